Background: an optimization exercise with open tools, aiming at small area, a short achievable clock period and few clock cycles per item. Do not read the settings as production practice.
At most, simulation tests tie the RTL to the original design; equivalence was not proved.
Runs are listed by start time; runs that overlapped did not see each other's results, and the first one shown may already differ from the original design.
Not every run is shown, and edits may drop behaviour that the tests do not exercise.
For runs 4 to 6, 9, 12 to 17, 22 to 26, 30, 33, 34 and 40, only the layout was checked, not whether the RTL still works.

==> design/flow/design.v <==
module sfd_tx (
    input  wire        clk,
    input  wire        rst,
    input  wire        in_valid,
    input  wire [7:0]  in_op,
    input  wire [7:0]  in_dest,
    input  wire [7:0]  in_byte,
    input  wire        in_last,
    input  wire        in_empty,
    output wire        in_ready,
    output wire        tx_valid,
    output wire [7:0]  tx_byte,
    input  wire        tx_ready
);
    localparam [7:0] MARKER       = 8'h1B;
    localparam [7:0] LIT_SENTINEL = 8'h1C;
    localparam [7:0] OP_DATA      = 8'h44;
    localparam       MAX_PAYLOAD  = 32;
    localparam FILL = 1'b0;    
    localparam SEND = 1'b1;    
    reg         state;
    reg  [7:0]  chunk [0:MAX_PAYLOAD-1];
    reg  [5:0]  cnt;           
    reg         pair;          
    reg         in_cmd;        
    reg  [7:0]  cmd_op;
    reg  [7:0]  cmd_dest;
    reg         cmd_end;       
    reg         pend;          
    reg  [7:0]  pend_byte;
    reg         pend_last;
    reg  [15:0] seq;
    reg  [5:0]  idx;           
    assign in_ready = (state == FILL) && !pend;
    wire        fire    = in_valid && in_ready;
    wire [7:0]  op      = in_cmd ? cmd_op : in_op;
    wire        is_data = (op == OP_DATA);
    wire        two     = is_data && (in_byte == MARKER) && pair;    
    wire [5:0]  room    = MAX_PAYLOAD - cnt;
    wire        fits    = two ? (room >= 6'd2) : (room >= 6'd1);
    reg  [7:0]  hdr_byte;
    always @(*) begin
        case (idx)
            6'd0, 6'd1, 6'd2: hdr_byte = MARKER;
            6'd3: hdr_byte = 8'h00;
            6'd4: hdr_byte = seq[15:8];
            6'd5: hdr_byte = seq[7:0];
            6'd6: hdr_byte = cmd_op;
            6'd7: hdr_byte = cmd_dest;
            6'd8: hdr_byte = 8'h00;
            default: hdr_byte = {2'b00, cnt};
        endcase
    end
    wire [5:0] body_idx = idx - 6'd10;
    assign tx_valid = (state == SEND);
    assign tx_byte  = (idx < 6'd10) ? hdr_byte : chunk[body_idx[4:0]];
    integer i;
    always @(posedge clk) begin
        if (rst) begin
            state     <= FILL;
            cnt       <= 6'd0;
            pair      <= 1'b0;
            in_cmd    <= 1'b0;
            cmd_op    <= 8'h00;
            cmd_dest  <= 8'h00;
            cmd_end   <= 1'b0;
            pend      <= 1'b0;
            pend_byte <= 8'h00;
            pend_last <= 1'b0;
            seq       <= 16'h0000;
            idx       <= 6'd0;
            for (i = 0; i < MAX_PAYLOAD; i = i + 1) chunk[i] <= 8'h00;
        end else if (state == FILL) begin
            if (fire) begin
                if (!in_cmd) begin
                    in_cmd   <= 1'b1;
                    cmd_op   <= in_op;
                    cmd_dest <= in_dest;
                end
                if (in_empty) begin
                    cmd_end <= 1'b1;
                    idx     <= 6'd0;
                    state   <= SEND;
                end else if (!fits) begin
                    pend      <= 1'b1;
                    pend_byte <= in_byte;
                    pend_last <= in_last;
                    cmd_end   <= 1'b0;
                    idx       <= 6'd0;
                    state     <= SEND;
                end else begin
                    if (two) begin
                        chunk[cnt]         <= MARKER;
                        chunk[cnt + 6'd1]  <= LIT_SENTINEL;
                        cnt                <= cnt + 6'd2;
                    end else begin
                        chunk[cnt] <= in_byte;
                        cnt        <= cnt + 6'd1;
                    end
                    pair <= is_data && (in_byte == MARKER) && !pair;
                    if (in_last || cnt + (two ? 6'd2 : 6'd1) == MAX_PAYLOAD) begin
                        cmd_end <= in_last;
                        idx     <= 6'd0;
                        state   <= SEND;
                    end
                end
            end
        end else if (tx_ready) begin
            if (idx == cnt + 6'd9) begin
                seq   <= (seq == 16'hFFFE) ? 16'h0000 : seq + 16'd1;
                idx   <= 6'd0;
                if (cmd_end)
                    in_cmd <= 1'b0;
                if (pend) begin
                    pend     <= 1'b0;
                    chunk[0] <= pend_byte;
                    cnt      <= 6'd1;
                    pair     <= (cmd_op == OP_DATA) && (pend_byte == MARKER);
                    if (pend_last) begin
                        cmd_end <= 1'b1;
                        state   <= SEND;
                    end else begin
                        state   <= FILL;
                    end
                end else begin
                    cnt   <= 6'd0;
                    pair  <= 1'b0;
                    state <= FILL;
                end
            end else begin
                idx <= idx + 6'd1;
            end
        end
    end
endmodule
==> design/flow/run.sh <==
#!/bin/bash
# synth_recipe.tcl (not shown) runs the flow's synth.tcl, then flattens the netlist and writes it again
# the make line also repeats each setting of config.mk as NAME=value (left out here)
make -C /OpenROAD-flow-scripts/flow DESIGN_CONFIG=/design/flow/config.mk WORK_HOME=/design/flow/orfs CLKGATE_MAP_FILE= SYNTH_SCRIPT=/design/flow/synth_recipe.tcl finish
==> design/flow/config.mk <==
export PLATFORM = sky130hd
export DESIGN_NAME = sfd_tx
export DESIGN_NICKNAME = sfd_tx
export VERILOG_FILES = /design/flow/design.v
export SDC_FILE = /design/flow/constraint.sdc
export NUM_CORES = 4
export LEC_CHECK = 0
export CAP_MARGIN = 20
export CORE_MARGIN = 2
export CORE_UTILIZATION = 40
export PLACE_DENSITY = 0.6
export SLEW_MARGIN = 20
==> design/flow/constraint.sdc <==
create_clock -name core_clock -period 6.0 [get_ports {clk}]
set_input_delay 1.2000 -clock core_clock [delete_from_list [all_inputs] [get_ports {clk}]]
set_output_delay 1.2000 -clock core_clock [all_outputs]
set_load 0.01 [all_outputs]
==> run_results.csv, run 1 <==
group,metric,value,unit
timing,fin_skew,0.0143,ns
synth,yosys_warnings,1,
grt,grt_pass1_wl,77900,µm
die,ios,40,
timing,worst_pin_slew,1.11,ns
timing,period_share,89.6,%
finish,fin_area,17800,µm²
clock_tree,cts_hold_buf,0,
grt,grt_pass1_vias,12988,
timing,setup_slack,0.622,ns
clock_tree,cts_buffer_depth,3,
timing,fmax,186,MHz
clock_tree,cts_resized,0,
die,start_util,40.6,%
hold_path,min_to,"chunk[0][3]$_SDFFE_PP1P_",
outcome,status,"timing/DRC/antenna clean",
place,portBuffers,39,
worst_setup_path,reg2reg_slack,1.83,ns
finish,area_growth,10.3,%
die,core_area,39800,µm²
worst_setup_path,path_max_fanout,26,
synth,synth_top_area_share,38.8,%
die,placementRows,73,
worst_setup_path,worst_r2r_path_depth,9,
grt,grt_max_degree,93,
worst_setup_path,cp_data_arrival_time,4.18,ns
clock_tree,cts_sinks,314,
grt,grt_use_total,24.1,%
timing,timing.final.max_slew_violations,0,
synth,yosysTopAreaCell,"dfxtp_1",
worst_setup_path,critPathKind,"reg2out",
grt,grt.met1_usage,34.4,%
synth,synthArstFlopShare,0,%
place,dp_slack,1.14,ns
synth,netlist_instances,1770,
routing,routedWlPerCell,22.3,µm
clock_tree,htree_levels,2,
die,die_area,42100,µm²
synth,synth_edf_count,0,
timing,max_slew_margin,26.0,%
grt,use_met3,4.33,%
synth,synth_top_flop_cell,"dfxtp_1",
finish,nets,1759,
worst_setup_path,cp_data_required_time,4.80,ns
synth,synth_area_leaders,"dfxtp_1 (39%), mux4_2 (11%), a21oi_1 (6.2%)",
worst_setup_path,rr_startpoint,"cnt[1]$_SDFFE_PP0P_",
synth,synth_nets,1819,
hold_path,min_delay_path_depth,2,
grt,overflow,0,
worst_setup_path,end_kind,"output pin",
routing,vias_per_cell,6.07,
synth,ys_seq_elements,314,
timing,setup_viol,0,
die,fp.dieH,205,µm
grt,antenna_found_initial,2,
routing,ant_nets,0,
synth,synth_cell_type_count,80,
synth,synth.cell_area,16200,µm²
clock_tree,cts_tree,"done",
synth,ys_seq_area_share,38.8,%
timing,finalWorstPathRequiredPeriod,5.38,ns
hold_path,holdCritStartpoint,"chunk[0][3]$_SDFFE_PP1P_",
routing,dr.first_iter.drc_count,1240,
clock_tree,cts-root-buf,"clkbuf_16",
hold_path,hp-class,"reg2reg",
job,cap_violations,0,
clock_tree,cts_setup_buffers,0,
grt,grtUsageMet2,36.8,%
worst_setup_path,r2r-end,"chunk[0][1]$_SDFFE_PP0P_",
finish,drive_above_1_share,12.2,%
die,fp.dieW,205,µm
routing,dr_total_vias,13702,
place,hpwl,32700,µm
routing,wl,50400,µm
place,gp_congestion,0.865,
timing,fin_tns_setup,0,ns
clock_tree,cts_made_buffers,37,
grt,top_usage_layer,"met2",
timing,hold_viol_final,0,
routing,firstDrtPassIters,5,
routing,drc,0,
place,placed_area,16700,µm²
clock_tree,clock_latency,0.52,ns
clock_tree,clkTransAtPathRegs,0.06,ns
timing,rsz0062_at_grt,"false",
worst_setup_path,cp-start-kind,"register",
synth,syn_avg_cell_area,9.14,µm²
-- critical path, stage by stage (launching register included) --
cell	delay, ns
dfxtp_4	0.67
inv_1	0.17
ha_1	0.28
o311ai_0	0.82
nand3b_1	0.14
nor3_1	0.59
a211oi_1	0.16
a21oi_1	0.24
clkdlybuf4s50_1	0.58
-- final cells by class --
class | count | area [µm²]
diodes | 1 | 2.50
clock buffers | 55 | 1060
clock inverters | 6 | 105
fillers | 3874 | 22000
inverters | 26 | 98.8
multi-input cells | 1263 | 8990
flip-flops and latches | 314 | 6290
well taps | 525 | 657
repair buffers | 68 | 634
-- registers in the layout, indices dropped and copies added (netlist names), 6 cells and up --
| name | count |
|---|---|
| chunk | 256 |
| cmd_dest | 8 |
| cmd_op | 8 |
| cnt | 6 |
| idx | 6 |
| pend_byte | 8 |
| seq | 16 |
-- kinds of logic after synthesis --
| family | Yosys count | share of synthesized area [%] |
|---|---|---|
| and+or+nand+nor | 720 | 24.4 |
| AOI/OAI and AO/OA | 396 | 15.3 |
| DFF | 314 | 38.8 |
| buffers and inverters | 193 | 5.73 |
| muxes | 98 | 12.5 |
| xor gates and xnor gates | 30 | 1.72 |
| adders and majority gates | 19 | 1.52 |
-- how the worst max path moves through the flow --
stage	start	to	slack (ns)	depth (start not counted)
6_report	idx[1]$_SDFFE_PP0P_	tx_byte[3]	0.62	8
5_1_grt	idx[1]$_SDFFE_PP0P_	tx_byte[1]	0.21	8
4_1_cts	idx[1]$_SDFFE_PP0P_	tx_byte[1]	0.58	8
3_5_place_dp	in_byte[4]	idx[1]$_SDFFE_PP0P_	1.14	15
3_3_place_gp	in_byte[1]	idx[1]$_SDFFE_PP0P_	1.03	15
2_1_floorplan	idx[1]$_SDFFE_PP0P_	tx_byte[0]	1.35	10
-- layer usage --
metal,share of wire [%],vias to the layer above
met5,0,-
met4,3.2,0
met3,6.8,106
met2,44,480
met1,46,6770
li1,-,6346
-- stage by stage --
stage | utilization, % | hold WS, ns | std cells
2_1_floorplan | - | 0.411 | 1770
4_1_cts | 44.8 | 0.446 | 2257
3_5_place_dp | 41.9 | 0.438 | 2196
5_1_grt | 44.8 | 0.474 | 2257
6_report | 44.8 | 0.446 | 2258
3_3_place_gp | 41.9 | 0.432 | 2196
-- cells in the final DEF (no fill, tap or decap), types with 16 or more instances in the layout --
master           instances
o21ai_0                 40
clkbuf_16               37
nand3_1                101
o211ai_1                28
dfxtp_1                312
xor2_1                  16
mux4_2                  80
nand2b_1                33
buf_4                   27
a22oi_1                 17
ha_1                    18
a211o_1                 43
nor3_1                  17
nand4_1                 32
nor2_1                 141
nor3b_1                120
inv_1                   25
a21oi_1                200
and3_1                  32
nand2_1                140
or2_0                   16
clkdlybuf4s50_1         38
-- cells in the mapped netlist, types with 7 or more instances --
cell type	n
xor2_1	17
nand3_1	101
nand4_1	32
a21oi_1	200
clkbuf_1	69
or2_2	9
mux2i_1	11
nand2_1	140
inv_1	26
nor2_1	141
nor3b_1	120
a211oi_1	14
a31oi_1	11
buf_1	15
nand2b_1	33
nand3b_1	11
buf_4	18
mux4_2	80
o211ai_1	28
nor3_1	17
o41ai_1	13
and3_1	32
buf_6	7
dfxtp_1	314
buf_2	44
and2_1	11
or2_0	16
o21ai_0	40
clkbuf_2	13
a211o_1	43
xnor2_1	12
ha_1	18
a22oi_1	17
Testbench counts, summed over its fixed seeds: cycles 78,165, bytes 31,638.
Power of run 1 is not shown: the default activity estimate is doubtful for this run.
==> inputs of run 2 (changes only) <==
==> design/flow/design.v (replaced) <==
module sfd_tx (
    input  wire        clk,
    input  wire        rst,
    input  wire        in_valid,
    input  wire [7:0]  in_op,
    input  wire [7:0]  in_dest,
    input  wire [7:0]  in_byte,
    input  wire        in_last,
    input  wire        in_empty,
    output wire        in_ready,
    output wire        tx_valid,
    output wire [7:0]  tx_byte,
    input  wire        tx_ready
);
    localparam [7:0] MARKER       = 8'h1B;
    localparam [7:0] LIT_SENTINEL = 8'h1C;
    localparam [7:0] OP_DATA      = 8'h44;
    reg  [7:0]  buf_mem [0:31];
    reg  [5:0]  wp;            
    reg  [5:0]  rp;            
    wire        buf_full = (wp[5] != rp[5]) && (wp[4:0] == rp[4:0]);
    reg         in_cmd;        
    reg  [7:0]  col_op;
    reg  [7:0]  col_dest;
    reg  [5:0]  cnt;           
    reg         pair;          
    reg         s_pend;        
    reg         col_closed;    
    reg         carry;         
    reg         carry_last;    
    reg         rdy_valid;
    reg  [7:0]  rdy_op;
    reg  [7:0]  rdy_dest;
    reg  [5:0]  rdy_len;
    reg         active;        
    reg  [5:0]  pos;           
    reg  [7:0]  out_op;
    reg  [7:0]  out_dest;
    reg  [5:0]  out_len;
    reg  [15:0] seq;
    reg         tx_v;
    reg  [7:0]  tx_b;
    assign in_ready = !s_pend && !col_closed && !buf_full;
    assign tx_valid = tx_v;
    assign tx_byte  = tx_b;
    wire        fire     = in_valid && in_ready;
    wire [7:0]  op       = in_cmd ? col_op : in_op;
    wire        is_data  = (op == OP_DATA);
    wire        is_m     = is_data && (in_byte == MARKER);
    wire        two      = is_m && pair;
    wire        nofit    = two && (cnt == 6'd31);
    wire [5:0]  ncnt     = cnt + (two ? 6'd2 : 6'd1);
    wire        in_end   = in_last || in_empty;
    wire        close    = in_empty || nofit || in_last || (ncnt == 6'd32);
    wire [5:0]  close_len = in_empty ? cnt : nofit ? 6'd31 : ncnt;
    reg  [7:0]  hdr;
    always @(*) begin
        case (pos[3:0])
            4'd0, 4'd1, 4'd2: hdr = MARKER;
            4'd4:             hdr = seq[15:8];
            4'd5:             hdr = seq[7:0];
            4'd6:             hdr = out_op;
            4'd7:             hdr = out_dest;
            4'd9:             hdr = {2'b00, out_len};
            default:          hdr = 8'h00;
        endcase
    end
    wire        in_body  = (pos >= 6'd10);
    wire [7:0]  next_b   = in_body ? buf_mem[rp[4:0]] : hdr;
    wire        adv      = !tx_v || tx_ready;
    wire        emit     = adv && active;
    wire        done     = emit && (pos == out_len + 6'd9);
    wire        want     = done || (adv && !active);
    wire        take_rdy = want && rdy_valid;
    wire        take_col = want && !rdy_valid && col_closed;
    wire        to_rdy   = col_closed && !take_col && (!rdy_valid || take_rdy);
    wire        col_move = take_col || to_rdy;
    wire        wr       = (fire && !in_empty) || (s_pend && !buf_full);
    always @(posedge clk) begin
        if (wr)
            buf_mem[wp[4:0]] <= s_pend ? LIT_SENTINEL : in_byte;
    end
    always @(posedge clk) begin
        if (rst) begin
            wp         <= 6'd0;
            rp         <= 6'd0;
            in_cmd     <= 1'b0;
            col_op     <= 8'h00;
            col_dest   <= 8'h00;
            cnt        <= 6'd0;
            pair       <= 1'b0;
            s_pend     <= 1'b0;
            col_closed <= 1'b0;
            carry      <= 1'b0;
            carry_last <= 1'b0;
            rdy_valid  <= 1'b0;
            rdy_op     <= 8'h00;
            rdy_dest   <= 8'h00;
            rdy_len    <= 6'd0;
            active     <= 1'b0;
            pos        <= 6'd0;
            out_op     <= 8'h00;
            out_dest   <= 8'h00;
            out_len    <= 6'd0;
            seq        <= 16'h0000;
            tx_v       <= 1'b0;
            tx_b       <= 8'h00;
        end else begin
            if (wr)
                wp <= wp + 6'd1;
            if (s_pend && !buf_full)
                s_pend <= 1'b0;
            if (adv) begin
                if (emit) begin
                    tx_v <= 1'b1;
                    tx_b <= next_b;
                    if (in_body)
                        rp <= rp + 6'd1;
                    if (done) begin
                        seq <= (seq == 16'hFFFE) ? 16'h0000 : seq + 16'd1;
                        pos <= 6'd0;
                    end else begin
                        pos <= pos + 6'd1;
                    end
                end else if (take_rdy || take_col) begin
                    tx_v <= 1'b1;
                    tx_b <= MARKER;
                    pos  <= 6'd1;
                end else begin
                    tx_v <= 1'b0;
                end
            end
            if (want)
                active <= take_rdy || take_col;
            if (take_rdy) begin
                out_op   <= rdy_op;
                out_dest <= rdy_dest;
                out_len  <= rdy_len;
            end
            if (take_col) begin
                out_op   <= col_op;
                out_dest <= col_dest;
                out_len  <= cnt;
            end
            if (take_rdy)
                rdy_valid <= 1'b0;
            if (to_rdy) begin
                rdy_valid <= 1'b1;
                rdy_op    <= col_op;
                rdy_dest  <= col_dest;
                rdy_len   <= cnt;
            end
            if (col_move) begin
                col_closed <= carry_last;
                cnt        <= carry ? 6'd1 : 6'd0;
                pair       <= carry;
                carry      <= 1'b0;
                carry_last <= 1'b0;
            end
            if (fire) begin
                in_cmd <= !in_end;
                if (!in_cmd) begin
                    col_op   <= in_op;
                    col_dest <= in_dest;
                end
                if (!in_empty && !nofit)
                    s_pend <= two;
                if (close) begin
                    col_closed <= 1'b1;
                    cnt        <= close_len;
                    carry      <= nofit;
                    carry_last <= nofit && in_last;
                end else begin
                    cnt        <= ncnt;
                    pair       <= is_m && !pair;
                end
            end
        end
    end
endmodule
==> run 2 against run 1 <==
Compared with the run above: global-route usage decreased by 6.7 points; routed wire length decreased by 29%; first-iteration DRC count decreased by 32%; count of clock-buffer cells in the layout increased by 3; area after synthesis decreased by 1.7%; via count decreased by 32%; hold slack improved by 0.0077 ns; synthesized cell count decreased by 36%; still clean; cell count decreased by 24%; clock skew increased by 0.0016 ns.
==> run_results.csv, run 2 <==
group,metric,value,unit
clock_tree,clock_latency,0.54,ns
synth,netlist_instances,1129,
die,fp.dieW,203,µm
place,gp_congestion,0.802,
finish,nets,1197,
worst_setup_path,end_kind,"register",
die,die_area,41400,µm²
finish,drive_above_1_share,15.4,%
die,start_util,40.3,%
worst_setup_path,reg2reg_slack,2.33,ns
routing,routedWlPerCell,21.0,µm
die,core_area,39500,µm²
timing,setup_viol,0,
die,fp.dieH,203,µm
synth,ys_seq_area_share,63.7,%
synth,syn_avg_cell_area,14.1,µm²
synth,synth_area_leaders,"edfxtp_1 (48%), dfxtp_1 (15%), mux4_2 (11%)",
timing,worst_pin_slew,1.07,ns
synth,synth.cell_area,15900,µm²
routing,dr.first_iter.drc_count,840,
timing,fmax,232,MHz
worst_setup_path,path_max_fanout,6,
worst_setup_path,cp_data_required_time,6.38,ns
routing,firstDrtPassIters,7,
routing,vias_per_cell,5.46,
routing,wl_met3,1760,µm
routing,route.met2.wl,16700,µm
synth,synth_nets,1174,
timing,hold_viol_final,0,
finish,layout_commonest_cell,"edfxtp_1",
finish,area_growth,13.5,%
grt,grt_pass1_vias,9185,
synth,ys_seq_elements,378,
clock_tree,htree_levels,2,
routing,drc,0,
timing,period_share,71.8,%
clock_tree,cts_buffer_depth,3,
synth,synthArstFlopShare,0,%
timing,timing.final.max_slew_violations,0,
timing,rsz0062_at_grt,"false",
grt,grt_use_total,17.5,%
clock_tree,cts_sinks,378,
finish,largest_reg_flops,256,
clock_tree,cts_made_buffers,39,
timing,fin_skew,0.0158,ns
synth,synth_top_flop_cell,"edfxtp_1",
worst_setup_path,cp_data_arrival_time,4.69,ns
synth,synth_edf_count,256,
timing,finalWorstPathRequiredPeriod,4.31,ns
worst_setup_path,cp_slowest_cell,"or4b_1",
timing,max_slew_margin,28.6,%
worst_setup_path,crit_buf_inv,1,
routing,top_layer_used,"met4",
die,placementRows,73,
worst_setup_path,crit_family,"simple AND/OR/NAND/NOR gates",
grt,antenna_found_initial,0,
clock_tree,cts_hold_buf,0,
place,portBuffers,39,
outcome,status,"timing/DRC/antenna clean",
finish,antenna_cells,0,
worst_setup_path,critPathKind,"in2reg",
timing,fin_tns_setup,0,ns
synth,yosysTopAreaCell,"edfxtp_1",
grt,grt_pass1_wl,55100,µm
place,hpwl,22800,µm
grt,grt_max_degree,70,
worst_setup_path,cp-start-kind,"primary input",
clock_tree,cts_resized,0,
routing,wl,35700,µm
clock_tree,cts-root-buf,"clkbuf_16",
job,cap_violations,0,
routing,ant_nets,0,
synth,synth_top_cells_by_count,"edfxtp_1 (256), dfxtp_1 (122), nor2_1 (119)",
routing,wl_met1,16700,µm
clock_tree,cts_tree,"done",
synth,yosys_warnings,1,
hold_path,hp-class,"reg2reg",
worst_setup_path,slowest_delay,0.65,ns
die,ios,40,
clock_tree,clkTransAtPathRegs,0.06,ns
synth,synth_top_area_share,48.3,%
routing,dr_total_vias,9314,
grt,overflow,0,
synth,synth.most_common_cell,"edfxtp_1",
clock_tree,cts_setup_buffers,0,
worst_setup_path,crit_path_cell_trace,"clkdlybuf4s50_1, or4_1, o22ai_1, or4b_1, fa_1, nor2b_1, a22oi_1, o41a_1, a21o_1, nand3_1, a21oi_1",
synth,synth_cell_type_count,66,
finish,final_cell_mix,"edfxtp_1 (256), dfxtp_1 (120), nor2_1 (119)",
run 2: cell count changes after synthesis, moves of 43 or more:
cell and change:
dfxtp_1 -192, nand3_1 -89, edfxtp_1 +256, nor3b_1 -116, a211o_1 -43, a21oi_1 -154
mux2i_1 +43
run 2: tightest hold or removal path, delay by kind of cell, from the launching register on:
kind          cells  cell delay [ns]
mux               1             0.05
flops             1             0.31
simple gates      1             0.05
run 2: path summary, 6_finish.rpt:
kind | startpoint | endpoint | cells past startpoint
worst max register to register | in_cmd$_SDFFE_PP0P_ | carry_last$_SDFF_PP0_ | 10
worst max-delay path | in_op[5] | carry_last$_SDFF_PP0_ | 11
worst min-delay path | rdy_op[0]$_SDFFE_PP0P_ | rdy_op[0]$_SDFFE_PP0P_ | 2
worst min register to register | rdy_op[0]$_SDFFE_PP0P_ | rdy_op[0]$_SDFFE_PP0P_ | 2
run 2: metrics by stage:
step	cells	instance area, µm²	utilization [%]	setup WS (ns)	hold WS, ns
after floorplan	1129	15900	-	2.00	0.434
after global placement	1636	16800	42.5	1.28	0.442
after detailed placement	1636	16800	42.5	1.19	0.446
after CTS	1706	18100	45.8	1.73	0.457
after global routing	1706	18100	45.8	1.46	0.464
final	1706	18100	45.8	1.69	0.454
run 2: final cells by class:
class / count / area [µm²]
fillers: 3469 / 21400
flip-flops and latches: 378 / 10100
clock inverters: 12 / 126
repair buffers: 53 / 490
clock buffers: 58 / 1150
inverters: 14 / 52.6
well taps: 525 / 657
multi-input cells: 666 / 5460
run 2: cells by family (layout without fill, tap and decap cells):
| family | after synthesis | in the layout | synth area share, % |
|---|---|---|---|
| adders and majority gates | 15 | 15 | 1.23 |
| muxes | 138 | 138 | 15.0 |
| xor gates and xnor gates | 40 | 40 | 2.20 |
| DFF | 378 | 378 | 63.7 |
| buffers and inverters | 85 | 137 | 2.31 |
| AOI/OAI and AO/OA | 149 | 149 | 6.32 |
| and+or+nand+nor | 324 | 324 | 9.28 |
run 2: routing by layer:
metal / vias to the layer above / GRT usage, %
met2: 227 / 27.6
li1: 4316 / -
met3: 51 / 2.80
met1: 4720 / 25.4
met4: 0 / 4.17
met5: - / 0
Testbench counts for the RTL of run 2, summed over its fixed seeds: cycles 47,582, bytes 31,638.
Power of run 2 is not shown: the default activity estimate is doubtful for this run.
==> inputs of run 3 (changes only) <==
--- a/design/flow/config.mk
+++ b/design/flow/config.mk
@@ -9,4 +9,5 @@
 export CORE_MARGIN = 2
 export CORE_UTILIZATION = 40
 export PLACE_DENSITY = 0.6
+export SETUP_SLACK_MARGIN = 3.0
 export SLEW_MARGIN = 20
==> run 3 against run 2 <==
Compared with the run above: still clean; first-iteration DRC count decreased by 7.7%; cell count increased by 1.5%; die area unchanged; register-to-register slack improved by 0.25 ns; sequential cell count unchanged; hold slack improved by 0.0025 ns; sequential share of layout area decreased by 2.2 points; area after synthesis unchanged; worst setup slack improved by 0.69 ns; clock skew increased by 0.0031 ns; global-route usage increased by 0.69 points; critical path depth decreased by 6.
==> run_results.csv, run 3 <==
group,metric,value,unit
outcome,status,"timing/DRC/antenna clean",
finish,largest_reg_flops,256,
grt,grt_pass1_vias,9514,
synth,synth.cell_area,15900,µm²
hold_path,min_delay_path_depth,2,
clock_tree,cts_buffer_depth,3,
synth,synth.most_common_cell,"edfxtp_1",
die,die_area,41400,µm²
synth,synth_top_cells_by_count,"edfxtp_1 (256), dfxtp_1 (122), nor2_1 (119)",
grt,overflow,0,
worst_setup_path,rr_startpoint,"in_cmd$_SDFFE_PP0P_",
worst_setup_path,end_kind,"output pin",
finish,area_growth,18.3,%
routing,ant_nets,0,
worst_setup_path,cp_data_required_time,4.80,ns
clock_tree,cts-root-buf,"clkbuf_16",
synth,synth_area_leaders,"edfxtp_1 (48%), dfxtp_1 (15%), mux4_2 (11%)",
synth,synth_comb_area_leader,"multiplexers",
hold_path,min_to,"rdy_dest[6]$_SDFFE_PP0P_",
routing,dr_total_vias,9549,
grt,antenna_found_initial,1,
clock_tree,clock_latency,0.56,ns
routing,routedWlPerCell,21.2,µm
worst_setup_path,cp_data_arrival_time,2.43,ns
place,placed_area,16800,µm²
finish,nets,1222,
job,cap_violations,0,
synth,synth_top_flop_cell,"edfxtp_1",
place,gp_congestion,0.808,
finish,final_core_util,47.7,%
routing,wl,36700,µm
finish,antenna_cells,0,
grt,grt_max_degree,70,
routing,firstDrtPassIters,5,
routing,dr.first_iter.drc_count,775,
worst_setup_path,path_max_fanout,10,
synth,synth_cell_type_count,66,
place,portBuffers,39,
synth,netlist_instances,1129,
finish,drive_above_1_share,23.6,%
synth,yosys_warnings,1,
clock_tree,clkTransAtPathRegs,0.06,ns
die,placementRows,73,
worst_setup_path,critPathKind,"reg2out",
timing,period_share,60.4,%
timing,max_slew_margin,38.0,%
synth,synth_top_area_share,48.3,%
synth,syn_avg_cell_area,14.1,µm²
timing,rsz0062_at_grt,"true",
timing,worst_pin_slew,0.927,ns
synth,synthSimpleGateAreaFrac,9.28,%
synth,synth_compound_area_share,6.32,%
timing,finalWorstPathRequiredPeriod,3.63,ns
die,core_area,39500,µm²
synth,synthArstFlopShare,0,%
synth,yosysTopAreaCell,"edfxtp_1",
place,dp_slack,0.667,ns
grt,grt_use_total,18.2,%
synth,synth_edf_count,256,
timing,timing.final.max_slew_violations,0,
hold_path,holdCritStartpoint,"rdy_dest[6]$_SDFFE_PP0P_",
routing,vias_per_cell,5.51,
finish,fin_area,18800,µm²
synth,synth.area.mux_share,15.0,%
synth,ys_seq_area_share,63.7,%
timing,setup_viol,0,
die,fp.dieH,203,µm
hold_path,hp-class,"reg2reg",
synth,synth-xor-area-share,2.20,%
clock_tree,cts_tree,"done",
worst_setup_path,cp-start-kind,"register",
worst_setup_path,worst_r2r_path_depth,9,
die,ios,40,
grt,grt_pass1_wl,56900,µm
clock_tree,cts_made_buffers,41,
timing,fin_tns_setup,0,ns
finish,layout_commonest_cell,"edfxtp_1",
timing,hold_viol_final,0,
timing,fin_skew,0.0190,ns
synth,synth_fa_ha_area_share,1.23,%
timing,setup_slack,2.37,ns
clock_tree,cts_sinks,378,
clock_tree,htree_levels,2,
synth,synth_nets,1174,
worst_setup_path,r2r-end,"carry_last$_SDFF_PP0_",
routing,drc,0,
place,hpwl,22900,µm
synth,ys_seq_elements,378,
die,start_util,40.3,%
die,fp.dieW,203,µm
worst_setup_path,reg2reg_slack,2.58,ns
timing,fmax,276,MHz
finish,final_cell_mix,"edfxtp_1 (256), dfxtp_1 (115), nand2_1 (106)",
## run 3: logic make-up (layout without fill, tap and decap cells)
family	after synthesis	after routing
flops	378	378
simple gates	324	324
compound gates	149	152
xor+xnor	40	40
fa+ha+maj	15	15
mux	138	138
buf+inv	85	160
## run 3: area by class of cell
| class | instances | area, µm² |
|---|---|---|
| sequential | 378 | 10100 |
| timing repair buffer | 73 | 704 |
| multi-input combinational | 669 | 5960 |
| clock buffer | 54 | 1140 |
| fill | 3375 | 20600 |
| clock inverter | 19 | 163 |
| inverter | 14 | 55.1 |
| tap | 525 | 657 |
## run 3: per-stage QoR
stage | std cells | hold WS (ns)
after floorplan | 1129 | 0.434
after CTS | 1725 | 0.459
after global routing | 1732 | 0.474
after global placement | 1635 | 0.442
after detailed placement | 1636 | 0.451
final | 1732 | 0.456
## run 3: what timing repair did
| item | 4_1_cts | 5_1_grt |
|---|---|---|
| hold buffers | 0 | 0 |
| gates resized for setup | 134 | 37 |
| pin swaps | 19 | 13 |
| setup buffers | 13 | 7 |
| cloned | 3 | 0 |
| endpoints found under the setup margin | 340 | 247 |
## run 3: worst max-delay path by stage
stage / startpoint / endpoint / slack (ns) / cells after the start
6_report: wp[4]$_SDFFE_PP0P_ / in_ready / 2.37 / 5
5_1_grt: in_byte[2] / carry_last$_SDFF_PP0_ / 2.29 / 11
4_1_cts: in_byte[6] / carry_last$_SDFF_PP0_ / 2.32 / 13
3_5_place_dp: in_byte[5] / carry_last$_SDFF_PP0_ / 0.67 / 11
3_3_place_gp: in_byte[5] / carry_last$_SDFF_PP0_ / 0.71 / 12
2_1_floorplan: in_op[7] / carry_last$_SDFF_PP0_ / 2.10 / 13
## run 3: metal layers
layer	share of wire [%]	global-route usage [%]	wire length, µm
met5	0.035	0	13
met4	2.4	5.84	878
met3	5.4	3.90	1970
met2	48	29.3	17500
met1	44	24.6	16300
## run 3: worst max-delay path, cell delays in order, from the launching register on
cell and delay [ns]:
dfxtp_4 0.43, xor2_1 0.20, nor4_2 0.08, and2_2 0.24
nor3_2 0.31, clkdlybuf4s50_1 0.61
Power of run 3 is not shown: the default activity estimate is doubtful for this run.
==> inputs of run 4 (changes only) <==
==> design/flow/design.v (replaced) <==
module sfd_tx (
    input  wire        clk,
    input  wire        rst,
    input  wire        in_valid,
    input  wire [7:0]  in_op,
    input  wire [7:0]  in_dest,
    input  wire [7:0]  in_byte,
    input  wire        in_last,
    input  wire        in_empty,
    output wire        in_ready,
    output wire        tx_valid,
    output wire [7:0]  tx_byte,
    input  wire        tx_ready
);
    localparam [7:0] MARKER       = 8'h1B;
    localparam [7:0] LIT_SENTINEL = 8'h1C;
    localparam [7:0] OP_DATA      = 8'h44;
    reg  [7:0]  buf_mem [0:31];
    reg  [4:0]  wp;            
    reg  [4:0]  rp;            
    reg  [5:0]  occ;           
    reg         in_cmd;        
    reg         col_isd;       
    reg  [7:0]  col_op;
    reg  [7:0]  col_dest;
    reg  [5:0]  cnt;           
    reg         pair;          
    reg         s_pend;        
    reg         col_closed;    
    reg         carry;         
    reg         carry_last;    
    reg         in_rdy;        
    reg         rdy_valid;
    reg  [7:0]  rdy_op;
    reg  [7:0]  rdy_dest;
    reg  [5:0]  rdy_len;
    reg         active;        
    reg  [5:0]  pos;           
    reg  [7:0]  out_op;
    reg  [7:0]  out_dest;
    reg  [5:0]  out_len;
    reg  [15:0] seq;
    reg         tx_v;
    reg  [7:0]  tx_b;
    assign in_ready = in_rdy;
    assign tx_valid = tx_v;
    assign tx_byte  = tx_b;
    wire        fire     = in_valid && in_rdy;
    wire        is_data  = in_cmd ? col_isd : (in_op == OP_DATA);
    wire        is_mk    = (in_byte == MARKER) && !in_empty;
    wire        is_m     = is_data && is_mk;
    wire        two      = is_m && pair;
    wire        c30      = (cnt == 6'd30);
    wire        c31      = (cnt == 6'd31);
    wire        nofit    = two && c31;
    wire [5:0]  cnt1     = cnt + 6'd1;
    wire [5:0]  cnt2     = cnt + 6'd2;
    wire [5:0]  ncnt     = two ? cnt2 : cnt1;
    wire        in_end   = in_last || in_empty;
    wire        close    = in_end || c31 || (c30 && two);
    wire [5:0]  close_len = in_empty ? cnt : nofit ? 6'd31 : ncnt;
    reg  [7:0]  hdr;
    always @(*) begin
        case (pos[3:0])
            4'd0, 4'd1, 4'd2: hdr = MARKER;
            4'd4:             hdr = seq[15:8];
            4'd5:             hdr = seq[7:0];
            4'd6:             hdr = out_op;
            4'd7:             hdr = out_dest;
            4'd9:             hdr = {2'b00, out_len};
            default:          hdr = 8'h00;
        endcase
    end
    wire        in_body  = (pos >= 6'd10);
    wire [7:0]  next_b   = in_body ? buf_mem[rp] : hdr;
    wire        adv      = !tx_v || tx_ready;
    wire        emit     = adv && active;
    wire        done     = emit && (pos == out_len + 6'd9);
    wire        want     = done || (adv && !active);
    wire        take_rdy = want && rdy_valid;
    wire        take_col = want && !rdy_valid && col_closed;
    wire        to_rdy   = col_closed && !take_col && (!rdy_valid || take_rdy);
    wire        col_move = take_col || to_rdy;
    wire        rd       = emit && in_body;
    wire        wr_in    = fire && !in_empty;
    wire        wr_s     = s_pend && (occ != 6'd32);
    wire        wr       = wr_in || wr_s;
    wire        full_n   = rd ? 1'b0 : ((occ == 6'd32) || (occ == 6'd31 && wr));
    wire        spend_n  = fire ? (two && !nofit) : (s_pend && !wr_s);
    wire        closed_n = (fire && close) || (col_closed && (col_move ? carry_last : 1'b1));
    always @(posedge clk) begin
        if (wr)
            buf_mem[wp] <= s_pend ? LIT_SENTINEL : in_byte;
        if (fire && !in_cmd) begin
            col_op   <= in_op;
            col_dest <= in_dest;
        end
        if (to_rdy) begin
            rdy_op   <= col_op;
            rdy_dest <= col_dest;
            rdy_len  <= cnt;
        end
        if (take_rdy) begin
            out_op   <= rdy_op;
            out_dest <= rdy_dest;
            out_len  <= rdy_len;
        end
        if (take_col) begin
            out_op   <= col_op;
            out_dest <= col_dest;
            out_len  <= cnt;
        end
        if (emit)
            tx_b <= next_b;
        else if (adv)
            tx_b <= MARKER;
    end
    always @(posedge clk) begin
        if (rst) begin
            wp         <= 5'd0;
            rp         <= 5'd0;
            occ        <= 6'd0;
            in_cmd     <= 1'b0;
            col_isd    <= 1'b0;
            cnt        <= 6'd0;
            pair       <= 1'b0;
            s_pend     <= 1'b0;
            col_closed <= 1'b0;
            carry      <= 1'b0;
            carry_last <= 1'b0;
            in_rdy     <= 1'b1;
            rdy_valid  <= 1'b0;
            active     <= 1'b0;
            pos        <= 6'd0;
            seq        <= 16'h0000;
            tx_v       <= 1'b0;
        end else begin
            if (wr)
                wp <= wp + 5'd1;
            if (rd)
                rp <= rp + 5'd1;
            occ    <= occ + {5'd0, wr} - {5'd0, rd};
            in_rdy <= !spend_n && !closed_n && !full_n;
            s_pend <= spend_n;
            if (adv) begin
                if (emit) begin
                    tx_v <= 1'b1;
                    if (done) begin
                        seq <= (seq == 16'hFFFE) ? 16'h0000 : seq + 16'd1;
                        pos <= 6'd0;
                    end else begin
                        pos <= pos + 6'd1;
                    end
                end else begin
                    tx_v <= take_rdy || take_col;
                    pos  <= 6'd1;
                end
            end
            if (want)
                active <= take_rdy || take_col;
            if (take_rdy)
                rdy_valid <= 1'b0;
            if (to_rdy)
                rdy_valid <= 1'b1;
            if (col_move) begin
                col_closed <= carry_last;
                cnt        <= carry ? 6'd1 : 6'd0;
                pair       <= carry;
                carry      <= 1'b0;
                carry_last <= 1'b0;
            end
            if (fire) begin
                in_cmd <= !in_end;
                if (!in_cmd)
                    col_isd <= (in_op == OP_DATA);
                if (close) begin
                    col_closed <= 1'b1;
                    cnt        <= close_len;
                    carry      <= nofit;
                    carry_last <= nofit && in_last;
                end else begin
                    cnt        <= ncnt;
                    pair       <= is_m && !pair;
                end
            end
        end
    end
endmodule
--- a/design/flow/config.mk
+++ b/design/flow/config.mk
@@ -9,5 +9,4 @@
 export CORE_MARGIN = 2
 export CORE_UTILIZATION = 40
 export PLACE_DENSITY = 0.6
-export SETUP_SLACK_MARGIN = 3.0
 export SLEW_MARGIN = 20
==> run 4 against run 3 <==
Compared with the run above: first-iteration DRC count down 0.77%; die area up 0.76%; worst setup slack worse by 0.74 ns; design area down 3.1%; via count down 9.4%; cell count down 9.4%; register-to-register slack worse by 0.43 ns.
==> run_results.csv, run 4 <==
group,metric,value,unit
timing,period_share,72.8,%
job,cap_violations,0,
hold_path,hp-class,"reg2reg",
synth,syn_avg_cell_area,16.5,µm²
worst_setup_path,cp_slowest_cell,"clkdlybuf4s50_1",
synth,yosys_warnings,1,
grt,grtUsageMet2,27.0,%
timing,setup_viol,0,
synth,synth_edf_count,324,
clock_tree,cts_resized,0,
synth,ys_seq_elements,384,
worst_setup_path,cp-start-kind,"primary input",
finish,area_growth,13.7,%
timing,hold_viol_final,0,
finish,final_cell_mix,"edfxtp_1 (324), nor2_1 (84), mux4_2 (80)",
die,die_area,41700,µm²
worst_setup_path,critPathKind,"in2reg",
grt,grt_use_total,17.3,%
synth,synth.most_common_cell,"edfxtp_1",
clock_tree,cts_tree,"done",
worst_setup_path,cp_data_required_time,6.43,ns
finish,seqCellArea,10900,µm²
synth,synth_nets,1028,
routing,vias_per_cell,5.51,
grt,antenna_found_initial,0,
clock_tree,cts_hold_buf,0,
outcome,status,"timing/DRC/antenna clean",
grt,grt_max_degree,51,
synth,synth_top_flop_cell,"edfxtp_1",
clock_tree,htree_levels,2,
clock_tree,cts_setup_buffers,0,
worst_setup_path,cp_data_arrival_time,4.79,ns
timing,finalWorstPathRequiredPeriod,4.37,ns
finish,multiInputGateArea,4790,µm²
worst_setup_path,slowest_delay,0.50,ns
finish,fillerInstances,3438,
worst_setup_path,path_max_fanout,16,
synth,synth_top_area_share,60.7,%
timing,max_slew_margin,33.3,%
timing,rsz0062_at_grt,"false",
timing,timing.hold.ws,0.455,ns
place,gp_congestion,0.822,
worst_setup_path,end_kind,"register",
timing,fin_skew,0.0208,ns
timing,timing.final.max_slew_violations,0,
synth,synth_cell_type_count,78,
timing,worst_pin_slew,0.997,ns
clock_tree,cts-root-buf,"clkbuf_16",
grt,grt.met1_usage,24.9,%
die,start_util,40.5,%
clock_tree,cts_buffer_depth,3,
clock_tree,cts_sinks,384,
routing,wl,34500,µm
clock_tree,clkTransAtPathRegs,0.06,ns
place,hpwl,22000,µm
die,ios,40,
routing,drc,0,
die,placementRows,73,
grt,use_met3,2.98,%
clock_tree,cts_made_buffers,40,
routing,routedWlPerCell,22.0,µm
routing,dr_total_vias,8648,
die,fp.dieH,204,µm
synth,synth_top_cells_by_count,"edfxtp_1 (324), nor2_1 (85), mux4_2 (80)",
grt,grt_pass1_wl,54200,µm
die,fp.dieW,204,µm
synth,netlist_instances,972,
finish,antenna_cells,0,
die,core_area,39600,µm²
worst_setup_path,crit_path_cell_trace,"clkdlybuf4s50_1, nor2b_4, clkinv_1, and2_1, nand2b_1, clkinv_1, ha_1, inv_1, ha_1, inv_1, fa_1, inv_1, a21oi_1, nor2_1, nor2_1, xor2_1, nor2_1",
synth,synthArstFlopShare,0,%
grt,overflow,0,
synth,yosysTopAreaCell,"edfxtp_1",
grt,top_usage_layer,"met2",
finish,nets,1072,
grt,grt_pass1_vias,8703,
routing,firstDrtPassIters,5,
routing,dr.first_iter.drc_count,769,
finish,layout_commonest_cell,"edfxtp_1",
routing,ant_nets,0,
place,portBuffers,39,
timing,fin_tns_setup,0,ns
synth,synth.cell_area,16000,µm²
finish,largest_reg_flops,256,
synth,synth_area_leaders,"edfxtp_1 (61%), mux4_2 (11%), dfxtp_1 (7.5%)",
clock_tree,clock_latency,0.55,ns
finish,drive_above_1_share,18.3,%
timing,fmax,229,MHz
synth,ys_seq_area_share,68.2,%
[run 4: kinds of logic after synthesis]
| kind of cell | Yosys count | share of synthesized area, % |
|---|---|---|
| buffers and inverters | 78 | 2.09 |
| DFF | 384 | 68.2 |
| xor gates and xnor gates | 34 | 1.90 |
| and+or+nand+nor | 227 | 7.23 |
| muxes | 113 | 13.5 |
| AOI/OAI and AO/OA | 109 | 5.00 |
| adders and majority gates | 27 | 2.14 |
[run 4: path summary, 6_finish.rpt]
| path | from | end | slack, ns | depth (start not counted) |
|---|---|---|---|---|
| setup / recovery | tx_ready | occ[4]$_SDFF_PP0_ | 1.63 | 17 |
| hold / removal | col_dest[2]$_DFFE_PP_ | rdy_dest[2]$_DFFE_PP_ | 0.46 | 0 |
| setup reg to reg | pos[0]$_SDFFE_PP0N_ | occ[4]$_SDFF_PP0_ | 2.15 | 17 |
| hold reg to reg | col_dest[2]$_DFFE_PP_ | rdy_dest[2]$_DFFE_PP_ | 0.46 | 0 |
[run 4: critical path, delay by kind of cell]
kind | cells | cell delay [ns]
compound gates | 1 | 0.06
buf+inv | 6 | 1.37
xor+xnor | 1 | 0.13
fa+ha+maj | 3 | 0.89
simple gates | 6 | 1.15
[run 4: layer usage]
layer	up-vias	part of all wire, %
li1	3945	-
met1	4429	46
met2	217	47
met3	57	4.4
met4	0	2.4
met5	-	0
[run 4: layout make-up]
cell class              instances  share of cell area [%]
multi-input cells             510                    26.3
flip-flops and latches        384                    60.0
inverters                      27                   0.556
clock inverters                15                   0.679
well taps                     525                    3.60
clock buffers                  55                    6.08
repair buffers                 53                    2.83
[run 4: stage by stage]
step | setup slack (ns) | instances | util [%] | area (µm²)
2_1_floorplan | 1.93 | 972 | - | 16000
3_3_place_gp | 1.11 | 1498 | 42.8 | 17000
3_5_place_dp | 1.07 | 1498 | 42.8 | 17000
4_1_cts | 1.63 | 1568 | 45.9 | 18200
5_1_grt | 1.30 | 1569 | 46.0 | 18200
6_report | 1.63 | 1569 | 46.0 | 18200
Power of run 4 is not shown: the default activity estimate is doubtful for this run.
==> inputs of run 5 (changes only) <==
--- a/design/flow/design.v
+++ b/design/flow/design.v
@@ -75,17 +75,22 @@
     wire [7:0]  next_b   = in_body ? buf_mem[rp] : hdr;
     wire        adv      = !tx_v || tx_ready;
     wire        emit     = adv && active;
-    wire        done     = emit && (pos == out_len + 6'd9);
-    wire        want     = done || (adv && !active);
+    wire        pos_last = (pos == out_len + 6'd9);
+    wire        done     = emit && pos_last;
+    wire        want     = adv && (pos_last || !active);
     wire        take_rdy = want && rdy_valid;
     wire        take_col = want && !rdy_valid && col_closed;
     wire        to_rdy   = col_closed && !take_col && (!rdy_valid || take_rdy);
     wire        col_move = take_col || to_rdy;
     wire        rd       = emit && in_body;
+    wire [5:0]  occ_p1   = occ + 6'd1;
+    wire [5:0]  occ_m1   = occ - 6'd1;
+    wire        occ31    = (occ == 6'd31);
+    wire        occ32    = occ[5];
     wire        wr_in    = fire && !in_empty;
-    wire        wr_s     = s_pend && (occ != 6'd32);
+    wire        wr_s     = s_pend && !occ32;
     wire        wr       = wr_in || wr_s;
-    wire        full_n   = rd ? 1'b0 : ((occ == 6'd32) || (occ == 6'd31 && wr));
+    wire        full_n   = !rd && (occ32 || (occ31 && wr));
     wire        spend_n  = fire ? (two && !nofit) : (s_pend && !wr_s);
     wire        closed_n = (fire && close) || (col_closed && (col_move ? carry_last : 1'b1));
     always @(posedge clk) begin
@@ -139,7 +144,10 @@
                 wp <= wp + 5'd1;
             if (rd)
                 rp <= rp + 5'd1;
-            occ    <= occ + {5'd0, wr} - {5'd0, rd};
+            if (wr && !rd)
+                occ <= occ_p1;
+            else if (rd && !wr)
+                occ <= occ_m1;
             in_rdy <= !spend_n && !closed_n && !full_n;
             s_pend <= spend_n;
             if (adv) begin
--- a/design/flow/config.mk
+++ b/design/flow/config.mk
@@ -7,6 +7,6 @@
 export LEC_CHECK = 0
 export CAP_MARGIN = 20
 export CORE_MARGIN = 2
-export CORE_UTILIZATION = 40
-export PLACE_DENSITY = 0.6
+export CORE_UTILIZATION = 65
+export PLACE_DENSITY = 0.75
 export SLEW_MARGIN = 20
==> run 5 against run 4 <==
Compared with the run above: global-route usage is 11 points higher; cell count fell by 13%; synthesized cell count fell by 2.0%; register-to-register slack got worse by 0.15 ns; critical path type unchanged; critical endpoint is now occ[5]$_SDFFE_PP0P_; largest cell class unchanged.
==> run_results.csv, run 5 <==
group,metric,value,unit
outcome,status,"timing/DRC/antenna clean",
synth,synth_top_area_share,61.3,%
finish,final_cell_mix,"edfxtp_1 (324), nor2_1 (80), mux4_2 (80)",
die,start_util,65.7,%
routing,routedWlPerCell,25.9,µm
synth,yosysTopAreaCell,"edfxtp_1",
timing,rsz0062_at_grt,"false",
worst_setup_path,path_max_fanout,13,
clock_tree,cts_made_buffers,40,
clock_tree,cts_resized,0,
synth,synth_edf_count,324,
timing,hold_viol_final,0,
timing,period_share,76.3,%
job,cap_violations,0,
worst_setup_path,slowest_delay,0.47,ns
routing,vias_per_cell,6.60,
synth,ys_seq_area_share,68.8,%
finish,nets,1055,
finish,area_growth,12.9,%
finish,largest_reg_flops,256,
clock_tree,cts_tree,"done",
clock_tree,cts-root-buf,"clkbuf_16",
place,gp_congestion,0.854,
grt,grt_pass1_wl,54600,µm
synth,syn_avg_cell_area,16.7,µm²
synth,netlist_instances,953,
die,placementRows,57,
clock_tree,clock_latency,0.55,ns
timing,timing.hold.ws,0.444,ns
finish,layout_commonest_cell,"edfxtp_1",
routing,ant_nets,0,
worst_setup_path,cp_data_arrival_time,4.97,ns
hold_path,hp-class,"reg2reg",
clock_tree,htree_levels,2,
grt,overflow,0,
clock_tree,cts_hold_buf,0,
timing,setup_viol,0,
routing,dr.first_iter.drc_count,838,
clock_tree,cts_sinks,384,
routing,drc,0,
grt,grt_max_degree,54,
routing,dr_total_vias,8960,
timing,timing.final.max_slew_violations,0,
die,die_area,25700,µm²
synth,synth_nets,1004,
worst_setup_path,crit_top_cell,"inv_1",
timing,fin_tns_setup,0,ns
synth,synthArstFlopShare,0,%
worst_setup_path,cp_slowest_cell,"clkdlybuf4s50_1",
finish,drive_above_1_share,19.5,%
place,portBuffers,39,
synth,synth_area_leaders,"edfxtp_1 (61%), mux4_2 (11%), dfxtp_1 (7.6%)",
clock_tree,cts_setup_buffers,0,
clock_tree,clkTransAtPathRegs,0.06,ns
die,core_area,24200,µm²
timing,worst_pin_slew,1.05,ns
routing,wl,35100,µm
synth,yosys_warnings,1,
worst_setup_path,critPathKind,"in2reg",
clock_tree,cts_buffer_depth,3,
timing,max_slew_margin,28.9,%
synth,synth_cell_type_count,64,
finish,antenna_cells,0,
synth,ys_seq_elements,384,
die,fp.dieW,160,µm
synth,synth.most_common_cell,"edfxtp_1",
timing,fmax,218,MHz
die,fp.dieH,160,µm
routing,firstDrtPassIters,5,
grt,antenna_found_initial,0,
synth,synth.cell_area,15900,µm²
worst_setup_path,cp_data_required_time,6.39,ns
worst_setup_path,end_kind,"register",
die,ios,40,
grt,grt_pass1_vias,9204,
grt,grt_use_total,28.4,%
worst_setup_path,cp-start-kind,"primary input",
place,hpwl,21700,µm
synth,synth_top_cells_by_count,"edfxtp_1 (324), nor2_1 (81), mux4_2 (80)",
timing,finalWorstPathRequiredPeriod,4.58,ns
synth,synth_top_flop_cell,"edfxtp_1",
timing,fin_skew,0.0252,ns
finish,final_core_util,74.2,%
worst_setup_path,crit_path_cell_trace,"clkdlybuf4s50_1, nor2b_1, buf_4, inv_1, nand2_1, nor2_1, inv_1, ha_1, inv_1, ha_1, a21o_1, a21o_1, a211o_1, o211ai_1, xnor2_1, nor2_1",
==> run 5: changes by cell type after synthesis, moves of 5 or more <==
cell,delta
nand2_1,+15
inv_1,-10
nor4_1,-9
a22oi_1,-6
nor3_2,+6
a21oi_1,+5
and3_1,-5
buf_2,+5
clkbuf_1,-5
ha_1,-5
nor3_1,-5
o211ai_1,+5
==> run 5: critical path, delay by kind of cell <==
family	cells	cell delay [ns]
adder cells (fa/ha/maj)	2	0.60
buffers and inverters	5	1.38
XOR/XNOR	1	0.14
AND/OR/NAND/NOR	4	0.82
AO/OA/AOI/OAI	4	0.80
==> run 5: metrics by stage <==
step / setup WS (ns) / instance area [µm²] / std cells
5_1_grt: 1.08 / 17900 / 1358
6_report: 1.42 / 17900 / 1358
3_5_place_dp: 0.948 / 16600 / 1286
3_3_place_gp: 1.10 / 16600 / 1286
2_1_floorplan: 2.12 / 15900 / 953
4_1_cts: 1.45 / 17900 / 1358
==> run 5: cell type report <==
cell class / count / area (µm²)
clock buffers: 47 / 1060
fillers: 1415 / 6240
inverters: 15 / 56.3
well taps: 324 / 405
flip-flops and latches: 384 / 10900
multi-input cells: 512 / 4750
clock inverters: 25 / 253
repair buffers: 51 / 480
==> run 5: final timing paths <==
path	from	end	slack [ns]	depth (start not counted)
setup reg to reg	pos[1]$_SDFFE_PP0N_	occ[5]$_SDFFE_PP0P_	2.00	14
hold reg to reg	col_dest[2]$_DFFE_PP_	rdy_dest[2]$_DFFE_PP_	0.44	0
hold / removal	col_dest[2]$_DFFE_PP_	rdy_dest[2]$_DFFE_PP_	0.44	0
setup / recovery	tx_ready	occ[5]$_SDFFE_PP0P_	1.42	16
==> run 5: layer usage <==
layer  track usage [%]  share of wire, %  vias to the layer above
li1                  -                 -                     3901
met1              37.4                38                     4547
met2              48.6                51                      403
met3              4.18               6.7                      109
met4              11.3               4.0                        0
met5                 0                 0                        -
==> run 5: kinds of logic after synthesis <==
family,count (synthesis),share of synthesized area (%)
flip-flops,384,68.8
AND/OR/NAND/NOR,229,7.37
AO/OA/AOI/OAI,116,5.14
multiplexers,113,13.6
buffers and inverters,57,1.47
XOR/XNOR,33,1.91
adder cells (fa/ha/maj),21,1.70
Power of run 5 is not shown: the default activity estimate is doubtful for this run.
==> inputs of run 6 (changes only) <==
--- a/design/flow/config.mk
+++ b/design/flow/config.mk
@@ -9,4 +9,5 @@
 export CORE_MARGIN = 2
 export CORE_UTILIZATION = 65
 export PLACE_DENSITY = 0.75
+export SETUP_SLACK_MARGIN = 3.3
 export SLEW_MARGIN = 20
==> run 6 against run 5 <==
Compared with the run above: design area up 3.4%; hold slack better by 0.0030 ns; critical path depth down 8; clock skew down 0.00068 ns; first-iteration DRC count up 26%; die area unchanged; highest routed layer unchanged; largest cell class unchanged; register-to-register slack better by 1.3 ns; sequential cell count unchanged.
==> run_results.csv, run 6 <==
group,metric,value,unit
worst_setup_path,reg2reg_slack,3.33,ns
timing,rsz0062_at_grt,"true",
place,placed_area,16700,µm²
timing,hold_viol_final,0,
timing,fin_skew,0.0245,ns
finish,area_growth,16.8,%
timing,period_share,46.5,%
synth,synth_cell_type_count,64,
clock_tree,cts-root-buf,"clkbuf_16",
routing,routedWlPerCell,27.0,µm
routing,drc,0,
clock_tree,clkTransAtPathRegs,0.06,ns
outcome,status,"timing/DRC/antenna clean",
clock_tree,cts_made_buffers,38,
finish,final_cell_mix,"edfxtp_1 (324), mux4_2 (80), dfxtp_1 (55)",
synth,synth.cell_area,15900,µm²
routing,ant_nets,0,
finish,antenna_cells,0,
worst_setup_path,critPathKind,"in2reg",
synth,synth_top_cells_by_count,"edfxtp_1 (324), nor2_1 (81), mux4_2 (80)",
synth,synth_fa_ha_area_share,1.70,%
place,portBuffers,39,
timing,max_slew_margin,37.6,%
hold_path,hp-class,"reg2reg",
synth,synth_area_leaders,"edfxtp_1 (61%), mux4_2 (11%), dfxtp_1 (7.6%)",
synth,yosysTopAreaCell,"edfxtp_1",
die,placementRows,57,
routing,vias_per_cell,6.60,
timing,fmax,359,MHz
synth,synth.most_common_cell,"edfxtp_1",
place,gp_congestion,0.937,
timing,fin_tns_setup,0,ns
clock_tree,htree_levels,2,
worst_setup_path,cp_data_arrival_time,2.96,ns
synth,synthSimpleGateAreaFrac,7.37,%
finish,fin_area,18600,µm²
timing,finalWorstPathRequiredPeriod,2.79,ns
hold_path,min_delay_path_depth,0,
timing,timing.final.max_slew_violations,0,
synth,synth_top_flop_cell,"edfxtp_1",
die,fp.dieH,160,µm
synth,yosys_warnings,1,
clock_tree,cts_buffer_depth,3,
clock_tree,cts_hold_buf,0,
finish,nets,1087,
timing,setup_viol,0,
synth,synth_comb_area_leader,"multiplexers",
grt,grt_max_degree,41,
hold_path,holdCritStartpoint,"col_dest[3]$_DFFE_PP_",
finish,largest_reg_flops,256,
synth,synth.area.mux_share,13.6,%
worst_setup_path,path_max_fanout,8,
finish,fillerInstances,1280,
die,fp.dieW,160,µm
place,hpwl,21600,µm
synth,netlist_instances,953,
timing,worst_pin_slew,0.934,ns
worst_setup_path,rr_startpoint,"pos[3]$_SDFFE_PP0N_",
worst_setup_path,end_kind,"register",
grt,overflow,0,
routing,dr.first_iter.drc_count,1058,
clock_tree,clock_latency,0.54,ns
routing,dr_total_vias,9165,
synth,synth-xor-area-share,1.91,%
finish,layout_commonest_cell,"edfxtp_1",
worst_setup_path,worst_r2r_path_depth,13,
synth,ys_seq_area_share,68.8,%
clock_tree,cts_sinks,384,
die,start_util,65.7,%
synth,synth_edf_count,324,
routing,wl,37400,µm
synth,synth_compound_area_share,5.14,%
synth,syn_avg_cell_area,16.7,µm²
worst_setup_path,cp_data_required_time,6.18,ns
grt,antenna_found_initial,0,
die,core_area,24200,µm²
worst_setup_path,cp-start-kind,"primary input",
hold_path,min_to,"rdy_dest[3]$_DFFE_PP_",
finish,seqCellArea,10900,µm²
die,die_area,25700,µm²
clock_tree,cts_tree,"done",
routing,firstDrtPassIters,5,
grt,grt_pass1_wl,56800,µm
worst_setup_path,r2r-end,"occ[5]$_SDFFE_PP0P_",
grt,grt_use_total,29.8,%
finish,multiInputGateArea,5110,µm²
grt,grt_pass1_vias,9334,
synth,synth_top_area_share,61.3,%
synth,ys_seq_elements,384,
finish,drive_above_1_share,27.6,%
die,ios,40,
synth,synth_nets,1004,
synth,synthArstFlopShare,0,%
job,cap_violations,0,
[run 6: cell type report]
cell class	count	share of cell area (%)
Sequential cell	384	59.0
Multi-Input combinational cell	515	27.5
Clock buffer	59	5.89
Timing Repair Buffer	82	4.52
Tap cell	324	2.18
Clock inverter	9	0.533
Inverter	15	0.357
[run 6: worst max path at each step]
stage	startpoint	to	slack, ns	depth (start not counted)
2_1_floorplan	tx_ready	occ[5]$_SDFFE_PP0P_	2.91	14
3_3_place_gp	tx_ready	occ[5]$_SDFFE_PP0P_	2.11	15
3_5_place_dp	tx_ready	occ[5]$_SDFFE_PP0P_	2.07	15
4_1_cts	in_valid	buf_mem[19][3]$_DFFE_PP_	3.29	8
5_1_grt	in_valid	buf_mem[14][4]$_DFFE_PP_	3.17	8
6_report	in_valid	buf_mem[10][5]$_DFFE_PP_	3.21	8
[run 6: kinds of logic (layout without fill, tap and decap cells)]
family | after synthesis | after routing
simple gates | 229 | 231
buf+inv | 57 | 165
flops | 384 | 384
xor+xnor | 33 | 33
mux | 113 | 114
fa+ha+maj | 21 | 21
compound gates | 116 | 116
[run 6: what timing repair did]
action,CTS,global route
resized for setup,73,20
pin swaps,19,9
cloned,3,0
setup buffers,29,4
setup endpoints to repair,361,226
[run 6: layer usage]
layer	up-vias	share of wire, %	GRT usage [%]
met5	-	0	0
met4	0	3.8	12.0
met3	94	6.4	3.85
met2	473	52	51.4
met1	4635	37	39.3
li1	3963	-	-
[run 6: through the flow]
step,setup slack (ns),hold WS [ns],util (%),cells
after floorplan,2.91,0.422,-,953
after global placement,2.11,0.427,69.1,1284
after detailed placement,2.07,0.432,69.1,1284
after CTS,3.29,0.446,76.4,1384
after global routing,3.17,0.462,76.7,1388
final,3.21,0.447,76.7,1388
[run 6: worst max-delay path, stage by stage]
cell             delay, ns
clkdlybuf4s15_1       0.18
and2_4                0.16
nand2b_4              0.07
o21ai_4               0.09
buf_12                0.15
buf_12                0.10
nand2_1               0.41
nor2_2                0.60
Power of run 6 is not shown: the default activity estimate is doubtful for this run.
==> inputs of run 7 (changes only) <==
--- a/design/flow/design.v
+++ b/design/flow/design.v
@@ -16,9 +16,8 @@
     localparam [7:0] LIT_SENTINEL = 8'h1C;
     localparam [7:0] OP_DATA      = 8'h44;
     reg  [7:0]  buf_mem [0:31];
-    reg  [4:0]  wp;            
-    reg  [4:0]  rp;            
-    reg  [5:0]  occ;           
+    reg  [5:0]  wp;            
+    reg  [5:0]  rp;            
     reg         in_cmd;        
     reg         col_isd;       
     reg  [7:0]  col_op;
@@ -38,13 +37,19 @@
     reg  [5:0]  pos;           
     reg  [7:0]  out_op;
     reg  [7:0]  out_dest;
-    reg  [5:0]  out_len;
+    reg  [5:0]  out_end;       
     reg  [15:0] seq;
     reg         tx_v;
     reg  [7:0]  tx_b;
     assign in_ready = in_rdy;
     assign tx_valid = tx_v;
     assign tx_byte  = tx_b;
+    function [5:0] inc6(input [5:0] x);
+        inc6 = x ^ {&x[4:0], &x[3:0], &x[2:0], &x[1:0], x[0], 1'b1};
+    endfunction
+    function [4:0] inc5(input [4:0] x);
+        inc5 = x ^ {&x[3:0], &x[2:0], &x[1:0], x[0], 1'b1};
+    endfunction
     wire        fire     = in_valid && in_rdy;
     wire        is_data  = in_cmd ? col_isd : (in_op == OP_DATA);
     wire        is_mk    = (in_byte == MARKER) && !in_empty;
@@ -53,8 +58,8 @@
     wire        c30      = (cnt == 6'd30);
     wire        c31      = (cnt == 6'd31);
     wire        nofit    = two && c31;
-    wire [5:0]  cnt1     = cnt + 6'd1;
-    wire [5:0]  cnt2     = cnt + 6'd2;
+    wire [5:0]  cnt1     = inc6(cnt);
+    wire [5:0]  cnt2     = {inc5(cnt[5:1]), cnt[0]};
     wire [5:0]  ncnt     = two ? cnt2 : cnt1;
     wire        in_end   = in_last || in_empty;
     wire        close    = in_end || c31 || (c30 && two);
@@ -67,15 +72,15 @@
             4'd5:             hdr = seq[7:0];
             4'd6:             hdr = out_op;
             4'd7:             hdr = out_dest;
-            4'd9:             hdr = {2'b00, out_len};
+            4'd9:             hdr = {2'b00, out_end - 6'd9};
             default:          hdr = 8'h00;
         endcase
     end
     wire        in_body  = (pos >= 6'd10);
-    wire [7:0]  next_b   = in_body ? buf_mem[rp] : hdr;
+    wire [7:0]  next_b   = in_body ? buf_mem[rp[4:0]] : hdr;
     wire        adv      = !tx_v || tx_ready;
     wire        emit     = adv && active;
-    wire        pos_last = (pos == out_len + 6'd9);
+    wire        pos_last = (pos == out_end);
     wire        done     = emit && pos_last;
     wire        want     = adv && (pos_last || !active);
     wire        take_rdy = want && rdy_valid;
@@ -83,10 +88,10 @@
     wire        to_rdy   = col_closed && !take_col && (!rdy_valid || take_rdy);
     wire        col_move = take_col || to_rdy;
     wire        rd       = emit && in_body;
-    wire [5:0]  occ_p1   = occ + 6'd1;
-    wire [5:0]  occ_m1   = occ - 6'd1;
-    wire        occ31    = (occ == 6'd31);
-    wire        occ32    = occ[5];
+    wire [5:0]  wp1      = wp + 6'd1;
+    wire [5:0]  rp_lap   = {~rp[5], rp[4:0]};
+    wire        occ31    = (wp1 == rp_lap);
+    wire        occ32    = (wp == rp_lap);
     wire        wr_in    = fire && !in_empty;
     wire        wr_s     = s_pend && !occ32;
     wire        wr       = wr_in || wr_s;
@@ -95,7 +100,7 @@
     wire        closed_n = (fire && close) || (col_closed && (col_move ? carry_last : 1'b1));
     always @(posedge clk) begin
         if (wr)
-            buf_mem[wp] <= s_pend ? LIT_SENTINEL : in_byte;
+            buf_mem[wp[4:0]] <= s_pend ? LIT_SENTINEL : in_byte;
         if (fire && !in_cmd) begin
             col_op   <= in_op;
             col_dest <= in_dest;
@@ -108,12 +113,12 @@
         if (take_rdy) begin
             out_op   <= rdy_op;
             out_dest <= rdy_dest;
-            out_len  <= rdy_len;
+            out_end  <= rdy_len + 6'd9;
         end
         if (take_col) begin
             out_op   <= col_op;
             out_dest <= col_dest;
-            out_len  <= cnt;
+            out_end  <= cnt + 6'd9;
         end
         if (emit)
             tx_b <= next_b;
@@ -122,9 +127,8 @@
     end
     always @(posedge clk) begin
         if (rst) begin
-            wp         <= 5'd0;
-            rp         <= 5'd0;
-            occ        <= 6'd0;
+            wp         <= 6'd0;
+            rp         <= 6'd0;
             in_cmd     <= 1'b0;
             col_isd    <= 1'b0;
             cnt        <= 6'd0;
@@ -141,13 +145,9 @@
             tx_v       <= 1'b0;
         end else begin
             if (wr)
-                wp <= wp + 5'd1;
+                wp <= wp1;
             if (rd)
-                rp <= rp + 5'd1;
-            if (wr && !rd)
-                occ <= occ_p1;
-            else if (rd && !wr)
-                occ <= occ_m1;
+                rp <= rp + 6'd1;
             in_rdy <= !spend_n && !closed_n && !full_n;
             s_pend <= spend_n;
             if (adv) begin
==> run 7 against run 6 <==
Compared with the run above: non-clock buffer count up 8; sequential cell count down 4; sequential share of layout area down 0.92 points; fmax up 5.1%; global-route usage down 1.8 points; critical path depth down 3.
==> run_results.csv, run 7 <==
group,metric,value,unit
outcome,status,"timing/DRC/antenna clean",
worst_setup_path,reg2reg_slack,3.35,ns
clock_tree,cts_sinks,380,
hold_path,min_to,"rdy_dest[5]$_DFFE_PP_",
routing,dr.first_iter.drc_count,952,
synth,synth.cell_area,15900,µm²
place,portBuffers,39,
synth,synthArstFlopShare,0,%
synth,synth_top_cells_by_count,"edfxtp_1 (324), nor2_1 (93), mux4_2 (70)",
timing,rsz0062_at_grt,"true",
job,cap_violations,0,
finish,layout_commonest_cell,"edfxtp_1",
finish,fin_area,18700,µm²
hold_path,min_delay_path_depth,0,
synth,synth_nets,1036,
die,ios,40,
finish,final_cell_mix,"edfxtp_1 (324), mux4_2 (70), nor2_1 (55)",
timing,fin_skew,0.0164,ns
grt,grt_use_total,28.1,%
finish,nets,1124,
grt,grt_max_degree,38,
worst_setup_path,end_kind,"register",
finish,largest_reg_flops,256,
routing,routedWlPerCell,24.4,µm
timing,timing.final.max_slew_violations,0,
worst_setup_path,worst_r2r_path_depth,5,
synth,synth_edf_count,324,
worst_setup_path,r2r-end,"tx_b[4]$_SDFFCE_PN1P_",
die,placementRows,57,
synth,syn_avg_cell_area,16.1,µm²
clock_tree,cts_tree,"done",
synth,synth_cell_type_count,73,
worst_setup_path,cp_data_required_time,6.26,ns
place,hpwl,20500,µm
grt,grt_pass1_vias,9184,
timing,worst_pin_slew,0.673,ns
worst_setup_path,crit_top_cell,"mux4_2",
hold_path,hp-class,"reg2reg",
clock_tree,htree_levels,2,
grt,overflow,0,
routing,vias_per_cell,6.46,
die,fp.dieW,160,µm
finish,area_growth,17.8,%
routing,firstDrtPassIters,5,
synth,ys_seq_elements,380,
worst_setup_path,path_max_fanout,28,
routing,drc,0,
die,die_area,25700,µm²
synth,synth_top_area_share,61.3,%
worst_setup_path,critPathKind,"reg2reg",
worst_setup_path,cp_slowest_cell,"dfxtp_4",
hold_path,holdCritStartpoint,"col_dest[5]$_DFFE_PP_",
synth,ys_seq_area_share,68.3,%
clock_tree,clock_latency,0.53,ns
synth,yosysTopAreaCell,"edfxtp_1",
routing,ant_nets,0,
routing,dr_total_vias,9216,
timing,period_share,44.2,%
synth,synth.most_common_cell,"edfxtp_1",
worst_setup_path,cp-start-kind,"register",
finish,antenna_cells,0,
finish,drive_above_1_share,25.4,%
synth,yosys_warnings,1,
timing,max_slew_margin,55.2,%
synth,synth_area_leaders,"edfxtp_1 (61%), mux4_2 (9.9%), dfxtp_1 (7.1%)",
timing,setup_viol,0,
grt,antenna_found_initial,0,
grt,grt_pass1_wl,54200,µm
worst_setup_path,cp_data_arrival_time,2.92,ns
synth,synth_top_flop_cell,"edfxtp_1",
routing,wl,34800,µm
clock_tree,cts_hold_buf,0,
timing,fin_tns_setup,0,ns
die,core_area,24200,µm²
worst_setup_path,crit_buf_inv,1,
place,placed_area,16600,µm²
clock_tree,cts_made_buffers,38,
finish,fillerInstances,1327,
place,gp_congestion,0.856,
timing,fmax,377,MHz
clock_tree,clkTransAtPathRegs,0.06,ns
synth,netlist_instances,987,
worst_setup_path,slowest_delay,0.58,ns
timing,finalWorstPathRequiredPeriod,2.65,ns
worst_setup_path,crit_path_cell_trace,"buf_4, mux4_2, mux4_2, o2111ai_1, nand3_1",
clock_tree,cts-root-buf,"clkbuf_16",
timing,hold_viol_final,0,
die,fp.dieH,160,µm
worst_setup_path,crit_family,"multiplexers",
clock_tree,cts_buffer_depth,3,
die,start_util,65.7,%
## run 7: cell types whose count changed in the layout (fill, tap and decap cells not counted), moves of 9 or more
cell	delta
mux2i_1	+12
mux4_2	-10
o21ai_0	+9
nor2_2	-28
xor2_1	+10
nor2_4	+32
## run 7: worst register-to-register path, cell delays in order, from the launching register on
cell	delay [ns]
dfxtp_4	0.58
buf_4	0.46
mux4_2	0.40
mux4_2	0.50
o2111ai_1	0.32
nand3_1	0.13
## run 7: metrics by stage
step / setup slack [ns] / hold slack, ns / util (%) / cells
2_1_floorplan: 2.99 / 0.422 / - / 987
3_3_place_gp: 1.96 / 0.426 / 68.8 / 1316
3_5_place_dp: 1.84 / 0.430 / 68.8 / 1316
4_1_cts: 3.25 / 0.444 / 76.8 / 1416
5_1_grt: 3.27 / 0.460 / 77.4 / 1427
6_report: 3.35 / 0.442 / 77.4 / 1427
## run 7: how the worst max path moves through the flow
stage	start	cells after the start	end
2_1_floorplan	tx_ready	9	out_end[4]$_DFFE_PP_
3_3_place_gp	tx_ready	7	seq[1]$_SDFFE_PP0P_
3_5_place_dp	tx_ready	7	seq[14]$_SDFFE_PP0P_
4_1_cts	pos[2]$_SDFFE_PP0N_	6	rdy_op[1]$_DFFE_PP_
5_1_grt	tx_ready	8	in_rdy$_SDFF_PP1_
6_report	register	5	tx_b[4]$_SDFFCE_PN1P_
## run 7: layout make-up
class | instances | area, µm² | share of cell area, %
Clock inverter | 19 | 164 | 0.876
Multi-Input combinational cell | 548 | 5260 | 28.1
Inverter | 17 | 65.1 | 0.348
Timing Repair Buffer | 90 | 915 | 4.89
Tap cell | 324 | 405 | 2.17
Sequential cell | 380 | 10900 | 58.1
Clock buffer | 49 | 1030 | 5.53
## run 7: layer usage
layer	GRT usage (%)	vias up	routed length, µm
met5	0	-	0
met4	9.46	0	1140
met3	5.42	87	2910
met2	42.9	441	16400
met1	41.7	4616	14300
li1	-	4072	-
## run 7: timing repair
action,in CTS,in global routing
pin swaps,24,7
cloned,1,1
endpoints found under the setup margin,356,127
setup buffers,31,10
gates resized for setup,103,18
## run 7: kinds of logic (layout without fill, tap and decap cells)
family	after synthesis	in the layout	synth area share, %
AO/OA/AOI/OAI	117	118	5.33
XOR/XNOR	48	48	2.65
adder cells (fa/ha/maj)	20	20	1.56
buffers and inverters	61	175	1.74
flip-flops	380	380	68.3
multiplexers	113	113	12.8
AND/OR/NAND/NOR	248	249	7.59
Testbench counts for the RTL of run 7, summed over its fixed seeds: cycles 47,582, bytes 31,638.
Power of run 7 is not shown: the default activity estimate is doubtful for this run.
==> inputs of run 8 (changes only) <==
--- a/design/flow/config.mk
+++ b/design/flow/config.mk
@@ -9,5 +9,5 @@
 export CORE_MARGIN = 2
 export CORE_UTILIZATION = 65
 export PLACE_DENSITY = 0.75
-export SETUP_SLACK_MARGIN = 3.3
+export SETUP_SLACK_MARGIN = 3.6
 export SLEW_MARGIN = 20
==> run 8 against run 7 <==
Compared with the run above: critical path type is now in2reg; largest cell class unchanged; sequential share of layout area is 2.4 points lower; first-iteration DRC count is 11% higher; area after synthesis stayed put; global-route usage is 0.33 points higher; core utilization is 3.3 points higher; hold slack better by 0.010 ns.
==> run_results.csv, run 8 <==
group,metric,value,unit
outcome,status,"timing/DRC/antenna clean",
clock_tree,htree_levels,2,
die,fp.dieH,160,µm
synth,synth_edf_count,324,
place,hpwl,20900,µm
timing,hold_viol_final,0,
timing,max_slew_margin,47.8,%
timing,timing.final.max_slew_violations,0,
routing,firstDrtPassIters,6,
timing,fmax,392,MHz
finish,antenna_cells,0,
worst_setup_path,path_max_fanout,4,
grt,grt_pass1_vias,9183,
synth,ys_seq_elements,380,
routing,routedWlPerCell,26.3,µm
worst_setup_path,startpoint,"in_byte[2]",
grt,overflow,0,
clock_tree,cts_sinks,380,
finish,area_growth,22.8,%
die,die_area,25700,µm²
clock_tree,clock_latency,0.53,ns
timing,rsz0062_at_grt,"true",
synth,synthArstFlopShare,0,%
synth,synth_area_leaders,"edfxtp_1 (61%), mux4_2 (9.9%), dfxtp_1 (7.1%)",
synth,netlist_instances,987,
clock_tree,cts-root-buf,"clkbuf_16",
finish,fillerInstances,1230,
synth,yosysTopAreaCell,"edfxtp_1",
routing,drc,0,
job,cap_violations,0,
routing,dr_total_vias,9634,
synth,synth_cell_type_count,73,
timing,period_share,42.5,%
synth,synth_top_area_share,61.3,%
synth,synth_nets,1036,
routing,wl,38500,µm
timing,setup_viol,0,
place,gp_congestion,0.856,
clock_tree,cts_made_buffers,39,
finish,final_cell_mix,"edfxtp_1 (324), mux4_2 (70), nor2_1 (54)",
finish,layout_commonest_cell,"edfxtp_1",
grt,grt_pass1_wl,54400,µm
clock_tree,cts_hold_buf,0,
grt,grt_use_total,28.4,%
routing,dr.first_iter.drc_count,1055,
worst_setup_path,cp-start-kind,"primary input",
grt,grtUsageMet2,43.6,%
worst_setup_path,cp_slowest_cell,"or4_4",
die,placementRows,57,
worst_setup_path,end_kind,"register",
synth,synth.most_common_cell,"edfxtp_1",
worst_setup_path,critPathKind,"in2reg",
worst_setup_path,crit_buf_inv,1,
die,ios,40,
grt,grt.met1_usage,42.8,%
synth,ys_seq_area_share,68.3,%
timing,worst_pin_slew,0.781,ns
die,start_util,65.7,%
worst_setup_path,slowest_delay,0.59,ns
grt,top_usage_layer,"met2",
synth,yosys_warnings,1,
worst_setup_path,cp_data_required_time,6.43,ns
finish,drive_above_1_share,31.3,%
timing,fin_tns_setup,0,ns
place,portBuffers,39,
synth,syn_avg_cell_area,16.1,µm²
synth,synth_top_cells_by_count,"edfxtp_1 (324), nor2_1 (93), mux4_2 (70)",
clock_tree,clkTransAtPathRegs,0.06,ns
worst_setup_path,crit_path_cell_trace,"buf_6, nand3b_1, or4_4, nor3b_4, nor2_2, a21o_1, a2111oi_2",
die,core_area,24200,µm²
grt,use_met3,4.39,%
worst_setup_path,rr_startpoint,"out_end[2]$_DFFE_PP_",
finish,multiInputGateArea,5560,µm²
hold_path,holdCritStartpoint,"col_op[7]$_DFFE_PP_",
finish,seqCellArea,10900,µm²
worst_setup_path,cp_data_arrival_time,2.98,ns
place,dp.cells,1315,
grt,grt_max_degree,38,
die,fp.dieW,160,µm
routing,ant_nets,0,
synth,synth_top_flop_cell,"edfxtp_1",
grt,antenna_found_initial,0,
finish,fin_cells,1463,
timing,finalWorstPathRequiredPeriod,2.55,ns
finish,largest_reg_flops,256,
clock_tree,cts_tree,"done",
routing,vias_per_cell,6.59,
synth,synth.cell_area,15900,µm²
timing,fin_skew,0.0107,ns
hold_path,hp-class,"reg2reg",
clock_tree,cts_buffer_depth,3,
finish,nets,1158,
worst_setup_path,crit_family,"simple AND/OR/NAND/NOR gates",
==> run 8: timing repair <==
item / in CTS / in global routing
cloned: 4 / 2
endpoints found under the setup margin: 407 / 343
pin swaps: 36 / 22
setup buffers: 37 / 34
resized for setup: 109 / 60
==> run 8: logic make-up after synthesis <==
logic type	share of synthesized area, %
AOI/OAI and AO/OA	5.33
xor gates and xnor gates	2.65
adders and majority gates	1.56
buffers and inverters	1.74
DFF	68.3
muxes	12.8
and+or+nand+nor	7.59
==> run 8: per-layer routing <==
layer	vias to the layer above	part of all wire, %
met5	-	0
met4	0	2.7
met3	70	8.3
met2	501	48
met1	4908	41
li1	4155	-
==> run 8: final timing paths <==
check	depth (start not counted)	slack (ns)	to
worst max register to register	7	3.46	rdy_op[6]$_DFFE_PP_
worst min-delay path	0	0.45	rdy_op[7]$_DFFE_PP_
worst max-delay path	7	3.45	cnt[5]$_SDFFE_PP0P_
worst min register to register	0	0.45	rdy_op[7]$_DFFE_PP_
==> run 8: cell type report <==
class,count,share of cell area (%)
timing repair buffer,122,6.93
inverter,17,0.391
clock buffer,46,5.41
tap,324,2.08
multi-input combinational,549,28.5
sequential,380,55.7
clock inverter,25,1.00
==> run 8: per-stage QoR <==
step           hold WS [ns]  util [%]  cell area (µm²)  worst slack [ns]
6_report              0.452      80.7            19500              3.45
5_1_grt               0.461      80.7            19500              3.42
4_1_cts               0.452      78.6            19000              3.41
3_5_place_dp          0.436      70.2            17000              2.02
3_3_place_gp          0.436      70.2            17000              2.07
2_1_floorplan         0.422         -            16300              2.99
Power of run 8 is not shown: the default activity estimate is doubtful for this run.
==> inputs of run 9 (changes only) <==
--- a/design/flow/design.v
+++ b/design/flow/design.v
@@ -16,8 +16,7 @@
     localparam [7:0] LIT_SENTINEL = 8'h1C;
     localparam [7:0] OP_DATA      = 8'h44;
     reg  [7:0]  buf_mem [0:31];
-    reg  [5:0]  wp;            
-    reg  [5:0]  rp;            
+    reg  [5:0]  top;           
     reg         in_cmd;        
     reg         col_isd;       
     reg  [7:0]  col_op;
@@ -46,6 +45,9 @@
     assign tx_byte  = tx_b;
     function [5:0] inc6(input [5:0] x);
         inc6 = x ^ {&x[4:0], &x[3:0], &x[2:0], &x[1:0], x[0], 1'b1};
+    endfunction
+    function [5:0] dec6(input [5:0] x);
+        dec6 = x ^ {~|x[4:0], ~|x[3:0], ~|x[2:0], ~|x[1:0], ~x[0], 1'b1};
     endfunction
     function [4:0] inc5(input [4:0] x);
         inc5 = x ^ {&x[3:0], &x[2:0], &x[1:0], x[0], 1'b1};
@@ -77,7 +79,7 @@
         endcase
     end
     wire        in_body  = (pos >= 6'd10);
-    wire [7:0]  next_b   = in_body ? buf_mem[rp[4:0]] : hdr;
+    wire [7:0]  next_b   = in_body ? buf_mem[top[4:0]] : hdr;
     wire        adv      = !tx_v || tx_ready;
     wire        emit     = adv && active;
     wire        pos_last = (pos == out_end);
@@ -88,19 +90,21 @@
     wire        to_rdy   = col_closed && !take_col && (!rdy_valid || take_rdy);
     wire        col_move = take_col || to_rdy;
     wire        rd       = emit && in_body;
-    wire [5:0]  wp1      = wp + 6'd1;
-    wire [5:0]  rp_lap   = {~rp[5], rp[4:0]};
-    wire        occ31    = (wp1 == rp_lap);
-    wire        occ32    = (wp == rp_lap);
+    wire        occ31    = (top == 6'd30);
+    wire        occ32    = (top == 6'd31);
     wire        wr_in    = fire && !in_empty;
     wire        wr_s     = s_pend && !occ32;
     wire        wr       = wr_in || wr_s;
     wire        full_n   = !rd && (occ32 || (occ31 && wr));
     wire        spend_n  = fire ? (two && !nofit) : (s_pend && !wr_s);
     wire        closed_n = (fire && close) || (col_closed && (col_move ? carry_last : 1'b1));
+    integer i;
     always @(posedge clk) begin
-        if (wr)
-            buf_mem[wp[4:0]] <= s_pend ? LIT_SENTINEL : in_byte;
+        if (wr) begin
+            for (i = 31; i > 0; i = i - 1)
+                buf_mem[i] <= buf_mem[i - 1];
+            buf_mem[0] <= s_pend ? LIT_SENTINEL : in_byte;
+        end
         if (fire && !in_cmd) begin
             col_op   <= in_op;
             col_dest <= in_dest;
@@ -127,8 +131,7 @@
     end
     always @(posedge clk) begin
         if (rst) begin
-            wp         <= 6'd0;
-            rp         <= 6'd0;
+            top        <= 6'h3F;
             in_cmd     <= 1'b0;
             col_isd    <= 1'b0;
             cnt        <= 6'd0;
@@ -144,10 +147,10 @@
             seq        <= 16'h0000;
             tx_v       <= 1'b0;
         end else begin
-            if (wr)
-                wp <= wp1;
-            if (rd)
-                rp <= rp + 6'd1;
+            if (wr && !rd)
+                top <= inc6(top);
+            else if (rd && !wr)
+                top <= dec6(top);
             in_rdy <= !spend_n && !closed_n && !full_n;
             s_pend <= spend_n;
             if (adv) begin
--- a/design/flow/config.mk
+++ b/design/flow/config.mk
@@ -9,5 +9,5 @@
 export CORE_MARGIN = 2
 export CORE_UTILIZATION = 65
 export PLACE_DENSITY = 0.75
-export SETUP_SLACK_MARGIN = 3.6
+export SETUP_SLACK_MARGIN = 3.3
 export SLEW_MARGIN = 20
==> run 9 against run 8 <==
Compared with the run above: still clean on timing, DRC and antenna; first-iteration DRC count is 22% higher; via count is 9.0% higher; hold slack worse by 0.014 ns; sequential share of layout area is 3.2 points higher; fmax is 8.8% lower; clock skew is 0.0012 ns higher; non-clock buffer count is 23 lower; cell count is 5.7% higher; register-to-register slack worse by 0.26 ns; area after synthesis is 2.4% lower; highest routed layer unchanged.
==> run_results.csv, run 9 <==
group,metric,value,unit
timing,worst_pin_slew,1.01,ns
synth,synth_area_leaders,"edfxtp_1 (63%), dfxtp_1 (5.8%), mux2_2 (2.3%)",
routing,wl,39600,µm
routing,drc,0,
worst_setup_path,path_max_fanout,14,
routing,vias_per_cell,6.79,
die,die_area,25100,µm²
synth,ys_seq_area_share,68.6,%
hold_path,min_delay_path_depth,0,
worst_setup_path,critPathKind,"reg2reg",
clock_tree,cts_tree,"done",
die,placementRows,56,
routing,ant_nets,0,
routing,dr.first_iter.drc_count,1283,
clock_tree,cts_sinks,369,
job,cap_violations,0,
synth,syn_avg_cell_area,13.9,µm²
die,core_area,23500,µm²
timing,max_slew_margin,32.6,%
die,ios,40,
finish,drive_above_1_share,18.5,%
place,gp_congestion,0.930,
finish,area_growth,16.5,%
grt,grt_pass1_vias,10173,
synth,ys_seq_elements,369,
worst_setup_path,cp-start-kind,"register",
clock_tree,cts_made_buffers,37,
grt,antenna_found_initial,1,
die,fp.dieW,158,µm
synth,synth_nets,1163,
synth,synth_cell_type_count,79,
synth,synthArstFlopShare,0,%
place,dp.cells,1436,
routing,firstDrtPassIters,6,
synth,synth.most_common_cell,"edfxtp_1",
worst_setup_path,cp_data_arrival_time,3.04,ns
grt,grt_use_total,31.6,%
worst_setup_path,worst_r2r_path_depth,7,
finish,fin_cells,1546,
synth,synth_top_area_share,62.8,%
timing,setup_viol,0,
hold_path,hp-class,"reg2reg",
grt,grt_pass1_wl,58600,µm
clock_tree,htree_levels,2,
timing,finalWorstPathRequiredPeriod,2.80,ns
synth,synth_edf_count,324,
finish,largest_reg_flops,256,
place,dp_slack,1.96,ns
synth,netlist_instances,1118,
clock_tree,cts-root-buf,"clkbuf_16",
timing,fmax,358,MHz
timing,fin_tns_setup,0,ns
worst_setup_path,end_kind,"register",
outcome,status,"timing/DRC/antenna clean",
clock_tree,clkTransAtPathRegs,0.06,ns
clock_tree,clock_latency,0.52,ns
timing,period_share,46.6,%
synth,yosys_warnings,2,
place,hpwl,24900,µm
synth,synth.cell_area,15500,µm²
finish,nets,1242,
place,portBuffers,39,
finish,final_cell_mix,"edfxtp_1 (324), nand3_1 (62), nor2_1 (59)",
timing,setup_slack,3.20,ns
timing,fin_skew,0.0119,ns
routing,routedWlPerCell,25.6,µm
timing,timing.final.max_slew_violations,0,
synth,yosysTopAreaCell,"edfxtp_1",
routing,dr_total_vias,10503,
finish,fillerInstances,1418,
die,fp.dieH,158,µm
synth,synth_top_cells_by_count,"edfxtp_1 (324), nor2_1 (66), nand3_1 (63)",
synth,synth_top_flop_cell,"edfxtp_1",
worst_setup_path,cp_data_required_time,6.24,ns
die,start_util,66.1,%
timing,rsz0062_at_grt,"true",
clock_tree,cts_buffer_depth,3,
timing,hold_viol_final,0,
grt,grt_max_degree,189,
finish,layout_commonest_cell,"edfxtp_1",
grt,overflow,0,
-- run 9: cell count changes after synthesis, sizes merged, moves of 12 or more --
cell / delta
a32oi: +24
nand3: +33
mux2i: -12
buf: +17
a22oi: +34
a21oi: +17
mux4: -70
and3: +19
nor2: -26
nor3: +13
o21ai: +26
-- run 9: area by class of cell --
type	count	area, µm²	area share (%)
antenna	1	2.50	0.0138
sequential	369	10700	58.9
timing repair buffer	99	900	4.98
tap	319	399	2.21
clock inverter	16	134	0.741
inverter	21	87.6	0.485
multi-input combinational	668	4840	26.8
timing repair inverter	1	7.51	0.0415
clock buffer	52	1040	5.78
-- run 9: kinds of logic after synthesis --
kind of cell | Yosys count | synth area share (%)
DFF | 369 | 68.6
AOI/OAI and AO/OA | 234 | 10.7
buffers and inverters | 83 | 2.63
and+or+nand+nor | 341 | 12.0
xor gates and xnor gates | 36 | 2.03
muxes | 40 | 2.86
adders and majority gates | 15 | 1.21
-- run 9: path summary, 6_finish.rpt --
path / start / end / slack [ns]
hold / removal: buf_mem[13][5]$_DFFE_PP_ / buf_mem[14][5]$_DFFE_PP_ / 0.44
setup reg to reg: top[3]$_SDFFE_PP1P_ / tx_b[3]$_SDFFCE_PN1P_ / 3.20
hold reg to reg: buf_mem[13][5]$_DFFE_PP_ / buf_mem[14][5]$_DFFE_PP_ / 0.44
setup / recovery: top[3]$_SDFFE_PP1P_ / tx_b[3]$_SDFFCE_PN1P_ / 3.20
-- run 9: critical path, stage by stage (launching register included) --
cell,delay [ns]
dfxtp_4,0.44
buf_6,0.20
and3b_1,0.30
and3_1,0.24
a2111oi_1,0.48
nand4_1,0.21
nor4_4,0.46
o211ai_1,0.17
-- run 9: through the flow --
stage	instance area, µm²	hold WS (ns)	utilization [%]
detailed placement	16300	0.428	69.3
global route	18100	0.450	77.0
CTS	17700	0.443	75.6
global placement	16300	0.423	69.3
finish	18100	0.437	77.0
floorplan	15600	0.417	-
-- run 9: per-layer routing --
layer	wire length, µm	GRT usage [%]	up-vias
met2	19100	52.7	730
met5	0	0	-
met3	3870	5.25	155
li1	-	-	4557
met1	14600	40.6	5061
met4	2060	15.6	0
-- run 9: repair_timing --
item,4_1_cts,5_1_grt
pin swaps,7,8
setup endpoints to repair,361,315
gates resized for setup,47,30
hold buffers,0,0
setup buffers,11,27
endpoints found under the hold margin,0,0
cloned,3,0
Power of run 9 is not shown: the default activity estimate is doubtful for this run.
==> inputs of run 10 (changes only) <==
==> design/flow/design.v: back to that of run 7 <==
--- a/design/flow/config.mk
+++ b/design/flow/config.mk
@@ -8,6 +8,7 @@
 export CAP_MARGIN = 20
 export CORE_MARGIN = 2
 export CORE_UTILIZATION = 65
+export CTS_BUF_LIST = sky130_fd_sc_hd__clkbuf_4 sky130_fd_sc_hd__clkbuf_8
 export PLACE_DENSITY = 0.75
 export SETUP_SLACK_MARGIN = 3.3
 export SLEW_MARGIN = 20
==> run 10 against run 9 <==
Compared with the run above: count of clock-buffer cells in the layout rose by 37; design area up 3.3%; first-iteration DRC count is 31% lower; worst setup slack improved by 0.12 ns; core utilization is 0.24 points higher; hold slack improved by 0.011 ns; cell count is 5.6% lower; synthesized cell count fell by 12%; register-to-register slack better by 0.18 ns; area after synthesis up 2.4%; global-route usage down 4.5 points; largest cell class unchanged.
==> run_results.csv, run 10 <==
group,metric,value,unit
outcome,status,"timing/DRC/antenna clean",
grt,grt_pass1_vias,9236,
finish,nets,1134,
die,placementRows,57,
synth,syn_avg_cell_area,16.1,µm²
routing,ant_nets,0,
timing,worst_pin_slew,0.670,ns
worst_setup_path,path_max_fanout,9,
routing,vias_per_cell,6.34,
worst_setup_path,end_kind,"register",
synth,synth_top_flop_cell,"edfxtp_1",
die,die_area,25700,µm²
timing,fin_skew,0.0218,ns
synth,ys_seq_elements,380,
worst_setup_path,critPathKind,"in2reg",
timing,hold_viol_final,0,
clock_tree,cts_made_buffers,58,
timing,fmax,374,MHz
synth,synth_top_area_share,61.3,%
synth,synthArstFlopShare,0,%
worst_setup_path,cp_data_arrival_time,2.92,ns
worst_setup_path,cp-start-kind,"primary input",
synth,synth_area_leaders,"edfxtp_1 (61%), mux4_2 (9.9%), dfxtp_1 (7.1%)",
synth,yosys_warnings,1,
grt,overflow,0,
die,core_area,24200,µm²
timing,rsz0062_at_grt,"true",
die,fp.dieW,160,µm
synth,synth.cell_area,15900,µm²
finish,largest_reg_flops,256,
routing,dr_total_vias,9248,
timing,max_slew_margin,55.3,%
routing,firstDrtPassIters,5,
timing,finalWorstPathRequiredPeriod,2.67,ns
die,start_util,65.7,%
worst_setup_path,cp_data_required_time,6.24,ns
clock_tree,cts_hold_buf,0,
finish,final_cell_mix,"edfxtp_1 (324), mux4_2 (70), clkbuf_8 (68)",
place,gp_congestion,0.856,
finish,layout_commonest_cell,"edfxtp_1",
synth,synth_top_cells_by_count,"edfxtp_1 (324), nor2_1 (93), mux4_2 (70)",
routing,dr.first_iter.drc_count,879,
finish,seqCellArea,10900,µm²
grt,grt_pass1_wl,52900,µm
timing,period_share,44.5,%
finish,multiInputGateArea,5240,µm²
finish,drive_above_1_share,28.3,%
synth,synth_edf_count,324,
synth,netlist_instances,987,
clock_tree,cts_buffer_depth,3,
synth,synth.most_common_cell,"edfxtp_1",
place,hpwl,20500,µm
clock_tree,cts_tree,"done",
clock_tree,htree_levels,2,
timing,setup_viol,0,
synth,yosysTopAreaCell,"edfxtp_1",
synth,synth_cell_type_count,73,
timing,fin_tns_setup,0,ns
clock_tree,cts-root-buf,"clkbuf_8",
routing,drc,0,
finish,area_growth,17.5,%
die,fp.dieH,160,µm
finish,antenna_cells,0,
hold_path,hp-class,"reg2reg",
job,cap_violations,0,
clock_tree,cts_sinks,380,
place,portBuffers,39,
grt,grt_max_degree,38,
routing,routedWlPerCell,23.4,µm
clock_tree,clkTransAtPathRegs,0.06,ns
finish,fillerInstances,1363,
synth,synth_nets,1036,
clock_tree,clock_latency,0.61,ns
die,ios,40,
synth,ys_seq_area_share,68.3,%
routing,wl,34100,µm
timing,timing.final.max_slew_violations,0,
grt,antenna_found_initial,0,
grt,grt_use_total,27.1,%
run 10: cell count changes in the layout (fill, tap and decap cells not counted), moves of 14 or more:
cell,change
mux4_2,+70
clkbuf_8,+66
clkbuf_16,-39
a22oi_1,-34
nand3_1,-33
nor2_4,+32
a32oi_1,-25
buf_4,-21
clkbuf_4,+21
clkdlybuf4s50_1,-20
o21ai_0,-20
and3_1,-17
dfxtp_1,+15
a21oi_1,-14
run 10: cells by family (layout without fill, tap and decap cells):
| logic type | after synthesis | after routing | share of synthesized area (%) |
|---|---|---|---|
| fa+ha+maj | 20 | 20 | 1.56 |
| buf+inv | 61 | 207 | 1.74 |
| mux | 113 | 113 | 12.8 |
| compound gates | 117 | 118 | 5.33 |
| xor+xnor | 48 | 48 | 2.65 |
| flops | 380 | 380 | 68.3 |
| simple gates | 248 | 249 | 7.59 |
run 10: critical path, cell delays in order:
cell             delay [ns]
clkdlybuf4s50_1        0.50
nand2_1                0.20
nor2_2                 0.26
o221ai_4               0.14
buf_12                 0.19
nor2_2                 0.41
run 10: final timing paths:
kind	startpoint	endpoint	slack, ns	cells after the start
worst max-delay path	in_valid	buf_mem[27][1]$_DFFE_PP_	3.33	6
worst min-delay path	col_dest[5]$_DFFE_PP_	rdy_dest[5]$_DFFE_PP_	0.45	0
worst max register to register	register	tx_b[4]$_SDFFCE_PN1P_	3.38	5
worst min register to register	col_dest[5]$_DFFE_PP_	rdy_dest[5]$_DFFE_PP_	0.45	0
run 10: cell type report:
| class | count | area share (%) |
|---|---|---|
| Inverter | 17 | 0.348 |
| Tap cell | 324 | 2.17 |
| Timing Repair Buffer | 80 | 4.53 |
| Sequential cell | 380 | 58.2 |
| Clock buffer | 89 | 5.86 |
| Multi-Input combinational cell | 548 | 28.0 |
| Clock inverter | 21 | 0.878 |
run 10: what timing repair did:
action                                  in CTS  in global routing
pin swaps                                    8                 15
setup buffers                               17                 14
resized for setup                           89                 27
gates cloned                                 1                  1
endpoints found under the setup margin     362                256
endpoints found under the hold margin        0                  0
run 10: per-stage QoR:
stage               util, %  instances  hold WS, ns  setup WS [ns]  area [µm²]
global placement       68.8       1316        0.426           1.96       16600
floorplan                 -        987        0.422           2.99       16000
detailed placement     68.8       1316        0.430           1.84       16600
CTS                    76.2       1444        0.446           3.23       18400
global route           77.2       1459        0.464           3.27       18700
finish                 77.2       1459        0.448           3.33       18700
run 10: layer usage:
| layer | wire length [µm] | vias up | share of wire (%) | track usage, % |
|---|---|---|---|---|
| met3 | 2700 | 63 | 7.9 | 4.75 |
| li1 | - | 4119 | - | - |
| met5 | 0 | - | 0 | 0 |
| met1 | 14300 | 4662 | 42 | 40.1 |
| met4 | 812 | 0 | 2.4 | 8.60 |
| met2 | 16400 | 404 | 48 | 42.3 |
Testbench counts for the RTL of run 10, summed over its fixed seeds: cycles 47,582, bytes 31,638.
Power of run 10 is not shown: the default activity estimate is doubtful for this run.
==> inputs of run 11 (changes only) <==
==> design/flow/flow/run.sh (new file) <==
#!/bin/bash
# The standard layout (standard.sh, ORFS make targets), with one change:
# the port buffers that buffer_ports inserts are sky130_fd_sc_hd__buf_4 cells
# instead of the default choice (clkdlybuf4s50_1, a slow delay cell).
# Each tool's output goes to a log of its own: ORFS keeps its per-step logs
# under orfs/logs/, and make's own output goes to make_finish.log here.
set -euo pipefail
bash standard.sh "BUFFER_PORTS_ARGS=-buffer_cell sky130_fd_sc_hd__buf_4" finish > make_finish.log 2>&1
==> design/flow/standard.sh (new file) <==
#!/bin/bash
# synth_recipe.tcl (not shown) runs the flow's synth.tcl, then flattens the netlist and writes it again
# the make line also repeats each setting of config.mk as NAME=value (left out here)
make -C /OpenROAD-flow-scripts/flow DESIGN_CONFIG=/design/flow/config.mk WORK_HOME=/design/flow/orfs CLKGATE_MAP_FILE= SYNTH_SCRIPT=/design/flow/synth_recipe.tcl "${@:-finish}"
--- a/design/flow/config.mk
+++ b/design/flow/config.mk
@@ -8,7 +8,6 @@
 export CAP_MARGIN = 20
 export CORE_MARGIN = 2
 export CORE_UTILIZATION = 65
-export CTS_BUF_LIST = sky130_fd_sc_hd__clkbuf_4 sky130_fd_sc_hd__clkbuf_8
 export PLACE_DENSITY = 0.75
 export SETUP_SLACK_MARGIN = 3.3
 export SLEW_MARGIN = 20
removed: design/flow/run.sh
==> run 11 against run 10 <==
Compared with the run above: still clean on timing, DRC and antenna; sequential cell count stayed put; register-to-register slack worse by 0.25 ns; hold slack improved by 0.0023 ns; cell count decreased by 4.1%; via count down 2.0%; area after synthesis unchanged; routed wire length up 0.52%; sequential share of layout area increased by 1.8 points; worst setup slack worse by 0.19 ns; count of clock-buffer cells in the layout decreased by 40.
==> run_results.csv, run 11 <==
group,metric,value,unit
synth,synth_top_area_share,61.3,%
grt,grt_pass1_wl,52200,µm
synth,synth-xor-area-share,2.65,%
routing,routedWlPerCell,24.5,µm
clock_tree,cts_made_buffers,39,
synth,synth_compound_area_share,5.33,%
clock_tree,cts_buffer_depth,3,
worst_setup_path,cp_data_arrival_time,3.03,ns
synth,synth_fa_ha_area_share,1.56,%
timing,timing.final.max_slew_violations,0,
finish,area_growth,13.9,%
grt,overflow,0,
routing,wl,34300,µm
timing,setup_viol,0,
finish,multiInputGateArea,5010,µm²
timing,finalWorstPathRequiredPeriod,2.87,ns
synth,synth_comb_area_leader,"multiplexers",
die,core_area,24200,µm²
clock_tree,cts_tree,"done",
synth,synth_nets,1036,
grt,grt_use_total,27.2,%
place,gp_congestion,0.865,
finish,fillerInstances,1436,
synth,synthArstFlopShare,0,%
worst_setup_path,path_max_fanout,11,
synth,synth.area.mux_share,12.8,%
die,fp.dieH,160,µm
synth,synthSimpleGateAreaFrac,7.59,%
die,die_area,25700,µm²
grt,antenna_found_initial,1,
synth,synth.cell_area,15900,µm²
synth,syn_avg_cell_area,16.1,µm²
routing,ant_nets,0,
finish,nets,1095,
synth,synth_cell_type_count,73,
grt,grt_max_degree,38,
synth,synth_top_cells_by_count,"edfxtp_1 (324), nor2_1 (93), mux4_2 (70)",
clock_tree,clock_latency,0.54,ns
finish,final_cell_mix,"edfxtp_1 (324), mux4_2 (70), nor2_1 (58)",
routing,dr.first_iter.drc_count,1069,
timing,fmax,349,MHz
worst_setup_path,cp-start-kind,"register",
clock_tree,cts-root-buf,"clkbuf_16",
die,placementRows,57,
job,cap_violations,0,
synth,synth_top_flop_cell,"edfxtp_1",
synth,netlist_instances,987,
synth,ys_seq_elements,380,
timing,max_slew_margin,29.6,%
place,portBuffers,39,
synth,yosys_warnings,1,
worst_setup_path,cp_data_required_time,6.16,ns
die,start_util,65.7,%
place,hpwl,20900,µm
finish,antenna_cells,0,
grt,grt_pass1_vias,8899,
finish,largest_reg_flops,256,
routing,dr_total_vias,9067,
worst_setup_path,critPathKind,"reg2reg",
die,ios,40,
synth,synth_area_leaders,"edfxtp_1 (61%), mux4_2 (9.9%), dfxtp_1 (7.1%)",
outcome,status,"timing/DRC/antenna clean",
finish,layout_commonest_cell,"edfxtp_1",
timing,fin_tns_setup,0,ns
timing,period_share,47.8,%
synth,synth_edf_count,324,
synth,yosysTopAreaCell,"edfxtp_1",
die,fp.dieW,160,µm
clock_tree,cts_sinks,380,
finish,seqCellArea,10900,µm²
timing,hold_viol_final,0,
finish,drive_above_1_share,26.0,%
timing,rsz0062_at_grt,"true",
worst_setup_path,end_kind,"register",
synth,ys_seq_area_share,68.3,%
routing,drc,0,
hold_path,hp-class,"reg2reg",
clock_tree,clkTransAtPathRegs,0.06,ns
timing,fin_skew,0.0200,ns
clock_tree,htree_levels,2,
routing,firstDrtPassIters,6,
synth,synth.most_common_cell,"edfxtp_1",
timing,worst_pin_slew,1.06,ns
routing,vias_per_cell,6.48,
run 11: kinds of logic (layout without fill, tap and decap cells):
kind of cell    Yosys count  count (layout)
xor+xnor                 48              48
simple gates            248             248
flops                   380             380
compound gates          117             118
fa+ha+maj                20              20
buf+inv                  61             148
mux                     113             113
run 11: worst max-delay path, stage by stage (launching register included):
cell     delay, ns
dfxtp_1       0.63
xnor2_1       0.22
nand4_1       0.27
o21ai_0       0.13
nand2_1       0.17
nand2_1       0.47
nor2_2        0.60
run 11: layout make-up:
cell class,count,share of cell area [%]
clock buffer,49,5.82
clock inverter,21,1.00
inverter,17,0.366
multi-input combinational,547,27.7
sequential,380,60.0
tap,324,2.24
timing repair buffer,61,2.88
run 11: timing repair:
action	4_1_cts	5_1_grt
pin swaps	2	1
setup endpoints to repair	318	345
gates cloned	1	0
hold buffers	0	0
resized for setup	38	14
setup buffers	11	1
run 11: final timing paths:
check / from / to / slack, ns / depth (start not counted)
min reg2reg: col_dest[5]$_DFFE_PP_ / rdy_dest[5]$_DFFE_PP_ / 0.45 / 0
min: col_dest[5]$_DFFE_PP_ / rdy_dest[5]$_DFFE_PP_ / 0.45 / 0
max reg2reg: wp[4]$_SDFFE_PP0P_ / buf_mem[14][6]$_DFFE_PP_ / 3.13 / 6
max: wp[4]$_SDFFE_PP0P_ / buf_mem[14][6]$_DFFE_PP_ / 3.13 / 6
run 11: layer usage:
layer | part of all wire [%] | wire length (µm) | track usage [%] | up-vias
met1 | 41 | 13900 | 39.4 | 4577
met3 | 8.2 | 2810 | 4.73 | 79
met4 | 3.3 | 1150 | 9.62 | 0
li1 | - | - | - | 4007
met2 | 48 | 16400 | 42.9 | 404
met5 | 0 | 0 | 0 | -
run 11: metrics by stage:
stage                     utilization (%)  std cells  hold slack, ns  instance area [µm²]  setup slack [ns]
after floorplan                         -        987           0.422                16000              2.99
after global placement               68.3       1315           0.432                16500              2.37
after detailed placement             68.4       1316           0.437                16500              2.26
after CTS                            74.6       1398           0.451                18000              3.14
after global routing                 74.8       1399           0.455                18100              3.10
final                                74.8       1399           0.450                18100              3.13
Power of run 11 is not shown: the default activity estimate is doubtful for this run.
==> inputs of run 12 (changes only) <==
--- a/design/flow/design.v
+++ b/design/flow/design.v
@@ -16,8 +16,7 @@
     localparam [7:0] LIT_SENTINEL = 8'h1C;
     localparam [7:0] OP_DATA      = 8'h44;
     reg  [7:0]  buf_mem [0:31];
-    reg  [5:0]  wp;            
-    reg  [5:0]  rp;            
+    reg  [5:0]  top;           
     reg         in_cmd;        
     reg         col_isd;       
     reg  [7:0]  col_op;
@@ -35,8 +34,7 @@
     reg  [5:0]  rdy_len;
     reg         active;        
     reg  [5:0]  pos;           
-    reg  [7:0]  out_op;
-    reg  [7:0]  out_dest;
+    reg         out_src;       
     reg  [5:0]  out_end;       
     reg  [15:0] seq;
     reg         tx_v;
@@ -46,6 +44,9 @@
     assign tx_byte  = tx_b;
     function [5:0] inc6(input [5:0] x);
         inc6 = x ^ {&x[4:0], &x[3:0], &x[2:0], &x[1:0], x[0], 1'b1};
+    endfunction
+    function [5:0] dec6(input [5:0] x);
+        dec6 = x ^ {~|x[4:0], ~|x[3:0], ~|x[2:0], ~|x[1:0], ~x[0], 1'b1};
     endfunction
     function [4:0] inc5(input [4:0] x);
         inc5 = x ^ {&x[3:0], &x[2:0], &x[1:0], x[0], 1'b1};
@@ -70,14 +71,14 @@
             4'd0, 4'd1, 4'd2: hdr = MARKER;
             4'd4:             hdr = seq[15:8];
             4'd5:             hdr = seq[7:0];
-            4'd6:             hdr = out_op;
-            4'd7:             hdr = out_dest;
+            4'd6:             hdr = out_src ? col_op : rdy_op;
+            4'd7:             hdr = out_src ? col_dest : rdy_dest;
             4'd9:             hdr = {2'b00, out_end - 6'd9};
             default:          hdr = 8'h00;
         endcase
     end
     wire        in_body  = (pos >= 6'd10);
-    wire [7:0]  next_b   = in_body ? buf_mem[rp[4:0]] : hdr;
+    wire [7:0]  next_b   = in_body ? buf_mem[top[4:0]] : hdr;
     wire        adv      = !tx_v || tx_ready;
     wire        emit     = adv && active;
     wire        pos_last = (pos == out_end);
@@ -85,22 +86,31 @@
     wire        want     = adv && (pos_last || !active);
     wire        take_rdy = want && rdy_valid;
     wire        take_col = want && !rdy_valid && col_closed;
-    wire        to_rdy   = col_closed && !take_col && (!rdy_valid || take_rdy);
+    wire        pos_lt8  = (pos[5:3] == 3'd0);
+    wire        hold     = active && pos_lt8;
+    wire        to_rdy   = col_closed && !take_col && !rdy_valid && !(hold && !out_src);
     wire        col_move = take_col || to_rdy;
     wire        rd       = emit && in_body;
-    wire [5:0]  wp1      = wp + 6'd1;
-    wire [5:0]  rp_lap   = {~rp[5], rp[4:0]};
-    wire        occ31    = (wp1 == rp_lap);
-    wire        occ32    = (wp == rp_lap);
+    wire        occ31    = (top == 6'd30);
+    wire        occ32    = (top == 6'd31);
     wire        wr_in    = fire && !in_empty;
     wire        wr_s     = s_pend && !occ32;
     wire        wr       = wr_in || wr_s;
     wire        full_n   = !rd && (occ32 || (occ31 && wr));
     wire        spend_n  = fire ? (two && !nofit) : (s_pend && !wr_s);
     wire        closed_n = (fire && close) || (col_closed && (col_move ? carry_last : 1'b1));
+    wire        active_n = want ? (take_rdy || take_col) : active;
+    wire        lt8_n    = adv ? (!emit || done || (pos[5:3] == 3'd0 && pos[2:0] != 3'd7)) : pos_lt8;
+    wire        src_n    = take_rdy ? 1'b0 : take_col ? 1'b1 : out_src;
+    wire        in_cmd_n = fire ? !in_end : in_cmd;
+    wire        newblk_n = !in_cmd_n && active_n && lt8_n && src_n;
+    integer i;
     always @(posedge clk) begin
-        if (wr)
-            buf_mem[wp[4:0]] <= s_pend ? LIT_SENTINEL : in_byte;
+        if (wr) begin
+            for (i = 31; i > 0; i = i - 1)
+                buf_mem[i] <= buf_mem[i - 1];
+            buf_mem[0] <= s_pend ? LIT_SENTINEL : in_byte;
+        end
         if (fire && !in_cmd) begin
             col_op   <= in_op;
             col_dest <= in_dest;
@@ -111,13 +121,11 @@
             rdy_len  <= cnt;
         end
         if (take_rdy) begin
-            out_op   <= rdy_op;
-            out_dest <= rdy_dest;
+            out_src  <= 1'b0;
             out_end  <= rdy_len + 6'd9;
         end
         if (take_col) begin
-            out_op   <= col_op;
-            out_dest <= col_dest;
+            out_src  <= 1'b1;
             out_end  <= cnt + 6'd9;
         end
         if (emit)
@@ -127,8 +135,7 @@
     end
     always @(posedge clk) begin
         if (rst) begin
-            wp         <= 6'd0;
-            rp         <= 6'd0;
+            top        <= 6'h3F;
             in_cmd     <= 1'b0;
             col_isd    <= 1'b0;
             cnt        <= 6'd0;
@@ -144,11 +151,11 @@
             seq        <= 16'h0000;
             tx_v       <= 1'b0;
         end else begin
-            if (wr)
-                wp <= wp1;
-            if (rd)
-                rp <= rp + 6'd1;
-            in_rdy <= !spend_n && !closed_n && !full_n;
+            if (wr && !rd)
+                top <= inc6(top);
+            else if (rd && !wr)
+                top <= dec6(top);
+            in_rdy <= !spend_n && !closed_n && !full_n && !newblk_n;
             s_pend <= spend_n;
             if (adv) begin
                 if (emit) begin
==> design/flow/run.sh (new file) <==
#!/bin/bash
# synth_recipe.tcl (not shown) runs the flow's synth.tcl, then flattens the netlist and writes it again
# the make line also repeats each setting of config.mk as NAME=value (left out here)
make -C /OpenROAD-flow-scripts/flow DESIGN_CONFIG=/design/flow/config.mk WORK_HOME=/design/flow/orfs CLKGATE_MAP_FILE= SYNTH_SCRIPT=/design/flow/synth_recipe.tcl finish
removed: design/flow/flow/run.sh
removed: design/flow/standard.sh
==> run 12 against run 11 <==
Compared with the run above: sequential share of layout area fell by 1.7 points; area after synthesis fell by 5.5%; register-to-register slack improved by 0.18 ns; first-iteration DRC count rose by 18%; worst setup slack improved by 0.18 ns; die area fell by 5.4%; sequential cell count fell by 26; design area fell by 3.5%; critical endpoint is now tx_b[3]$_SDFFCE_PN1P_.
==> run_results.csv, run 12 <==
group,metric,value,unit
worst_setup_path,path_max_fanout,16,
synth,syn_avg_cell_area,14.2,µm²
synth,ys_seq_area_share,67.8,%
worst_setup_path,reg2reg_slack,3.31,ns
grt,antenna_found_initial,0,
place,hpwl,24300,µm
synth,synth_top_area_share,61.6,%
finish,layout_commonest_cell,"edfxtp_1",
grt,grt_pass1_wl,57300,µm
timing,fin_skew,0.0186,ns
routing,dr.first_iter.drc_count,1258,
clock_tree,cts_tree,"done",
synth,yosys_warnings,2,
clock_tree,cts_hold_buf,0,
die,placementRows,55,
worst_setup_path,r2r-end,"tx_b[3]$_SDFFCE_PN1P_",
finish,antenna_cells,0,
worst_setup_path,end_kind,"register",
synth,synth.cell_area,15000,µm²
hold_path,min_to,"buf_mem[3][2]$_DFFE_PP_",
timing,fmax,372,MHz
job,cap_violations,0,
synth,synth_edf_count,308,
worst_setup_path,cp_slowest_cell,"dfxtp_4",
die,die_area,24300,µm²
synth,synth_cell_type_count,90,
worst_setup_path,cp_data_required_time,6.24,ns
timing,max_slew_margin,36.0,%
finish,largest_reg_flops,256,
grt,overflow,0,
routing,vias_per_cell,7.01,
place,gp_congestion,0.911,
worst_setup_path,slowest_delay,0.49,ns
synth,synth_area_leaders,"edfxtp_1 (62%), dfxtp_1 (6.1%), a32oi_1 (2.5%)",
worst_setup_path,crit_family,"simple AND/OR/NAND/NOR gates",
die,fp.dieW,156,µm
worst_setup_path,crit_path_cell_trace,"buf_4, nand2b_1, nor2_1, a2111oi_1, nand4_1, nor4_4, o221ai_1",
clock_tree,cts_made_buffers,36,
synth,synth_top_cells_by_count,"edfxtp_1 (308), nor2_1 (57), dfxtp_1 (46)",
finish,drive_above_1_share,17.7,%
grt,grt_use_total,31.5,%
routing,dr_total_vias,10057,
synth,yosysTopAreaCell,"edfxtp_1",
timing,timing.final.max_slew_violations,0,
routing,firstDrtPassIters,5,
finish,nets,1170,
worst_setup_path,crit_buf_inv,1,
die,core_area,22600,µm²
die,ios,40,
clock_tree,clkTransAtPathRegs,0.06,ns
worst_setup_path,cp_data_arrival_time,2.93,ns
routing,routedWlPerCell,26.8,µm
synth,synth_top_flop_cell,"edfxtp_1",
timing,fin_tns_setup,0,ns
worst_setup_path,cp-start-kind,"register",
timing,worst_pin_slew,0.954,ns
routing,wl,38400,µm
hold_path,min_delay_path_depth,0,
finish,area_growth,16.4,%
outcome,status,"timing/DRC/antenna clean",
grt,grt_max_degree,97,
place,portBuffers,39,
synth,ys_seq_elements,354,
synth,synth_nets,1105,
hold_path,holdCritStartpoint,"buf_mem[2][2]$_DFFE_PP_",
place,dp_slack,1.80,ns
timing,setup_viol,0,
routing,drc,0,
timing,period_share,44.8,%
clock_tree,cts-root-buf,"clkbuf_16",
routing,ant_nets,0,
worst_setup_path,rr_startpoint,"top[1]$_SDFFE_PP1P_",
synth,netlist_instances,1059,
hold_path,hp-class,"reg2reg",
worst_setup_path,critPathKind,"reg2reg",
clock_tree,htree_levels,2,
synth,synth.most_common_cell,"edfxtp_1",
timing,setup_slack,3.31,ns
clock_tree,cts_sinks,354,
grt,grt_pass1_vias,9666,
clock_tree,clock_latency,0.52,ns
die,start_util,66.3,%
synth,synthArstFlopShare,0,%
timing,finalWorstPathRequiredPeriod,2.69,ns
clock_tree,cts_buffer_depth,3,
die,fp.dieH,156,µm
timing,rsz0062_at_grt,"false",
finish,final_cell_mix,"edfxtp_1 (308), nor2_1 (50), a32oi_1 (41)",
worst_setup_path,worst_r2r_path_depth,7,
timing,hold_viol_final,0,
run 12: what timing repair did:
item,CTS,global route
pin swaps,12,11
resized for setup,61,20
endpoints found under the setup margin,296,172
setup buffers,17,7
gates cloned,2,0
endpoints found under the hold margin,0,0
run 12: worst register-to-register path, stage by stage (launching register included):
cell	delay, ns
dfxtp_4	0.49
buf_4	0.23
nand2b_1	0.29
nor2_1	0.23
a2111oi_1	0.49
nand4_1	0.22
nor4_4	0.29
o221ai_1	0.18
run 12: cell families (layout without fill, tap and decap cells):
logic type,Yosys count,in the layout,share of synthesized area [%]
flip-flops,354,354,67.8
multiplexers,28,28,2.05
adder cells (fa/ha/maj),16,16,1.33
AND/OR/NAND/NOR,310,310,11.9
AO/OA/AOI/OAI,236,236,12.2
buffers and inverters,77,168,2.46
XOR/XNOR,38,38,2.27
run 12: area by class of cell:
| type | count | area [µm²] |
|---|---|---|
| clock buffers | 46 | 980 |
| clock inverters | 18 | 201 |
| fillers | 1363 | 5170 |
| inverters | 18 | 75.1 |
| multi-input cells | 628 | 4840 |
| flip-flops and latches | 354 | 10200 |
| well taps | 285 | 357 |
| repair buffers | 85 | 817 |
| repair inverters | 1 | 6.26 |
run 12: metrics by stage:
stage                     hold WS (ns)  instances  utilization [%]  instance area, µm²
final                            0.435       1435             77.2               17500
after global routing             0.443       1435             77.2               17500
after CTS                        0.437       1428             76.5               17300
after detailed placement         0.423       1345             69.4               15700
after global placement           0.424       1345             69.4               15700
after floorplan                  0.416       1059                -               15100
run 12: per-layer routing:
| layer | share of wire, % | vias to the layer above | GRT usage (%) |
|---|---|---|---|
| met1 | 38 | 4893 | 43.5 |
| met3 | 10 | 116 | 5.83 |
| met4 | 3.7 | 0 | 11.0 |
| met5 | 0 | - | 0 |
| met2 | 48 | 674 | 50.9 |
| li1 | - | 4374 | - |
run 12: worst max path at each step:
stage	start	endpoint	slack, ns	depth (start not counted)
floorplan	top[4]$_SDFFE_PP1P_	top[4]$_SDFFE_PP1P_	-0.27	10
global placement	tx_ready	top[5]$_SDFFE_PP1P_	1.82	11
detailed placement	tx_ready	top[5]$_SDFFE_PP1P_	1.80	11
CTS	in_valid	top[5]$_SDFFE_PP1P_	3.26	10
global route	top[1]$_SDFFE_PP1P_	tx_b[3]$_SDFFCE_PN1P_	3.27	7
finish	top[1]$_SDFFE_PP1P_	tx_b[3]$_SDFFCE_PN1P_	3.31	7
Power of run 12 is not shown: the default activity estimate is doubtful for this run.
==> inputs of run 13 (changes only) <==
--- a/design/flow/design.v
+++ b/design/flow/design.v
@@ -16,7 +16,8 @@
     localparam [7:0] LIT_SENTINEL = 8'h1C;
     localparam [7:0] OP_DATA      = 8'h44;
     reg  [7:0]  buf_mem [0:31];
-    reg  [5:0]  top;           
+    reg  [5:0]  wp;            
+    reg  [5:0]  rp;            
     reg         in_cmd;        
     reg         col_isd;       
     reg  [7:0]  col_op;
@@ -34,7 +35,8 @@
     reg  [5:0]  rdy_len;
     reg         active;        
     reg  [5:0]  pos;           
-    reg         out_src;       
+    reg  [7:0]  out_op;
+    reg  [7:0]  out_dest;
     reg  [5:0]  out_end;       
     reg  [15:0] seq;
     reg         tx_v;
@@ -44,9 +46,6 @@
     assign tx_byte  = tx_b;
     function [5:0] inc6(input [5:0] x);
         inc6 = x ^ {&x[4:0], &x[3:0], &x[2:0], &x[1:0], x[0], 1'b1};
-    endfunction
-    function [5:0] dec6(input [5:0] x);
-        dec6 = x ^ {~|x[4:0], ~|x[3:0], ~|x[2:0], ~|x[1:0], ~x[0], 1'b1};
     endfunction
     function [4:0] inc5(input [4:0] x);
         inc5 = x ^ {&x[3:0], &x[2:0], &x[1:0], x[0], 1'b1};
@@ -71,14 +70,14 @@
             4'd0, 4'd1, 4'd2: hdr = MARKER;
             4'd4:             hdr = seq[15:8];
             4'd5:             hdr = seq[7:0];
-            4'd6:             hdr = out_src ? col_op : rdy_op;
-            4'd7:             hdr = out_src ? col_dest : rdy_dest;
+            4'd6:             hdr = out_op;
+            4'd7:             hdr = out_dest;
             4'd9:             hdr = {2'b00, out_end - 6'd9};
             default:          hdr = 8'h00;
         endcase
     end
     wire        in_body  = (pos >= 6'd10);
-    wire [7:0]  next_b   = in_body ? buf_mem[top[4:0]] : hdr;
+    wire [7:0]  next_b   = in_body ? buf_mem[rp[4:0]] : hdr;
     wire        adv      = !tx_v || tx_ready;
     wire        emit     = adv && active;
     wire        pos_last = (pos == out_end);
@@ -86,32 +85,23 @@
     wire        want     = adv && (pos_last || !active);
     wire        take_rdy = want && rdy_valid;
     wire        take_col = want && !rdy_valid && col_closed;
-    wire        pos_lt8  = (pos[5:3] == 3'd0);
-    wire        hold     = active && pos_lt8;
-    wire        to_rdy   = col_closed && !take_col && !rdy_valid && !(hold && !out_src);
+    wire        to_rdy   = col_closed && !take_col && (!rdy_valid || take_rdy);
     wire        col_move = take_col || to_rdy;
     wire        rd       = emit && in_body;
-    wire        occ31    = (top == 6'd30);
-    wire        occ32    = (top == 6'd31);
+    wire [5:0]  wp1      = wp + 6'd1;
+    wire [5:0]  rp_lap   = {~rp[5], rp[4:0]};
+    wire        occ31    = (wp1 == rp_lap);
+    wire        occ32    = (wp == rp_lap);
     wire        wr_in    = fire && !in_empty;
     wire        wr_s     = s_pend && !occ32;
     wire        wr       = wr_in || wr_s;
     wire        full_n   = !rd && (occ32 || (occ31 && wr));
     wire        spend_n  = fire ? (two && !nofit) : (s_pend && !wr_s);
     wire        closed_n = (fire && close) || (col_closed && (col_move ? carry_last : 1'b1));
-    wire        active_n = want ? (take_rdy || take_col) : active;
-    wire        lt8_n    = adv ? (!emit || done || (pos[5:3] == 3'd0 && pos[2:0] != 3'd7)) : pos_lt8;
-    wire        src_n    = take_rdy ? 1'b0 : take_col ? 1'b1 : out_src;
-    wire        in_cmd_n = fire ? !in_end : in_cmd;
-    wire        newblk_n = !in_cmd_n && active_n && lt8_n && src_n;
-    integer i;
     always @(posedge clk) begin
-        if (wr) begin
-            for (i = 31; i > 0; i = i - 1)
-                buf_mem[i] <= buf_mem[i - 1];
-            buf_mem[0] <= s_pend ? LIT_SENTINEL : in_byte;
-        end
-        if (fire && !in_cmd) begin
+        if (in_rdy || wr_s)
+            buf_mem[wp[4:0]] <= s_pend ? LIT_SENTINEL : in_byte;
+        if (in_rdy && !in_cmd) begin
             col_op   <= in_op;
             col_dest <= in_dest;
         end
@@ -121,11 +111,13 @@
             rdy_len  <= cnt;
         end
         if (take_rdy) begin
-            out_src  <= 1'b0;
+            out_op   <= rdy_op;
+            out_dest <= rdy_dest;
             out_end  <= rdy_len + 6'd9;
         end
         if (take_col) begin
-            out_src  <= 1'b1;
+            out_op   <= col_op;
+            out_dest <= col_dest;
             out_end  <= cnt + 6'd9;
         end
         if (emit)
@@ -135,7 +127,8 @@
     end
     always @(posedge clk) begin
         if (rst) begin
-            top        <= 6'h3F;
+            wp         <= 6'd0;
+            rp         <= 6'd0;
             in_cmd     <= 1'b0;
             col_isd    <= 1'b0;
             cnt        <= 6'd0;
@@ -151,11 +144,11 @@
             seq        <= 16'h0000;
             tx_v       <= 1'b0;
         end else begin
-            if (wr && !rd)
-                top <= inc6(top);
-            else if (rd && !wr)
-                top <= dec6(top);
-            in_rdy <= !spend_n && !closed_n && !full_n && !newblk_n;
+            if (wr)
+                wp <= wp1;
+            if (rd)
+                rp <= rp + 6'd1;
+            in_rdy <= !spend_n && !closed_n && !full_n;
             s_pend <= spend_n;
             if (adv) begin
                 if (emit) begin
@@ -184,10 +177,10 @@
                 carry      <= 1'b0;
                 carry_last <= 1'b0;
             end
+            if (in_rdy && !in_cmd)
+                col_isd <= (in_op == OP_DATA);
             if (fire) begin
                 in_cmd <= !in_end;
-                if (!in_cmd)
-                    col_isd <= (in_op == OP_DATA);
                 if (close) begin
                     col_closed <= 1'b1;
                     cnt        <= close_len;
==> design/flow/flow/run.sh (new file) <==
#!/bin/bash
# The standard layout (standard.sh, ORFS make targets), with one change:
# the port buffers that buffer_ports inserts are sky130_fd_sc_hd__buf_4 cells
# instead of the default choice (clkdlybuf4s50_1, a slow delay cell).
# Each tool's output goes to a log of its own: ORFS keeps its per-step logs
# under orfs/logs/, and make's own output goes to make_finish.log here.
set -euo pipefail
bash standard.sh "BUFFER_PORTS_ARGS=-buffer_cell sky130_fd_sc_hd__buf_4" finish > make_finish.log 2>&1
==> design/flow/standard.sh (new file) <==
#!/bin/bash
# synth_recipe.tcl (not shown) runs the flow's synth.tcl, then flattens the netlist and writes it again
# the make line also repeats each setting of config.mk as NAME=value (left out here)
make -C /OpenROAD-flow-scripts/flow DESIGN_CONFIG=/design/flow/config.mk WORK_HOME=/design/flow/orfs CLKGATE_MAP_FILE= SYNTH_SCRIPT=/design/flow/synth_recipe.tcl "${@:-finish}"
removed: design/flow/run.sh
==> run 13 against run 12 <==
Compared with the run above: hold slack improved by 0.010 ns; still clean on timing, DRC and antenna; largest cell class unchanged; clock skew decreased by 0.0020 ns; critical path type unchanged; sequential share of layout area increased by 2.0 points; die area increased by 5.2%; sequential cell count increased by 26; non-clock buffer count decreased by 28; worst setup slack got worse by 0.061 ns; critical path depth decreased by 2.
==> run_results.csv, run 13 <==
group,metric,value,unit
worst_setup_path,critPathKind,"reg2reg",
routing,firstDrtPassIters,5,
timing,fmax,364,MHz
synth,synth_nets,1019,
place,portBuffers,39,
grt,grt_pass1_wl,50800,µm
routing,wl,33200,µm
grt,grt_use_total,26.5,%
finish,nets,1073,
die,placementRows,57,
timing,setup_viol,0,
grt,overflow,0,
timing,rsz0062_at_grt,"true",
worst_setup_path,crit_path_cell_trace,"xor2_1, o31ai_1, nand2b_1, nand2_1, nor2_2",
worst_setup_path,cp_data_required_time,6.16,ns
clock_tree,cts_buffer_depth,3,
hold_path,hp-class,"reg2reg",
worst_setup_path,cp_data_arrival_time,2.91,ns
clock_tree,cts-root-buf,"clkbuf_16",
clock_tree,cts_hold_buf,0,
timing,finalWorstPathRequiredPeriod,2.75,ns
routing,ant_nets,0,
timing,fin_tns_setup,0,ns
synth,yosys_warnings,1,
grt,antenna_found_initial,1,
grt,grt_max_degree,42,
die,ios,40,
synth,synth_edf_count,324,
die,die_area,25600,µm²
clock_tree,htree_levels,2,
hold_path,min_delay_path_depth,0,
job,cap_violations,0,
finish,largest_reg_flops,256,
synth,synth.most_common_cell,"edfxtp_1",
timing,worst_pin_slew,0.913,ns
worst_setup_path,worst_r2r_path_depth,5,
synth,synth_area_leaders,"edfxtp_1 (62%), mux4_2 (11%), dfxtp_1 (7.1%)",
clock_tree,cts_sinks,380,
die,fp.dieH,160,µm
finish,area_growth,13.9,%
finish,layout_commonest_cell,"edfxtp_1",
worst_setup_path,cp_slowest_cell,"dfxtp_1",
synth,synthArstFlopShare,0,%
outcome,status,"timing/DRC/antenna clean",
finish,antenna_cells,0,
die,core_area,24100,µm²
die,start_util,65.5,%
synth,ys_seq_elements,380,
routing,vias_per_cell,6.39,
synth,yosysTopAreaCell,"edfxtp_1",
clock_tree,clock_latency,0.53,ns
place,hpwl,20400,µm
timing,period_share,45.8,%
timing,fin_skew,0.0166,ns
clock_tree,cts_tree,"done",
synth,ys_seq_area_share,68.7,%
synth,synth_top_cells_by_count,"edfxtp_1 (324), nor2_1 (99), mux4_2 (80)",
routing,dr_total_vias,8768,
worst_setup_path,cp-start-kind,"register",
synth,synth_top_area_share,61.6,%
worst_setup_path,slowest_delay,0.63,ns
place,gp_congestion,0.819,
finish,final_cell_mix,"edfxtp_1 (324), mux4_2 (80), nor2_1 (64)",
routing,dr.first_iter.drc_count,743,
clock_tree,cts_made_buffers,39,
die,fp.dieW,160,µm
synth,synth_top_flop_cell,"edfxtp_1",
timing,hold_viol_final,0,
finish,drive_above_1_share,26.7,%
timing,timing.final.max_slew_violations,0,
timing,max_slew_margin,38.9,%
synth,synth_cell_type_count,63,
synth,synth.cell_area,15800,µm²
routing,drc,0,
worst_setup_path,path_max_fanout,15,
synth,syn_avg_cell_area,16.3,µm²
routing,routedWlPerCell,24.2,µm
clock_tree,clkTransAtPathRegs,0.06,ns
grt,grt_pass1_vias,8607,
worst_setup_path,end_kind,"register",
synth,netlist_instances,970,
## run 13: path summary, 6_finish.rpt
| path | start | to | slack (ns) |
|---|---|---|---|
| hold reg to reg | col_dest[1]$_DFFE_PP_ | rdy_dest[1]$_DFFE_PP_ | 0.45 |
| setup / recovery | wp[3]$_SDFFE_PP0N_ | buf_mem[7][7]$_DFFE_PP_ | 3.25 |
| hold / removal | col_dest[1]$_DFFE_PP_ | rdy_dest[1]$_DFFE_PP_ | 0.45 |
| setup reg to reg | wp[3]$_SDFFE_PP0N_ | buf_mem[7][7]$_DFFE_PP_ | 3.25 |
## run 13: kinds of logic (layout without fill, tap and decap cells)
| kind of cell | after synthesis | after routing | share of synthesized area [%] |
|---|---|---|---|
| compound gates | 116 | 117 | 4.97 |
| xor+xnor | 46 | 46 | 2.55 |
| fa+ha+maj | 19 | 19 | 1.50 |
| buf+inv | 67 | 144 | 1.69 |
| flops | 380 | 380 | 68.7 |
| mux | 108 | 108 | 13.3 |
| simple gates | 234 | 235 | 7.27 |
## run 13: final cells by class
cell class              count  area [µm²]
inverters                  21        78.8
clock buffers              48        1030
flip-flops and latches    380       10900
well taps                 324         405
repair buffers             57         518
fillers                  1461        6120
multi-input cells         525        4940
clock inverters            18         156
## run 13: timing repair
action	in CTS	in global routing
setup buffers	11	2
pin swaps	4	1
resized for setup	19	31
cloned	2	0
endpoints found under the hold margin	0	0
endpoints found under the setup margin	272	335
## run 13: critical path, delay by kind of cell, from the launching register on
| kind | cells | cell delay [ns] |
|---|---|---|
| simple gates | 3 | 1.32 |
| xor+xnor | 1 | 0.27 |
| flops | 1 | 0.63 |
| compound gates | 1 | 0.17 |
## run 13: through the flow
stage | util [%] | setup slack, ns | std cells | hold WS (ns) | area [µm²]
floorplan | - | 2.99 | 970 | 0.422 | 15900
global placement | 68.1 | 2.19 | 1292 | 0.441 | 16400
detailed placement | 68.2 | 2.11 | 1292 | 0.436 | 16400
CTS | 74.1 | 3.22 | 1371 | 0.450 | 17900
global route | 74.6 | 3.13 | 1373 | 0.464 | 18000
finish | 74.6 | 3.25 | 1373 | 0.445 | 18000
## run 13: per-layer routing
layer	vias up	share of wire, %	GRT usage [%]
met3	63	6.4	4.83
met2	327	47	40.6
met4	2	2.8	8.35
met5	-	0.048	0
li1	3923	-	-
met1	4453	44	39.8
Power of run 13 is not shown: the default activity estimate is doubtful for this run.
==> inputs of run 14 (changes only) <==
--- a/design/flow/design.v
+++ b/design/flow/design.v
@@ -35,8 +35,7 @@
     reg  [5:0]  rdy_len;
     reg         active;        
     reg  [5:0]  pos;           
-    reg  [7:0]  out_op;
-    reg  [7:0]  out_dest;
+    reg         out_src;       
     reg  [5:0]  out_end;       
     reg  [15:0] seq;
     reg         tx_v;
@@ -70,8 +69,8 @@
             4'd0, 4'd1, 4'd2: hdr = MARKER;
             4'd4:             hdr = seq[15:8];
             4'd5:             hdr = seq[7:0];
-            4'd6:             hdr = out_op;
-            4'd7:             hdr = out_dest;
+            4'd6:             hdr = out_src ? col_op : rdy_op;
+            4'd7:             hdr = out_src ? col_dest : rdy_dest;
             4'd9:             hdr = {2'b00, out_end - 6'd9};
             default:          hdr = 8'h00;
         endcase
@@ -85,7 +84,9 @@
     wire        want     = adv && (pos_last || !active);
     wire        take_rdy = want && rdy_valid;
     wire        take_col = want && !rdy_valid && col_closed;
-    wire        to_rdy   = col_closed && !take_col && (!rdy_valid || take_rdy);
+    wire        pos_lt8  = (pos[5:3] == 3'd0);
+    wire        hold     = active && pos_lt8;
+    wire        to_rdy   = col_closed && !take_col && !rdy_valid && !(hold && !out_src);
     wire        col_move = take_col || to_rdy;
     wire        rd       = emit && in_body;
     wire [5:0]  wp1      = wp + 6'd1;
@@ -98,6 +99,11 @@
     wire        full_n   = !rd && (occ32 || (occ31 && wr));
     wire        spend_n  = fire ? (two && !nofit) : (s_pend && !wr_s);
     wire        closed_n = (fire && close) || (col_closed && (col_move ? carry_last : 1'b1));
+    wire        active_n = want ? (take_rdy || take_col) : active;
+    wire        lt8_n    = adv ? (!emit || done || (pos[5:3] == 3'd0 && pos[2:0] != 3'd7)) : pos_lt8;
+    wire        src_n    = take_rdy ? 1'b0 : take_col ? 1'b1 : out_src;
+    wire        in_cmd_n = fire ? !in_end : in_cmd;
+    wire        newblk_n = !in_cmd_n && active_n && lt8_n && src_n;
     always @(posedge clk) begin
         if (in_rdy || wr_s)
             buf_mem[wp[4:0]] <= s_pend ? LIT_SENTINEL : in_byte;
@@ -111,13 +117,11 @@
             rdy_len  <= cnt;
         end
         if (take_rdy) begin
-            out_op   <= rdy_op;
-            out_dest <= rdy_dest;
+            out_src  <= 1'b0;
             out_end  <= rdy_len + 6'd9;
         end
         if (take_col) begin
-            out_op   <= col_op;
-            out_dest <= col_dest;
+            out_src  <= 1'b1;
             out_end  <= cnt + 6'd9;
         end
         if (emit)
@@ -148,7 +152,7 @@
                 wp <= wp1;
             if (rd)
                 rp <= rp + 6'd1;
-            in_rdy <= !spend_n && !closed_n && !full_n;
+            in_rdy <= !spend_n && !closed_n && !full_n && !newblk_n;
             s_pend <= spend_n;
             if (adv) begin
                 if (emit) begin
==> run 14 against run 13 <==
Compared with the run above: still clean on timing, DRC and antenna; hold slack better by 0.0084 ns; register-to-register slack improved by 0.14 ns; worst setup slack better by 0.13 ns; routed wire length up 4.7%; sequential cell count decreased by 15; area after synthesis shrank 2.4%; cell count is 1.5% higher; non-clock buffer count grew 14; critical path type is now in2reg.
==> run_results.csv, run 14 <==
group,metric,value,unit
timing,max_slew_margin,43.0,%
clock_tree,cts_buffer_depth,3,
worst_setup_path,reg2reg_slack,3.39,ns
synth,synth_top_cells_by_count,"edfxtp_1 (308), nor2_1 (89), mux4_2 (74)",
timing,finalWorstPathRequiredPeriod,2.62,ns
synth,synth_area_leaders,"edfxtp_1 (60%), mux4_2 (11%), dfxtp_1 (7.4%)",
synth,yosys_warnings,1,
finish,antenna_cells,0,
clock_tree,cts_made_buffers,38,
synth,syn_avg_cell_area,15.8,µm²
die,core_area,23400,µm²
clock_tree,cts_hold_buf,0,
worst_setup_path,r2r-end,"tx_b[7]$_SDFFCE_PN0P_",
finish,layout_commonest_cell,"edfxtp_1",
place,dp_slack,2.21,ns
clock_tree,clock_latency,0.54,ns
routing,wl,34700,µm
clock_tree,htree_levels,2,
timing,fin_tns_setup,0,ns
synth,synth_fa_ha_area_share,1.62,%
worst_setup_path,path_max_fanout,8,
die,fp.dieH,158,µm
finish,nets,1094,
finish,fin_cells,1393,
hold_path,min_to,"rdy_op[1]$_DFFE_PP_",
worst_setup_path,slowest_delay,0.55,ns
synth,synth.area.mux_share,12.4,%
die,die_area,25000,µm²
place,gp_congestion,0.853,
hold_path,holdCritStartpoint,"col_op[1]$_DFFE_PP_",
timing,fin_skew,0.0255,ns
finish,final_cell_mix,"edfxtp_1 (308), mux4_2 (74), buf_4 (64)",
synth,synth.cell_area,15400,µm²
routing,routedWlPerCell,24.9,µm
place,placed_area,16100,µm²
outcome,status,"timing/DRC/antenna clean",
finish,fillerInstances,1358,
routing,firstDrtPassIters,7,
worst_setup_path,crit_buf_inv,3,
grt,grt_pass1_wl,52400,µm
synth,synthArstFlopShare,0,%
finish,fin_area,17900,µm²
worst_setup_path,critPathKind,"in2reg",
synth,yosysTopAreaCell,"edfxtp_1",
routing,vias_per_cell,6.41,
synth,synth_cell_type_count,74,
synth,ys_seq_area_share,67.4,%
synth,synth_top_flop_cell,"edfxtp_1",
clock_tree,cts_sinks,365,
grt,overflow,0,
grt,grt_pass1_vias,8950,
clock_tree,cts-root-buf,"clkbuf_16",
grt,grt_use_total,28.7,%
worst_setup_path,cp_data_required_time,6.39,ns
synth,netlist_instances,978,
timing,timing.final.max_slew_violations,0,
hold_path,min_delay_path_depth,0,
worst_setup_path,end_kind,"register",
worst_setup_path,cp_data_arrival_time,3.01,ns
grt,grt_max_degree,34,
synth,synth-xor-area-share,3.12,%
finish,drive_above_1_share,26.7,%
worst_setup_path,crit_path_cell_trace,"buf_4, or4b_4, o31ai_4, buf_6, buf_4, and3_1, nor3_1, o21ai_1, o21ai_0",
job,cap_violations,0,
die,start_util,65.9,%
timing,setup_slack,3.38,ns
worst_setup_path,crit_top_cell,"buf_4",
die,placementRows,56,
die,fp.dieW,158,µm
routing,ant_nets,0,
place,portBuffers,39,
routing,drc,0,
grt,antenna_found_initial,1,
synth,synthSimpleGateAreaFrac,8.41,%
timing,setup_viol,0,
worst_setup_path,worst_r2r_path_depth,6,
timing,fmax,381,MHz
worst_setup_path,crit_family,"simple AND/OR/NAND/NOR gates",
synth,ys_seq_elements,365,
worst_setup_path,cp_slowest_cell,"or4b_4",
synth,synth_edf_count,308,
clock_tree,clkTransAtPathRegs,0.06,ns
timing,hold_viol_final,0,
timing,period_share,43.7,%
clock_tree,cts_tree,"done",
timing,worst_pin_slew,0.854,ns
place,hpwl,20800,µm
synth,synth.most_common_cell,"edfxtp_1",
finish,area_growth,16.2,%
synth,synth_top_area_share,60.0,%
place,dp.cells,1304,
synth,synth_compound_area_share,5.36,%
die,ios,40,
timing,rsz0062_at_grt,"true",
routing,dr_total_vias,8936,
finish,largest_reg_flops,256,
routing,dr.first_iter.drc_count,949,
synth,synth_comb_area_leader,"multiplexers",
worst_setup_path,cp-start-kind,"primary input",
synth,synth_nets,1028,
hold_path,hp-class,"reg2reg",
[run 14: worst max path at each step]
stage,startpoint,endpoint,cells past startpoint
global route,wp[3]$_SDFFE_PP0N_,buf_mem[14][0]$_DFFE_PP_,7
CTS,register,tx_b[2]$_SDFFCE_PN0P_,5
finish,in_op[5],cnt[5]$_SDFFE_PP0P_,9
global placement,tx_ready,rdy_dest[2]$_DFFE_PP_,5
floorplan,tx_ready,rdy_dest[0]$_DFFE_PP_,7
detailed placement,tx_ready,rdy_dest[5]$_DFFE_PP_,5
[run 14: final cells by class]
class	instances	area [µm²]	area share, %
repair buffers	71	609	3.40
clock buffers	48	1030	5.75
multi-input cells	548	5120	28.6
flip-flops and latches	365	10400	58.1
well taps	319	399	2.23
inverters	20	75.1	0.419
clock inverters	22	279	1.56
[run 14: kinds of logic after synthesis]
group,Yosys count
AO/OA/AOI/OAI,117
XOR/XNOR,55
adder cells (fa/ha/maj),20
buffers and inverters,66
flip-flops,365
multiplexers,97
AND/OR/NAND/NOR,258
[run 14: repair_timing]
| action | in CTS | in global routing |
|---|---|---|
| setup endpoints to repair | 305 | 273 |
| gates resized for setup | 74 | 9 |
| cloned | 1 | 0 |
| endpoints found under the hold margin | 0 | 0 |
| setup buffers | 7 | 10 |
| pin swaps | 3 | 1 |
[run 14: through the flow]
| stage | hold WS [ns] | util (%) |
|---|---|---|
| floorplan | 0.420 | - |
| global placement | 0.433 | 68.7 |
| detailed placement | 0.440 | 68.7 |
| CTS | 0.454 | 76.0 |
| global route | 0.465 | 76.6 |
| finish | 0.454 | 76.6 |
[run 14: per-layer routing]
layer	part of all wire, %	vias to the layer above	routed length (µm)	global-route usage, %
li1	-	3955	-	-
met4	3.8	2	1330	11.8
met1	38	4491	13300	38.0
met3	7.6	90	2640	5.09
met5	0.029	-	10	0
met2	50	398	17500	47.8
Power of run 14 is not shown: the default activity estimate is doubtful for this run.
==> inputs of run 15 (changes only) <==
--- a/design/flow/design.v
+++ b/design/flow/design.v
@@ -29,6 +29,7 @@
     reg         carry;         
     reg         carry_last;    
     reg         in_rdy;        
+    reg         wen;           
     reg         rdy_valid;
     reg  [7:0]  rdy_op;
     reg  [7:0]  rdy_dest;
@@ -105,7 +106,7 @@
     wire        in_cmd_n = fire ? !in_end : in_cmd;
     wire        newblk_n = !in_cmd_n && active_n && lt8_n && src_n;
     always @(posedge clk) begin
-        if (in_rdy || wr_s)
+        if (wen)
             buf_mem[wp[4:0]] <= s_pend ? LIT_SENTINEL : in_byte;
         if (in_rdy && !in_cmd) begin
             col_op   <= in_op;
@@ -142,6 +143,7 @@
             carry      <= 1'b0;
             carry_last <= 1'b0;
             in_rdy     <= 1'b1;
+            wen        <= 1'b1;
             rdy_valid  <= 1'b0;
             active     <= 1'b0;
             pos        <= 6'd0;
@@ -153,6 +155,7 @@
             if (rd)
                 rp <= rp + 6'd1;
             in_rdy <= !spend_n && !closed_n && !full_n && !newblk_n;
+            wen    <= (!spend_n && !closed_n && !full_n && !newblk_n) || (spend_n && !full_n);
             s_pend <= spend_n;
             if (adv) begin
                 if (emit) begin
==> run 15 against run 14 <==
Compared with the run above: still clean; non-clock buffer count grew 5; routed wire length grew 2.6%; area after synthesis grew 0.83%; worst setup slack lost 0.032 ns; clock skew shrank 0.00062 ns; critical endpoint unchanged; highest routed layer is now met4.
==> run_results.csv, run 15 <==
group,metric,value,unit
clock_tree,htree_levels,2,
worst_setup_path,crit_path_cell_trace,"buf_4, or4b_4, o31ai_4, buf_4, nand3_4, mux2i_1, or4_1, a31oi_1",
worst_setup_path,path_max_fanout,3,
timing,fin_tns_setup,0,ns
place,hpwl,21500,µm
clock_tree,cts_tree,"done",
timing,timing.final.max_slew_violations,0,
die,placementRows,56,
synth,yosysTopAreaCell,"edfxtp_1",
clock_tree,cts_made_buffers,39,
grt,grt_use_total,29.4,%
outcome,status,"timing/DRC/antenna clean",
routing,vias_per_cell,6.48,
timing,period_share,44.2,%
routing,ant_nets,0,
finish,final_cell_mix,"edfxtp_1 (308), nor2_1 (88), mux4_2 (80)",
timing,rsz0062_at_grt,"false",
synth,netlist_instances,976,
routing,firstDrtPassIters,5,
timing,hold_viol_final,0,
die,die_area,25200,µm²
die,fp.dieH,159,µm
synth,ys_seq_area_share,67.0,%
grt,grt_max_degree,56,
die,ios,40,
synth,synth_top_area_share,59.5,%
synth,synth_top_flop_cell,"edfxtp_1",
synth,synth.most_common_cell,"edfxtp_1",
timing,worst_pin_slew,0.996,ns
finish,largest_reg_flops,256,
clock_tree,cts_hold_buf,0,
clock_tree,cts_sinks,366,
grt,overflow,0,
synth,synth_nets,1026,
timing,finalWorstPathRequiredPeriod,2.65,ns
worst_setup_path,crit_top_cell,"buf_4",
hold_path,hp-class,"reg2reg",
synth,synth_top_cells_by_count,"edfxtp_1 (308), nor2_1 (92), mux4_2 (80)",
timing,setup_viol,0,
grt,grt_pass1_wl,53500,µm
finish,fin_cells,1392,
finish,antenna_cells,0,
finish,area_growth,14.6,%
job,cap_violations,0,
routing,dr.first_iter.drc_count,787,
synth,ys_seq_elements,366,
finish,drive_above_1_share,25.7,%
synth,yosys_warnings,1,
clock_tree,clkTransAtPathRegs,0.06,ns
timing,timing.hold.ws,0.443,ns
finish,layout_commonest_cell,"edfxtp_1",
die,core_area,23500,µm²
worst_setup_path,cp_data_arrival_time,3.09,ns
routing,wl,35600,µm
die,fp.dieW,159,µm
clock_tree,cts_buffer_depth,3,
routing,drc,0,
grt,grt_pass1_vias,8912,
synth,syn_avg_cell_area,15.9,µm²
worst_setup_path,slowest_delay,0.56,ns
synth,synth_cell_type_count,76,
worst_setup_path,cp_slowest_cell,"or4b_4",
worst_setup_path,critPathKind,"in2reg",
place,portBuffers,39,
routing,routedWlPerCell,25.6,µm
routing,dr_total_vias,9017,
synth,synth_edf_count,308,
timing,max_slew_margin,33.4,%
synth,synthArstFlopShare,0,%
synth,synth_area_leaders,"edfxtp_1 (59%), mux4_2 (12%), dfxtp_1 (7.5%)",
place,gp_congestion,0.879,
worst_setup_path,cp-start-kind,"primary input",
place,dp.cells,1292,
worst_setup_path,end_kind,"register",
timing,fmax,377,MHz
clock_tree,clock_latency,0.54,ns
finish,fillerInstances,1344,
clock_tree,cts-root-buf,"clkbuf_16",
finish,nets,1094,
worst_setup_path,cp_data_required_time,6.44,ns
timing,fin_skew,0.0249,ns
synth,synth.cell_area,15500,µm²
die,start_util,66.2,%
grt,antenna_found_initial,0,
run 15: what timing repair did:
action	4_1_cts	5_1_grt
setup endpoints to repair	40	32
pin swaps	4	5
setup buffers	16	14
endpoints found under the hold margin	0	0
resized for setup	11	13
run 15: final timing paths:
check,startpoint,to,slack [ns],cells past startpoint
worst max-delay path,in_op[5],cnt[5]$_SDFFE_PP0P_,3.35,8
worst min-delay path,col_dest[7]$_DFFE_PP_,rdy_dest[7]$_DFFE_PP_,0.44,0
worst min register to register,col_dest[7]$_DFFE_PP_,rdy_dest[7]$_DFFE_PP_,0.44,0
worst max register to register,out_end[3]$_DFFE_PP_,out_end[4]$_DFFE_PP_,3.35,10
run 15: area by class of cell:
cell class,count,area (µm²),share of cell area [%]
clock inverters,30,298,1.67
repair buffers,76,624,3.50
multi-input cells,548,5040,28.3
well taps,319,399,2.24
flip-flops and latches,366,10400,58.5
inverters,13,48.8,0.274
clock buffers,40,980,5.50
run 15: per-stage QoR:
stage          setup slack (ns)  cell area [µm²]  util (%)
2_1_floorplan              3.09            15600         -
3_5_place_dp               2.50            16200      68.8
5_1_grt                    3.28            17800      75.9
3_3_place_gp               2.56            16100      68.8
4_1_cts                    3.29            17600      75.1
6_report                   3.35            17800      75.9
run 15: cell families (layout without fill, tap and decap cells):
group | Yosys count | count (layout) | share of synthesized area, %
compound gates | 113 | 113 | 5.20
xor+xnor | 53 | 53 | 2.99
fa+ha+maj | 20 | 20 | 1.61
buf+inv | 62 | 159 | 1.67
flops | 366 | 366 | 67.0
mux | 104 | 104 | 13.2
simple gates | 258 | 258 | 8.38
run 15: per-layer routing:
layer,vias up,track usage [%],share of wire (%)
li1,3984,-,-
met1,4541,39.0,39
met2,411,49.2,51
met3,81,6.04,7.8
met4,0,10.0,3.0
met5,-,0,0
run 15: critical path: cells and delay by family:
family                 cells  cell delay, ns
AND/OR/NAND/NOR            3            1.06
buffers and inverters      2            0.31
multiplexers               1            0.16
AO/OA/AOI/OAI              2            0.37
Power of run 15 is not shown: the default activity estimate is doubtful for this run.
==> inputs of run 16 (changes only) <==
--- a/design/flow/config.mk
+++ b/design/flow/config.mk
@@ -9,5 +9,5 @@
 export CORE_MARGIN = 2
 export CORE_UTILIZATION = 65
 export PLACE_DENSITY = 0.75
-export SETUP_SLACK_MARGIN = 3.3
+export SETUP_SLACK_MARGIN = 3.8
 export SLEW_MARGIN = 20
==> run 16 against run 15 <==
Compared with the run above: hold slack gained 0.0055 ns; register-to-register slack lost 0.03 ns; sequential cell count is the same; count of clock-buffer cells in the layout grew 2; highest routed layer unchanged; core utilization grew 3.2 points; still clean.
==> run_results.csv, run 16 <==
group,metric,value,unit
synth,syn_avg_cell_area,15.9,µm²
synth,synth.most_common_cell,"edfxtp_1",
routing,vias_per_cell,6.56,
timing,timing.final.max_slew_violations,0,
timing,hold_viol_final,0,
routing,ant_nets,0,
worst_setup_path,cp-start-kind,"register",
synth,ys_seq_elements,366,
synth,netlist_instances,976,
grt,grt_pass1_wl,54300,µm
routing,wl,37200,µm
worst_setup_path,rr_startpoint,"out_end[4]$_DFFE_PP_",
place,portBuffers,39,
synth,synth_nets,1026,
timing,period_share,44.6,%
grt,grt_max_degree,37,
worst_setup_path,startpoint,"out_end[4]$_DFFE_PP_",
place,hpwl,21100,µm
die,fp.dieH,159,µm
timing,fmax,373,MHz
grt,antenna_found_initial,0,
finish,antenna_cells,0,
place,placed_area,16300,µm²
synth,synth_top_area_share,59.5,%
clock_tree,cts_sinks,366,
timing,fin_skew,0.00966,ns
synth,yosysTopAreaCell,"edfxtp_1",
timing,fin_tns_setup,0,ns
routing,drc,0,
synth,synth_edf_count,308,
synth,ys_seq_area_share,67.0,%
finish,nets,1117,
grt,grt_pass1_vias,8945,
synth,synth_cell_type_count,76,
clock_tree,cts_made_buffers,37,
finish,fin_cells,1409,
synth,synth_top_flop_cell,"edfxtp_1",
job,cap_violations,0,
worst_setup_path,reg2reg_slack,3.32,ns
die,core_area,23500,µm²
routing,firstDrtPassIters,5,
grt,grt_use_total,29.9,%
worst_setup_path,path_max_fanout,5,
outcome,status,"timing/DRC/antenna clean",
synth,yosys_warnings,1,
worst_setup_path,critPathKind,"reg2reg",
clock_tree,cts_buffer_depth,3,
routing,dr.first_iter.drc_count,1090,
hold_path,hp-class,"reg2reg",
timing,rsz0062_at_grt,"true",
clock_tree,clkTransAtPathRegs,0.06,ns
worst_setup_path,cp_data_required_time,6.26,ns
timing,max_slew_margin,39.1,%
finish,final_cell_mix,"edfxtp_1 (308), mux4_2 (80), nor2_1 (65)",
hold_path,holdCritStartpoint,"col_dest[1]$_DFFE_PP_",
die,fp.dieW,159,µm
synth,synth.cell_area,15500,µm²
timing,worst_pin_slew,0.913,ns
clock_tree,htree_levels,2,
routing,routedWlPerCell,26.4,µm
worst_setup_path,cp_data_arrival_time,2.94,ns
place,dp.cells,1293,
finish,largest_reg_flops,256,
clock_tree,cts_tree,"done",
finish,fin_area,18600,µm²
finish,fillerInstances,1219,
place,gp_congestion,0.870,
synth,synth_area_leaders,"edfxtp_1 (59%), mux4_2 (12%), dfxtp_1 (7.5%)",
die,start_util,66.2,%
finish,area_growth,19.5,%
timing,setup_viol,0,
die,die_area,25200,µm²
synth,synthArstFlopShare,0,%
finish,drive_above_1_share,32.8,%
die,placementRows,56,
finish,layout_commonest_cell,"edfxtp_1",
routing,dr_total_vias,9246,
grt,overflow,0,
finish,final_core_util,79.1,%
clock_tree,cts-root-buf,"clkbuf_16",
worst_setup_path,end_kind,"register",
timing,finalWorstPathRequiredPeriod,2.68,ns
die,ios,40,
synth,synth_top_cells_by_count,"edfxtp_1 (308), nor2_1 (92), mux4_2 (80)",
clock_tree,clock_latency,0.52,ns
[run 16: cell types whose count changed in the layout (fill, tap and decap cells not counted), sizes merged]
cell	change
nor2	+1
clkinv	-12
clkbuf	+2
inv	+2
a41o	+1
buf	+23
[run 16: through the flow]
stage | setup slack [ns] | hold slack (ns)
finish | 3.32 | 0.449
global route | 3.27 | 0.462
CTS | 3.33 | 0.451
detailed placement | 2.55 | 0.437
global placement | 2.54 | 0.432
floorplan | 3.09 | 0.420
[run 16: logic make-up (layout without fill, tap and decap cells)]
kind of cell | Yosys count | in the layout | share of synthesized area [%]
xor gates and xnor gates | 53 | 53 | 2.99
DFF | 366 | 366 | 67.0
AOI/OAI and AO/OA | 113 | 114 | 5.20
adders and majority gates | 20 | 20 | 1.61
muxes | 104 | 104 | 13.2
and+or+nand+nor | 258 | 259 | 8.38
buffers and inverters | 62 | 174 | 1.67
[run 16: area by class of cell]
| cell class | count | area, µm² | share of cell area (%) |
|---|---|---|---|
| clock buffer | 42 | 945 | 5.09 |
| clock inverter | 20 | 239 | 1.29 |
| inverter | 13 | 61.3 | 0.330 |
| multi-input combinational | 550 | 5470 | 29.4 |
| sequential | 366 | 10400 | 56.2 |
| tap | 319 | 399 | 2.15 |
| timing repair buffer | 99 | 1030 | 5.56 |
[run 16: timing repair]
item | in CTS | in global routing
hold buffers | 0 | 0
setup buffers | 32 | 16
gates cloned | 5 | 1
gates resized for setup | 63 | 62
pin swaps | 30 | 22
setup endpoints to repair | 99 | 254
[run 16: critical path: stages (launching register included)]
cell	delay [ns]
edfxtp_1	0.42
nor2b_1	0.18
or4_4	0.54
o21ai_4	0.17
nand2_4	0.09
mux2_4	0.32
ha_4	0.16
and2_4	0.14
o2bb2ai_4	0.14
nand3_1	0.11
xnor2_1	0.15
[run 16: final timing paths]
check                                        endpoint  cells after the start
worst max-delay path             out_end[4]$_DFFE_PP_                     10
worst min-delay path            rdy_dest[1]$_DFFE_PP_                      0
worst max register to register   out_end[4]$_DFFE_PP_                     10
worst min register to register  rdy_dest[1]$_DFFE_PP_                      0
[run 16: per-layer routing]
layer  GRT usage (%)  routed length [µm]  part of all wire [%]
met1            39.8               14300                    39
met2            50.9               19200                    52
met3            4.38                2290                   6.2
met4            11.3                1340                   3.6
met5               0                   0                     0
Power of run 16 is not shown: the default activity estimate is doubtful for this run.
==> inputs of run 17 (changes only) <==
--- a/design/flow/config.mk
+++ b/design/flow/config.mk
@@ -9,5 +9,5 @@
 export CORE_MARGIN = 2
 export CORE_UTILIZATION = 65
 export PLACE_DENSITY = 0.75
-export SETUP_SLACK_MARGIN = 3.8
+export SETUP_SLACK_MARGIN = 3.6
 export SLEW_MARGIN = 20
==> run 17 against run 16 <==
Compared with the run above: still clean; sequential cell count unchanged; cell count down 1.1%; die area unchanged; count of clock-buffer cells in the layout up 6; design area down 2.1%; highest routed layer unchanged.
==> run_results.csv, run 17 <==
group,metric,value,unit
grt,top_usage_layer,"met2",
worst_setup_path,cp_data_required_time,6.45,ns
finish,final_cell_mix,"edfxtp_1 (308), nor2_1 (86), mux4_2 (80)",
synth,netlist_instances,976,
timing,worst_pin_slew,1.03,ns
synth,synth_edf_count,308,
grt,grt_pass1_vias,8927,
routing,dr_total_vias,9240,
finish,nets,1101,
finish,drive_above_1_share,28.0,%
die,fp.dieW,159,µm
grt,grtUsageMet2,48.0,%
synth,syn_avg_cell_area,15.9,µm²
clock_tree,cts_tree,"done",
finish,layout_commonest_cell,"edfxtp_1",
worst_setup_path,critPathKind,"in2reg",
grt,grt.met1_usage,38.6,%
clock_tree,cts_sinks,366,
synth,synth.most_common_cell,"edfxtp_1",
timing,rsz0062_at_grt,"true",
synth,yosysTopAreaCell,"edfxtp_1",
routing,dr.first_iter.drc_count,979,
routing,wl,37100,µm
routing,firstDrtPassIters,5,
worst_setup_path,cp_slowest_cell,"or4b_4",
synth,synth_area_leaders,"edfxtp_1 (59%), mux4_2 (12%), dfxtp_1 (7.5%)",
finish,antenna_cells,0,
timing,setup_slack,3.36,ns
finish,largest_reg_flops,256,
synth,synth.cell_area,15500,µm²
clock_tree,cts-root-buf,"clkbuf_16",
die,start_util,66.2,%
timing,fin_tns_setup,0,ns
die,ios,40,
timing,fin_skew,0.0186,ns
hold_path,hp-class,"reg2reg",
clock_tree,htree_levels,2,
grt,use_met3,6.31,%
clock_tree,cts_made_buffers,38,
place,portBuffers,39,
synth,synth_top_area_share,59.5,%
worst_setup_path,slowest_delay,0.55,ns
timing,finalWorstPathRequiredPeriod,2.64,ns
die,die_area,25200,µm²
timing,setup_viol,0,
timing,fmax,378,MHz
worst_setup_path,crit_path_cell_trace,"buf_6, or4b_4, o31ai_4, buf_12, nand3_4, mux2i_1, or4_1, a31oi_1",
synth,ys_seq_area_share,67.0,%
grt,grt_pass1_wl,53000,µm
die,fp.dieH,159,µm
routing,vias_per_cell,6.63,
synth,synthArstFlopShare,0,%
clock_tree,clkTransAtPathRegs,0.06,ns
timing,max_slew_margin,30.8,%
clock_tree,clock_latency,0.54,ns
grt,antenna_found_initial,0,
routing,drc,0,
job,cap_violations,0,
timing,period_share,44.1,%
worst_setup_path,cp-start-kind,"primary input",
place,gp_congestion,0.931,
die,core_area,23500,µm²
worst_setup_path,crit_buf_inv,2,
clock_tree,cts_buffer_depth,3,
place,dp_slack,2.52,ns
clock_tree,cts_hold_buf,0,
worst_setup_path,cp_data_arrival_time,3.10,ns
grt,grt_max_degree,37,
synth,synth_cell_type_count,76,
die,placementRows,56,
timing,timing.final.max_slew_violations,0,
synth,synth_nets,1026,
synth,synth_top_flop_cell,"edfxtp_1",
worst_setup_path,path_max_fanout,4,
finish,area_growth,16.9,%
timing,hold_viol_final,0,
worst_setup_path,end_kind,"register",
worst_setup_path,crit_family,"simple AND/OR/NAND/NOR gates",
synth,synth_top_cells_by_count,"edfxtp_1 (308), nor2_1 (92), mux4_2 (80)",
routing,ant_nets,0,
synth,yosys_warnings,1,
place,hpwl,21100,µm
outcome,status,"timing/DRC/antenna clean",
grt,grt_use_total,29.0,%
synth,ys_seq_elements,366,
routing,routedWlPerCell,26.6,µm
grt,overflow,0,
run 17: changes by cell type in the layout (fill, tap and decap cells not counted), sizes merged:
| cell | delta |
|---|---|
| clkinvlp | -1 |
| bufinv | -3 |
| inv | -3 |
| buf | -19 |
| clkbuf | +9 |
| clkinv | +3 |
| a41o | -1 |
run 17: metrics by stage:
stage               instances  hold slack (ns)  utilization (%)  cell area (µm²)
floorplan                 976            0.420                -            15700
global placement         1291            0.429             69.0            16200
detailed placement       1291            0.431             69.0            16200
CTS                      1377            0.445             76.0            17800
global route             1394            0.461             77.4            18200
finish                   1394            0.445             77.4            18200
run 17: final cells by class:
class                           count  area, µm²
Clock buffer                       48       1020
Clock inverter                     16        146
Fill cell                        1300       5300
Inverter                           13       61.3
Multi-Input combinational cell    549       5280
Sequential cell                   366      10400
Tap cell                          319        399
Timing Repair Buffer               83        850
run 17: what timing repair did:
item	CTS	global route
cloned	1	4
resized for setup	37	30
pin swaps	21	15
endpoints found under the setup margin	78	57
endpoints found under the hold margin	0	0
setup buffers	21	13
run 17: worst paths after layout:
path                                             from               endpoint  slack [ns]  cells past startpoint
worst max-delay path                         in_op[5]    cnt[5]$_SDFFE_PP0P_        3.36                      8
worst min-delay path            col_dest[7]$_DFFE_PP_  rdy_dest[7]$_DFFE_PP_        0.45                      0
worst max register to register   out_end[4]$_DFFE_PP_   out_end[4]$_DFFE_PP_        3.36                     10
worst min register to register  col_dest[7]$_DFFE_PP_  rdy_dest[7]$_DFFE_PP_        0.45                      0
run 17: cells by family after synthesis:
group	count (synthesis)	synth area share (%)
compound gates	113	5.20
xor+xnor	53	2.99
fa+ha+maj	20	1.61
buf+inv	62	1.67
flops	366	67.0
mux	104	13.2
simple gates	258	8.38
run 17: worst register-to-register path: cells and delay by family (launching register included):
kind,cells,cell delay (ns)
DFF,1,0.43
and+or+nand+nor,5,1.06
AOI/OAI and AO/OA,2,0.28
muxes,1,0.32
xor gates and xnor gates,1,0.13
adders and majority gates,1,0.17
run 17: per-layer routing:
layer | routed length (µm) | share of wire [%] | up-vias
li1 | - | - | 3992
met1 | 13900 | 37 | 4650
met2 | 18900 | 51 | 487
met3 | 3030 | 8.2 | 111
met4 | 1360 | 3.7 | 0
met5 | 0 | 0 | -
Power of run 17 is not shown: the default activity estimate is doubtful for this run.
==> inputs of run 18 (changes only) <==
--- a/design/flow/design.v
+++ b/design/flow/design.v
@@ -33,7 +33,7 @@
     reg         rdy_valid;
     reg  [7:0]  rdy_op;
     reg  [7:0]  rdy_dest;
-    reg  [5:0]  rdy_len;
+    reg  [5:0]  rdy_end;       
     reg         active;        
     reg  [5:0]  pos;           
     reg         out_src;       
@@ -54,16 +54,16 @@
     wire        is_data  = in_cmd ? col_isd : (in_op == OP_DATA);
     wire        is_mk    = (in_byte == MARKER) && !in_empty;
     wire        is_m     = is_data && is_mk;
-    wire        two      = is_m && pair;
-    wire        c30      = (cnt == 6'd30);
-    wire        c31      = (cnt == 6'd31);
+    wire        two      = pair && col_isd && is_mk;
+    wire        c30      = (cnt == 6'd39);
+    wire        c31      = (cnt == 6'd40);
     wire        nofit    = two && c31;
     wire [5:0]  cnt1     = inc6(cnt);
     wire [5:0]  cnt2     = {inc5(cnt[5:1]), cnt[0]};
     wire [5:0]  ncnt     = two ? cnt2 : cnt1;
     wire        in_end   = in_last || in_empty;
     wire        close    = in_end || c31 || (c30 && two);
-    wire [5:0]  close_len = in_empty ? cnt : nofit ? 6'd31 : ncnt;
+    wire [5:0]  close_len = in_empty ? cnt : nofit ? 6'd40 : ncnt;
     reg  [7:0]  hdr;
     always @(*) begin
         case (pos[3:0])
@@ -115,15 +115,15 @@
         if (to_rdy) begin
             rdy_op   <= col_op;
             rdy_dest <= col_dest;
-            rdy_len  <= cnt;
+            rdy_end  <= cnt;
         end
         if (take_rdy) begin
             out_src  <= 1'b0;
-            out_end  <= rdy_len + 6'd9;
+            out_end  <= rdy_end;
         end
         if (take_col) begin
             out_src  <= 1'b1;
-            out_end  <= cnt + 6'd9;
+            out_end  <= cnt;
         end
         if (emit)
             tx_b <= next_b;
@@ -136,7 +136,7 @@
             rp         <= 6'd0;
             in_cmd     <= 1'b0;
             col_isd    <= 1'b0;
-            cnt        <= 6'd0;
+            cnt        <= 6'd9;
             pair       <= 1'b0;
             s_pend     <= 1'b0;
             col_closed <= 1'b0;
@@ -179,7 +179,7 @@
                 rdy_valid <= 1'b1;
             if (col_move) begin
                 col_closed <= carry_last;
-                cnt        <= carry ? 6'd1 : 6'd0;
+                cnt        <= carry ? 6'd10 : 6'd9;
                 pair       <= carry;
                 carry      <= 1'b0;
                 carry_last <= 1'b0;
--- a/design/flow/config.mk
+++ b/design/flow/config.mk
@@ -9,5 +9,5 @@
 export CORE_MARGIN = 2
 export CORE_UTILIZATION = 65
 export PLACE_DENSITY = 0.75
-export SETUP_SLACK_MARGIN = 3.6
+export SETUP_SLACK_MARGIN = 3.3
 export SLEW_MARGIN = 20
==> run 18 against run 17 <==
Compared with the run above: still clean; fmax shrank 1.7%; register-to-register slack lost 0.02 ns; sequential share of layout area grew 1.9 points; cell count shrank 1.1%.
==> run_results.csv, run 18 <==
group,metric,value,unit
routing,routedWlPerCell,24.9,µm
synth,synth_nets,1018,
clock_tree,cts_made_buffers,37,
timing,fin_skew,0.0240,ns
routing,dr.first_iter.drc_count,889,
grt,grt_max_degree,34,
synth,syn_avg_cell_area,15.9,µm²
synth,synth_top_flop_cell,"edfxtp_1",
routing,wl,34400,µm
clock_tree,cts_tree,"done",
finish,multiInputGateArea,4850,µm²
grt,grt_pass1_vias,8486,
routing,ant_nets,0,
timing,max_slew_margin,32.4,%
synth,synth_edf_count,308,
clock_tree,clock_latency,0.54,ns
routing,drc,0,
timing,fin_tns_setup,0,ns
timing,fmax,372,MHz
job,cap_violations,0,
synth,netlist_instances,969,
place,dp_slack,2.50,ns
worst_setup_path,end_kind,"register",
timing,timing.final.max_slew_violations,0,
grt,grt_pass1_wl,51100,µm
finish,final_core_util,75.4,%
worst_setup_path,crit_top_cell,"buf_4",
timing,rsz0062_at_grt,"true",
die,placementRows,56,
die,fp.dieH,158,µm
synth,synthArstFlopShare,0,%
worst_setup_path,critPathKind,"in2reg",
clock_tree,cts_hold_buf,0,
die,core_area,23300,µm²
place,gp_congestion,0.899,
timing,hold_viol_final,0,
finish,area_growth,14.3,%
routing,dr_total_vias,8888,
timing,worst_pin_slew,1.01,ns
finish,layout_commonest_cell,"edfxtp_1",
worst_setup_path,cp_slowest_cell,"or4_4",
die,die_area,24900,µm²
grt,overflow,0,
worst_setup_path,slowest_delay,0.61,ns
finish,drive_above_1_share,22.7,%
synth,synth_top_area_share,60.1,%
routing,vias_per_cell,6.45,
clock_tree,htree_levels,2,
finish,final_cell_mix,"edfxtp_1 (308), nor2_1 (97), mux4_2 (79)",
finish,fillerInstances,1346,
finish,largest_reg_flops,256,
timing,setup_viol,0,
clock_tree,cts-root-buf,"clkbuf_16",
worst_setup_path,crit_path_cell_trace,"buf_4, or4b_4, or4_4, buf_4, nor3_1, a21oi_1, a2bb2oi_1, nor2_1",
clock_tree,cts_sinks,366,
synth,yosysTopAreaCell,"edfxtp_1",
grt,antenna_found_initial,0,
worst_setup_path,cp_data_arrival_time,3.15,ns
die,fp.dieW,158,µm
synth,synth_area_leaders,"edfxtp_1 (60%), mux4_2 (12%), dfxtp_1 (7.5%)",
synth,ys_seq_elements,366,
place,portBuffers,39,
worst_setup_path,cp-start-kind,"primary input",
timing,setup_slack,3.31,ns
timing,finalWorstPathRequiredPeriod,2.69,ns
synth,synth_cell_type_count,64,
finish,antenna_cells,0,
synth,ys_seq_area_share,67.6,%
die,ios,40,
place,hpwl,21000,µm
worst_setup_path,cp_data_required_time,6.46,ns
timing,period_share,44.8,%
synth,synth_top_cells_by_count,"edfxtp_1 (308), nor2_1 (97), mux4_2 (79)",
die,start_util,66.0,%
synth,yosys_warnings,1,
hold_path,hp-class,"reg2reg",
synth,synth.most_common_cell,"edfxtp_1",
routing,firstDrtPassIters,5,
grt,grt_use_total,28.2,%
finish,nets,1080,
clock_tree,cts_buffer_depth,3,
worst_setup_path,path_max_fanout,8,
clock_tree,clkTransAtPathRegs,0.06,ns
timing,timing.hold.ws,0.447,ns
outcome,status,"timing/DRC/antenna clean",
synth,synth.cell_area,15400,µm²
finish,seqCellArea,10400,µm²
[run 18: cell count changes in the layout (fill, tap and decap cells not counted), moves of 6 or more]
cell,before,now
nor2_4,6,0
nor3_1,4,14
nor2_1,86,97
mux2i_1,10,18
nand2_1,43,52
[run 18: final cells by class]
| class | count | share of cell area [%] |
|---|---|---|
| Clock inverter | 23 | 1.62 |
| Clock buffer | 45 | 5.55 |
| Tap cell | 319 | 2.27 |
| Sequential cell | 366 | 59.2 |
| Multi-Input combinational cell | 542 | 27.6 |
| Timing Repair Buffer | 66 | 3.37 |
| Inverter | 18 | 0.384 |
[run 18: final timing paths]
check                         from                    end  slack (ns)  depth (start not counted)
min reg2reg  col_dest[5]$_DFFE_PP_  rdy_dest[5]$_DFFE_PP_        0.45                          0
max                       in_empty    cnt[4]$_SDFFE_PP0P_        3.31                          8
min          col_dest[5]$_DFFE_PP_  rdy_dest[5]$_DFFE_PP_        0.45                          0
max reg2reg    pos[2]$_SDFFE_PP0N_   out_end[2]$_DFFE_PP_        3.34                          6
[run 18: logic make-up (layout without fill, tap and decap cells)]
| logic type | Yosys count | after routing | share of synthesized area, % |
|---|---|---|---|
| adders and majority gates | 19 | 19 | 1.54 |
| AOI/OAI and AO/OA | 102 | 102 | 4.43 |
| buffers and inverters | 62 | 152 | 1.66 |
| muxes | 107 | 107 | 13.5 |
| and+or+nand+nor | 261 | 262 | 8.32 |
| xor gates and xnor gates | 52 | 52 | 2.96 |
| DFF | 366 | 366 | 67.6 |
[run 18: worst max-delay path: cells and delay by family]
| family | cells | cell delay [ns] |
|---|---|---|
| AND/OR/NAND/NOR | 4 | 1.44 |
| buffers and inverters | 2 | 0.32 |
| AO/OA/AOI/OAI | 2 | 0.19 |
[run 18: per-stage QoR]
step / instance area [µm²] / cells
final: 17600 / 1379
after global routing: 17600 / 1379
after CTS: 17400 / 1367
after detailed placement: 16000 / 1291
after global placement: 16000 / 1291
after floorplan: 15400 / 969
[run 18: what timing repair did]
action,CTS,global route
pin swaps,1,3
setup buffers,7,12
cloned,1,0
endpoints found under the setup margin,56,64
gates resized for setup,6,10
[run 18: metal layers]
metal | track usage, % | up-vias | part of all wire [%]
li1 | - | 3914 | -
met1 | 38.8 | 4445 | 39
met2 | 46.3 | 444 | 50
met3 | 4.90 | 85 | 7.1
met4 | 9.83 | 0 | 3.7
met5 | 0 | - | 0
Testbench counts for the RTL of run 18, summed over its fixed seeds: cycles 48,257, bytes 31,638.
Power of run 18 is not shown: the default activity estimate is doubtful for this run.
==> inputs of run 19 (changes only) <==
--- a/design/flow/config.mk
+++ b/design/flow/config.mk
@@ -8,6 +8,8 @@
 export CAP_MARGIN = 20
 export CORE_MARGIN = 2
 export CORE_UTILIZATION = 65
+export CTS_CLUSTER_DIAMETER = 100
+export CTS_CLUSTER_SIZE = 24
 export PLACE_DENSITY = 0.75
 export SETUP_SLACK_MARGIN = 3.3
 export SLEW_MARGIN = 20
==> run 19 against run 18 <==
Compared with the run above: routed wire length decreased by 5.3%; design area decreased by 4.8%; fmax increased by 2.6%; clock skew decreased by 0.0054 ns; sequential cell count unchanged; cell count decreased by 3.6%; area after synthesis unchanged; via count decreased by 3.4%.
==> run_results.csv, run 19 <==
group,metric,value,unit
outcome,status,"timing/DRC/antenna clean",
timing,rsz0062_at_grt,"true",
grt,grt_max_degree,34,
job,cap_violations,0,
finish,area_growth,8.77,%
synth,yosysTopAreaCell,"edfxtp_1",
synth,synth.area.mux_share,13.5,%
timing,timing.final.max_slew_violations,0,
synth,synth_area_leaders,"edfxtp_1 (60%), mux4_2 (12%), dfxtp_1 (7.5%)",
grt,grt_pass1_wl,48900,µm
place,hpwl,21000,µm
grt,overflow,0,
routing,vias_per_cell,6.45,
die,placementRows,56,
place,gp_congestion,0.899,
grt,antenna_found_initial,0,
timing,period_share,43.7,%
grt,use_met3,3.01,%
synth,synth_top_cells_by_count,"edfxtp_1 (308), nor2_1 (97), mux4_2 (79)",
synth,synth_cell_type_count,64,
clock_tree,cts_made_buffers,19,
timing,fmax,382,MHz
worst_setup_path,path_max_fanout,11,
synth,synthArstFlopShare,0,%
clock_tree,htree_levels,1,
timing,hold_viol_final,0,
die,fp.dieW,158,µm
synth,synth_comb_area_leader,"multiplexers",
timing,fin_tns_setup,0,ns
clock_tree,clock_latency,0.53,ns
clock_tree,cts_sinks,366,
finish,final_cell_mix,"edfxtp_1 (308), nor2_1 (97), mux4_2 (79)",
die,start_util,66.0,%
synth,yosys_warnings,1,
worst_setup_path,end_kind,"register",
timing,max_slew_margin,40.9,%
worst_setup_path,critPathKind,"in2reg",
synth,synth-xor-area-share,2.96,%
finish,nets,1054,
routing,drc,0,
finish,layout_commonest_cell,"edfxtp_1",
finish,antenna_cells,0,
clock_tree,clkTransAtPathRegs,0.10,ns
hold_path,hp-class,"reg2reg",
place,dp.cells,1291,
finish,multiInputGateArea,4810,µm²
finish,seqCellArea,10400,µm²
routing,firstDrtPassIters,5,
die,die_area,24900,µm²
clock_tree,cts-root-buf,"clkbuf_16",
synth,ys_seq_area_share,67.6,%
routing,dr_total_vias,8585,
finish,largest_reg_flops,256,
grt,grtUsageMet2,45.4,%
grt,grt_pass1_vias,8058,
routing,wl,32600,µm
die,fp.dieH,158,µm
clock_tree,cts_tree,"done",
synth,syn_avg_cell_area,15.9,µm²
routing,routedWlPerCell,24.5,µm
synth,synth.most_common_cell,"edfxtp_1",
synth,synth_nets,1018,
grt,grt.met1_usage,37.8,%
worst_setup_path,cp-start-kind,"primary input",
clock_tree,cts_hold_buf,0,
worst_setup_path,cp_data_required_time,6.40,ns
grt,grt_use_total,26.7,%
timing,worst_pin_slew,0.883,ns
finish,drive_above_1_share,19.3,%
finish,fillerInstances,1475,
worst_setup_path,cp_data_arrival_time,3.02,ns
timing,fin_skew,0.0186,ns
clock_tree,cts_buffer_depth,3,
grt,top_usage_layer,"met2",
place,portBuffers,39,
die,ios,40,
synth,synth_compound_area_share,4.43,%
timing,setup_viol,0,
finish,fin_cells,1330,
worst_setup_path,reg2reg_slack,3.44,ns
synth,synthSimpleGateAreaFrac,8.32,%
synth,synth_top_area_share,60.1,%
synth,synth_fa_ha_area_share,1.54,%
synth,synth.cell_area,15400,µm²
routing,ant_nets,0,
routing,dr.first_iter.drc_count,852,
die,core_area,23300,µm²
timing,finalWorstPathRequiredPeriod,2.62,ns
synth,synth_top_flop_cell,"edfxtp_1",
synth,netlist_instances,969,
synth,ys_seq_elements,366,
synth,synth_edf_count,308,
-- run 19: what timing repair did --
item / 4_1_cts / 5_1_grt
gates cloned: 0 / 0
endpoints found under the hold margin: 0 / 0
setup buffers: 7 / 4
resized for setup: 6 / 5
pin swaps: 0 / 1
endpoints found under the setup margin: 55 / 37
-- run 19: cell families after synthesis --
kind of cell / count (synthesis)
flops: 366
simple gates: 261
mux: 107
compound gates: 102
buf+inv: 62
xor+xnor: 52
fa+ha+maj: 19
-- run 19: worst max-delay path: stages --
cell and delay, ns:
buf_4 0.14, or4b_4 0.56, or4_4 0.58, o211ai_2 0.23
a32oi_2 0.10, o32ai_1 0.13, a31oi_1 0.07
-- run 19: final timing paths --
path / from / cells after the start / to
max reg2reg: pos[3]$_SDFFE_PP0N_ / 6 / cnt[3]$_SDFFE_PP1P_
min: col_dest[5]$_DFFE_PP_ / 0 / rdy_dest[5]$_DFFE_PP_
min reg2reg: col_dest[5]$_DFFE_PP_ / 0 / rdy_dest[5]$_DFFE_PP_
max: in_empty / 7 / wen$_SDFF_PP1_
-- run 19: per-layer routing --
layer,share of wire (%),vias up
met5,0,-
met4,2.1,0
met3,5.9,36
met2,51,326
met1,41,4391
li1,-,3832
-- run 19: through the flow --
step	setup WS (ns)	utilization, %	area [µm²]	hold WS [ns]
2_1_floorplan	3.09	-	15400	0.420
3_3_place_gp	2.55	68.5	16000	0.433
3_5_place_dp	2.50	68.5	16000	0.434
4_1_cts	3.18	71.4	16700	0.456
5_1_grt	3.30	71.8	16700	0.464
6_report	3.38	71.8	16700	0.454
-- run 19: area by class of cell --
| type | count | area share [%] |
|---|---|---|
| Sequential cell | 366 | 62.2 |
| Timing Repair Buffer | 59 | 3.10 |
| Multi-Input combinational cell | 541 | 28.7 |
| Clock buffer | 25 | 2.97 |
| Tap cell | 319 | 2.38 |
| Clock inverter | 2 | 0.172 |
| Inverter | 18 | 0.404 |
Power of run 19 is not shown: the default activity estimate is doubtful for this run.
==> inputs of run 20 (changes only) <==
--- a/design/flow/config.mk
+++ b/design/flow/config.mk
@@ -5,6 +5,7 @@
 export SDC_FILE = /design/flow/constraint.sdc
 export NUM_CORES = 4
 export LEC_CHECK = 0
+export ABC_CLOCK_PERIOD_IN_PS = 2600
 export CAP_MARGIN = 20
 export CORE_MARGIN = 2
 export CORE_UTILIZATION = 65
==> run 20 against run 19 <==
Compared with the run above: global-route usage unchanged; count of clock-buffer cells in the layout is the same; fmax did not move; clock skew is the same; first-iteration DRC count did not move; sequential cell count did not move; area after synthesis is the same; routed wire length did not move; hold slack unchanged; sequential share of layout area is the same; via count is the same; critical path type unchanged.
==> run_results.csv, run 20 <==
group,metric,value,unit
outcome,status,"timing/DRC/antenna clean",
timing,period_share,43.7,%
worst_setup_path,cp_data_required_time,6.40,ns
synth,synth_nets,1018,
place,gp_congestion,0.899,
clock_tree,clkTransAtPathRegs,0.10,ns
finish,antenna_cells,0,
clock_tree,cts_tree,"done",
finish,layout_commonest_cell,"edfxtp_1",
place,portBuffers,39,
place,hpwl,21000,µm
finish,nets,1054,
routing,dr.first_iter.drc_count,852,
job,cap_violations,0,
timing,rsz0062_at_grt,"true",
finish,area_growth,8.77,%
grt,grt_pass1_wl,48900,µm
worst_setup_path,slowest_delay,0.58,ns
die,die_area,24900,µm²
die,fp.dieH,158,µm
die,start_util,66.0,%
routing,firstDrtPassIters,5,
clock_tree,cts_buffer_depth,3,
synth,synth_top_area_share,60.1,%
timing,fmax,382,MHz
grt,antenna_found_initial,0,
die,placementRows,56,
finish,fillerInstances,1475,
synth,syn_avg_cell_area,15.9,µm²
routing,ant_nets,0,
routing,wl,32600,µm
synth,synth.cell_area,15400,µm²
clock_tree,clock_latency,0.53,ns
synth,synth_top_flop_cell,"edfxtp_1",
timing,setup_viol,0,
worst_setup_path,end_kind,"register",
die,ios,40,
synth,synth_top_cells_by_count,"edfxtp_1 (308), nor2_1 (97), mux4_2 (79)",
routing,vias_per_cell,6.45,
synth,ys_seq_area_share,67.6,%
synth,netlist_instances,969,
timing,hold_viol_final,0,
timing,timing.final.max_slew_violations,0,
grt,overflow,0,
grt,grt_pass1_vias,8058,
grt,grt_max_degree,34,
routing,routedWlPerCell,24.5,µm
synth,synth.most_common_cell,"edfxtp_1",
worst_setup_path,crit_path_cell_trace,"buf_4, or4b_4, or4_4, o211ai_2, a32oi_2, o32ai_1, a31oi_1",
grt,grt_use_total,26.7,%
worst_setup_path,reg2reg_slack,3.44,ns
clock_tree,cts_made_buffers,19,
clock_tree,cts-root-buf,"clkbuf_16",
synth,synth_area_leaders,"edfxtp_1 (60%), mux4_2 (12%), dfxtp_1 (7.5%)",
synth,synth_edf_count,308,
synth,synth_cell_type_count,64,
clock_tree,cts_sinks,366,
timing,fin_skew,0.0186,ns
routing,dr_total_vias,8585,
finish,drive_above_1_share,19.3,%
timing,timing.hold.ws,0.454,ns
finish,largest_reg_flops,256,
synth,ys_seq_elements,366,
synth,yosysTopAreaCell,"edfxtp_1",
worst_setup_path,critPathKind,"in2reg",
synth,yosys_warnings,1,
clock_tree,htree_levels,1,
routing,drc,0,
die,fp.dieW,158,µm
timing,max_slew_margin,40.9,%
finish,final_cell_mix,"edfxtp_1 (308), nor2_1 (97), mux4_2 (79)",
synth,synthArstFlopShare,0,%
worst_setup_path,cp-start-kind,"primary input",
hold_path,hp-class,"reg2reg",
timing,fin_tns_setup,0,ns
worst_setup_path,cp_data_arrival_time,3.02,ns
die,core_area,23300,µm²
worst_setup_path,cp_slowest_cell,"or4_4",
worst_setup_path,path_max_fanout,11,
timing,worst_pin_slew,0.883,ns
timing,finalWorstPathRequiredPeriod,2.62,ns
-- run 20: cell counts in the layout (fill, tap and decap cells not counted) --
No cell type changed its count.
-- run 20: area by class of cell --
class                   count  area (µm²)  area share (%)
flip-flops and latches    366       10400            62.2
clock inverters             2        28.8           0.172
inverters                  18        67.6           0.404
well taps                 319         399            2.38
repair buffers             59         519            3.10
clock buffers              25         498            2.97
multi-input cells         541        4810            28.7
-- run 20: metal layers --
metal	global-route usage, %	wire length (µm)	vias up
met5	0	0	-
met3	3.01	1910	36
li1	-	-	3832
met1	37.8	13400	4391
met4	6.23	687	0
met2	45.4	16500	326
-- run 20: repair_timing --
| item | in CTS | in global routing |
|---|---|---|
| setup buffers | 7 | 4 |
| resized for setup | 6 | 5 |
| endpoints found under the setup margin | 55 | 37 |
| hold buffers | 0 | 0 |
| pin swaps | 0 | 1 |
-- run 20: worst max-delay path, delay by kind of cell --
family | cells | cell delay [ns]
and+or+nand+nor | 2 | 1.14
buffers and inverters | 1 | 0.14
AOI/OAI and AO/OA | 4 | 0.53
-- run 20: kinds of logic (layout without fill, tap and decap cells) --
kind of cell               count (synthesis)  in the layout  synth area share [%]
AOI/OAI and AO/OA                        102            102                  4.43
xor gates and xnor gates                  52             52                  2.96
adders and majority gates                 19             19                  1.54
buffers and inverters                     62            104                  1.66
DFF                                      366            366                  67.6
muxes                                    107            107                  13.5
and+or+nand+nor                          261            261                  8.32
-- run 20: final timing paths --
kind                                             from               endpoint  depth (start not counted)
worst min-delay path            col_dest[5]$_DFFE_PP_  rdy_dest[5]$_DFFE_PP_                          0
worst max-delay path                         in_empty         wen$_SDFF_PP1_                          7
worst min register to register  col_dest[5]$_DFFE_PP_  rdy_dest[5]$_DFFE_PP_                          0
worst max register to register    pos[3]$_SDFFE_PP0N_    cnt[3]$_SDFFE_PP1P_                          6
-- run 20: per-stage QoR --
| step | util, % | area (µm²) | setup WS [ns] | cells |
|---|---|---|---|---|
| floorplan | - | 15400 | 3.09 | 969 |
| global placement | 68.5 | 16000 | 2.55 | 1291 |
| detailed placement | 68.5 | 16000 | 2.50 | 1291 |
| CTS | 71.4 | 16700 | 3.18 | 1325 |
| global route | 71.8 | 16700 | 3.30 | 1330 |
| finish | 71.8 | 16700 | 3.38 | 1330 |
Power of run 20 is not shown: the default activity estimate is doubtful for this run.
==> inputs of run 21 (changes only) <==
--- a/design/flow/config.mk
+++ b/design/flow/config.mk
@@ -5,7 +5,7 @@
 export SDC_FILE = /design/flow/constraint.sdc
 export NUM_CORES = 4
 export LEC_CHECK = 0
-export ABC_CLOCK_PERIOD_IN_PS = 2600
+export ABC_CLOCK_PERIOD_IN_PS = 2000
 export CAP_MARGIN = 20
 export CORE_MARGIN = 2
 export CORE_UTILIZATION = 65
==> run 21 against run 20 <==
Compared with the run above: cell count did not move; via count is the same; synthesized cell count stayed put; clock skew unchanged; first-iteration DRC count unchanged; routed wire length did not move; register-to-register slack about the same; largest cell class unchanged.
==> run_results.csv, run 21 <==
group,metric,value,unit
outcome,status,"timing/DRC/antenna clean",
job,cap_violations,0,
die,die_area,24900,µm²
grt,overflow,0,
worst_setup_path,critPathKind,"in2reg",
finish,final_cell_mix,"edfxtp_1 (308), nor2_1 (97), mux4_2 (79)",
routing,routedWlPerCell,24.5,µm
routing,wl,32600,µm
synth,synth_edf_count,308,
clock_tree,htree_levels,1,
die,placementRows,56,
die,core_area,23300,µm²
place,gp_congestion,0.899,
timing,finalWorstPathRequiredPeriod,2.62,ns
die,fp.dieH,158,µm
grt,antenna_found_initial,0,
finish,antenna_cells,0,
grt,grt_pass1_wl,48900,µm
timing,timing.hold.ws,0.454,ns
worst_setup_path,cp-start-kind,"primary input",
grt,grt_max_degree,34,
die,ios,40,
synth,synth_cell_type_count,64,
timing,worst_pin_slew,0.883,ns
finish,fillerInstances,1475,
finish,area_growth,8.77,%
die,start_util,66.0,%
synth,ys_seq_elements,366,
clock_tree,cts_sinks,366,
worst_setup_path,end_kind,"register",
hold_path,min_delay_path_depth,0,
routing,firstDrtPassIters,5,
synth,yosys_warnings,1,
clock_tree,clkTransAtPathRegs,0.10,ns
place,portBuffers,39,
timing,setup_viol,0,
synth,netlist_instances,969,
timing,rsz0062_at_grt,"true",
synth,synth_top_area_share,60.1,%
clock_tree,clock_latency,0.53,ns
place,hpwl,21000,µm
routing,dr_total_vias,8585,
worst_setup_path,cp_data_required_time,6.40,ns
die,fp.dieW,158,µm
routing,dr.first_iter.drc_count,852,
finish,drive_above_1_share,19.3,%
grt,grt_use_total,26.7,%
clock_tree,cts_buffer_depth,3,
clock_tree,cts_made_buffers,19,
finish,layout_commonest_cell,"edfxtp_1",
timing,timing.final.max_slew_violations,0,
synth,synthArstFlopShare,0,%
finish,largest_reg_flops,256,
clock_tree,cts_tree,"done",
synth,synth.most_common_cell,"edfxtp_1",
clock_tree,cts-root-buf,"clkbuf_16",
clock_tree,cts_hold_buf,0,
synth,syn_avg_cell_area,15.9,µm²
worst_setup_path,worst_r2r_path_depth,6,
timing,period_share,43.7,%
synth,synth_area_leaders,"edfxtp_1 (60%), mux4_2 (12%), dfxtp_1 (7.5%)",
worst_setup_path,cp_data_arrival_time,3.02,ns
finish,final_core_util,71.8,%
synth,synth_top_flop_cell,"edfxtp_1",
timing,max_slew_margin,40.9,%
synth,yosysTopAreaCell,"edfxtp_1",
synth,ys_seq_area_share,67.6,%
worst_setup_path,path_max_fanout,11,
routing,vias_per_cell,6.45,
synth,synth_top_cells_by_count,"edfxtp_1 (308), nor2_1 (97), mux4_2 (79)",
synth,synth.cell_area,15400,µm²
timing,fin_skew,0.0186,ns
timing,fmax,382,MHz
routing,drc,0,
synth,synth_nets,1018,
finish,nets,1054,
grt,grt_pass1_vias,8058,
timing,fin_tns_setup,0,ns
timing,hold_viol_final,0,
hold_path,hp-class,"reg2reg",
routing,ant_nets,0,
-- run 21: cell counts in the layout (fill, tap and decap cells not counted) --
Identical to the previous run, type by type.
-- run 21: final cells by class --
class                   count  area [µm²]  area share (%)
inverters                  18        67.6           0.404
clock buffers              25         498            2.97
repair buffers             59         519            3.10
flip-flops and latches    366       10400            62.2
clock inverters             2        28.8           0.172
multi-input cells         541        4810            28.7
well taps                 319         399            2.38
-- run 21: layer usage --
layer,global-route usage (%),vias to the layer above,share of wire [%]
met3,3.01,36,5.9
met2,45.4,326,51
met5,0,-,0
li1,-,3832,-
met4,6.23,0,2.1
met1,37.8,4391,41
-- run 21: worst paths after layout --
path | from | endpoint | slack, ns
hold / removal | col_dest[5]$_DFFE_PP_ | rdy_dest[5]$_DFFE_PP_ | 0.45
setup reg to reg | pos[3]$_SDFFE_PP0N_ | cnt[3]$_SDFFE_PP1P_ | 3.44
setup / recovery | in_empty | wen$_SDFF_PP1_ | 3.38
hold reg to reg | col_dest[5]$_DFFE_PP_ | rdy_dest[5]$_DFFE_PP_ | 0.45
-- run 21: metrics by stage --
stage	cells	worst slack [ns]	area (µm²)
detailed placement	1291	2.50	16000
global route	1330	3.30	16700
global placement	1291	2.55	16000
floorplan	969	3.09	15400
finish	1330	3.38	16700
CTS	1325	3.18	16700
-- run 21: logic make-up (layout without fill, tap and decap cells) --
family,after synthesis,after routing,share of synthesized area (%)
flip-flops,366,366,67.6
AND/OR/NAND/NOR,261,261,8.32
multiplexers,107,107,13.5
AO/OA/AOI/OAI,102,102,4.43
buffers and inverters,62,104,1.66
XOR/XNOR,52,52,2.96
adder cells (fa/ha/maj),19,19,1.54
-- run 21: critical path, stage by stage --
cell,delay (ns)
buf_4,0.14
or4b_4,0.56
or4_4,0.58
o211ai_2,0.23
a32oi_2,0.10
o32ai_1,0.13
a31oi_1,0.07
-- run 21: timing repair --
action / CTS / global route
endpoints found under the setup margin: 55 / 37
pin swaps: 0 / 1
resized for setup: 6 / 5
setup buffers: 7 / 4
Power of run 21 is not shown: the default activity estimate is doubtful for this run.
==> inputs of run 22 (changes only) <==
--- a/design/flow/design.v
+++ b/design/flow/design.v
@@ -18,7 +18,12 @@
     reg  [7:0]  buf_mem [0:31];
     reg  [5:0]  wp;            
     reg  [5:0]  rp;            
+    reg         in_rdy;        
     reg         in_cmd;        
+    reg         ib_v;          
+    reg  [7:0]  ib_byte;
+    reg         ib_last;
+    reg         ib_empty;
     reg         col_isd;       
     reg  [7:0]  col_op;
     reg  [7:0]  col_dest;
@@ -28,7 +33,7 @@
     reg         col_closed;    
     reg         carry;         
     reg         carry_last;    
-    reg         in_rdy;        
+    reg         cap;           
     reg         wen;           
     reg         rdy_valid;
     reg  [7:0]  rdy_op;
@@ -41,6 +46,8 @@
     reg  [15:0] seq;
     reg         tx_v;
     reg  [7:0]  tx_b;
+    reg         q_v;
+    reg  [7:0]  q_b;
     assign in_ready = in_rdy;
     assign tx_valid = tx_v;
     assign tx_byte  = tx_b;
@@ -51,19 +58,18 @@
         inc5 = x ^ {&x[3:0], &x[2:0], &x[1:0], x[0], 1'b1};
     endfunction
     wire        fire     = in_valid && in_rdy;
-    wire        is_data  = in_cmd ? col_isd : (in_op == OP_DATA);
-    wire        is_mk    = (in_byte == MARKER) && !in_empty;
-    wire        is_m     = is_data && is_mk;
-    wire        two      = pair && col_isd && is_mk;
+    wire        consume  = ib_v && cap;
+    wire        is_mk    = (ib_byte == MARKER) && !ib_empty;
+    wire        is_m     = col_isd && is_mk;
+    wire        two      = is_m && pair;
     wire        c30      = (cnt == 6'd39);
     wire        c31      = (cnt == 6'd40);
     wire        nofit    = two && c31;
     wire [5:0]  cnt1     = inc6(cnt);
     wire [5:0]  cnt2     = {inc5(cnt[5:1]), cnt[0]};
     wire [5:0]  ncnt     = two ? cnt2 : cnt1;
-    wire        in_end   = in_last || in_empty;
-    wire        close    = in_end || c31 || (c30 && two);
-    wire [5:0]  close_len = in_empty ? cnt : nofit ? 6'd40 : ncnt;
+    wire        close    = ib_last || ib_empty || c31 || (c30 && two);
+    wire [5:0]  close_len = ib_empty ? cnt : nofit ? 6'd40 : ncnt;
     reg  [7:0]  hdr;
     always @(*) begin
         case (pos[3:0])
@@ -78,7 +84,7 @@
     end
     wire        in_body  = (pos >= 6'd10);
     wire [7:0]  next_b   = in_body ? buf_mem[rp[4:0]] : hdr;
-    wire        adv      = !tx_v || tx_ready;
+    wire        adv      = !(tx_v && q_v);     
     wire        emit     = adv && active;
     wire        pos_last = (pos == out_end);
     wire        done     = emit && pos_last;
@@ -89,28 +95,41 @@
     wire        hold     = active && pos_lt8;
     wire        to_rdy   = col_closed && !take_col && !rdy_valid && !(hold && !out_src);
     wire        col_move = take_col || to_rdy;
+    wire        push     = emit || take_rdy || take_col;
+    wire [7:0]  push_b   = emit ? next_b : MARKER;
+    wire        pop      = tx_v && tx_ready;
+    wire        stay     = tx_v && !tx_ready;
     wire        rd       = emit && in_body;
     wire [5:0]  wp1      = wp + 6'd1;
     wire [5:0]  rp_lap   = {~rp[5], rp[4:0]};
     wire        occ31    = (wp1 == rp_lap);
     wire        occ32    = (wp == rp_lap);
-    wire        wr_in    = fire && !in_empty;
+    wire        wr_in    = consume && !ib_empty;
     wire        wr_s     = s_pend && !occ32;
     wire        wr       = wr_in || wr_s;
     wire        full_n   = !rd && (occ32 || (occ31 && wr));
-    wire        spend_n  = fire ? (two && !nofit) : (s_pend && !wr_s);
-    wire        closed_n = (fire && close) || (col_closed && (col_move ? carry_last : 1'b1));
+    wire        spend_n  = consume ? (two && !nofit) : (s_pend && !wr_s);
+    wire        closed_n = (consume && close) || (col_closed && (col_move ? carry_last : 1'b1));
+    wire        cap_n    = !spend_n && !closed_n && !full_n;
+    wire        ibv_n    = fire || (ib_v && !consume);
     wire        active_n = want ? (take_rdy || take_col) : active;
     wire        lt8_n    = adv ? (!emit || done || (pos[5:3] == 3'd0 && pos[2:0] != 3'd7)) : pos_lt8;
     wire        src_n    = take_rdy ? 1'b0 : take_col ? 1'b1 : out_src;
-    wire        in_cmd_n = fire ? !in_end : in_cmd;
-    wire        newblk_n = !in_cmd_n && active_n && lt8_n && src_n;
+    wire        in_cmd_n = fire ? !(in_last || in_empty) : in_cmd;
+    wire        colbusy_n = ibv_n || closed_n || (active_n && lt8_n && src_n);
+    wire        in_rdy_n = (!ibv_n || cap_n) && !(!in_cmd_n && colbusy_n);
     always @(posedge clk) begin
         if (wen)
-            buf_mem[wp[4:0]] <= s_pend ? LIT_SENTINEL : in_byte;
+            buf_mem[wp[4:0]] <= s_pend ? LIT_SENTINEL : ib_byte;
+        if (in_rdy) begin
+            ib_byte  <= in_byte;
+            ib_last  <= in_last;
+            ib_empty <= in_empty;
+        end
         if (in_rdy && !in_cmd) begin
             col_op   <= in_op;
             col_dest <= in_dest;
+            col_isd  <= (in_op == OP_DATA);
         end
         if (to_rdy) begin
             rdy_op   <= col_op;
@@ -125,41 +144,47 @@
             out_src  <= 1'b1;
             out_end  <= cnt;
         end
-        if (emit)
-            tx_b <= next_b;
-        else if (adv)
-            tx_b <= MARKER;
+        if (push)
+            q_b <= push_b;
+        if (!stay)
+            tx_b <= q_v ? q_b : push_b;
     end
     always @(posedge clk) begin
         if (rst) begin
             wp         <= 6'd0;
             rp         <= 6'd0;
+            in_rdy     <= 1'b1;
             in_cmd     <= 1'b0;
-            col_isd    <= 1'b0;
+            ib_v       <= 1'b0;
             cnt        <= 6'd9;
             pair       <= 1'b0;
             s_pend     <= 1'b0;
             col_closed <= 1'b0;
             carry      <= 1'b0;
             carry_last <= 1'b0;
-            in_rdy     <= 1'b1;
+            cap        <= 1'b1;
             wen        <= 1'b1;
             rdy_valid  <= 1'b0;
             active     <= 1'b0;
             pos        <= 6'd0;
             seq        <= 16'h0000;
             tx_v       <= 1'b0;
+            q_v        <= 1'b0;
         end else begin
             if (wr)
                 wp <= wp1;
             if (rd)
                 rp <= rp + 6'd1;
-            in_rdy <= !spend_n && !closed_n && !full_n && !newblk_n;
-            wen    <= (!spend_n && !closed_n && !full_n && !newblk_n) || (spend_n && !full_n);
+            in_rdy <= in_rdy_n;
+            in_cmd <= in_cmd_n;
+            ib_v   <= ibv_n;
+            cap    <= cap_n;
+            wen    <= cap_n || (spend_n && !full_n);
             s_pend <= spend_n;
+            tx_v <= stay || q_v || push;
+            q_v  <= stay ? (q_v || push) : (q_v && push);
             if (adv) begin
                 if (emit) begin
-                    tx_v <= 1'b1;
                     if (done) begin
                         seq <= (seq == 16'hFFFE) ? 16'h0000 : seq + 16'd1;
                         pos <= 6'd0;
@@ -167,7 +192,6 @@
                         pos <= pos + 6'd1;
                     end
                 end else begin
-                    tx_v <= take_rdy || take_col;
                     pos  <= 6'd1;
                 end
             end
@@ -184,15 +208,12 @@
                 carry      <= 1'b0;
                 carry_last <= 1'b0;
             end
-            if (in_rdy && !in_cmd)
-                col_isd <= (in_op == OP_DATA);
-            if (fire) begin
-                in_cmd <= !in_end;
+            if (consume) begin
                 if (close) begin
                     col_closed <= 1'b1;
                     cnt        <= close_len;
                     carry      <= nofit;
-                    carry_last <= nofit && in_last;
+                    carry_last <= nofit && ib_last;
                 end else begin
                     cnt        <= ncnt;
                     pair       <= is_m && !pair;
--- a/design/flow/config.mk
+++ b/design/flow/config.mk
@@ -5,7 +5,6 @@
 export SDC_FILE = /design/flow/constraint.sdc
 export NUM_CORES = 4
 export LEC_CHECK = 0
-export ABC_CLOCK_PERIOD_IN_PS = 2000
 export CAP_MARGIN = 20
 export CORE_MARGIN = 2
 export CORE_UTILIZATION = 65
==> run 22 against run 21 <==
Compared with the run above: still clean on timing, DRC and antenna; global-route usage is 0.38 points higher; critical path depth unchanged; cell count is 4.1% higher; routed wire length is 6.4% higher; hold slack got worse by 0.00084 ns; fmax fell by 0.68%; core utilization is 0.051 points higher; first-iteration DRC count up 32%.
==> run_results.csv, run 22 <==
group,metric,value,unit
synth,synth_area_leaders,"edfxtp_1 (61%), mux4_2 (10%), dfxtp_1 (7.5%)",
timing,fin_skew,0.0278,ns
place,portBuffers,39,
place,dp.cells,1349,
worst_setup_path,slowest_delay,0.51,ns
finish,drive_above_1_share,18.1,%
clock_tree,clock_latency,0.53,ns
worst_setup_path,crit_top_cell,"mux4_2",
die,ios,40,
worst_setup_path,cp_slowest_cell,"mux4_2",
synth,yosysTopAreaCell,"edfxtp_1",
finish,area_growth,8.52,%
synth,yosys_warnings,1,
finish,final_core_util,71.8,%
worst_setup_path,crit_end,"tx_b[0]$_DFFE_PN_",
worst_setup_path,critPathKind,"reg2reg",
finish,nets,1103,
clock_tree,cts-root-buf,"clkbuf_16",
routing,routedWlPerCell,25.0,µm
synth,ys_seq_area_share,68.5,%
worst_setup_path,reg2reg_slack,3.36,ns
clock_tree,htree_levels,1,
routing,wl,34700,µm
clock_tree,cts_buffer_depth,3,
worst_setup_path,crit_path_cell_trace,"buf_12, mux4_2, mux4_2, nor2_1, a21oi_1, a221o_1, mux2_2",
synth,synth_top_flop_cell,"edfxtp_1",
place,hpwl,22100,µm
timing,rsz0062_at_grt,"true",
clock_tree,cts_hold_buf,0,
timing,setup_slack,3.36,ns
job,cap_violations,0,
synth,synth.most_common_cell,"edfxtp_1",
die,fp.dieW,161,µm
finish,layout_commonest_cell,"edfxtp_1",
routing,ant_nets,0,
clock_tree,clkTransAtPathRegs,0.10,ns
timing,setup_viol,0,
synth,synth_edf_count,327,
synth,synth_nets,1070,
hold_path,hp-class,"reg2reg",
finish,seqCellArea,11000,µm²
place,gp_congestion,0.820,
synth,ys_seq_elements,387,
finish,final_cell_mix,"edfxtp_1 (327), nor2_1 (91), mux4_2 (72)",
die,placementRows,57,
worst_setup_path,worst_r2r_path_depth,7,
worst_setup_path,r2r-end,"tx_b[0]$_DFFE_PN_",
synth,synthArstFlopShare,0,%
worst_setup_path,end_kind,"register",
finish,fillerInstances,1581,
timing,fin_tns_setup,0,ns
timing,finalWorstPathRequiredPeriod,2.64,ns
grt,grt_use_total,27.1,%
routing,vias_per_cell,6.61,
worst_setup_path,path_max_fanout,5,
routing,dr.first_iter.drc_count,1128,
grt,grt_pass1_wl,52400,µm
grt,overflow,0,
die,fp.dieH,161,µm
die,start_util,66.2,%
routing,dr_total_vias,9153,
timing,worst_pin_slew,1.10,ns
synth,synth_top_cells_by_count,"edfxtp_1 (327), nor2_1 (93), mux4_2 (72)",
finish,multiInputGateArea,4850,µm²
grt,antenna_found_initial,2,
clock_tree,cts_made_buffers,20,
synth,synth_top_area_share,61.0,%
timing,fmax,379,MHz
die,core_area,24300,µm²
worst_setup_path,cp_data_arrival_time,2.93,ns
timing,max_slew_margin,26.4,%
worst_setup_path,cp_data_required_time,6.29,ns
synth,synth.cell_area,16100,µm²
timing,period_share,44.0,%
clock_tree,cts_sinks,387,
place,dp_slack,2.66,ns
timing,hold_viol_final,0,
routing,firstDrtPassIters,8,
routing,drc,0,
finish,fin_cells,1384,
synth,synth_cell_type_count,65,
synth,syn_avg_cell_area,15.8,µm²
clock_tree,cts_tree,"done",
timing,timing.final.max_slew_violations,0,
grt,grt_max_degree,37,
finish,largest_reg_flops,256,
synth,netlist_instances,1021,
die,die_area,26000,µm²
outcome,status,"timing/DRC/antenna clean",
grt,grt_pass1_vias,8942,
worst_setup_path,cp-start-kind,"register",
[run 22: cell count changes after synthesis, sizes merged, moves of 5 or more]
cell,delta
clkbuf,+9
a221oi,+8
mux2,+7
mux4,-7
a21oi,+6
edfxtp,+19
o22ai,-10
mux2i,-6
nor3,+7
a31oi,-5
or3,+6
[run 22: logic make-up (layout without fill, tap and decap cells)]
logic type	count (synthesis)	after routing	synth area share [%]
xor+xnor	48	48	2.61
flops	387	387	68.5
simple gates	271	271	8.18
other cells	0	1	0
mux	101	101	12.0
compound gates	123	123	5.38
buf+inv	71	109	1.79
fa+ha+maj	20	20	1.54
[run 22: worst max-delay path: cells and delay by family (launching register included)]
family,cells,cell delay [ns]
compound gates,2,0.43
buf+inv,1,0.15
flops,1,0.45
mux,3,1.26
simple gates,1,0.11
[run 22: worst min path at each step]
stage                                  to  cells after the start                  start
floorplan           rdy_dest[0]$_DFFE_PP_                      0  col_dest[0]$_DFFE_PP_
global placement      rdy_op[5]$_DFFE_PP_                      0    col_op[5]$_DFFE_PP_
detailed placement  rdy_dest[0]$_DFFE_PP_                      0  col_dest[0]$_DFFE_PP_
global route          rdy_op[4]$_DFFE_PP_                      0    col_op[4]$_DFFE_PP_
CTS                 rdy_dest[0]$_DFFE_PP_                      0  col_dest[0]$_DFFE_PP_
finish              rdy_dest[0]$_DFFE_PP_                      0  col_dest[0]$_DFFE_PP_
[run 22: final cells by class]
class | instances | share of cell area, %
Antenna cell | 1 | 0.0143
Clock buffer | 26 | 3.12
Multi-Input combinational cell | 563 | 27.8
Sequential cell | 387 | 63.2
Clock inverter | 1 | 0.172
Tap cell | 324 | 2.32
Timing Repair Buffer | 60 | 2.94
Inverter | 22 | 0.473
[run 22: stage by stage]
stage / area [µm²] / hold WS [ns]
2_1_floorplan: 16100 / 0.420
4_1_cts: 17400 / 0.455
3_5_place_dp: 16700 / 0.433
3_3_place_gp: 16700 / 0.425
5_1_grt: 17500 / 0.467
6_report: 17500 / 0.454
[run 22: timing repair]
| item | in CTS | in global routing |
|---|---|---|
| endpoints found under the hold margin | 0 | 0 |
| setup endpoints to repair | 24 | 8 |
| gates resized for setup | 10 | 6 |
| setup buffers | 7 | 0 |
[run 22: metal layers]
metal | wire length [µm] | track usage, % | vias up
met5 | 16 | 0 | -
met3 | 3060 | 4.21 | 48
met4 | 794 | 6.62 | 2
met2 | 16100 | 41.7 | 436
met1 | 14700 | 41.8 | 4634
li1 | - | - | 4033
Power of run 22 is not shown: the default activity estimate is doubtful for this run.
==> inputs of run 23 (changes only) <==
--- a/design/flow/config.mk
+++ b/design/flow/config.mk
@@ -11,5 +11,5 @@
 export CTS_CLUSTER_DIAMETER = 100
 export CTS_CLUSTER_SIZE = 24
 export PLACE_DENSITY = 0.75
-export SETUP_SLACK_MARGIN = 3.3
+export SETUP_SLACK_MARGIN = 3.65
 export SLEW_MARGIN = 20
==> run 23 against run 22 <==
Compared with the run above: still clean on timing, DRC and antenna; critical path depth unchanged; worst setup slack gained 0.054 ns; sequential share of layout area shrank 1.6 points; routed wire length is 4.8% higher; via count is 3.0% higher; critical path type unchanged.
==> run_results.csv, run 23 <==
group,metric,value,unit
job,cap_violations,0,
routing,wl,36300,µm
clock_tree,htree_levels,1,
finish,largest_reg_flops,256,
routing,routedWlPerCell,25.7,µm
timing,worst_pin_slew,1.11,ns
clock_tree,clkTransAtPathRegs,0.10,ns
finish,antenna_cells,0,
hold_path,min_delay_path_depth,0,
synth,synth_top_cells_by_count,"edfxtp_1 (327), nor2_1 (93), mux4_2 (72)",
die,placementRows,57,
worst_setup_path,cp_slowest_cell,"mux4_2",
grt,use_met3,4.39,%
die,fp.dieW,161,µm
timing,rsz0062_at_grt,"true",
place,portBuffers,39,
synth,synth_edf_count,327,
place,gp_congestion,0.840,
grt,overflow,0,
hold_path,holdCritStartpoint,"col_op[1]$_DFFE_PP_",
die,ios,40,
routing,firstDrtPassIters,5,
worst_setup_path,path_max_fanout,8,
synth,syn_avg_cell_area,15.8,µm²
clock_tree,cts-root-buf,"clkbuf_16",
worst_setup_path,crit_top_cell,"mux4_2",
timing,fin_skew,0.0228,ns
synth,yosysTopAreaCell,"edfxtp_1",
outcome,status,"timing/DRC/antenna clean",
timing,fin_tns_setup,0,ns
timing,period_share,43.1,%
finish,drive_above_1_share,23.1,%
synth,synth.cell_area,16100,µm²
synth,yosys_warnings,1,
timing,hold_viol_final,0,
worst_setup_path,end_kind,"register",
finish,nets,1128,
finish,area_growth,11.5,%
routing,ant_nets,0,
synth,synth_nets,1070,
synth,ys_seq_elements,387,
synth,synth_area_leaders,"edfxtp_1 (61%), mux4_2 (10%), dfxtp_1 (7.5%)",
die,fp.dieH,161,µm
clock_tree,cts_sinks,387,
clock_tree,cts_hold_buf,0,
worst_setup_path,r2r-end,"tx_b[0]$_DFFE_PN_",
clock_tree,cts_buffer_depth,3,
hold_path,min_to,"rdy_op[1]$_DFFE_PP_",
clock_tree,cts_tree,"done",
grt,top_usage_layer,"met2",
synth,synth.most_common_cell,"edfxtp_1",
routing,dr.first_iter.drc_count,1175,
place,hpwl,22900,µm
finish,layout_commonest_cell,"edfxtp_1",
synth,synthArstFlopShare,0,%
grt,grt_pass1_wl,54400,µm
die,die_area,26000,µm²
clock_tree,cts_made_buffers,20,
routing,dr_total_vias,9432,
die,start_util,66.2,%
synth,ys_seq_area_share,68.5,%
worst_setup_path,worst_r2r_path_depth,7,
timing,timing.final.max_slew_violations,0,
timing,fmax,387,MHz
timing,finalWorstPathRequiredPeriod,2.58,ns
worst_setup_path,reg2reg_slack,3.42,ns
die,core_area,24300,µm²
worst_setup_path,cp-start-kind,"register",
synth,synth_top_flop_cell,"edfxtp_1",
timing,max_slew_margin,25.6,%
hold_path,hp-class,"reg2reg",
worst_setup_path,cp_data_required_time,6.29,ns
synth,netlist_instances,1021,
grt,grt.met1_usage,42.2,%
worst_setup_path,slowest_delay,0.51,ns
grt,grt_max_degree,37,
synth,synth_top_area_share,61.0,%
worst_setup_path,critPathKind,"reg2reg",
timing,setup_viol,0,
clock_tree,clock_latency,0.53,ns
grt,grtUsageMet2,44.4,%
worst_setup_path,cp_data_arrival_time,2.88,ns
worst_setup_path,crit_path_cell_trace,"buf_12, mux4_2, mux4_2, nor2_1, a21oi_1, a221o_1, mux2_2",
grt,grt_pass1_vias,8977,
finish,final_cell_mix,"edfxtp_1 (327), nor2_1 (79), mux4_2 (72)",
routing,drc,0,
synth,synth_cell_type_count,65,
grt,grt_use_total,28.2,%
routing,vias_per_cell,6.66,
grt,antenna_found_initial,0,
==> run 23: cells by family (layout without fill, tap and decap cells) <==
| family | after synthesis | in the layout | share of synthesized area [%] |
|---|---|---|---|
| flops | 387 | 387 | 68.5 |
| simple gates | 271 | 272 | 8.18 |
| compound gates | 123 | 123 | 5.38 |
| mux | 101 | 101 | 12.0 |
| buf+inv | 71 | 142 | 1.79 |
| xor+xnor | 48 | 48 | 2.61 |
| fa+ha+maj | 20 | 20 | 1.54 |
==> run 23: per-stage QoR <==
| stage | setup slack [ns] | instances | hold WS (ns) | area, µm² | util [%] |
|---|---|---|---|---|---|
| after global routing | 3.37 | 1417 | 0.472 | 17900 | 73.8 |
| final | 3.42 | 1417 | 0.452 | 17900 | 73.8 |
| after global placement | 2.62 | 1347 | 0.430 | 16700 | 68.7 |
| after detailed placement | 2.58 | 1347 | 0.430 | 16700 | 68.8 |
| after CTS | 3.43 | 1400 | 0.453 | 17700 | 72.7 |
| after floorplan | 3.61 | 1021 | 0.420 | 16100 | - |
==> run 23: repair_timing <==
action,4_1_cts,5_1_grt
endpoints found under the hold margin,0,0
setup buffers,15,16
setup endpoints to repair,87,132
pin swaps,5,6
resized for setup,37,29
gates cloned,2,0
==> run 23: worst max-delay path, delay by kind of cell, from the launching register on <==
| kind | cells | cell delay [ns] |
|---|---|---|
| DFF | 1 | 0.41 |
| buffers and inverters | 1 | 0.15 |
| AOI/OAI and AO/OA | 2 | 0.40 |
| and+or+nand+nor | 1 | 0.12 |
| muxes | 3 | 1.26 |
==> run 23: worst max-delay path by stage <==
stage                         from                 to  cells past startpoint
after floorplan           register  tx_b[0]$_DFFE_PN_                      7
after global placement    register  tx_b[7]$_DFFE_PN_                      5
after detailed placement  register  tx_b[7]$_DFFE_PN_                      5
after CTS                 register  tx_b[0]$_DFFE_PN_                      7
after global routing      register  tx_b[0]$_DFFE_PN_                      7
final                     register  tx_b[0]$_DFFE_PN_                      7
==> run 23: final cells by class <==
class / count / area, µm²
Clock inverter: 1 / 30.0
Sequential cell: 387 / 11000
Multi-Input combinational cell: 564 / 5030
Inverter: 22 / 82.6
Tap cell: 324 / 405
Timing Repair Buffer: 84 / 769
Fill cell: 1484 / 6380
Clock buffer: 35 / 578
==> run 23: per-layer routing <==
layer	share of wire, %	vias up	routed length [µm]
li1	-	4095	-
met3	8.4	58	3060
met1	41	4804	15000
met2	48	475	17300
met4	2.5	0	901
met5	0	-	0
Power of run 23 is not shown: the default activity estimate is doubtful for this run.
==> inputs of run 24 (changes only) <==
--- a/design/flow/design.v
+++ b/design/flow/design.v
@@ -18,6 +18,8 @@
     reg  [7:0]  buf_mem [0:31];
     reg  [5:0]  wp;            
     reg  [5:0]  rp;            
+    reg         pf_v;          
+    reg  [7:0]  pf_b;
     reg         in_rdy;        
     reg         in_cmd;        
     reg         ib_v;          
@@ -83,12 +85,14 @@
         endcase
     end
     wire        in_body  = (pos >= 6'd10);
-    wire [7:0]  next_b   = in_body ? buf_mem[rp[4:0]] : hdr;
+    wire [7:0]  next_b   = in_body ? pf_b : hdr;
     wire        adv      = !(tx_v && q_v);     
-    wire        emit     = adv && active;
+    wire        ready_b  = !in_body || pf_v;   
+    wire        emit     = adv && active && ready_b;
+    wire        idle     = adv && !active;
     wire        pos_last = (pos == out_end);
     wire        done     = emit && pos_last;
-    wire        want     = adv && (pos_last || !active);
+    wire        want     = done || idle;
     wire        take_rdy = want && rdy_valid;
     wire        take_col = want && !rdy_valid && col_closed;
     wire        pos_lt8  = (pos[5:3] == 3'd0);
@@ -100,6 +104,7 @@
     wire        pop      = tx_v && tx_ready;
     wire        stay     = tx_v && !tx_ready;
     wire        rd       = emit && in_body;
+    wire        buf_rd   = (wp != rp) && (!pf_v || rd);
     wire [5:0]  wp1      = wp + 6'd1;
     wire [5:0]  rp_lap   = {~rp[5], rp[4:0]};
     wire        occ31    = (wp1 == rp_lap);
@@ -107,13 +112,13 @@
     wire        wr_in    = consume && !ib_empty;
     wire        wr_s     = s_pend && !occ32;
     wire        wr       = wr_in || wr_s;
-    wire        full_n   = !rd && (occ32 || (occ31 && wr));
+    wire        full_n   = !buf_rd && (occ32 || (occ31 && wr));
     wire        spend_n  = consume ? (two && !nofit) : (s_pend && !wr_s);
     wire        closed_n = (consume && close) || (col_closed && (col_move ? carry_last : 1'b1));
     wire        cap_n    = !spend_n && !closed_n && !full_n;
     wire        ibv_n    = fire || (ib_v && !consume);
     wire        active_n = want ? (take_rdy || take_col) : active;
-    wire        lt8_n    = adv ? (!emit || done || (pos[5:3] == 3'd0 && pos[2:0] != 3'd7)) : pos_lt8;
+    wire        lt8_n    = emit ? (done || (pos[5:3] == 3'd0 && pos[2:0] != 3'd7)) : (idle || pos_lt8);
     wire        src_n    = take_rdy ? 1'b0 : take_col ? 1'b1 : out_src;
     wire        in_cmd_n = fire ? !(in_last || in_empty) : in_cmd;
     wire        colbusy_n = ibv_n || closed_n || (active_n && lt8_n && src_n);
@@ -144,6 +149,8 @@
             out_src  <= 1'b1;
             out_end  <= cnt;
         end
+        if (buf_rd)
+            pf_b <= buf_mem[rp[4:0]];
         if (push)
             q_b <= push_b;
         if (!stay)
@@ -153,6 +160,7 @@
         if (rst) begin
             wp         <= 6'd0;
             rp         <= 6'd0;
+            pf_v       <= 1'b0;
             in_rdy     <= 1'b1;
             in_cmd     <= 1'b0;
             ib_v       <= 1'b0;
@@ -173,8 +181,9 @@
         end else begin
             if (wr)
                 wp <= wp1;
-            if (rd)
+            if (buf_rd)
                 rp <= rp + 6'd1;
+            pf_v <= buf_rd || (pf_v && !rd);
             in_rdy <= in_rdy_n;
             in_cmd <= in_cmd_n;
             ib_v   <= ibv_n;
@@ -183,17 +192,15 @@
             s_pend <= spend_n;
             tx_v <= stay || q_v || push;
             q_v  <= stay ? (q_v || push) : (q_v && push);
-            if (adv) begin
-                if (emit) begin
-                    if (done) begin
-                        seq <= (seq == 16'hFFFE) ? 16'h0000 : seq + 16'd1;
-                        pos <= 6'd0;
-                    end else begin
-                        pos <= pos + 6'd1;
-                    end
+            if (emit) begin
+                if (done) begin
+                    seq <= (seq == 16'hFFFE) ? 16'h0000 : seq + 16'd1;
+                    pos <= 6'd0;
                 end else begin
-                    pos  <= 6'd1;
+                    pos <= pos + 6'd1;
                 end
+            end else if (idle) begin
+                pos <= 6'd1;
             end
             if (want)
                 active <= take_rdy || take_col;
--- a/design/flow/config.mk
+++ b/design/flow/config.mk
@@ -11,5 +11,5 @@
 export CTS_CLUSTER_DIAMETER = 100
 export CTS_CLUSTER_SIZE = 24
 export PLACE_DENSITY = 0.75
-export SETUP_SLACK_MARGIN = 3.65
+export SETUP_SLACK_MARGIN = 3.3
 export SLEW_MARGIN = 20
==> run 24 against run 23 <==
Compared with the run above: still clean on timing, DRC and antenna; first-iteration DRC count decreased by 18%; synthesized cell count increased by 0.98%; critical path depth decreased by 1; count of clock-buffer cells in the layout decreased by 9; core utilization decreased by 2.3 points; non-clock buffer count decreased by 19; critical path type unchanged; largest cell class unchanged.
==> run_results.csv, run 24 <==
group,metric,value,unit
finish,area_growth,8.23,%
routing,dr.first_iter.drc_count,964,
die,start_util,66.0,%
synth,synth.most_common_cell,"edfxtp_1",
timing,period_share,43.8,%
hold_path,hp-class,"reg2reg",
clock_tree,cts_made_buffers,20,
worst_setup_path,slowest_delay,0.87,ns
worst_setup_path,cp-start-kind,"register",
clock_tree,clkTransAtPathRegs,0.10,ns
worst_setup_path,crit_path_cell_trace,"mux2_2, o2bb2ai_1, a221oi_1, a21oi_1, a211o_1, mux2_2",
synth,synth_area_leaders,"edfxtp_1 (61%), mux4_2 (11%), dfxtp_1 (6.8%)",
grt,grt_pass1_vias,8935,
grt,grt_pass1_wl,52800,µm
synth,synth_top_area_share,60.7,%
clock_tree,cts_tree,"done",
synth,synth.cell_area,16600,µm²
routing,vias_per_cell,6.57,
finish,multiInputGateArea,5140,µm²
routing,ant_nets,0,
grt,grt_max_degree,70,
timing,hold_viol_final,0,
clock_tree,clock_latency,0.54,ns
die,placementRows,58,
die,ios,40,
timing,setup_viol,0,
synth,yosys_warnings,1,
clock_tree,cts-root-buf,"clkbuf_16",
worst_setup_path,end_kind,"register",
finish,seqCellArea,11200,µm²
timing,timing.final.max_slew_violations,0,
job,cap_violations,0,
synth,syn_avg_cell_area,16.1,µm²
grt,overflow,0,
grt,grt_use_total,26.9,%
finish,final_cell_mix,"edfxtp_1 (335), nor2_1 (101), mux4_2 (80)",
routing,routedWlPerCell,25.2,µm
place,portBuffers,39,
worst_setup_path,path_max_fanout,16,
die,fp.dieH,164,µm
worst_setup_path,critPathKind,"reg2reg",
finish,fillerInstances,1602,
synth,netlist_instances,1031,
routing,dr_total_vias,9230,
place,gp_congestion,0.852,
synth,ys_seq_area_share,67.5,%
routing,wl,35400,µm
worst_setup_path,cp_slowest_cell,"dfxtp_1",
synth,yosysTopAreaCell,"edfxtp_1",
synth,synth_top_cells_by_count,"edfxtp_1 (335), nor2_1 (103), mux4_2 (80)",
synth,synth_top_flop_cell,"edfxtp_1",
finish,largest_reg_flops,256,
synth,synth_nets,1080,
die,die_area,26800,µm²
clock_tree,cts_hold_buf,0,
finish,antenna_cells,0,
finish,nets,1118,
clock_tree,cts_buffer_depth,3,
clock_tree,cts_sinks,391,
timing,rsz0062_at_grt,"false",
finish,layout_commonest_cell,"edfxtp_1",
synth,synthArstFlopShare,0,%
finish,drive_above_1_share,22.1,%
synth,ys_seq_elements,391,
routing,firstDrtPassIters,5,
timing,fin_skew,0.0171,ns
timing,max_slew_margin,21.0,%
synth,synth_edf_count,335,
die,fp.dieW,164,µm
clock_tree,htree_levels,1,
routing,drc,0,
grt,antenna_found_initial,0,
worst_setup_path,cp_data_arrival_time,2.91,ns
timing,finalWorstPathRequiredPeriod,2.63,ns
die,core_area,25100,µm²
worst_setup_path,cp_data_required_time,6.28,ns
timing,worst_pin_slew,1.18,ns
timing,fin_tns_setup,0,ns
timing,fmax,380,MHz
worst_setup_path,crit_top_cell,"mux2_2",
synth,synth_cell_type_count,74,
place,hpwl,22000,µm
outcome,status,"timing/DRC/antenna clean",
## run 24: kinds of logic (layout without fill, tap and decap cells)
family	after synthesis	in the layout	synth area share, %
AO/OA/AOI/OAI	120	121	5.29
XOR/XNOR	45	45	2.51
adder cells (fa/ha/maj)	19	19	1.43
buffers and inverters	74	117	2.05
flip-flops	391	391	67.5
multiplexers	109	109	12.8
AND/OR/NAND/NOR	273	273	8.41
## run 24: worst max-delay path: cells and delay by family, from the launching register on
kind	cells	cell delay, ns
AO/OA/AOI/OAI	4	0.79
flip-flops	1	0.87
multiplexers	2	0.72
## run 24: layer usage
metal	share of wire [%]	track usage, %
met1	41	37.9
met5	0	0
met2	50	45.1
met4	3.1	7.93
met3	6.2	3.25
## run 24: final cells by class
cell class	count	share of cell area (%)
inverters	24	0.502
multi-input cells	567	28.7
repair buffers	65	2.99
flip-flops and latches	391	62.4
clock inverters	2	0.202
well taps	330	2.30
clock buffers	26	2.92
## run 24: what timing repair did
item                                   4_1_cts  5_1_grt
pin swaps                                    2        3
cloned                                       0        1
setup buffers                                6       11
endpoints found under the hold margin        0        0
resized for setup                            8       10
setup endpoints to repair                   67       70
## run 24: stage by stage
step	setup slack, ns	area, µm²	std cells	utilization (%)	hold WS, ns
finish	3.37	17900	1405	71.4	0.452
global route	3.30	17900	1405	71.4	0.464
global placement	2.81	17100	1359	68.2	0.427
floorplan	3.31	16600	1031	-	0.420
detailed placement	2.78	17100	1359	68.2	0.435
CTS	3.30	17800	1393	70.9	0.454
## run 24: worst paths after layout
kind	from	to	slack, ns	cells past startpoint
max	out_src$_SDFFE_PN1P_	tx_b[0]$_DFFE_PN_	3.37	6
min	col_op[4]$_DFFE_PP_	rdy_op[4]$_DFFE_PP_	0.45	0
max reg2reg	out_src$_SDFFE_PN1P_	tx_b[0]$_DFFE_PN_	3.37	6
min reg2reg	col_op[4]$_DFFE_PP_	rdy_op[4]$_DFFE_PP_	0.45	0
Power of run 24 is not shown: the default activity estimate is doubtful for this run.
==> inputs of run 25 (changes only) <==
--- a/design/flow/config.mk
+++ b/design/flow/config.mk
@@ -11,5 +11,5 @@
 export CTS_CLUSTER_DIAMETER = 100
 export CTS_CLUSTER_SIZE = 24
 export PLACE_DENSITY = 0.75
-export SETUP_SLACK_MARGIN = 3.3
+export SETUP_SLACK_MARGIN = 3.65
 export SLEW_MARGIN = 20
==> run 25 against run 24 <==
Compared with the run above: count of clock-buffer cells in the layout unchanged; fmax rose by 12%; design area rose by 2.2%; largest cell class unchanged.
==> run_results.csv, run 25 <==
group,metric,value,unit
outcome,status,"timing/DRC/antenna clean",
routing,dr_total_vias,9335,
timing,fmax,428,MHz
synth,yosys_warnings,1,
finish,final_cell_mix,"edfxtp_1 (335), nor2_1 (100), mux4_2 (80)",
timing,rsz0062_at_grt,"true",
worst_setup_path,cp-start-kind,"register",
timing,max_slew_margin,30.0,%
routing,ant_nets,0,
grt,grt.met1_usage,37.8,%
grt,overflow,0,
timing,timing.final.max_slew_violations,0,
synth,synthArstFlopShare,0,%
finish,largest_reg_flops,256,
synth,synth_top_flop_cell,"edfxtp_1",
grt,top_usage_layer,"met2",
finish,area_growth,10.6,%
clock_tree,htree_levels,1,
synth,syn_avg_cell_area,16.1,µm²
grt,antenna_found_initial,0,
timing,fin_tns_setup,0,ns
synth,ys_seq_elements,391,
worst_setup_path,cp_data_required_time,6.39,ns
worst_setup_path,crit_buf_inv,0,
job,cap_violations,0,
synth,netlist_instances,1031,
timing,fin_skew,0.0161,ns
worst_setup_path,cp_data_arrival_time,2.73,ns
worst_setup_path,path_max_fanout,8,
clock_tree,cts_sinks,391,
worst_setup_path,cp_slowest_cell,"edfxtp_1",
grt,use_met3,3.73,%
finish,antenna_cells,0,
clock_tree,cts_made_buffers,20,
finish,final_core_util,73.0,%
synth,ys_seq_area_share,67.5,%
die,start_util,66.0,%
timing,period_share,39.0,%
routing,firstDrtPassIters,5,
finish,drive_above_1_share,25.9,%
timing,worst_pin_slew,1.04,ns
synth,synth_nets,1080,
synth,synth_top_area_share,60.7,%
finish,nets,1138,
synth,yosysTopAreaCell,"edfxtp_1",
synth,synth.cell_area,16600,µm²
synth,synth_edf_count,335,
grt,grt_use_total,27.7,%
grt,grtUsageMet2,46.9,%
routing,dr.first_iter.drc_count,993,
die,fp.dieW,164,µm
hold_path,hp-class,"reg2reg",
clock_tree,clkTransAtPathRegs,0.09,ns
clock_tree,cts-root-buf,"clkbuf_16",
timing,finalWorstPathRequiredPeriod,2.34,ns
synth,synth_area_leaders,"edfxtp_1 (61%), mux4_2 (11%), dfxtp_1 (6.8%)",
clock_tree,clock_latency,0.54,ns
clock_tree,cts_hold_buf,0,
worst_setup_path,crit_path_cell_trace,"and3b_1, nor4_1, a21oi_2, a31oi_1, or4_1, a21boi_0",
place,gp_congestion,0.887,
worst_setup_path,crit_family,"simple AND/OR/NAND/NOR gates",
die,core_area,25100,µm²
worst_setup_path,end_kind,"register",
timing,setup_viol,0,
die,placementRows,58,
place,portBuffers,39,
worst_setup_path,slowest_delay,0.52,ns
routing,routedWlPerCell,25.4,µm
grt,grt_pass1_wl,54900,µm
die,fp.dieH,164,µm
die,ios,40,
routing,wl,36200,µm
place,hpwl,22700,µm
die,die_area,26800,µm²
timing,hold_viol_final,0,
routing,vias_per_cell,6.55,
clock_tree,cts_tree,"done",
synth,synth.most_common_cell,"edfxtp_1",
grt,grt_pass1_vias,9317,
synth,synth_top_cells_by_count,"edfxtp_1 (335), nor2_1 (103), mux4_2 (80)",
synth,synth_cell_type_count,74,
worst_setup_path,critPathKind,"reg2reg",
clock_tree,cts_buffer_depth,3,
routing,drc,0,
grt,grt_max_degree,36,
finish,layout_commonest_cell,"edfxtp_1",
==> run 25: final timing paths <==
| path | startpoint | to | slack [ns] | depth (start not counted) |
|---|---|---|---|---|
| worst min register to register | col_op[2]$_DFFE_PP_ | rdy_op[2]$_DFFE_PP_ | 0.46 | 0 |
| worst min-delay path | col_op[2]$_DFFE_PP_ | rdy_op[2]$_DFFE_PP_ | 0.46 | 0 |
| worst max-delay path | ib_empty$_DFFE_PP_ | cap$_SDFF_PP1_ | 3.66 | 6 |
| worst max register to register | ib_empty$_DFFE_PP_ | cap$_SDFF_PP1_ | 3.66 | 6 |
==> run 25: final cells by class <==
cell class / count / area [µm²]
sequential: 391 / 11200
timing repair buffer: 83 / 752
inverter: 24 / 90.1
clock inverter: 2 / 36.3
multi-input combinational: 569 / 5290
clock buffer: 26 / 523
tap: 330 / 413
fill: 1541 / 6790
==> run 25: cell families (layout without fill, tap and decap cells) <==
logic type	count (synthesis)	in the layout	synth area share, %
compound gates	120	120	5.29
xor+xnor	45	45	2.51
fa+ha+maj	19	19	1.43
buf+inv	74	135	2.05
flops	391	391	67.5
mux	109	109	12.8
simple gates	273	276	8.41
==> run 25: worst reg2reg max path, cell delays in order (launching register included) <==
cell and delay, ns:
edfxtp_1 0.52, and3b_1 0.40, nor4_1 0.09, a21oi_2 0.37, a31oi_1 0.16, or4_1 0.51, a21boi_0 0.15
==> run 25: stage by stage <==
step,hold slack (ns),instance area [µm²],setup slack (ns),std cells
after floorplan,0.420,16600,3.66,1031
after global placement,0.427,17100,2.88,1358
after detailed placement,0.440,17100,2.83,1358
after CTS,0.463,18000,3.63,1403
after global routing,0.483,18300,3.56,1425
final,0.465,18300,3.66,1425
==> run 25: repair_timing <==
action	CTS	global route
gates cloned	1	2
resized for setup	38	26
hold endpoints to repair	0	0
pin swaps	5	8
setup buffers	16	20
setup endpoints to repair	100	87
==> run 25: metal layers <==
| layer | vias to the layer above | part of all wire (%) | wire length (µm) |
|---|---|---|---|
| met3 | 82 | 6.6 | 2400 |
| met2 | 403 | 50 | 18200 |
| li1 | 4152 | - | - |
| met1 | 4698 | 40 | 14400 |
| met4 | 0 | 3.4 | 1240 |
| met5 | - | 0 | 0 |
Power of run 25 is not shown: the default activity estimate is doubtful for this run.
==> inputs of run 26 (changes only) <==
--- a/design/flow/config.mk
+++ b/design/flow/config.mk
@@ -11,5 +11,5 @@
 export CTS_CLUSTER_DIAMETER = 100
 export CTS_CLUSTER_SIZE = 24
 export PLACE_DENSITY = 0.75
-export SETUP_SLACK_MARGIN = 3.65
+export SETUP_SLACK_MARGIN = 3.85
 export SLEW_MARGIN = 20
==> run 26 against run 25 <==
Compared with the run above: design area rose by 6.3%; core utilization rose by 4.6 points; critical endpoint is now tx_byte[0]; critical path depth fell by 5; routed wire length rose by 7.8%; count of clock-buffer cells in the layout rose by 7; area after synthesis did not move; cell count rose by 3.8%; die area did not move; highest routed layer unchanged; non-clock buffer count rose by 48.
==> run_results.csv, run 26 <==
group,metric,value,unit
worst_setup_path,rr_startpoint,"rp[0]$_SDFFE_PP0P_",
clock_tree,cts_tree,"done",
place,placed_area,17200,µm²
routing,drc,0,
die,core_area,25100,µm²
finish,largest_reg_flops,256,
place,portBuffers,39,
synth,netlist_instances,1031,
worst_setup_path,crit_cells,1,
timing,fin_tns_setup,0,ns
finish,drive_above_1_share,35.2,%
synth,yosys_warnings,1,
worst_setup_path,cp_data_arrival_time,1.15,ns
worst_setup_path,path_max_fanout,1,
synth,synth_top_cells_by_count,"edfxtp_1 (335), nor2_1 (103), mux4_2 (80)",
worst_setup_path,cp_slowest_cell,"edfxtp_1",
worst_setup_path,crit_buf_inv,1,
synth,synth_top_flop_cell,"edfxtp_1",
worst_setup_path,cp_data_required_time,4.80,ns
timing,rsz0062_at_grt,"true",
die,ios,40,
grt,grt_max_degree,45,
job,cap_violations,0,
grt,grt_pass1_vias,9684,
synth,syn_avg_cell_area,16.1,µm²
synth,synth_nets,1080,
synth,ys_seq_area_share,67.5,%
die,fp.dieW,164,µm
worst_setup_path,crit_path_cell_trace,"buf_6",
finish,fin_area,19500,µm²
grt,overflow,0,
timing,timing.final.max_slew_violations,0,
finish,final_cell_mix,"edfxtp_1 (335), buf_4 (97), mux4_2 (80)",
finish,antenna_cells,0,
clock_tree,cts_hold_buf,0,
synth,synth_top_area_share,60.7,%
routing,firstDrtPassIters,5,
worst_setup_path,worst_r2r_path_depth,5,
clock_tree,cts_made_buffers,20,
routing,ant_nets,0,
routing,routedWlPerCell,26.4,µm
finish,seqCellArea,11200,µm²
timing,hold_viol_final,0,
finish,area_growth,17.6,%
synth,yosysTopAreaCell,"edfxtp_1",
place,gp_congestion,0.849,
finish,multiInputGateArea,5810,µm²
synth,ys_seq_elements,391,
timing,finalWorstPathRequiredPeriod,2.35,ns
timing,max_slew_margin,29.0,%
routing,wl,39100,µm
clock_tree,cts-root-buf,"clkbuf_16",
outcome,status,"timing/DRC/antenna clean",
finish,layout_commonest_cell,"edfxtp_1",
synth,synthArstFlopShare,0,%
timing,fmax,425,MHz
synth,synth_edf_count,335,
synth,synth.cell_area,16600,µm²
grt,grt_use_total,29.4,%
finish,nets,1185,
clock_tree,cts_buffer_depth,3,
hold_path,hp-class,"reg2reg",
timing,setup_viol,0,
place,hpwl,23000,µm
clock_tree,cts_sinks,391,
hold_path,holdCritStartpoint,"col_dest[7]$_DFFE_PP_",
die,placementRows,58,
worst_setup_path,startpoint,"tx_b[0]$_DFFE_PN_",
synth,synth_cell_type_count,74,
timing,period_share,39.2,%
timing,fin_skew,0.0206,ns
worst_setup_path,slowest_delay,0.46,ns
routing,dr.first_iter.drc_count,1191,
clock_tree,clkTransAtPathRegs,0.10,ns
grt,antenna_found_initial,0,
die,die_area,26800,µm²
synth,synth.most_common_cell,"edfxtp_1",
clock_tree,htree_levels,1,
finish,fillerInstances,1405,
die,fp.dieH,164,µm
routing,dr_total_vias,9746,
routing,vias_per_cell,6.59,
timing,worst_pin_slew,1.06,ns
worst_setup_path,end_kind,"output pin",
hold_path,min_delay_path_depth,0,
synth,synth_area_leaders,"edfxtp_1 (61%), mux4_2 (11%), dfxtp_1 (6.8%)",
worst_setup_path,critPathKind,"reg2out",
grt,grt_pass1_wl,57600,µm
clock_tree,clock_latency,0.54,ns
worst_setup_path,crit_family,"flip-flops",
worst_setup_path,cp-start-kind,"register",
die,start_util,66.0,%
## run 26: cell counts after synthesis
Identical to the previous run, type by type.
## run 26: logic make-up after synthesis
kind of cell               Yosys count  share of synthesized area (%)
muxes                              109                           12.8
and+or+nand+nor                    273                           8.41
DFF                                391                           67.5
adders and majority gates           19                           1.43
buffers and inverters               74                           2.05
AOI/OAI and AO/OA                  120                           5.29
xor gates and xnor gates            45                           2.51
## run 26: path summary, 6_finish.rpt
check	end	slack, ns
setup / recovery	tx_byte[0]	3.65
hold / removal	rdy_dest[7]$_DFFE_PP_	0.45
setup reg to reg	pf_b[6]$_DFFE_PP_	3.66
hold reg to reg	rdy_dest[7]$_DFFE_PP_	0.45
## run 26: final cells by class
class	count	area share (%)
clock buffers	33	2.82
clock inverters	2	0.186
inverters	24	0.501
multi-input cells	568	29.8
flip-flops and latches	391	57.7
well taps	330	2.12
repair buffers	131	6.82
## run 26: repair_timing
item | 4_1_cts | 5_1_grt
endpoints found under the setup margin | 183 | 146
cloned | 8 | 0
endpoints found under the hold margin | 0 | 0
setup buffers | 51 | 26
resized for setup | 112 | 90
pin swaps | 25 | 49
## run 26: through the flow
stage,setup slack [ns],utilization (%),std cells,hold WS [ns]
floorplan,3.82,-,1031,0.420
global placement,2.89,68.3,1358,0.429
detailed placement,2.83,68.4,1358,0.436
CTS,3.63,75.1,1452,0.454
global route,3.61,77.6,1479,0.466
finish,3.65,77.6,1479,0.447
## run 26: per-layer routing
layer	up-vias	track usage (%)	wire, µm
li1	4275	-	-
met1	4921	39.3	14900
met3	84	4.80	2830
met4	0	11.3	1510
met2	466	49.2	19800
met5	-	0	0
## run 26: worst reg2reg max path, stage by stage (launching register included)
cell	delay, ns
dfxtp_4	0.41
buf_12	0.19
buf_12	0.17
mux4_2	0.51
mux4_2	0.55
mux2_4	0.28
Power of run 26 is not shown: the default activity estimate is doubtful for this run.
==> inputs of run 27 (changes only) <==
--- a/design/flow/design.v
+++ b/design/flow/design.v
@@ -48,8 +48,6 @@
     reg  [15:0] seq;
     reg         tx_v;
     reg  [7:0]  tx_b;
-    reg         q_v;
-    reg  [7:0]  q_b;
     assign in_ready = in_rdy;
     assign tx_valid = tx_v;
     assign tx_byte  = tx_b;
@@ -86,7 +84,7 @@
     end
     wire        in_body  = (pos >= 6'd10);
     wire [7:0]  next_b   = in_body ? pf_b : hdr;
-    wire        adv      = !(tx_v && q_v);     
+    wire        adv      = !tx_v || tx_ready;  
     wire        ready_b  = !in_body || pf_v;   
     wire        emit     = adv && active && ready_b;
     wire        idle     = adv && !active;
@@ -101,8 +99,6 @@
     wire        col_move = take_col || to_rdy;
     wire        push     = emit || take_rdy || take_col;
     wire [7:0]  push_b   = emit ? next_b : MARKER;
-    wire        pop      = tx_v && tx_ready;
-    wire        stay     = tx_v && !tx_ready;
     wire        rd       = emit && in_body;
     wire        buf_rd   = (wp != rp) && (!pf_v || rd);
     wire [5:0]  wp1      = wp + 6'd1;
@@ -151,10 +147,8 @@
         end
         if (buf_rd)
             pf_b <= buf_mem[rp[4:0]];
-        if (push)
-            q_b <= push_b;
-        if (!stay)
-            tx_b <= q_v ? q_b : push_b;
+        if (adv)
+            tx_b <= push_b;
     end
     always @(posedge clk) begin
         if (rst) begin
@@ -177,7 +171,6 @@
             pos        <= 6'd0;
             seq        <= 16'h0000;
             tx_v       <= 1'b0;
-            q_v        <= 1'b0;
         end else begin
             if (wr)
                 wp <= wp1;
@@ -190,8 +183,8 @@
             cap    <= cap_n;
             wen    <= cap_n || (spend_n && !full_n);
             s_pend <= spend_n;
-            tx_v <= stay || q_v || push;
-            q_v  <= stay ? (q_v || push) : (q_v && push);
+            if (adv)
+                tx_v <= push;
             if (emit) begin
                 if (done) begin
                     seq <= (seq == 16'hFFFE) ? 16'h0000 : seq + 16'd1;
--- a/design/flow/config.mk
+++ b/design/flow/config.mk
@@ -11,5 +11,5 @@
 export CTS_CLUSTER_DIAMETER = 100
 export CTS_CLUSTER_SIZE = 24
 export PLACE_DENSITY = 0.75
-export SETUP_SLACK_MARGIN = 3.85
+export SETUP_SLACK_MARGIN = 3.65
 export SLEW_MARGIN = 20
==> run 27 against run 26 <==
Compared with the run above: cell count down 7.2%; fmax down 2.5%; register-to-register slack about the same; hold slack better by 0.017 ns; sequential cell count down 9; area after synthesis down 3.7%; critical endpoint is now seq[3]$_SDFFE_PP0P_; first-iteration DRC count down 12%; core utilization down 4.0 points; global-route usage down 2.3 points; via count down 9.6%; sequential share of layout area up 3.8 points; critical path depth up 8; critical path type is now in2reg; highest routed layer is now met5.
==> run_results.csv, run 27 <==
group,metric,value,unit
clock_tree,clkTransAtPathRegs,0.09,ns
clock_tree,cts_sinks,382,
finish,fin_area,17800,µm²
synth,synth_edf_count,327,
hold_path,min_to,"rdy_dest[0]$_DFFE_PP_",
synth,synth_top_area_share,61.6,%
clock_tree,cts_made_buffers,19,
timing,period_share,40.2,%
synth,synth_nets,1017,
synth,yosys_warnings,1,
timing,rsz0062_at_grt,"true",
worst_setup_path,cp-start-kind,"primary input",
synth,synth_top_flop_cell,"edfxtp_1",
grt,grt_pass1_wl,52200,µm
die,core_area,24200,µm²
worst_setup_path,end_kind,"register",
place,gp_congestion,0.882,
synth,synth_top_cells_by_count,"edfxtp_1 (327), nor2_1 (103), mux4_2 (80)",
die,die_area,25800,µm²
synth,synth.cell_area,16000,µm²
routing,dr_total_vias,8806,
grt,antenna_found_initial,1,
worst_setup_path,critPathKind,"in2reg",
clock_tree,clock_latency,0.54,ns
routing,drc,0,
timing,fmax,414,MHz
synth,synth_cell_type_count,75,
worst_setup_path,rr_startpoint,"pos[0]$_SDFFE_PP0P_",
timing,timing.hold.ws,0.465,ns
routing,routedWlPerCell,24.9,µm
finish,antenna_cells,0,
die,fp.dieW,161,µm
finish,final_cell_mix,"edfxtp_1 (327), nor2_1 (89), mux4_2 (80)",
timing,max_slew_margin,31.3,%
hold_path,holdCritStartpoint,"col_dest[0]$_DFFE_PP_",
timing,worst_pin_slew,1.03,ns
routing,wl,34100,µm
hold_path,hp-class,"reg2reg",
synth,yosysTopAreaCell,"edfxtp_1",
place,hpwl,20600,µm
synth,synthArstFlopShare,0,%
routing,vias_per_cell,6.42,
worst_setup_path,worst_r2r_path_depth,9,
timing,finalWorstPathRequiredPeriod,2.41,ns
grt,overflow,0,
worst_setup_path,reg2reg_slack,3.66,ns
worst_setup_path,cp_data_required_time,6.42,ns
finish,layout_commonest_cell,"edfxtp_1",
die,placementRows,57,
grt,grt_use_total,27.1,%
synth,syn_avg_cell_area,16.5,µm²
grt,grt_max_degree,44,
timing,timing.final.max_slew_violations,0,
finish,drive_above_1_share,27.3,%
place,portBuffers,39,
hold_path,min_delay_path_depth,0,
place,placed_area,16600,µm²
die,start_util,66.0,%
synth,synth.most_common_cell,"edfxtp_1",
clock_tree,cts_buffer_depth,3,
synth,netlist_instances,968,
synth,ys_seq_elements,382,
timing,fin_tns_setup,0,ns
worst_setup_path,path_max_fanout,7,
timing,fin_skew,0.0276,ns
finish,fillerInstances,1462,
job,cap_violations,0,
timing,setup_viol,0,
finish,area_growth,11.5,%
finish,nets,1085,
timing,hold_viol_final,0,
routing,firstDrtPassIters,5,
die,ios,40,
die,fp.dieH,161,µm
clock_tree,cts_hold_buf,0,
clock_tree,cts_tree,"done",
clock_tree,htree_levels,1,
worst_setup_path,cp_data_arrival_time,2.83,ns
routing,dr.first_iter.drc_count,1051,
synth,ys_seq_area_share,68.5,%
outcome,status,"timing/DRC/antenna clean",
grt,grt_pass1_vias,8657,
synth,synth_area_leaders,"edfxtp_1 (62%), mux4_2 (11%), dfxtp_1 (6.9%)",
worst_setup_path,r2r-end,"seq[3]$_SDFFE_PP0P_",
finish,largest_reg_flops,256,
clock_tree,cts-root-buf,"clkbuf_16",
routing,ant_nets,0,
[run 27: through the flow]
step / cells / utilization (%) / worst slack [ns]
floorplan: 968 / - / 2.73
global placement: 1297 / 68.6 / 2.38
detailed placement: 1297 / 68.6 / 2.31
CTS: 1359 / 72.6 / 3.62
global route: 1372 / 73.6 / 3.53
finish: 1372 / 73.6 / 3.59
[run 27: cell families after synthesis]
logic type	Yosys count	synth area share (%)
AOI/OAI and AO/OA	106	4.74
xor gates and xnor gates	46	2.53
adders and majority gates	19	1.49
buffers and inverters	61	1.73
DFF	382	68.5
muxes	112	13.4
and+or+nand+nor	242	7.62
[run 27: worst max-delay path, stage by stage]
cell and delay (ns):
buf_6 0.06, and2b_2 0.23, inv_4 0.05, o2111a_2 0.23, and4_4 0.26, nand3_4 0.10
nor3_4 0.30, a41o_4 0.34, nor2_1 0.06
[run 27: timing repair]
item,in CTS,in global routing
setup endpoints to repair,99,99
cloned,3,0
setup buffers,26,13
gates resized for setup,33,37
pin swaps,13,11
[run 27: worst max path at each step]
stage / from / end / slack [ns]
after global routing: tx_ready / seq[13]$_SDFFE_PP0P_ / 3.53
after detailed placement: tx_ready / rdy_dest[0]$_DFFE_PP_ / 2.31
after floorplan: tx_ready / rdy_dest[0]$_DFFE_PP_ / 2.73
after global placement: tx_ready / rdy_dest[0]$_DFFE_PP_ / 2.38
after CTS: tx_ready / rdy_dest[0]$_DFFE_PP_ / 3.62
final: tx_ready / seq[3]$_SDFFE_PP0P_ / 3.59
[run 27: final cells by class]
class	count	area [µm²]	share of cell area, %
inverter	19	73.8	0.415
clock buffer	32	534	3.00
tap	324	405	2.28
sequential	382	10900	61.6
timing repair buffer	87	773	4.35
clock inverter	1	8.76	0.0492
multi-input combinational	527	5040	28.3
[run 27: per-layer routing]
layer,GRT usage [%],wire length [µm]
met5,0,13
met3,4.36,2490
met1,38.4,13600
met4,7.66,1030
met2,44.6,17000
Testbench counts for the RTL of run 27, summed over its fixed seeds: cycles 47,888, bytes 31,638.
Power of run 27 is not shown: the default activity estimate is doubtful for this run.
==> inputs of run 28 (changes only) <==
--- a/design/flow/design.v
+++ b/design/flow/design.v
@@ -16,8 +16,7 @@
     localparam [7:0] LIT_SENTINEL = 8'h1C;
     localparam [7:0] OP_DATA      = 8'h44;
     reg  [7:0]  buf_mem [0:31];
-    reg  [5:0]  wp;            
-    reg  [5:0]  rp;            
+    reg  [5:0]  top;           
     reg         pf_v;          
     reg  [7:0]  pf_b;
     reg         in_rdy;        
@@ -36,7 +35,6 @@
     reg         carry;         
     reg         carry_last;    
     reg         cap;           
-    reg         wen;           
     reg         rdy_valid;
     reg  [7:0]  rdy_op;
     reg  [7:0]  rdy_dest;
@@ -53,6 +51,9 @@
     assign tx_byte  = tx_b;
     function [5:0] inc6(input [5:0] x);
         inc6 = x ^ {&x[4:0], &x[3:0], &x[2:0], &x[1:0], x[0], 1'b1};
+    endfunction
+    function [5:0] dec6(input [5:0] x);
+        dec6 = x ^ {~|x[4:0], ~|x[3:0], ~|x[2:0], ~|x[1:0], ~x[0], 1'b1};
     endfunction
     function [4:0] inc5(input [4:0] x);
         inc5 = x ^ {&x[3:0], &x[2:0], &x[1:0], x[0], 1'b1};
@@ -100,11 +101,9 @@
     wire        push     = emit || take_rdy || take_col;
     wire [7:0]  push_b   = emit ? next_b : MARKER;
     wire        rd       = emit && in_body;
-    wire        buf_rd   = (wp != rp) && (!pf_v || rd);
-    wire [5:0]  wp1      = wp + 6'd1;
-    wire [5:0]  rp_lap   = {~rp[5], rp[4:0]};
-    wire        occ31    = (wp1 == rp_lap);
-    wire        occ32    = (wp == rp_lap);
+    wire        buf_rd   = !top[5] && (!pf_v || rd);
+    wire        occ31    = (top == 6'd30);
+    wire        occ32    = (top == 6'd31);
     wire        wr_in    = consume && !ib_empty;
     wire        wr_s     = s_pend && !occ32;
     wire        wr       = wr_in || wr_s;
@@ -119,9 +118,13 @@
     wire        in_cmd_n = fire ? !(in_last || in_empty) : in_cmd;
     wire        colbusy_n = ibv_n || closed_n || (active_n && lt8_n && src_n);
     wire        in_rdy_n = (!ibv_n || cap_n) && !(!in_cmd_n && colbusy_n);
+    integer i;
     always @(posedge clk) begin
-        if (wen)
-            buf_mem[wp[4:0]] <= s_pend ? LIT_SENTINEL : ib_byte;
+        if (wr) begin
+            for (i = 31; i > 0; i = i - 1)
+                buf_mem[i] <= buf_mem[i - 1];
+            buf_mem[0] <= s_pend ? LIT_SENTINEL : ib_byte;
+        end
         if (in_rdy) begin
             ib_byte  <= in_byte;
             ib_last  <= in_last;
@@ -146,14 +149,13 @@
             out_end  <= cnt;
         end
         if (buf_rd)
-            pf_b <= buf_mem[rp[4:0]];
+            pf_b <= buf_mem[top[4:0]];
         if (adv)
             tx_b <= push_b;
     end
     always @(posedge clk) begin
         if (rst) begin
-            wp         <= 6'd0;
-            rp         <= 6'd0;
+            top        <= 6'h3F;
             pf_v       <= 1'b0;
             in_rdy     <= 1'b1;
             in_cmd     <= 1'b0;
@@ -165,23 +167,21 @@
             carry      <= 1'b0;
             carry_last <= 1'b0;
             cap        <= 1'b1;
-            wen        <= 1'b1;
             rdy_valid  <= 1'b0;
             active     <= 1'b0;
             pos        <= 6'd0;
             seq        <= 16'h0000;
             tx_v       <= 1'b0;
         end else begin
-            if (wr)
-                wp <= wp1;
-            if (buf_rd)
-                rp <= rp + 6'd1;
+            if (wr && !buf_rd)
+                top <= inc6(top);
+            else if (buf_rd && !wr)
+                top <= dec6(top);
             pf_v <= buf_rd || (pf_v && !rd);
             in_rdy <= in_rdy_n;
             in_cmd <= in_cmd_n;
             ib_v   <= ibv_n;
             cap    <= cap_n;
-            wen    <= cap_n || (spend_n && !full_n);
             s_pend <= spend_n;
             if (adv)
                 tx_v <= push;
==> run 28 against run 27 <==
Compared with the run above: still clean on timing, DRC and antenna; clock skew is 0.0059 ns lower; fmax decreased by 2.3%; core utilization increased by 1.5 points; die area shrank 6.3%; count of clock-buffer cells in the layout is 1 lower; hold slack worse by 0.014 ns; global-route usage is 3.3 points higher.
==> run_results.csv, run 28 <==
group,metric,value,unit
worst_setup_path,crit_end,"in_rdy$_SDFF_PP1_",
synth,synth.cell_area,14900,µm²
place,placed_area,15700,µm²
finish,nets,1185,
worst_setup_path,r2r-end,"in_rdy$_SDFF_PP1_",
synth,ys_seq_area_share,72.3,%
grt,grt_pass1_wl,54100,µm
clock_tree,clkTransAtPathRegs,0.10,ns
synth,synthArstFlopShare,0,%
worst_setup_path,rr_startpoint,"pos[1]$_SDFFE_PP0P_",
die,die_area,24200,µm²
hold_path,hp-class,"reg2reg",
timing,period_share,41.2,%
routing,routedWlPerCell,25.9,µm
worst_setup_path,cp-start-kind,"register",
finish,drive_above_1_share,18.5,%
timing,hold_viol_final,0,
grt,grt_max_degree,90,
clock_tree,htree_levels,1,
timing,max_slew_margin,51.4,%
timing,fmax,405,MHz
clock_tree,cts-root-buf,"clkbuf_16",
grt,grt_pass1_vias,9071,
grt,antenna_found_initial,0,
timing,rsz0062_at_grt,"true",
clock_tree,cts_sinks,375,
synth,syn_avg_cell_area,14.2,µm²
worst_setup_path,end_kind,"register",
synth,synth_nets,1099,
routing,dr_total_vias,9738,
synth,synth_cell_type_count,64,
die,ios,40,
die,fp.dieH,155,µm
synth,netlist_instances,1054,
timing,setup_slack,3.53,ns
routing,firstDrtPassIters,5,
routing,vias_per_cell,6.78,
place,hpwl,23200,µm
finish,final_cell_mix,"edfxtp_1 (327), a22oi_1 (128), buf_4 (81)",
routing,dr.first_iter.drc_count,1452,
finish,layout_commonest_cell,"edfxtp_1",
worst_setup_path,path_max_fanout,7,
routing,ant_nets,0,
synth,synth_top_flop_cell,"edfxtp_1",
place,gp_congestion,0.879,
finish,antenna_cells,0,
finish,largest_reg_flops,256,
grt,overflow,0,
worst_setup_path,reg2reg_slack,3.53,ns
place,dp_slack,2.75,ns
clock_tree,cts_buffer_depth,3,
finish,area_growth,13.6,%
synth,yosys_warnings,2,
die,core_area,22600,µm²
timing,setup_viol,0,
timing,worst_pin_slew,0.723,ns
synth,ys_seq_elements,375,
synth,synth_top_cells_by_count,"edfxtp_1 (327), a22oi_1 (128), nor2_1 (94)",
die,fp.dieW,155,µm
worst_setup_path,critPathKind,"reg2reg",
clock_tree,cts_tree,"done",
worst_setup_path,cp_data_arrival_time,2.92,ns
grt,grt_use_total,30.3,%
synth,synth_edf_count,327,
synth,yosysTopAreaCell,"edfxtp_1",
clock_tree,clock_latency,0.53,ns
synth,synth_top_area_share,65.8,%
outcome,status,"timing/DRC/antenna clean",
timing,fin_skew,0.0217,ns
worst_setup_path,startpoint,"pos[1]$_SDFFE_PP0P_",
die,placementRows,55,
timing,finalWorstPathRequiredPeriod,2.47,ns
timing,timing.final.max_slew_violations,0,
job,cap_violations,0,
die,start_util,66.1,%
synth,synth.most_common_cell,"edfxtp_1",
synth,synth_area_leaders,"edfxtp_1 (66%), dfxtp_1 (6.4%), a22oi_1 (6.4%)",
worst_setup_path,cp_data_required_time,6.45,ns
finish,final_core_util,75.1,%
finish,fin_area,16900,µm²
routing,wl,37100,µm
place,portBuffers,39,
clock_tree,cts_made_buffers,19,
worst_setup_path,worst_r2r_path_depth,9,
routing,drc,0,
-- run 28: cells by family after synthesis --
kind of cell	share of synthesized area [%]
adder cells (fa/ha/maj)	1.26
buffers and inverters	1.26
XOR/XNOR	1.76
flip-flops	72.3
AO/OA/AOI/OAI	12.2
AND/OR/NAND/NOR	10.5
multiplexers	0.755
-- run 28: metrics by stage --
step                      hold WS, ns   TNS, ns  instances
final                           0.451         0       1436
after detailed placement        0.433         0       1366
after CTS                       0.455         0       1422
after floorplan                 0.420  -0.00221       1054
after global routing            0.459         0       1436
after global placement          0.428         0       1366
-- run 28: repair_timing --
action,CTS,global route
setup buffers,23,14
hold buffers,0,0
pin swaps,14,11
hold endpoints to repair,0,0
resized for setup,74,30
endpoints found under the setup margin,259,177
gates cloned,1,0
-- run 28: area by class of cell --
type	instances	area, µm²
Sequential cell	375	10800
Fill cell	1441	5620
Multi-Input combinational cell	633	4360
Timing Repair Buffer	95	827
Clock buffer	31	520
Tap cell	285	357
Inverter	16	66.3
Clock inverter	1	11.3
-- run 28: critical path, stage by stage, from the launching register on --
cell,delay (ns)
dfxtp_4,0.37
buf_6,0.13
o31a_1,0.33
o21a_2,0.22
or4_4,0.61
buf_6,0.16
a211oi_4,0.22
buf_6,0.15
nand3b_1,0.10
o2111ai_1,0.11
-- run 28: worst min path at each step --
stage                     slack (ns)                      from                       end  depth (start not counted)
after floorplan                 0.42     col_dest[1]$_DFFE_PP_     rdy_dest[1]$_DFFE_PP_                          0
after global placement          0.43   buf_mem[5][0]$_DFFE_PP_   buf_mem[6][0]$_DFFE_PP_                          0
after detailed placement        0.43   buf_mem[5][1]$_DFFE_PP_   buf_mem[6][1]$_DFFE_PP_                          0
after CTS                       0.45   buf_mem[6][4]$_DFFE_PP_   buf_mem[7][4]$_DFFE_PP_                          0
after global routing            0.46   buf_mem[3][4]$_DFFE_PP_   buf_mem[4][4]$_DFFE_PP_                          0
final                           0.45  buf_mem[26][6]$_DFFE_PP_  buf_mem[27][6]$_DFFE_PP_                          0
-- run 28: metal layers --
metal | track usage (%) | vias up | wire, µm
li1 | - | 4312 | -
met1 | 45.5 | 4750 | 15100
met2 | 44.6 | 598 | 16600
met3 | 8.13 | 78 | 4460
met4 | 8.43 | 0 | 1040
met5 | 0 | - | 0
Testbench counts for the RTL of run 28, summed over its fixed seeds: cycles 47,888, bytes 31,638.
Power of run 28 is not shown: the default activity estimate is doubtful for this run.
==> inputs of run 29 (changes only) <==
--- a/design/flow/config.mk
+++ b/design/flow/config.mk
@@ -11,5 +11,5 @@
 export CTS_CLUSTER_DIAMETER = 100
 export CTS_CLUSTER_SIZE = 24
 export PLACE_DENSITY = 0.75
-export SETUP_SLACK_MARGIN = 3.65
+export SETUP_SLACK_MARGIN = 3.75
 export SLEW_MARGIN = 20
==> run 29 against run 28 <==
Compared with the run above: synthesized cell count stayed put; routed wire length is 2.3% higher; design area is 1.9% higher; sequential share of layout area is 1.1 points lower; via count is 3.4% higher; worst setup slack better by 0.0024 ns; still clean on timing, DRC and antenna; core utilization is 1.4 points higher; non-clock buffer count is 18 higher; global-route usage is 0.050 points higher; hold slack worse by 0.0070 ns.
==> run_results.csv, run 29 <==
group,metric,value,unit
timing,timing.hold.ws,0.444,ns
finish,nets,1203,
finish,area_growth,15.7,%
routing,ant_nets,0,
routing,firstDrtPassIters,6,
grt,grt_pass1_vias,9197,
timing,timing.final.max_slew_violations,0,
place,gp_congestion,0.915,
timing,period_share,41.1,%
worst_setup_path,cp-start-kind,"register",
timing,rsz0062_at_grt,"true",
timing,finalWorstPathRequiredPeriod,2.47,ns
timing,fmax,405,MHz
finish,layout_commonest_cell,"edfxtp_1",
timing,max_slew_margin,45.5,%
synth,syn_avg_cell_area,14.2,µm²
synth,synth_edf_count,327,
timing,fin_skew,0.0261,ns
timing,setup_viol,0,
routing,drc,0,
synth,synth_cell_type_count,64,
worst_setup_path,cp_slowest_cell,"or4_4",
worst_setup_path,path_max_fanout,5,
grt,grt_use_total,30.4,%
worst_setup_path,critPathKind,"reg2reg",
worst_setup_path,end_kind,"register",
worst_setup_path,worst_r2r_path_depth,9,
synth,synth_area_leaders,"edfxtp_1 (66%), dfxtp_1 (6.4%), a22oi_1 (6.4%)",
synth,netlist_instances,1054,
synth,synth.cell_area,14900,µm²
synth,synth_top_cells_by_count,"edfxtp_1 (327), a22oi_1 (128), nor2_1 (94)",
die,placementRows,55,
grt,grt_max_degree,92,
die,start_util,66.1,%
place,hpwl,23100,µm
worst_setup_path,cp_data_arrival_time,2.90,ns
synth,yosys_warnings,2,
die,die_area,24200,µm²
finish,largest_reg_flops,256,
routing,vias_per_cell,6.92,
hold_path,hp-class,"reg2reg",
synth,synth.most_common_cell,"edfxtp_1",
clock_tree,cts_sinks,375,
clock_tree,cts_tree,"done",
clock_tree,cts_made_buffers,19,
clock_tree,clock_latency,0.52,ns
timing,fin_tns_setup,0,ns
routing,dr.first_iter.drc_count,1556,
synth,ys_seq_elements,375,
hold_path,min_delay_path_depth,0,
die,ios,40,
finish,antenna_cells,0,
finish,final_cell_mix,"edfxtp_1 (327), a22oi_1 (128), buf_4 (89)",
worst_setup_path,crit_path_cell_trace,"inv_4, ha_4, o31a_1, o21a_2, or4_4, buf_6, a211oi_4, nand2_1, o2111ai_2",
routing,routedWlPerCell,26.1,µm
die,core_area,22600,µm²
worst_setup_path,cp_data_required_time,6.44,ns
grt,grt_pass1_wl,55000,µm
routing,wl,38000,µm
finish,drive_above_1_share,20.5,%
synth,yosysTopAreaCell,"edfxtp_1",
job,cap_violations,0,
grt,overflow,0,
synth,ys_seq_area_share,72.3,%
synth,synth_top_flop_cell,"edfxtp_1",
routing,dr_total_vias,10068,
die,fp.dieH,155,µm
clock_tree,cts-root-buf,"clkbuf_16",
synth,synth_top_area_share,65.8,%
clock_tree,cts_buffer_depth,3,
clock_tree,htree_levels,1,
synth,synth_nets,1099,
finish,fillerInstances,1340,
clock_tree,clkTransAtPathRegs,0.11,ns
place,portBuffers,39,
grt,antenna_found_initial,0,
synth,synthArstFlopShare,0,%
outcome,status,"timing/DRC/antenna clean",
timing,hold_viol_final,0,
die,fp.dieW,155,µm
worst_setup_path,slowest_delay,0.60,ns
timing,worst_pin_slew,0.812,ns
run 29: cell type report:
type / instances / area, µm² / share of cell area (%)
multi-input cells: 633 / 4460 / 25.8
inverters: 16 / 68.8 / 0.399
flip-flops and latches: 375 / 10800 / 62.6
clock buffers: 32 / 524 / 3.04
well taps: 285 / 357 / 2.07
clock inverters: 1 / 11.3 / 0.0652
repair buffers: 113 / 1040 / 6.00
run 29: logic make-up (layout without fill, tap and decap cells):
kind of cell    count (synthesis)  count (layout)  share of synthesized area, %
simple gates                  323             324                          10.5
compound gates                254             254                          12.2
buf+inv                        47             162                          1.26
fa+ha+maj                      15              15                          1.26
flops                         375             375                          72.3
xor+xnor                       30              30                          1.76
mux                            10              10                         0.755
run 29: metal layers:
| metal | share of wire [%] | vias up | GRT usage (%) |
|---|---|---|---|
| met3 | 13 | 120 | 6.63 |
| met2 | 44 | 704 | 44.4 |
| met1 | 40 | 4898 | 47.3 |
| met4 | 3.4 | 0 | 7.51 |
| met5 | 0 | - | 0 |
| li1 | - | 4346 | - |
run 29: critical path: cells and delay by family (launching register included):
| family | cells | cell delay [ns] |
|---|---|---|
| flip-flops | 1 | 0.38 |
| AND/OR/NAND/NOR | 2 | 0.71 |
| buffers and inverters | 2 | 0.21 |
| AO/OA/AOI/OAI | 4 | 0.95 |
| adder cells (fa/ha/maj) | 1 | 0.15 |
run 29: per-stage QoR:
step                      instance area [µm²]  std cells  util, %  worst slack [ns]
final                                   17300       1455     76.5              3.53
after global routing                    17300       1455     76.5              3.46
after CTS                               17000       1433     75.1              3.56
after detailed placement                15700       1364     69.6              2.80
after global placement                  15700       1363     69.5              2.86
after floorplan                         15100       1054        -          -0.00221
run 29: path summary, 6_finish.rpt:
path | startpoint | end | slack [ns]
max | pos[0]$_SDFFE_PP0P_ | in_rdy$_SDFF_PP1_ | 3.53
min | buf_mem[10][2]$_DFFE_PP_ | buf_mem[11][2]$_DFFE_PP_ | 0.44
max reg2reg | pos[0]$_SDFFE_PP0P_ | in_rdy$_SDFF_PP1_ | 3.53
min reg2reg | buf_mem[10][2]$_DFFE_PP_ | buf_mem[11][2]$_DFFE_PP_ | 0.44
run 29: repair_timing:
action	4_1_cts	5_1_grt
setup buffers	34	22
setup endpoints to repair	279	272
hold buffers	0	0
gates cloned	2	0
pin swaps	18	20
resized for setup	98	33
Power of run 29 is not shown: the default activity estimate is doubtful for this run.
==> inputs of run 30 (changes only) <==
--- a/design/flow/design.v
+++ b/design/flow/design.v
@@ -46,6 +46,8 @@
     reg  [15:0] seq;
     reg         tx_v;
     reg  [7:0]  tx_b;
+    reg         q_v;
+    reg  [7:0]  q_b;
     assign in_ready = in_rdy;
     assign tx_valid = tx_v;
     assign tx_byte  = tx_b;
@@ -85,7 +87,7 @@
     end
     wire        in_body  = (pos >= 6'd10);
     wire [7:0]  next_b   = in_body ? pf_b : hdr;
-    wire        adv      = !tx_v || tx_ready;  
+    wire        adv      = !(tx_v && q_v);     
     wire        ready_b  = !in_body || pf_v;   
     wire        emit     = adv && active && ready_b;
     wire        idle     = adv && !active;
@@ -100,6 +102,7 @@
     wire        col_move = take_col || to_rdy;
     wire        push     = emit || take_rdy || take_col;
     wire [7:0]  push_b   = emit ? next_b : MARKER;
+    wire        stay     = tx_v && !tx_ready;
     wire        rd       = emit && in_body;
     wire        buf_rd   = !top[5] && (!pf_v || rd);
     wire        occ31    = (top == 6'd30);
@@ -140,18 +143,16 @@
             rdy_dest <= col_dest;
             rdy_end  <= cnt;
         end
-        if (take_rdy) begin
-            out_src  <= 1'b0;
-            out_end  <= rdy_end;
-        end
-        if (take_col) begin
-            out_src  <= 1'b1;
-            out_end  <= cnt;
+        if (take_rdy || take_col) begin
+            out_src  <= !rdy_valid;
+            out_end  <= rdy_valid ? rdy_end : cnt;
         end
         if (buf_rd)
             pf_b <= buf_mem[top[4:0]];
-        if (adv)
-            tx_b <= push_b;
+        if (push)
+            q_b <= push_b;
+        if (!stay)
+            tx_b <= q_v ? q_b : push_b;
     end
     always @(posedge clk) begin
         if (rst) begin
@@ -172,6 +173,7 @@
             pos        <= 6'd0;
             seq        <= 16'h0000;
             tx_v       <= 1'b0;
+            q_v        <= 1'b0;
         end else begin
             if (wr && !buf_rd)
                 top <= inc6(top);
@@ -183,8 +185,8 @@
             ib_v   <= ibv_n;
             cap    <= cap_n;
             s_pend <= spend_n;
-            if (adv)
-                tx_v <= push;
+            tx_v <= stay || q_v || push;
+            q_v  <= stay ? (q_v || push) : (q_v && push);
             if (emit) begin
                 if (done) begin
                     seq <= (seq == 16'hFFFE) ? 16'h0000 : seq + 16'd1;
--- a/design/flow/config.mk
+++ b/design/flow/config.mk
@@ -8,8 +8,8 @@
 export CAP_MARGIN = 20
 export CORE_MARGIN = 2
 export CORE_UTILIZATION = 65
-export CTS_CLUSTER_DIAMETER = 100
-export CTS_CLUSTER_SIZE = 24
+export CTS_CLUSTER_DIAMETER = 120
+export CTS_CLUSTER_SIZE = 28
 export PLACE_DENSITY = 0.75
-export SETUP_SLACK_MARGIN = 3.75
+export SETUP_SLACK_MARGIN = 3.65
 export SLEW_MARGIN = 20
==> run 30 against run 29 <==
Compared with the run above: still clean on timing, DRC and antenna; hold slack improved by 0.0069 ns; clock skew grew 0.0097 ns; first-iteration DRC count grew 5.3%; critical path depth down 2; die area grew 4.8%; cell count increased by 4.5%; via count rose by 4.4%; worst setup slack better by 0.064 ns; count of clock-buffer cells in the layout is 4 lower.
==> run_results.csv, run 30 <==
group,metric,value,unit
timing,finalWorstPathRequiredPeriod,2.40,ns
synth,ys_seq_area_share,70.6,%
die,die_area,25300,µm²
place,dp_slack,2.78,ns
synth,netlist_instances,1113,
timing,period_share,40.1,%
clock_tree,cts_hold_buf,0,
grt,grt_pass1_wl,58500,µm
outcome,status,"timing/DRC/antenna clean",
die,core_area,23500,µm²
finish,largest_reg_flops,256,
synth,yosys_warnings,2,
routing,drc,0,
routing,dr.first_iter.drc_count,1639,
worst_setup_path,cp_data_arrival_time,2.81,ns
finish,nets,1235,
die,fp.dieH,159,µm
die,start_util,66.5,%
worst_setup_path,critPathKind,"reg2reg",
synth,syn_avg_cell_area,14.1,µm²
clock_tree,clkTransAtPathRegs,0.12,ns
timing,rsz0062_at_grt,"true",
synth,synth_top_flop_cell,"edfxtp_1",
worst_setup_path,end_kind,"register",
place,portBuffers,39,
worst_setup_path,crit_path_cell_trace,"buf_12, or3b_2, nor2_2, a22o_1, a221oi_1, nand4_1, o32a_1",
place,hpwl,25200,µm
grt,overflow,0,
routing,vias_per_cell,6.91,
place,gp_congestion,0.922,
finish,drive_above_1_share,19.8,%
finish,antenna_cells,0,
place,placed_area,16300,µm²
finish,layout_commonest_cell,"edfxtp_1",
finish,final_cell_mix,"edfxtp_1 (336), a22oi_1 (89), buf_4 (88)",
worst_setup_path,cp-start-kind,"register",
timing,fin_skew,0.0359,ns
synth,synth.most_common_cell,"edfxtp_1",
clock_tree,clock_latency,0.55,ns
synth,synth_top_area_share,64.4,%
worst_setup_path,crit_family,"simple AND/OR/NAND/NOR gates",
grt,grt_max_degree,111,
worst_setup_path,path_max_fanout,15,
synth,synth_edf_count,336,
worst_setup_path,crit_buf_inv,1,
clock_tree,cts-root-buf,"clkbuf_16",
synth,synth.cell_area,15700,µm²
routing,firstDrtPassIters,7,
clock_tree,cts_tree,"done",
grt,grt_use_total,30.7,%
synth,ys_seq_elements,384,
synth,synth_cell_type_count,70,
clock_tree,htree_levels,1,
synth,synth_top_cells_by_count,"edfxtp_1 (336), nor2_1 (95), a22oi_1 (90)",
routing,dr_total_vias,10510,
timing,setup_viol,0,
synth,synth_area_leaders,"edfxtp_1 (64%), dfxtp_1 (6.1%), a22oi_1 (4.3%)",
clock_tree,cts_sinks,384,
grt,grt_pass1_vias,9447,
grt,antenna_found_initial,0,
synth,synthArstFlopShare,0,%
hold_path,hp-class,"reg2reg",
worst_setup_path,cp_data_required_time,6.41,ns
worst_setup_path,slowest_delay,0.59,ns
timing,hold_viol_final,0,
timing,worst_pin_slew,0.953,ns
die,ios,40,
die,fp.dieW,159,µm
timing,max_slew_margin,36.2,%
timing,setup_slack,3.60,ns
clock_tree,cts_buffer_depth,3,
timing,fmax,416,MHz
job,cap_violations,0,
clock_tree,cts_made_buffers,17,
finish,fin_area,17600,µm²
die,placementRows,56,
finish,fillerInstances,1513,
routing,routedWlPerCell,26.1,µm
finish,area_growth,12.7,%
routing,wl,39700,µm
timing,timing.final.max_slew_violations,0,
routing,ant_nets,0,
worst_setup_path,cp_slowest_cell,"nor2_2",
synth,synth_nets,1158,
synth,yosysTopAreaCell,"edfxtp_1",
run 30: what timing repair did:
item / in CTS / in global routing
endpoints found under the setup margin: 334 / 40
cloned: 2 / 0
setup buffers: 38 / 14
pin swaps: 12 / 14
resized for setup: 68 / 42
run 30: routing by layer:
| layer | vias up | part of all wire (%) | global-route usage [%] | wire length (µm) |
|---|---|---|---|---|
| met4 | 0 | 4.6 | 11.6 | 1820 |
| li1 | 4512 | - | - | - |
| met3 | 146 | 13 | 8.18 | 5220 |
| met2 | 802 | 42 | 42.4 | 16600 |
| met1 | 5050 | 40 | 47.3 | 16100 |
| met5 | - | 0 | 0 | 0 |
run 30: cell families (layout without fill, tap and decap cells):
family	count (synthesis)	after routing	share of synthesized area (%)
simple gates	330	330	10.7
mux	25	25	1.77
xor+xnor	34	34	1.90
compound gates	262	262	12.2
buf+inv	63	151	1.65
fa+ha+maj	15	15	1.20
flops	384	384	70.6
run 30: through the flow:
step           cells  setup TNS [ns]  utilization, %  hold WS, ns
2_1_floorplan   1113         -0.0451               -        0.420
4_1_cts         1506               0            73.8        0.457
3_5_place_dp    1436               0            69.2        0.433
5_1_grt         1520               0            74.9        0.473
3_3_place_gp    1436               0            69.2        0.429
6_report        1520               0            74.9        0.451
run 30: area by class of cell:
cell class | instances | area (µm²) | area share, %
Inverter | 21 | 81.3 | 0.461
Clock inverter | 2 | 17.5 | 0.0993
Sequential cell | 384 | 11100 | 62.8
Clock buffer | 28 | 467 | 2.65
Tap cell | 319 | 399 | 2.26
Multi-Input combinational cell | 666 | 4710 | 26.7
Timing Repair Buffer | 100 | 882 | 5.00
run 30: final timing paths:
check,startpoint,endpoint,slack [ns],depth (start not counted)
setup / recovery,top[4]$_SDFFE_PP1P_,pf_b[6]$_DFFE_PP_,3.60,7
hold / removal,buf_mem[11][1]$_DFFE_PP_,buf_mem[12][1]$_DFFE_PP_,0.45,0
setup reg to reg,top[4]$_SDFFE_PP1P_,pf_b[6]$_DFFE_PP_,3.60,7
hold reg to reg,buf_mem[11][1]$_DFFE_PP_,buf_mem[12][1]$_DFFE_PP_,0.45,0
Power of run 30 is not shown: the default activity estimate is doubtful for this run.
==> inputs of run 31 (changes only) <==
--- a/design/flow/design.v
+++ b/design/flow/design.v
@@ -46,8 +46,6 @@
     reg  [15:0] seq;
     reg         tx_v;
     reg  [7:0]  tx_b;
-    reg         q_v;
-    reg  [7:0]  q_b;
     assign in_ready = in_rdy;
     assign tx_valid = tx_v;
     assign tx_byte  = tx_b;
@@ -87,7 +85,7 @@
     end
     wire        in_body  = (pos >= 6'd10);
     wire [7:0]  next_b   = in_body ? pf_b : hdr;
-    wire        adv      = !(tx_v && q_v);     
+    wire        adv      = !tx_v || tx_ready;  
     wire        ready_b  = !in_body || pf_v;   
     wire        emit     = adv && active && ready_b;
     wire        idle     = adv && !active;
@@ -102,7 +100,6 @@
     wire        col_move = take_col || to_rdy;
     wire        push     = emit || take_rdy || take_col;
     wire [7:0]  push_b   = emit ? next_b : MARKER;
-    wire        stay     = tx_v && !tx_ready;
     wire        rd       = emit && in_body;
     wire        buf_rd   = !top[5] && (!pf_v || rd);
     wire        occ31    = (top == 6'd30);
@@ -143,16 +140,18 @@
             rdy_dest <= col_dest;
             rdy_end  <= cnt;
         end
-        if (take_rdy || take_col) begin
-            out_src  <= !rdy_valid;
-            out_end  <= rdy_valid ? rdy_end : cnt;
+        if (take_rdy) begin
+            out_src  <= 1'b0;
+            out_end  <= rdy_end;
+        end
+        if (take_col) begin
+            out_src  <= 1'b1;
+            out_end  <= cnt;
         end
         if (buf_rd)
             pf_b <= buf_mem[top[4:0]];
-        if (push)
-            q_b <= push_b;
-        if (!stay)
-            tx_b <= q_v ? q_b : push_b;
+        if (adv)
+            tx_b <= push_b;
     end
     always @(posedge clk) begin
         if (rst) begin
@@ -173,7 +172,6 @@
             pos        <= 6'd0;
             seq        <= 16'h0000;
             tx_v       <= 1'b0;
-            q_v        <= 1'b0;
         end else begin
             if (wr && !buf_rd)
                 top <= inc6(top);
@@ -185,8 +183,8 @@
             ib_v   <= ibv_n;
             cap    <= cap_n;
             s_pend <= spend_n;
-            tx_v <= stay || q_v || push;
-            q_v  <= stay ? (q_v || push) : (q_v && push);
+            if (adv)
+                tx_v <= push;
             if (emit) begin
                 if (done) begin
                     seq <= (seq == 16'hFFFE) ? 16'h0000 : seq + 16'd1;
--- a/design/flow/config.mk
+++ b/design/flow/config.mk
@@ -10,6 +10,7 @@
 export CORE_UTILIZATION = 65
 export CTS_CLUSTER_DIAMETER = 120
 export CTS_CLUSTER_SIZE = 28
+export GPL_TIMING_DRIVEN = 1
 export PLACE_DENSITY = 0.75
 export SETUP_SLACK_MARGIN = 3.65
 export SLEW_MARGIN = 20
==> run 31 against run 30 <==
Compared with the run above: still clean on timing, DRC and antenna; synthesized cell count shrank 5.3%; die area shrank 4.6%; core utilization shrank 0.30 points; register-to-register slack lost 0.04 ns; first-iteration DRC count shrank 25%; largest cell class unchanged; highest routed layer unchanged.
==> run_results.csv, run 31 <==
group,metric,value,unit
synth,synthSimpleGateAreaFrac,10.5,%
worst_setup_path,crit_buf_inv,4,
clock_tree,clkTransAtPathRegs,0.10,ns
place,placed_area,15700,µm²
finish,layout_commonest_cell,"edfxtp_1",
synth,synth_comb_area_leader,"compound AO/OA/AOI/OAI gates",
routing,ant_nets,0,
worst_setup_path,crit_family,"compound AO/OA/AOI/OAI gates",
hold_path,holdCritStartpoint,"buf_mem[14][4]$_DFFE_PP_",
clock_tree,cts_hold_buf,0,
worst_setup_path,path_max_fanout,4,
routing,dr.first_iter.drc_count,1232,
timing,finalWorstPathRequiredPeriod,2.45,ns
clock_tree,cts_tree,"done",
clock_tree,htree_levels,1,
synth,synth_top_area_share,65.8,%
finish,final_core_util,74.6,%
die,ios,40,
finish,fin_area,16800,µm²
finish,area_growth,12.9,%
synth,synth_cell_type_count,64,
worst_setup_path,cp_data_arrival_time,2.86,ns
clock_tree,cts-root-buf,"clkbuf_16",
synth,synth_top_cells_by_count,"edfxtp_1 (327), a22oi_1 (128), nor2_1 (94)",
routing,dr_total_vias,9697,
worst_setup_path,rr_startpoint,"pos[1]$_SDFFE_PP0P_",
hold_path,min_to,"buf_mem[15][4]$_DFFE_PP_",
hold_path,hp-class,"reg2reg",
clock_tree,cts_made_buffers,17,
clock_tree,cts_sinks,375,
synth,synth_nets,1099,
timing,hold_viol_final,0,
synth,synth.cell_area,14900,µm²
timing,timing.final.max_slew_violations,0,
die,fp.dieW,155,µm
finish,drive_above_1_share,19.1,%
finish,largest_reg_flops,256,
grt,grt_pass1_wl,54300,µm
worst_setup_path,slowest_delay,0.61,ns
place,gp_congestion,0.879,
worst_setup_path,cp-start-kind,"register",
finish,fillerInstances,1442,
synth,syn_avg_cell_area,14.2,µm²
die,placementRows,55,
grt,overflow,0,
hold_path,min_delay_path_depth,0,
finish,antenna_cells,0,
timing,worst_pin_slew,0.728,ns
synth,ys_seq_area_share,72.3,%
timing,fin_skew,0.0264,ns
routing,drc,0,
routing,vias_per_cell,6.79,
grt,antenna_found_initial,0,
synth,synth_fa_ha_area_share,1.26,%
outcome,status,"timing/DRC/antenna clean",
grt,grt_use_total,30.3,%
die,start_util,66.1,%
job,cap_violations,0,
worst_setup_path,r2r-end,"col_closed$_SDFF_PP0_",
synth,synth.area.mux_share,0.755,%
routing,wl,36800,µm
synth,synth_top_flop_cell,"edfxtp_1",
synth,ys_seq_elements,375,
synth,yosysTopAreaCell,"edfxtp_1",
worst_setup_path,crit_path_cell_trace,"buf_6, o31a_1, o21a_2, or4_4, buf_6, a211oi_4, buf_4, buf_6, nor2_2",
timing,period_share,40.8,%
synth,synth.most_common_cell,"edfxtp_1",
synth,yosys_warnings,2,
timing,max_slew_margin,51.1,%
place,portBuffers,39,
worst_setup_path,critPathKind,"reg2reg",
worst_setup_path,cp_slowest_cell,"or4_4",
finish,fin_cells,1428,
timing,timing.hold.ws,0.457,ns
die,fp.dieH,155,µm
die,die_area,24200,µm²
finish,final_cell_mix,"edfxtp_1 (327), a22oi_1 (128), nand2_1 (79)",
place,hpwl,23200,µm
clock_tree,cts_buffer_depth,3,
worst_setup_path,cp_data_required_time,6.41,ns
synth,netlist_instances,1054,
clock_tree,clock_latency,0.53,ns
synth,synth_edf_count,327,
synth,synthArstFlopShare,0,%
grt,grt_pass1_vias,9069,
routing,routedWlPerCell,25.8,µm
synth,synth-xor-area-share,1.76,%
timing,rsz0062_at_grt,"true",
finish,nets,1177,
worst_setup_path,worst_r2r_path_depth,9,
routing,firstDrtPassIters,6,
grt,grt_max_degree,90,
synth,synth_compound_area_share,12.2,%
timing,setup_viol,0,
place,dp.cells,1366,
worst_setup_path,end_kind,"register",
synth,synth_area_leaders,"edfxtp_1 (66%), dfxtp_1 (6.4%), a22oi_1 (6.4%)",
worst_setup_path,crit_top_cell,"buf_6",
die,core_area,22600,µm²
timing,fmax,409,MHz
worst_setup_path,reg2reg_slack,3.55,ns
==> run 31: per-stage QoR <==
step | setup WS, ns | TNS (ns)
2_1_floorplan | -0.00221 | -0.00221
3_3_place_gp | 2.87 | 0
3_5_place_dp | 2.75 | 0
4_1_cts | 3.50 | 0
5_1_grt | 3.46 | 0
6_report | 3.55 | 0
==> run 31: how the worst max path moves through the flow <==
stage | from | end | slack [ns] | depth (start not counted)
floorplan | ib_v$_SDFF_PP0_ | top[4]$_SDFFE_PP1P_ | -0.002 | 7
global placement | tx_ready | out_end[2]$_DFFE_PP_ | 2.87 | 8
detailed placement | tx_ready | top[4]$_SDFFE_PP1P_ | 2.75 | 11
CTS | pos[0]$_SDFFE_PP0P_ | in_rdy$_SDFF_PP1_ | 3.50 | 9
global route | pos[0]$_SDFFE_PP0P_ | in_rdy$_SDFF_PP1_ | 3.46 | 9
finish | pos[1]$_SDFFE_PP0P_ | col_closed$_SDFF_PP0_ | 3.55 | 9
==> run 31: layer usage <==
layer	GRT usage [%]	wire length, µm	vias up
li1	-	-	4287
met5	0	0	-
met4	7.56	1010	0
met1	47.7	15000	4713
met2	43.9	16200	616
met3	6.21	4580	81
==> run 31: worst reg2reg max path: stages (launching register included) <==
cell and delay [ns]:
dfxtp_4 0.38, buf_6 0.12, o31a_1 0.32, o21a_2 0.22, or4_4 0.61, buf_6 0.16
a211oi_4 0.26, buf_4 0.17, buf_6 0.08, nor2_2 0.02
==> run 31: what timing repair did <==
item | CTS | global route
pin swaps | 15 | 10
gates cloned | 1 | 1
resized for setup | 70 | 45
endpoints found under the setup margin | 259 | 252
setup buffers | 21 | 9
==> run 31: layout make-up <==
type,instances,area [µm²],share of cell area [%]
clock buffers,28,467,2.77
multi-input cells,633,4390,26.0
repair buffers,89,739,4.39
flip-flops and latches,375,10800,64.1
well taps,285,357,2.12
inverters,16,66.3,0.394
clock inverters,2,28.8,0.171
==> run 31: cells by family (layout without fill, tap and decap cells) <==
logic type	Yosys count	in the layout
muxes	10	10
xor gates and xnor gates	30	30
adders and majority gates	15	15
buffers and inverters	47	135
DFF	375	375
and+or+nand+nor	323	324
AOI/OAI and AO/OA	254	254
Testbench counts for the RTL of run 31, summed over its fixed seeds: cycles 47,888, bytes 31,638.
Power of run 31 is not shown: the default activity estimate is doubtful for this run.
==> inputs of run 32 (changes only) <==
--- a/design/flow/config.mk
+++ b/design/flow/config.mk
@@ -10,7 +10,6 @@
 export CORE_UTILIZATION = 65
 export CTS_CLUSTER_DIAMETER = 120
 export CTS_CLUSTER_SIZE = 28
-export GPL_TIMING_DRIVEN = 1
 export PLACE_DENSITY = 0.75
 export SETUP_SLACK_MARGIN = 3.65
 export SLEW_MARGIN = 20
==> run 32 against run 31 <==
Compared with the run above: clock skew stayed put; routed wire length stayed put; hold slack stayed put; sequential cell count stayed put; die area stayed put; critical path depth stayed put; global-route usage stayed put; sequential share of layout area stayed put; count of clock-buffer cells in the layout stayed put; critical endpoint unchanged.
==> run_results.csv, run 32 <==
group,metric,value,unit
synth,synthArstFlopShare,0,%
clock_tree,cts_sinks,375,
worst_setup_path,end_kind,"register",
synth,yosys_warnings,2,
synth,yosysTopAreaCell,"edfxtp_1",
synth,synth_cell_type_count,64,
grt,grt_max_degree,90,
place,portBuffers,39,
finish,antenna_cells,0,
timing,finalWorstPathRequiredPeriod,2.45,ns
worst_setup_path,cp-start-kind,"register",
finish,fillerInstances,1442,
timing,setup_viol,0,
die,ios,40,
synth,syn_avg_cell_area,14.2,µm²
worst_setup_path,cp_data_arrival_time,2.86,ns
synth,synth_top_flop_cell,"edfxtp_1",
routing,dr.first_iter.drc_count,1232,
synth,netlist_instances,1054,
outcome,status,"timing/DRC/antenna clean",
finish,final_core_util,74.6,%
worst_setup_path,crit_top_cell,"buf_6",
timing,timing.final.max_slew_violations,0,
routing,top_layer_used,"met4",
routing,vias_per_cell,6.79,
hold_path,hp-class,"reg2reg",
job,cap_violations,0,
place,gp_congestion,0.879,
finish,drive_above_1_share,19.1,%
place,hpwl,23200,µm
clock_tree,htree_levels,1,
synth,synth_top_area_share,65.8,%
synth,synth.most_common_cell,"edfxtp_1",
finish,layout_commonest_cell,"edfxtp_1",
routing,route.met2.wl,16200,µm
synth,synth_nets,1099,
clock_tree,clkTransAtPathRegs,0.10,ns
synth,synth_area_leaders,"edfxtp_1 (66%), dfxtp_1 (6.4%), a22oi_1 (6.4%)",
worst_setup_path,slowest_delay,0.61,ns
finish,final_cell_mix,"edfxtp_1 (327), a22oi_1 (128), nand2_1 (79)",
finish,nets,1177,
grt,grt_pass1_wl,54300,µm
clock_tree,cts_made_buffers,17,
synth,synth.cell_area,14900,µm²
clock_tree,cts_buffer_depth,3,
timing,period_share,40.8,%
grt,grt_use_total,30.3,%
finish,largest_reg_flops,256,
grt,antenna_found_initial,0,
synth,ys_seq_area_share,72.3,%
clock_tree,cts_tree,"done",
die,placementRows,55,
timing,setup_slack,3.55,ns
routing,drc,0,
synth,ys_seq_elements,375,
worst_setup_path,critPathKind,"reg2reg",
routing,wl_met1,15000,µm
routing,ant_nets,0,
synth,synth_top_cells_by_count,"edfxtp_1 (327), a22oi_1 (128), nor2_1 (94)",
die,core_area,22600,µm²
routing,firstDrtPassIters,6,
timing,max_slew_margin,51.1,%
timing,fin_skew,0.0264,ns
grt,overflow,0,
timing,timing.hold.ws,0.457,ns
die,start_util,66.1,%
grt,grt_pass1_vias,9069,
timing,worst_pin_slew,0.728,ns
routing,routedWlPerCell,25.8,µm
routing,wl,36800,µm
timing,fmax,409,MHz
routing,dr_total_vias,9697,
clock_tree,clock_latency,0.53,ns
timing,rsz0062_at_grt,"true",
die,die_area,24200,µm²
die,fp.dieW,155,µm
worst_setup_path,path_max_fanout,4,
timing,fin_tns_setup,0,ns
timing,hold_viol_final,0,
clock_tree,cts-root-buf,"clkbuf_16",
place,dp_slack,2.75,ns
synth,synth_edf_count,327,
finish,area_growth,12.9,%
routing,wl_met3,4580,µm
worst_setup_path,cp_data_required_time,6.41,ns
die,fp.dieH,155,µm
worst_setup_path,cp_slowest_cell,"or4_4",
worst_setup_path,crit_path_cell_trace,"buf_6, o31a_1, o21a_2, or4_4, buf_6, a211oi_4, buf_4, buf_6, nor2_2",
==> run 32: cell counts after synthesis <==
No cell type changed its count.
==> run 32: what timing repair did <==
item                                    4_1_cts  5_1_grt
gates cloned                                  1        1
hold buffers                                  0        0
resized for setup                            70       45
setup buffers                                21        9
pin swaps                                    15       10
endpoints found under the setup margin      259      252
==> run 32: cell type report <==
| class | instances | area (µm²) | area share, % |
|---|---|---|---|
| Clock buffer | 28 | 467 | 2.77 |
| Clock inverter | 2 | 28.8 | 0.171 |
| Inverter | 16 | 66.3 | 0.394 |
| Multi-Input combinational cell | 633 | 4390 | 26.0 |
| Sequential cell | 375 | 10800 | 64.1 |
| Tap cell | 285 | 357 | 2.12 |
| Timing Repair Buffer | 89 | 739 | 4.39 |
==> run 32: final timing paths <==
check                                start                        to  slack, ns  cells after the start
setup reg to reg       pos[1]$_SDFFE_PP0P_     col_closed$_SDFF_PP0_       3.55                      9
hold / removal    buf_mem[14][4]$_DFFE_PP_  buf_mem[15][4]$_DFFE_PP_       0.46                      0
hold reg to reg   buf_mem[14][4]$_DFFE_PP_  buf_mem[15][4]$_DFFE_PP_       0.46                      0
setup / recovery       pos[1]$_SDFFE_PP0P_     col_closed$_SDFF_PP0_       3.55                      9
==> run 32: routing by layer <==
| metal | vias up | global-route usage (%) |
|---|---|---|
| met3 | 81 | 6.21 |
| met4 | 0 | 7.56 |
| li1 | 4287 | - |
| met2 | 616 | 43.9 |
| met1 | 4713 | 47.7 |
| met5 | - | 0 |
==> run 32: worst max-delay path: cells and delay by family (launching register included) <==
family / cells / cell delay [ns]
AOI/OAI and AO/OA: 3 / 0.80
DFF: 1 / 0.38
buffers and inverters: 4 / 0.53
and+or+nand+nor: 2 / 0.63
==> run 32: cells by family (layout without fill, tap and decap cells) <==
group           Yosys count  count (layout)  synth area share, %
buf+inv                  47             135                 1.26
simple gates            323             324                 10.5
compound gates          254             254                 12.2
fa+ha+maj                15              15                 1.26
flops                   375             375                 72.3
xor+xnor                 30              30                 1.76
mux                      10              10                0.755
==> run 32: stage by stage <==
step,cells,cell area [µm²]
after floorplan,1054,15100
after global placement,1366,15700
after detailed placement,1366,15700
after CTS,1418,16600
after global routing,1428,16800
final,1428,16800
Power of run 32 is not shown: the default activity estimate is doubtful for this run.
==> inputs of run 33 (changes only) <==
--- a/design/flow/design.v
+++ b/design/flow/design.v
@@ -41,6 +41,7 @@
     reg  [5:0]  rdy_end;       
     reg         active;        
     reg  [5:0]  pos;           
+    reg         pos_last;      
     reg         out_src;       
     reg  [5:0]  out_end;       
     reg  [15:0] seq;
@@ -89,7 +90,6 @@
     wire        ready_b  = !in_body || pf_v;   
     wire        emit     = adv && active && ready_b;
     wire        idle     = adv && !active;
-    wire        pos_last = (pos == out_end);
     wire        done     = emit && pos_last;
     wire        want     = done || idle;
     wire        take_rdy = want && rdy_valid;
@@ -170,6 +170,7 @@
             rdy_valid  <= 1'b0;
             active     <= 1'b0;
             pos        <= 6'd0;
+            pos_last   <= 1'b0;
             seq        <= 16'h0000;
             tx_v       <= 1'b0;
         end else begin
@@ -187,13 +188,16 @@
                 tx_v <= push;
             if (emit) begin
                 if (done) begin
-                    seq <= (seq == 16'hFFFE) ? 16'h0000 : seq + 16'd1;
-                    pos <= 6'd0;
+                    seq      <= (seq == 16'hFFFE) ? 16'h0000 : seq + 16'd1;
+                    pos      <= 6'd0;
+                    pos_last <= 1'b0;
                 end else begin
-                    pos <= pos + 6'd1;
+                    pos      <= pos + 6'd1;
+                    pos_last <= (pos + 6'd1 == out_end);
                 end
             end else if (idle) begin
-                pos <= 6'd1;
+                pos      <= 6'd1;
+                pos_last <= 1'b0;
             end
             if (want)
                 active <= take_rdy || take_col;
==> run 33 against run 32 <==
Compared with the run above: register-to-register slack hardly changed; sequential share of layout area down 5.0 points; area after synthesis rose by 8.0%; die area increased by 7.8%; critical path depth rose by 2; routed wire length grew 12%; non-clock buffer count grew 26; worst setup slack gained 0.011 ns; global-route usage up 0.90 points; critical path type unchanged; critical endpoint is now top[4]$_SDFFE_PP1P_; largest cell class unchanged.
==> run_results.csv, run 33 <==
group,metric,value,unit
timing,finalWorstPathRequiredPeriod,2.44,ns
synth,synth_fa_ha_area_share,1.17,%
hold_path,hp-class,"reg2reg",
worst_setup_path,slowest_delay,0.40,ns
outcome,status,"timing/DRC/antenna clean",
worst_setup_path,cp_slowest_cell,"or3_4",
synth,synth.area.mux_share,2.89,%
synth,ys_seq_elements,376,
finish,fillerInstances,1530,
synth,synth_top_flop_cell,"edfxtp_1",
synth,netlist_instances,1210,
timing,max_slew_margin,32.5,%
timing,hold_viol_final,0,
synth,ys_seq_area_share,67.1,%
synth,synth_top_cells_by_count,"edfxtp_1 (327), nand3_1 (121), nor2_1 (57)",
place,gp_congestion,0.923,
finish,antenna_cells,0,
synth,synth-xor-area-share,1.61,%
worst_setup_path,crit_top_cell,"ha_4",
die,ios,40,
job,cap_violations,0,
synth,synthSimpleGateAreaFrac,15.4,%
worst_setup_path,crit_buf_inv,1,
synth,synth_compound_area_share,9.42,%
routing,firstDrtPassIters,7,
synth,synth.most_common_cell,"edfxtp_1",
worst_setup_path,cp_data_required_time,6.43,ns
timing,period_share,40.6,%
clock_tree,htree_levels,1,
worst_setup_path,cp-start-kind,"register",
synth,synth_comb_area_leader,"simple AND/OR/NAND/NOR gates",
routing,wl,41200,µm
worst_setup_path,crit_path_cell_trace,"inv_4, ha_4, or3_4, a21oi_4, o21ai_2, nand2b_1, ha_4, nor2_4, a32oi_2, nor3_1, or3b_4",
grt,overflow,0,
timing,setup_viol,0,
synth,yosysTopAreaCell,"edfxtp_1",
routing,vias_per_cell,6.96,
die,core_area,24300,µm²
worst_setup_path,path_max_fanout,8,
synth,synthArstFlopShare,0,%
synth,synth.cell_area,16100,µm²
synth,syn_avg_cell_area,13.3,µm²
clock_tree,cts_tree,"done",
synth,yosys_warnings,2,
routing,routedWlPerCell,25.7,µm
timing,fmax,410,MHz
worst_setup_path,cp_data_arrival_time,2.87,ns
place,hpwl,25100,µm
clock_tree,cts_hold_buf,0,
clock_tree,cts_sinks,376,
worst_setup_path,end_kind,"register",
place,portBuffers,39,
clock_tree,cts_made_buffers,17,
die,start_util,66.2,%
synth,synth_area_leaders,"edfxtp_1 (61%), dfxtp_1 (6.1%), nand3_1 (3.8%)",
finish,nets,1311,
finish,area_growth,13.8,%
die,die_area,26100,µm²
routing,dr_total_vias,11142,
grt,grt_max_degree,210,
grt,grt_pass1_vias,10373,
routing,dr.first_iter.drc_count,1766,
clock_tree,cts_buffer_depth,3,
timing,timing.final.max_slew_violations,0,
finish,drive_above_1_share,20.1,%
worst_setup_path,crit_family,"simple AND/OR/NAND/NOR gates",
die,fp.dieH,161,µm
timing,fin_tns_setup,0,ns
timing,fin_skew,0.0306,ns
synth,synth_edf_count,327,
die,fp.dieW,161,µm
synth,synth_cell_type_count,73,
grt,grt_use_total,31.2,%
finish,final_cell_mix,"edfxtp_1 (327), nand3_1 (120), buf_4 (89)",
worst_setup_path,critPathKind,"reg2reg",
clock_tree,cts-root-buf,"clkbuf_16",
die,placementRows,57,
grt,grt_pass1_wl,62100,µm
routing,drc,0,
finish,layout_commonest_cell,"edfxtp_1",
timing,worst_pin_slew,1.01,ns
timing,rsz0062_at_grt,"true",
finish,largest_reg_flops,256,
synth,synth_nets,1255,
routing,ant_nets,0,
clock_tree,clkTransAtPathRegs,0.12,ns
grt,antenna_found_initial,0,
synth,synth_top_area_share,61.0,%
clock_tree,clock_latency,0.53,ns
-- run 33: cell count changes after synthesis, moves of 15 or more --
cell | previous run | this run
a22oi_1 | 128 | 21
nand3_1 | 21 | 121
nand2_1 | 85 | 41
nor2_1 | 94 | 57
clkbuf_1 | 25 | 54
and3b_1 | 0 | 19
mux2_2 | 10 | 28
buf_2 | 2 | 18
and3_1 | 3 | 18
mux2i_1 | 0 | 15
-- run 33: cell type report --
cell class | instances | area [µm²] | area share [%]
clock inverters | 2 | 25.0 | 0.137
inverters | 20 | 77.6 | 0.423
clock buffers | 28 | 467 | 2.55
repair buffers | 115 | 1150 | 6.30
flip-flops and latches | 376 | 10800 | 59.1
well taps | 324 | 405 | 2.21
multi-input cells | 736 | 5370 | 29.3
-- run 33: per-layer routing --
| metal | vias to the layer above | global-route usage, % | routed length, µm |
|---|---|---|---|
| li1 | 4852 | - | - |
| met1 | 5407 | 48.8 | 16700 |
| met2 | 779 | 46.3 | 18400 |
| met3 | 104 | 4.62 | 4660 |
| met4 | 0 | 8.28 | 1380 |
| met5 | - | 0 | 0 |
-- run 33: repair_timing --
action,4_1_cts,5_1_grt
setup buffers,39,14
pin swaps,22,14
setup endpoints to repair,350,267
hold endpoints to repair,0,0
gates resized for setup,67,39
gates cloned,4,2
-- run 33: final timing paths --
check / from / endpoint / slack, ns / cells past startpoint
setup / recovery: pos[0]$_SDFFE_PP0P_ / top[4]$_SDFFE_PP1P_ / 3.56 / 11
hold / removal: buf_mem[27][0]$_DFFE_PP_ / buf_mem[28][0]$_DFFE_PP_ / 0.44 / 0
setup reg to reg: pos[0]$_SDFFE_PP0P_ / top[4]$_SDFFE_PP1P_ / 3.56 / 11
hold reg to reg: buf_mem[27][0]$_DFFE_PP_ / buf_mem[28][0]$_DFFE_PP_ / 0.44 / 0
-- run 33: stage by stage --
step	instances	hold slack, ns	area, µm²	setup WS, ns	util (%)
final	1601	0.439	18300	3.56	75.4
after global routing	1601	0.454	18300	3.50	75.4
after CTS	1585	0.438	18000	3.43	73.9
after detailed placement	1512	0.428	16800	2.51	69.1
after global placement	1512	0.420	16800	2.58	69.1
after floorplan	1210	0.417	16300	0.159	-
-- run 33: worst register-to-register path, cell delays in order (launching register included) --
cell and delay (ns):
dfxtp_4 0.38, inv_4 0.05, ha_4 0.17, or3_4 0.40, a21oi_4 0.19, o21ai_2 0.07
nand2b_1 0.16, ha_4 0.23, nor2_4 0.06, a32oi_2 0.18, nor3_1 0.07, or3b_4 0.36
-- run 33: logic make-up (layout without fill, tap and decap cells) --
group,count (synthesis),count (layout)
adders and majority gates,15,15
and+or+nand+nor,438,439
xor gates and xnor gates,28,28
AOI/OAI and AO/OA,211,211
buffers and inverters,99,165
muxes,43,43
DFF,376,376
Power of run 33 is not shown: the default activity estimate is doubtful for this run.
==> inputs of run 34 (changes only) <==
--- a/design/flow/design.v
+++ b/design/flow/design.v
@@ -101,6 +101,13 @@
     wire        push     = emit || take_rdy || take_col;
     wire [7:0]  push_b   = emit ? next_b : MARKER;
     wire        rd       = emit && in_body;
+    reg  [7:0]  rdata;
+    integer k;
+    always @(*) begin
+        rdata = 8'h00;
+        for (k = 0; k < 32; k = k + 1)
+            rdata = rdata | (buf_mem[k] & {8{top[4:0] == k}});
+    end
     wire        buf_rd   = !top[5] && (!pf_v || rd);
     wire        occ31    = (top == 6'd30);
     wire        occ32    = (top == 6'd31);
@@ -149,7 +156,7 @@
             out_end  <= cnt;
         end
         if (buf_rd)
-            pf_b <= buf_mem[top[4:0]];
+            pf_b <= rdata;
         if (adv)
             tx_b <= push_b;
     end
==> run 34 against run 33 <==
Compared with the run above: die area shrank 0.32%; via count fell by 0.31%; register-to-register slack improved by 0.07 ns; global-route usage is 0.12 points higher; sequential cell count stayed put; fmax rose by 2.7%; count of clock-buffer cells in the layout unchanged; hold slack gained 0.0083 ns; cell count is 0.81% lower; design area shrank 0.26%; clock skew is 0.010 ns higher.
==> run_results.csv, run 34 <==
group,metric,value,unit
finish,nets,1298,
timing,finalWorstPathRequiredPeriod,2.37,ns
timing,timing.final.max_slew_violations,0,
timing,rsz0062_at_grt,"true",
synth,synth_compound_area_share,12.4,%
finish,drive_above_1_share,20.0,%
synth,synth_cell_type_count,78,
synth,synthSimpleGateAreaFrac,11.5,%
routing,drc,0,
synth,synth_area_leaders,"edfxtp_1 (61%), dfxtp_1 (6.1%), mux2_2 (2.2%)",
clock_tree,clkTransAtPathRegs,0.12,ns
finish,multiInputGateArea,5180,µm²
clock_tree,cts_tree,"done",
worst_setup_path,cp-start-kind,"register",
clock_tree,cts_buffer_depth,3,
synth,ys_seq_elements,376,
finish,largest_reg_flops,256,
worst_setup_path,cp_data_required_time,6.47,ns
timing,fin_tns_setup,0,ns
grt,overflow,0,
outcome,status,"timing/DRC/antenna clean",
routing,firstDrtPassIters,5,
synth,synth_top_flop_cell,"edfxtp_1",
timing,fmax,422,MHz
die,placementRows,57,
clock_tree,cts_made_buffers,17,
grt,grt_pass1_vias,10315,
hold_path,min_delay_path_depth,0,
grt,grtUsageMet2,43.8,%
clock_tree,htree_levels,1,
worst_setup_path,critPathKind,"reg2reg",
die,core_area,24200,µm²
synth,synth_nets,1222,
hold_path,holdCritStartpoint,"buf_mem[14][1]$_DFFE_PP_",
finish,final_cell_mix,"edfxtp_1 (327), buf_4 (95), nand3_1 (66)",
place,gp_congestion,0.921,
timing,worst_pin_slew,0.918,ns
grt,antenna_found_initial,1,
synth,netlist_instances,1177,
worst_setup_path,cp_data_arrival_time,2.85,ns
clock_tree,cts_sinks,376,
hold_path,hp-class,"reg2reg",
synth,synth_top_cells_by_count,"edfxtp_1 (327), nand3_1 (66), nand2_1 (59)",
finish,fillerInstances,1507,
die,fp.dieH,161,µm
clock_tree,cts-root-buf,"clkbuf_16",
die,ios,40,
finish,seqCellArea,10800,µm²
routing,vias_per_cell,6.99,
worst_setup_path,end_kind,"register",
synth,synth_top_area_share,61.2,%
die,start_util,66.2,%
die,fp.dieW,161,µm
synth,synth.area.mux_share,4.00,%
synth,synth_comb_area_leader,"compound AO/OA/AOI/OAI gates",
grt,grt_pass1_wl,61500,µm
synth,synth_edf_count,327,
synth,synth.most_common_cell,"edfxtp_1",
grt,grt_use_total,31.3,%
routing,ant_nets,0,
routing,routedWlPerCell,26.1,µm
timing,setup_viol,0,
worst_setup_path,worst_r2r_path_depth,12,
synth,synth-xor-area-share,1.09,%
die,die_area,26000,µm²
clock_tree,cts_hold_buf,0,
job,cap_violations,0,
clock_tree,clock_latency,0.54,ns
routing,dr.first_iter.drc_count,1832,
timing,max_slew_margin,38.7,%
synth,yosysTopAreaCell,"edfxtp_1",
synth,synth_fa_ha_area_share,1.17,%
grt,grt_max_degree,104,
worst_setup_path,rr_startpoint,"pos[1]$_SDFFE_PP0P_",
hold_path,min_to,"buf_mem[15][1]$_DFFE_PP_",
worst_setup_path,path_max_fanout,6,
synth,syn_avg_cell_area,13.6,µm²
synth,yosys_warnings,2,
worst_setup_path,r2r-end,"top[5]$_SDFFE_PP1P_",
grt,use_met3,7.14,%
routing,wl,41500,µm
grt,top_usage_layer,"met1",
place,hpwl,25000,µm
grt,grt.met1_usage,48.6,%
routing,dr_total_vias,11107,
synth,synthArstFlopShare,0,%
worst_setup_path,reg2reg_slack,3.63,ns
finish,area_growth,13.9,%
finish,layout_commonest_cell,"edfxtp_1",
place,portBuffers,39,
timing,hold_viol_final,0,
timing,period_share,39.5,%
synth,ys_seq_area_share,67.3,%
synth,synth.cell_area,16100,µm²
timing,fin_skew,0.0407,ns
run 34: cell count changes after synthesis, sizes merged, moves of 9 or more:
cell     delta
nor2       -14
a22oi      +14
nand4      -20
a22o       +12
mux2i      +12
o21ai      +15
nand2      +18
a21oi      +10
o2bb2ai     +9
clkbuf     -14
and3b      -10
nand3      -55
run 34: final cells by class:
class                   instances  share of cell area (%)
flip-flops and latches        376                    59.3
repair buffers                124                    6.95
clock buffers                  28                    2.55
multi-input cells             710                    28.4
diodes                          1                  0.0137
inverters                      24                   0.561
clock inverters                 1                  0.0890
well taps                     324                    2.22
run 34: how the worst max path moves through the flow:
| stage | from | end | slack (ns) |
|---|---|---|---|
| floorplan | top[3]$_SDFFE_PP1P_ | top[5]$_SDFFE_PP1P_ | 2.88 |
| global placement | tx_ready | top[5]$_SDFFE_PP1P_ | 2.83 |
| detailed placement | tx_ready | top[5]$_SDFFE_PP1P_ | 2.75 |
| CTS | pos[3]$_SDFFE_PP0P_ | top[4]$_SDFFE_PP1P_ | 3.61 |
| global route | pos[1]$_SDFFE_PP0P_ | top[5]$_SDFFE_PP1P_ | 3.54 |
| finish | pos[1]$_SDFFE_PP0P_ | top[5]$_SDFFE_PP1P_ | 3.63 |
run 34: cell families after synthesis:
| kind of cell | after synthesis |
|---|---|
| buffers and inverters | 95 |
| adders and majority gates | 15 |
| and+or+nand+nor | 334 |
| DFF | 376 |
| muxes | 59 |
| AOI/OAI and AO/OA | 278 |
| xor gates and xnor gates | 20 |
run 34: worst max-delay path, cell delays in order (launching register included):
cell	delay, ns
dfxtp_4	0.40
ha_4	0.18
o31ai_4	0.24
buf_6	0.16
and2_4	0.16
o21ai_4	0.07
nand2b_4	0.10
ha_4	0.14
nand4_1	0.17
nor3_2	0.16
a31oi_1	0.08
or3_1	0.34
nand3_1	0.10
run 34: layer usage:
metal,vias up,part of all wire (%)
met4,0,3.7
li1,4807,-
met5,-,0
met1,5435,42
met2,744,43
met3,121,12
run 34: what timing repair did:
item / CTS / global route
gates resized for setup: 66 / 33
gates cloned: 8 / 3
endpoints found under the setup margin: 309 / 174
pin swaps: 13 / 15
hold endpoints to repair: 0 / 0
setup buffers: 39 / 21
run 34: metrics by stage:
| stage | util, % | instance area (µm²) | hold slack (ns) | std cells | setup slack, ns |
|---|---|---|---|---|---|
| after detailed placement | 68.9 | 16700 | 0.428 | 1487 | 2.75 |
| after floorplan | - | 16200 | 0.417 | 1177 | 2.88 |
| after global placement | 68.9 | 16700 | 0.422 | 1487 | 2.83 |
| after global routing | 75.4 | 18300 | 0.462 | 1587 | 3.54 |
| final | 75.4 | 18300 | 0.447 | 1588 | 3.63 |
| after CTS | 73.8 | 17900 | 0.449 | 1563 | 3.61 |
Power of run 34 is not shown: the default activity estimate is doubtful for this run.
==> inputs of run 35 (changes only) <==
--- a/design/flow/design.v
+++ b/design/flow/design.v
@@ -41,7 +41,6 @@
     reg  [5:0]  rdy_end;       
     reg         active;        
     reg  [5:0]  pos;           
-    reg         pos_last;      
     reg         out_src;       
     reg  [5:0]  out_end;       
     reg  [15:0] seq;
@@ -90,6 +89,7 @@
     wire        ready_b  = !in_body || pf_v;   
     wire        emit     = adv && active && ready_b;
     wire        idle     = adv && !active;
+    wire        pos_last = (pos == out_end);
     wire        done     = emit && pos_last;
     wire        want     = done || idle;
     wire        take_rdy = want && rdy_valid;
@@ -177,7 +177,6 @@
             rdy_valid  <= 1'b0;
             active     <= 1'b0;
             pos        <= 6'd0;
-            pos_last   <= 1'b0;
             seq        <= 16'h0000;
             tx_v       <= 1'b0;
         end else begin
@@ -195,16 +194,13 @@
                 tx_v <= push;
             if (emit) begin
                 if (done) begin
-                    seq      <= (seq == 16'hFFFE) ? 16'h0000 : seq + 16'd1;
-                    pos      <= 6'd0;
-                    pos_last <= 1'b0;
+                    seq <= (seq == 16'hFFFE) ? 16'h0000 : seq + 16'd1;
+                    pos <= 6'd0;
                 end else begin
-                    pos      <= pos + 6'd1;
-                    pos_last <= (pos + 6'd1 == out_end);
+                    pos <= pos + 6'd1;
                 end
             end else if (idle) begin
-                pos      <= 6'd1;
-                pos_last <= 1'b0;
+                pos <= 6'd1;
             end
             if (want)
                 active <= take_rdy || take_col;
==> run 35 against run 34 <==
Compared with the run above: area after synthesis fell by 6.9%; routed wire length fell by 13%; first-iteration DRC count fell by 28%; critical path depth rose by 1; critical path type is now in2reg; still clean.
==> run_results.csv, run 35 <==
group,metric,value,unit
routing,firstDrtPassIters,6,
grt,grt_pass1_wl,53200,µm
grt,antenna_found_initial,0,
routing,drc,0,
worst_setup_path,worst_r2r_path_depth,6,
routing,ant_nets,0,
timing,timing.final.max_slew_violations,0,
routing,top_layer_used,"met4",
grt,overflow,0,
timing,max_slew_margin,43.8,%
timing,setup_viol,0,
clock_tree,cts_made_buffers,17,
die,placementRows,55,
synth,synth_top_flop_cell,"edfxtp_1",
die,die_area,24200,µm²
finish,largest_reg_flops,256,
routing,wl,36200,µm
routing,routedWlPerCell,26.0,µm
worst_setup_path,critPathKind,"in2reg",
worst_setup_path,cp_data_required_time,6.38,ns
die,fp.dieW,156,µm
job,cap_violations,0,
synth,synth_top_cells_by_count,"edfxtp_1 (327), a22oi_1 (138), nor2_1 (86)",
hold_path,min_delay_path_depth,0,
finish,layout_commonest_cell,"edfxtp_1",
synth,synth_cell_type_count,73,
synth,synth.most_common_cell,"edfxtp_1",
routing,wl_met3,4230,µm
clock_tree,cts_tree,"done",
timing,fin_tns_setup,0,ns
synth,synthArstFlopShare,0,%
timing,rsz0062_at_grt,"true",
clock_tree,clock_latency,0.52,ns
synth,synth_top_area_share,65.7,%
clock_tree,cts_buffer_depth,3,
timing,hold_viol_final,0,
timing,worst_pin_slew,0.842,ns
synth,synth_nets,1079,
routing,dr.first_iter.drc_count,1314,
worst_setup_path,end_kind,"register",
synth,netlist_instances,1034,
synth,synth_area_leaders,"edfxtp_1 (66%), a22oi_1 (6.9%), dfxtp_1 (6.4%)",
clock_tree,cts_sinks,375,
die,ios,40,
clock_tree,cts_hold_buf,0,
synth,yosys_warnings,2,
finish,final_cell_mix,"edfxtp_1 (327), a22oi_1 (138), nand2_1 (65)",
die,fp.dieH,156,µm
synth,ys_seq_elements,375,
timing,period_share,39.4,%
finish,nets,1145,
place,gp_congestion,0.878,
place,hpwl,23200,µm
synth,yosysTopAreaCell,"edfxtp_1",
worst_setup_path,path_max_fanout,6,
die,core_area,22600,µm²
finish,antenna_cells,0,
worst_setup_path,cp_data_arrival_time,2.75,ns
timing,finalWorstPathRequiredPeriod,2.36,ns
grt,grt_use_total,29.5,%
routing,dr_total_vias,9583,
worst_setup_path,cp-start-kind,"primary input",
routing,route.met2.wl,15900,µm
grt,grt_max_degree,62,
routing,wl_met1,14900,µm
finish,area_growth,12.1,%
finish,final_core_util,74.0,%
clock_tree,clkTransAtPathRegs,0.11,ns
synth,synth_edf_count,327,
die,start_util,66.0,%
routing,vias_per_cell,6.87,
grt,grt_pass1_vias,8873,
synth,ys_seq_area_share,72.1,%
clock_tree,htree_levels,1,
timing,fin_skew,0.0230,ns
hold_path,hp-class,"reg2reg",
place,portBuffers,39,
timing,fmax,423,MHz
outcome,status,"timing/DRC/antenna clean",
synth,syn_avg_cell_area,14.5,µm²
clock_tree,cts-root-buf,"clkbuf_16",
finish,drive_above_1_share,17.6,%
synth,synth.cell_area,15000,µm²
run 35: final timing paths:
path              slack [ns]                 endpoint                    start
setup / recovery        3.64      top[2]$_SDFFE_PP1P_                 tx_ready
hold reg to reg         0.44  buf_mem[4][5]$_DFFE_PP_  buf_mem[3][5]$_DFFE_PP_
setup reg to reg        3.66        pf_b[5]$_DFFE_PP_      top[4]$_SDFFE_PP1P_
hold / removal          0.44  buf_mem[4][5]$_DFFE_PP_  buf_mem[3][5]$_DFFE_PP_
run 35: metrics by stage:
step                cells  worst slack (ns)  hold slack [ns]  cell area (µm²)
global placement     1338              2.88            0.425            15700
global route         1395              3.57            0.449            16800
detailed placement   1341              2.75            0.434            15700
floorplan            1034            -0.124            0.420            15100
finish               1395              3.64            0.442            16800
CTS                  1386              3.60            0.446            16500
run 35: kinds of logic (layout without fill, tap and decap cells):
logic type               Yosys count  count (layout)  synth area share (%)
adder cells (fa/ha/maj)           15              15                  1.26
AND/OR/NAND/NOR                  306             307                  10.6
flip-flops                       375             375                  72.1
AO/OA/AOI/OAI                    251             253                  12.3
multiplexers                      12              12                 0.879
XOR/XNOR                          28              28                  1.64
buffers and inverters             47             120                  1.29
run 35: area by class of cell:
cell class	count	area [µm²]
sequential	375	10800
fill	1414	5880
multi-input combinational	615	4420
timing repair buffer	74	631
clock buffer	28	467
tap	285	357
inverter	17	68.8
clock inverter	1	20.0
run 35: layer usage:
layer | global-route usage, % | up-vias
li1 | - | 4213
met1 | 45.2 | 4667
met2 | 42.8 | 616
met3 | 6.97 | 87
met4 | 8.82 | 0
met5 | 0 | -
run 35: timing repair:
item,CTS,global route
setup endpoints to repair,281,257
resized for setup,60,41
setup buffers,14,8
pin swaps,8,6
gates cloned,2,1
run 35: critical path, cell delays in order:
cell and delay [ns]:
buf_6 0.09, nor2b_4 0.13, clkinv_4 0.09, and2_4 0.18
nand3_4 0.10, nand2_4 0.06, nand2b_4 0.10, ha_4 0.20
buf_6 0.13, nor2_1 0.06, a21oi_1 0.19, or3_1 0.14
nand3_1 0.07
Testbench counts for the RTL of run 35, summed over its fixed seeds: cycles 47,888, bytes 31,638.
Power of run 35 is not shown: the default activity estimate is doubtful for this run.
==> inputs of run 36 (changes only) <==
--- a/design/flow/config.mk
+++ b/design/flow/config.mk
@@ -7,9 +7,9 @@
 export LEC_CHECK = 0
 export CAP_MARGIN = 20
 export CORE_MARGIN = 2
-export CORE_UTILIZATION = 65
+export CORE_UTILIZATION = 75
 export CTS_CLUSTER_DIAMETER = 120
 export CTS_CLUSTER_SIZE = 28
-export PLACE_DENSITY = 0.75
+export PLACE_DENSITY = 0.85
 export SETUP_SLACK_MARGIN = 3.65
 export SLEW_MARGIN = 20
==> run 36 against run 35 <==
Compared with the run above: still clean on timing, DRC and antenna; sequential share of layout area is 0.41 points higher; sequential cell count stayed put; worst setup slack worse by 0.039 ns; synthesized cell count stayed put; critical path depth is 3 lower; hold slack worse by 0.012 ns; register-to-register slack worse by 0.06 ns; global-route usage is 5.1 points higher; design area is 0.53% lower; via count is 6.8% higher; clock skew is 0.013 ns higher; core utilization is 11 points higher; critical path type unchanged; highest routed layer is now met5.
==> run_results.csv, run 36 <==
group,metric,value,unit
timing,rsz0062_at_grt,"true",
worst_setup_path,cp_data_required_time,6.38,ns
timing,worst_pin_slew,1.20,ns
synth,synth_compound_area_share,12.3,%
timing,period_share,40.0,%
grt,grt_pass1_vias,9465,
finish,multiInputGateArea,4370,µm²
synth,syn_avg_cell_area,14.5,µm²
synth,synth_top_cells_by_count,"edfxtp_1 (327), a22oi_1 (138), nor2_1 (86)",
grt,grt_use_total,34.6,%
place,hpwl,22900,µm
grt,use_met3,7.61,%
synth,ys_seq_elements,375,
finish,area_growth,11.5,%
grt,grt_max_degree,90,
grt,antenna_found_initial,2,
grt,grtUsageMet2,51.9,%
outcome,status,"timing/DRC/antenna clean",
synth,synth-xor-area-share,1.64,%
clock_tree,clkTransAtPathRegs,0.11,ns
routing,firstDrtPassIters,6,
clock_tree,cts-root-buf,"clkbuf_16",
routing,vias_per_cell,7.48,
die,fp.dieW,145,µm
die,fp.dieH,145,µm
worst_setup_path,cp_data_arrival_time,2.78,ns
clock_tree,cts_sinks,375,
synth,synth.most_common_cell,"edfxtp_1",
finish,drive_above_1_share,17.8,%
die,core_area,19500,µm²
worst_setup_path,cp-start-kind,"primary input",
clock_tree,cts_hold_buf,0,
finish,layout_commonest_cell,"edfxtp_1",
synth,synth_cell_type_count,73,
die,start_util,76.6,%
die,ios,40,
synth,yosysTopAreaCell,"edfxtp_1",
clock_tree,cts_made_buffers,17,
routing,drc,0,
timing,max_slew_margin,19.7,%
timing,timing.final.max_slew_violations,0,
synth,synth.area.mux_share,0.879,%
synth,synth_nets,1079,
timing,finalWorstPathRequiredPeriod,2.40,ns
synth,synth_edf_count,327,
timing,fin_skew,0.0358,ns
synth,synth_comb_area_leader,"compound AO/OA/AOI/OAI gates",
place,gp_congestion,0.877,
clock_tree,cts_buffer_depth,3,
timing,hold_viol_final,0,
grt,top_usage_layer,"met2",
synth,synth_area_leaders,"edfxtp_1 (66%), a22oi_1 (6.9%), dfxtp_1 (6.4%)",
synth,synth_top_flop_cell,"edfxtp_1",
clock_tree,htree_levels,1,
synth,synthSimpleGateAreaFrac,10.6,%
finish,seqCellArea,10800,µm²
synth,synth_top_area_share,65.7,%
clock_tree,cts_tree,"done",
routing,dr_total_vias,10239,
synth,synth_fa_ha_area_share,1.26,%
finish,nets,1143,
routing,wl,38900,µm
finish,final_cell_mix,"edfxtp_1 (327), a22oi_1 (138), nand2_1 (65)",
finish,fillerInstances,925,
routing,ant_nets,0,
grt,grt_pass1_wl,55000,µm
hold_path,hp-class,"reg2reg",
synth,yosys_warnings,2,
synth,netlist_instances,1034,
clock_tree,clock_latency,0.55,ns
worst_setup_path,path_max_fanout,5,
synth,ys_seq_area_share,72.1,%
worst_setup_path,critPathKind,"in2reg",
timing,setup_viol,0,
place,portBuffers,39,
finish,largest_reg_flops,256,
grt,grt.met1_usage,50.3,%
synth,synth.cell_area,15000,µm²
die,placementRows,51,
timing,fin_tns_setup,0,ns
finish,final_core_util,85.4,%
routing,dr.first_iter.drc_count,1915,
grt,overflow,0,
worst_setup_path,end_kind,"register",
synth,synthArstFlopShare,0,%
timing,fmax,416,MHz
job,cap_violations,0,
die,die_area,21100,µm²
routing,routedWlPerCell,28.4,µm
## run 36: area by class of cell
cell class	instances	area share, %
Sequential cell	375	64.8
Multi-Input combinational cell	615	26.2
Timing Repair Buffer	72	3.68
Clock buffer	22	2.66
Tap cell	265	1.99
Inverter	17	0.413
Clock inverter	2	0.173
Antenna cell	1	0.0150
## run 36: cells by family after synthesis
logic type / after synthesis
xor+xnor: 28
fa+ha+maj: 15
buf+inv: 47
simple gates: 306
mux: 12
compound gates: 251
flops: 375
## run 36: per-layer routing
layer  routed length [µm]  vias to the layer above  part of all wire (%)
met3                 5400                      195                    14
met1                13800                     4854                    35
met4                 2180                        2                   5.6
li1                     -                     4218                     -
met2                17500                      970                    45
met5                   17                        -                 0.044
## run 36: worst paths after layout
path	cells past startpoint	endpoint	from	slack [ns]
min reg2reg	0	buf_mem[8][2]$_DFFE_PP_	buf_mem[7][2]$_DFFE_PP_	0.43
max reg2reg	11	seq[6]$_SDFFE_PP0P_	pos[0]$_SDFFE_PP0P_	3.60
min	0	buf_mem[8][2]$_DFFE_PP_	buf_mem[7][2]$_DFFE_PP_	0.43
max	10	in_rdy$_SDFF_PP1_	tx_ready	3.60
## run 36: stage by stage
step                area (µm²)  worst slack (ns)  hold slack [ns]  cells
floorplan                15100            -0.124            0.420   1034
global placement         15600              2.90            0.426   1312
detailed placement       15600              2.78            0.432   1312
CTS                      16400              3.59            0.441   1349
global route             16700              3.52            0.448   1368
finish                   16700              3.60            0.430   1369
## run 36: repair_timing
item                       CTS  global route
pin swaps                    5            14
setup buffers               11            16
gates resized for setup     50            47
setup endpoints to repair  167           165
gates cloned                 2             3
## run 36: critical path, stage by stage
cell and delay (ns):
buf_4 0.12, nor2b_4 0.18, inv_6 0.06, buf_4 0.14, o2111a_2 0.23, buf_4 0.17, a21oi_1 0.16, nor2_1 0.10
a2111oi_4 0.29, o2111ai_1 0.12
Power of run 36 is not shown: the default activity estimate is doubtful for this run.
==> inputs of run 37 (changes only) <==
==> design/flow/config.mk (replaced) <==
export PLATFORM = sky130hd
export DESIGN_NAME = sfd_tx
export DESIGN_NICKNAME = sfd_tx
export VERILOG_FILES = /design/flow/design.v
export SDC_FILE = /design/flow/constraint.sdc
export NUM_CORES = 4
export LEC_CHECK = 0
export CAP_MARGIN = 20
export CORE_MARGIN = 2
export CORE_UTILIZATION = 65
export CTS_BUF_LIST = sky130_fd_sc_hd__clkbuf_8 sky130_fd_sc_hd__clkbuf_16
export CTS_CLUSTER_DIAMETER = 100
export CTS_CLUSTER_SIZE = 20
export PLACE_DENSITY = 0.75
export SETUP_SLACK_MARGIN = 3.65
export SLEW_MARGIN = 20
==> run 37 against run 36 <==
Compared with the run above: clock skew decreased by 0.012 ns; critical path depth decreased by 4; still clean; cell count increased by 2.5%; routed wire length decreased by 7.1%; critical path type is now reg2reg; via count decreased by 5.9%; sequential share of layout area decreased by 0.84 points; first-iteration DRC count decreased by 25%; worst setup slack improved by 0.025 ns; die area increased by 15%; highest routed layer is now met4; largest cell class unchanged; design area increased by 1.2%; global-route usage decreased by 5.0 points.
==> run_results.csv, run 37 <==
group,metric,value,unit
clock_tree,cts_tree,"done",
clock_tree,clkTransAtPathRegs,0.09,ns
worst_setup_path,cp-start-kind,"register",
timing,setup_viol,0,
timing,fin_skew,0.0237,ns
synth,synth.most_common_cell,"edfxtp_1",
routing,dr.first_iter.drc_count,1442,
synth,yosys_warnings,2,
place,portBuffers,39,
synth,synth_nets,1079,
grt,grt_max_degree,62,
worst_setup_path,cp_data_arrival_time,2.73,ns
die,fp.dieW,156,µm
timing,hold_viol_final,0,
die,start_util,66.0,%
synth,synth.area.mux_share,0.879,%
timing,timing.hold.ws,0.440,ns
finish,antenna_cells,0,
worst_setup_path,path_max_fanout,10,
routing,ant_nets,0,
synth,synth.cell_area,15000,µm²
worst_setup_path,crit_top_cell,"nand2_1",
synth,synth_fa_ha_area_share,1.26,%
synth,synth_edf_count,327,
die,fp.dieH,156,µm
grt,antenna_found_initial,0,
synth,ys_seq_elements,375,
hold_path,hp-class,"reg2reg",
timing,timing.final.max_slew_violations,0,
synth,synth_top_area_share,65.7,%
grt,grt_pass1_vias,8946,
finish,multiInputGateArea,4430,µm²
grt,overflow,0,
finish,fillerInstances,1405,
routing,routedWlPerCell,25.8,µm
synth,synth_compound_area_share,12.3,%
synth,synthSimpleGateAreaFrac,10.6,%
job,cap_violations,0,
synth,yosysTopAreaCell,"edfxtp_1",
die,placementRows,55,
die,core_area,22600,µm²
worst_setup_path,end_kind,"register",
timing,finalWorstPathRequiredPeriod,2.38,ns
timing,max_slew_margin,44.8,%
place,hpwl,23200,µm
worst_setup_path,cp_data_required_time,6.36,ns
timing,worst_pin_slew,0.827,ns
finish,largest_reg_flops,256,
grt,grt_use_total,29.6,%
clock_tree,cts_buffer_depth,3,
routing,firstDrtPassIters,5,
synth,syn_avg_cell_area,14.5,µm²
clock_tree,cts-root-buf,"clkbuf_16",
clock_tree,cts_made_buffers,22,
clock_tree,clock_latency,0.55,ns
synth,synthArstFlopShare,0,%
routing,dr_total_vias,9637,
synth,synth_cell_type_count,73,
die,ios,40,
finish,nets,1147,
finish,drive_above_1_share,17.5,%
synth,ys_seq_area_share,72.1,%
worst_setup_path,critPathKind,"reg2reg",
finish,layout_commonest_cell,"edfxtp_1",
worst_setup_path,crit_path_cell_trace,"nand3b_1, nor2_2, a22oi_1, nand2_1, nor4_1, nand2_1",
die,die_area,24200,µm²
timing,rsz0062_at_grt,"true",
synth,synth_area_leaders,"edfxtp_1 (66%), a22oi_1 (6.9%), dfxtp_1 (6.4%)",
clock_tree,htree_levels,1,
routing,drc,0,
synth,synth-xor-area-share,1.64,%
finish,final_cell_mix,"edfxtp_1 (327), a22oi_1 (138), nand2_1 (66)",
finish,area_growth,12.9,%
outcome,status,"timing/DRC/antenna clean",
routing,vias_per_cell,6.87,
synth,synth_comb_area_leader,"compound AO/OA/AOI/OAI gates",
grt,grt_pass1_wl,53500,µm
synth,synth_top_cells_by_count,"edfxtp_1 (327), a22oi_1 (138), nor2_1 (86)",
worst_setup_path,cp_slowest_cell,"nor2_2",
finish,seqCellArea,10800,µm²
synth,synth_top_flop_cell,"edfxtp_1",
worst_setup_path,slowest_delay,0.69,ns
clock_tree,cts_sinks,375,
synth,netlist_instances,1034,
routing,wl,36100,µm
timing,period_share,39.6,%
place,gp_congestion,0.878,
timing,fmax,421,MHz
## run 37: cell counts after synthesis
Identical to the previous run, type by type.
## run 37: per-layer routing
metal  part of all wire, %  track usage [%]  wire length [µm]
met5                     0                0                 0
met4                   3.3             8.78              1190
met3                    11             5.81              3930
met2                    44             43.7             16100
met1                    41             45.6             14900
## run 37: area by class of cell
cell class	count	share of cell area, %
multi-input cells	616	26.3
clock buffers	23	3.41
clock inverters	17	0.393
repair buffers	70	3.41
well taps	285	2.11
inverters	17	0.408
flip-flops and latches	375	64.0
## run 37: critical path, delay by kind of cell (launching register included)
family          cells  cell delay, ns
flops               1            0.52
compound gates      1            0.26
simple gates        5            1.39
## run 37: path summary, 6_finish.rpt
check	from	endpoint	slack (ns)	depth (start not counted)
min	buf_mem[27][3]$_DFFE_PP_	buf_mem[28][3]$_DFFE_PP_	0.44	0
min reg2reg	buf_mem[27][3]$_DFFE_PP_	buf_mem[28][3]$_DFFE_PP_	0.44	0
max	top[4]$_SDFFE_PP1P_	pf_b[5]$_DFFE_PP_	3.62	6
max reg2reg	top[4]$_SDFFE_PP1P_	pf_b[5]$_DFFE_PP_	3.62	6
## run 37: cell families (layout without fill, tap and decap cells)
family,after synthesis,in the layout
multiplexers,12,12
XOR/XNOR,28,28
flip-flops,375,375
AND/OR/NAND/NOR,306,309
buffers and inverters,47,127
AO/OA/AOI/OAI,251,252
adder cells (fa/ha/maj),15,15
## run 37: metrics by stage
stage	TNS [ns]	utilization (%)	instance area [µm²]	setup slack (ns)	instances
floorplan	-0.550	-	15100	-0.124	1034
global placement	0	69.2	15700	2.88	1338
global route	0	74.5	16900	3.60	1403
detailed placement	0	69.4	15700	2.75	1341
CTS	0	73.6	16700	3.62	1395
finish	0	74.5	16900	3.62	1403
## run 37: repair_timing
item                       CTS  global route
hold buffers                 0             0
gates cloned                 2             2
setup endpoints to repair  281           274
setup buffers               12             6
resized for setup           60            36
pin swaps                    5             4
Power of run 37 is not shown: the default activity estimate is doubtful for this run.
==> inputs of run 38 (changes only) <==
==> design/flow/config.mk (replaced) <==
export PLATFORM = sky130hd
export DESIGN_NAME = sfd_tx
export DESIGN_NICKNAME = sfd_tx
export VERILOG_FILES = /design/flow/design.v
export SDC_FILE = /design/flow/constraint.sdc
export NUM_CORES = 4
export LEC_CHECK = 0
export CAP_MARGIN = 20
export CORE_MARGIN = 2
export CORE_UTILIZATION = 45
export CTS_CLUSTER_DIAMETER = 120
export CTS_CLUSTER_SIZE = 28
export PLACE_DENSITY = 0.55
export SETUP_SLACK_MARGIN = 3.65
export SLEW_MARGIN = 20
==> run 38 against run 37 <==
Compared with the run above: fmax rose by 1.2%; hold slack improved by 0.0077 ns; core utilization fell by 22 points; non-clock buffer count rose by 18; synthesized cell count did not move; global-route usage fell by 7.3 points.
==> run_results.csv, run 38 <==
group,metric,value,unit
finish,final_core_util,52.2,%
grt,grt_pass1_wl,56800,µm
synth,yosysTopAreaCell,"edfxtp_1",
timing,setup_slack,3.65,ns
place,gp_congestion,0.842,
timing,finalWorstPathRequiredPeriod,2.35,ns
routing,ant_nets,0,
synth,netlist_instances,1034,
synth,ys_seq_area_share,72.1,%
finish,final_cell_mix,"edfxtp_1 (327), a22oi_1 (138), buf_4 (81)",
clock_tree,cts_buffer_depth,3,
hold_path,hp-class,"reg2reg",
timing,worst_pin_slew,0.928,ns
die,die_area,34700,µm²
die,placementRows,66,
synth,yosys_warnings,2,
routing,dr.first_iter.drc_count,1309,
synth,synth_top_cells_by_count,"edfxtp_1 (327), a22oi_1 (138), nor2_1 (86)",
timing,timing.final.max_slew_violations,0,
routing,vias_per_cell,6.03,
worst_setup_path,rr_startpoint,"top[2]$_SDFFE_PP1P_",
synth,synth.cell_area,15000,µm²
grt,grt_use_total,22.4,%
finish,drive_above_1_share,18.5,%
place,placed_area,16000,µm²
worst_setup_path,end_kind,"register",
routing,dr_total_vias,9426,
routing,firstDrtPassIters,6,
worst_setup_path,path_max_fanout,5,
worst_setup_path,reg2reg_slack,3.67,ns
worst_setup_path,cp_slowest_cell,"or3_1",
place,portBuffers,39,
worst_setup_path,cp_data_arrival_time,2.82,ns
die,start_util,45.8,%
place,dp_slack,2.79,ns
clock_tree,clkTransAtPathRegs,0.12,ns
die,fp.dieW,186,µm
synth,synth_area_leaders,"edfxtp_1 (66%), a22oi_1 (6.9%), dfxtp_1 (6.4%)",
worst_setup_path,crit_buf_inv,3,
synth,synth_nets,1079,
synth,synth_edf_count,327,
place,hpwl,25400,µm
worst_setup_path,crit_path_cell_trace,"buf_6, nor2b_4, clkinv_4, and2_4, nand3_4, nand2_4, nand2b_4, ha_4, buf_6, a31oi_4, or3_1, nand3_1",
worst_setup_path,critPathKind,"in2reg",
timing,fmax,426,MHz
routing,wl,38600,µm
worst_setup_path,worst_r2r_path_depth,10,
grt,antenna_found_initial,0,
finish,layout_commonest_cell,"edfxtp_1",
worst_setup_path,crit_family,"simple AND/OR/NAND/NOR gates",
outcome,status,"timing/DRC/antenna clean",
finish,nets,1157,
synth,synthArstFlopShare,0,%
synth,syn_avg_cell_area,14.5,µm²
worst_setup_path,crit_top_cell,"buf_6",
timing,max_slew_margin,37.9,%
worst_setup_path,crit_end,"top[3]$_SDFFE_PP1P_",
clock_tree,htree_levels,1,
worst_setup_path,startpoint,"tx_ready",
finish,fillerInstances,2771,
finish,area_growth,13.9,%
die,ios,40,
clock_tree,clock_latency,0.53,ns
timing,setup_viol,0,
finish,antenna_cells,0,
worst_setup_path,cp-start-kind,"primary input",
finish,fin_area,17000,µm²
clock_tree,cts_sinks,375,
grt,grt_max_degree,78,
synth,synth_top_flop_cell,"edfxtp_1",
worst_setup_path,cp_data_required_time,6.47,ns
synth,synth.most_common_cell,"edfxtp_1",
synth,ys_seq_elements,375,
clock_tree,cts_hold_buf,0,
timing,fin_skew,0.0310,ns
die,fp.dieH,186,µm
routing,routedWlPerCell,24.7,µm
timing,rsz0062_at_grt,"true",
job,cap_violations,0,
routing,drc,0,
die,core_area,32600,µm²
clock_tree,cts_tree,"done",
worst_setup_path,crit_cells,12,
worst_setup_path,slowest_delay,0.38,ns
finish,largest_reg_flops,256,
clock_tree,cts-root-buf,"clkbuf_16",
timing,hold_viol_final,0,
worst_setup_path,r2r-end,"top[4]$_SDFFE_PP1P_",
synth,synth_cell_type_count,73,
synth,synth_top_area_share,65.7,%
timing,period_share,39.1,%
clock_tree,cts_made_buffers,17,
grt,overflow,0,
grt,grt_pass1_vias,8898,
==> run 38: cell counts after synthesis <==
Identical to the previous run, type by type.
==> run 38: logic make-up (layout without fill, tap and decap cells) <==
family          Yosys count  after routing  synth area share [%]
compound gates          251            252                  12.3
fa+ha+maj                15             15                  1.26
simple gates            306            306                  10.6
mux                      12             12                 0.879
xor+xnor                 28             28                  1.64
buf+inv                  47            134                  1.29
flops                   375            375                  72.1
==> run 38: repair_timing <==
| action | 4_1_cts | 5_1_grt |
|---|---|---|
| hold endpoints to repair | 0 | 0 |
| endpoints found under the setup margin | 298 | 202 |
| setup buffers | 12 | 9 |
| gates resized for setup | 55 | 40 |
| pin swaps | 6 | 11 |
| cloned | 2 | 0 |
==> run 38: area by class of cell <==
cell class	instances	area (µm²)	area share (%)
Clock buffer	28	467	2.74
Clock inverter	1	20.0	0.118
Inverter	17	68.8	0.404
Multi-Input combinational cell	613	4370	25.7
Sequential cell	375	10800	63.5
Tap cell	442	553	3.25
Timing Repair Buffer	88	732	4.30
==> run 38: worst min path at each step <==
stage,cells past startpoint,start,slack (ns),to
after floorplan,0,col_op[0]$_DFFE_PP_,0.42,rdy_op[0]$_DFFE_PP_
after global placement,0,buf_mem[4][4]$_DFFE_PP_,0.43,buf_mem[5][4]$_DFFE_PP_
after detailed placement,0,buf_mem[8][6]$_DFFE_PP_,0.43,buf_mem[9][6]$_DFFE_PP_
after CTS,0,buf_mem[19][0]$_DFFE_PP_,0.45,buf_mem[20][0]$_DFFE_PP_
after global routing,0,buf_mem[19][0]$_DFFE_PP_,0.46,buf_mem[20][0]$_DFFE_PP_
final,0,buf_mem[4][0]$_DFFE_PP_,0.45,buf_mem[5][0]$_DFFE_PP_
==> run 38: worst reg2reg max path: cells and delay by family, from the launching register on <==
family,cells,cell delay (ns)
flops,1,0.47
fa+ha+maj,1,0.26
simple gates,5,0.99
buf+inv,2,0.36
compound gates,2,0.18
==> run 38: per-layer routing <==
layer / GRT usage [%] / share of wire (%) / up-vias
li1: - / - / 4244
met2: 33.3 / 44 / 394
met3: 4.11 / 8.7 / 60
met4: 5.54 / 2.4 / 0
met5: 0 / 0 / -
met1: 34.0 / 45 / 4728
==> run 38: metrics by stage <==
stage,setup TNS (ns),cells,hold WS (ns)
after CTS,0,1555,0.448
after global placement,0,1512,0.431
after detailed placement,0,1512,0.434
final,0,1564,0.448
after floorplan,-0.550,1034,0.420
after global routing,0,1564,0.457
Power of run 38 is not shown: the default activity estimate is doubtful for this run.
==> inputs of run 39 (changes only) <==
==> design/flow/flow/run.sh (replaced) <==
#!/bin/bash
# The standard layout (standard.sh, ORFS make targets), with two changes:
# the port buffers that buffer_ports inserts are sky130_fd_sc_hd__buf_4 cells
# instead of the default choice (clkdlybuf4s50_1, a slow delay cell), and
# ORFS's power recovery after global routing is switched on.
# Each tool's output goes to a log of its own: ORFS keeps its per-step logs
# under orfs/logs/, and make's own output goes to make_finish.log here.
set -euo pipefail
bash standard.sh "BUFFER_PORTS_ARGS=-buffer_cell sky130_fd_sc_hd__buf_4" RECOVER_POWER=100 finish > make_finish.log 2>&1
--- a/design/flow/config.mk
+++ b/design/flow/config.mk
@@ -7,9 +7,9 @@
 export LEC_CHECK = 0
 export CAP_MARGIN = 20
 export CORE_MARGIN = 2
-export CORE_UTILIZATION = 45
+export CORE_UTILIZATION = 65
 export CTS_CLUSTER_DIAMETER = 120
 export CTS_CLUSTER_SIZE = 28
-export PLACE_DENSITY = 0.55
+export PLACE_DENSITY = 0.75
 export SETUP_SLACK_MARGIN = 3.65
 export SLEW_MARGIN = 20
==> run 39 against run 38 <==
Compared with the run above: global-route usage grew 7.2 points; largest cell class unchanged; now fails the layout checks on max-capacitance violations, max-slew violations; highest routed layer unchanged; first-iteration DRC count grew 0.61%; critical path depth shrank 8; synthesized cell count is the same.
==> run_results.csv, run 39 <==
group,metric,value,unit
worst_setup_path,startpoint,"ib_v$_SDFF_PP0_",
synth,syn_avg_cell_area,14.5,µm²
worst_setup_path,reg2reg_slack,2.66,ns
finish,final_cell_mix,"edfxtp_1 (327), a22oi_1 (138), nand2_1 (65)",
routing,ant_nets,0,
grt,antenna_found_initial,0,
finish,drive_above_1_share,12.6,%
synth,synth.most_common_cell,"edfxtp_1",
grt,grt_use_total,29.5,%
timing,fmax,300,MHz
grt,grt_max_degree,62,
finish,antenna_cells,0,
clock_tree,cts_tree,"done",
place,placed_area,15700,µm²
routing,dr.first_iter.drc_count,1317,
synth,ys_seq_area_share,72.1,%
timing,timing.final.max_slew_violations,30,
timing,max_slew_margin,-32.1,%
place,gp_congestion,0.878,
clock_tree,cts-root-buf,"clkbuf_16",
synth,synth_edf_count,327,
die,ios,40,
synth,synth_top_cells_by_count,"edfxtp_1 (327), a22oi_1 (138), nor2_1 (86)",
timing,setup_viol,0,
timing,timing.hold.ws,0.442,ns
outcome,status,"complete, but fails checks",
routing,dr_total_vias,9557,
clock_tree,cts_hold_buf,0,
finish,fin_area,16400,µm²
synth,netlist_instances,1034,
clock_tree,htree_levels,1,
grt,grt_pass1_vias,8873,
outcome,failed_checks,"max-capacitance violations, max-slew violations",
routing,firstDrtPassIters,6,
synth,synth_cell_type_count,73,
synth,ys_seq_elements,375,
worst_setup_path,end_kind,"register",
die,placementRows,55,
die,core_area,22600,µm²
clock_tree,clock_latency,0.53,ns
synth,synth.cell_area,15000,µm²
timing,rsz0062_at_grt,"true",
clock_tree,cts_made_buffers,17,
die,start_util,66.0,%
die,fp.dieW,156,µm
job,cap_violations,1,
die,die_area,24200,µm²
worst_setup_path,cp-start-kind,"register",
grt,grt_pass1_wl,53200,µm
synth,yosysTopAreaCell,"edfxtp_1",
synth,synthArstFlopShare,0,%
finish,area_growth,9.72,%
grt,overflow,0,
place,portBuffers,39,
synth,yosys_warnings,2,
clock_tree,cts_buffer_depth,3,
routing,vias_per_cell,6.85,
place,hpwl,23200,µm
timing,finalWorstPathRequiredPeriod,3.34,ns
finish,layout_commonest_cell,"edfxtp_1",
timing,period_share,55.6,%
worst_setup_path,path_max_fanout,38,
hold_path,hp-class,"reg2reg",
routing,wl,36300,µm
worst_setup_path,crit_end,"buf_mem[16][1]$_DFFE_PP_",
routing,drc,0,
timing,fin_skew,0.0253,ns
clock_tree,cts_sinks,375,
timing,hold_viol_final,0,
worst_setup_path,cp_data_arrival_time,3.53,ns
synth,synth_area_leaders,"edfxtp_1 (66%), a22oi_1 (6.9%), dfxtp_1 (6.4%)",
synth,synth_nets,1079,
synth,synth_top_flop_cell,"edfxtp_1",
worst_setup_path,r2r-end,"buf_mem[16][1]$_DFFE_PP_",
timing,worst_pin_slew,1.98,ns
timing,setup_slack,2.66,ns
worst_setup_path,cp_data_required_time,6.19,ns
routing,routedWlPerCell,26.0,µm
die,fp.dieH,156,µm
worst_setup_path,worst_r2r_path_depth,4,
place,dp_slack,2.75,ns
finish,nets,1145,
finish,largest_reg_flops,256,
synth,synth_top_area_share,65.7,%
worst_setup_path,rr_startpoint,"ib_v$_SDFF_PP0_",
worst_setup_path,critPathKind,"reg2reg",
clock_tree,clkTransAtPathRegs,0.10,ns
-- run 39: cell types whose count changed in the layout (fill, tap and decap cells not counted), moves of 3 or more --
cell / delta
buf_4: -64
clkbuf_1: +25
clkbuf_4: +25
dfxtp_4: -5
and2_4: -3
dfxtp_2: +3
o21ai_0: +3
o21ai_1: -3
-- run 39: metrics by stage --
step / util (%) / instances / TNS, ns
2_1_floorplan: - / 1034 / -0.550
3_3_place_gp: 69.2 / 1338 / 0
3_5_place_dp: 69.4 / 1341 / 0
4_1_cts: 72.9 / 1386 / 0
5_1_grt: 72.5 / 1395 / 0
6_report: 72.5 / 1395 / 0
-- run 39: routing by layer --
metal	part of all wire, %	GRT usage, %	wire, µm	vias up
li1	-	-	-	4216
met1	42	45.2	15100	4672
met2	44	42.8	16000	599
met3	11	6.97	4120	70
met4	3.0	8.82	1100	0
met5	0	0	0	-
-- run 39: cell type report --
cell class | instances | area [µm²]
multi-input combinational | 615 | 4200
sequential | 375 | 10800
tap | 285 | 357
clock inverter | 1 | 20.0
fill | 1480 | 6240
timing repair buffer | 74 | 502
clock buffer | 28 | 467
inverter | 17 | 65.1
-- run 39: cells by family (layout without fill, tap and decap cells) --
family                   after synthesis  count (layout)  synth area share [%]
flip-flops                           375             375                  72.1
AND/OR/NAND/NOR                      306             307                  10.6
AO/OA/AOI/OAI                        251             253                  12.3
buffers and inverters                 47             120                  1.29
XOR/XNOR                              28              28                  1.64
adder cells (fa/ha/maj)               15              15                  1.26
multiplexers                          12              12                 0.879
-- run 39: worst min path at each step --
stage / from / end / slack (ns) / cells after the start
CTS: buf_mem[3][5]$_DFFE_PP_ / buf_mem[4][5]$_DFFE_PP_ / 0.45 / 0
floorplan: col_op[0]$_DFFE_PP_ / rdy_op[0]$_DFFE_PP_ / 0.42 / 0
global route: buf_mem[17][5]$_DFFE_PP_ / buf_mem[18][5]$_DFFE_PP_ / 0.45 / 0
finish: buf_mem[3][5]$_DFFE_PP_ / buf_mem[4][5]$_DFFE_PP_ / 0.44 / 0
detailed placement: buf_mem[28][0]$_DFFE_PP_ / buf_mem[29][0]$_DFFE_PP_ / 0.43 / 0
global placement: col_op[5]$_DFFE_PP_ / rdy_op[5]$_DFFE_PP_ / 0.43 / 0
-- run 39: worst max-delay path, stage by stage, from the launching register on --
cell      delay, ns
dfxtp_1        0.38
nand2_1        0.26
o22ai_1        0.41
clkbuf_1       1.47
buf_6          0.47
-- run 39: repair_timing --
item,4_1_cts,5_1_grt
pin swaps,8,6
endpoints found under the hold margin,0,0
gates cloned,2,1
setup buffers,14,8
endpoints found under the setup margin,281,257
resized for setup,60,41
Power of run 39 is not shown: the default activity estimate is doubtful for this run.
==> inputs of run 40 (changes only) <==
--- a/design/flow/design.v
+++ b/design/flow/design.v
@@ -15,7 +15,7 @@
     localparam [7:0] MARKER       = 8'h1B;
     localparam [7:0] LIT_SENTINEL = 8'h1C;
     localparam [7:0] OP_DATA      = 8'h44;
-    reg  [7:0]  buf_mem [0:31];
+    reg  [7:0]  buf_mem [0:30];
     reg  [5:0]  top;           
     reg         pf_v;          
     reg  [7:0]  pf_b;
@@ -105,12 +105,12 @@
     integer k;
     always @(*) begin
         rdata = 8'h00;
-        for (k = 0; k < 32; k = k + 1)
+        for (k = 0; k < 31; k = k + 1)
             rdata = rdata | (buf_mem[k] & {8{top[4:0] == k}});
     end
     wire        buf_rd   = !top[5] && (!pf_v || rd);
-    wire        occ31    = (top == 6'd30);
-    wire        occ32    = (top == 6'd31);
+    wire        occ31    = (top == 6'd29);
+    wire        occ32    = (top == 6'd30);
     wire        wr_in    = consume && !ib_empty;
     wire        wr_s     = s_pend && !occ32;
     wire        wr       = wr_in || wr_s;
@@ -128,7 +128,7 @@
     integer i;
     always @(posedge clk) begin
         if (wr) begin
-            for (i = 31; i > 0; i = i - 1)
+            for (i = 30; i > 0; i = i - 1)
                 buf_mem[i] <= buf_mem[i - 1];
             buf_mem[0] <= s_pend ? LIT_SENTINEL : ib_byte;
         end
==> design/flow/flow/run.sh (replaced) <==
#!/bin/bash
# The standard layout (standard.sh, ORFS make targets), with one change:
# the port buffers that buffer_ports inserts are sky130_fd_sc_hd__buf_4 cells
# instead of the default choice (clkdlybuf4s50_1, a slow delay cell).
# Each tool's output goes to a log of its own: ORFS keeps its per-step logs
# under orfs/logs/, and make's own output goes to make_finish.log here.
set -euo pipefail
bash standard.sh "BUFFER_PORTS_ARGS=-buffer_cell sky130_fd_sc_hd__buf_4" finish > make_finish.log 2>&1
--- a/design/flow/config.mk
+++ b/design/flow/config.mk
@@ -7,9 +7,9 @@
 export LEC_CHECK = 0
 export CAP_MARGIN = 20
 export CORE_MARGIN = 2
-export CORE_UTILIZATION = 65
+export CORE_UTILIZATION = 55
 export CTS_CLUSTER_DIAMETER = 120
 export CTS_CLUSTER_SIZE = 28
-export PLACE_DENSITY = 0.75
+export PLACE_DENSITY = 0.65
 export SETUP_SLACK_MARGIN = 3.65
 export SLEW_MARGIN = 20
==> run 40 against run 39 <==
Compared with the run above: the run now finishes clean; clock skew rose by 0.011 ns; design area rose by 0.98%; synthesized cell count fell by 1.7%.
==> run_results.csv, run 40 <==
group,metric,value,unit
outcome,status,"timing/DRC/antenna clean",
finish,area_growth,13.7,%
worst_setup_path,worst_r2r_path_depth,9,
timing,finalWorstPathRequiredPeriod,2.41,ns
worst_setup_path,crit_cells,11,
finish,antenna_cells,0,
synth,ys_seq_area_share,72.4,%
worst_setup_path,slowest_delay,0.32,ns
worst_setup_path,cp_slowest_cell,"or3_1",
grt,overflow,0,
synth,synth_top_flop_cell,"edfxtp_1",
finish,nets,1142,
synth,synth_top_area_share,65.8,%
grt,antenna_found_initial,0,
clock_tree,htree_levels,1,
timing,setup_slack,3.59,ns
worst_setup_path,critPathKind,"in2reg",
synth,netlist_instances,1016,
synth,ys_seq_elements,367,
clock_tree,cts_tree,"done",
timing,timing.final.max_slew_violations,0,
grt,grt_use_total,25.4,%
finish,drive_above_1_share,19.2,%
die,fp.dieW,167,µm
routing,vias_per_cell,6.50,
synth,yosysTopAreaCell,"edfxtp_1",
synth,synth_cell_type_count,60,
die,placementRows,59,
timing,hold_viol_final,0,
finish,final_cell_mix,"edfxtp_1 (319), a22oi_1 (124), nand2_1 (74)",
place,dp_slack,2.52,ns
timing,worst_pin_slew,0.856,ns
synth,synth.most_common_cell,"edfxtp_1",
clock_tree,clock_latency,0.52,ns
worst_setup_path,path_max_fanout,5,
routing,firstDrtPassIters,6,
die,core_area,26100,µm²
worst_setup_path,crit_family,"simple AND/OR/NAND/NOR gates",
finish,largest_reg_flops,248,
synth,syn_avg_cell_area,14.3,µm²
worst_setup_path,cp-start-kind,"primary input",
grt,grt_pass1_wl,53700,µm
synth,synthArstFlopShare,0,%
routing,drc,0,
place,placed_area,15400,µm²
timing,timing.hold.ws,0.454,ns
worst_setup_path,cp_data_required_time,6.45,ns
synth,synth_top_cells_by_count,"edfxtp_1 (319), a22oi_1 (124), nand2_1 (77)",
timing,fin_skew,0.0360,ns
place,hpwl,22300,µm
die,die_area,27800,µm²
clock_tree,cts_made_buffers,17,
synth,synth_edf_count,319,
clock_tree,cts_buffer_depth,3,
synth,synth.cell_area,14600,µm²
finish,layout_commonest_cell,"edfxtp_1",
timing,period_share,40.2,%
routing,dr_total_vias,9368,
worst_setup_path,crit_path_cell_trace,"buf_6, nor2b_4, inv_6, and2_4, a21oi_4, or2_4, ha_4, and3_4, a31oi_2, or3_1, nand3_1",
clock_tree,cts_hold_buf,0,
hold_path,min_delay_path_depth,0,
job,cap_violations,0,
routing,ant_nets,0,
die,ios,40,
synth,synth_nets,1061,
worst_setup_path,crit_buf_inv,2,
place,gp_congestion,0.844,
routing,wl,35800,µm
grt,grt_pass1_vias,8787,
die,fp.dieH,167,µm
place,portBuffers,39,
routing,dr.first_iter.drc_count,1328,
grt,grt_max_degree,95,
worst_setup_path,cp_data_arrival_time,2.87,ns
timing,rsz0062_at_grt,"true",
finish,fillerInstances,1916,
clock_tree,cts_sinks,367,
routing,routedWlPerCell,24.8,µm
synth,yosys_warnings,2,
worst_setup_path,end_kind,"register",
clock_tree,clkTransAtPathRegs,0.11,ns
timing,setup_viol,0,
finish,fin_area,16600,µm²
clock_tree,cts-root-buf,"clkbuf_16",
hold_path,hp-class,"reg2reg",
synth,synth_area_leaders,"edfxtp_1 (66%), dfxtp_1 (6.6%), a22oi_1 (6.4%)",
die,start_util,55.9,%
timing,max_slew_margin,42.9,%
timing,fmax,414,MHz
## run 40: changes by cell type after synthesis, sizes merged, moves of 7 or more
| cell | previous run | this run |
|---|---|---|
| a222oi | 0 | 7 |
| o21ai | 21 | 31 |
| nor2 | 86 | 64 |
| nand3 | 16 | 32 |
| nand2 | 69 | 77 |
| edfxtp | 327 | 319 |
| or3 | 9 | 20 |
| a22oi | 138 | 124 |
## run 40: area by class of cell
cell class | count | area (µm²) | area share, %
multi-input cells | 606 | 4220 | 25.5
inverters | 17 | 73.8 | 0.446
repair buffers | 88 | 795 | 4.80
well taps | 335 | 419 | 2.53
clock inverters | 1 | 30.0 | 0.181
clock buffers | 28 | 467 | 2.82
flip-flops and latches | 367 | 10600 | 63.7
## run 40: timing repair
action,4_1_cts,5_1_grt
pin swaps,14,12
setup buffers,27,5
gates cloned,2,0
setup endpoints to repair,143,132
gates resized for setup,60,35
## run 40: cells by family (layout without fill, tap and decap cells)
group                      count (synthesis)  count (layout)  synth area share (%)
adders and majority gates                 15              15                  1.29
AOI/OAI and AO/OA                        249             249                  12.1
muxes                                     12              12                 0.928
xor gates and xnor gates                  22              22                  1.32
DFF                                      367             367                  72.4
and+or+nand+nor                          307             308                  10.8
buffers and inverters                     44             134                  1.20
## run 40: metrics by stage
step / util, % / cells / TNS (ns)
final: 63.6 / 1442 / 0
after CTS: 62.9 / 1437 / 0
after global placement: 59.1 / 1378 / 0
after detailed placement: 59.2 / 1379 / 0
after global routing: 63.6 / 1442 / 0
after floorplan: - / 1016 / -0.617
## run 40: final timing paths
path / startpoint / end / slack (ns)
setup reg to reg: pos[1]$_SDFFE_PP0P_ / seq[12]$_SDFFE_PP0P_ / 3.63
setup / recovery: tx_ready / top[4]$_SDFFE_PP1P_ / 3.59
hold / removal: buf_mem[5][2]$_DFFE_PP_ / buf_mem[6][2]$_DFFE_PP_ / 0.45
hold reg to reg: buf_mem[5][2]$_DFFE_PP_ / buf_mem[6][2]$_DFFE_PP_ / 0.45
## run 40: routing by layer
metal	vias up	part of all wire (%)	track usage (%)
li1	4179	-	-
met1	4653	44	40.6
met2	474	44	36.6
met3	62	10	4.68
met4	0	2.4	5.77
met5	-	0	0
## run 40: worst reg2reg max path, cell delays in order (launching register included)
cell     delay [ns]
dfxtp_4        0.38
buf_6          0.13
o31a_1         0.33
o21a_2         0.24
nor4_4         0.32
buf_6          0.20
nand3_4        0.09
o31ai_4        0.33
buf_6          0.20
a21oi_2        0.04
Power of run 40 is not shown: the default activity estimate is doubtful for this run.
==> inputs of run 41 (changes only) <==
--- a/design/flow/design.v
+++ b/design/flow/design.v
@@ -15,7 +15,7 @@
     localparam [7:0] MARKER       = 8'h1B;
     localparam [7:0] LIT_SENTINEL = 8'h1C;
     localparam [7:0] OP_DATA      = 8'h44;
-    reg  [7:0]  buf_mem [0:30];
+    reg  [7:0]  buf_mem [0:31];
     reg  [5:0]  top;           
     reg         pf_v;          
     reg  [7:0]  pf_b;
@@ -105,12 +105,12 @@
     integer k;
     always @(*) begin
         rdata = 8'h00;
-        for (k = 0; k < 31; k = k + 1)
+        for (k = 0; k < 32; k = k + 1)
             rdata = rdata | (buf_mem[k] & {8{top[4:0] == k}});
     end
     wire        buf_rd   = !top[5] && (!pf_v || rd);
-    wire        occ31    = (top == 6'd29);
-    wire        occ32    = (top == 6'd30);
+    wire        occ31    = (top == 6'd30);
+    wire        occ32    = (top == 6'd31);
     wire        wr_in    = consume && !ib_empty;
     wire        wr_s     = s_pend && !occ32;
     wire        wr       = wr_in || wr_s;
@@ -128,7 +128,7 @@
     integer i;
     always @(posedge clk) begin
         if (wr) begin
-            for (i = 30; i > 0; i = i - 1)
+            for (i = 31; i > 0; i = i - 1)
                 buf_mem[i] <= buf_mem[i - 1];
             buf_mem[0] <= s_pend ? LIT_SENTINEL : ib_byte;
         end
==> run 41 against run 40 <==
Compared with the run above: highest routed layer unchanged; critical path depth is 4 lower; critical path type is now reg2reg; hold slack worse by 0.0031 ns; area after synthesis is 2.7% higher; sequential share of layout area is 0.83 points higher; design area is 0.99% higher; worst setup slack better by 0.073 ns; fmax is 3.1% higher; critical endpoint is now pf_b[6]$_DFFE_PP_; core utilization is 1.1 points lower; still clean; first-iteration DRC count is 12% lower; routed wire length is 1.8% higher.
==> run_results.csv, run 41 <==
group,metric,value,unit
outcome,status,"timing/DRC/antenna clean",
timing,timing.final.max_slew_violations,0,
synth,synth_top_area_share,65.7,%
finish,nets,1146,
synth,synthArstFlopShare,0,%
timing,max_slew_margin,46.6,%
finish,fillerInstances,2003,
finish,layout_commonest_cell,"edfxtp_1",
synth,synth_edf_count,327,
finish,antenna_cells,0,
synth,yosys_warnings,2,
worst_setup_path,cp_data_required_time,6.37,ns
clock_tree,clock_latency,0.53,ns
worst_setup_path,cp_data_arrival_time,2.71,ns
synth,ys_seq_elements,375,
synth,synth_top_cells_by_count,"edfxtp_1 (327), a22oi_1 (138), nor2_1 (86)",
clock_tree,clkTransAtPathRegs,0.11,ns
die,fp.dieW,169,µm
routing,wl,36400,µm
worst_setup_path,end_kind,"register",
worst_setup_path,critPathKind,"reg2reg",
routing,drc,0,
finish,final_cell_mix,"edfxtp_1 (327), a22oi_1 (138), buf_4 (72)",
clock_tree,cts-root-buf,"clkbuf_16",
die,die_area,28500,µm²
grt,grt_pass1_vias,8885,
routing,vias_per_cell,6.42,
worst_setup_path,path_max_fanout,10,
routing,dr.first_iter.drc_count,1169,
finish,drive_above_1_share,16.5,%
timing,fmax,427,MHz
synth,synth_nets,1079,
die,core_area,26800,µm²
timing,worst_pin_slew,0.801,ns
finish,multiInputGateArea,4320,µm²
grt,grt_pass1_wl,54600,µm
finish,seqCellArea,10800,µm²
die,ios,40,
synth,yosysTopAreaCell,"edfxtp_1",
die,placementRows,60,
routing,firstDrtPassIters,5,
routing,routedWlPerCell,25.1,µm
place,hpwl,23300,µm
job,cap_violations,0,
synth,synth_cell_type_count,73,
worst_setup_path,cp-start-kind,"register",
finish,area_growth,11.9,%
synth,synth.cell_area,15000,µm²
clock_tree,cts_buffer_depth,3,
timing,fin_skew,0.0271,ns
finish,final_core_util,62.4,%
synth,synth_area_leaders,"edfxtp_1 (66%), a22oi_1 (6.9%), dfxtp_1 (6.4%)",
die,start_util,55.8,%
clock_tree,cts_made_buffers,17,
clock_tree,cts_sinks,375,
clock_tree,htree_levels,1,
grt,overflow,0,
place,gp_congestion,0.880,
timing,period_share,39.0,%
place,portBuffers,39,
clock_tree,cts_tree,"done",
synth,synth_top_flop_cell,"edfxtp_1",
finish,largest_reg_flops,256,
routing,dr_total_vias,9328,
die,fp.dieH,169,µm
timing,timing.hold.ws,0.451,ns
clock_tree,cts_hold_buf,0,
synth,netlist_instances,1034,
synth,ys_seq_area_share,72.1,%
synth,syn_avg_cell_area,14.5,µm²
timing,hold_viol_final,0,
timing,setup_viol,0,
hold_path,hp-class,"reg2reg",
routing,ant_nets,0,
synth,synth.most_common_cell,"edfxtp_1",
grt,grt_max_degree,100,
timing,finalWorstPathRequiredPeriod,2.34,ns
timing,rsz0062_at_grt,"true",
grt,grt_use_total,25.6,%
grt,antenna_found_initial,0,
## run 41: final timing paths
kind	to	depth (start not counted)	slack (ns)	from
max	pf_b[6]$_DFFE_PP_	7	3.66	top[4]$_SDFFE_PP1P_
min	rdy_dest[2]$_DFFE_PP_	0	0.45	col_dest[2]$_DFFE_PP_
max reg2reg	pf_b[6]$_DFFE_PP_	7	3.66	top[4]$_SDFFE_PP1P_
min reg2reg	rdy_dest[2]$_DFFE_PP_	0	0.45	col_dest[2]$_DFFE_PP_
## run 41: cell families after synthesis
| logic type | Yosys count | share of synthesized area (%) |
|---|---|---|
| xor+xnor | 28 | 1.64 |
| compound gates | 251 | 12.3 |
| flops | 375 | 72.1 |
| fa+ha+maj | 15 | 1.26 |
| buf+inv | 47 | 1.29 |
| mux | 12 | 0.879 |
| simple gates | 306 | 10.6 |
## run 41: per-stage QoR
step | instances | instance area [µm²] | setup TNS, ns | worst slack, ns
CTS | 1448 | 16600 | 0 | 3.60
finish | 1452 | 16700 | 0 | 3.66
global route | 1452 | 16700 | 0 | 3.60
floorplan | 1034 | 15100 | -0.550 | -0.124
detailed placement | 1404 | 15800 | 0 | 2.80
global placement | 1404 | 15800 | 0 | 2.88
## run 41: layout make-up
cell class | instances | share of cell area, %
clock buffer | 28 | 2.79
clock inverter | 1 | 0.120
inverter | 17 | 0.411
multi-input combinational | 614 | 25.8
sequential | 375 | 64.6
tap | 341 | 2.55
timing repair buffer | 76 | 3.75
## run 41: what timing repair did
action / CTS / global route
setup buffers: 13 / 3
gates resized for setup: 46 / 24
pin swaps: 7 / 4
setup endpoints to repair: 282 / 258
gates cloned: 2 / 1
## run 41: per-layer routing
layer  track usage, %  vias up  part of all wire (%)
li1                 -     4223                     -
met1             38.6     4613                    43
met4             6.03        0                   2.1
met2             38.5      444                    45
met5                0        -                     0
met3             5.85       48                   9.9
## run 41: critical path: stages, from the launching register on
cell and delay, ns:
dfxtp_2 0.45, or3b_2 0.54, nor2_1 0.50, buf_4 0.29, a22oi_1 0.10, nand4_1 0.11, nor3_1 0.05, nand2_1 0.13
Testbench counts for the RTL of run 41, summed over its fixed seeds: cycles 47,888, bytes 31,638.
Power of run 41 is not shown: the default activity estimate is doubtful for this run.
==> inputs of run 42 (changes only) <==
==> design/flow/config.mk (replaced) <==
export PLATFORM = sky130hd
export DESIGN_NAME = sfd_tx
export DESIGN_NICKNAME = sfd_tx
export VERILOG_FILES = /design/flow/design.v
export SDC_FILE = /design/flow/constraint.sdc
export NUM_CORES = 4
export LEC_CHECK = 0
export CAP_MARGIN = 5
export CORE_MARGIN = 2
export CORE_UTILIZATION = 55
export CTS_CLUSTER_DIAMETER = 120
export CTS_CLUSTER_SIZE = 28
export PLACE_DENSITY = 0.65
export SETUP_SLACK_MARGIN = 3.65
export SLEW_MARGIN = 5
==> run 42 against run 41 <==
Compared with the run above: design area grew 0.55%; clock skew is 0.0035 ns lower; synthesized cell count stayed put; still clean on timing, DRC and antenna; register-to-register slack barely moved; fmax down 0.85%; routed wire length is 0.78% higher; sequential share of layout area shrank 0.31 points; critical path type is now in2reg; count of clock-buffer cells in the layout did not move; cell count rose by 0.55%; hold slack got worse by 0.0065 ns; global-route usage shrank 0.19 points.
==> run_results.csv, run 42 <==
group,metric,value,unit
outcome,status,"timing/DRC/antenna clean",
die,placementRows,60,
clock_tree,cts_tree,"done",
hold_path,min_to,"buf_mem[9][7]$_DFFE_PP_",
synth,synth-xor-area-share,1.64,%
worst_setup_path,cp_data_required_time,6.46,ns
synth,synth_edf_count,327,
timing,hold_viol_final,0,
timing,fmax,423,MHz
place,gp_congestion,0.880,
finish,seqCellArea,10800,µm²
routing,ant_nets,0,
grt,top_usage_layer,"met1",
clock_tree,cts_buffer_depth,3,
synth,syn_avg_cell_area,14.5,µm²
finish,area_growth,12.5,%
routing,dr_total_vias,9398,
timing,setup_viol,0,
synth,yosysTopAreaCell,"edfxtp_1",
routing,routedWlPerCell,25.2,µm
finish,antenna_cells,0,
die,core_area,26800,µm²
synth,ys_seq_area_share,72.1,%
clock_tree,clock_latency,0.54,ns
worst_setup_path,r2r-end,"pf_b[7]$_DFFE_PP_",
synth,synth_top_flop_cell,"edfxtp_1",
timing,rsz0062_at_grt,"true",
timing,setup_slack,3.64,ns
worst_setup_path,reg2reg_slack,3.66,ns
clock_tree,cts-root-buf,"clkbuf_16",
timing,fin_skew,0.0236,ns
die,fp.dieH,169,µm
synth,synth_top_area_share,65.7,%
finish,nets,1153,
synth,synth_nets,1079,
grt,overflow,0,
synth,synth_cell_type_count,73,
timing,timing.hold.ws,0.444,ns
die,fp.dieW,169,µm
grt,grt.met1_usage,38.4,%
clock_tree,cts_made_buffers,17,
timing,timing.final.max_slew_violations,0,
place,dp.cells,1404,
clock_tree,htree_levels,1,
synth,synthSimpleGateAreaFrac,10.6,%
worst_setup_path,cp-start-kind,"primary input",
finish,multiInputGateArea,4310,µm²
routing,wl,36700,µm
synth,synth.area.mux_share,0.879,%
die,ios,40,
grt,grtUsageMet2,38.1,%
place,hpwl,23400,µm
synth,synth.most_common_cell,"edfxtp_1",
clock_tree,clkTransAtPathRegs,0.10,ns
hold_path,hp-class,"reg2reg",
synth,synthArstFlopShare,0,%
finish,fin_cells,1460,
grt,grt_max_degree,100,
routing,vias_per_cell,6.44,
worst_setup_path,path_max_fanout,6,
synth,ys_seq_elements,375,
finish,layout_commonest_cell,"edfxtp_1",
synth,synth_compound_area_share,12.3,%
worst_setup_path,worst_r2r_path_depth,6,
routing,dr.first_iter.drc_count,1105,
synth,synth_area_leaders,"edfxtp_1 (66%), a22oi_1 (6.9%), dfxtp_1 (6.4%)",
grt,use_met3,5.73,%
finish,largest_reg_flops,256,
grt,grt_pass1_vias,8830,
synth,synth_comb_area_leader,"compound AO/OA/AOI/OAI gates",
synth,synth_top_cells_by_count,"edfxtp_1 (327), a22oi_1 (138), nor2_1 (86)",
clock_tree,cts_hold_buf,0,
synth,synth.cell_area,15000,µm²
finish,fillerInstances,2029,
hold_path,min_delay_path_depth,0,
worst_setup_path,critPathKind,"in2reg",
grt,grt_pass1_wl,54200,µm
synth,synth_fa_ha_area_share,1.26,%
place,portBuffers,39,
timing,finalWorstPathRequiredPeriod,2.36,ns
grt,antenna_found_initial,0,
grt,grt_use_total,25.5,%
hold_path,holdCritStartpoint,"buf_mem[8][7]$_DFFE_PP_",
finish,drive_above_1_share,17.6,%
routing,firstDrtPassIters,6,
routing,drc,0,
die,die_area,28500,µm²
synth,yosys_warnings,2,
clock_tree,cts_sinks,375,
worst_setup_path,rr_startpoint,"top[2]$_SDFFE_PP1P_",
job,cap_violations,0,
timing,worst_pin_slew,0.785,ns
worst_setup_path,cp_data_arrival_time,2.82,ns
die,start_util,55.8,%
timing,period_share,39.4,%
finish,final_cell_mix,"edfxtp_1 (327), a22oi_1 (138), buf_4 (80)",
place,dp_slack,2.80,ns
timing,max_slew_margin,47.6,%
worst_setup_path,end_kind,"register",
finish,final_core_util,62.8,%
synth,netlist_instances,1034,
[run 42: per-layer routing]
| layer | vias to the layer above | routed length (µm) |
|---|---|---|
| met5 | - | 0 |
| met4 | 0 | 820 |
| met3 | 53 | 3560 |
| met2 | 438 | 16500 |
| met1 | 4681 | 15900 |
| li1 | 4226 | - |
[run 42: cells by family (layout without fill, tap and decap cells)]
| group | Yosys count | after routing |
|---|---|---|
| AOI/OAI and AO/OA | 251 | 251 |
| xor gates and xnor gates | 28 | 28 |
| adders and majority gates | 15 | 15 |
| buffers and inverters | 47 | 132 |
| DFF | 375 | 375 |
| muxes | 12 | 12 |
| and+or+nand+nor | 306 | 306 |
[run 42: worst max-delay path by stage]
stage / start / to / cells past startpoint / slack (ns)
detailed placement: tx_ready / top[4]$_SDFFE_PP1P_ / 12 / 2.80
floorplan: top[2]$_SDFFE_PP1P_ / top[4]$_SDFFE_PP1P_ / 8 / -0.12
finish: tx_ready / top[1]$_SDFFE_PP1P_ / 12 / 3.64
global route: tx_ready / top[1]$_SDFFE_PP1P_ / 12 / 3.58
global placement: tx_ready / top[4]$_SDFFE_PP1P_ / 12 / 2.88
CTS: top[2]$_SDFFE_PP1P_ / pf_b[7]$_DFFE_PP_ / 6 / 3.56
[run 42: layout make-up]
cell class | instances | area share, %
Clock inverter | 2 | 0.171
Inverter | 17 | 0.424
Clock buffer | 28 | 2.77
Tap cell | 341 | 2.54
Sequential cell | 375 | 64.3
Timing Repair Buffer | 85 | 4.20
Multi-Input combinational cell | 612 | 25.6
[run 42: repair_timing]
action / in CTS / in global routing
cloned: 1 / 0
resized for setup: 44 / 36
setup buffers: 13 / 12
pin swaps: 6 / 8
setup endpoints to repair: 282 / 241
[run 42: stage by stage]
stage	area, µm²	TNS [ns]
after floorplan	15100	-0.550
after global placement	15800	0
after detailed placement	15800	0
after CTS	16600	0
after global routing	16800	0
final	16800	0
[run 42: critical path, stage by stage]
cell	delay, ns
buf_4	0.12
nor2b_4	0.16
inv_6	0.06
and2_4	0.18
nand3_4	0.09
nand2_4	0.06
nand2b_4	0.08
ha_4	0.18
buf_6	0.14
xor2_2	0.07
or3_1	0.38
nand3_1	0.10
Power of run 42 is not shown: the default activity estimate is doubtful for this run.
==> inputs of run 43 (changes only) <==
==> design/flow/config.mk (replaced) <==
export PLATFORM = sky130hd
export DESIGN_NAME = sfd_tx
export DESIGN_NICKNAME = sfd_tx
export VERILOG_FILES = /design/flow/design.v
export SDC_FILE = /design/flow/constraint.sdc
export NUM_CORES = 4
export LEC_CHECK = 0
export ABC_AREA = 1
export CAP_MARGIN = 20
export CORE_MARGIN = 2
export CORE_UTILIZATION = 55
export CTS_CLUSTER_DIAMETER = 120
export CTS_CLUSTER_SIZE = 28
export PLACE_DENSITY = 0.65
export SETUP_SLACK_MARGIN = 3.65
export SLEW_MARGIN = 20
==> run 43 against run 42 <==
Compared with the run above: still clean on timing, DRC and antenna; clock skew fell by 0.0024 ns; sequential cell count did not move; cell count rose by 18%; non-clock buffer count fell by 33; core utilization fell by 1.4 points; count of clock-buffer cells in the layout fell by 6; synthesized cell count rose by 24%; worst setup slack improved by 0.065 ns; critical path depth fell by 3; fmax rose by 2.8%; hold slack barely moved; sequential share of layout area fell by 0.71 points.
==> run_results.csv, run 43 <==
group,metric,value,unit
die,fp.dieW,172,µm
synth,synth_nets,1327,
synth,synth_edf_count,327,
timing,timing.final.max_slew_violations,0,
clock_tree,cts_sinks,375,
timing,worst_pin_slew,0.689,ns
finish,largest_reg_flops,256,
finish,antenna_cells,0,
worst_setup_path,cp_data_arrival_time,2.59,ns
routing,routedWlPerCell,21.8,µm
synth,synth_area_leaders,"edfxtp_1 (64%), nand2_1 (6.4%), dfxtp_1 (6.2%)",
place,hpwl,25200,µm
clock_tree,cts_made_buffers,17,
clock_tree,cts_tree,"done",
die,die_area,29400,µm²
worst_setup_path,cp_slowest_cell,"dfxtp_2",
routing,firstDrtPassIters,6,
synth,netlist_instances,1282,
timing,rsz0062_at_grt,"true",
die,ios,40,
routing,vias_per_cell,5.83,
worst_setup_path,crit_path_cell_trace,"inv_1, nand2_1, nor2_1, nand2_1, inv_1, a221oi_1, nand3_1, nor2_2, nand2_1",
routing,route.met2.wl,16400,µm
synth,yosysTopAreaCell,"edfxtp_1",
finish,layout_commonest_cell,"edfxtp_1",
worst_setup_path,slowest_delay,0.44,ns
timing,fin_tns_setup,0,ns
routing,wl_met1,17300,µm
worst_setup_path,crit_buf_inv,2,
worst_setup_path,cp_data_required_time,6.29,ns
synth,synth_top_area_share,63.6,%
synth,synth_top_cells_by_count,"edfxtp_1 (327), nand2_1 (265), inv_1 (156)",
routing,dr_total_vias,10056,
die,fp.dieH,172,µm
timing,setup_viol,0,
finish,drive_above_1_share,12.5,%
synth,synthArstFlopShare,0,%
timing,finalWorstPathRequiredPeriod,2.30,ns
place,dp.cells,1688,
die,core_area,27700,µm²
grt,overflow,0,
finish,area_growth,10.1,%
finish,nets,1388,
timing,hold_viol_final,0,
worst_setup_path,critPathKind,"reg2reg",
synth,syn_avg_cell_area,12.0,µm²
hold_path,hp-class,"reg2reg",
timing,fin_skew,0.0212,ns
timing,period_share,38.3,%
routing,wl,37600,µm
worst_setup_path,crit_family,"simple AND/OR/NAND/NOR gates",
clock_tree,cts_hold_buf,0,
finish,final_core_util,61.3,%
grt,grt_max_degree,90,
routing,wl_met3,3170,µm
routing,drc,0,
clock_tree,htree_levels,1,
worst_setup_path,path_max_fanout,7,
worst_setup_path,reg2reg_slack,3.70,ns
grt,antenna_found_initial,0,
die,start_util,55.7,%
worst_setup_path,cp-start-kind,"register",
job,cap_violations,0,
finish,fin_cells,1726,
timing,max_slew_margin,53.9,%
worst_setup_path,crit_top_cell,"nand2_1",
worst_setup_path,end_kind,"register",
clock_tree,cts-root-buf,"clkbuf_16",
outcome,status,"timing/DRC/antenna clean",
die,placementRows,61,
routing,dr.first_iter.drc_count,1236,
grt,grt_pass1_wl,55800,µm
synth,ys_seq_area_share,69.8,%
routing,ant_nets,0,
grt,grt_use_total,25.7,%
place,portBuffers,39,
synth,ys_seq_elements,375,
synth,synth.most_common_cell,"edfxtp_1",
clock_tree,clkTransAtPathRegs,0.12,ns
place,gp_congestion,0.904,
clock_tree,cts_buffer_depth,3,
synth,yosys_warnings,2,
grt,grt_pass1_vias,9234,
finish,final_cell_mix,"edfxtp_1 (327), nand2_1 (258), inv_1 (147)",
synth,synth_top_flop_cell,"edfxtp_1",
timing,fmax,435,MHz
routing,top_layer_used,"met4",
synth,synth_cell_type_count,54,
clock_tree,clock_latency,0.53,ns
synth,synth.cell_area,15400,µm²
-- run 43: per-layer routing --
| layer | global-route usage, % | vias to the layer above |
|---|---|---|
| met2 | 37.8 | 420 |
| met1 | 41.3 | 4890 |
| met4 | 5.31 | 0 |
| met5 | 0 | - |
| met3 | 2.99 | 50 |
| li1 | - | 4696 |
-- run 43: repair_timing --
item / CTS / global route
gates cloned: 2 / 2
setup buffers: 2 / 8
hold endpoints to repair: 0 / 0
pin swaps: 2 / 3
endpoints found under the setup margin: 239 / 151
gates resized for setup: 9 / 23
-- run 43: worst register-to-register path, stage by stage (launching register included) --
cell and delay [ns]:
dfxtp_2 0.44, inv_1 0.08, nand2_1 0.15, nor2_1 0.08
nand2_1 0.21, inv_1 0.24, a221oi_1 0.35, nand3_1 0.25
nor2_2 0.20, nand2_1 0.07
-- run 43: cell families (layout without fill, tap and decap cells) --
| logic type | after synthesis | after routing | share of synthesized area (%) |
|---|---|---|---|
| flops | 375 | 375 | 69.8 |
| fa+ha+maj | 15 | 15 | 1.22 |
| simple gates | 486 | 489 | 14.3 |
| xor+xnor | 7 | 7 | 0.397 |
| buf+inv | 183 | 246 | 4.55 |
| compound gates | 216 | 216 | 9.76 |
-- run 43: layout make-up --
type	count	area, µm²
clock inverters	2	28.8
clock buffers	22	444
well taps	378	473
repair buffers	52	430
fillers	2249	10700
multi-input cells	727	4160
flip-flops and latches	375	10800
inverters	170	659
-- run 43: per-stage QoR --
step                      setup WS (ns)  area, µm²  hold WS, ns
after floorplan                    3.30      15600        0.426
after global placement             3.22      16300        0.430
after detailed placement           3.16      16300        0.433
after CTS                          3.65      16800        0.444
after global routing               3.57      17000        0.443
final                              3.70      17000        0.444
-- run 43: path summary, 6_finish.rpt --
| check | from | endpoint | depth (start not counted) |
|---|---|---|---|
| setup / recovery | top[2]$_SDFFE_PP1P_ | pf_b[1]$_DFFE_PP_ | 9 |
| hold / removal | buf_mem[7][1]$_DFFE_PP_ | buf_mem[8][1]$_DFFE_PP_ | 0 |
| setup reg to reg | top[2]$_SDFFE_PP1P_ | pf_b[1]$_DFFE_PP_ | 9 |
| hold reg to reg | buf_mem[7][1]$_DFFE_PP_ | buf_mem[8][1]$_DFFE_PP_ | 0 |
Power of run 43 is not shown: the default activity estimate is doubtful for this run.
==> inputs of run 44 (changes only) <==
==> design/flow/config.mk (replaced) <==
export PLATFORM = sky130hd
export DESIGN_NAME = sfd_tx
export DESIGN_NICKNAME = sfd_tx
export VERILOG_FILES = /design/flow/design.v
export SDC_FILE = /design/flow/constraint.sdc
export NUM_CORES = 4
export LEC_CHECK = 0
export CAP_MARGIN = 20
export CORE_MARGIN = 2
export CORE_UTILIZATION = 55
export CTS_CLUSTER_DIAMETER = 120
export CTS_CLUSTER_SIZE = 28
export PLACE_DENSITY = 0.65
export SETUP_SLACK_MARGIN = 3.6
export SLEW_MARGIN = 20
==> run 44 against run 43 <==
Compared with the run above: synthesized cell count is 19% lower; critical path type unchanged; highest routed layer unchanged; non-clock buffer count is 30 higher; design area is 1.6% lower; register-to-register slack worse by 0.07 ns; critical endpoint is now pf_b[3]$_DFFE_PP_; count of clock-buffer cells in the layout is 6 higher; first-iteration DRC count is 0.32% higher.
==> run_results.csv, run 44 <==
group,metric,value,unit
synth,synth_top_flop_cell,"edfxtp_1",
grt,overflow,0,
finish,area_growth,11.8,%
routing,dr.first_iter.drc_count,1240,
worst_setup_path,end_kind,"register",
timing,max_slew_margin,25.8,%
clock_tree,clock_latency,0.53,ns
synth,synth_cell_type_count,73,
clock_tree,htree_levels,1,
job,cap_violations,0,
timing,setup_viol,0,
clock_tree,cts_buffer_depth,3,
place,gp_congestion,0.863,
place,hpwl,23700,µm
timing,worst_pin_slew,1.11,ns
timing,hold_viol_final,0,
outcome,status,"timing/DRC/antenna clean",
routing,routedWlPerCell,25.0,µm
timing,fin_skew,0.0240,ns
grt,grt_max_degree,94,
synth,synth_edf_count,327,
synth,synth_area_leaders,"edfxtp_1 (66%), a22oi_1 (6.9%), dfxtp_1 (6.4%)",
worst_setup_path,reg2reg_slack,3.64,ns
synth,synth_top_cells_by_count,"edfxtp_1 (327), a22oi_1 (138), nor2_1 (86)",
hold_path,hp-class,"reg2reg",
finish,final_cell_mix,"edfxtp_1 (327), a22oi_1 (138), buf_4 (76)",
routing,firstDrtPassIters,5,
synth,netlist_instances,1034,
routing,wl,36400,µm
worst_setup_path,rr_startpoint,"top[3]$_SDFFE_PP1P_",
clock_tree,cts-root-buf,"clkbuf_16",
grt,grt_use_total,25.2,%
die,die_area,28500,µm²
synth,synth_top_area_share,65.7,%
synth,synth.most_common_cell,"edfxtp_1",
finish,antenna_cells,0,
worst_setup_path,path_max_fanout,12,
finish,drive_above_1_share,16.4,%
finish,layout_commonest_cell,"edfxtp_1",
timing,fmax,423,MHz
finish,fin_cells,1456,
timing,finalWorstPathRequiredPeriod,2.36,ns
routing,vias_per_cell,6.47,
routing,drc,0,
routing,dr_total_vias,9418,
finish,seqCellArea,10800,µm²
worst_setup_path,critPathKind,"reg2reg",
finish,fillerInstances,1980,
place,portBuffers,39,
worst_setup_path,r2r-end,"pf_b[3]$_DFFE_PP_",
worst_setup_path,cp-start-kind,"register",
routing,ant_nets,0,
timing,period_share,39.4,%
die,core_area,26800,µm²
die,ios,40,
clock_tree,cts_sinks,375,
synth,ys_seq_area_share,72.1,%
worst_setup_path,crit_end,"pf_b[3]$_DFFE_PP_",
finish,nets,1150,
clock_tree,cts_tree,"done",
worst_setup_path,cp_data_arrival_time,2.71,ns
synth,synthArstFlopShare,0,%
place,dp.cells,1402,
worst_setup_path,worst_r2r_path_depth,6,
timing,timing.final.max_slew_violations,0,
grt,grt_pass1_vias,8737,
grt,grt_pass1_wl,53600,µm
synth,syn_avg_cell_area,14.5,µm²
timing,setup_slack,3.64,ns
die,start_util,55.8,%
die,fp.dieW,169,µm
timing,rsz0062_at_grt,"true",
worst_setup_path,cp_data_required_time,6.35,ns
worst_setup_path,startpoint,"top[3]$_SDFFE_PP1P_",
finish,multiInputGateArea,4240,µm²
synth,synth_nets,1079,
timing,fin_tns_setup,0,ns
synth,yosysTopAreaCell,"edfxtp_1",
die,fp.dieH,169,µm
die,placementRows,60,
grt,antenna_found_initial,0,
place,dp_slack,2.79,ns
synth,ys_seq_elements,375,
finish,largest_reg_flops,256,
synth,synth.cell_area,15000,µm²
clock_tree,clkTransAtPathRegs,0.11,ns
synth,yosys_warnings,2,
clock_tree,cts_made_buffers,17,
[run 44: changes by cell type after synthesis, sizes merged, moves of 13 or more]
cell,delta
inv,-151
o21ai,-14
a221oi,-20
and2,+13
a22oi,+132
nand3,-35
a21oi,-31
xnor2,+19
nand2,-211
a22o,-29
[run 44: timing repair]
item | 4_1_cts | 5_1_grt
pin swaps | 2 | 7
hold endpoints to repair | 0 | 0
resized for setup | 35 | 31
endpoints found under the setup margin | 149 | 114
hold buffers | 0 | 0
setup buffers | 9 | 14
gates cloned | 1 | 1
[run 44: layout make-up]
class | instances | area share (%)
Sequential cell | 375 | 64.7
Multi-Input combinational cell | 612 | 25.4
Timing Repair Buffer | 82 | 4.10
Clock buffer | 28 | 2.79
Tap cell | 341 | 2.55
Inverter | 17 | 0.427
Clock inverter | 1 | 0.120
[run 44: kinds of logic (layout without fill, tap and decap cells)]
kind of cell,after synthesis,count (layout),synth area share [%]
AO/OA/AOI/OAI,251,251,12.3
XOR/XNOR,28,28,1.64
adder cells (fa/ha/maj),15,15,1.26
buffers and inverters,47,128,1.29
flip-flops,375,375,72.1
multiplexers,12,12,0.879
AND/OR/NAND/NOR,306,306,10.6
[run 44: worst max-delay path, stage by stage, from the launching register on]
cell and delay (ns):
dfxtp_4 0.43, or3b_2 0.53, nor2_2 0.67, a22oi_1 0.22, nand2_1 0.12, nor3_1 0.06
nand2_1 0.16
[run 44: routing by layer]
metal	wire length (µm)	track usage (%)
met5	0	0.522
met4	945	6.45
met3	3470	6.06
met2	16100	36.9
met1	15800	38.3
[run 44: through the flow]
step	instance area, µm²	hold WS (ns)	util, %
3_3_place_gp	15800	0.429	59.0
2_1_floorplan	15100	0.420	-
4_1_cts	16500	0.439	61.6
6_report	16700	0.438	62.4
3_5_place_dp	15800	0.434	59.0
5_1_grt	16700	0.445	62.4
[run 44: worst min path at each step]
stage,depth (start not counted),start,end,slack (ns)
final,0,buf_mem[28][0]$_DFFE_PP_,buf_mem[29][0]$_DFFE_PP_,0.44
after global routing,0,buf_mem[28][0]$_DFFE_PP_,buf_mem[29][0]$_DFFE_PP_,0.44
after CTS,0,buf_mem[28][0]$_DFFE_PP_,buf_mem[29][0]$_DFFE_PP_,0.44
after floorplan,0,col_op[0]$_DFFE_PP_,rdy_op[0]$_DFFE_PP_,0.42
after global placement,0,buf_mem[30][0]$_DFFE_PP_,buf_mem[31][0]$_DFFE_PP_,0.43
after detailed placement,0,buf_mem[11][3]$_DFFE_PP_,buf_mem[12][3]$_DFFE_PP_,0.43
Power of run 44 is not shown: the default activity estimate is doubtful for this run.
==> inputs of run 45 (changes only) <==
--- a/design/flow/config.mk
+++ b/design/flow/config.mk
@@ -11,5 +11,5 @@
 export CTS_CLUSTER_DIAMETER = 120
 export CTS_CLUSTER_SIZE = 28
 export PLACE_DENSITY = 0.65
-export SETUP_SLACK_MARGIN = 3.6
+export SETUP_SLACK_MARGIN = 3.72
 export SLEW_MARGIN = 20
==> run 45 against run 44 <==
Compared with the run above: critical path depth rose by 2; synthesized cell count is the same; via count up 1.3%; routed wire length up 3.2%; register-to-register slack about the same; sequential share of layout area down 1.3 points; area after synthesis unchanged; clock skew is 0.0012 ns higher; worst setup slack improved by 0.0091 ns; design area is 2.0% higher; fmax is 0.39% higher; largest cell class unchanged.
==> run_results.csv, run 45 <==
group,metric,value,unit
outcome,status,"timing/DRC/antenna clean",
die,fp.dieW,169,µm
hold_path,hp-class,"reg2reg",
timing,fmax,425,MHz
timing,rsz0062_at_grt,"true",
worst_setup_path,path_max_fanout,11,
synth,synth_top_cells_by_count,"edfxtp_1 (327), a22oi_1 (138), nor2_1 (86)",
grt,grt_pass1_wl,55200,µm
routing,wl,37500,µm
job,cap_violations,0,
place,hpwl,24100,µm
timing,fin_skew,0.0252,ns
clock_tree,clkTransAtPathRegs,0.11,ns
clock_tree,cts_sinks,375,
grt,grt_max_degree,77,
routing,drc,0,
finish,final_core_util,63.7,%
clock_tree,cts-root-buf,"clkbuf_16",
timing,finalWorstPathRequiredPeriod,2.35,ns
finish,drive_above_1_share,19.3,%
synth,yosysTopAreaCell,"edfxtp_1",
die,fp.dieH,169,µm
synth,yosys_warnings,2,
timing,hold_viol_final,0,
grt,overflow,0,
worst_setup_path,cp-start-kind,"register",
worst_setup_path,cp_data_arrival_time,2.70,ns
synth,synth_top_area_share,65.7,%
clock_tree,cts_buffer_depth,3,
place,dp_slack,2.79,ns
worst_setup_path,startpoint,"top[2]$_SDFFE_PP1P_",
clock_tree,cts_tree,"done",
place,gp_congestion,0.841,
clock_tree,cts_hold_buf,0,
grt,antenna_found_initial,0,
synth,synth_cell_type_count,73,
hold_path,holdCritStartpoint,"buf_mem[8][3]$_DFFE_PP_",
routing,vias_per_cell,6.48,
synth,synth_top_flop_cell,"edfxtp_1",
timing,worst_pin_slew,0.769,ns
synth,ys_seq_area_share,72.1,%
synth,syn_avg_cell_area,14.5,µm²
timing,setup_slack,3.65,ns
die,placementRows,60,
finish,nets,1165,
routing,routedWlPerCell,25.5,µm
clock_tree,cts_made_buffers,17,
die,die_area,28500,µm²
finish,final_cell_mix,"edfxtp_1 (327), a22oi_1 (138), buf_4 (75)",
clock_tree,clock_latency,0.53,ns
die,ios,40,
synth,netlist_instances,1034,
die,start_util,55.8,%
grt,grt_use_total,26.0,%
finish,area_growth,14.1,%
worst_setup_path,rr_startpoint,"top[2]$_SDFFE_PP1P_",
synth,synth.most_common_cell,"edfxtp_1",
synth,synth_area_leaders,"edfxtp_1 (66%), a22oi_1 (6.9%), dfxtp_1 (6.4%)",
timing,max_slew_margin,48.7,%
routing,firstDrtPassIters,5,
synth,synth_edf_count,327,
place,placed_area,15800,µm²
routing,ant_nets,0,
routing,dr_total_vias,9543,
routing,dr.first_iter.drc_count,1182,
finish,fin_area,17100,µm²
finish,largest_reg_flops,256,
worst_setup_path,critPathKind,"reg2reg",
synth,synth_nets,1079,
finish,layout_commonest_cell,"edfxtp_1",
die,core_area,26800,µm²
synth,synthArstFlopShare,0,%
timing,setup_viol,0,
worst_setup_path,cp_data_required_time,6.35,ns
finish,antenna_cells,0,
timing,period_share,39.2,%
worst_setup_path,end_kind,"register",
synth,synth.cell_area,15000,µm²
grt,grt_pass1_vias,9066,
timing,timing.final.max_slew_violations,0,
synth,ys_seq_elements,375,
place,portBuffers,39,
clock_tree,htree_levels,1,
## run 45: metrics by stage
stage	hold WS [ns]	setup TNS [ns]	std cells
floorplan	0.420	-0.550	1034
global placement	0.429	0	1404
detailed placement	0.434	0	1405
CTS	0.455	0	1456
global route	0.453	0	1472
finish	0.453	0	1472
## run 45: area by class of cell
cell class / instances / area [µm²]
Sequential cell: 375 / 10800
Fill cell: 2019 / 9740
Multi-Input combinational cell: 615 / 4410
Timing Repair Buffer: 94 / 850
Clock buffer: 28 / 467
Tap cell: 341 / 427
Inverter: 17 / 68.8
Clock inverter: 2 / 28.8
## run 45: layer usage
metal  track usage [%]  wire length, µm  up-vias
li1                  -                -     4260
met1              39.0            16100     4725
met2              38.1            16500      485
met3              6.34             3880       71
met4              7.12             1000        2
met5              1.04               39        -
## run 45: path summary, 6_finish.rpt
path | cells past startpoint | slack [ns] | endpoint
worst min register to register | 0 | 0.45 | buf_mem[9][3]$_DFFE_PP_
worst max-delay path | 8 | 3.65 | pf_b[7]$_DFFE_PP_
worst max register to register | 8 | 3.65 | pf_b[7]$_DFFE_PP_
worst min-delay path | 0 | 0.45 | buf_mem[9][3]$_DFFE_PP_
## run 45: worst max-delay path, stage by stage, from the launching register on
cell	delay [ns]
dfxtp_4	0.44
buf_4	0.14
or3b_2	0.57
nor2_2	0.33
buf_4	0.27
a22oi_1	0.09
nand4_1	0.10
nor3_1	0.06
nand2_1	0.17
## run 45: kinds of logic (layout without fill, tap and decap cells)
kind of cell / after synthesis / count (layout) / synth area share (%)
simple gates: 306 / 308 / 10.6
buf+inv: 47 / 141 / 1.29
xor+xnor: 28 / 28 / 1.64
mux: 12 / 12 / 0.879
compound gates: 251 / 252 / 12.3
fa+ha+maj: 15 / 15 / 1.26
flops: 375 / 375 / 72.1
## run 45: what timing repair did
item / in CTS / in global routing
pin swaps: 9 / 14
setup endpoints to repair: 306 / 193
gates cloned: 3 / 2
setup buffers: 18 / 14
gates resized for setup: 62 / 51
Power of run 45 is not shown: the default activity estimate is doubtful for this run.

[separate check: timing with driven ports]
The flow's constraints put no driver on any port. The routed layouts listed below were extracted and timed again, unchanged, in two steps. Step 1 (the two cells are an assumption about what drives the block):
set clk [get_ports {clk}]
set_driving_cell -lib_cell sky130_fd_sc_hd__clkbuf_16 $clk
set_driving_cell -lib_cell sky130_fd_sc_hd__buf_2 [delete_from_list [all_inputs] $clk]
Step 2 moves the port delays by t, midway between the first and last clock arrival at a register: inputs arrive t later, outputs are due t later. That takes back most of the time a late clock gives input paths. a / b / c = ideal ports / drivers / drivers and shift; a / b = the first two.
run | shift t [ns] | setup slack, ns | clock arrival spread, ns | worst data-port slew with drivers (ns)
run 1 | 0.566 | 0.622 / 0.570 / 1.040 | 0.015 / 0.015 | 0.05
run 2 | 0.589 | 1.689 / 1.722 / 1.133 | 0.016 / 0.016 | 0.05
run 3 | 0.612 | 2.375 / 2.316 / 1.802 | 0.020 / 0.020 | 0.05
run 4 | 0.593 | 1.632 / 1.664 / 1.071 | 0.022 / 0.021 | 0.05
run 5 | 0.591 | 1.422 / 1.449 / 0.858 | 0.025 / 0.026 | 0.06
run 6 | 0.577 | 3.211 / 3.231 / 2.653 | 0.025 / 0.025 | 0.05
run 7 | 0.575 | 3.345 / 3.295 / 2.811 | 0.020 / 0.020 | 0.04
run 8 | 0.577 | 3.449 / 3.465 / 2.894 | 0.011 / 0.011 | 0.04
run 9 | 0.566 | 3.204 / 3.204 / 2.817 | 0.013 / 0.013 | 0.04
run 10 | 0.646 | 3.329 / 3.351 / 2.705 | 0.022 / 0.022 | 0.05
run 11 | 0.576 | 3.135 / 3.135 / 2.650 | 0.020 / 0.020 | 0.04
run 12 | 0.557 | 3.310 / 3.296 / 2.843 | 0.020 / 0.020 | 0.04
run 13 | 0.571 | 3.249 / 3.249 / 2.845 | 0.017 / 0.017 | 0.04
run 14 | 0.572 | 3.379 / 3.386 / 2.823 | 0.027 / 0.026 | 0.04
run 15 | 0.575 | 3.347 / 3.347 / 2.793 | 0.026 / 0.026 | 0.05
run 16 | 0.561 | 3.322 / 3.322 / 2.812 | 0.014 / 0.013 | 0.06
run 17 | 0.574 | 3.356 / 3.357 / 2.792 | 0.019 / 0.020 | 0.06
run 18 | 0.577 | 3.311 / 3.338 / 2.762 | 0.025 / 0.025 | 0.04
run 19 | 0.577 | 3.380 / 3.411 / 2.835 | 0.018 / 0.019 | 0.04
run 20 | 0.577 | 3.380 / 3.411 / 2.835 | 0.018 / 0.019 | 0.04
run 21 | 0.577 | 3.380 / 3.411 / 2.835 | 0.018 / 0.019 | 0.04
run 22 | 0.566 | 3.362 / 3.362 / 3.362 | 0.028 / 0.028 | 0.04
run 23 | 0.571 | 3.416 / 3.416 / 3.416 | 0.023 / 0.023 | 0.04
run 24 | 0.589 | 3.370 / 3.352 / 3.370 | 0.022 / 0.021 | 0.05
run 25 | 0.579 | 3.662 / 3.653 / 3.506 | 0.019 / 0.020 | 0.05
run 26 | 0.581 | 3.647 / 3.597 / 3.457 | 0.020 / 0.021 | 0.04
run 27 | 0.576 | 3.587 / 3.596 / 3.020 | 0.028 / 0.028 | 0.04
run 28 | 0.567 | 3.530 / 3.530 / 3.046 | 0.023 / 0.023 | 0.05
run 29 | 0.559 | 3.532 / 3.532 / 3.048 | 0.027 / 0.027 | 0.05
run 30 | 0.583 | 3.597 / 3.597 / 3.597 | 0.036 / 0.036 | 0.05
run 31 | 0.572 | 3.552 / 3.552 / 3.045 | 0.026 / 0.027 | 0.05
run 32 | 0.572 | 3.552 / 3.552 / 3.045 | 0.026 / 0.027 | 0.05
run 33 | 0.573 | 3.563 / 3.563 / 3.111 | 0.033 / 0.033 | 0.04
run 34 | 0.567 | 3.628 / 3.618 / 3.125 | 0.041 / 0.042 | 0.04
run 35 | 0.559 | 3.637 / 3.629 / 3.093 | 0.027 / 0.028 | 0.04
run 36 | 0.585 | 3.598 / 3.602 / 3.042 | 0.038 / 0.039 | 0.04
run 37 | 0.587 | 3.623 / 3.614 / 3.144 | 0.024 / 0.023 | 0.04
run 38 | 0.567 | 3.651 / 3.663 / 3.097 | 0.031 / 0.031 | 0.04
run 39 | 0.564 | 2.661 / 2.661 / 2.183 | 0.030 / 0.030 | 0.04
run 40 | 0.550 | 3.586 / 3.605 / 3.055 | 0.036 / 0.036 | 0.04
run 41 | 0.562 | 3.658 / 3.648 / 3.194 | 0.028 / 0.029 | 0.03
run 42 | 0.574 | 3.638 / 3.655 / 3.091 | 0.024 / 0.024 | 0.03
run 43 | 0.571 | 3.703 / 3.673 / 3.191 | 0.022 / 0.022 | 0.04
run 44 | 0.566 | 3.637 / 3.605 / 3.113 | 0.026 / 0.026 | 0.04
run 45 | 0.576 | 3.646 / 3.638 / 3.093 | 0.029 / 0.029 | 0.04
For run 10, which loses most, drivers alone change the setup slack by +0.022 ns; drivers and shift together by -0.624 ns.
